This is an optimization exercise on Yosys and OpenROAD, whose aim is small area, a short achievable clock period and few clock cycles, not a production implementation. Where RTL was checked, it was by simulation tests only, not by an equivalence proof against the original. Order is by start time. A run may have started before the one above it ended, and the first run may already hold edits. Some runs may be left out. An edit can pass the tests and still lose a function that they never use. The RTL of runs 2 to 9, 14, 19, 26, 29 to 31, 33 and 36 was laid out without a check of its function. No activity file was given, so power comes from the tool's default toggle rates.

==> design/flow/design.v <==
module spse_enc4 (
    input  wire         clk,
    input  wire         rst_n,
    input  wire [3:0]   mv_valid,
    output wire [3:0]   mv_ready,
    input  wire [127:0] mv_steps,
    input  wire [3:0]   smp_valid,
    output wire [3:0]   smp_ready,
    input  wire [127:0] smp_ticks,
    output wire [3:0]   desc_valid,
    input  wire [3:0]   desc_ready,
    output wire [127:0] desc_data
);
    genvar g;
    generate
        for (g = 0; g < 4; g = g + 1) begin : g_unit
            spse_unit u (
                .clk(clk), .rst_n(rst_n),
                .mv_valid(mv_valid[g]), .mv_ready(mv_ready[g]),
                .mv_steps(mv_steps[g*32 +: 32]),
                .smp_valid(smp_valid[g]), .smp_ready(smp_ready[g]),
                .smp_ticks(smp_ticks[g*32 +: 32]),
                .desc_valid(desc_valid[g]), .desc_ready(desc_ready[g]),
                .desc_data(desc_data[g*32 +: 32])
            );
        end
    endgenerate
endmodule
module spse_unit (
    input  wire        clk,
    input  wire        rst_n,
    input  wire        mv_valid,
    output wire        mv_ready,
    input  wire [31:0] mv_steps,
    input  wire        smp_valid,
    output wire        smp_ready,
    input  wire [31:0] smp_ticks,
    output wire        desc_valid,
    input  wire        desc_ready,
    output wire [31:0] desc_data
);
    reg  [30:0] out;
    reg         ov;
    reg  [31:0] W;
    reg         wb, wf;
    reg  [31:0] s;
    reg         snz;           
    reg         tr, mk;
    assign desc_valid = ov;
    assign desc_data  = {1'b0, out};
    assign smp_ready  = !wb && !mk && tr && snz;
    assign mv_ready   = !tr || (!snz && !mk);
    wire load = !ov || desc_ready;
    wire [31:0] src   = wb ? W : smp_ticks;
    wire        big   = src > 32'd32777;                     
    wire        sat   = src > 32'd32776;                     
    wire [14:0] lsub  = src[14:0] - 15'd10;
    wire [14:0] L     = sat ? 15'h7fff : lsub;
    wire [30:0] first = {L, 1'b1, 15'd10};
    wire        last  = W < 32'd98311;                       
    wire [14:0] hw    = W[15:1];
    wire [14:0] d0    = hw - 15'd16388;                      
    wire [14:0] d1    = hw - (W[0] ? 15'd16388 : 15'd16389); 
    wire [30:0] cont  = last ? {d1, 1'b0, d0} : {15'h7fff, 1'b0, 15'h7fff};
    wire take  = smp_valid && smp_ready;
    wire mv_go = mv_valid && mv_ready;
    wire e_w     = load && wb;
    wire e_mk    = load && !wb && mk;
    wire e_first = load && take;
    wire e_tr    = load && !wb && !mk && tr && !snz;
    always @(posedge clk) begin
        if (!rst_n) begin
            ov <= 1'b0;
            wb <= 1'b0;
            wf <= 1'b0;
            tr <= 1'b0;
            mk <= 1'b0;
        end else begin
            if (e_w)
                out <= wf ? first : cont;
            else if (e_first)
                out <= first;
            else if (e_mk || e_tr)
                out <= 31'd0;
            if (load)
                ov <= e_w || e_mk || e_first || e_tr;
            if (take) begin
                W  <= smp_ticks;
                wb <= load ? big : 1'b1;
                wf <= !load;
            end else if (e_w) begin
                if (wf) begin
                    wf <= 1'b0;
                    wb <= big;
                end else if (last) begin
                    wb <= 1'b0;
                end else begin
                    W  <= W - 32'd65534;
                    wb <= W != 32'd98311;                
                end
            end
            if (mv_go) begin
                s   <= mv_steps;
                snz <= mv_steps != 32'd0;
                tr  <= 1'b1;
                mk  <= tr && !e_tr;
            end else begin
                if (take) begin
                    s   <= s - 32'd1;
                    snz <= s != 32'd1;
                end
                if (e_mk)
                    mk <= 1'b0;
                if (e_tr)
                    tr <= 1'b0;
            end
        end
    end
endmodule
==> design/flow/run.sh <==
#!/bin/bash
# synth_recipe.tcl (not shown) runs the flow's synth.tcl, then flattens the netlist and writes it again
# the make line also repeats each setting of config.mk as NAME=value (left out here)
make -C /OpenROAD-flow-scripts/flow DESIGN_CONFIG=/design/flow/config.mk WORK_HOME=/design/flow/orfs CLKGATE_MAP_FILE= SYNTH_SCRIPT=/design/flow/synth_recipe.tcl finish
==> design/flow/config.mk <==
export PLATFORM = sky130hd
export DESIGN_NAME = spse_enc4
export DESIGN_NICKNAME = spse_enc4
export VERILOG_FILES = /design/flow/design.v
export SDC_FILE = /design/flow/constraint.sdc
export NUM_CORES = 4
export LEC_CHECK = 0
export CAP_MARGIN = 20
export CORE_MARGIN = 2
export CORE_UTILIZATION = 40
export SLEW_MARGIN = 20
==> design/flow/constraint.sdc <==
create_clock -name core_clock -period 11.0 [get_ports {clk}]
set_input_delay 2.2000 -clock core_clock [delete_from_list [all_inputs] [get_ports {clk}]]
set_output_delay 2.2000 -clock core_clock [all_outputs]
set_load 0.01 [all_outputs]
==> summary.txt, run 1 <==
* Hold WC Path Type: flip-flop to flip-flop
* Worst slew pin tran at 1090 ps
* Core box area at 65,500 sq um
* Critical path class: flip-flop to output pin
* Net Sw Frac at 26.1%
* Final wirelength at 80,900 um
* Hold Violations, Final at 0
* Max Root-Sink Buffers at 3
* Hold depth at 2
* Asr flop ratio synth at 0%
* Internal Pwr Total at 3080 uW
* CTS root buf: clkbuf_16
* DRC violations left at 0
* Setup TNS at 0 ps
* Total number of vias at 23,184
* Count of cell types in the netlist at 70
* R2r startpoint: g_unit[3].u.W[3]
* Power share of the combinational group at 14.5%
* Crit path max-delay family: flip-flops
* Fin crit share at 43.1%
* Buffers added on ports at 405
* Mapped Area at 26,400 sq um
* Slowest stage delay, CP at 950 ps
* Postcts setup bufs at 0
* Clk Latency, worst-skew pair at 600 ps
* Hold Crit Endpoint: g_unit[1].u.mk
* Post-route minimum period at 4740 ps
* Initial Util at 40.3%
* Count of state elements after synthesis at 404
* Die Ht at 261 um
* Final nets at 3,505
* I/O Pins at 410
* WP buf/inv at 1
* Global route overflow at 0
* Vias in the first global route at 22,369
* Sequential element share of the synthesized area at 45.2%
* Cts repair resizes at 0
* Worst setup EP type: output pin
* Synth Instances at 2,899
* Fin Clk Skew at 12.8 ps
* Critical path peak fanout at 46
* Clock-pin slew on the worst setup and hold paths at 60 ps
* Design area at 32,800 sq um
* Critical Path Start: g_unit[3].u.wb
* First-pass GRT wire length at 125,000 um
* Antenna viol nets, final at 0
* H-Tree Depth at 2
* TritonCTS clock tree: built
* Peak Freq at 0.211 GHz
* Clock buffer count from CTS at 49
* DRT Pass-1 Iters at 7
* Number of max-cap violations at 0
* Clk sinks at 404
* Detail Placement HPWL at 59,700 um
* Total track usage at 23.0%
* Std cell rows at 94
* Initial antenna violation count at 12
* Slowest CP cell: dfxtp_2
* Vias per inst at 5.65
* Die X at 261 um
* Hold Startpoint: g_unit[1].u.mk
* Worst vdd ir at 0.000101 V
* Top FF cell, synth: edfxtp_1
* RD Place Congestion at 0.957
* Run status: complete, no violations
* FF-to-FF End: g_unit[3].u.out[19]
* WP data required at 8800 ps
* YS warnings at 1
* Power share of the clock group at 40.4%
* DR WL/cell at 19.7 um
* Sequential share of power at 45.1%
* Pins Over Slew Limit at 0
* Area growth syn-to-layout at 24.3%
* RSZ-0062 raised after global routing: false
* Reg2Reg Setup Slack at 7610 ps
* Placed Area at 31,100 sq um
* Largest net degree at the start of global routing at 70
* Crit start category: flip-flop
* Max-slew headroom at 27.0%
* Static leakage at 0.0106 uW
* Post-synth EDFFs at 384
* Data arrival, critical path at 2540 ps
* Share of post-route cells with drive strength above 1 at 5.26%
* Post-CTS Hold Fix Bufs at 0
* Die area at 68,100 sq um
* Pwr Density at 127 nW/um^2
* Drt initial violations at 1,779
* Avg Cell Area, Syn at 9.11 sq um
* Final Setup Violations at 0
* NetSw at 1090 uW
* Number of cells on the worst reg-to-reg path at 6
* Worst-path cell chain: nor2_1 -> and3_1 -> clkdlybuf4s50_1
* Final core occ at 50.1%
-- flip-flops by register name, indices dropped and copies added, names as in the netlist --
| name | cells |
|---|---|
| g_unit.u.W | 128 |
| g_unit.u.mk | 4 |
| g_unit.u.out | 124 |
| g_unit.u.ov | 4 |
| g_unit.u.s | 128 |
| g_unit.u.snz | 4 |
| g_unit.u.tr | 4 |
| g_unit.u.wb | 4 |
| g_unit.u.wf | 4 |
-- worst max path at each step --
stage | to | depth (start not counted)
after floorplan | g_unit[2].u.out[0] | 3
after global placement | g_unit[3].u.out[28] | 7
after detailed placement | g_unit[2].u.out[25] | 7
after CTS | smp_ready[3] | 3
after global routing | g_unit[2].u.out[30] | 7
final | smp_ready[3] | 3
-- power by group through the flow --
stage / logic, uW / registers [uW] / clock network [uW]
2_1_floorplan: 333 / 1880 / 0
3_3_place_gp: 589 / 1900 / 0
3_5_place_dp: 599 / 1910 / 0
4_1_cts: 602 / 1880 / 1720
5_1_grt: 665 / 1890 / 1780
6_report: 606 / 1880 / 1680
-- cell type report --
type,instances,area (sq um)
Fill cell,6128,32700
Multi-Input combinational cell,2254,13600
Sequential cell,404,11900
Timing Repair Buffer,435,4360
Clock buffer,59,1340
Tap cell,864,1080
Clock inverter,32,315
Inverter,51,191
Antenna cell,2,5.00
-- stage by stage --
step | std cells | hold slack, ps | setup slack, ps | total power [uW]
global route | 4100 | 582 | 6100 | 4330
detailed placement | 4005 | 534 | 5710 | 2510
CTS | 4096 | 546 | 6240 | 4200
floorplan | 2902 | 491 | 5920 | 2220
global placement | 4004 | 499 | 5760 | 2490
finish | 4101 | 544 | 6260 | 4170
-- metal layers --
metal / vias to the layer above / share of wire (%) / GRT usage (%) / wire length (um)
met4: 20 / 2.6 / 6.75 / 2110
li1: 11141 / - / - / -
met1: 11061 / 43 / 31.0 / 34900
met3: 144 / 7.2 / 4.37 / 5830
met2: 818 / 47 / 37.6 / 37900
met5: - / 0.16 / 0 / 127
-- cell usage after synthesis, types with 20 or more instances --
cell / count / area (sq um)
xor2_1: 121 / 1060
or3_1: 45 / 282
nor2b_1: 25 / 156
a31oi_1: 27 / 169
dfxtp_1: 20 / 400
clkbuf_1: 141 / 529
a21o_1: 25 / 188
nor3_1: 136 / 681
ha_1: 40 / 500
a21oi_1: 244 / 1220
or4_1: 32 / 240
o21ai_0: 209 / 1050
edfxtp_1: 384 / 11500
inv_1: 50 / 188
nand4_1: 24 / 150
buf_1: 31 / 116
nor2_1: 365 / 1370
nand3_1: 46 / 230
mux2i_1: 45 / 450
xnor2_1: 229 / 2010
nor4_1: 119 / 744
nand2_1: 255 / 957
nand2b_1: 24 / 150
and3_1: 33 / 206
-- worst min-delay path, stage by stage, from the launching register on --
cell and delay, ps:
dfxtp_1 320, a21oi_1 110, a2111oi_0 70
-- layout by cell type, fill, tap and decap left out, drive strengths merged, types with 6 or more instances in the layout --
cell	instances
nor4b	10
or2	17
o31ai	17
mux2i	45
a21o	25
a21oi	244
buf	30
edfxtp	384
nand3	46
o211ai	15
clkinv	21
nand3b	9
nor3	136
nor2	365
nor2b	25
xor2	121
nor3b	12
a211oi	12
a31oi	28
clkbuf	59
nand2	255
o22ai	9
and3	33
clkdlybuf4s50	405
or3	46
o21ai	210
o41ai	13
bufinv	6
mux2	9
dfxtp	20
nand2b	24
and2	10
ha	40
inv	53
nor4	121
or4	33
xnor2	229
a21boi	7
nand4	24
-- cell families (layout without fill, tap and decap cells) --
logic type | count (synthesis) | count (layout) | synth area share [%]
AO/OA/AOI/OAI | 625 | 625 | 13.6
XOR/XNOR | 350 | 350 | 11.6
adder cells (fa/ha/maj) | 40 | 40 | 1.90
buffers and inverters | 244 | 577 | 3.72
flip-flops | 404 | 404 | 45.2
multiplexers | 54 | 54 | 2.09
other | 1 | 6 | 0.0142
AND/OR/NAND/NOR | 1181 | 1181 | 21.9
Testbench counts, summed over its fixed seeds: cycles 2,549.
==> run 2: changes to the inputs <==
==> design/flow/design.v (replaced) <==
module spse_enc4 (
    input  wire         clk,
    input  wire         rst_n,
    input  wire [3:0]   mv_valid,
    output wire [3:0]   mv_ready,
    input  wire [127:0] mv_steps,
    input  wire [3:0]   smp_valid,
    output wire [3:0]   smp_ready,
    input  wire [127:0] smp_ticks,
    output wire [3:0]   desc_valid,
    input  wire [3:0]   desc_ready,
    output wire [127:0] desc_data
);
    genvar g;
    generate
        for (g = 0; g < 4; g = g + 1) begin : g_unit
            spse_unit u (
                .clk(clk), .rst_n(rst_n),
                .mv_valid(mv_valid[g]), .mv_ready(mv_ready[g]),
                .mv_steps(mv_steps[g*32 +: 32]),
                .smp_valid(smp_valid[g]), .smp_ready(smp_ready[g]),
                .smp_ticks(smp_ticks[g*32 +: 32]),
                .desc_valid(desc_valid[g]), .desc_ready(desc_ready[g]),
                .desc_data(desc_data[g*32 +: 32])
            );
        end
    endgenerate
endmodule
module spse_unit (
    input  wire        clk,
    input  wire        rst_n,
    input  wire        mv_valid,
    output wire        mv_ready,
    input  wire [31:0] mv_steps,
    input  wire        smp_valid,
    output wire        smp_ready,
    input  wire [31:0] smp_ticks,
    output wire        desc_valid,
    input  wire        desc_ready,
    output wire [31:0] desc_data
);
    reg  [30:0] out;
    reg         ov;
    reg  [31:0] W;
    reg         wb, wf;
    reg  [31:0] s;
    reg         snz;           
    reg         tr, mk;
    reg         sr, mr;        
    assign desc_valid = ov;
    assign desc_data  = {1'b0, out};
    assign smp_ready  = sr;
    assign mv_ready   = mr;
    wire load = !ov || desc_ready;
    wire        t_big   = smp_ticks > 32'd32777;             
    wire        t_sat   = smp_ticks > 32'd32776;             
    wire [14:0] t_L     = t_sat ? 15'h7fff : smp_ticks[14:0] - 15'd10;
    wire [30:0] t_first = {t_L, 1'b1, 15'd10};
    wire        w_big   = W > 32'd32777;
    wire        w_sat   = W > 32'd32776;
    wire [14:0] w_L     = w_sat ? 15'h7fff : W[14:0] - 15'd10;
    wire [30:0] w_first = {w_L, 1'b1, 15'd10};
    wire        last  = W < 32'd98311;                       
    wire [14:0] hw    = W[15:1];
    wire [14:0] d0    = hw - 15'd16388;                      
    wire [14:0] d1    = hw - (W[0] ? 15'd16388 : 15'd16389); 
    wire [30:0] cont  = last ? {d1, 1'b0, d0} : {15'h7fff, 1'b0, 15'h7fff};
    wire take  = smp_valid && sr;
    wire mv_go = mv_valid && mr;
    wire e_w     = load && wb;
    wire e_mk    = load && !wb && mk;
    wire e_first = load && take;
    wire e_tr    = load && !wb && !mk && tr && !snz;
    reg        wb_n, wf_n, snz_n, tr_n, mk_n;
    always @(*) begin
        wb_n = wb;
        wf_n = wf;
        if (take) begin
            wb_n = load ? t_big : 1'b1;
            wf_n = !load;
        end else if (e_w) begin
            if (wf) begin
                wf_n = 1'b0;
                wb_n = w_big;
            end else if (last) begin
                wb_n = 1'b0;
            end else begin
                wb_n = W != 32'd98311;                    
            end
        end
        snz_n = snz;
        tr_n  = tr;
        mk_n  = mk;
        if (mv_go) begin
            snz_n = mv_steps != 32'd0;
            tr_n  = 1'b1;
            mk_n  = tr && !e_tr;
        end else begin
            if (take)
                snz_n = s != 32'd1;
            if (e_mk)
                mk_n = 1'b0;
            if (e_tr)
                tr_n = 1'b0;
        end
    end
    always @(posedge clk) begin
        if (!rst_n) begin
            ov <= 1'b0;
            wb <= 1'b0;
            wf <= 1'b0;
            tr <= 1'b0;
            mk <= 1'b0;
            sr <= 1'b0;
            mr <= 1'b1;
        end else begin
            if (e_w)
                out <= wf ? w_first : cont;
            else if (e_first)
                out <= t_first;
            else if (e_mk || e_tr)
                out <= 31'd0;
            if (load)
                ov <= e_w || e_mk || e_first || e_tr;
            if (take)
                W <= smp_ticks;
            else if (e_w && !wf && !last)
                W <= W - 32'd65534;
            if (mv_go)
                s <= mv_steps;
            else if (take)
                s <= s - 32'd1;
            wb  <= wb_n;
            wf  <= wf_n;
            snz <= snz_n;
            tr  <= tr_n;
            mk  <= mk_n;
            sr  <= !wb_n && !mk_n && tr_n && snz_n;
            mr  <= !tr_n || (!snz_n && !mk_n);
        end
    end
endmodule
==> run 2 against run 1 <==
  * Highest routed layer unchanged
  * Largest cell class unchanged
  * Critical path depth increased by 4
  * Worst setup slack lost 150 ps
  * Cell count up 0.83%
  * Core utilization fell by 0.14 points
  * Clock skew shrank 3.4 ps
==> summary.txt, run 2 <==
* Clk Latency, worst-skew pair at 590 ps (was 600 ps)
* Reg2Reg Setup Slack at 7200 ps (was 7610 ps)
* Post-CTS Hold Fix Bufs at 0 (unchanged)
* Vias per inst at 5.57 (was 5.65)
* Total track usage at 22.8% (was 23.0%)
* YS warnings at 1 (unchanged)
* Clock-pin slew on the worst setup and hold paths at 60 ps (about the same)
* Crit start category: input pin (was flip-flop)
* Sequential element share of the synthesized area at 45.6% (was 45.2%)
* Area growth syn-to-layout at 23.9% (was 24.3%)
* Clock buffer count from CTS at 51 (was 49)
* RSZ-0062 raised after global routing: false (unchanged)
* Die Ht at 261 um (about the same)
* Top FF cell, synth: edfxtp_1 (unchanged)
* Cts repair resizes at 0 (unchanged)
* Count of state elements after synthesis at 412 (was 404)
* Max Root-Sink Buffers at 3 (unchanged)
* Initial antenna violation count at 18 (was 12)
* Worst setup EP type: flip-flop (was output pin)
* Postcts setup bufs at 0 (unchanged)
* Power, Total at 4280 uW (was 4170 uW)
* Placed Area at 31,200 sq um (was 31,100 sq um)
* Fin Clk Skew at 9.39 ps (was 12.8 ps)
* DRT Pass-1 Iters at 6 (was 7)
* Pins Over Slew Limit at 0 (unchanged)
* Top flop regs: g_unit.u.W x128, g_unit.u.s x128, g_unit.u.out x124 (unchanged)
* DR WL/cell at 19.4 um (was 19.7 um)
* Critical path class: input pin to flip-flop (was flip-flop to output pin)
* Post-route minimum period at 4880 ps (was 4740 ps)
* Most frequent cell after synthesis: edfxtp_1 (unchanged)
* Top cells by area, synth: edfxtp_1, xnor2_1, xor2_1 (was edfxtp_1, xnor2_1, nor2_1)
* Most frequent cells in the layout: clkdlybuf4s50_1, edfxtp_1, nand2_1 (was clkdlybuf4s50_1, edfxtp_1, nor2_1)
* Vias in the first global route at 22,474 (was 22,369)
* Fin crit share at 44.4% (was 43.1%)
* Setup TNS at 0 ps (unchanged)
* Final nets at 3,542 (was 3,505)
* H-Tree Depth at 2 (unchanged)
* Final Setup Violations at 0 (unchanged)
* Global route overflow at 0 (unchanged)
* RD Place Congestion at 0.901 (was 0.957)
* DRC violations left at 0 (unchanged)
* Worst slew pin tran at 1110 ps (was 1090 ps)
* Run status: complete, no violations (unchanged)
* Largest net degree at the start of global routing at 71 (was 70)
* Hold Violations, Final at 0 (unchanged)
* Share of post-route cells with drive strength above 1 at 4.26% (was 5.26%)
* Buffers added on ports at 405 (unchanged)
* Initial Util at 40.3% (about the same)
* Fillers at 6,100 (was 6,128)
* Post-synth EDFFs at 384 (unchanged)
* Clk sinks at 412 (was 404)
* Detail Placement HPWL at 59,800 um (was 59,700 um)
* Die X at 261 um (about the same)
* CTS root buf: clkbuf_16 (unchanged)
* Static leakage at 0.0110 uW (was 0.0106 uW)
* Final core occ at 50.0% (was 50.1%)
* Post-synth top area cell: edfxtp_1 (unchanged)
* I/O Pins at 410 (unchanged)
* Hold WC Path Type: flip-flop to flip-flop (unchanged)
* Drt initial violations at 1,477 (was 1,779)
* Data arrival, critical path at 5210 ps (was 2540 ps)
* Asr flop ratio synth at 0% (unchanged)
* Synth Instances at 2,921 (was 2,899)
* Core box area at 65,700 sq um (was 65,500 sq um)
* Peak Freq at 0.205 GHz (was 0.211 GHz)
* Pwr Density at 130 nW/um^2 (was 127 nW/um^2)
* Design area at 32,900 sq um (was 32,800 sq um)
* Commonest non-fill, non-tap cell in the layout: clkdlybuf4s50_1 (unchanged)
* First-pass GRT wire length at 124,000 um (was 125,000 um)
* Final wirelength at 80,100 um (was 80,900 um)
* Antenna viol nets, final at 0 (unchanged)
* Yosys top cell area share at 43.5% (was 43.7%)
* Count of cell types in the netlist at 69 (was 70)
* Mapped Area at 26,500 sq um (was 26,400 sq um)
* Top cells by count, synth: edfxtp_1, nand2_1, a21oi_1 (was edfxtp_1, nor2_1, nand2_1)
* Max-slew headroom at 26.0% (was 27.0%)
* Placed insts at 4,035 (was 4,005)
* Total number of vias at 23,034 (was 23,184)
* WP data required at 11,320 ps (was 8800 ps)
* Critical path peak fanout at 14 (was 46)
* Die area at 68,400 sq um (was 68,100 sq um)
* Worst vdd ir at 0.000110 V (was 0.000101 V)
* Non-filler cells, final at 4,135 (was 4,101)
* Avg Cell Area, Syn at 9.08 sq um (was 9.11 sq um)
* TritonCTS clock tree: built (unchanged)
* Number of max-cap violations at 0 (unchanged)
* Std cell rows at 94 (unchanged)
## run 2: final cells by class
cell class	instances	area, sq um	area share, %
tap	864	1080	3.29
antenna	5	12.5	0.0381
inverter	58	218	0.663
multi-input combinational	2269	13500	41.2
clock buffer	66	1410	4.28
clock inverter	29	243	0.739
timing repair buffer	432	4260	13.0
sequential	412	12100	36.8
## run 2: metal layers
| layer | track usage (%) | routed length (um) |
|---|---|---|
| met5 | 0 | 185 |
| met3 | 5.78 | 6160 |
| met4 | 7.78 | 2560 |
| met2 | 37.5 | 37700 |
| met1 | 29.1 | 33500 |
## run 2: report_power, final
group	internal (uW)	switching, uW
clock network	989	679
registers	1860	99.7
logic	304	349
total	3150	1130
## run 2: cell families (layout without fill, tap and decap cells)
logic type | Yosys count | after routing | share of synthesized area [%]
AND/OR/NAND/NOR | 1173 | 1173 | 21.8
adder cells (fa/ha/maj) | 48 | 48 | 2.26
XOR/XNOR | 403 | 403 | 13.3
buffers and inverters | 243 | 585 | 3.71
AO/OA/AOI/OAI | 641 | 641 | 13.3
flip-flops | 412 | 412 | 45.6
other | 1 | 9 | 0.0141
## run 2: stage by stage
step                hold WS, ps  setup slack, ps
floorplan                   480             5510
global placement            503             5530
detailed placement          515             5470
CTS                         523             6100
global route                562             5880
finish                      524             6120
## run 2: worst paths after layout
check	endpoint	depth (start not counted)	from
worst max register to register	g_unit[2].u.out[29]	6	g_unit[2].u.W[6]
worst min register to register	g_unit[3].u.tr	2	g_unit[3].u.tr
worst max-delay path	g_unit[2].u.out[27]	7	smp_ticks[74]
worst min-delay path	g_unit[3].u.tr	2	g_unit[3].u.tr
## run 2: worst max-delay path, stage by stage
cell             delay, ps
clkdlybuf4s50_1        460
or3_1                  440
or4_1                  450
o31ai_1                470
and3_1                 630
a21oi_1                140
or3_1                  420
==> run 3: changes to the inputs <==
==> design/flow/flow/run.sh (new file) <==
#!/bin/bash
# The standard layout, with two changes to how it is made:
#  - ports are buffered with buf_1 instead of the flow's default pick
#  - timing repair aims at a setup slack margin of SETUP_MARGIN ns, so the
#    layout is optimised for a shorter period than the 11 ns constraint
#    (the constraints themselves are unchanged)
set -euo pipefail
SETUP_MARGIN=$(cat flow/setup_margin.txt)
bash standard.sh finish \
  "SETUP_SLACK_MARGIN=${SETUP_MARGIN}" \
  "BUFFER_PORTS_ARGS=-buffer_cell sky130_fd_sc_hd__buf_1" \
  > standard_make.log 2>&1
==> design/flow/flow/setup_margin.txt (new file) <==
7.5
==> design/flow/standard.sh (new file) <==
#!/bin/bash
# synth_recipe.tcl (not shown) runs the flow's synth.tcl, then flattens the netlist and writes it again
# the make line also repeats each setting of config.mk as NAME=value (left out here)
make -C /OpenROAD-flow-scripts/flow DESIGN_CONFIG=/design/flow/config.mk WORK_HOME=/design/flow/orfs CLKGATE_MAP_FILE= SYNTH_SCRIPT=/design/flow/synth_recipe.tcl "${@:-finish}"
removed: design/flow/run.sh
==> run 3 against run 2 <==
  * Still clean on timing, DRC and antenna
  * Worst setup slack improved by 980 ps
  * First-iteration DRC count increased by 36%
  * Hold slack improved by 2.1 ps
  * Die area unchanged
  * Final area decreased by 3.4%
  * Fmax increased by 25%
  * Sequential share of layout area increased by 1.3 points
  * Clock skew increased by 11 ps
  * Clock-buffer cell count decreased by 4
  * Critical path depth increased by 2
  * Via count increased by 1.5%
  * Core utilization decreased by 1.7 points
  * Critical endpoint is now g_unit[3].u.out[19]
  * Largest cell class unchanged
  * Highest routed layer is now met4
==> summary.txt, run 3 <==
* Hold Violations, Final at 0 (unchanged)
* CTS root buf: clkbuf_16 (unchanged)
* Mapped Area at 26,500 sq um (unchanged)
* Pins Over Slew Limit at 0 (unchanged)
* Run status: complete, no violations (unchanged)
* Post-CTS Hold Fix Bufs at 0 (unchanged)
* Worst Slack Setup Final at 7100 ps (was 6120 ps)
* Vias per inst at 5.59 (was 5.57)
* Largest net degree at the start of global routing at 71 (unchanged)
* Clock buffer count from CTS at 49 (was 51)
* Final wirelength at 82,200 um (was 80,100 um)
* RD Place Congestion at 0.909 (was 0.901)
* Global route overflow at 0 (unchanged)
* Detail Placement HPWL at 58,700 um (was 59,800 um)
* Initial Util at 40.3% (unchanged)
* Pwr Density at 133 nW/um^2 (was 130 nW/um^2)
* Total track usage at 23.2% (was 22.8%)
* RSZ-0062 raised after global routing: true (was false)
* DRC violations left at 0 (unchanged)
* Max Root-Sink Buffers at 3 (unchanged)
* First-pass GRT wire length at 126,000 um (was 124,000 um)
* DRT Pass-1 Iters at 5 (was 6)
* I/O Pins at 410 (unchanged)
* Fin crit share at 35.5% (was 44.4%)
* Top cells by area, synth: edfxtp_1, xnor2_1, xor2_1 (unchanged)
* Yosys top cell area share at 43.5% (unchanged)
* Post-synth EDFFs at 384 (unchanged)
* Peak Freq at 0.256 GHz (was 0.205 GHz)
* Total number of vias at 23,391 (was 23,034)
* H-Tree Depth at 2 (unchanged)
* Top cells by count, synth: edfxtp_1, nand2_1, a21oi_1 (unchanged)
* Final nets at 3,597 (was 3,542)
* Asr flop ratio synth at 0% (unchanged)
* Most frequent cells in the layout: buf_1, edfxtp_1, nand2_1 (was clkdlybuf4s50_1, edfxtp_1, nand2_1)
* Critical path peak fanout at 8 (was 14)
* Die Ht at 261 um (unchanged)
* Avg Cell Area, Syn at 9.08 sq um (unchanged)
* Non-filler cells, final at 4,184 (was 4,135)
* Synth Instances at 2,921 (unchanged)
* DR WL/cell at 19.6 um (was 19.4 um)
* Clock-pin slew on the worst setup and hold paths at 60 ps (about the same)
* Number of max-cap violations at 0 (unchanged)
* Sequential element share of the synthesized area at 45.6% (unchanged)
* Die X at 261 um (unchanged)
* Share of post-route cells with drive strength above 1 at 9.37% (was 4.26%)
* Commonest non-fill, non-tap cell in the layout: buf_1 (was clkdlybuf4s50_1)
* Count of cell types in the netlist at 69 (unchanged)
* YS warnings at 1 (unchanged)
* Core box area at 65,700 sq um (unchanged)
* Data arrival, critical path at 4230 ps (was 5210 ps)
* Top flop regs: g_unit.u.W x128, g_unit.u.s x128, g_unit.u.out x124 (unchanged)
* Post-route minimum period at 3900 ps (was 4880 ps)
* Worst slew pin tran at 1080 ps (was 1110 ps)
* Top FF cell, synth: edfxtp_1 (unchanged)
* Initial antenna violation count at 1 (was 18)
* Area growth syn-to-layout at 19.7% (was 23.9%)
* Die area at 68,400 sq um (unchanged)
* Critical path class: input pin to flip-flop (unchanged)
* Fin Clk Skew at 20.8 ps (was 9.39 ps)
* TritonCTS clock tree: built (unchanged)
* Setup Slack @ Placement at 6040 ps (was 5470 ps)
* Placed Area at 28,900 sq um (was 31,200 sq um)
* Clk Latency, worst-skew pair at 590 ps (about the same)
* Clk sinks at 412 (unchanged)
* Crit start category: input pin (unchanged)
* WP data required at 11,320 ps (about the same)
* Post-synth top area cell: edfxtp_1 (unchanged)
* Worst setup EP type: flip-flop (unchanged)
* Design area at 31,700 sq um (was 32,900 sq um)
* Static leakage at 0.0104 uW (was 0.0110 uW)
* Buffers added on ports at 405 (unchanged)
* Final Setup Violations at 0 (unchanged)
* Vias in the first global route at 22,359 (was 22,474)
* Max-slew headroom at 27.1% (was 26.0%)
* Placed insts at 4,022 (was 4,035)
* Worst vdd ir at 0.000117 V (was 0.000110 V)
* Antenna viol nets, final at 0 (unchanged)
* Most frequent cell after synthesis: edfxtp_1 (unchanged)
* Setup TNS at 0 ps (unchanged)
* Std cell rows at 94 (unchanged)
* Hold WC Path Type: flip-flop to flip-flop (unchanged)
* Drt initial violations at 2,007 (was 1,477)
* Count of state elements after synthesis at 412 (unchanged)
-- run 3: worst paths after layout --
path,depth (start not counted),endpoint,from,slack [ps]
min reg2reg,2,g_unit[3].u.tr,g_unit[3].u.tr,530
min,2,g_unit[3].u.tr,g_unit[3].u.tr,530
max reg2reg,7,g_unit[3].u.out[20],g_unit[3].u.W[28],7340
max,9,g_unit[3].u.out[19],smp_ticks[107],7100
-- run 3: critical path, stage by stage --
cell,delay (ps)
buf_8,90
or4_4,560
o41ai_4,220
nand4_1,230
a21oi_4,240
buf_4,150
buf_12,120
a21oi_1,60
or3_1,350
-- run 3: cells by family (layout without fill, tap and decap cells) --
logic type | count (synthesis) | in the layout | share of synthesized area (%)
AO/OA/AOI/OAI | 641 | 644 | 13.3
adder cells (fa/ha/maj) | 48 | 48 | 2.26
buffers and inverters | 243 | 628 | 3.71
XOR/XNOR | 403 | 403 | 13.3
AND/OR/NAND/NOR | 1173 | 1180 | 21.8
flip-flops | 412 | 412 | 45.6
other | 1 | 5 | 0.0141
-- run 3: routing by layer --
| metal | track usage [%] | share of wire (%) |
|---|---|---|
| met1 | 32.2 | 44 |
| met4 | 6.71 | 2.7 |
| met3 | 3.38 | 6.7 |
| met2 | 37.8 | 47 |
| met5 | 0 | 0 |
-- run 3: final cells by class --
cell class,instances,area [sq um]
repair buffers,479,2430
clock buffers,62,1280
flip-flops and latches,412,12100
multi-input cells,2279,14300
diodes,1,2.50
inverters,58,244
well taps,864,1080
clock inverters,29,302
fillers,6329,34000
-- run 3: power by group --
part | internal [uW] | total, uW | switching [uW]
combinational | 231 | 615 | 384
sequential | 1860 | 1960 | 104
clock | 948 | 1630 | 685
-- run 3: repair_timing --
item | 4_1_cts | 5_1_grt
setup buffers | 42 | 15
resized for setup | 86 | 30
endpoints found under the setup margin | 425 | 163
pin swaps | 38 | 29
gates cloned | 12 | 0
-- run 3: stage by stage --
step	utilization (%)	power (uW)	hold WS [ps]
2_1_floorplan	-	2350	481
3_3_place_gp	44.0	2550	509
3_5_place_dp	44.0	2560	514
4_1_cts	47.8	4240	524
5_1_grt	48.3	4390	559
6_report	48.3	4210	526
==> run 4: changes to the inputs <==
==> design/flow/flow/setup_margin.txt (replaced) <==
8.0
==> run 4 against run 3 <==
  * First-iteration DRC count grew 14%
  * Clock skew up 2.2 ps
  * Worst setup slack improved by 55 ps
==> summary.txt, run 4 <==
* RSZ-0062 raised after global routing: true (unchanged)
* Run status: complete, no violations (unchanged)
* Drt initial violations at 2,293 (was 2,007)
* Avg Cell Area, Syn at 9.08 sq um (unchanged)
* DRC violations left at 0 (unchanged)
* Vias per inst at 5.68 (was 5.59)
* H-Tree Depth at 2 (unchanged)
* Initial antenna violation count at 12 (was 1)
* Count of state elements after synthesis at 412 (unchanged)
* Fin Clk Skew at 23.0 ps (was 20.8 ps)
* Max-slew headroom at 35.9% (was 27.1%)
* Slowest stage delay, CP at 530 ps (was 560 ps)
* Worst-path cell chain: buf_8 -> or4_4 -> o41ai_2 -> nand4_1 -> a21oi_4 -> buf_6 -> buf_12 -> a21oi_2 -> or3_1 (was buf_8 -> or4_4 -> o41ai_4 -> nand4_1 -> a21oi_4 -> buf_4 -> buf_12 -> a21oi_1 -> or3_1)
* Multi-input logic area at 15,100 sq um (was 14,300 sq um)
* Post-synth top area cell: edfxtp_1 (unchanged)
* Post-CTS Hold Fix Bufs at 0 (unchanged)
* Worst slew pin tran at 953 ps (was 1080 ps)
* Share of post-route cells with drive strength above 1 at 19.4% (was 9.37%)
* Worst setup EP type: flip-flop (unchanged)
* Static leakage at 0.0117 uW (was 0.0104 uW)
* Commonest non-fill, non-tap cell in the layout: edfxtp_1 (was buf_1)
* TritonCTS clock tree: built (unchanged)
* Total track usage at 24.3% (was 23.2%)
* Slowest CP cell: or4_4 (unchanged)
* DRT Pass-1 Iters at 5 (unchanged)
* Critical path class: input pin to flip-flop (unchanged)
* First-pass GRT wire length at 130,000 um (was 126,000 um)
* Area growth syn-to-layout at 28.1% (was 19.7%)
* Detail Placement HPWL at 58,400 um (was 58,700 um)
* Mapped Area at 26,500 sq um (unchanged)
* YS warnings at 1 (unchanged)
* Peak Freq at 0.260 GHz (was 0.256 GHz)
* Antenna viol nets, final at 0 (unchanged)
* Pwr Density at 132 nW/um^2 (was 133 nW/um^2)
* Total number of vias at 24,333 (was 23,391)
* Worst Slack Setup Final at 7150 ps (was 7100 ps)
* Post-synth EDFFs at 384 (unchanged)
* Pins Over Slew Limit at 0 (unchanged)
* Final core occ at 51.7% (was 48.3%)
* Hold Violations, Final at 0 (unchanged)
* Setup TNS at 0 ps (unchanged)
* Data arrival, critical path at 4170 ps (was 4230 ps)
* Largest net degree at the start of global routing at 71 (unchanged)
* Vias in the first global route at 22,692 (was 22,359)
* Core box area at 65,700 sq um (unchanged)
* Final Setup Violations at 0 (unchanged)
* Asr flop ratio synth at 0% (unchanged)
* Worst vdd ir at 0.000113 V (was 0.000117 V)
* Buffers added on ports at 405 (unchanged)
* Count of cell types in the netlist at 69 (unchanged)
* Clk sinks at 412 (unchanged)
* Initial Util at 40.3% (unchanged)
* Fin crit share at 35.0% (was 35.5%)
* Die Ht at 261 um (unchanged)
* DR WL/cell at 20.4 um (was 19.6 um)
* Post-route minimum period at 3850 ps (was 3900 ps)
* Reg area at 12,100 sq um (about the same)
* RD Place Congestion at 0.940 (was 0.909)
* WP data required at 11,320 ps (about the same)
* Yosys top cell area share at 43.5% (unchanged)
* Clock buffer count from CTS at 50 (was 49)
* Max Root-Sink Buffers at 3 (unchanged)
* Sequential element share of the synthesized area at 45.6% (unchanged)
* Clk Latency, worst-skew pair at 590 ps (about the same)
* Top FF cell, synth: edfxtp_1 (unchanged)
* Clock-pin slew on the worst setup and hold paths at 60 ps (about the same)
* I/O Pins at 410 (unchanged)
* Die area at 68,400 sq um (unchanged)
* Synth Instances at 2,921 (unchanged)
* CTS root buf: clkbuf_16 (unchanged)
* Final nets at 3,692 (was 3,597)
* Number of max-cap violations at 0 (unchanged)
* Top cells by count, synth: edfxtp_1, nand2_1, a21oi_1 (unchanged)
* Std cell rows at 94 (unchanged)
* Setup Slack @ Placement at 6060 ps (was 6040 ps)
* Hold WC Path Type: flip-flop to flip-flop (unchanged)
* Final wirelength at 87,300 um (was 82,200 um)
* Most frequent cell after synthesis: edfxtp_1 (unchanged)
* Top flop regs: g_unit.u.W x128, g_unit.u.s x128, g_unit.u.out x124 (unchanged)
* Most frequent cells in the layout: edfxtp_1, nand2_1, a21oi_1 (was buf_1, edfxtp_1, nand2_1)
* Critical path peak fanout at 8 (unchanged)
* Die X at 261 um (unchanged)
* Global route overflow at 0 (unchanged)
* Fillers at 6,028 (was 6,329)
* Top cells by area, synth: edfxtp_1, xnor2_1, xor2_1 (unchanged)
* Crit start category: input pin (unchanged)
run 4: cell counts after synthesis:
No cell type changed its count.
run 4: logic make-up after synthesis:
family | count (synthesis) | share of synthesized area, %
fa+ha+maj | 48 | 2.26
simple gates | 1173 | 21.8
xor+xnor | 403 | 13.3
other cells | 1 | 0.0141
compound gates | 641 | 13.3
buf+inv | 243 | 3.71
flops | 412 | 45.6
run 4: cell type report:
cell class / count / share of cell area [%]
inverters: 58 / 0.718
multi-input cells: 2291 / 44.4
repair inverters: 1 / 0.0479
clock buffers: 60 / 4.04
flip-flops and latches: 412 / 35.7
clock inverters: 33 / 1.14
well taps: 864 / 3.18
repair buffers: 560 / 10.7
diodes: 7 / 0.0516
run 4: critical path: cells and delay by family:
kind | cells | cell delay [ps]
AOI/OAI and AO/OA | 3 | 500
buffers and inverters | 3 | 350
and+or+nand+nor | 3 | 1120
run 4: final timing paths:
path / start / to / slack (ps) / cells past startpoint
worst min register to register: g_unit[3].u.tr / g_unit[3].u.tr / 530 / 2
worst max-delay path: smp_ticks[107] / g_unit[3].u.out[23] / 7150 / 9
worst max register to register: g_unit[2].u.W[16] / g_unit[2].u.out[29] / 7700 / 6
worst min-delay path: g_unit[3].u.tr / g_unit[3].u.tr / 530 / 2
run 4: metrics by stage:
step	instances	total power, uW	hold WS (ps)	area, sq um
after floorplan	2924	2390	476	27900
after global placement	4020	2570	522	29200
after detailed placement	4021	2580	522	29200
after CTS	4230	4480	528	33100
after global routing	4282	4650	543	34000
final	4286	4480	530	34000
run 4: timing repair:
item                       4_1_cts  5_1_grt
pin swaps                       64       51
gates resized for setup        246      187
hold endpoints to repair         0        0
gates cloned                    26        4
setup endpoints to repair      612      462
setup buffers                   90       45
run 4: power breakdown:
group / internal, uW / total [uW] / switching, uW
sequential: 1860 / 1960 / 101
clock: 1080 / 1790 / 708
combinational: 302 / 737 / 434
total: 3240 / 4480 / 1240
run 4: metal layers:
| metal | global-route usage [%] | share of wire, % |
|---|---|---|
| met3 | 4.62 | 7.7 |
| met2 | 37.4 | 45 |
| met4 | 7.88 | 3.1 |
| met1 | 34.5 | 44 |
| met5 | 0 | 0.079 |
==> run 5: changes to the inputs <==
==> design/flow/flow/setup_margin.txt (replaced) <==
7.5
--- a/design/flow/config.mk
+++ b/design/flow/config.mk
@@ -7,5 +7,7 @@
 export LEC_CHECK = 0
 export CAP_MARGIN = 20
 export CORE_MARGIN = 2
-export CORE_UTILIZATION = 40
+export CORE_UTILIZATION = 60
+export CTS_BUF_LIST = sky130_fd_sc_hd__clkbuf_4 sky130_fd_sc_hd__clkbuf_8
+export CTS_CLUSTER_SIZE = 30
 export SLEW_MARGIN = 20
==> run 5 against run 4 <==
  * Area after synthesis unchanged
  * Synthesized cell count unchanged
  * Global-route usage increased by 9.4 points
  * Clock power decreased by 19%
  * Largest cell class unchanged
  * Via count decreased by 0.94%
  * Still clean on timing, DRC and antenna
==> summary.txt, run 5 <==
* Area growth syn-to-layout at 16.4% (was 28.1%)
* Slowest stage delay, CP at 470 ps (was 530 ps)
* Top cells by area, synth: edfxtp_1, xnor2_1, xor2_1 (unchanged)
* Hold WC Path Type: flip-flop to flip-flop (unchanged)
* Post-route minimum period at 3790 ps (was 3850 ps)
* Max Root-Sink Buffers at 3 (unchanged)
* Synth Instances at 2,921 (unchanged)
* Commonest non-fill, non-tap cell in the layout: edfxtp_1 (unchanged)
* RSZ-0062 raised after global routing: true (unchanged)
* M2 GR Usage at 52.8% (was 37.4%)
* Worst vdd ir at 0.000107 V (was 0.000113 V)
* Die X at 214 um (was 261 um)
* Worst setup EP type: flip-flop (unchanged)
* Fin Clk Skew at 27.4 ps (was 23.0 ps)
* Pins Over Slew Limit at 0 (unchanged)
* Pwr Density at 130 nW/um^2 (was 132 nW/um^2)
* H-Tree Depth at 3 (was 2)
* Asr flop ratio synth at 0% (unchanged)
* DRC violations left at 0 (unchanged)
* Avg Cell Area, Syn at 9.08 sq um (unchanged)
* Sequential element share of the synthesized area at 45.6% (unchanged)
* Total track usage at 33.7% (was 24.3%)
* DR WL/cell at 20.2 um (was 20.4 um)
* Vias in the first global route at 23,091 (was 22,692)
* Post-synth top area cell: edfxtp_1 (unchanged)
* Top flop regs: g_unit.u.W x128, g_unit.u.s x128, g_unit.u.out x124 (unchanged)
* GRT busiest layer: met2 (unchanged)
* Adder-cell area share of the yosys netlist at 2.26% (unchanged)
* Worst-path cell chain: buf_8 -> or3_4 -> or4_4 -> o31ai_4 -> and3_4 -> a21oi_1 -> or3_1 (was buf_8 -> or4_4 -> o41ai_2 -> nand4_1 -> a21oi_4 -> buf_6 -> buf_12 -> a21oi_2 -> or3_1)
* YS warnings at 1 (unchanged)
* Total number of vias at 24,104 (was 24,333)
* Mux cell area share after synthesis at 0% (unchanged)
* Final nets at 3,582 (was 3,692)
* Peak Freq at 0.264 GHz (was 0.260 GHz)
* Post-synthesis xor/xnor area fraction at 13.3% (unchanged)
* Most frequent cells in the layout: edfxtp_1, buf_1, nand2_1 (was edfxtp_1, nand2_1, a21oi_1)
* Die Ht at 214 um (was 261 um)
* Top FF cell, synth: edfxtp_1 (unchanged)
* Hold Violations, Final at 0 (unchanged)
* Post-synth EDFFs at 384 (unchanged)
* Yosys top cell area share at 43.5% (unchanged)
* Data arrival, critical path at 4200 ps (was 4170 ps)
* Worst slew pin tran at 1180 ps (was 953 ps)
* Largest net degree at the start of global routing at 71 (unchanged)
* Crit start category: input pin (unchanged)
* Count of state elements after synthesis at 412 (unchanged)
* Die area at 45,900 sq um (was 68,400 sq um)
* Placed Area at 28,600 sq um (was 29,200 sq um)
* Buffers added on ports at 405 (unchanged)
* Number of max-cap violations at 0 (unchanged)
* Critical path class: input pin to flip-flop (unchanged)
* Clock-pin slew on the worst setup and hold paths at 60 ps (about the same)
* CTS root buf: clkbuf_8 (was clkbuf_16)
* Simple-Gate Fraction of Synth Area at 21.8% (unchanged)
* Post-CTS Hold Fix Bufs at 0 (unchanged)
* Critical path peak fanout at 7 (was 8)
* Top cells by count, synth: edfxtp_1, nand2_1, a21oi_1 (unchanged)
* Design area at 30,900 sq um (was 34,000 sq um)
* Fin crit share at 34.5% (was 35.0%)
* Clock buffer count from CTS at 72 (was 50)
* Static leakage at 0.0102 uW (was 0.0117 uW)
* First-pass GRT wire length at 124,000 um (was 130,000 um)
* I/O Pins at 410 (unchanged)
* Slowest CP cell: or4_4 (unchanged)
* WP data required at 11,410 ps (was 11,320 ps)
* RD Place Congestion at 0.947 (was 0.940)
* Antenna viol nets, final at 0 (unchanged)
* Std cell rows at 77 (was 94)
* Global route overflow at 0 (unchanged)
* Initial antenna violation count at 26 (was 12)
* GR Layer Usage met1 at 44.6% (was 34.5%)
* Final wirelength at 79,200 um (was 87,300 um)
* Run status: complete, no violations (unchanged)
* Core box area at 43,900 sq um (was 65,700 sq um)
* Drt initial violations at 2,141 (was 2,293)
* Max-slew headroom at 20.5% (was 35.9%)
* Compound-Gate Fraction of Synth Area at 13.3% (unchanged)
* Setup TNS at 0 ps (unchanged)
* Initial Util at 60.4% (was 40.3%)
* Clk sinks at 412 (unchanged)
* Share of post-route cells with drive strength above 1 at 9.79% (was 19.4%)
* TritonCTS clock tree: built (unchanged)
* Count of cell types in the netlist at 69 (unchanged)
* Met3 usage at 7.29% (was 4.62%)
* DRT Pass-1 Iters at 5 (unchanged)
* Detail Placement HPWL at 56,600 um (was 58,400 um)
* Final Setup Violations at 0 (unchanged)
* Most frequent cell after synthesis: edfxtp_1 (unchanged)
* Mapped Area at 26,500 sq um (unchanged)
* Vias per inst at 6.14 (was 5.68)
* Clk Latency, worst-skew pair at 670 ps (was 590 ps)
* Largest family of logic cells by synthesized area: simple AND/OR/NAND/NOR gates (unchanged)
run 5: cell counts after synthesis:
No cell type changed its count.
run 5: power breakdown:
| group | leakage (uW) | switching, uW | internal [uW] |
|---|---|---|---|
| clock network | 0.000762 | 653 | 797 |
| logic | 0.00564 | 374 | 212 |
| registers | 0.00379 | 104 | 1860 |
run 5: routing by layer:
metal	vias to the layer above	routed length [um]
li1	11266	-
met1	11537	32400
met2	1070	36900
met3	211	6600
met4	20	3280
met5	-	123
run 5: cell families after synthesis:
| logic type | after synthesis |
|---|---|
| and+or+nand+nor | 1173 |
| AOI/OAI and AO/OA | 641 |
| DFF | 412 |
| xor gates and xnor gates | 403 |
| buffers and inverters | 243 |
| adders and majority gates | 48 |
| other | 1 |
run 5: final timing paths:
| path | start | endpoint | slack, ps | cells after the start |
|---|---|---|---|---|
| max | smp_ticks[73] | g_unit[2].u.out[27] | 7210 | 7 |
| min | g_unit[3].u.tr | g_unit[3].u.tr | 530 | 2 |
| max reg2reg | g_unit[3].u.W[8] | g_unit[3].u.out[17] | 7540 | 7 |
| min reg2reg | g_unit[3].u.tr | g_unit[3].u.tr | 530 | 2 |
run 5: area by class of cell:
type                    count  area, sq um
multi-input cells        2278        14300
fillers                  3538        13100
flip-flops and latches    412        12100
repair buffers            442         1990
clock buffers             107         1340
well taps                 592          741
inverters                  58          230
clock inverters            22          124
diodes                     16         40.0
run 5: what timing repair did:
action / in CTS / in global routing
setup buffers: 15 / 8
pin swaps: 30 / 23
gates cloned: 11 / 0
resized for setup: 80 / 60
setup endpoints to repair: 425 / 143
run 5: through the flow:
step,hold WS (ps),std cells,util [%],setup slack [ps],total power (uW)
2_1_floorplan,481,2924,-,6620,2350
3_3_place_gp,505,3748,65.0,6220,2530
3_5_place_dp,522,3748,65.0,6170,2550
4_1_cts,537,3903,69.6,7300,4000
5_1_grt,585,3923,70.3,7170,4150
6_report,534,3927,70.3,7210,4000
run 5: critical path: cells and delay by family:
kind                   cells  cell delay (ps)
AND/OR/NAND/NOR            4             1540
AO/OA/AOI/OAI              2              380
buffers and inverters      1              100
==> run 6: changes to the inputs <==
==> design/flow/config.mk (replaced) <==
export PLATFORM = sky130hd
export DESIGN_NAME = spse_enc4
export DESIGN_NICKNAME = spse_enc4
export VERILOG_FILES = /design/flow/design.v
export SDC_FILE = /design/flow/constraint.sdc
export NUM_CORES = 4
export LEC_CHECK = 0
export CAP_MARGIN = 20
export CORE_MARGIN = 2
export CORE_UTILIZATION = 75
export CTS_BUF_LIST = sky130_fd_sc_hd__clkbuf_2 sky130_fd_sc_hd__clkbuf_4 sky130_fd_sc_hd__clkbuf_8
export CTS_CLUSTER_SIZE = 40
export PLACE_DENSITY = 0.8
export SLEW_MARGIN = 20
==> run 6 against run 5 <==
  * Sequential cell count unchanged
  * Sequential power about the same
  * Still clean
  * Area after synthesis unchanged
  * Critical path type unchanged
  * Highest routed layer is now met4
  * Global-route usage rose by 11 points
==> summary.txt, run 6 <==
* Top cells by area, synth: edfxtp_1, xnor2_1, xor2_1 (unchanged)
* Die area at 36,900 sq um (was 45,900 sq um)
* Worst slew pin tran at 1100 ps (was 1180 ps)
* Commonest non-fill, non-tap cell in the layout: buf_1 (was edfxtp_1)
* Clock-pin slew on the worst setup and hold paths at 60 ps (about the same)
* Mapped Area at 26,500 sq um (unchanged)
* Most frequent cells in the layout: buf_1, edfxtp_1, nand2_1 (was edfxtp_1, buf_1, nand2_1)
* Number of max-cap violations at 0 (unchanged)
* Crit start category: input pin (unchanged)
* Std cell rows at 68 (was 77)
* Clk Latency, worst-skew pair at 630 ps (was 670 ps)
* Initial Util at 76.4% (was 60.4%)
* I/O Pins at 410 (unchanged)
* Static leakage at 0.0103 uW (was 0.0102 uW)
* YS warnings at 1 (unchanged)
* Vias in the first global route at 24,680 (was 23,091)
* Count of cell types in the netlist at 69 (unchanged)
* WP data required at 11,490 ps (was 11,410 ps)
* Post-synth EDFFs at 384 (unchanged)
* Placed Area at 28,400 sq um (was 28,600 sq um)
* Fin crit share at 35.5% (was 34.5%)
* Critical path peak fanout at 2 (was 7)
* Worst vdd ir at 0.000114 V (was 0.000107 V)
* DRT Pass-1 Iters at 8 (was 5)
* Die X at 192 um (was 214 um)
* Hold WC Path Type: flip-flop to flip-flop (unchanged)
* DRC violations left at 0 (unchanged)
* Initial antenna violation count at 7 (was 26)
* Avg Cell Area, Syn at 9.08 sq um (unchanged)
* CTS root buf: clkbuf_8 (unchanged)
* Max Root-Sink Buffers at 3 (unchanged)
* Final nets at 3,600 (was 3,582)
* Top flop regs: g_unit.u.W x128, g_unit.u.s x128, g_unit.u.out x124 (unchanged)
* Post-route minimum period at 3900 ps (was 3790 ps)
* Critical path class: input pin to flip-flop (unchanged)
* Asr flop ratio synth at 0% (unchanged)
* Antenna viol nets, final at 0 (unchanged)
* Core box area at 34,700 sq um (was 43,900 sq um)
* Power, Total at 4010 uW (was 4000 uW)
* Drt initial violations at 4,048 (was 2,141)
* Yosys top cell area share at 43.5% (unchanged)
* Clk sinks at 412 (unchanged)
* RD Place Congestion at 1.00 (was 0.947)
* Top FF cell, synth: edfxtp_1 (unchanged)
* Run status: complete, no violations (unchanged)
* Max-slew headroom at 26.8% (was 20.5%)
* Most frequent cell after synthesis: edfxtp_1 (unchanged)
* Hold Violations, Final at 0 (unchanged)
* Top cells by count, synth: edfxtp_1, nand2_1, a21oi_1 (unchanged)
* Peak Freq at 0.256 GHz (was 0.264 GHz)
* Global route overflow at 0 (unchanged)
* Detail Placement HPWL at 56,100 um (was 56,600 um)
* Share of post-route cells with drive strength above 1 at 10.3% (was 9.79%)
* Clock buffer count from CTS at 69 (was 72)
* Vias per inst at 7.01 (was 6.14)
* Final wirelength at 87,000 um (was 79,200 um)
* Buffers added on ports at 405 (unchanged)
* Final core occ at 88.9% (was 70.3%)
* RSZ-0062 raised after global routing: true (unchanged)
* Data arrival, critical path at 4390 ps (was 4200 ps)
* H-Tree Depth at 3 (unchanged)
* TritonCTS clock tree: built (unchanged)
* Post-synth top area cell: edfxtp_1 (unchanged)
* Sequential element share of the synthesized area at 45.6% (unchanged)
* Worst setup EP type: flip-flop (unchanged)
* Fin Clk Skew at 23.4 ps (was 27.4 ps)
* Total track usage at 44.9% (was 33.7%)
* Synth Instances at 2,921 (unchanged)
* First-pass GRT wire length at 129,000 um (was 124,000 um)
* Pins Over Slew Limit at 0 (unchanged)
* Die Ht at 192 um (was 214 um)
* Area growth syn-to-layout at 16.3% (was 16.4%)
* Total number of vias at 26,604 (was 24,104)
* DR WL/cell at 22.9 um (was 20.2 um)
* Design area at 30,800 sq um (was 30,900 sq um)
* Largest net degree at the start of global routing at 71 (unchanged)
* Setup TNS at 0 ps (unchanged)
* Final Setup Violations at 0 (unchanged)
* Pwr Density at 130 nW/um^2 (about the same)
* Count of state elements after synthesis at 412 (unchanged)
## run 6: worst max-delay path, stage by stage
cell	delay (ps)
buf_1	90
or4_1	550
nor2_2	280
nand4_1	160
buf_6	170
buf_4	130
a2111oi_4	280
a31oi_2	110
nor4bb_1	420
## run 6: area by class of cell
| type | instances | area (sq um) |
|---|---|---|
| diodes | 6 | 15.0 |
| clock buffers | 106 | 1290 |
| clock inverters | 19 | 100 |
| fillers | 1697 | 3860 |
| inverters | 58 | 230 |
| multi-input cells | 2279 | 14400 |
| flip-flops and latches | 412 | 12100 |
| well taps | 455 | 569 |
| repair buffers | 462 | 2170 |
## run 6: report_power, final
part	leakage, uW	total, uW	switching, uW	internal [uW]
Clock	0.000734	1410	662	749
Combinational	0.00574	624	406	218
Sequential	0.00379	1970	111	1860
## run 6: repair_timing
| action | 4_1_cts | 5_1_grt |
|---|---|---|
| resized for setup | 86 | 56 |
| setup buffers | 23 | 22 |
| hold buffers | 0 | 0 |
| gates cloned | 10 | 0 |
| pin swaps | 39 | 29 |
| endpoints found under the hold margin | 0 | 0 |
| endpoints found under the setup margin | 414 | 164 |
## run 6: stage by stage
step                hold WS [ps]  setup WS [ps]  cells
floorplan                    481           6620   2924
global placement             500           6230   3610
detailed placement           520           6080   3611
CTS                          544           7160   3769
global route                 594           6980   3795
finish                       572           7100   3797
## run 6: worst paths after layout
| path | start | end | slack, ps | cells after the start |
|---|---|---|---|---|
| worst max-delay path | smp_ticks[118] | g_unit[3].u.sr | 7100 | 9 |
| worst min register to register | g_unit[1].u.tr | g_unit[1].u.tr | 570 | 2 |
| worst max register to register | g_unit[0].u.W[8] | g_unit[0].u.out[28] | 7410 | 6 |
| worst min-delay path | g_unit[1].u.tr | g_unit[1].u.tr | 570 | 2 |
## run 6: kinds of logic after synthesis
logic type               synth area share (%)
adder cells (fa/ha/maj)                  2.26
buffers and inverters                    3.71
XOR/XNOR                                 13.3
other                                  0.0141
flip-flops                               45.6
AND/OR/NAND/NOR                          21.8
AO/OA/AOI/OAI                            13.3
## run 6: metal layers
metal  part of all wire [%]  GRT usage (%)  up-vias
met1                     34           56.7    12220
met4                    7.4           26.7        0
met2                     45           70.7     2497
li1                       -              -    11285
met3                     14           10.4      602
met5                      0              0        -
==> run 7: changes to the inputs <==
--- a/design/flow/design.v
+++ b/design/flow/design.v
@@ -47,6 +47,8 @@
     reg         snz;           
     reg         tr, mk;
     reg         sr, mr;        
+    reg         wsat, wbig;    
+    reg         wlast;         
     assign desc_valid = ov;
     assign desc_data  = {1'b0, out};
     assign smp_ready  = sr;
@@ -54,13 +56,12 @@
     wire load = !ov || desc_ready;
     wire        t_big   = smp_ticks > 32'd32777;             
     wire        t_sat   = smp_ticks > 32'd32776;             
-    wire [14:0] t_L     = t_sat ? 15'h7fff : smp_ticks[14:0] - 15'd10;
+    wire [14:0] t_sub   = smp_ticks[14:0] - 15'd10;
+    wire [14:0] t_L     = t_sat ? 15'h7fff : t_sub;
     wire [30:0] t_first = {t_L, 1'b1, 15'd10};
-    wire        w_big   = W > 32'd32777;
-    wire        w_sat   = W > 32'd32776;
-    wire [14:0] w_L     = w_sat ? 15'h7fff : W[14:0] - 15'd10;
+    wire [14:0] w_L     = wsat ? 15'h7fff : W[14:0];
     wire [30:0] w_first = {w_L, 1'b1, 15'd10};
-    wire        last  = W < 32'd98311;                       
+    wire        last  = wlast;
     wire [14:0] hw    = W[15:1];
     wire [14:0] d0    = hw - 15'd16388;                      
     wire [14:0] d1    = hw - (W[0] ? 15'd16388 : 15'd16389); 
@@ -81,7 +82,7 @@
         end else if (e_w) begin
             if (wf) begin
                 wf_n = 1'b0;
-                wb_n = w_big;
+                wb_n = wbig;
             end else if (last) begin
                 wb_n = 1'b0;
             end else begin
@@ -122,10 +123,15 @@
                 out <= 31'd0;
             if (load)
                 ov <= e_w || e_mk || e_first || e_tr;
-            if (take)
-                W <= smp_ticks;
-            else if (e_w && !wf && !last)
-                W <= W - 32'd65534;
+            if (take) begin
+                W     <= {smp_ticks[31:15], t_sat ? smp_ticks[14:0] : t_sub};
+                wsat  <= t_sat;
+                wbig  <= t_big;
+                wlast <= smp_ticks < 32'd98311;
+            end else if (e_w && !wf && !last) begin
+                W     <= W - 32'd65534;
+                wlast <= W < 32'd163845;                 
+            end
             if (mv_go)
                 s <= mv_steps;
             else if (take)
==> design/flow/config.mk (replaced) <==
export PLATFORM = sky130hd
export DESIGN_NAME = spse_enc4
export DESIGN_NICKNAME = spse_enc4
export VERILOG_FILES = /design/flow/design.v
export SDC_FILE = /design/flow/constraint.sdc
export NUM_CORES = 4
export LEC_CHECK = 0
export CAP_MARGIN = 20
export CORE_MARGIN = 2
export CORE_UTILIZATION = 60
export CTS_BUF_LIST = sky130_fd_sc_hd__clkbuf_4 sky130_fd_sc_hd__clkbuf_8
export CTS_CLUSTER_SIZE = 30
export SLEW_MARGIN = 20
==> run 7 against run 6 <==
  * Critical path depth is the same
  * Clock power is essentially flat
  * Clock skew rose by 3.1 ps
  * Cell count up 4.6%
  * Hold slack worse by 32 ps
  * Critical path type unchanged
==> summary.txt, run 7 <==
* Hold WC Path Type: flip-flop to flip-flop (unchanged)
* DR WL/cell at 20.0 um (was 22.9 um)
* Top cells by area, synth: edfxtp_1, xnor2_1, xor2_1 (unchanged)
* H-Tree Depth at 3 (unchanged)
* Count of state elements after synthesis at 424 (was 412)
* Clock-pin slew on the worst setup and hold paths at 70 ps (was 60 ps)
* Detail Placement HPWL at 54,700 um (was 56,100 um)
* Avg Cell Area, Syn at 9.19 sq um (was 9.08 sq um)
* WP data required at 11,370 ps (was 11,490 ps)
* Max-slew headroom at 29.5% (was 26.8%)
* Fin Clk Skew at 26.5 ps (was 23.4 ps)
* R2r startpoint: g_unit[0].u.s[0] (was g_unit[0].u.W[8])
* Hold Startpoint: g_unit[2].u.tr (was g_unit[1].u.tr)
* TritonCTS clock tree: built (unchanged)
* Vias in the first global route at 22,686 (was 24,680)
* Worst slew pin tran at 1050 ps (was 1100 ps)
* Setup TNS at 0 ps (unchanged)
* Fillers at 3,379 (was 1,697)
* Pins Over Slew Limit at 0 (unchanged)
* Final nets at 3,629 (was 3,600)
* RSZ-0062 raised after global routing: true (unchanged)
* Post-synth EDFFs at 396 (was 384)
* Die X at 216 um (was 192 um)
* Initial Util at 61.0% (was 76.4%)
* Count of cell types in the netlist at 70 (was 69)
* Clock buffer count from CTS at 74 (was 69)
* Clk Latency, worst-skew pair at 650 ps (was 630 ps)
* Synth Instances at 2,949 (was 2,921)
* Commonest non-fill, non-tap cell in the layout: edfxtp_1 (was buf_1)
* Worst setup EP type: flip-flop (unchanged)
* Number of max-cap violations at 0 (unchanged)
* Largest net degree at the start of global routing at 73 (was 71)
* Mapped Area at 27,100 sq um (was 26,500 sq um)
* Max Root-Sink Buffers at 3 (unchanged)
* Antenna viol nets, final at 0 (unchanged)
* Final Setup Violations at 0 (unchanged)
* Final wirelength at 79,300 um (was 87,000 um)
* Peak Freq at 0.266 GHz (was 0.256 GHz)
* Critical path peak fanout at 5 (was 2)
* Critical path class: input pin to flip-flop (unchanged)
* Data arrival, critical path at 4130 ps (was 4390 ps)
* Post-CTS Hold Fix Bufs at 0 (unchanged)
* Static leakage at 0.0105 uW (was 0.0103 uW)
* Most frequent cell after synthesis: edfxtp_1 (unchanged)
* Share of post-route cells with drive strength above 1 at 13.2% (was 10.3%)
* Top cells by count, synth: edfxtp_1, nor2_1, nand2_1 (was edfxtp_1, nand2_1, a21oi_1)
* Buffers added on ports at 405 (unchanged)
* Die Ht at 216 um (was 192 um)
* I/O Pins at 410 (unchanged)
* Fin crit share at 34.1% (was 35.5%)
* First-pass GRT wire length at 121,000 um (was 129,000 um)
* Sequential element share of the synthesized area at 46.0% (was 45.6%)
* Post-synth top area cell: edfxtp_1 (unchanged)
* CTS root buf: clkbuf_8 (unchanged)
* Crit start category: input pin (unchanged)
* Clk sinks at 424 (was 412)
* Most frequent cells in the layout: edfxtp_1, buf_1, nor2_1 (was buf_1, edfxtp_1, nand2_1)
* DRT Pass-1 Iters at 6 (was 8)
* Core box area at 44,400 sq um (was 34,700 sq um)
* Drt initial violations at 2,615 (was 4,048)
* Final core occ at 72.5% (was 88.9%)
* YS warnings at 1 (unchanged)
* Top flop regs: g_unit.u.W x128, g_unit.u.s x128, g_unit.u.out x124 (unchanged)
* Worst vdd ir at 0.0000900 V (was 0.000114 V)
* Global route overflow at 0 (unchanged)
* Total track usage at 32.4% (was 44.9%)
* Critical Path Start: smp_ticks[68] (was smp_ticks[118])
* Hold Violations, Final at 0 (unchanged)
* Std cell rows at 77 (was 68)
* Vias per inst at 6.16 (was 7.01)
* Total number of vias at 24,461 (was 26,604)
* Asr flop ratio synth at 0% (unchanged)
* Post-route minimum period at 3760 ps (was 3900 ps)
* Yosys top cell area share at 43.9% (was 43.5%)
* DRC violations left at 0 (unchanged)
* Initial antenna violation count at 18 (was 7)
* Area growth syn-to-layout at 18.8% (was 16.3%)
* Die area at 46,900 sq um (was 36,900 sq um)
* Run status: complete, no violations (unchanged)
* RD Place Congestion at 0.940 (was 1.00)
* Top FF cell, synth: edfxtp_1 (unchanged)
* Pwr Density at 122 nW/um^2 (was 130 nW/um^2)
[run 7: cell count changes after synthesis, sizes merged, moves of 30 or more]
cell | before | now
nand2 | 371 | 250
nor2 | 237 | 324
a21oi | 302 | 219
or3 | 101 | 42
o21ai | 220 | 269
a21o | 4 | 34
[run 7: critical path, stage by stage]
cell	delay [ps]
buf_12	100
or4_4	570
o41ai_4	370
and3_4	260
buf_6	130
inv_8	60
nor3_4	180
xnor2_1	150
a21oi_1	90
[run 7: cell families after synthesis]
group / share of synthesized area, %
flops: 46.0
xor+xnor: 12.8
buf+inv: 3.96
fa+ha+maj: 2.29
other cells: 0.0138
simple gates: 21.2
compound gates: 13.8
[run 7: area by class of cell]
| cell class | count | area (sq um) | area share, % |
|---|---|---|---|
| sequential | 424 | 12500 | 38.7 |
| multi-input combinational | 2268 | 14800 | 46.1 |
| tap | 592 | 741 | 2.30 |
| antenna | 13 | 32.5 | 0.101 |
| inverter | 56 | 258 | 0.801 |
| timing repair buffer | 483 | 2420 | 7.52 |
| clock inverter | 24 | 113 | 0.350 |
| timing repair inverter | 4 | 35.0 | 0.109 |
| clock buffer | 108 | 1300 | 4.03 |
[run 7: what timing repair did]
action / in CTS / in global routing
gates resized for setup: 107 / 99
setup buffers: 28 / 39
pin swaps: 49 / 51
setup endpoints to repair: 422 / 351
gates cloned: 6 / 5
[run 7: where the power goes]
part	switching, uW	total, uW	internal, uW
registers	82.4	1970	1880
clock network	670	1430	756
logic	344	541	198
[run 7: worst paths after layout]
kind                             to  slack (ps)  depth (start not counted)
setup reg to reg  g_unit[0].u.s[28]        7950                          8
hold / removal       g_unit[2].u.tr         540                          2
hold reg to reg      g_unit[2].u.tr         540                          2
setup / recovery  g_unit[2].u.W[12]        7240                          9
[run 7: per-stage QoR]
| step | power [uW] | instance area (sq um) | std cells | hold WS, ps | setup WS (ps) |
|---|---|---|---|---|---|
| after CTS | 3920 | 31300 | 3914 | 526 | 7190 |
| after global routing | 4080 | 32200 | 3966 | 558 | 7190 |
| after detailed placement | 2490 | 29300 | 3748 | 518 | 6300 |
| final | 3930 | 32200 | 3972 | 539 | 7240 |
| after global placement | 2470 | 29300 | 3748 | 506 | 6340 |
| after floorplan | 2320 | 28200 | 2952 | 493 | 6940 |
[run 7: per-layer routing]
| layer | global-route usage [%] | part of all wire, % |
|---|---|---|
| met5 | 0 | 0.087 |
| met4 | 13.7 | 3.8 |
| met3 | 7.41 | 10 |
| met2 | 49.8 | 45 |
| met1 | 44.2 | 41 |
==> run 8: changes to the inputs <==
==> design/flow/flow/setup_margin.txt (replaced) <==
7.0
==> run 8 against run 7 <==
  * Clock power is 5% higher
  * Area after synthesis unchanged
  * Hold slack improved by 6.9 ps
  * Die area stayed put
  * Fmax fell by 7.5%
  * Cell count fell by 1.7%
  * Critical endpoint is now g_unit[1].u.out[27]
==> summary.txt, run 8 <==
* Run status: complete, no violations (unchanged)
* Worst slew pin tran at 1080 ps (was 1050 ps)
* Initial Util at 61.0% (unchanged)
* H-Tree Depth at 3 (unchanged)
* Top cells by count, synth: edfxtp_1, nor2_1, nand2_1 (unchanged)
* Met2 Wirelength at 36,200 um (was 36,000 um)
* Core box area at 44,400 sq um (unchanged)
* Mapped Area at 27,100 sq um (unchanged)
* Top flop regs: g_unit.u.W x128, g_unit.u.s x128, g_unit.u.out x124 (unchanged)
* Hold Violations, Final at 0 (unchanged)
* Top cells by area, synth: edfxtp_1, xnor2_1, xor2_1 (unchanged)
* Fin Clk Skew at 29.0 ps (was 26.5 ps)
* Std cell rows at 77 (unchanged)
* Share of post-route cells with drive strength above 1 at 6.91% (was 13.2%)
* Post-CTS Hold Fix Bufs at 0 (unchanged)
* Slowest stage delay, CP at 530 ps (was 570 ps)
* CTS root buf: clkbuf_8 (unchanged)
* WP data required at 11,370 ps (about the same)
* Power, Total at 3950 uW (was 3930 uW)
* Clk Latency, worst-skew pair at 650 ps (about the same)
* Pins Over Slew Limit at 0 (unchanged)
* Max Used Layer: met5 (unchanged)
* Total number of vias at 23,799 (was 24,461)
* Avg Cell Area, Syn at 9.19 sq um (unchanged)
* Worst Slack Setup Final at 6940 ps (was 7240 ps)
* Top FF cell, synth: edfxtp_1 (unchanged)
* Worst vdd ir at 0.000107 V (was 0.0000900 V)
* Drt initial violations at 2,198 (was 2,615)
* Peak Freq at 0.246 GHz (was 0.266 GHz)
* Post-synth top area cell: edfxtp_1 (unchanged)
* Vias in the first global route at 22,491 (was 22,686)
* Clk sinks at 424 (unchanged)
* First-pass GRT wire length at 121,000 um (about the same)
* YS warnings at 1 (unchanged)
* I/O Pins at 410 (unchanged)
* Number of max-cap violations at 0 (unchanged)
* Data arrival, critical path at 4430 ps (was 4130 ps)
* Wire length on met3 at 6490 um (was 7900 um)
* Global route overflow at 0 (unchanged)
* Max Root-Sink Buffers at 3 (unchanged)
* Worst-path cell chain: buf_1 -> inv_1 -> ha_1 -> inv_1 -> a2111o_1 -> nor4b_1 -> xor2_1 -> o21ai_0 -> o2111ai_1 (was buf_12 -> or4_4 -> o41ai_4 -> and3_4 -> buf_6 -> inv_8 -> nor3_4 -> xnor2_1 -> a21oi_1)
* Antenna viol nets, final at 0 (unchanged)
* Detail Placement HPWL at 56,100 um (was 54,700 um)
* Total track usage at 32.3% (was 32.4%)
* RSZ-0062 raised after global routing: true (unchanged)
* Count of state elements after synthesis at 424 (unchanged)
* Die Ht at 216 um (unchanged)
* Sequential element share of the synthesized area at 46.0% (unchanged)
* Setup TNS at 0 ps (unchanged)
* Final wirelength at 77,300 um (was 79,300 um)
* Postcts setup bufs at 0 (was 28)
* Metal-1 WL at 31,300 um (was 32,300 um)
* Clock buffer count from CTS at 73 (was 74)
* Most frequent cells in the layout: buf_1, edfxtp_1, nor2_1 (was edfxtp_1, buf_1, nor2_1)
* Initial antenna violation count at 25 (was 18)
* Yosys top cell area share at 43.9% (unchanged)
* Post-route minimum period at 4060 ps (was 3760 ps)
* CP dominant cell by count: inv_1
* TritonCTS clock tree: built (unchanged)
* Largest net degree at the start of global routing at 72 (was 73)
* Max-slew headroom at 27.6% (was 29.5%)
* Setup Slack @ Placement at 5990 ps (was 6300 ps)
* Synth Instances at 2,949 (unchanged)
* Commonest non-fill, non-tap cell in the layout: buf_1 (was edfxtp_1)
* Slowest CP cell: nor4b_1 (was or4_4)
* Fin crit share at 36.9% (was 34.1%)
* Post-synth EDFFs at 396 (unchanged)
* Static leakage at 0.00982 uW (was 0.0105 uW)
* Area growth syn-to-layout at 12.7% (was 18.8%)
* Critical path class: input pin to flip-flop (unchanged)
* Final nets at 3,561 (was 3,629)
* RD Place Congestion at 0.948 (was 0.940)
* Design area at 30,500 sq um (was 32,200 sq um)
* Placed Area at 28,900 sq um (was 29,300 sq um)
* Crit start category: input pin (unchanged)
* Worst setup EP type: flip-flop (unchanged)
* Pwr Density at 129 nW/um^2 (was 122 nW/um^2)
* Asr flop ratio synth at 0% (unchanged)
* Clock-pin slew on the worst setup and hold paths at 60 ps (was 70 ps)
* Die area at 46,900 sq um (unchanged)
* Critical path peak fanout at 5 (unchanged)
* Fin Hold WS at 546 ps (was 539 ps)
* Final Setup Violations at 0 (unchanged)
* Hold WC Path Type: flip-flop to flip-flop (unchanged)
* Buffers added on ports at 405 (unchanged)
* DRC violations left at 0 (unchanged)
* Count of cell types in the netlist at 70 (unchanged)
* DR WL/cell at 19.8 um (was 20.0 um)
* Vias per inst at 6.10 (was 6.16)
* DRT Pass-1 Iters at 6 (unchanged)
* Die X at 216 um (unchanged)
* Most frequent cell after synthesis: edfxtp_1 (unchanged)
## run 8: cell counts after synthesis
No cell type changed its count.
## run 8: timing repair
| item | CTS | global route |
|---|---|---|
| pin swaps | 4 | 0 |
| cloned | 4 | 1 |
| setup endpoints to repair | 138 | 166 |
| gates resized for setup | 6 | 14 |
## run 8: cell families (layout without fill, tap and decap cells)
group	count (synthesis)	after routing	synth area share, %
adders and majority gates	50	50	2.29
buffers and inverters	267	611	3.96
AOI/OAI and AO/OA	654	658	13.8
DFF	424	424	46.0
xor gates and xnor gates	397	397	12.8
and+or+nand+nor	1156	1156	21.2
other	1	16	0.0138
## run 8: worst max-delay path, delay by kind of cell
kind | cells | cell delay [ps]
AOI/OAI and AO/OA | 3 | 1100
xor gates and xnor gates | 1 | 120
adders and majority gates | 1 | 190
buffers and inverters | 3 | 280
and+or+nand+nor | 1 | 530
## run 8: layout make-up
class	count	area, sq um
Timing Repair inverter	1	7.51
Tap cell	592	741
Multi-Input combinational cell	2265	13900
Inverter	56	216
Sequential cell	424	12500
Fill cell	3662	13900
Clock inverter	29	224
Antenna cell	12	30.0
Timing Repair Buffer	422	1650
Clock buffer	103	1270
## run 8: worst paths after layout
kind / start / to / slack [ps] / cells after the start
max reg2reg: g_unit[0].u.s[0] / g_unit[0].u.s[28] / 7880 / 8
min: g_unit[0].u.tr / g_unit[0].u.tr / 550 / 2
min reg2reg: g_unit[0].u.tr / g_unit[0].u.tr / 550 / 2
max: smp_ticks[33] / g_unit[1].u.out[27] / 6940 / 9
## run 8: through the flow
stage	std cells	utilization (%)
2_1_floorplan	2952	-
3_3_place_gp	3755	65.0
3_5_place_dp	3755	65.0
4_1_cts	3891	68.6
5_1_grt	3902	68.8
6_report	3904	68.8
## run 8: routing by layer
metal  global-route usage, %  up-vias
met5                       0        -
met4                    13.9       26
met3                    7.68      222
met2                    51.6      981
li1                        -    11273
met1                    42.2    11297
## run 8: report_power, final
group / total, uW / internal, uW / switching [uW] / leakage [uW]
combinational: 486 / 170 / 316 / 0.00514
clock: 1500 / 821 / 676 / 0.000777
sequential: 1970 / 1880 / 80.4 / 0.00391
total: 3950 / 2880 / 1070 / 0.00982
==> run 9: changes to the inputs <==
==> design/flow/flow/setup_margin.txt (replaced) <==
6.5
==> run 9 against run 8 <==
  * Global-route usage shrank 0.71 points
  * Still clean
  * Fmax fell by 5.7%
  * Sequential cell count unchanged
  * Hold slack got worse by 7.2 ps
  * Largest cell class unchanged
==> summary.txt, run 9 <==
* Run status: complete, no violations (unchanged)
* Worst setup EP type: flip-flop (unchanged)
* Top FF cell, synth: edfxtp_1 (unchanged)
* Post-synth EDFFs at 396 (unchanged)
* Post-route minimum period at 4310 ps (was 4060 ps)
* WP data required at 11,380 ps (was 11,370 ps)
* Setup TNS at 0 ps (unchanged)
* Global route overflow at 0 (unchanged)
* Top flop regs: g_unit.u.W x128, g_unit.u.s x128, g_unit.u.out x124 (unchanged)
* YS warnings at 1 (unchanged)
* Worst-path cell chain: buf_1 -> or4_1 -> o41ai_1 -> and3_1 -> inv_2 -> nor3_1 -> xnor2_1 -> a21oi_1 (was buf_1 -> inv_1 -> ha_1 -> inv_1 -> a2111o_1 -> nor4b_1 -> xor2_1 -> o21ai_0 -> o2111ai_1)
* Peak Freq at 0.232 GHz (was 0.246 GHz)
* Crit start category: input pin (unchanged)
* Fin crit share at 39.1% (was 36.9%)
* Reg2Reg Setup Slack at 7730 ps (was 7880 ps)
* Drt initial violations at 2,503 (was 2,198)
* Top cells by count, synth: edfxtp_1, nor2_1, nand2_1 (unchanged)
* Post-CTS Hold Fix Bufs at 0 (unchanged)
* Clk Latency, worst-skew pair at 660 ps (was 650 ps)
* Final wirelength at 76,200 um (was 77,300 um)
* Slowest CP cell: or4_1 (was nor4b_1)
* CTS root buf: clkbuf_8 (unchanged)
* Antenna viol nets, final at 0 (unchanged)
* Sequential share of power at 50.3% (was 49.8%)
* Power share of the combinational group at 12.4% (was 12.3%)
* DR WL/cell at 19.5 um (was 19.8 um)
* Detail Placement HPWL at 54,500 um (was 56,100 um)
* Worst slew pin tran at 1080 ps (about the same)
* Max-slew headroom at 27.5% (was 27.6%)
* Die area at 46,900 sq um (unchanged)
* Initial antenna violation count at 26 (was 25)
* Commonest non-fill, non-tap cell in the layout: buf_1 (unchanged)
* Data arrival, critical path at 4690 ps (was 4430 ps)
* Most frequent cells in the layout: buf_1, edfxtp_1, nor2_1 (unchanged)
* Avg Cell Area, Syn at 9.19 sq um (unchanged)
* NetSw at 1070 uW (about the same)
* Yosys top cell area share at 43.9% (unchanged)
* Non-filler cells, final at 3,911 (was 3,904)
* Vias in the first global route at 22,299 (was 22,491)
* Max Root-Sink Buffers at 3 (unchanged)
* Std cell rows at 77 (unchanged)
* I/O Pins at 410 (unchanged)
* Area growth syn-to-layout at 11.7% (was 12.7%)
* Net Sw Frac at 27.5% (was 27.2%)
* Asr flop ratio synth at 0% (unchanged)
* Initial Util at 61.0% (unchanged)
* Critical path class: input pin to flip-flop (unchanged)
* Die X at 216 um (unchanged)
* Count of cell types in the netlist at 70 (unchanged)
* Post-synth top area cell: edfxtp_1 (unchanged)
* RD Place Congestion at 0.955 (was 0.948)
* Worst Slack Setup Final at 6690 ps (was 6940 ps)
* TritonCTS clock tree: built (unchanged)
* Count of state elements after synthesis at 424 (unchanged)
* Hold Violations, Final at 0 (unchanged)
* Mapped Area at 27,100 sq um (unchanged)
* Worst vdd ir at 0.0000974 V (was 0.000107 V)
* Slowest stage delay, CP at 620 ps (was 530 ps)
* Pins Over Slew Limit at 0 (unchanged)
* First-pass GRT wire length at 118,000 um (was 121,000 um)
* Clk sinks at 424 (unchanged)
* Largest net degree at the start of global routing at 72 (unchanged)
* Sequential element share of the synthesized area at 46.0% (unchanged)
* Clock buffer count from CTS at 76 (was 73)
* Critical path peak fanout at 20 (was 5)
* Power, Total at 3900 uW (was 3950 uW)
* Share of post-route cells with drive strength above 1 at 6.03% (was 6.91%)
* Synth Instances at 2,949 (unchanged)
* Core box area at 44,400 sq um (unchanged)
* Vias per inst at 6.11 (was 6.10)
* Clock-pin slew on the worst setup and hold paths at 70 ps (was 60 ps)
* DRT Pass-1 Iters at 6 (unchanged)
* Final Setup Violations at 0 (unchanged)
* Pwr Density at 129 nW/um^2 (about the same)
* Total track usage at 31.6% (was 32.3%)
* Most frequent cell after synthesis: edfxtp_1 (unchanged)
* Fin Clk Skew at 27.2 ps (was 29.0 ps)
* Final nets at 3,564 (was 3,561)
* Internal Pwr Total at 2830 uW (was 2880 uW)
* Static leakage at 0.00979 uW (was 0.00982 uW)
* Placed insts at 3,759 (was 3,755)
* Setup Slack @ Placement at 6000 ps (was 5990 ps)
* Power share of the clock group at 37.3% (was 37.9%)
* RSZ-0062 raised after global routing: false (was true)
* Total number of vias at 23,892 (was 23,799)
* DRC violations left at 0 (unchanged)
* Die Ht at 216 um (unchanged)
* H-Tree Depth at 3 (unchanged)
* Top cells by area, synth: edfxtp_1, xnor2_1, xor2_1 (unchanged)
* Hold WC Path Type: flip-flop to flip-flop (unchanged)
* Number of max-cap violations at 0 (unchanged)
* Buffers added on ports at 405 (unchanged)
run 9: routing by layer:
| layer | vias to the layer above | routed length [um] | global-route usage, % |
|---|---|---|---|
| met5 | - | 129 | 0 |
| met4 | 20 | 2650 | 12.9 |
| met3 | 187 | 7020 | 7.40 |
| met2 | 1074 | 34100 | 48.2 |
| met1 | 11333 | 32200 | 43.6 |
| li1 | 11278 | - | - |
run 9: area by class of cell:
class                      instances  area, sq um
fill                            3656        14100
multi-input combinational       2261        13700
sequential                       424        12500
timing repair buffer             427         1680
clock buffer                     104         1320
tap                              592          741
inverter                          56          210
clock inverter                    30          139
antenna                           17         42.5
run 9: power groups by stage:
stage | clock network (uW) | logic [uW] | registers [uW]
floorplan | 0 | 311 | 1970
global placement | 0 | 465 | 1990
detailed placement | 0 | 475 | 1990
CTS | 1480 | 478 | 1960
global route | 1540 | 533 | 1970
finish | 1460 | 483 | 1960
run 9: worst max-delay path, delay by kind of cell:
kind	cells	cell delay (ps)
buffers and inverters	2	430
XOR/XNOR	1	160
AO/OA/AOI/OAI	2	500
AND/OR/NAND/NOR	3	1380
run 9: path summary, 6_finish.rpt:
path | end | start | depth (start not counted)
setup / recovery | g_unit[2].u.W[12] | smp_ticks[72] | 8
setup reg to reg | g_unit[1].u.W[27] | g_unit[1].u.wb | 5
hold / removal | g_unit[0].u.tr | g_unit[0].u.tr | 2
hold reg to reg | g_unit[0].u.tr | g_unit[0].u.tr | 2
run 9: metrics by stage:
| stage | hold slack, ps | cell area (sq um) | util (%) |
|---|---|---|---|
| floorplan | 493 | 27200 | - |
| global placement | 509 | 28800 | 64.7 |
| detailed placement | 522 | 28800 | 64.7 |
| CTS | 531 | 30200 | 68.0 |
| global route | 567 | 30300 | 68.1 |
| finish | 539 | 30300 | 68.1 |
run 9: repair_timing:
item                       in CTS  in global routing
setup endpoints to repair       0                 20
resized for setup               0                  1
setup buffers                   0                  0
run 9: cell families after synthesis:
kind of cell,Yosys count,synth area share [%]
other cells,1,0.0138
fa+ha+maj,50,2.29
simple gates,1156,21.2
compound gates,654,13.8
buf+inv,267,3.96
xor+xnor,397,12.8
flops,424,46.0
==> run 10: changes to the inputs <==
--- a/design/flow/design.v
+++ b/design/flow/design.v
@@ -56,10 +56,9 @@
     wire load = !ov || desc_ready;
     wire        t_big   = smp_ticks > 32'd32777;             
     wire        t_sat   = smp_ticks > 32'd32776;             
-    wire [14:0] t_sub   = smp_ticks[14:0] - 15'd10;
-    wire [14:0] t_L     = t_sat ? 15'h7fff : t_sub;
+    wire [14:0] t_L     = t_sat ? 15'h7fff : smp_ticks[14:0] - 15'd10;
     wire [30:0] t_first = {t_L, 1'b1, 15'd10};
-    wire [14:0] w_L     = wsat ? 15'h7fff : W[14:0];
+    wire [14:0] w_L     = wsat ? 15'h7fff : W[14:0] - 15'd10;
     wire [30:0] w_first = {w_L, 1'b1, 15'd10};
     wire        last  = wlast;
     wire [14:0] hw    = W[15:1];
@@ -124,7 +123,7 @@
             if (load)
                 ov <= e_w || e_mk || e_first || e_tr;
             if (take) begin
-                W     <= {smp_ticks[31:15], t_sat ? smp_ticks[14:0] : t_sub};
+                W     <= smp_ticks;
                 wsat  <= t_sat;
                 wbig  <= t_big;
                 wlast <= smp_ticks < 32'd98311;
==> design/flow/flow/setup_margin.txt (replaced) <==
7.5
==> run 10 against run 9 <==
  * Fmax grew 18%
  * Cell count grew 2.7%
  * Sequential share of layout area shrank 2.1 points
  * Still clean on timing, DRC and antenna
  * Critical path type unchanged
  * Clock-buffer cell count shrank 8
  * Critical path depth shrank 2
  * Final area grew 5.3%
  * Hold slack lost 6.6 ps
  * Routed wire length grew 8.8%
  * Combinational power grew 19%
==> summary.txt, run 10 <==
* Peak Freq at 0.275 GHz (was 0.232 GHz)
* Core box area at 45,400 sq um (was 44,400 sq um)
* Placed insts at 3,828 (was 3,759)
* Yosys top cell area share at 43.0% (was 43.9%)
* Share of post-route cells with drive strength above 1 at 9.02% (was 6.03%)
* Crit path max-delay family: simple AND/OR/NAND/NOR gates (unchanged)
* WP data required at 11,390 ps (was 11,380 ps)
* Worst setup EP type: flip-flop (unchanged)
* Pins Over Slew Limit at 0 (unchanged)
* Clk sinks at 424 (unchanged)
* Final wirelength at 82,900 um (was 76,200 um)
* Max Root-Sink Buffers at 3 (unchanged)
* Worst Slack Setup Final at 7360 ps (was 6690 ps)
* Largest net degree at the start of global routing at 73 (was 72)
* Pwr Density at 127 nW/um^2 (was 129 nW/um^2)
* Initial Util at 60.9% (was 61.0%)
* Top cells by area, synth: edfxtp_1, xnor2_1, o21ai_0 (was edfxtp_1, xnor2_1, xor2_1)
* H-Tree Depth at 3 (unchanged)
* DR WL/cell at 20.6 um (was 19.5 um)
* Clock buffer count from CTS at 76 (unchanged)
* Hold WC Path Type: flip-flop to flip-flop (unchanged)
* Setup Slack @ Placement at 6260 ps (was 6000 ps)
* Post-synth top area cell: edfxtp_1 (unchanged)
* Final nets at 3,660 (was 3,564)
* Reg area at 12,500 sq um (about the same)
* Critical path class: input pin to flip-flop (unchanged)
* Vias per inst at 6.30 (was 6.11)
* Asr flop ratio synth at 0% (unchanged)
* Worst vdd ir at 0.000129 V (was 0.0000974 V)
* Top cells by count, synth: edfxtp_1, nand2_1, nor2_1 (was edfxtp_1, nor2_1, nand2_1)
* Final core occ at 70.2% (was 68.1%)
* Std cell rows at 78 (was 77)
* Antenna viol nets, final at 0 (unchanged)
* Vias in the first global route at 23,522 (was 22,299)
* Initial antenna violation count at 16 (was 26)
* Critical Path Start: smp_ticks[69] (was smp_ticks[72])
* FF-to-FF End: g_unit[0].u.W[25] (was g_unit[1].u.W[27])
* WP buf/inv at 1 (was 2)
* Synth Instances at 3,008 (was 2,949)
* Detail Placement HPWL at 59,000 um (was 54,500 um)
* R2r startpoint: g_unit[0].u.W[3] (was g_unit[1].u.wb)
* Count of state elements after synthesis at 424 (unchanged)
* Power, Total at 4060 uW (was 3900 uW)
* CTS root buf: clkbuf_8 (unchanged)
* Most frequent cells in the layout: edfxtp_1, buf_1, nor2_1 (was buf_1, edfxtp_1, nor2_1)
* Number of max-cap violations at 0 (unchanged)
* TritonCTS clock tree: built (unchanged)
* Fin Clk Skew at 32.4 ps (was 27.2 ps)
* Final Setup Violations at 0 (unchanged)
* Area growth syn-to-layout at 15.4% (was 11.7%)
* Worst slew pin tran at 1120 ps (was 1080 ps)
* RD Place Congestion at 0.954 (was 0.955)
* Most frequent cell after synthesis: edfxtp_1 (unchanged)
* RSZ-0062 raised after global routing: true (was false)
* First-pass GRT wire length at 128,000 um (was 118,000 um)
* Data arrival, critical path at 4030 ps (was 4690 ps)
* Die Ht at 219 um (was 216 um)
* Avg Cell Area, Syn at 9.19 sq um (about the same)
* I/O Pins at 410 (unchanged)
* Fin crit share at 33.1% (was 39.1%)
* Worst-path cell chain: buf_4 -> or4_4 -> o41ai_4 -> or3b_4 -> o21ai_2 -> nand3_1 (was buf_1 -> or4_1 -> o41ai_1 -> and3_1 -> inv_2 -> nor3_1 -> xnor2_1 -> a21oi_1)
* Max-slew headroom at 25.4% (was 27.5%)
* Multi-input logic area at 14,800 sq um (was 13,700 sq um)
* Sequential element share of the synthesized area at 45.1% (was 46.0%)
* Static leakage at 0.0101 uW (was 0.00979 uW)
* Slowest CP cell: or4_4 (was or4_1)
* DRT Pass-1 Iters at 6 (unchanged)
* Clock-pin slew on the worst setup and hold paths at 60 ps (was 70 ps)
* Critical Path Stages at 6 (was 8)
* Count of cell types in the netlist at 71 (was 70)
* Post-synth EDFFs at 396 (unchanged)
* DRC violations left at 0 (unchanged)
* Drt initial violations at 2,296 (was 2,503)
* Total number of vias at 25,300 (was 23,892)
* Crit start category: input pin (unchanged)
* Commonest non-fill, non-tap cell in the layout: edfxtp_1 (was buf_1)
* Post-route minimum period at 3640 ps (was 4310 ps)
* Worst setup endpoint: g_unit[2].u.out[28] (was g_unit[2].u.W[12])
* Die area at 47,800 sq um (was 46,900 sq um)
* Run status: complete, no violations (unchanged)
* Number of cells on the worst reg-to-reg path at 6 (was 5)
* Fillers at 3,590 (was 3,656)
* Die X at 219 um (was 216 um)
* Reg2Reg Setup Slack at 7870 ps (was 7730 ps)
* Global route overflow at 0 (unchanged)
* Top FF cell, synth: edfxtp_1 (unchanged)
* Post-CTS Hold Fix Bufs at 0 (unchanged)
* Clk Latency, worst-skew pair at 670 ps (was 660 ps)
* Critical path peak fanout at 8 (was 20)
* Slowest stage delay, CP at 510 ps (was 620 ps)
* Hold Violations, Final at 0 (unchanged)
* Total track usage at 33.7% (was 31.6%)
* Non-filler cells, final at 4,015 (was 3,911)
* Buffers added on ports at 405 (unchanged)
* YS warnings at 1 (unchanged)
* Top flop regs: g_unit.u.W x128, g_unit.u.s x128, g_unit.u.out x124 (unchanged)
* Setup TNS at 0 ps (unchanged)
* Mapped Area at 27,600 sq um (was 27,100 sq um)
run 10: changes by cell type after synthesis, moves of 31 or more:
cell,before,now
a31oi_1,36,73
a21oi_1,219,188
nor2_1,324,261
nand4_1,39,71
nor4_1,104,136
run 10: worst min path at each step:
stage	startpoint	to	slack (ps)	cells after the start
6_report	g_unit[3].u.tr	g_unit[3].u.tr	530	2
5_1_grt	g_unit[1].u.tr	g_unit[1].u.tr	570	2
4_1_cts	g_unit[3].u.tr	g_unit[3].u.tr	530	2
3_5_place_dp	g_unit[3].u.tr	g_unit[3].u.tr	530	2
3_3_place_gp	g_unit[2].u.tr	g_unit[2].u.tr	510	2
2_1_floorplan	g_unit[3].u.tr	g_unit[3].u.tr	480	2
run 10: kinds of logic (layout without fill, tap and decap cells):
logic type	Yosys count	in the layout	synth area share [%]
XOR/XNOR	378	378	12.0
buffers and inverters	274	662	3.97
AND/OR/NAND/NOR	1180	1183	21.7
multiplexers	2	2	0.0725
adder cells (fa/ha/maj)	48	48	2.17
AO/OA/AOI/OAI	701	702	15.0
other	1	16	0.0136
flip-flops	424	424	45.1
run 10: power breakdown:
group          internal (uW)  switching (uW)
Clock                    800             692
Combinational            205             369
Sequential              1900            94.3
Total                   2900            1160
run 10: area by class of cell:
cell class                 count  share of cell area (%)
antenna                       12                  0.0942
clock buffer                  96                    3.83
clock inverter                43                   0.864
inverter                      67                   0.828
multi-input combinational   2317                    46.4
sequential                   424                    39.1
tap                          600                    2.36
timing repair buffer         456                    6.56
run 10: stage by stage:
stage,cell area [sq um],hold slack [ps]
5_1_grt,31900,567
2_1_floorplan,28400,479
3_5_place_dp,29700,528
4_1_cts,31500,533
3_3_place_gp,29700,511
6_report,31900,532
run 10: worst reg2reg max path: stages (launching register included):
cell and delay (ps):
edfxtp_1 860, ha_1 290, nand4_1 130, or2_2 440, o31ai_1 730, nor3_1 100, a221o_1 320
run 10: routing by layer:
layer | wire length, um | share of wire (%) | track usage (%)
met1 | 33600 | 41 | 45.3
met2 | 38700 | 47 | 53.2
met3 | 7490 | 9.0 | 7.42
met4 | 3000 | 3.6 | 13.0
met5 | 69 | 0.083 | 0
run 10: repair_timing:
item,4_1_cts,5_1_grt
setup buffers,12,15
cloned,3,3
pin swaps,19,17
resized for setup,45,48
endpoints found under the setup margin,133,96
Testbench counts for the RTL of run 10, summed over its fixed seeds: cycles 2,549.
==> run 11: changes to the inputs <==
==> design/flow/flow/run.sh (replaced) <==
#!/bin/bash
# The standard layout, with two changes to how it is made:
#  - ports are buffered with buf_1 instead of the flow's default pick
#  - timing repair aims at a setup slack margin (ns) so that the layout is
#    optimised for a shorter period than the 11 ns constraint; the margin
#    for the repair right after synthesis and the one for the later
#    repairs (after CTS and global routing) are read from flow/margins.txt
#    (the constraints themselves are unchanged)
set -euo pipefail
read -r FP_MARGIN LATE_MARGIN < flow/margins.txt
BUF="BUFFER_PORTS_ARGS=-buffer_cell sky130_fd_sc_hd__buf_1"
bash standard.sh floorplan "SETUP_SLACK_MARGIN=${FP_MARGIN}" "$BUF" > standard_make_1.log 2>&1
bash standard.sh finish "SETUP_SLACK_MARGIN=${LATE_MARGIN}" "$BUF" > standard_make_2.log 2>&1
==> design/flow/flow/margins.txt (new file) <==
0 7.5
removed: design/flow/flow/setup_margin.txt
==> run 11 against run 10 <==
  * Register-to-register slack lost 90 ps
  * Global-route usage fell by 0.24 points
  * Sequential cell count unchanged
  * Clock skew fell by 11 ps
  * Highest routed layer unchanged
  * Cell count hardly changed
  * Die area unchanged
  * Clock-buffer cell count grew 4
  * Via count up 0.18%
  * Sequential power barely moved
  * Critical path depth did not move
==> summary.txt, run 11 <==
* Peak Freq at 0.275 GHz (about the same)
* Asr flop ratio synth at 0% (unchanged)
* Largest family of logic cells by synthesized area: simple AND/OR/NAND/NOR gates (unchanged)
* Synth Instances at 3,008 (unchanged)
* Crit start category: input pin (unchanged)
* Worst vdd ir at 0.0000972 V (was 0.000129 V)
* Max Root-Sink Buffers at 3 (unchanged)
* Setup TNS at 0 ps (unchanged)
* Buffers added on ports at 405 (unchanged)
* Max-slew headroom at 21.0% (was 25.4%)
* Post-CTS Hold Fix Bufs at 0 (unchanged)
* Post-route minimum period at 3630 ps (was 3640 ps)
* Top flop regs: g_unit.u.W x128, g_unit.u.s x128, g_unit.u.out x124 (unchanged)
* Compound-Gate Fraction of Synth Area at 15.0% (unchanged)
* Final nets at 3,665 (was 3,660)
* NetSw at 1150 uW (was 1160 uW)
* I/O Pins at 410 (unchanged)
* Clk sinks at 424 (unchanged)
* Power share of the combinational group at 13.8% (was 14.1%)
* Hold WC Path Type: flip-flop to flip-flop (unchanged)
* Drt initial violations at 2,472 (was 2,296)
* Final Setup Violations at 0 (unchanged)
* First-pass GRT wire length at 127,000 um (was 128,000 um)
* Post-synth top area cell: edfxtp_1 (unchanged)
* TritonCTS clock tree: built (unchanged)
* CTS root buf: clkbuf_8 (unchanged)
* Yosys top cell area share at 43.0% (unchanged)
* Total number of vias at 25,346 (was 25,300)
* Die X at 219 um (unchanged)
* Adder-cell area share of the yosys netlist at 2.17% (unchanged)
* Global route overflow at 0 (unchanged)
* Placed Area at 29,400 sq um (was 29,700 sq um)
* Area growth syn-to-layout at 14.5% (was 15.4%)
* Detail Placement HPWL at 58,500 um (was 59,000 um)
* Top FF cell, synth: edfxtp_1 (unchanged)
* Setup Slack @ Placement at 6250 ps (was 6260 ps)
* Antenna viol nets, final at 0 (unchanged)
* Die area at 47,800 sq um (unchanged)
* Hold Violations, Final at 0 (unchanged)
* Top cells by area, synth: edfxtp_1, xnor2_1, o21ai_0 (unchanged)
* Vias in the first global route at 23,564 (was 23,522)
* Final wirelength at 82,300 um (was 82,900 um)
* Power share of the clock group at 37.1% (was 36.8%)
* Design area at 31,600 sq um (was 31,900 sq um)
* Largest net degree at the start of global routing at 74 (was 73)
* RSZ-0062 raised after global routing: true (unchanged)
* Initial antenna violation count at 12 (was 16)
* Die Ht at 219 um (unchanged)
* Total track usage at 33.4% (was 33.7%)
* Sequential element share of the synthesized area at 45.1% (unchanged)
* Avg Cell Area, Syn at 9.19 sq um (unchanged)
* DR WL/cell at 20.5 um (was 20.6 um)
* Pwr Density at 128 nW/um^2 (was 127 nW/um^2)
* Worst slew pin tran at 1190 ps (was 1120 ps)
* Core box area at 45,400 sq um (unchanged)
* Clk Latency, worst-skew pair at 660 ps (was 670 ps)
* Number of max-cap violations at 0 (unchanged)
* Sequential share of power at 49.1% (about the same)
* WP data required at 11,380 ps (was 11,390 ps)
* Simple-Gate Fraction of Synth Area at 21.7% (unchanged)
* Clock-pin slew on the worst setup and hold paths at 60 ps (about the same)
* Commonest non-fill, non-tap cell in the layout: edfxtp_1 (unchanged)
* Fillers at 3,656 (was 3,590)
* Internal Pwr Total at 2920 uW (was 2900 uW)
* H-Tree Depth at 3 (unchanged)
* Count of state elements after synthesis at 424 (unchanged)
* Critical path peak fanout at 7 (was 8)
* Most frequent cells in the layout: edfxtp_1, buf_1, nor2_1 (unchanged)
* Data arrival, critical path at 4010 ps (was 4030 ps)
* Critical path class: input pin to flip-flop (unchanged)
* Fin Clk Skew at 21.0 ps (was 32.4 ps)
* DRT Pass-1 Iters at 6 (unchanged)
* Mux cell area share after synthesis at 0.0725% (unchanged)
* Share of post-route cells with drive strength above 1 at 8.87% (was 9.02%)
* Post-synth EDFFs at 396 (unchanged)
* Initial Util at 60.9% (unchanged)
* Vias per inst at 6.32 (was 6.30)
* Clock buffer count from CTS at 76 (unchanged)
* Worst setup EP type: flip-flop (unchanged)
* Static leakage at 0.0101 uW (about the same)
* Fin crit share at 33.0% (was 33.1%)
* Net Sw Frac at 28.2% (was 28.5%)
* Top cells by count, synth: edfxtp_1, nand2_1, nor2_1 (unchanged)
* Most frequent cell after synthesis: edfxtp_1 (unchanged)
* Std cell rows at 78 (unchanged)
* Worst Slack Setup Final at 7370 ps (was 7360 ps)
* Post-synthesis xor/xnor area fraction at 12.0% (unchanged)
* YS warnings at 1 (unchanged)
* RD Place Congestion at 0.990 (was 0.954)
* Mapped Area at 27,600 sq um (unchanged)
* Count of cell types in the netlist at 71 (unchanged)
* Final core occ at 69.7% (was 70.2%)
* Run status: complete, no violations (unchanged)
* Pins Over Slew Limit at 0 (unchanged)
* DRC violations left at 0 (unchanged)
-- run 11: cell counts after synthesis --
No cell type changed its count.
-- run 11: what timing repair did --
action,CTS,global route
resized for setup,67,71
pin swaps,25,21
gates cloned,2,3
endpoints found under the setup margin,235,169
setup buffers,13,9
-- run 11: logic make-up (layout without fill, tap and decap cells) --
logic type	count (synthesis)	count (layout)
AND/OR/NAND/NOR	1180	1181
AO/OA/AOI/OAI	701	703
flip-flops	424	424
XOR/XNOR	378	378
buffers and inverters	274	664
adder cells (fa/ha/maj)	48	48
multiplexers	2	2
other	1	13
-- run 11: final timing paths --
| path | end | start | depth (start not counted) | slack (ps) |
|---|---|---|---|---|
| max | g_unit[2].u.out[27] | smp_ticks[70] | 6 | 7370 |
| min | g_unit[1].u.tr | g_unit[1].u.tr | 2 | 540 |
| max reg2reg | g_unit[0].u.W[25] | g_unit[0].u.W[3] | 6 | 7780 |
| min reg2reg | g_unit[1].u.tr | g_unit[1].u.tr | 2 | 540 |
-- run 11: final cells by class --
cell class,instances,area (sq um),share of cell area (%)
Antenna cell,9,22.5,0.0712
Clock buffer,100,1260,3.98
Clock inverter,35,251,0.795
Inverter,67,255,0.807
Multi-Input combinational cell,2316,14600,46.2
Sequential cell,424,12500,39.4
Tap cell,600,751,2.37
Timing Repair Buffer,462,2030,6.42
-- run 11: per-stage QoR --
stage	power [uW]	cells	hold WS, ps
finish	4060	4013	543
global route	4220	4011	549
CTS	4060	3992	540
detailed placement	2550	3842	531
global placement	2530	3842	508
floorplan	2340	3011	485
-- run 11: worst max-delay path, stage by stage --
cell and delay (ps):
buf_8 100, or4_4 560, o41ai_4 390, or3b_4 510, o21ai_2 160, nand3_1 80
-- run 11: layer usage --
metal	routed length, um	global-route usage, %
met5	46	0
met4	3910	15.5
met3	7110	6.47
met2	38100	52.5
met1	33100	44.7
-- run 11: power by group through the flow --
stage	logic [uW]	registers, uW	clock network, uW
floorplan	347	2000	0
global placement	517	2020	0
detailed placement	531	2020	0
CTS	545	1990	1520
global route	618	2000	1600
finish	562	1990	1510
==> run 12: changes to the inputs <==
==> design/flow/flow/margins.txt (replaced) <==
0 8.0
==> run 12 against run 11 <==
  * Sequential cell count is the same
  * Hold slack lost 10 ps
  * Clock power is essentially flat
  * Area after synthesis is the same
  * Fmax shrank 0.18%
  * Clock-buffer cell count is the same
  * Non-clock buffer count grew 80
  * Worst setup slack lost 6.6 ps
  * Sequential share of layout area shrank 2.4 points
  * First-iteration DRC count grew 5.9%
  * Critical path depth is the same
  * Sequential power is essentially flat
  * Largest cell class unchanged
  * Largest power group unchanged
==> summary.txt, run 12 <==
* TritonCTS clock tree: built (unchanged)
* Fin Hold WS at 532 ps (was 543 ps)
* Die Ht at 219 um (unchanged)
* Sequential share of power at 47.8% (was 49.1%)
* Power share of the clock group at 36.2% (was 37.1%)
* Compound-Gate Fraction of Synth Area at 15.0% (unchanged)
* Final wirelength at 87,100 um (was 82,300 um)
* Reg area at 12,500 sq um (about the same)
* Final nets at 3,747 (was 3,665)
* Worst setup EP type: flip-flop (unchanged)
* Max Root-Sink Buffers at 3 (unchanged)
* Multi-input logic area at 15,200 sq um (was 14,600 sq um)
* Power share of the combinational group at 16.1% (was 13.8%)
* WP data required at 11,400 ps (was 11,380 ps)
* Largest net degree at the start of global routing at 74 (unchanged)
* Placed Area at 29,400 sq um (unchanged)
* Drt initial violations at 2,618 (was 2,472)
* Mapped Area at 27,600 sq um (unchanged)
* Pwr Density at 124 nW/um^2 (was 128 nW/um^2)
* Post-synth EDFFs at 396 (unchanged)
* Crit start category: input pin (unchanged)
* Core box area at 45,400 sq um (unchanged)
* Buffers added on ports at 405 (unchanged)
* Initial antenna violation count at 14 (was 12)
* Post-synthesis xor/xnor area fraction at 12.0% (unchanged)
* Data arrival, critical path at 4040 ps (was 4010 ps)
* H-Tree Depth at 3 (unchanged)
* Sequential element share of the synthesized area at 45.1% (unchanged)
* Largest family of logic cells by synthesized area: simple AND/OR/NAND/NOR gates (unchanged)
* Static leakage at 0.0113 uW (was 0.0101 uW)
* Most frequent cell after synthesis: edfxtp_1 (unchanged)
* Run status: complete, no violations (unchanged)
* Detail Placement HPWL at 58,500 um (unchanged)
* Yosys top cell area share at 43.0% (unchanged)
* Total track usage at 35.1% (was 33.4%)
* Most frequent cells in the layout: edfxtp_1, nor2_1, nand2_1 (was edfxtp_1, buf_1, nor2_1)
* Share of post-route cells with drive strength above 1 at 17.6% (was 8.87%)
* Asr flop ratio synth at 0% (unchanged)
* Simple-Gate Fraction of Synth Area at 21.7% (unchanged)
* Commonest non-fill, non-tap cell in the layout: edfxtp_1 (unchanged)
* Avg Cell Area, Syn at 9.19 sq um (unchanged)
* Vias per inst at 6.37 (was 6.32)
* Worst vdd ir at 0.0000942 V (was 0.0000972 V)
* Hold depth at 2 (unchanged)
* Die area at 47,800 sq um (unchanged)
* Top FF cell, synth: edfxtp_1 (unchanged)
* Total number of vias at 26,093 (was 25,346)
* Post-route minimum period at 3640 ps (was 3630 ps)
* Count of state elements after synthesis at 424 (unchanged)
* Final Setup Violations at 0 (unchanged)
* Hold WC Path Type: flip-flop to flip-flop (unchanged)
* Setup TNS at 0 ps (unchanged)
* Non-filler cells, final at 4,094 (was 4,013)
* DR WL/cell at 21.3 um (was 20.5 um)
* Hold Crit Endpoint: g_unit[2].u.tr (was g_unit[1].u.tr)
* Top flop regs: g_unit.u.W x128, g_unit.u.s x128, g_unit.u.out x124 (unchanged)
* Critical path class: input pin to flip-flop (unchanged)
* Std cell rows at 78 (unchanged)
* Critical path peak fanout at 8 (was 7)
* Number of cells on the worst reg-to-reg path at 6 (unchanged)
* RD Place Congestion at 0.990 (unchanged)
* CTS root buf: clkbuf_8 (unchanged)
* DRT Pass-1 Iters at 7 (was 6)
* GRT busiest layer: met2 (unchanged)
* GR Layer Usage met1 at 45.7% (was 44.7%)
* YS warnings at 1 (unchanged)
* RSZ-0062 raised after global routing: true (unchanged)
* Top cells by area, synth: edfxtp_1, xnor2_1, o21ai_0 (unchanged)
* Fin crit share at 33.1% (was 33.0%)
* Area growth syn-to-layout at 22.3% (was 14.5%)
* Antenna viol nets, final at 0 (unchanged)
* Net Sw Frac at 28.4% (was 28.2%)
* NetSw at 1190 uW (was 1150 uW)
* Design area at 33,800 sq um (was 31,600 sq um)
* Clock buffer count from CTS at 76 (unchanged)
* Max-slew headroom at 23.5% (was 21.0%)
* Hold Startpoint: g_unit[2].u.tr (was g_unit[1].u.tr)
* Clk sinks at 424 (unchanged)
* Met3 usage at 7.75% (was 6.47%)
* First-pass GRT wire length at 133,000 um (was 127,000 um)
* Placed insts at 3,842 (unchanged)
* Clock-pin slew on the worst setup and hold paths at 60 ps (about the same)
* Peak Freq at 0.275 GHz (about the same)
* Pins Over Slew Limit at 0 (unchanged)
* Count of cell types in the netlist at 71 (unchanged)
* Post-CTS Hold Fix Bufs at 0 (unchanged)
* Global route overflow at 0 (unchanged)
* Adder-cell area share of the yosys netlist at 2.17% (unchanged)
* DRC violations left at 0 (unchanged)
* Initial Util at 60.9% (unchanged)
* Top cells by count, synth: edfxtp_1, nand2_1, nor2_1 (unchanged)
* Reg2Reg Setup Slack at 8010 ps (was 7780 ps)
* I/O Pins at 410 (unchanged)
* Synth Instances at 3,008 (unchanged)
* Vias in the first global route at 24,470 (was 23,564)
* Fillers at 3,330 (was 3,656)
* Number of max-cap violations at 0 (unchanged)
* Post-synth top area cell: edfxtp_1 (unchanged)
* M2 GR Usage at 55.9% (was 52.5%)
* Die X at 219 um (unchanged)
* R2r startpoint: g_unit[0].u.W[3] (unchanged)
* Mux cell area share after synthesis at 0.0725% (unchanged)
* FF-to-FF End: g_unit[0].u.W[25] (unchanged)
* Hold Violations, Final at 0 (unchanged)
* Worst slew pin tran at 1150 ps (was 1190 ps)
* Clk Latency, worst-skew pair at 670 ps (was 660 ps)
* Fin Clk Skew at 27.8 ps (was 21.0 ps)
* Internal Pwr Total at 2990 uW (was 2920 uW)
-- run 12: cell counts after synthesis --
No cell type changed its count.
-- run 12: how the worst max path moves through the flow --
| stage | from | endpoint | slack [ps] | cells after the start |
|---|---|---|---|---|
| CTS | smp_ticks[70] | g_unit[2].u.out[30] | 7440 | 6 |
| detailed placement | desc_ready[2] | g_unit[2].u.W[27] | 6250 | 7 |
| finish | smp_ticks[74] | g_unit[2].u.out[30] | 7360 | 6 |
| global placement | desc_ready[2] | g_unit[2].u.W[26] | 6340 | 7 |
| global route | smp_ticks[74] | g_unit[2].u.out[30] | 7320 | 6 |
| floorplan | smp_valid[0] | g_unit[0].u.out[0] | 5330 | 5 |
-- run 12: repair_timing --
item,4_1_cts,5_1_grt
setup buffers,65,26
endpoints found under the setup margin,638,517
cloned,12,6
pin swaps,123,47
gates resized for setup,354,234
-- run 12: cell families (layout without fill, tap and decap cells) --
family                     Yosys count  in the layout
AOI/OAI and AO/OA                  701            703
xor gates and xnor gates           378            378
adders and majority gates           48             48
buffers and inverters              274            744
DFF                                424            424
muxes                                2              2
other                                1             12
and+or+nand+nor                   1180           1183
-- run 12: metrics by stage --
step / total power (uW) / worst slack, ps / util [%]
floorplan: 2340 / 5330 / -
global placement: 2530 / 6340 / 64.8
detailed placement: 2550 / 6250 / 64.8
CTS: 4130 / 7440 / 72.4
global route: 4330 / 7320 / 74.5
finish: 4180 / 7360 / 74.5
-- run 12: power groups by stage --
stage	sequential (uW)	combinational [uW]	clock (uW)
detailed placement	2020	531	0
CTS	1990	616	1520
global route	2000	726	1600
floorplan	2000	347	0
global placement	2020	517	0
finish	2000	671	1510
-- run 12: critical path, cell delays in order --
cell and delay, ps:
buf_8 100, or4_4 560, o41ai_4 390, or3b_4 520, o21ai_2 160, o211ai_1 90
-- run 12: area by class of cell --
cell class / count / share of cell area [%]
Inverter: 67 / 0.755
Sequential cell: 424 / 36.9
Antenna cell: 8 / 0.0592
Tap cell: 600 / 2.22
Multi-Input combinational cell: 2318 / 45.0
Clock buffer: 100 / 3.72
Timing Repair Buffer: 542 / 10.6
Clock inverter: 35 / 0.744
-- run 12: per-layer routing --
metal,vias up,share of wire [%],routed length [um]
li1,11981,-,-
met1,12402,39,33700
met2,1439,47,40900
met3,259,9.5,8280
met4,12,4.8,4190
met5,-,0.085,74
==> run 13: changes to the inputs <==
==> design/flow/flow/margins.txt (replaced) <==
7.5 8.0
==> run 13 against run 12 <==
  * Clock skew increased by 5.4 ps
  * Via count increased by 0.71%
  * Sequential share of layout area increased by 0.13 points
  * Sequential cell count unchanged
  * Register-to-register slack improved by 150 ps
  * Fmax decreased by 0.57%
  * First-iteration DRC count increased by 7.8%
  * Non-clock buffer count decreased by 23
  * Sequential power about the same
  * Critical endpoint is now g_unit[2].u.out[28]
  * Largest cell class unchanged
  * Largest power group unchanged
==> summary.txt, run 13 <==
* Top flop regs: g_unit.u.W x128, g_unit.u.s x128, g_unit.u.out x124 (unchanged)
* Mapped Area at 27,600 sq um (unchanged)
* First-pass GRT wire length at 133,000 um (about the same)
* DRT Pass-1 Iters at 6 (was 7)
* Most frequent cell after synthesis: edfxtp_1 (unchanged)
* CTS root buf: clkbuf_8 (unchanged)
* Number of cells on the worst reg-to-reg path at 5 (was 6)
* Drt initial violations at 2,822 (was 2,618)
* Yosys top cell area share at 43.0% (unchanged)
* Std cell rows at 78 (unchanged)
* Multi-input logic area at 15,400 sq um (was 15,200 sq um)
* Fillers at 3,301 (was 3,330)
* Clk Latency, worst-skew pair at 670 ps (about the same)
* Reg area at 12,500 sq um (about the same)
* Hold Violations, Final at 0 (unchanged)
* Static leakage at 0.0112 uW (was 0.0113 uW)
* Pins Over Slew Limit at 0 (unchanged)
* Pwr Density at 123 nW/um^2 (was 124 nW/um^2)
* Run status: complete, no violations (unchanged)
* Hold Crit Endpoint: g_unit[3].u.tr (was g_unit[2].u.tr)
* Total track usage at 35.2% (was 35.1%)
* Buffers added on ports at 405 (unchanged)
* Fin crit share at 33.2% (was 33.1%)
* RD Place Congestion at 0.954 (was 0.990)
* Slowest stage delay, CP at 550 ps (was 560 ps)
* Die area at 47,800 sq um (unchanged)
* Sequential element share of the synthesized area at 45.1% (unchanged)
* Critical path class: input pin to flip-flop (unchanged)
* Post-synth EDFFs at 396 (unchanged)
* Die Ht at 219 um (unchanged)
* Final wirelength at 88,200 um (was 87,100 um)
* Count of state elements after synthesis at 424 (unchanged)
* Count of cell types in the netlist at 71 (unchanged)
* Global route overflow at 0 (unchanged)
* Core box area at 45,400 sq um (unchanged)
* Worst setup EP type: flip-flop (unchanged)
* WP data required at 11,390 ps (was 11,400 ps)
* Avg Cell Area, Syn at 9.19 sq um (unchanged)
* Most frequent cells in the layout: edfxtp_1, nor2_1, nand2_1 (unchanged)
* Antenna viol nets, final at 0 (unchanged)
* H-Tree Depth at 3 (unchanged)
* Die X at 219 um (unchanged)
* Synth Instances at 3,008 (unchanged)
* FF-to-FF End: g_unit[0].u.s[26] (was g_unit[0].u.W[25])
* Max-slew headroom at 26.3% (was 23.5%)
* Commonest non-fill, non-tap cell in the layout: edfxtp_1 (unchanged)
* DRC violations left at 0 (unchanged)
* Setup TNS at 0 ps (unchanged)
* Worst vdd ir at 0.000130 V (was 0.0000942 V)
* Post-route minimum period at 3660 ps (was 3640 ps)
* Detail Placement HPWL at 59,000 um (was 58,500 um)
* Top FF cell, synth: edfxtp_1 (unchanged)
* Crit path max-delay family: simple AND/OR/NAND/NOR gates (unchanged)
* Initial Util at 60.9% (unchanged)
* Initial antenna violation count at 14 (unchanged)
* Clk sinks at 424 (unchanged)
* Fin Clk Skew at 33.2 ps (was 27.8 ps)
* Critical path peak fanout at 8 (unchanged)
* Post-synth top area cell: edfxtp_1 (unchanged)
* Hold Startpoint: g_unit[3].u.tr (was g_unit[2].u.tr)
* Max Root-Sink Buffers at 3 (unchanged)
* Reg2Reg Setup Slack at 8160 ps (was 8010 ps)
* TritonCTS clock tree: built (unchanged)
* Number of max-cap violations at 0 (unchanged)
* Hold depth at 2 (unchanged)
* YS warnings at 1 (unchanged)
* WP buf/inv at 1 (unchanged)
* Total number of vias at 26,278 (was 26,093)
* Peak Freq at 0.273 GHz (was 0.275 GHz)
* R2r startpoint: g_unit[0].u.s[4] (was g_unit[0].u.W[3])
* Asr flop ratio synth at 0% (unchanged)
* Worst slew pin tran at 1110 ps (was 1150 ps)
* Top cells by area, synth: edfxtp_1, xnor2_1, o21ai_0 (unchanged)
* Data arrival, critical path at 4050 ps (was 4040 ps)
* Share of post-route cells with drive strength above 1 at 17.3% (was 17.6%)
* Vias per inst at 6.41 (was 6.37)
* Hold WC Path Type: flip-flop to flip-flop (unchanged)
* Area growth syn-to-layout at 21.9% (was 22.3%)
* Crit start category: input pin (unchanged)
* RSZ-0062 raised after global routing: true (unchanged)
* I/O Pins at 410 (unchanged)
* Clock buffer count from CTS at 76 (unchanged)
* DR WL/cell at 21.5 um (was 21.3 um)
* Largest net degree at the start of global routing at 74 (unchanged)
* Clock-pin slew on the worst setup and hold paths at 60 ps (about the same)
* Worst-path cell chain: buf_8 -> or4_4 -> o41ai_4 -> or3b_4 -> o21ai_2 -> nand3_1 (was buf_8 -> or4_4 -> o41ai_4 -> or3b_4 -> o21ai_2 -> o211ai_1)
* Top cells by count, synth: edfxtp_1, nand2_1, nor2_1 (unchanged)
* Final Setup Violations at 0 (unchanged)
* Slowest CP cell: or4_4 (unchanged)
* Vias in the first global route at 24,370 (was 24,470)
* Power, Total at 4160 uW (was 4180 uW)
* Final nets at 3,740 (was 3,747)
-- run 13: timing repair --
item / CTS / global route
gates cloned: 20 / 5
resized for setup: 234 / 211
setup buffers: 56 / 34
endpoints found under the setup margin: 648 / 434
pin swaps: 47 / 57
hold buffers: 0 / 0
-- run 13: power breakdown --
group | internal, uW | switching [uW]
sequential | 1900 | 93.4
clock | 800 | 699
combinational | 258 | 406
-- run 13: kinds of logic (layout without fill, tap and decap cells) --
| logic type | after synthesis | in the layout | synth area share [%] |
|---|---|---|---|
| xor+xnor | 378 | 378 | 12.0 |
| other cells | 1 | 19 | 0.0136 |
| flops | 424 | 424 | 45.1 |
| buf+inv | 274 | 725 | 3.97 |
| fa+ha+maj | 48 | 48 | 2.17 |
| simple gates | 1180 | 1195 | 21.7 |
| compound gates | 701 | 707 | 15.0 |
| mux | 2 | 2 | 0.0725 |
-- run 13: final cells by class --
type	instances	share of cell area (%)
Clock buffer	96	3.63
Clock inverter	43	0.817
Multi-Input combinational cell	2334	45.9
Tap cell	600	2.23
Antenna cell	15	0.111
Inverter	67	0.784
Sequential cell	424	37.1
Timing Repair Buffer	519	9.51
-- run 13: metrics by stage --
stage / hold slack, ps / worst slack, ps / util (%) / area [sq um] / instances
2_1_floorplan: 479 / 6880 / - / 28400 / 3011
3_3_place_gp: 511 / 6360 / 65.4 / 29700 / 3827
3_5_place_dp: 528 / 6260 / 65.5 / 29700 / 3828
4_1_cts: 533 / 7450 / 72.1 / 32700 / 4043
5_1_grt: 570 / 7360 / 74.2 / 33700 / 4090
6_report: 533 / 7340 / 74.2 / 33700 / 4098
-- run 13: how the worst max path moves through the flow --
stage	start	end	slack, ps	depth (start not counted)
after floorplan	smp_ticks[75]	g_unit[2].u.out[29]	6880	6
after global placement	smp_ticks[30]	g_unit[0].u.out[23]	6360	6
after detailed placement	smp_ticks[62]	g_unit[1].u.out[26]	6260	6
after CTS	smp_ticks[70]	g_unit[2].u.out[22]	7450	6
after global routing	smp_ticks[70]	g_unit[2].u.out[24]	7360	6
final	smp_ticks[70]	g_unit[2].u.out[28]	7340	6
-- run 13: layer usage --
| metal | up-vias | share of wire, % | global-route usage [%] | wire length [um] |
|---|---|---|---|---|
| li1 | 12011 | - | - | - |
| met1 | 12521 | 39 | 46.8 | 34700 |
| met2 | 1516 | 48 | 56.6 | 41900 |
| met3 | 224 | 9.7 | 7.25 | 8560 |
| met4 | 6 | 3.5 | 14.0 | 3050 |
| met5 | - | 0.037 | 0 | 33 |
-- run 13: worst register-to-register path: stages (launching register included) --
cell      delay [ps]
edfxtp_1         420
or3_4            430
or4_1            560
or4_1            640
or4_1            430
a31oi_1          180
==> run 14: changes to the inputs <==
--- a/design/flow/design.v
+++ b/design/flow/design.v
@@ -56,9 +56,10 @@
     wire load = !ov || desc_ready;
     wire        t_big   = smp_ticks > 32'd32777;             
     wire        t_sat   = smp_ticks > 32'd32776;             
-    wire [14:0] t_L     = t_sat ? 15'h7fff : smp_ticks[14:0] - 15'd10;
+    wire [14:0] t_sub   = smp_ticks[14:0] - 15'd10;
+    wire [14:0] t_L     = t_sat ? 15'h7fff : t_sub;
     wire [30:0] t_first = {t_L, 1'b1, 15'd10};
-    wire [14:0] w_L     = wsat ? 15'h7fff : W[14:0] - 15'd10;
+    wire [14:0] w_L     = wsat ? 15'h7fff : W[14:0];
     wire [30:0] w_first = {w_L, 1'b1, 15'd10};
     wire        last  = wlast;
     wire [14:0] hw    = W[15:1];
@@ -123,7 +124,7 @@
             if (load)
                 ov <= e_w || e_mk || e_first || e_tr;
             if (take) begin
-                W     <= smp_ticks;
+                W     <= {smp_ticks[31:15], t_sat ? smp_ticks[14:0] : t_sub};
                 wsat  <= t_sat;
                 wbig  <= t_big;
                 wlast <= smp_ticks < 32'd98311;
==> design/flow/flow/margins.txt (replaced) <==
0 7.5
==> run 14 against run 13 <==
  * Still clean
  * Fmax fell by 0.48%
  * Non-clock buffer count fell by 44
  * Synthesized cell count fell by 2.0%
  * Clock power barely moved
  * Routed wire length fell by 12%
  * Critical path type unchanged
  * Highest routed layer unchanged
==> summary.txt, run 14 <==
* Worst slew pin tran at 1060 ps (was 1110 ps)
* RD Place Congestion at 0.968 (was 0.954)
* YS warnings at 1 (unchanged)
* I/O Pins at 410 (unchanged)
* Critical path class: input pin to flip-flop (unchanged)
* DR WL/cell at 19.5 um (was 21.5 um)
* Buffers added on ports at 405 (unchanged)
* Hold Violations, Final at 0 (unchanged)
* Clock-pin slew on the worst setup and hold paths at 60 ps (about the same)
* Worst setup EP type: flip-flop (unchanged)
* Fin crit share at 33.4% (was 33.2%)
* Post-CTS Hold Fix Bufs at 0 (unchanged)
* Max Root-Sink Buffers at 3 (unchanged)
* Avg Cell Area, Syn at 9.19 sq um (about the same)
* Max Used Layer: met5 (unchanged)
* Share of post-route cells with drive strength above 1 at 11.3% (was 17.3%)
* Hold Startpoint: g_unit[2].u.tr (was g_unit[3].u.tr)
* Clk sinks at 424 (unchanged)
* R2r startpoint: g_unit[0].u.s[0] (was g_unit[0].u.s[4])
* Antenna viol nets, final at 0 (unchanged)
* Hold WC Path Type: flip-flop to flip-flop (unchanged)
* Count of state elements after synthesis at 424 (unchanged)
* Synth Instances at 2,949 (was 3,008)
* Mapped Area at 27,100 sq um (was 27,600 sq um)
* Core box area at 44,400 sq um (was 45,400 sq um)
* Crit start category: input pin (unchanged)
* Area growth syn-to-layout at 16.6% (was 21.9%)
* DRC violations left at 0 (unchanged)
* Top cells by area, synth: edfxtp_1, xnor2_1, xor2_1 (was edfxtp_1, xnor2_1, o21ai_0)
* Sequential element share of the synthesized area at 46.0% (was 45.1%)
* Detail Placement HPWL at 54,400 um (was 59,000 um)
* Pins Over Slew Limit at 0 (unchanged)
* Run status: complete, no violations (unchanged)
* Max-slew headroom at 28.7% (was 26.3%)
* Clock buffer count from CTS at 74 (was 76)
* Die Ht at 216 um (was 219 um)
* Final core occ at 71.1% (was 74.2%)
* Peak Freq at 0.272 GHz (was 0.273 GHz)
* Initial Util at 61.0% (was 60.9%)
* Static leakage at 0.0104 uW (was 0.0112 uW)
* Die X at 216 um (was 219 um)
* Critical Path Start: smp_ticks[70] (unchanged)
* Data arrival, critical path at 4070 ps (was 4050 ps)
* Fin Clk Skew at 33.2 ps (about the same)
* Total number of vias at 24,155 (was 26,278)
* Met2 Wirelength at 35,600 um (was 41,900 um)
* Metal-1 WL at 31,700 um (was 34,700 um)
* Std cell rows at 77 (was 78)
* Drt initial violations at 2,243 (was 2,822)
* DRT Pass-1 Iters at 6 (unchanged)
* Final Setup Violations at 0 (unchanged)
* Asr flop ratio synth at 0% (unchanged)
* Power, Total at 3970 uW (was 4160 uW)
* Most frequent cells in the layout: edfxtp_1, buf_1, nor2_1 (was edfxtp_1, nor2_1, nand2_1)
* Clk Latency, worst-skew pair at 660 ps (was 670 ps)
* Largest net degree at the start of global routing at 73 (was 74)
* Top flop regs: g_unit.u.W x128, g_unit.u.s x128, g_unit.u.out x124 (unchanged)
* Top FF cell, synth: edfxtp_1 (unchanged)
* TritonCTS clock tree: built (unchanged)
* First-pass GRT wire length at 120,000 um (was 133,000 um)
* Initial antenna violation count at 23 (was 14)
* Worst Slack Setup Final at 7320 ps (was 7340 ps)
* Final nets at 3,617 (was 3,740)
* Wire length on met3 at 6460 um (was 8560 um)
* Post-synth EDFFs at 396 (unchanged)
* H-Tree Depth at 3 (unchanged)
* Count of cell types in the netlist at 70 (was 71)
* Top cells by count, synth: edfxtp_1, nor2_1, nand2_1 (was edfxtp_1, nand2_1, nor2_1)
* Global route overflow at 0 (unchanged)
* WP data required at 11,400 ps (was 11,390 ps)
* Worst vdd ir at 0.000111 V (was 0.000130 V)
* CTS root buf: clkbuf_8 (unchanged)
* Pwr Density at 126 nW/um^2 (was 123 nW/um^2)
* Final wirelength at 77,500 um (was 88,200 um)
* Fillers at 3,482 (was 3,301)
* Fin Hold WS at 545 ps (was 533 ps)
* Setup TNS at 0 ps (unchanged)
* Number of max-cap violations at 0 (unchanged)
* Yosys top cell area share at 43.9% (was 43.0%)
* Most frequent cell after synthesis: edfxtp_1 (unchanged)
* Vias in the first global route at 22,692 (was 24,370)
* Commonest non-fill, non-tap cell in the layout: edfxtp_1 (unchanged)
* Critical path peak fanout at 5 (was 8)
* Setup Slack @ Placement at 5980 ps (was 6260 ps)
* Post-synth top area cell: edfxtp_1 (unchanged)
* Vias per inst at 6.09 (was 6.41)
* Total track usage at 32.0% (was 35.2%)
* Post-route minimum period at 3680 ps (was 3660 ps)
* Die area at 46,900 sq um (was 47,800 sq um)
* RSZ-0062 raised after global routing: true (unchanged)
-- run 14: changes by cell type in the layout (fill, tap and decap cells not counted), moves of 23 or more --
cell and delta:
buf_1 +139, buf_6 -30, nor3_1 +23, or3_1 -23
nor2_1 +60, nand4_1 -32, a31oi_1 -32, clkbuf_2 -109
a21oi_1 +26
-- run 14: kinds of logic (layout without fill, tap and decap cells) --
logic type	Yosys count	after routing	share of synthesized area, %
compound gates	654	655	13.8
xor+xnor	397	397	12.8
fa+ha+maj	50	50	2.29
buf+inv	267	670	3.96
flops	424	424	46.0
other cells	1	23	0.0138
simple gates	1156	1157	21.2
-- run 14: timing repair --
action | CTS | global route
endpoints found under the setup margin | 474 | 324
setup buffers | 15 | 32
resized for setup | 115 | 149
endpoints found under the hold margin | 0 | 0
gates cloned | 5 | 2
pin swaps | 34 | 59
-- run 14: routing by layer --
metal | GRT usage, % | up-vias
li1 | - | 11383
met2 | 49.5 | 1084
met1 | 43.2 | 11462
met4 | 15.3 | 12
met5 | 0 | -
met3 | 6.41 | 214
-- run 14: final cells by class --
cell class / count / area (sq um) / area share, %
multi-input combinational: 2263 / 14300 / 45.3
sequential: 424 / 12500 / 39.4
timing repair buffer: 475 / 2240 / 7.08
clock buffer: 100 / 1260 / 4.00
tap: 592 / 741 / 2.34
inverter: 56 / 258 / 0.816
clock inverter: 34 / 234 / 0.741
timing repair inverter: 5 / 51.3 / 0.162
antenna: 19 / 47.5 / 0.151
-- run 14: where the power goes --
part	internal, uW	total [uW]	leakage [uW]	switching, uW
clock network	818	1490	0.000798	675
registers	1880	1960	0.00391	80.2
logic	186	510	0.00566	324
total	2890	3970	0.0104	1080
-- run 14: per-stage QoR --
| step | cell area [sq um] | instances |
|---|---|---|
| 2_1_floorplan | 27100 | 2952 |
| 3_3_place_gp | 28800 | 3761 |
| 3_5_place_dp | 28800 | 3761 |
| 4_1_cts | 30900 | 3915 |
| 5_1_grt | 31600 | 3965 |
| 6_report | 31600 | 3968 |
-- run 14: final timing paths --
kind	to	slack [ps]	cells after the start
worst max register to register	g_unit[0].u.s[26]	7910	8
worst min register to register	g_unit[2].u.tr	540	2
worst min-delay path	g_unit[2].u.tr	540	2
worst max-delay path	g_unit[2].u.W[12]	7320	9
-- run 14: worst max-delay path, stage by stage --
cell and delay [ps]:
buf_8 100, or4_4 550, o41ai_2 330, and3_4 260
buf_12 160, inv_16 50, nor3_4 190, xnor2_1 140
a21oi_1 80
==> run 15: changes to the inputs <==
--- a/design/flow/design.v
+++ b/design/flow/design.v
@@ -56,10 +56,9 @@
     wire load = !ov || desc_ready;
     wire        t_big   = smp_ticks > 32'd32777;             
     wire        t_sat   = smp_ticks > 32'd32776;             
-    wire [14:0] t_sub   = smp_ticks[14:0] - 15'd10;
-    wire [14:0] t_L     = t_sat ? 15'h7fff : t_sub;
+    wire [14:0] t_L     = t_sat ? 15'h7fff : smp_ticks[14:0] - 15'd10;
     wire [30:0] t_first = {t_L, 1'b1, 15'd10};
-    wire [14:0] w_L     = wsat ? 15'h7fff : W[14:0];
+    wire [14:0] w_L     = wsat ? 15'h7fff : W[14:0] - 15'd10;
     wire [30:0] w_first = {w_L, 1'b1, 15'd10};
     wire        last  = wlast;
     wire [14:0] hw    = W[15:1];
@@ -124,7 +123,7 @@
             if (load)
                 ov <= e_w || e_mk || e_first || e_tr;
             if (take) begin
-                W     <= {smp_ticks[31:15], t_sat ? smp_ticks[14:0] : t_sub};
+                W     <= smp_ticks;
                 wsat  <= t_sat;
                 wbig  <= t_big;
                 wlast <= smp_ticks < 32'd98311;
--- a/design/flow/config.mk
+++ b/design/flow/config.mk
@@ -8,6 +8,7 @@
 export CAP_MARGIN = 20
 export CORE_MARGIN = 2
 export CORE_UTILIZATION = 60
-export CTS_BUF_LIST = sky130_fd_sc_hd__clkbuf_4 sky130_fd_sc_hd__clkbuf_8
+export CTS_BUF_LIST = sky130_fd_sc_hd__clkbuf_16
+export CTS_CLUSTER_DIAMETER = 100
 export CTS_CLUSTER_SIZE = 30
 export SLEW_MARGIN = 20
==> run 15 against run 14 <==
  * Core utilization is 2.6 points lower
  * Largest power group unchanged
  * Total power is 13% lower
  * Largest cell class unchanged
  * Sequential cell count stayed put
  * Die area is 1.9% higher
==> summary.txt, run 15 <==
* Most frequent cells in the layout: edfxtp_1, buf_1, nor2_1 (unchanged)
* Worst slew pin tran at 1160 ps (was 1060 ps)
* Buffers added on ports at 405 (unchanged)
* Top flop regs: g_unit.u.W x128, g_unit.u.s x128, g_unit.u.out x124 (unchanged)
* Simple-Gate Fraction of Synth Area at 21.7% (was 21.2%)
* R2r startpoint: g_unit[0].u.W[3] (was g_unit[0].u.s[0])
* DRT Pass-1 Iters at 8 (was 6)
* CTS root buf: clkbuf_16 (was clkbuf_8)
* Top FF cell, synth: edfxtp_1 (unchanged)
* Area growth syn-to-layout at 12.5% (was 16.6%)
* Worst setup EP type: flip-flop (unchanged)
* Hold Violations, Final at 0 (unchanged)
* Die area at 47,800 sq um (was 46,900 sq um)
* Peak Freq at 0.267 GHz (was 0.272 GHz)
* H-Tree Depth at 1 (was 3)
* Asr flop ratio synth at 0% (unchanged)
* Post-synth EDFFs at 396 (unchanged)
* Hold Startpoint: g_unit[1].u.tr (was g_unit[2].u.tr)
* Global route overflow at 0 (unchanged)
* FF-to-FF End: g_unit[0].u.W[25] (was g_unit[0].u.s[26])
* Hold depth at 2 (unchanged)
* Post-synth top area cell: edfxtp_1 (unchanged)
* Post-CTS Hold Fix Bufs at 0 (unchanged)
* Compound-Gate Fraction of Synth Area at 15.0% (was 13.8%)
* Placed Area at 29,400 sq um (was 28,800 sq um)
* Critical path peak fanout at 8 (was 5)
* Total track usage at 32.7% (was 32.0%)
* DR WL/cell at 20.7 um (was 19.5 um)
* RD Place Congestion at 0.990 (was 0.968)
* Clk sinks at 424 (unchanged)
* Initial Util at 60.9% (was 61.0%)
* Count of state elements after synthesis at 424 (unchanged)
* TritonCTS clock tree: built (unchanged)
* Core box area at 45,400 sq um (was 44,400 sq um)
* Worst vdd ir at 0.0000959 V (was 0.000111 V)
* Number of max-cap violations at 0 (unchanged)
* Top cells by count, synth: edfxtp_1, nand2_1, nor2_1 (was edfxtp_1, nor2_1, nand2_1)
* Clk Latency, worst-skew pair at 570 ps (was 660 ps)
* Die X at 219 um (was 216 um)
* Pwr Density at 111 nW/um^2 (was 126 nW/um^2)
* Mapped Area at 27,600 sq um (was 27,100 sq um)
* Post-route minimum period at 3750 ps (was 3680 ps)
* Clock buffer count from CTS at 19 (was 74)
* Fin crit share at 34.1% (was 33.4%)
* Static leakage at 0.00976 uW (was 0.0104 uW)
* Max Root-Sink Buffers at 3 (unchanged)
* First-pass GRT wire length at 125,000 um (was 120,000 um)
* Final wirelength at 81,300 um (was 77,500 um)
* DRC violations left at 0 (unchanged)
* Hold Crit Endpoint: g_unit[1].u.tr (was g_unit[2].u.tr)
* Critical path class: input pin to flip-flop (unchanged)
* YS warnings at 1 (unchanged)
* Hold WC Path Type: flip-flop to flip-flop (unchanged)
* Number of cells on the worst reg-to-reg path at 6 (was 8)
* Sequential element share of the synthesized area at 45.1% (was 46.0%)
* Final nets at 3,624 (was 3,617)
* Commonest non-fill, non-tap cell in the layout: edfxtp_1 (unchanged)
* Most frequent cell after synthesis: edfxtp_1 (unchanged)
* Mux cell area share after synthesis at 0.0725% (was 0%)
* Initial antenna violation count at 11 (was 23)
* Total number of vias at 25,025 (was 24,155)
* Setup TNS at 0 ps (unchanged)
* Post-synthesis xor/xnor area fraction at 12.0% (was 12.8%)
* Pins Over Slew Limit at 0 (unchanged)
* Run status: complete, no violations (unchanged)
* Clock-pin slew on the worst setup and hold paths at 120 ps (was 60 ps)
* Antenna viol nets, final at 0 (unchanged)
* Yosys top cell area share at 43.0% (was 43.9%)
* Data arrival, critical path at 4090 ps (was 4070 ps)
* Synth Instances at 3,008 (was 2,949)
* Final Setup Violations at 0 (unchanged)
* Vias per inst at 6.38 (was 6.09)
* Top cells by area, synth: edfxtp_1, xnor2_1, o21ai_0 (was edfxtp_1, xnor2_1, xor2_1)
* Detail Placement HPWL at 58,500 um (was 54,400 um)
* Largest family of logic cells by synthesized area: simple AND/OR/NAND/NOR gates (unchanged)
* RSZ-0062 raised after global routing: true (unchanged)
* Design area at 31,100 sq um (was 31,600 sq um)
* Avg Cell Area, Syn at 9.19 sq um (about the same)
* Std cell rows at 78 (was 77)
* Crit start category: input pin (unchanged)
* Adder-cell area share of the yosys netlist at 2.17% (was 2.29%)
* Max-slew headroom at 23.0% (was 28.7%)
* Reg2Reg Setup Slack at 7770 ps (was 7910 ps)
* Die Ht at 219 um (was 216 um)
* WP data required at 11,340 ps (was 11,400 ps)
* Fillers at 3,691 (was 3,482)
* Share of post-route cells with drive strength above 1 at 7.15% (was 11.3%)
* I/O Pins at 410 (unchanged)
* Largest net degree at the start of global routing at 74 (was 73)
* Fin Clk Skew at 23.0 ps (was 33.2 ps)
* Count of cell types in the netlist at 71 (was 70)
* Vias in the first global route at 23,155 (was 22,692)
* Drt initial violations at 2,525 (was 2,243)
run 15: routing by layer:
layer  global-route usage [%]  up-vias  part of all wire (%)
met5                        0        -                 0.063
met4                     13.9        8                   4.6
met3                     4.40      196                   8.9
met2                     52.6     1269                    47
met1                     44.4    11876                    40
li1                         -    11676                     -
run 15: area by class of cell:
type                            count  area, sq um  area share [%]
Antenna cell                        8         20.0          0.0644
Clock buffer                       19          475            1.53
Clock inverter                     13         96.3           0.310
Inverter                           67          255           0.821
Multi-Input combinational cell   2316        14700            47.4
Sequential cell                   424        12500            40.1
Tap cell                          600          751            2.42
Timing Repair Buffer              478         2300            7.41
run 15: worst max path at each step:
stage / startpoint / endpoint / slack, ps / cells past startpoint
floorplan: smp_valid[0] / g_unit[0].u.out[0] / 5330 / 5
global placement: desc_ready[2] / g_unit[2].u.W[26] / 6340 / 7
detailed placement: desc_ready[2] / g_unit[2].u.W[27] / 6250 / 7
CTS: smp_ticks[70] / g_unit[2].u.out[30] / 7350 / 6
global route: smp_ticks[70] / g_unit[2].u.out[30] / 7230 / 6
finish: smp_ticks[70] / g_unit[2].u.out[20] / 7250 / 6
run 15: kinds of logic after synthesis:
family / after synthesis
simple gates: 1180
compound gates: 701
flops: 424
xor+xnor: 378
buf+inv: 274
fa+ha+maj: 48
mux: 2
other cells: 1
run 15: stage by stage:
stage          utilization, %  std cells  setup WS [ps]  power (uW)  hold WS [ps]
6_report                 68.5       3925           7250        3440           547
5_1_grt                  68.5       3923           7230        3560           558
4_1_cts                  67.3       3899           7350        3420           548
3_5_place_dp             64.8       3842           6250        2550           531
3_3_place_gp             64.8       3842           6340        2530           508
2_1_floorplan               -       3011           5330        2340           485
run 15: critical path, cell delays in order:
cell and delay (ps):
buf_8 100, or4_4 560, o41ai_4 430, or3b_4 530, o21ai_1 170, nand3_1 100
run 15: where the power goes:
part	leakage [uW]	switching (uW)	internal, uW
clock	0.000299	545	333
sequential	0.00390	94.5	1890
combinational	0.00556	367	209
total	0.00976	1010	2440
run 15: timing repair:
item	CTS	global route
gates resized for setup	99	112
setup endpoints to repair	262	172
setup buffers	20	17
pin swaps	51	48
gates cloned	5	1
Testbench counts for the RTL of run 15, summed over its fixed seeds: cycles 2,549.
==> run 16: changes to the inputs <==
--- a/design/flow/config.mk
+++ b/design/flow/config.mk
@@ -8,7 +8,7 @@
 export CAP_MARGIN = 20
 export CORE_MARGIN = 2
 export CORE_UTILIZATION = 60
-export CTS_BUF_LIST = sky130_fd_sc_hd__clkbuf_16
-export CTS_CLUSTER_DIAMETER = 100
-export CTS_CLUSTER_SIZE = 30
+export CTS_BUF_LIST = sky130_fd_sc_hd__clkbuf_8 sky130_fd_sc_hd__clkbuf_16
+export CTS_CLUSTER_DIAMETER = 80
+export CTS_CLUSTER_SIZE = 20
 export SLEW_MARGIN = 20
==> run 16 against run 15 <==
  * Critical path depth unchanged
  * First-iteration DRC count up 3.7%
  * Clock-buffer cell count is 12 higher
  * Critical path type unchanged
==> summary.txt, run 16 <==
* Share of post-route cells with drive strength above 1 at 7.32% (was 7.15%)
* Fin crit share at 33.9% (was 34.1%)
* Post-synth EDFFs at 396 (unchanged)
* Die X at 219 um (unchanged)
* Fin Clk Skew at 21.1 ps (was 23.0 ps)
* Top flop regs: g_unit.u.W x128, g_unit.u.s x128, g_unit.u.out x124 (unchanged)
* Hold WC Path Type: flip-flop to flip-flop (unchanged)
* Clk Latency, worst-skew pair at 590 ps (was 570 ps)
* Clock buffer count from CTS at 29 (was 19)
* Max Root-Sink Buffers at 3 (unchanged)
* Post-synth top area cell: edfxtp_1 (unchanged)
* Critical path peak fanout at 8 (unchanged)
* Slowest CP cell: or4_4 (unchanged)
* Final Setup Violations at 0 (unchanged)
* Static leakage at 0.00991 uW (was 0.00976 uW)
* Worst Slack Setup Final at 7270 ps (was 7250 ps)
* DRT Pass-1 Iters at 6 (was 8)
* Worst slew pin tran at 1150 ps (was 1160 ps)
* H-Tree Depth at 1 (unchanged)
* RD Place Congestion at 0.990 (unchanged)
* Area growth syn-to-layout at 13.7% (was 12.5%)
* Worst-path cell chain: buf_8 -> or4_4 -> o41ai_4 -> or3b_4 -> o21ai_1 -> nand3_1 (unchanged)
* Final wirelength at 81,900 um (was 81,300 um)
* Total number of vias at 25,094 (was 25,025)
* Peak Freq at 0.268 GHz (was 0.267 GHz)
* Yosys top cell area share at 43.0% (unchanged)
* Top cells by area, synth: edfxtp_1, xnor2_1, o21ai_0 (unchanged)
* Avg Cell Area, Syn at 9.19 sq um (unchanged)
* WP data required at 11,350 ps (was 11,340 ps)
* TritonCTS clock tree: built (unchanged)
* Setup Slack @ Placement at 6250 ps (unchanged)
* Initial antenna violation count at 13 (was 11)
* Buffers added on ports at 405 (unchanged)
* Antenna viol nets, final at 0 (unchanged)
* Top FF cell, synth: edfxtp_1 (unchanged)
* Asr flop ratio synth at 0% (unchanged)
* Pins Over Slew Limit at 0 (unchanged)
* Number of max-cap violations at 0 (unchanged)
* Critical path class: input pin to flip-flop (unchanged)
* YS warnings at 1 (unchanged)
* Initial Util at 60.9% (unchanged)
* Most frequent cells in the layout: edfxtp_1, buf_1, nor2_1 (unchanged)
* Final nets at 3,630 (was 3,624)
* Count of state elements after synthesis at 424 (unchanged)
* I/O Pins at 410 (unchanged)
* RSZ-0062 raised after global routing: true (unchanged)
* Hold Violations, Final at 0 (unchanged)
* Placed insts at 3,842 (unchanged)
* Commonest non-fill, non-tap cell in the layout: edfxtp_1 (unchanged)
* Placed Area at 29,400 sq um (unchanged)
* Clk sinks at 424 (unchanged)
* Core box area at 45,400 sq um (unchanged)
* Run status: complete, no violations (unchanged)
* Die Ht at 219 um (unchanged)
* Fin Hold WS at 545 ps (was 547 ps)
* DR WL/cell at 20.8 um (was 20.7 um)
* Crit path max-delay family: simple AND/OR/NAND/NOR gates (unchanged)
* Synth Instances at 3,008 (unchanged)
* First-pass GRT wire length at 126,000 um (was 125,000 um)
* Drt initial violations at 2,619 (was 2,525)
* WP buf/inv at 1 (unchanged)
* Non-filler cells, final at 3,942 (was 3,925)
* Detail Placement HPWL at 58,500 um (unchanged)
* Vias in the first global route at 23,275 (was 23,155)
* Setup TNS at 0 ps (unchanged)
* Design area at 31,400 sq um (was 31,100 sq um)
* Worst setup EP type: flip-flop (unchanged)
* Max-slew headroom at 23.6% (was 23.0%)
* Slowest stage delay, CP at 560 ps (about the same)
* Largest net degree at the start of global routing at 74 (unchanged)
* Worst vdd ir at 0.000105 V (was 0.0000959 V)
* Total track usage at 32.9% (was 32.7%)
* Count of cell types in the netlist at 71 (unchanged)
* Crit start category: input pin (unchanged)
* Pwr Density at 117 nW/um^2 (was 111 nW/um^2)
* Die area at 47,800 sq um (unchanged)
* Data arrival, critical path at 4080 ps (was 4090 ps)
* Clock-pin slew on the worst setup and hold paths at 80 ps (was 120 ps)
* Vias per inst at 6.37 (was 6.38)
* Std cell rows at 78 (unchanged)
* Top cells by count, synth: edfxtp_1, nand2_1, nor2_1 (unchanged)
* CTS root buf: clkbuf_16 (unchanged)
* Post-route minimum period at 3730 ps (was 3750 ps)
* Mapped Area at 27,600 sq um (unchanged)
* Global route overflow at 0 (unchanged)
* Sequential element share of the synthesized area at 45.1% (unchanged)
* Most frequent cell after synthesis: edfxtp_1 (unchanged)
* DRC violations left at 0 (unchanged)
==> run 16: cell counts after synthesis <==
Identical to the previous run, type by type.
==> run 16: through the flow <==
| stage | total power [uW] | util, % |
|---|---|---|
| final | 3680 | 69.2 |
| after global routing | 3810 | 69.2 |
| after CTS | 3670 | 67.8 |
| after detailed placement | 2550 | 64.8 |
| after global placement | 2530 | 64.8 |
| after floorplan | 2340 | - |
==> run 16: final timing paths <==
kind,slack [ps],cells after the start,start,end
min,540,2,g_unit[1].u.tr,g_unit[1].u.tr
min reg2reg,540,2,g_unit[1].u.tr,g_unit[1].u.tr
max,7270,6,smp_ticks[70],g_unit[2].u.out[24]
max reg2reg,7800,6,g_unit[0].u.W[3],g_unit[0].u.W[25]
==> run 16: area by class of cell <==
class / instances / area, sq um
flip-flops and latches: 424 / 12500
diodes: 8 / 20.0
fillers: 3635 / 14000
well taps: 600 / 751
multi-input cells: 2316 / 14800
inverters: 67 / 255
clock inverters: 22 / 159
clock buffers: 31 / 753
repair buffers: 474 / 2250
==> run 16: power breakdown <==
group	internal [uW]	switching, uW
Combinational	208	369
Clock	512	601
Sequential	1890	94.2
==> run 16: cell families (layout without fill, tap and decap cells) <==
family | after synthesis | count (layout) | share of synthesized area [%]
xor+xnor | 378 | 378 | 12.0
buf+inv | 274 | 594 | 3.97
other cells | 1 | 12 | 0.0136
compound gates | 701 | 703 | 15.0
fa+ha+maj | 48 | 48 | 2.17
mux | 2 | 2 | 0.0725
flops | 424 | 424 | 45.1
simple gates | 1180 | 1181 | 21.7
==> run 16: worst register-to-register path, stage by stage (launching register included) <==
cell and delay, ps:
edfxtp_1 850, ha_1 280, nand4_1 140, or2_2 460, o31ai_1 820, nor3_1 100, a221o_1 320
==> run 16: layer usage <==
metal  up-vias  share of wire, %  track usage (%)  wire length (um)
met5         -             0.072                0                59
met4        10               4.8             14.4              3920
met3       209               8.7             4.69              7170
met2      1225                47             52.7             38200
met1     11940                40             44.5             32500
li1      11710                 -                -                 -
==> run 16: repair_timing <==
item / 4_1_cts / 5_1_grt
setup buffers: 15 / 16
setup endpoints to repair: 260 / 118
pin swaps: 34 / 51
gates resized for setup: 84 / 110
gates cloned: 5 / 2
hold buffers: 0 / 0
==> run 17: changes to the inputs <==
==> design/flow/config.mk (replaced) <==
export PLATFORM = sky130hd
export DESIGN_NAME = spse_enc4
export DESIGN_NICKNAME = spse_enc4
export VERILOG_FILES = /design/flow/design.v
export SDC_FILE = /design/flow/constraint.sdc
export NUM_CORES = 4
export LEC_CHECK = 0
export CAP_MARGIN = 20
export CORE_MARGIN = 2
export CORE_UTILIZATION = 50
export CTS_BUF_LIST = sky130_fd_sc_hd__clkbuf_4 sky130_fd_sc_hd__clkbuf_8
export CTS_CLUSTER_SIZE = 30
export SLEW_MARGIN = 20
==> run 17 against run 16 <==
  * Clock skew rose by 15 ps
  * Final area rose by 2.1%
  * Critical path depth did not move
  * Clock-buffer cell count rose by 92
  * Area after synthesis did not move
  * Fmax rose by 1.8%
  * Worst setup slack improved by 65 ps
  * Die area rose by 20%
  * Combinational power barely moved
  * Hold slack got worse by 21 ps
  * Non-clock buffer count rose by 4
  * Synthesized cell count did not move
  * Critical path type unchanged
  * Largest power group unchanged
  * Highest routed layer unchanged
==> summary.txt, run 17 <==
* Run status: complete, no violations (unchanged)
* Mux cell area share after synthesis at 0.0725% (unchanged)
* RD Place Congestion at 0.905 (was 0.990)
* Count of state elements after synthesis at 424 (unchanged)
* Most frequent cells in the layout: edfxtp_1, buf_1, nor2_1 (unchanged)
* Sequential share of power at 48.3% (was 54.1%)
* I/O Pins at 410 (unchanged)
* Simple-Gate Fraction of Synth Area at 21.7% (unchanged)
* Data arrival, critical path at 4050 ps (was 4080 ps)
* Slowest CP cell: or4_4 (unchanged)
* Global route overflow at 0 (unchanged)
* Worst-path cell chain: buf_8 -> or4_4 -> o41ai_4 -> or3b_4 -> o21ai_2 -> nand3_1 (was buf_8 -> or4_4 -> o41ai_4 -> or3b_4 -> o21ai_1 -> nand3_1)
* Reg area at 12,500 sq um (about the same)
* Post-synthesis xor/xnor area fraction at 12.0% (unchanged)
* Worst Slack Setup Final at 7340 ps (was 7270 ps)
* Fin Clk Skew at 35.8 ps (was 21.1 ps)
* Antenna viol nets, final at 0 (unchanged)
* DRC violations left at 0 (unchanged)
* CTS root buf: clkbuf_8 (was clkbuf_16)
* Top cells by area, synth: edfxtp_1, xnor2_1, o21ai_0 (unchanged)
* Detail Placement HPWL at 60,900 um (was 58,500 um)
* Yosys top cell area share at 43.0% (unchanged)
* Placed Area at 29,600 sq um (was 29,400 sq um)
* Asr flop ratio synth at 0% (unchanged)
* Clock buffer count from CTS at 80 (was 29)
* Mapped Area at 27,600 sq um (unchanged)
* Compound-Gate Fraction of Synth Area at 15.0% (unchanged)
* Final nets at 3,685 (was 3,630)
* Vias per inst at 6.08 (was 6.37)
* H-Tree Depth at 3 (was 1)
* Area growth syn-to-layout at 16.1% (was 13.7%)
* Post-CTS Hold Fix Bufs at 0 (unchanged)
* Avg Cell Area, Syn at 9.19 sq um (unchanged)
* Crit start category: input pin (unchanged)
* Slowest stage delay, CP at 550 ps (was 560 ps)
* Largest family of logic cells by synthesized area: simple AND/OR/NAND/NOR gates (unchanged)
* Max Root-Sink Buffers at 3 (unchanged)
* Static leakage at 0.0103 uW (was 0.00991 uW)
* Die X at 239 um (was 219 um)
* Fillers at 4,954 (was 3,635)
* Internal Pwr Total at 2970 uW (was 2610 uW)
* Drt initial violations at 2,246 (was 2,619)
* Top cells by count, synth: edfxtp_1, nand2_1, nor2_1 (unchanged)
* Std cell rows at 86 (was 78)
* Post-synth EDFFs at 396 (unchanged)
* Hold Violations, Final at 0 (unchanged)
* Buffers added on ports at 405 (unchanged)
* DR WL/cell at 20.6 um (was 20.8 um)
* Commonest non-fill, non-tap cell in the layout: edfxtp_1 (unchanged)
* Worst setup EP type: flip-flop (unchanged)
* Largest net degree at the start of global routing at 74 (unchanged)
* Top FF cell, synth: edfxtp_1 (unchanged)
* DRT Pass-1 Iters at 6 (unchanged)
* Count of cell types in the netlist at 71 (unchanged)
* Critical path peak fanout at 8 (unchanged)
* Power share of the clock group at 37.7% (was 30.2%)
* YS warnings at 1 (unchanged)
* Post-route minimum period at 3660 ps (was 3730 ps)
* Top flop regs: g_unit.u.W x128, g_unit.u.s x128, g_unit.u.out x124 (unchanged)
* Peak Freq at 0.273 GHz (was 0.268 GHz)
* Clock-pin slew on the worst setup and hold paths at 60 ps (was 80 ps)
* Most frequent cell after synthesis: edfxtp_1 (unchanged)
* Reg2Reg Setup Slack at 7840 ps (was 7800 ps)
* RSZ-0062 raised after global routing: true (unchanged)
* Design area at 32,100 sq um (was 31,400 sq um)
* Total track usage at 29.0% (was 32.9%)
* First-pass GRT wire length at 131,000 um (was 126,000 um)
* Total number of vias at 25,192 (was 25,094)
* Critical path class: input pin to flip-flop (unchanged)
* WP data required at 11,390 ps (was 11,350 ps)
* Share of post-route cells with drive strength above 1 at 10.1% (was 7.32%)
* Setup Slack @ Placement at 6100 ps (was 6250 ps)
* Max-slew headroom at 32.5% (was 23.6%)
* Synth Instances at 3,008 (unchanged)
* Final wirelength at 85,300 um (was 81,900 um)
* Worst vdd ir at 0.0000857 V (was 0.000105 V)
* Vias in the first global route at 23,741 (was 23,275)
* Fin crit share at 33.3% (was 33.9%)
* Adder-cell area share of the yosys netlist at 2.17% (unchanged)
* Sequential element share of the synthesized area at 45.1% (unchanged)
* Worst slew pin tran at 1000 ps (was 1150 ps)
* Clk Latency, worst-skew pair at 670 ps (was 590 ps)
* Post-synth top area cell: edfxtp_1 (unchanged)
* WP buf/inv at 1 (unchanged)
* Pins Over Slew Limit at 0 (unchanged)
* Net Sw Frac at 28.0% (was 28.9%)
* Final Setup Violations at 0 (unchanged)
* Number of max-cap violations at 0 (unchanged)
* Die area at 57,200 sq um (was 47,800 sq um)
* Die Ht at 239 um (was 219 um)
* Multi-input logic area at 14,600 sq um (was 14,800 sq um)
* Initial Util at 50.3% (was 60.9%)
* Power share of the combinational group at 14.0% (was 15.7%)
* Pwr Density at 128 nW/um^2 (was 117 nW/um^2)
* Initial antenna violation count at 11 (was 13)
* NetSw at 1150 uW (was 1060 uW)
* Clk sinks at 424 (unchanged)
* TritonCTS clock tree: built (unchanged)
* Setup TNS at 0 ps (unchanged)
* Crit path max-delay family: simple AND/OR/NAND/NOR gates (unchanged)
* Hold WC Path Type: flip-flop to flip-flop (unchanged)
* Core box area at 54,900 sq um (was 45,400 sq um)
run 17: cell types whose count changed in the layout (fill, tap and decap cells not counted), sizes merged:
cell,change
buf,-6
inv,-17
bufinv,+1
clkinv,+15
clkbuf,+102
diode,+2
run 17: per-layer routing:
metal	GRT usage [%]	vias up	routed length (um)
met1	39.7	12054	36000
li1	-	11860	-
met3	4.92	182	6550
met5	0	-	33
met4	12.4	6	3340
met2	45.4	1090	39400
run 17: layout make-up:
class | instances | share of cell area [%]
Clock buffer | 123 | 4.54
Sequential cell | 424 | 38.8
Antenna cell | 10 | 0.0780
Tap cell | 704 | 2.75
Timing Repair Buffer | 478 | 7.01
Clock inverter | 21 | 0.386
Inverter | 67 | 0.784
Multi-Input combinational cell | 2316 | 45.6
run 17: stage by stage:
step | instances | util [%] | total power [uW] | hold slack [ps]
after floorplan | 3011 | - | 2340 | 485
after global placement | 3950 | 53.9 | 2550 | 506
after detailed placement | 3950 | 53.9 | 2560 | 513
after CTS | 4108 | 57.4 | 4140 | 522
after global routing | 4140 | 58.4 | 4290 | 550
final | 4143 | 58.4 | 4120 | 524
run 17: tightest hold or removal path, cell delays in order (launching register included):
cell and delay (ps):
dfxtp_1 320, o41ai_1 60, a21oi_1 80
run 17: power groups by stage:
stage                     Sequential, uW  Combinational, uW  Clock [uW]
after floorplan                     2000                347           0
after global placement              2020                532           0
after detailed placement            2020                543           0
after CTS                           1990                557        1590
after global routing                2000                634        1650
final                               1990                575        1550
run 17: cells by family (layout without fill, tap and decap cells):
logic type / after synthesis / after routing
simple gates: 1180 / 1181
compound gates: 701 / 703
flops: 424 / 424
xor+xnor: 378 / 378
buf+inv: 274 / 689
fa+ha+maj: 48 / 48
mux: 2 / 2
other cells: 1 / 14
run 17: timing repair:
item                       in CTS  in global routing
setup endpoints to repair     179                211
resized for setup              76                 99
pin swaps                      23                 38
cloned                          3                  3
setup buffers                  11                 21
run 17: final timing paths:
check,from,cells after the start,to
worst max register to register,g_unit[0].u.W[3],6,g_unit[0].u.W[25]
worst min register to register,g_unit[2].u.tr,2,g_unit[2].u.tr
worst max-delay path,smp_ticks[71],6,g_unit[2].u.out[29]
worst min-delay path,g_unit[2].u.tr,2,g_unit[2].u.tr
==> run 18: changes to the inputs <==
--- a/design/flow/design.v
+++ b/design/flow/design.v
@@ -54,9 +54,9 @@
     assign smp_ready  = sr;
     assign mv_ready   = mr;
     wire load = !ov || desc_ready;
-    wire        t_big   = smp_ticks > 32'd32777;             
-    wire        t_sat   = smp_ticks > 32'd32776;             
-    wire [14:0] t_L     = t_sat ? 15'h7fff : smp_ticks[14:0] - 15'd10;
+    wire        t_big, t_sat;
+    wire [14:0] t_L;
+    spse_first u_first (.t(smp_ticks), .big(t_big), .sat(t_sat), .L(t_L));
     wire [30:0] t_first = {t_L, 1'b1, 15'd10};
     wire [14:0] w_L     = wsat ? 15'h7fff : W[14:0] - 15'd10;
     wire [30:0] w_first = {w_L, 1'b1, 15'd10};
@@ -145,3 +145,13 @@
         end
     end
 endmodule
+module spse_first (
+    input  wire [31:0] t,
+    output wire        big,       
+    output wire        sat,       
+    output wire [14:0] L
+);
+    assign big = t > 32'd32777;
+    assign sat = t > 32'd32776;
+    assign L   = sat ? 15'h7fff : t[14:0] - 15'd10;
+endmodule
--- a/design/flow/config.mk
+++ b/design/flow/config.mk
@@ -7,7 +7,8 @@
 export LEC_CHECK = 0
 export CAP_MARGIN = 20
 export CORE_MARGIN = 2
-export CORE_UTILIZATION = 50
+export CORE_UTILIZATION = 60
 export CTS_BUF_LIST = sky130_fd_sc_hd__clkbuf_4 sky130_fd_sc_hd__clkbuf_8
 export CTS_CLUSTER_SIZE = 30
 export SLEW_MARGIN = 20
+export SYNTH_HIERARCHICAL = 1
==> run 18 against run 17 <==
  * Critical path type is now flip-flop to output pin
  * Sequential power hardly changed
  * Synthesized cell count is 2.0% higher
  * Final area is 0.16% lower
  * Fmax is 5.5% higher
  * Area after synthesis is 2.6% higher
  * Highest routed layer unchanged
  * First-iteration DRC count is 24% higher
==> summary.txt, run 18 <==
* Run status: complete, no violations (unchanged)
* Count of cell types in the netlist at 62 (was 71)
* WP buf/inv at 1 (unchanged)
* Synth Instances at 3,068 (was 3,008)
* DR WL/cell at 20.8 um (was 20.6 um)
* Pwr Density at 130 nW/um^2 (was 128 nW/um^2)
* Hold WC Path Type: flip-flop to flip-flop (unchanged)
* Worst Slack Setup Final at 7530 ps (was 7340 ps)
* Clock-pin slew on the worst setup and hold paths at 60 ps (about the same)
* Pins Over Slew Limit at 0 (unchanged)
* Power, Total at 4150 uW (was 4120 uW)
* Peak Freq at 0.288 GHz (was 0.273 GHz)
* Worst slew pin tran at 1160 ps (was 1000 ps)
* Number of max-cap violations at 0 (unchanged)
* Post-synth EDFFs at 396 (unchanged)
* Placed insts at 3,925 (was 3,950)
* Max-slew headroom at 21.8% (was 32.5%)
* Critical path peak fanout at 1 (was 8)
* RD Place Congestion at 1.00 (was 0.905)
* Non-filler cells, final at 4,094 (was 4,143)
* H-Tree Depth at 3 (unchanged)
* Asr flop ratio synth at 0% (unchanged)
* Post-CTS Hold Fix Bufs at 0 (unchanged)
* FF-to-FF End: g_unit[2].u.W[31] (was g_unit[0].u.W[25])
* Most frequent cell after synthesis: nand2_1 (was edfxtp_1)
* Largest net degree at the start of global routing at 58 (was 74)
* Hold Startpoint: g_unit[3].u.tr (was g_unit[2].u.tr)
* WP data required at 8800 ps (was 11,390 ps)
* Clk sinks at 424 (unchanged)
* Fin crit share at 31.5% (was 33.3%)
* Vias in the first global route at 23,985 (was 23,741)
* Most frequent cells in the layout: nand2_1, buf_1, edfxtp_1 (was edfxtp_1, buf_1, nor2_1)
* Initial antenna violation count at 24 (was 11)
* Top cells by area, synth: edfxtp_1, xnor2_1, nand2_1 (was edfxtp_1, xnor2_1, o21ai_0)
* YS warnings at 7 (was 1)
* Die Ht at 221 um (was 239 um)
* Die X at 221 um (was 239 um)
* Fin Clk Skew at 23.6 ps (was 35.8 ps)
* RSZ-0062 raised after global routing: true (unchanged)
* Sequential element share of the synthesized area at 43.9% (was 45.1%)
* Static leakage at 0.0102 uW (was 0.0103 uW)
* Post-route minimum period at 3470 ps (was 3660 ps)
* CTS root buf: clkbuf_8 (unchanged)
* Area growth syn-to-layout at 13.0% (was 16.1%)
* Worst vdd ir at 0.000125 V (was 0.0000857 V)
* Crit start category: flip-flop (was input pin)
* I/O Pins at 410 (unchanged)
* Worst setup EP type: output pin (was flip-flop)
* Final wirelength at 85,200 um (was 85,300 um)
* Total number of vias at 25,772 (was 25,192)
* Share of post-route cells with drive strength above 1 at 8.01% (was 10.1%)
* Number of cells on the worst reg-to-reg path at 6 (unchanged)
* TritonCTS clock tree: built (unchanged)
* Clk Latency, worst-skew pair at 670 ps (about the same)
* Std cell rows at 79 (was 86)
* Crit path max-delay family: flip-flops (was simple AND/OR/NAND/NOR gates)
* Critical path class: flip-flop to output pin (was input pin to flip-flop)
* Data arrival, critical path at 1270 ps (was 4050 ps)
* Slowest stage delay, CP at 330 ps (was 550 ps)
* Top cells by count, synth: nand2_1, edfxtp_1, o21ai_0, xnor2_1, nor2_1 (was edfxtp_1, nand2_1, nor2_1)
* Reg2Reg Setup Slack at 8030 ps (was 7840 ps)
* DRT Pass-1 Iters at 6 (unchanged)
* Detail Placement HPWL at 61,600 um (was 60,900 um)
* Top FF cell, synth: edfxtp_1 (unchanged)
* Slowest CP cell: edfxtp_1 (was or4_4)
* Final Setup Violations at 0 (unchanged)
* Yosys top cell area share at 42.0% (was 43.0%)
* First-pass GRT wire length at 132,000 um (was 131,000 um)
* Count of state elements after synthesis at 424 (unchanged)
* Hold Crit Endpoint: g_unit[3].u.tr (was g_unit[2].u.tr)
* Avg Cell Area, Syn at 9.24 sq um (was 9.19 sq um)
* Max Root-Sink Buffers at 3 (unchanged)
* Die area at 49,000 sq um (was 57,200 sq um)
* Setup Slack @ Placement at 6480 ps (was 6100 ps)
* Hold depth at 2 (unchanged)
* Total track usage at 33.5% (was 29.0%)
* Buffers added on ports at 405 (unchanged)
* DRC violations left at 0 (unchanged)
* Setup TNS at 0 ps (unchanged)
* Core box area at 46,600 sq um (was 54,900 sq um)
* Vias per inst at 6.30 (was 6.08)
* Hold Violations, Final at 0 (unchanged)
* Mapped Area at 28,300 sq um (was 27,600 sq um)
* Top flop regs: g_unit.u.W x128, g_unit.u.s x128, g_unit.u.out x124 (unchanged)
* Clock buffer count from CTS at 74 (was 80)
* Post-synth top area cell: edfxtp_1 (unchanged)
* Worst-path cell chain: buf_1 (was buf_8 -> or4_4 -> o41ai_4 -> or3b_4 -> o21ai_2 -> nand3_1)
* Drt initial violations at 2,780 (was 2,246)
* Final nets at 3,728 (was 3,685)
* R2r startpoint: g_unit[2].u.W[3] (was g_unit[0].u.W[3])
* Initial Util at 60.9% (was 50.3%)
* Global route overflow at 0 (unchanged)
* Antenna viol nets, final at 0 (unchanged)
-- run 18: stage by stage --
stage	hold WS (ps)	util, %	instance area (sq um)
finish	585	68.8	32000
global route	645	68.7	32000
CTS	591	68.5	31900
detailed placement	574	64.6	30100
global placement	565	64.6	30100
floorplan	526	-	28300
-- run 18: modules after synthesis, one instance, submodules excluded, a selection --
module	copies in the design	flops+latches	cell area (sq um)	cells
spse_unit	4	106	6680	706
spse_first	4	0	409	61
-- run 18: tightest hold or removal path, stage by stage, from the launching register on --
cell      delay (ps)
dfxtp_1          340
o211ai_1         130
inv_1             80
-- run 18: worst max-delay path by stage --
| stage | start | endpoint | slack [ps] | cells after the start |
|---|---|---|---|---|
| finish | g_unit[3].u.out[1] | desc_data[97] | 7530 | 1 |
| floorplan | smp_valid[0] | g_unit[0].u.s[0] | 5640 | 3 |
| global placement | smp_ticks[83] | g_unit[2].u.out[18] | 6530 | 6 |
| CTS | g_unit[0].u.out[17] | desc_data[17] | 7480 | 1 |
| global route | smp_ticks[97] | g_unit[3].u.out[28] | 7460 | 7 |
| detailed placement | smp_ticks[86] | g_unit[2].u.out[18] | 6480 | 6 |
-- run 18: metal layers --
layer | vias up | routed length (um) | part of all wire [%] | global-route usage [%]
met5 | - | 125 | 0.15 | 0
met4 | 20 | 3380 | 4.0 | 14.3
met3 | 243 | 9070 | 11 | 8.43
met2 | 1466 | 38100 | 45 | 50.8
met1 | 12066 | 34500 | 41 | 45.8
li1 | 11977 | - | - | -
-- run 18: where the power goes --
part / leakage [uW] / internal [uW] / switching [uW]
registers: 0.00391 / 1890 / 95.9
clock network: 0.000848 / 934 / 696
logic: 0.00543 / 184 / 344
-- run 18: logic make-up after synthesis --
group | count (synthesis) | share of synthesized area, %
flops | 424 | 43.9
compound gates | 624 | 13.3
simple gates | 1348 | 25.4
xor+xnor | 384 | 11.9
other cells | 4 | 0.0530
fa+ha+maj | 44 | 1.94
buf+inv | 240 | 3.51
-- run 18: area by class of cell --
class / instances / area (sq um)
Multi-Input combinational cell: 2405 / 15000
Fill cell: 3730 / 14500
Sequential cell: 424 / 12500
Timing Repair Buffer: 453 / 1920
Clock buffer: 98 / 1250
Tap cell: 607 / 759
Clock inverter: 35 / 377
Inverter: 56 / 210
Antenna cell: 16 / 40.0
-- run 18: repair_timing --
item,4_1_cts,5_1_grt
setup buffers,10,9
gates cloned,1,0
gates resized for setup,13,9
endpoints found under the setup margin,139,174
pin swaps,4,5
Testbench counts for the RTL of run 18, summed over its fixed seeds: cycles 2,549.
==> run 19: changes to the inputs <==
--- a/design/flow/design.v
+++ b/design/flow/design.v
@@ -58,7 +58,7 @@
     wire [14:0] t_L;
     spse_first u_first (.t(smp_ticks), .big(t_big), .sat(t_sat), .L(t_L));
     wire [30:0] t_first = {t_L, 1'b1, 15'd10};
-    wire [14:0] w_L     = wsat ? 15'h7fff : W[14:0] - 15'd10;
+    wire [14:0] w_L     = wsat ? 15'h7fff : W[14:0];
     wire [30:0] w_first = {w_L, 1'b1, 15'd10};
     wire        last  = wlast;
     wire [14:0] hw    = W[15:1];
@@ -123,7 +123,7 @@
             if (load)
                 ov <= e_w || e_mk || e_first || e_tr;
             if (take) begin
-                W     <= smp_ticks;
+                W     <= {smp_ticks[31:15], t_sat ? smp_ticks[14:0] : t_L};
                 wsat  <= t_sat;
                 wbig  <= t_big;
                 wlast <= smp_ticks < 32'd98311;
==> run 19 against run 18 <==
  * Highest routed layer unchanged
  * Clock power shrank 3%
  * Final area shrank 0.73%
  * Critical endpoint is now g_unit[3].u.W[1]
  * Sequential share of layout area grew 0.28 points
  * Critical path depth grew 9
  * Critical path type is now input pin to flip-flop
==> summary.txt, run 19 <==
* Asr flop ratio synth at 0% (unchanged)
* Worst vdd ir at 0.000144 V (was 0.000125 V)
* Mapped Area at 27,600 sq um (was 28,300 sq um)
* Vias in the first global route at 23,615 (was 23,985)
* Initial Util at 60.9% (about the same)
* Global route overflow at 0 (unchanged)
* Crit path max-delay family: simple AND/OR/NAND/NOR gates (was flip-flops)
* Setup TNS at 0 ps (unchanged)
* Worst slew pin tran at 1040 ps (was 1160 ps)
* Final Setup Violations at 0 (unchanged)
* Static leakage at 0.0104 uW (was 0.0102 uW)
* H-Tree Depth at 3 (unchanged)
* Total track usage at 34.2% (was 33.5%)
* Met2 Wirelength at 39,500 um (was 38,100 um)
* Post-synth top area cell: edfxtp_1 (unchanged)
* I/O Pins at 410 (unchanged)
* Clock buffer count from CTS at 77 (was 74)
* Fin Clk Skew at 32.8 ps (was 23.6 ps)
* Multi-input logic area at 14,600 sq um (was 15,000 sq um)
* Wire length on met3 at 7710 um (was 9070 um)
* Slowest CP cell: nor4_4 (was edfxtp_1)
* RSZ-0062 raised after global routing: true (unchanged)
* Synth Instances at 2,992 (was 3,068)
* YS warnings at 7 (unchanged)
* Run status: complete, no violations (unchanged)
* Area growth syn-to-layout at 15.0% (was 13.0%)
* Sequential element share of the synthesized area at 45.0% (was 43.9%)
* Crit start category: input pin (was flip-flop)
* WP data required at 11,390 ps (was 8800 ps)
* Largest net degree at the start of global routing at 60 (was 58)
* Count of state elements after synthesis at 424 (unchanged)
* Top FF cell, synth: edfxtp_1 (unchanged)
* CTS root buf: clkbuf_8 (unchanged)
* Worst-path cell chain: buf_4 -> nor4_4 -> nand4_1 -> a31oi_2 -> buf_6 -> buf_4 -> nand3_2 -> nor2b_4 -> a211oi_2 -> a21oi_1 (was buf_1)
* Std cell rows at 78 (was 79)
* Pwr Density at 128 nW/um^2 (was 130 nW/um^2)
* Hold WC Path Type: flip-flop to flip-flop (unchanged)
* Avg Cell Area, Syn at 9.24 sq um (about the same)
* CP dominant cell by count: buf_4
* Critical path peak fanout at 7 (was 1)
* Critical path class: input pin to flip-flop (was flip-flop to output pin)
* Slowest stage delay, CP at 290 ps (was 330 ps)
* Vias per inst at 6.35 (was 6.30)
* Die area at 47,800 sq um (was 49,000 sq um)
* DRT Pass-1 Iters at 6 (unchanged)
* Peak Freq at 0.281 GHz (was 0.288 GHz)
* Worst setup EP type: flip-flop (was output pin)
* Initial antenna violation count at 6 (was 24)
* Yosys top cell area share at 43.0% (was 42.0%)
* Most frequent cell after synthesis: edfxtp_1 (was nand2_1)
* Most frequent cells in the layout: edfxtp_1, buf_1, nand2_1 (was nand2_1, buf_1, edfxtp_1)
* Pins Over Slew Limit at 0 (unchanged)
* Final wirelength at 83,900 um (was 85,200 um)
* Clock-pin slew on the worst setup and hold paths at 60 ps (about the same)
* Detail Placement HPWL at 60,200 um (was 61,600 um)
* TritonCTS clock tree: built (unchanged)
* Antenna viol nets, final at 0 (unchanged)
* Fin crit share at 32.4% (was 31.5%)
* Max Root-Sink Buffers at 3 (unchanged)
* WP buf/inv at 3 (was 1)
* Max-slew headroom at 30.3% (was 21.8%)
* Hold Violations, Final at 0 (unchanged)
* First-pass GRT wire length at 129,000 um (was 132,000 um)
* Reg area at 12,500 sq um (about the same)
* Top cells by area, synth: edfxtp_1, xnor2_1, o21ai_0 (was edfxtp_1, xnor2_1, nand2_1)
* DR WL/cell at 20.8 um (about the same)
* Share of post-route cells with drive strength above 1 at 9.60% (was 8.01%)
* Core box area at 45,400 sq um (was 46,600 sq um)
* Clk Latency, worst-skew pair at 680 ps (was 670 ps)
* Post-synth EDFFs at 396 (unchanged)
* Metal-1 WL at 33,300 um (was 34,500 um)
* Buffers added on ports at 405 (unchanged)
* Post-CTS Hold Fix Bufs at 0 (unchanged)
* Die Ht at 219 um (was 221 um)
* Count of cell types in the netlist at 56 (was 62)
* Max Used Layer: met5 (unchanged)
* Number of max-cap violations at 0 (unchanged)
* Fillers at 3,669 (was 3,730)
* Post-route minimum period at 3560 ps (was 3470 ps)
* Clk sinks at 424 (unchanged)
* Die X at 219 um (was 221 um)
* Commonest non-fill, non-tap cell in the layout: edfxtp_1
* DRC violations left at 0 (unchanged)
* RD Place Congestion at 0.954 (was 1.00)
* Data arrival, critical path at 3950 ps (was 1270 ps)
* Fin Hold WS at 548 ps (was 585 ps)
* Drt initial violations at 2,681 (was 2,780)
* Total number of vias at 25,599 (was 25,772)
* Final nets at 3,676 (was 3,728)
* Top flop regs: g_unit.u.W x128, g_unit.u.s x128, g_unit.u.out x124 (unchanged)
* Top cells by count, synth: edfxtp_1, nand2_1, o21ai_0 (was nand2_1, edfxtp_1, o21ai_0, xnor2_1, nor2_1)
run 19: final cells by class:
class,count,area share [%]
well taps,600,2.36
flip-flops and latches,424,39.2
clock inverters,37,0.988
inverters,56,0.661
repair buffers,471,6.69
diodes,7,0.0551
clock buffers,103,4.09
multi-input cells,2336,46.0
run 19: worst reg2reg max path, stage by stage, from the launching register on:
cell	delay, ps
edfxtp_1	450
inv_1	90
ha_1	170
nor3b_1	740
nand4_1	490
nor4_1	470
xnor2_1	180
o21ai_0	90
run 19: kinds of logic after synthesis:
kind of cell / Yosys count / synth area share [%]
compound gates: 624 / 13.5
xor+xnor: 336 / 10.6
fa+ha+maj: 40 / 1.81
buf+inv: 232 / 3.57
flops: 424 / 45.0
mux: 36 / 1.30
other cells: 4 / 0.0543
simple gates: 1296 / 24.1
run 19: metrics by stage:
step | cell area, sq um | util [%] | worst slack (ps) | cells | total power (uW)
after floorplan | 27600 | - | 6590 | 2992 | 2300
after global placement | 29400 | 64.8 | 6220 | 3852 | 2490
after detailed placement | 29400 | 64.8 | 6080 | 3852 | 2500
after CTS | 31200 | 68.8 | 7490 | 4009 | 4080
after global routing | 31800 | 70.0 | 7390 | 4032 | 4240
final | 31800 | 70.0 | 7440 | 4034 | 4080
run 19: report_power, final:
group          internal, uW  switching [uW]
combinational           184             339
sequential             1890            88.9
clock                   889             692
run 19: timing repair:
action,in CTS,in global routing
pin swaps,8,25
cloned,0,2
gates resized for setup,20,109
setup endpoints to repair,151,160
setup buffers,17,16
run 19: path summary, 6_finish.rpt:
check / startpoint / to / slack, ps / cells past startpoint
hold / removal: g_unit[2].u.wf / g_unit[2].u.wf / 550 / 1
setup / recovery: smp_ticks[126] / g_unit[3].u.W[1] / 7440 / 10
setup reg to reg: g_unit[3].u.s[0] / g_unit[3].u.s[30] / 8060 / 7
hold reg to reg: g_unit[2].u.wf / g_unit[2].u.wf / 550 / 1
run 19: Yosys stat by module (local to each module, per instance), excerpt:
module,cells,times used
spse_first,61,4
spse_unit,687,4
run 19: routing by layer:
layer / vias up / GRT usage (%)
li1: 11838 / -
met1: 12213 / 45.2
met2: 1318 / 54.6
met3: 228 / 6.96
met4: 2 / 14.7
met5: - / 0
==> run 20: changes to the inputs <==
--- a/design/flow/design.v
+++ b/design/flow/design.v
@@ -58,7 +58,7 @@
     wire [14:0] t_L;
     spse_first u_first (.t(smp_ticks), .big(t_big), .sat(t_sat), .L(t_L));
     wire [30:0] t_first = {t_L, 1'b1, 15'd10};
-    wire [14:0] w_L     = wsat ? 15'h7fff : W[14:0];
+    wire [14:0] w_L     = wsat ? 15'h7fff : W[14:0] - 15'd10;
     wire [30:0] w_first = {w_L, 1'b1, 15'd10};
     wire        last  = wlast;
     wire [14:0] hw    = W[15:1];
@@ -123,7 +123,7 @@
             if (load)
                 ov <= e_w || e_mk || e_first || e_tr;
             if (take) begin
-                W     <= {smp_ticks[31:15], t_sat ? smp_ticks[14:0] : t_L};
+                W     <= smp_ticks;
                 wsat  <= t_sat;
                 wbig  <= t_big;
                 wlast <= smp_ticks < 32'd98311;
==> design/flow/flow/margins.txt (replaced) <==
0 7.8
==> run 20 against run 19 <==
  * Still clean
  * Total power grew 3.6%
  * Global-route usage shrank 0.29 points
  * Combinational power grew 16%
  * Core utilization grew 2.9 points
  * First-iteration DRC count grew 18%
  * Critical path type is now flip-flop to output pin
  * Largest cell class unchanged
  * Largest power group unchanged
==> summary.txt, run 20 <==
* Run status: complete, no violations (unchanged)
* Post-route minimum period at 3490 ps (was 3560 ps)
* Detail Placement HPWL at 61,600 um (was 60,200 um)
* Max-slew headroom at 17.3% (was 30.3%)
* Number of max-cap violations at 0 (unchanged)
* Top flop regs: g_unit.u.W x128, g_unit.u.s x128, g_unit.u.out x124 (unchanged)
* Vias in the first global route at 24,217 (was 23,615)
* YS warnings at 7 (unchanged)
* CTS root buf: clkbuf_8 (unchanged)
* Count of state elements after synthesis at 424 (unchanged)
* DR WL/cell at 21.6 um (was 20.8 um)
* DRT Pass-1 Iters at 8 (was 6)
* Fin Clk Skew at 18.4 ps (was 32.8 ps)
* Antenna viol nets, final at 0 (unchanged)
* Commonest non-fill, non-tap cell in the layout: edfxtp_1 (unchanged)
* Data arrival, critical path at 1290 ps (was 3950 ps)
* Critical path class: flip-flop to output pin (was input pin to flip-flop)
* Worst-path cell chain: clkbuf_2 (was buf_4 -> nor4_4 -> nand4_1 -> a31oi_2 -> buf_6 -> buf_4 -> nand3_2 -> nor2b_4 -> a211oi_2 -> a21oi_1)
* Final nets at 3,792 (was 3,676)
* Slowest stage delay, CP at 460 ps (was 290 ps)
* Top FF cell, synth: edfxtp_1 (unchanged)
* Static leakage at 0.0113 uW (was 0.0104 uW)
* Post-synth top area cell: edfxtp_1 (unchanged)
* Max Root-Sink Buffers at 3 (unchanged)
* Initial Util at 60.9% (about the same)
* Drt initial violations at 3,158 (was 2,681)
* Die Ht at 221 um (was 219 um)
* Worst vdd ir at 0.000122 V (was 0.000144 V)
* Die area at 49,000 sq um (was 47,800 sq um)
* Clk Latency, worst-skew pair at 670 ps (was 680 ps)
* Fin crit share at 31.8% (was 32.4%)
* Core box area at 46,600 sq um (was 45,400 sq um)
* RD Place Congestion at 1.00 (was 0.954)
* Clock buffer count from CTS at 74 (was 77)
* Clock-pin slew on the worst setup and hold paths at 60 ps (about the same)
* Clk sinks at 424 (unchanged)
* Post-CTS Hold Fix Bufs at 0 (unchanged)
* Hold Violations, Final at 0 (unchanged)
* Initial antenna violation count at 24 (was 6)
* Top cells by area, synth: edfxtp_1, xnor2_1, nand2_1 (was edfxtp_1, xnor2_1, o21ai_0)
* Synth Instances at 3,068 (was 2,992)
* WP buf/inv at 1 (was 3)
* WP data required at 8800 ps (was 11,390 ps)
* Placed insts at 3,925 (was 3,852)
* Final Setup Violations at 0 (unchanged)
* Top cells by count, synth: nand2_1, edfxtp_1, o21ai_0, xnor2_1, nor2_1 (was edfxtp_1, nand2_1, o21ai_0)
* Setup TNS at 0 ps (unchanged)
* Asr flop ratio synth at 0% (unchanged)
* Worst slew pin tran at 1230 ps (was 1040 ps)
* Worst setup EP type: output pin (was flip-flop)
* Hold WC Path Type: flip-flop to flip-flop (unchanged)
* Total number of vias at 26,533 (was 25,599)
* Global route overflow at 0 (unchanged)
* DRC violations left at 0 (unchanged)
* Critical path peak fanout at 1 (was 7)
* Most frequent cells in the layout: edfxtp_1, nand2_1, buf_1 (was edfxtp_1, buf_1, nand2_1)
* First-pass GRT wire length at 133,000 um (was 129,000 um)
* Pwr Density at 125 nW/um^2 (was 128 nW/um^2)
* Crit start category: flip-flop (was input pin)
* Crit path max-delay family: flip-flops (was simple AND/OR/NAND/NOR gates)
* Yosys top cell area share at 42.0% (was 43.0%)
* Pins Over Slew Limit at 0 (unchanged)
* Area growth syn-to-layout at 19.9% (was 15.0%)
* Most frequent cell after synthesis: nand2_1 (was edfxtp_1)
* Vias per inst at 6.39 (was 6.35)
* Final wirelength at 89,900 um (was 83,900 um)
* Avg Cell Area, Syn at 9.24 sq um (about the same)
* Fillers at 3,431 (was 3,669)
* Die X at 221 um (was 219 um)
* Std cell rows at 79 (was 78)
* Post-synth EDFFs at 396 (unchanged)
* Total track usage at 33.9% (was 34.2%)
* Count of cell types in the netlist at 62 (was 56)
* Power, Total at 4230 uW (was 4080 uW)
* Slowest CP cell: edfxtp_1 (was nor4_4)
* Non-filler cells, final at 4,154 (was 4,034)
* Largest net degree at the start of global routing at 58 (was 60)
* Sequential element share of the synthesized area at 43.9% (was 45.0%)
* Share of post-route cells with drive strength above 1 at 17.4% (was 9.60%)
* I/O Pins at 410 (unchanged)
* Buffers added on ports at 405 (unchanged)
* TritonCTS clock tree: built (unchanged)
* H-Tree Depth at 3 (unchanged)
* Mapped Area at 28,300 sq um (was 27,600 sq um)
* RSZ-0062 raised after global routing: true (unchanged)
* Peak Freq at 0.286 GHz (was 0.281 GHz)
-- run 20: cell types whose count changed after synthesis, sizes merged, moves of 16 or more --
cell,change
xor2,+56
nand2,+40
mux2i,-36
nor3,-32
nand3,+24
nor2,+24
a31oi,+16
nand4b,+16
nor2b,-16
-- run 20: kinds of logic (layout without fill, tap and decap cells) --
logic type,count (synthesis),after routing,share of synthesized area (%)
AO/OA/AOI/OAI,624,625,13.3
adder cells (fa/ha/maj),44,44,1.94
XOR/XNOR,384,384,11.9
AND/OR/NAND/NOR,1348,1352,25.4
other,4,16,0.0530
buffers and inverters,240,702,3.51
flip-flops,424,424,43.9
-- run 20: what timing repair did --
item / CTS / global route
setup endpoints to repair: 451 / 536
setup buffers: 37 / 37
cloned: 1 / 8
resized for setup: 101 / 414
pin swaps: 15 / 68
-- run 20: per-module statistics from Yosys, one instance, submodules excluded, excerpt --
module	area [sq um]	copies in the design	flops+latches	cells inside
spse_first	409	4	0	61
spse_unit	6680	4	106	706
-- run 20: through the flow --
step / instance area (sq um) / hold slack [ps] / util [%] / setup WS [ps]
after floorplan: 28300 / 526 / - / 5640
after global placement: 30100 / 565 / 64.6 / 6530
after detailed placement: 30100 / 574 / 64.6 / 6480
after CTS: 32400 / 620 / 69.6 / 7480
after global routing: 34000 / 651 / 72.9 / 7500
final: 34000 / 616 / 73.0 / 7510
-- run 20: power by group --
group          internal (uW)  switching (uW)  total (uW)
Combinational            235             372         607
Clock                    934             699        1630
Sequential              1890            97.6        1990
Total                   3060            1170        4230
-- run 20: per-layer routing --
| layer | vias up | global-route usage (%) | part of all wire, % |
|---|---|---|---|
| li1 | 12102 | - | - |
| met1 | 12458 | 46.2 | 39 |
| met2 | 1625 | 51.4 | 45 |
| met3 | 326 | 8.48 | 11 |
| met4 | 22 | 14.7 | 4.4 |
| met5 | - | 0 | 0.15 |
-- run 20: layout make-up --
class | count | area, sq um | area share [%]
tap | 607 | 759 | 2.24
clock inverter | 35 | 377 | 1.11
inverter | 56 | 210 | 0.619
timing repair buffer | 513 | 3120 | 9.17
clock buffer | 98 | 1250 | 3.69
antenna | 12 | 30.0 | 0.0884
sequential | 424 | 12500 | 36.8
multi-input combinational | 2409 | 15700 | 46.3
-- run 20: worst paths after layout --
kind	startpoint	end	slack [ps]	depth (start not counted)
worst max-delay path	g_unit[0].u.out[17]	desc_data[17]	7510	1
worst min-delay path	g_unit[3].u.tr	g_unit[3].u.tr	620	2
worst max register to register	g_unit[2].u.W[8]	g_unit[2].u.W[18]	7950	5
worst min register to register	g_unit[3].u.tr	g_unit[3].u.tr	620	2
Testbench counts for the RTL of run 20, summed over its fixed seeds: cycles 2,549.
==> run 21: changes to the inputs <==
==> design/flow/flow/margins.txt (replaced) <==
0 8.0
==> run 21 against run 20 <==
  * Cell count up 1.3%
  * Core utilization up 3.6 points
  * Synthesized cell count unchanged
  * Sequential share of layout area down 1.7 points
  * Combinational power up 12%
  * Die area unchanged
  * Sequential cell count unchanged
==> summary.txt, run 21 <==
* Total number of vias at 27,500 (was 26,533)
* Total track usage at 35.7% (was 33.9%)
* H-Tree Depth at 3 (unchanged)
* Count of state elements after synthesis at 424 (unchanged)
* FF-to-FF End: g_unit[1].u.out[30] (was g_unit[2].u.W[18])
* Compound-Gate Fraction of Synth Area at 13.3% (unchanged)
* Worst-path cell chain: clkbuf_2 (unchanged)
* Power, Total at 4320 uW (was 4230 uW)
* First-pass GRT wire length at 140,000 um (was 133,000 um)
* I/O Pins at 410 (unchanged)
* Final wirelength at 96,000 um (was 89,900 um)
* Vias per inst at 6.54 (was 6.39)
* Clk sinks at 424 (unchanged)
* Simple-Gate Fraction of Synth Area at 25.4% (unchanged)
* Max Root-Sink Buffers at 3 (unchanged)
* Drt initial violations at 3,526 (was 3,158)
* YS warnings at 7 (unchanged)
* Run status: complete, no violations (unchanged)
* Post-route minimum period at 3500 ps (was 3490 ps)
* Post-synth top area cell: edfxtp_1 (unchanged)
* Critical path peak fanout at 1 (unchanged)
* Slowest CP cell: edfxtp_1 (unchanged)
* WP buf/inv at 1 (unchanged)
* Critical Path Stages at 1 (unchanged)
* Initial Util at 60.9% (unchanged)
* Largest net degree at the start of global routing at 58 (unchanged)
* Worst setup endpoint: desc_data[17] (unchanged)
* Asr flop ratio synth at 0% (unchanged)
* R2r startpoint: g_unit[1].u.W[11] (was g_unit[2].u.W[8])
* DRT Pass-1 Iters at 12 (was 8)
* WP data required at 8800 ps (about the same)
* Clk Latency, worst-skew pair at 680 ps (was 670 ps)
* Yosys top cell area share at 42.0% (unchanged)
* Number of cells on the worst reg-to-reg path at 5 (unchanged)
* Core box area at 46,600 sq um (unchanged)
* Final nets at 3,843 (was 3,792)
* Area growth syn-to-layout at 25.8% (was 19.9%)
* Sequential element share of the synthesized area at 43.9% (unchanged)
* Number of max-cap violations at 0 (unchanged)
* Top cells by count, synth: nand2_1, edfxtp_1, o21ai_0, xnor2_1, nor2_1 (unchanged)
* Most frequent cell after synthesis: nand2_1 (unchanged)
* Detail Placement HPWL at 61,600 um (unchanged)
* Post-synthesis xor/xnor area fraction at 11.9% (unchanged)
* Top flop regs: g_unit.u.W x128, g_unit.u.s x128, g_unit.u.out x124 (unchanged)
* Mapped Area at 28,300 sq um (unchanged)
* Reg2Reg Setup Slack at 8130 ps (was 7950 ps)
* Peak Freq at 0.286 GHz (about the same)
* Worst vdd ir at 0.000130 V (was 0.000122 V)
* Antenna viol nets, final at 0 (unchanged)
* RSZ-0062 raised after global routing: true (unchanged)
* Hold WC Path Type: flip-flop to flip-flop (unchanged)
* Clock buffer count from CTS at 74 (unchanged)
* Adder-cell area share of the yosys netlist at 1.94% (unchanged)
* Setup Slack @ Placement at 6480 ps (unchanged)
* Static leakage at 0.0120 uW (was 0.0113 uW)
* Critical Path Start: g_unit[0].u.out[17] (unchanged)
* Die X at 221 um (unchanged)
* Global route overflow at 0 (unchanged)
* Max-slew headroom at 25.0% (was 17.3%)
* Die Ht at 221 um (unchanged)
* Largest family of logic cells by synthesized area: simple AND/OR/NAND/NOR gates (unchanged)
* Worst setup EP type: output pin (unchanged)
* Pwr Density at 121 nW/um^2 (was 125 nW/um^2)
* Final core occ at 76.6% (was 73.0%)
* Most frequent cells in the layout: edfxtp_1, nand2_1, xnor2_1 (was edfxtp_1, nand2_1, buf_1)
* Mux cell area share after synthesis at 0% (unchanged)
* Final Setup Violations at 0 (unchanged)
* Commonest non-fill, non-tap cell in the layout: edfxtp_1 (unchanged)
* Setup TNS at 0 ps (unchanged)
* Fillers at 3,131 (was 3,431)
* Critical path class: flip-flop to output pin (unchanged)
* Std cell rows at 79 (unchanged)
* Fin Clk Skew at 30.2 ps (was 18.4 ps)
* Top cells by area, synth: edfxtp_1, xnor2_1, nand2_1 (unchanged)
* TritonCTS clock tree: built (unchanged)
* CTS root buf: clkbuf_8 (unchanged)
* Crit start category: flip-flop (unchanged)
* Worst Slack Setup Final at 7500 ps (was 7510 ps)
* Placed insts at 3,925 (unchanged)
* Die area at 49,000 sq um (unchanged)
* Buffers added on ports at 405 (unchanged)
* Worst slew pin tran at 1130 ps (was 1230 ps)
* Vias in the first global route at 25,037 (was 24,217)
* Post-synth EDFFs at 396 (unchanged)
* Top FF cell, synth: edfxtp_1 (unchanged)
* Synth Instances at 3,068 (unchanged)
* Avg Cell Area, Syn at 9.24 sq um (unchanged)
* Slowest stage delay, CP at 460 ps (about the same)
* DR WL/cell at 22.8 um (was 21.6 um)
* DRC violations left at 0 (unchanged)
* Count of cell types in the netlist at 62 (unchanged)
* Non-filler cells, final at 4,206 (was 4,154)
* Clock-pin slew on the worst setup and hold paths at 60 ps (about the same)
* Fin crit share at 31.8% (about the same)
* Hold Violations, Final at 0 (unchanged)
* Share of post-route cells with drive strength above 1 at 21.8% (was 17.4%)
* Data arrival, critical path at 1300 ps (was 1290 ps)
* Initial antenna violation count at 23 (was 24)
* RD Place Congestion at 1.00 (unchanged)
* Crit path max-delay family: flip-flops (unchanged)
* Post-CTS Hold Fix Bufs at 0 (unchanged)
* Pins Over Slew Limit at 0 (unchanged)
==> run 21: cell count changes in the layout (fill, tap and decap cells not counted), sizes merged <==
cell / delta
buf: +62
diode: +1
clkbuf: -11
==> run 21: stage by stage <==
stage | cell area, sq um | hold WS [ps]
after global routing | 35600 | 667
after global placement | 30100 | 565
final | 35600 | 630
after floorplan | 28300 | 526
after CTS | 34000 | 619
after detailed placement | 30100 | 574
==> run 21: layout make-up <==
type | count | area (sq um) | area share (%)
Clock buffer | 98 | 1250 | 3.52
Tap cell | 607 | 759 | 2.13
Sequential cell | 424 | 12500 | 35.0
Antenna cell | 13 | 32.5 | 0.0913
Timing Repair Buffer | 564 | 4100 | 11.5
Inverter | 56 | 210 | 0.590
Multi-Input combinational cell | 2409 | 16400 | 46.1
Clock inverter | 35 | 377 | 1.06
==> run 21: logic make-up after synthesis <==
group                      count (synthesis)
AOI/OAI and AO/OA                        624
DFF                                      424
and+or+nand+nor                         1348
adders and majority gates                 44
xor gates and xnor gates                 384
other                                      4
buffers and inverters                    240
==> run 21: worst min path at each step <==
stage	slack (ps)	start	endpoint	cells after the start
3_3_place_gp	570	g_unit[1].u.tr	g_unit[1].u.tr	2
6_report	630	g_unit[3].u.ov	g_unit[3].u.ov	2
3_5_place_dp	570	g_unit[3].u.tr	g_unit[3].u.tr	2
5_1_grt	670	g_unit[0].u.W[0]	g_unit[0].u.out[16]	2
2_1_floorplan	530	g_unit[0].u.tr	g_unit[0].u.tr	2
4_1_cts	620	g_unit[3].u.tr	g_unit[3].u.tr	2
==> run 21: Yosys stat by module, one instance, submodules excluded, a selection <==
| module | copies in the design | area (sq um) | cells inside |
|---|---|---|---|
| spse_unit | 4 | 6680 | 706 |
| spse_first | 4 | 409 | 61 |
==> run 21: routing by layer <==
| layer | up-vias | track usage (%) | part of all wire (%) |
|---|---|---|---|
| met4 | 20 | 15.5 | 4.6 |
| met5 | - | 0 | 0.13 |
| met2 | 1910 | 55.1 | 46 |
| met1 | 12966 | 47.9 | 38 |
| li1 | 12206 | - | - |
| met3 | 398 | 8.78 | 12 |
==> run 21: timing repair <==
action                     in CTS  in global routing
setup endpoints to repair     669                622
setup buffers                  75                 44
gates cloned                    9                  7
pin swaps                      79                 93
gates resized for setup       422                347
==> run 21: power by group <==
| group | internal [uW] | switching (uW) |
|---|---|---|
| Combinational | 276 | 404 |
| Clock | 934 | 711 |
| Sequential | 1890 | 100 |
==> run 22: changes to the inputs <==
==> design/flow/flow/margins.txt (replaced) <==
0 7.5
--- a/design/flow/config.mk
+++ b/design/flow/config.mk
@@ -8,7 +8,8 @@
 export CAP_MARGIN = 20
 export CORE_MARGIN = 2
 export CORE_UTILIZATION = 60
-export CTS_BUF_LIST = sky130_fd_sc_hd__clkbuf_4 sky130_fd_sc_hd__clkbuf_8
+export CTS_BUF_LIST = sky130_fd_sc_hd__clkbuf_16
+export CTS_CLUSTER_DIAMETER = 100
 export CTS_CLUSTER_SIZE = 30
 export SLEW_MARGIN = 20
 export SYNTH_HIERARCHICAL = 1
==> run 22 against run 21 <==
  * Core utilization fell by 9.7 points
  * First-iteration DRC count shrank 19%
  * Synthesized cell count unchanged
  * Routed wire length down 12%
  * Largest cell class unchanged
  * Largest power group unchanged
  * Combinational power decreased by 22%
  * Clock skew shrank 10 ps
==> summary.txt, run 22 <==
* Count of state elements after synthesis at 424 (unchanged)
* First-pass GRT wire length at 130,000 um (was 140,000 um)
* I/O Pins at 410 (unchanged)
* Fin Clk Skew at 20.2 ps (was 30.2 ps)
* WP buf/inv at 2 (was 1)
* Antenna viol nets, final at 0 (unchanged)
* DR WL/cell at 21.0 um (was 22.8 um)
* Initial antenna violation count at 24 (was 23)
* R2r startpoint: g_unit[2].u.W[3] (was g_unit[1].u.W[11])
* Slowest CP cell: clkdlybuf4s15_2 (was edfxtp_1)
* Die Ht at 221 um (unchanged)
* GRT busiest layer: met2 (unchanged)
* Peak Freq at 0.286 GHz (about the same)
* Initial Util at 60.9% (unchanged)
* Pwr Density at 110 nW/um^2 (was 121 nW/um^2)
* Top FF cell, synth: edfxtp_1 (unchanged)
* Fin crit share at 31.7% (was 31.8%)
* RD Place Congestion at 1.00 (unchanged)
* Worst setup EP type: flip-flop (was output pin)
* DRC violations left at 0 (unchanged)
* Setup TNS at 0 ps (unchanged)
* Hold Violations, Final at 0 (unchanged)
* Top flop regs: g_unit.u.W x128, g_unit.u.s x128, g_unit.u.out x124 (unchanged)
* Pins Over Slew Limit at 0 (unchanged)
* Largest net degree at the start of global routing at 58 (unchanged)
* DRT Pass-1 Iters at 6 (was 12)
* Count of cell types in the netlist at 62 (unchanged)
* Clk sinks at 424 (unchanged)
* Slowest stage delay, CP at 320 ps (was 460 ps)
* Vias in the first global route at 23,599 (was 25,037)
* Avg Cell Area, Syn at 9.24 sq um (unchanged)
* Final nets at 3,684 (was 3,843)
* Post-route minimum period at 3490 ps (was 3500 ps)
* Core box area at 46,600 sq um (unchanged)
* Post-synth EDFFs at 396 (unchanged)
* Total number of vias at 25,503 (was 27,500)
* Mapped Area at 28,300 sq um (unchanged)
* Max Root-Sink Buffers at 3 (unchanged)
* Clock buffer count from CTS at 19 (was 74)
* Hold WC Path Type: flip-flop to flip-flop (unchanged)
* Sequential element share of the synthesized area at 43.9% (unchanged)
* Final Setup Violations at 0 (unchanged)
* Run status: complete, no violations (unchanged)
* Synth Instances at 3,068 (unchanged)
* Final core occ at 66.9% (was 76.6%)
* Critical path class: input pin to flip-flop (was flip-flop to output pin)
* TritonCTS clock tree: built (unchanged)
* Post-synth top area cell: edfxtp_1 (unchanged)
* Crit path max-delay family: simple AND/OR/NAND/NOR gates (was flip-flops)
* Worst-path cell chain: buf_1 -> nor4_1 -> nand4_1 -> a31oi_2 -> clkdlybuf4s15_2 -> nand3_1 -> nand2_1 -> o211ai_1 (was clkbuf_2)
* Clock-pin slew on the worst setup and hold paths at 110 ps (was 60 ps)
* Most frequent cell after synthesis: nand2_1 (unchanged)
* Power, Total at 3410 uW (was 4320 uW)
* Max-slew headroom at 23.8% (was 25.0%)
* GR Layer Usage met1 at 45.7% (was 47.9%)
* Global route overflow at 0 (unchanged)
* M2 GR Usage at 50.5% (was 55.1%)
* WP data required at 11,300 ps (was 8800 ps)
* Die area at 49,000 sq um (unchanged)
* H-Tree Depth at 1 (was 3)
* Clk Latency, worst-skew pair at 560 ps (was 680 ps)
* Drt initial violations at 2,845 (was 3,526)
* CTS root buf: clkbuf_16 (was clkbuf_8)
* RSZ-0062 raised after global routing: true (unchanged)
* Crit start category: input pin (was flip-flop)
* Hold Startpoint: g_unit[3].u.tr (was g_unit[3].u.ov)
* Met3 usage at 7.26% (was 8.78%)
* Most frequent cells in the layout: nand2_1, buf_1, edfxtp_1 (was edfxtp_1, nand2_1, xnor2_1)
* Placed insts at 3,925 (unchanged)
* Top cells by count, synth: nand2_1, edfxtp_1, o21ai_0, xnor2_1, nor2_1 (unchanged)
* Top cells by area, synth: edfxtp_1, xnor2_1, nand2_1 (unchanged)
* Vias per inst at 6.37 (was 6.54)
* Area growth syn-to-layout at 9.85% (was 25.8%)
* Share of post-route cells with drive strength above 1 at 5.74% (was 21.8%)
* Yosys top cell area share at 42.0% (unchanged)
* Non-filler cells, final at 4,001 (was 4,206)
* Critical path peak fanout at 7 (was 1)
* Worst slew pin tran at 1130 ps (about the same)
* Final wirelength at 84,100 um (was 96,000 um)
* Total track usage at 32.7% (was 35.7%)
* Static leakage at 0.00974 uW (was 0.0120 uW)
* Critical Path Start: smp_ticks[127] (was g_unit[0].u.out[17])
* Number of max-cap violations at 0 (unchanged)
* YS warnings at 7 (unchanged)
* Std cell rows at 79 (unchanged)
* Asr flop ratio synth at 0% (unchanged)
* Detail Placement HPWL at 61,600 um (unchanged)
* Data arrival, critical path at 3790 ps (was 1300 ps)
* Die X at 221 um (unchanged)
* Buffers added on ports at 405 (unchanged)
* Worst vdd ir at 0.000134 V (was 0.000130 V)
[run 22: cell counts after synthesis]
Identical to the previous run, type by type.
[run 22: path summary, 6_finish.rpt]
path | endpoint | slack (ps) | depth (start not counted)
max reg2reg | g_unit[2].u.W[31] | 8040 | 6
min reg2reg | g_unit[3].u.tr | 610 | 2
min | g_unit[3].u.tr | 610 | 2
max | g_unit[3].u.out[29] | 7510 | 8
[run 22: repair_timing]
| action | CTS | global route |
|---|---|---|
| pin swaps | 5 | 11 |
| gates cloned | 1 | 1 |
| hold buffers | 0 | 0 |
| endpoints found under the setup margin | 145 | 201 |
| setup buffers | 13 | 16 |
| endpoints found under the hold margin | 0 | 0 |
| gates resized for setup | 12 | 21 |
[run 22: layout make-up]
class | instances | area, sq um
Inverter | 56 | 210
Tap cell | 607 | 759
Multi-Input combinational cell | 2405 | 15000
Clock buffer | 20 | 500
Antenna cell | 12 | 30.0
Timing Repair Buffer | 464 | 2040
Fill cell | 3813 | 15400
Sequential cell | 424 | 12500
Clock inverter | 13 | 91.3
[run 22: logic make-up (layout without fill, tap and decap cells)]
logic type	count (synthesis)	count (layout)	share of synthesized area (%)
buf+inv	240	553	3.51
xor+xnor	384	384	11.9
other cells	4	16	0.0530
flops	424	424	43.9
fa+ha+maj	44	44	1.94
compound gates	624	625	13.3
simple gates	1348	1348	25.4
[run 22: per-stage QoR]
step	hold slack (ps)	setup slack, ps	area (sq um)
finish	606	7510	31100
floorplan	526	5640	28300
CTS	604	7490	30900
detailed placement	574	6480	30100
global route	664	7470	31100
global placement	565	6530	30100
[run 22: worst reg2reg max path: stages (launching register included)]
cell and delay (ps):
edfxtp_1 820, ha_1 340, nand4_1 130, nor4_2 880, a211oi_1 250, xnor2_1 230
o21ai_1 80
[run 22: per-module statistics from Yosys (local to each module, per instance), a selection]
module / cells inside / area (sq um) / flip-flops and latches
spse_unit: 706 / 6680 / 106
spse_first: 61 / 409 / 0
[run 22: power breakdown]
part / internal, uW / switching (uW)
Sequential: 1890 / 95.9
Combinational: 186 / 345
Clock: 348 / 545
Total: 2430 / 986
[run 22: metal layers]
metal / vias to the layer above / routed length, um / share of wire [%]
li1: 11862 / - / -
met1: 12061 / 34400 / 41
met2: 1336 / 37900 / 45
met4: 22 / 3020 / 3.6
met3: 222 / 8630 / 10
met5: - / 136 / 0.16
==> run 23: changes to the inputs <==
--- a/design/flow/config.mk
+++ b/design/flow/config.mk
@@ -9,7 +9,7 @@
 export CORE_MARGIN = 2
 export CORE_UTILIZATION = 60
 export CTS_BUF_LIST = sky130_fd_sc_hd__clkbuf_16
-export CTS_CLUSTER_DIAMETER = 100
-export CTS_CLUSTER_SIZE = 30
+export CTS_CLUSTER_DIAMETER = 80
+export CTS_CLUSTER_SIZE = 24
 export SLEW_MARGIN = 20
 export SYNTH_HIERARCHICAL = 1
==> run 23 against run 22 <==
  * Sequential cell count did not move
  * Combinational power barely moved
  * Sequential share of layout area fell by 0.40 points
  * Critical path type unchanged
  * Largest power group unchanged
==> summary.txt, run 23 <==
* Area growth syn-to-layout at 11.0% (was 9.85%)
* Commonest non-fill, non-tap cell in the layout: nand2_1
* Reg2Reg Setup Slack at 8010 ps (was 8040 ps)
* Setup TNS at 0 ps (unchanged)
* YS warnings at 7 (unchanged)
* I/O Pins at 410 (unchanged)
* Core box area at 46,600 sq um (unchanged)
* DRT Pass-1 Iters at 8 (was 6)
* Top flop regs: g_unit.u.W x128, g_unit.u.s x128, g_unit.u.out x124 (unchanged)
* Drt initial violations at 2,933 (was 2,845)
* Fin crit share at 31.6% (was 31.7%)
* Worst slew pin tran at 1190 ps (was 1130 ps)
* Max Root-Sink Buffers at 3 (unchanged)
* Clock buffer count from CTS at 28 (was 19)
* WP data required at 11,510 ps (was 11,300 ps)
* Critical path class: input pin to flip-flop (unchanged)
* Total number of vias at 25,692 (was 25,503)
* Final Setup Violations at 0 (unchanged)
* Count of cell types in the netlist at 62 (unchanged)
* First-pass GRT wire length at 130,000 um (about the same)
* Asr flop ratio synth at 0% (unchanged)
* Run status: complete, no violations (unchanged)
* Largest net degree at the start of global routing at 58 (unchanged)
* Share of post-route cells with drive strength above 1 at 6.32% (was 5.74%)
* TritonCTS clock tree: built (unchanged)
* Post-route minimum period at 3470 ps (was 3490 ps)
* R2r startpoint: g_unit[2].u.W[3] (unchanged)
* Post-CTS Hold Fix Bufs at 0 (unchanged)
* Initial Util at 60.9% (unchanged)
* Global route overflow at 0 (unchanged)
* Die area at 49,000 sq um (unchanged)
* Synth Instances at 3,068 (unchanged)
* Hold WC Path Type: flip-flop to flip-flop (unchanged)
* Post-synth EDFFs at 396 (unchanged)
* Top FF cell, synth: edfxtp_1 (unchanged)
* Vias per inst at 6.38 (was 6.37)
* Antenna viol nets, final at 0 (unchanged)
* FF-to-FF End: g_unit[2].u.W[31] (unchanged)
* Crit start category: input pin (unchanged)
* DRC violations left at 0 (unchanged)
* Fin Clk Skew at 28.8 ps (was 20.2 ps)
* Multi-input logic area at 15,000 sq um (about the same)
* Clk sinks at 424 (unchanged)
* Hold Startpoint: g_unit[3].u.tr (unchanged)
* Buffers added on ports at 405 (unchanged)
* Final nets at 3,696 (was 3,684)
* H-Tree Depth at 1 (unchanged)
* Initial antenna violation count at 22 (was 24)
* Peak Freq at 0.288 GHz (was 0.286 GHz)
* Worst setup EP type: flip-flop (unchanged)
* Mapped Area at 28,300 sq um (unchanged)
* Number of cells on the worst reg-to-reg path at 6 (unchanged)
* Hold depth at 2 (unchanged)
* Avg Cell Area, Syn at 9.24 sq um (unchanged)
* Clock-pin slew on the worst setup and hold paths at 100 ps (was 110 ps)
* Post-synth top area cell: edfxtp_1 (unchanged)
* Most frequent cells in the layout: nand2_1, buf_1, edfxtp_1 (unchanged)
* Power, Total at 3630 uW (was 3410 uW)
* Total track usage at 32.8% (was 32.7%)
* Hold Violations, Final at 0 (unchanged)
* Clk Latency, worst-skew pair at 630 ps (was 560 ps)
* Max-slew headroom at 20.3% (was 23.8%)
* RSZ-0062 raised after global routing: true (unchanged)
* Critical path peak fanout at 7 (unchanged)
* Most frequent cell after synthesis: nand2_1 (unchanged)
* Design area at 31,400 sq um (was 31,100 sq um)
* Pwr Density at 115 nW/um^2 (was 110 nW/um^2)
* Detail Placement HPWL at 61,600 um (unchanged)
* Worst vdd ir at 0.000126 V (was 0.000134 V)
* Worst setup endpoint: g_unit[2].u.sr (was g_unit[3].u.out[29])
* Fillers at 3,759 (was 3,813)
* Die X at 221 um (unchanged)
* Top cells by count, synth: nand2_1, edfxtp_1, o21ai_0, xnor2_1, nor2_1 (unchanged)
* RD Place Congestion at 1.00 (unchanged)
* Number of max-cap violations at 0 (unchanged)
* Sequential element share of the synthesized area at 43.9% (unchanged)
* Final wirelength at 84,500 um (was 84,100 um)
* Static leakage at 0.00990 uW (was 0.00974 uW)
* Placed Area at 30,100 sq um (unchanged)
* Std cell rows at 79 (unchanged)
* Fin Hold WS at 604 ps (was 606 ps)
* CTS root buf: clkbuf_16 (unchanged)
* Reg area at 12,500 sq um (unchanged)
* Critical Path Start: smp_ticks[68] (was smp_ticks[127])
* Pins Over Slew Limit at 0 (unchanged)
* DR WL/cell at 21.0 um (about the same)
* Count of state elements after synthesis at 424 (unchanged)
* Vias in the first global route at 23,561 (was 23,599)
* Yosys top cell area share at 42.0% (unchanged)
* Data arrival, critical path at 3980 ps (was 3790 ps)
* Die Ht at 221 um (unchanged)
* Top cells by area, synth: edfxtp_1, xnor2_1, nand2_1 (unchanged)
## run 23: logic make-up (layout without fill, tap and decap cells)
family / count (synthesis) / in the layout / synth area share [%]
AO/OA/AOI/OAI: 624 / 625 / 13.3
flip-flops: 424 / 424 / 43.9
AND/OR/NAND/NOR: 1348 / 1348 / 25.4
adder cells (fa/ha/maj): 44 / 44 / 1.94
XOR/XNOR: 384 / 384 / 11.9
buffers and inverters: 240 / 575 / 3.51
other: 4 / 17 / 0.0530
## run 23: repair_timing
item / CTS / global route
setup endpoints to repair: 140 / 117
gates resized for setup: 13 / 16
gates cloned: 1 / 1
setup buffers: 10 / 22
pin swaps: 4 / 11
## run 23: layer usage
layer  track usage (%)  part of all wire, %  vias up
met5                 0                 0.13        -
met4              10.6                  3.4       18
met3              7.32                   11      235
met2              50.7                   45     1501
met1              46.0                   40    12035
li1                  -                    -    11903
## run 23: worst min-delay path by stage
stage	endpoint	slack, ps
2_1_floorplan	g_unit[0].u.tr	530
3_3_place_gp	g_unit[1].u.tr	570
3_5_place_dp	g_unit[3].u.tr	570
4_1_cts	g_unit[3].u.tr	600
5_1_grt	g_unit[3].u.tr	660
6_report	g_unit[3].u.tr	600
## run 23: critical path, stage by stage
cell and delay (ps):
buf_1 190, nor4_4 450, nand4_2 210, o21ai_4 260, nand2b_1 140, o32ai_1 130
a31oi_1 100, nor4b_1 290
## run 23: metrics by stage
stage / cells / utilization [%] / setup WS, ps
after global routing: 4017 / 67.5 / 7450
after global placement: 3925 / 64.6 / 6530
final: 4024 / 67.5 / 7530
after detailed placement: 3925 / 64.6 / 6480
after floorplan: 3068 / - / 5640
after CTS: 3988 / 66.9 / 7450
## run 23: area by class of cell
cell class	count	area share (%)
Clock buffer	28	2.23
Multi-Input combinational cell	2405	47.8
Timing Repair Buffer	467	6.52
Sequential cell	424	39.6
Inverter	56	0.668
Tap cell	607	2.42
Clock inverter	24	0.688
Antenna cell	13	0.103
## run 23: Yosys stat by module, one instance, submodules excluded, a selection
| module | flops+latches | cell area, sq um |
|---|---|---|
| spse_unit | 106 | 6680 |
| spse_first | 0 | 409 |
## run 23: power by group
group | total (uW) | switching [uW] | internal, uW
clock | 1110 | 621 | 493
combinational | 530 | 345 | 185
sequential | 1990 | 95.7 | 1890
total | 3630 | 1060 | 2570
==> run 24: changes to the inputs <==
--- a/design/flow/config.mk
+++ b/design/flow/config.mk
@@ -9,7 +9,7 @@
 export CORE_MARGIN = 2
 export CORE_UTILIZATION = 60
 export CTS_BUF_LIST = sky130_fd_sc_hd__clkbuf_16
-export CTS_CLUSTER_DIAMETER = 80
-export CTS_CLUSTER_SIZE = 24
+export CTS_CLUSTER_DIAMETER = 60
+export CTS_CLUSTER_SIZE = 20
 export SLEW_MARGIN = 20
 export SYNTH_HIERARCHICAL = 1
==> run 24 against run 23 <==
  * Still clean on timing, DRC and antenna
  * Routed wire length increased by 0.88%
  * Sequential power about the same
  * Final area increased by 1.3%
  * Core utilization increased by 0.89 points
  * Worst setup slack got worse by 33 ps
  * Clock power increased by 29%
  * Cell count increased by 0.32%
  * Die area unchanged
  * Fmax decreased by 0.95%
  * Largest power group unchanged
==> summary.txt, run 24 <==
* CTS root buf: clkbuf_16 (unchanged)
* Hold WC Path Type: flip-flop to flip-flop (unchanged)
* Reg2Reg Setup Slack at 8030 ps (was 8010 ps)
* Worst vdd ir at 0.000133 V (was 0.000126 V)
* Top cells by area, synth: edfxtp_1, xnor2_1, nand2_1 (unchanged)
* Global route overflow at 0 (unchanged)
* Met3 usage at 8.52% (was 7.32%)
* Multi-input logic area at 15,000 sq um (about the same)
* Most frequent cell after synthesis: nand2_1 (unchanged)
* Max Root-Sink Buffers at 3 (unchanged)
* Count of cell types in the netlist at 62 (unchanged)
* Max-slew headroom at 25.7% (was 20.3%)
* Power share of the combinational group at 13.5% (was 14.6%)
* DR WL/cell at 21.1 um (was 21.0 um)
* Post-synth EDFFs at 396 (unchanged)
* RSZ-0062 raised after global routing: true (unchanged)
* Hold Crit Endpoint: g_unit[3].u.tr (unchanged)
* First-pass GRT wire length at 131,000 um (was 130,000 um)
* Die area at 49,000 sq um (unchanged)
* Fin crit share at 31.9% (was 31.6%)
* Adder-cell area share of the yosys netlist at 1.94% (unchanged)
* FF-to-FF End: g_unit[3].u.W[25] (was g_unit[2].u.W[31])
* Critical path peak fanout at 6 (was 7)
* Synth Instances at 3,068 (unchanged)
* Critical Path Stages at 1 (was 8)
* H-Tree Depth at 2 (was 1)
* Mapped Area at 28,300 sq um (unchanged)
* RD Place Congestion at 1.00 (unchanged)
* Share of post-route cells with drive strength above 1 at 7.04% (was 6.32%)
* Slowest stage delay, CP at 530 ps (was 450 ps)
* Count of state elements after synthesis at 424 (unchanged)
* Worst Slack Setup Final at 7490 ps (was 7530 ps)
* Clk Latency, worst-skew pair at 590 ps (was 630 ps)
* Hold Violations, Final at 0 (unchanged)
* Initial antenna violation count at 21 (was 22)
* Die Ht at 221 um (unchanged)
* Static leakage at 0.0101 uW (was 0.00990 uW)
* DRC violations left at 0 (unchanged)
* Asr flop ratio synth at 0% (unchanged)
* Buffers added on ports at 405 (unchanged)
* WP data required at 8800 ps (was 11,510 ps)
* Detail Placement HPWL at 61,600 um (unchanged)
* Top cells by count, synth: nand2_1, edfxtp_1, o21ai_0, xnor2_1, nor2_1 (unchanged)
* TritonCTS clock tree: built (unchanged)
* Worst setup EP type: output pin (was flip-flop)
* I/O Pins at 410 (unchanged)
* Final Setup Violations at 0 (unchanged)
* Setup TNS at 0 ps (unchanged)
* Largest net degree at the start of global routing at 58 (unchanged)
* Setup Slack @ Placement at 6480 ps (unchanged)
* Avg Cell Area, Syn at 9.24 sq um (unchanged)
* Top FF cell, synth: edfxtp_1 (unchanged)
* Worst-path cell chain: buf_1 (was buf_1 -> nor4_4 -> nand4_2 -> o21ai_4 -> nand2b_1 -> o32ai_1 -> a31oi_1 -> nor4b_1)
* R2r startpoint: g_unit[3].u.W[3] (was g_unit[2].u.W[3])
* Hold Startpoint: g_unit[3].u.tr (unchanged)
* Post-route minimum period at 3510 ps (was 3470 ps)
* Pins Over Slew Limit at 0 (unchanged)
* Post-synth top area cell: edfxtp_1 (unchanged)
* Post-CTS Hold Fix Bufs at 0 (unchanged)
* GRT busiest layer: met2 (unchanged)
* Largest family of logic cells by synthesized area: simple AND/OR/NAND/NOR gates (unchanged)
* Simple-Gate Fraction of Synth Area at 25.4% (unchanged)
* GR Layer Usage met1 at 45.8% (was 46.0%)
* Std cell rows at 79 (unchanged)
* Crit start category: flip-flop (was input pin)
* Internal Pwr Total at 2790 uW (was 2570 uW)
* Sequential element share of the synthesized area at 43.9% (unchanged)
* Total number of vias at 25,840 (was 25,692)
* Most frequent cells in the layout: nand2_1, buf_1, edfxtp_1 (unchanged)
* Fin Clk Skew at 26.1 ps (was 28.8 ps)
* NetSw at 1150 uW (was 1060 uW)
* Clk sinks at 424 (unchanged)
* Vias per inst at 6.40 (was 6.38)
* Peak Freq at 0.285 GHz (was 0.288 GHz)
* DRT Pass-1 Iters at 6 (was 8)
* Sequential share of power at 50.3% (was 54.7%)
* Top flop regs: g_unit.u.W x128, g_unit.u.s x128, g_unit.u.out x124 (unchanged)
* Vias in the first global route at 23,679 (was 23,561)
* Mux cell area share after synthesis at 0% (unchanged)
* Antenna viol nets, final at 0 (unchanged)
* Slowest CP cell: dfxtp_1 (was nor4_4)
* Area growth syn-to-layout at 12.4% (was 11.0%)
* Total track usage at 33.2% (was 32.8%)
* Number of max-cap violations at 0 (unchanged)
* Reg area at 12,500 sq um (about the same)
* Number of cells on the worst reg-to-reg path at 6 (unchanged)
* Net Sw Frac at 29.3% (was 29.2%)
* Data arrival, critical path at 1310 ps (was 3980 ps)
* Critical path class: flip-flop to output pin (was input pin to flip-flop)
* Pwr Density at 124 nW/um^2 (was 115 nW/um^2)
* WP buf/inv at 1 (unchanged)
* Initial Util at 60.9% (unchanged)
* Core box area at 46,600 sq um (unchanged)
* M2 GR Usage at 51.2% (was 50.7%)
* Fillers at 3,720 (was 3,759)
* Drt initial violations at 2,793 (was 2,933)
* Clock-pin slew on the worst setup and hold paths at 80 ps (was 100 ps)
* Power share of the clock group at 36.2% (was 30.7%)
* Die X at 221 um (unchanged)
* Clock buffer count from CTS at 38 (was 28)
* Run status: complete, no violations (unchanged)
* Compound-Gate Fraction of Synth Area at 13.3% (unchanged)
* Final wirelength at 85,200 um (was 84,500 um)
* Worst slew pin tran at 1110 ps (was 1190 ps)
* Final nets at 3,706 (was 3,696)
* YS warnings at 7 (unchanged)
* Crit path max-delay family: flip-flops (was simple AND/OR/NAND/NOR gates)
* Post-synthesis xor/xnor area fraction at 11.9% (unchanged)
* Yosys top cell area share at 42.0% (unchanged)
* Hold depth at 2 (unchanged)
-- run 24: cell counts after synthesis --
Identical to the previous run, type by type.
-- run 24: worst max-delay path by stage --
stage	start	end	slack, ps
after floorplan	smp_valid[0]	g_unit[0].u.s[0]	5640
after global placement	smp_ticks[83]	g_unit[2].u.out[18]	6530
after detailed placement	smp_ticks[86]	g_unit[2].u.out[18]	6480
after CTS	smp_valid[1]	g_unit[1].u.wlast	7500
after global routing	smp_ticks[100]	g_unit[3].u.sr	7460
final	g_unit[1].u.sr	smp_ready[1]	7490
-- run 24: metrics by stage --
| stage | total power (uW) | hold WS (ps) | utilization, % | cells | area [sq um] |
|---|---|---|---|---|---|
| global route | 4080 | 654 | 68.4 | 4032 | 31800 |
| floorplan | 2320 | 526 | - | 3068 | 28300 |
| finish | 3950 | 600 | 68.4 | 4037 | 31900 |
| detailed placement | 2530 | 574 | 64.6 | 3925 | 30100 |
| global placement | 2510 | 565 | 64.6 | 3925 | 30100 |
| CTS | 3950 | 596 | 67.9 | 4009 | 31600 |
-- run 24: power by group through the flow --
stage	Sequential [uW]	Combinational [uW]	Clock, uW
global route	2000	583	1500
floorplan	2000	319	0
finish	1990	533	1430
global placement	2020	497	0
CTS	1980	521	1440
detailed placement	2020	509	0
-- run 24: timing repair --
action                                  in CTS  in global routing
setup buffers                               14                 17
endpoints found under the setup margin     143                164
gates cloned                                 1                  1
pin swaps                                    5                 12
gates resized for setup                     13                 22
-- run 24: final cells by class --
cell class | instances | area share (%)
antenna | 9 | 0.0707
tap | 607 | 2.38
clock buffer | 39 | 3.06
clock inverter | 30 | 1.04
inverter | 56 | 0.660
timing repair buffer | 467 | 6.46
sequential | 424 | 39.1
multi-input combinational | 2405 | 47.2
-- run 24: metal layers --
metal / part of all wire (%) / vias up / routed length, um
met2: 45 / 1462 / 38400
met4: 3.7 / 22 / 3120
li1: - / 11934 / -
met1: 40 / 12156 / 34400
met3: 11 / 266 / 9140
met5: 0.16 / - / 137
-- run 24: modules after synthesis (local to each module, per instance), a selection --
module	flip-flops and latches	times used	area, sq um	cells inside
spse_unit	106	4	6680	706
spse_first	0	4	409	61
-- run 24: tightest hold or removal path: cells and delay by family, from the launching register on --
kind | cells | cell delay, ps
buffers and inverters | 1 | 90
AOI/OAI and AO/OA | 1 | 130
DFF | 1 | 350
-- run 24: logic make-up after synthesis --
logic type / after synthesis
and+or+nand+nor: 1348
AOI/OAI and AO/OA: 624
DFF: 424
xor gates and xnor gates: 384
buffers and inverters: 240
adders and majority gates: 44
other: 4
==> run 25: changes to the inputs <==
==> design/flow/flow/run.sh (replaced) <==
#!/bin/bash
# The standard layout, with these changes to how it is made:
#  - synthesis leaves out the flow's Kogge-Stone carry map for adders
#    (SYNTH_OPERATIONS_ARGS replaces the default "-extra-map
#    lcu_kogge_stone.v"; -booth only affects multipliers, of which the
#    design has none), so adders keep Yosys's own smaller carry logic;
#    registers and their names are unchanged
#  - ports are buffered with buf_1 instead of the flow's default pick
#  - timing repair aims at a setup slack margin (ns) so that the layout is
#    optimised for a shorter period than the 11 ns constraint; the margin
#    for the repair right after synthesis and the one for the later
#    repairs (after CTS and global routing) are read from flow/margins.txt
#    (the constraints themselves are unchanged)
set -euo pipefail
read -r FP_MARGIN LATE_MARGIN < flow/margins.txt
BUF="BUFFER_PORTS_ARGS=-buffer_cell sky130_fd_sc_hd__buf_1"
OPS="SYNTH_OPERATIONS_ARGS=-booth"
bash standard.sh floorplan "$OPS" "SETUP_SLACK_MARGIN=${FP_MARGIN}" "$BUF" > standard_make_1.log 2>&1
bash standard.sh finish "$OPS" "SETUP_SLACK_MARGIN=${LATE_MARGIN}" "$BUF" > standard_make_2.log 2>&1
--- a/design/flow/config.mk
+++ b/design/flow/config.mk
@@ -9,7 +9,7 @@
 export CORE_MARGIN = 2
 export CORE_UTILIZATION = 60
 export CTS_BUF_LIST = sky130_fd_sc_hd__clkbuf_16
-export CTS_CLUSTER_DIAMETER = 60
-export CTS_CLUSTER_SIZE = 20
+export CTS_CLUSTER_DIAMETER = 80
+export CTS_CLUSTER_SIZE = 24
 export SLEW_MARGIN = 20
 export SYNTH_HIERARCHICAL = 1
==> run 25 against run 24 <==
  * Sequential power is 2% lower
  * Total power is 4.1% lower
  * Synthesized cell count is 8.5% lower
  * Clock skew is 4.0 ps lower
  * Clock-buffer cell count is 8 lower
  * Sequential cell count stayed put
  * Die area is 4.0% lower
  * Hold slack worse by 16 ps
  * Worst setup slack worse by 86 ps
  * Register-to-register slack better by 140 ps
  * First-iteration DRC count is 15% lower
==> summary.txt, run 25 <==
* Hold Startpoint: g_unit[2].u.wf (was g_unit[3].u.tr)
* Count of state elements after synthesis at 424 (unchanged)
* Total number of vias at 23,139 (was 25,840)
* Most frequent cell after synthesis: edfxtp_1 (was nand2_1)
* Placed insts at 3,695 (was 3,925)
* Power share of the clock group at 34.6% (was 36.2%)
* DRT Pass-1 Iters at 6 (unchanged)
* Total track usage at 31.4% (was 33.2%)
* Worst-path cell chain: buf_2 -> or4_4 -> a211o_4 -> nor3_4 -> ha_2 -> xnor2_1 -> nand4_1 -> a21oi_1 -> nand2_1 (was buf_1)
* Area growth syn-to-layout at 14.2% (was 12.4%)
* Top cells by count, synth: edfxtp_1, nand2_1, a21oi_1 (was nand2_1, edfxtp_1, o21ai_0, xnor2_1, nor2_1)
* Pins Over Slew Limit at 0 (unchanged)
* R2r startpoint: g_unit[3].u.W[4] (was g_unit[3].u.W[3])
* Mapped Area at 27,200 sq um (was 28,300 sq um)
* Adder-cell area share of the yosys netlist at 11.6% (was 1.94%)
* Vias in the first global route at 22,013 (was 23,679)
* Top cells by area, synth: edfxtp_1, ha_1, xnor2_1 (was edfxtp_1, xnor2_1, nand2_1)
* Post-synth top area cell: edfxtp_1 (unchanged)
* Number of max-cap violations at 0 (unchanged)
* Top flop regs: g_unit.u.W x128, g_unit.u.s x128, g_unit.u.out x124 (unchanged)
* Vias per inst at 6.09 (was 6.40)
* Compound-Gate Fraction of Synth Area at 11.5% (was 13.3%)
* Setup TNS at 0 ps (unchanged)
* Yosys top cell area share at 43.7% (was 42.0%)
* RD Place Congestion at 0.949 (was 1.00)
* Non-filler cells, final at 3,798 (was 4,037)
* Max-slew headroom at 24.1% (was 25.7%)
* Antenna viol nets, final at 0 (unchanged)
* Worst vdd ir at 0.000120 V (was 0.000133 V)
* Buffers added on ports at 405 (unchanged)
* Core box area at 44,500 sq um (was 46,600 sq um)
* Initial Util at 61.1% (was 60.9%)
* Asr flop ratio synth at 0% (unchanged)
* DRC violations left at 0 (unchanged)
* Post-synth EDFFs at 396 (unchanged)
* Final Setup Violations at 0 (unchanged)
* Die Ht at 217 um (was 221 um)
* Simple-Gate Fraction of Synth Area at 19.0% (was 25.4%)
* Hold Violations, Final at 0 (unchanged)
* RSZ-0062 raised after global routing: true (unchanged)
* Sequential element share of the synthesized area at 45.8% (was 43.9%)
* Count of cell types in the netlist at 50 (was 62)
* Clk sinks at 424 (unchanged)
* Slowest CP cell: or4_4 (was dfxtp_1)
* Share of post-route cells with drive strength above 1 at 7.31% (was 7.04%)
* Detail Placement HPWL at 55,000 um (was 61,600 um)
* Clk Latency, worst-skew pair at 620 ps (was 590 ps)
* Critical Path Start: smp_ticks[8] (was g_unit[1].u.sr)
* Worst setup EP type: flip-flop (was output pin)
* Post-CTS Hold Fix Bufs at 0 (unchanged)
* Sequential share of power at 51.5% (was 50.3%)
* Run status: complete, no violations (unchanged)
* Largest net degree at the start of global routing at 43 (was 58)
* Final core occ at 69.7% (was 68.4%)
* Fin crit share at 32.7% (was 31.9%)
* Std cell rows at 77 (was 79)
* Synth Instances at 2,808 (was 3,068)
* I/O Pins at 410 (unchanged)
* NetSw at 1080 uW (was 1150 uW)
* Clock-pin slew on the worst setup and hold paths at 100 ps (was 80 ps)
* Clock buffer count from CTS at 30 (was 38)
* Setup Slack @ Placement at 6590 ps (was 6480 ps)
* Hold WC Path Type: flip-flop to flip-flop (unchanged)
* Largest family of logic cells by synthesized area: simple AND/OR/NAND/NOR gates (unchanged)
* Avg Cell Area, Syn at 9.68 sq um (was 9.24 sq um)
* Post-synthesis xor/xnor area fraction at 6.96% (was 11.9%)
* Peak Freq at 0.278 GHz (was 0.285 GHz)
* Mux cell area share after synthesis at 0% (unchanged)
* TritonCTS clock tree: built (unchanged)
* Global route overflow at 0 (unchanged)
* Top FF cell, synth: edfxtp_1 (unchanged)
* Net Sw Frac at 28.6% (was 29.3%)
* Internal Pwr Total at 2700 uW (was 2790 uW)
* Power, Total at 3790 uW (was 3950 uW)
* Fin Clk Skew at 22.1 ps (was 26.1 ps)
* Worst slew pin tran at 1140 ps (was 1110 ps)
* Drt initial violations at 2,386 (was 2,793)
* CTS root buf: clkbuf_16 (unchanged)
* Final wirelength at 76,500 um (was 85,200 um)
* Data arrival, critical path at 3970 ps (was 1310 ps)
* Initial antenna violation count at 24 (was 21)
* Commonest non-fill, non-tap cell in the layout: edfxtp_1
* Power share of the combinational group at 13.9% (was 13.5%)
* DR WL/cell at 20.1 um (was 21.1 um)
* Most frequent cells in the layout: edfxtp_1, buf_1, nand2_1 (was nand2_1, buf_1, edfxtp_1)
* Critical path class: input pin to flip-flop (was flip-flop to output pin)
* Die X at 217 um (was 221 um)
* WP data required at 11,380 ps (was 8800 ps)
* Slowest stage delay, CP at 530 ps (about the same)
* Final nets at 3,684 (was 3,706)
* Post-route minimum period at 3590 ps (was 3510 ps)
* Critical path peak fanout at 4 (was 6)
* Worst Slack Setup Final at 7410 ps (was 7490 ps)
* First-pass GRT wire length at 118,000 um (was 131,000 um)
* Die area at 47,000 sq um (was 49,000 sq um)
* Pwr Density at 122 nW/um^2 (was 124 nW/um^2)
* Static leakage at 0.0120 uW (was 0.0101 uW)
* H-Tree Depth at 1 (was 2)
* YS warnings at 7 (unchanged)
* Max Root-Sink Buffers at 3 (unchanged)
* Crit start category: input pin (was flip-flop)
==> run 25: power groups by stage <==
stage / Combinational [uW] / Sequential (uW) / Clock [uW]
floorplan: 298 / 1980 / 0
global placement: 483 / 1980 / 0
detailed placement: 495 / 1980 / 0
CTS: 509 / 1950 / 1330
global route: 586 / 1960 / 1370
finish: 528 / 1950 / 1310
==> run 25: cell type report <==
| class | count | area [sq um] |
|---|---|---|
| clock buffers | 31 | 776 |
| well taps | 592 | 741 |
| inverters | 212 | 796 |
| diodes | 20 | 50.0 |
| fillers | 3548 | 13500 |
| multi-input cells | 2029 | 13700 |
| flip-flops and latches | 424 | 12500 |
| clock inverters | 25 | 353 |
| repair buffers | 465 | 2150 |
==> run 25: per-layer routing <==
metal	track usage, %	vias up	part of all wire (%)
met5	0	-	0.19
met4	10.9	22	3.1
met3	6.14	175	8.7
met2	49.7	1091	47
met1	43.3	11022	41
li1	-	10829	-
==> run 25: per-module statistics from Yosys (local to each module, per instance), a selection <==
| module | cells | flops+latches | times used | cell area (sq um) |
|---|---|---|---|---|
| spse_first | 60 | 0 | 4 | 444 |
| spse_unit | 642 | 106 | 4 | 6350 |
==> run 25: final timing paths <==
check / end / slack, ps / cells after the start
hold / removal: g_unit[2].u.wf / 580 / 1
setup / recovery: g_unit[0].u.out[28] / 7410 / 9
setup reg to reg: g_unit[3].u.W[24] / 8170 / 9
hold reg to reg: g_unit[2].u.wf / 580 / 1
==> run 25: cell families (layout without fill, tap and decap cells) <==
family          Yosys count  after routing
buf+inv                 356            733
xor+xnor                216            216
flops                   424            424
compound gates          556            557
fa+ha+maj               252            252
other cells               4             24
simple gates           1000           1000
==> run 25: per-stage QoR <==
step | hold slack, ps | area, sq um
after floorplan | 504 | 27200
after global placement | 538 | 29100
after detailed placement | 550 | 29100
after CTS | 564 | 30600
after global routing | 602 | 31000
final | 584 | 31000
==> run 25: repair_timing <==
action / CTS / global route
gates cloned: 1 / 2
gates resized for setup: 31 / 104
setup endpoints to repair: 165 / 139
pin swaps: 33 / 50
setup buffers: 18 / 6
==> run 25: critical path, delay by kind of cell <==
kind / cells / cell delay (ps)
simple gates: 4 / 840
buf+inv: 1 / 130
xor+xnor: 1 / 110
compound gates: 2 / 480
fa+ha+maj: 1 / 210
==> run 26: changes to the inputs <==
--- a/design/flow/design.v
+++ b/design/flow/design.v
@@ -151,7 +151,19 @@
     output wire        sat,       
     output wire [14:0] L
 );
-    assign big = t > 32'd32777;
-    assign sat = t > 32'd32776;
-    assign L   = sat ? 15'h7fff : t[14:0] - 15'd10;
+    wire        hi   = |t[31:16];
+    wire        ge9  = |t[14:4] | (t[3] & |t[2:0]);      
+    wire        ge10 = |t[14:4] | (t[3] & |t[2:1]);      
+    wire        lt10 = !(t[3] & |t[2:1]);                
+    wire [3:0]  low  = t[3:0] - 4'd10;
+    reg  [14:0] sub;
+    integer     i;
+    always @(*) begin
+        sub[3:0] = low;
+        for (i = 4; i < 15; i = i + 1)
+            sub[i] = t[i] ^ (lt10 & ~|(t[14:0] & ((15'd1 << i) - 15'd16)));
+    end
+    assign big = hi | (t[15] & ge10);
+    assign sat = hi | (t[15] & ge9);
+    assign L   = sub | {15{sat}};
 endmodule
==> design/flow/flow/run.sh (replaced) <==
#!/bin/bash
# The standard layout, with these changes to how it is made:
#  - synthesis leaves out the flow's Kogge-Stone carry map for adders
#    (SYNTH_OPERATIONS_ARGS replaces the default "-extra-map
#    lcu_kogge_stone.v"; -booth only affects multipliers, of which the
#    design has none), so adders keep Yosys's own smaller carry logic;
#    registers and their names are unchanged; nor does it map adders to
#    the library's half/full adder cells (ADDER_MAP_FILE empty), leaving
#    them to ABC with the rest of the logic
#  - ports are buffered with buf_1 instead of the flow's default pick
#  - timing repair aims at a setup slack margin (ns) so that the layout is
#    optimised for a shorter period than the 11 ns constraint; the margin
#    for the repair right after synthesis and the one for the later
#    repairs (after CTS and global routing) are read from flow/margins.txt
#    (the constraints themselves are unchanged)
set -euo pipefail
read -r FP_MARGIN LATE_MARGIN < flow/margins.txt
BUF="BUFFER_PORTS_ARGS=-buffer_cell sky130_fd_sc_hd__buf_1"
OPS="SYNTH_OPERATIONS_ARGS=-booth"
ADD="ADDER_MAP_FILE="
bash standard.sh floorplan "$OPS" "$ADD" "SETUP_SLACK_MARGIN=${FP_MARGIN}" "$BUF" > standard_make_1.log 2>&1
bash standard.sh finish "$OPS" "$ADD" "SETUP_SLACK_MARGIN=${LATE_MARGIN}" "$BUF" > standard_make_2.log 2>&1
==> run 26 against run 25 <==
  * Combinational power grew 21%
  * Clock power shrank 12%
  * Fmax grew 1.2%
  * Total power grew 1.4%
  * Sequential cell count is the same
  * Die area shrank 2.0%
  * Non-clock buffer count grew 1
  * Register-to-register slack lost 360 ps
  * Via count grew 6.6%
  * Critical path type unchanged
  * Still clean on timing, DRC and antenna
  * Highest routed layer unchanged
  * Core utilization shrank 2.1 points
  * Cell count grew 0.11%
  * Clock skew grew 18 ps
==> summary.txt, run 26 <==
* Run status: complete, no violations (unchanged)
* Clock buffer count from CTS at 27 (was 30)
* Clock-pin slew on the worst setup and hold paths at 100 ps (about the same)
* Worst vdd ir at 0.000124 V (was 0.000120 V)
* DRT Pass-1 Iters at 8 (was 6)
* Final Setup Violations at 0 (unchanged)
* Pwr Density at 129 nW/um^2 (was 122 nW/um^2)
* Worst-path cell chain: buf_8 -> nor4_4 -> nand3_4 -> or4_4 -> a21bo_4 -> nor3_4 -> a211oi_2 -> nor4b_2 (was buf_2 -> or4_4 -> a211o_4 -> nor3_4 -> ha_2 -> xnor2_1 -> nand4_1 -> a21oi_1 -> nand2_1)
* Hold Startpoint: g_unit[2].u.tr (was g_unit[2].u.wf)
* Critical Path Start: smp_ticks[6] (was smp_ticks[8])
* Clk Latency, worst-skew pair at 610 ps (was 620 ps)
* Buffers added on ports at 405 (unchanged)
* DR WL/cell at 21.1 um (was 20.1 um)
* First-pass GRT wire length at 124,000 um (was 118,000 um)
* Worst slew pin tran at 1020 ps (was 1140 ps)
* Count of state elements after synthesis at 424 (unchanged)
* Crit path max-delay family: simple AND/OR/NAND/NOR gates (unchanged)
* Peak Freq at 0.282 GHz (was 0.278 GHz)
* Final nets at 3,442 (was 3,684)
* Total track usage at 33.3% (was 31.4%)
* DRC violations left at 0 (unchanged)
* WP data required at 11,520 ps (was 11,380 ps)
* Commonest non-fill, non-tap cell in the layout: edfxtp_1 (unchanged)
* Total number of vias at 24,662 (was 23,139)
* Crit start category: input pin (unchanged)
* Detail Placement HPWL at 57,300 um (was 55,000 um)
* Fin Clk Skew at 39.8 ps (was 22.1 ps)
* Yosys top cell area share at 44.6% (was 43.7%)
* RD Place Congestion at 1.00 (was 0.949)
* TritonCTS clock tree: built (unchanged)
* Die Ht at 215 um (was 217 um)
* Fin crit share at 32.3% (was 32.7%)
* Number of cells on the worst reg-to-reg path at 5 (was 9)
* Synth Instances at 2,892 (was 2,808)
* R2r startpoint: g_unit[3].u.s[6] (was g_unit[3].u.W[4])
* Pins Over Slew Limit at 0 (unchanged)
* Vias in the first global route at 22,628 (was 22,013)
* Fin Hold WS at 628 ps (was 584 ps)
* Sequential element share of the synthesized area at 46.7% (was 45.8%)
* Drt initial violations at 2,594 (was 2,386)
* Top FF cell, synth: edfxtp_1 (unchanged)
* Most frequent cells in the layout: edfxtp_1, buf_1, nand2_1 (unchanged)
* Design area at 29,800 sq um (was 31,000 sq um)
* Hold WC Path Type: flip-flop to flip-flop (unchanged)
* Largest net degree at the start of global routing at 47 (was 43)
* Clk sinks at 424 (unchanged)
* Critical path class: input pin to flip-flop (unchanged)
* Core box area at 44,000 sq um (was 44,500 sq um)
* Std cell rows at 77 (unchanged)
* Post-CTS Hold Fix Bufs at 0 (unchanged)
* Static leakage at 0.00922 uW (was 0.0120 uW)
* Top cells by count, synth: edfxtp_1, nand2_1, o21ai_0 (was edfxtp_1, nand2_1, a21oi_1)
* Share of post-route cells with drive strength above 1 at 6.92% (was 7.31%)
* YS warnings at 8 (was 7)
* I/O Pins at 410 (unchanged)
* Post-synth EDFFs at 396 (unchanged)
* CTS root buf: clkbuf_16 (unchanged)
* Initial antenna violation count at 20 (was 24)
* Top flop regs: g_unit.u.W x128, g_unit.u.s x128, g_unit.u.out x124 (unchanged)
* Global route overflow at 0 (unchanged)
* Critical Path Stages at 8 (was 9)
* Post-synth top area cell: edfxtp_1 (unchanged)
* Vias per inst at 6.49 (was 6.09)
* Number of max-cap violations at 0 (unchanged)
* Placed Area at 28,200 sq um (was 29,100 sq um)
* Slowest CP cell: or4_4 (unchanged)
* Count of cell types in the netlist at 59 (was 50)
* Most frequent cell after synthesis: edfxtp_1 (unchanged)
* Worst setup EP type: flip-flop (unchanged)
* Max Root-Sink Buffers at 3 (unchanged)
* Avg Cell Area, Syn at 9.21 sq um (was 9.68 sq um)
* Post-route minimum period at 3550 ps (was 3590 ps)
* H-Tree Depth at 1 (unchanged)
* Setup TNS at 0 ps (unchanged)
* Area growth syn-to-layout at 11.9% (was 14.2%)
* Critical path peak fanout at 4 (unchanged)
* Die X at 215 um (was 217 um)
* Mapped Area at 26,600 sq um (was 27,200 sq um)
* WP buf/inv at 1 (unchanged)
* RSZ-0062 raised after global routing: true (unchanged)
* Top cells by area, synth: edfxtp_1, o21ai_0, nand2_1 (was edfxtp_1, ha_1, xnor2_1)
* Asr flop ratio synth at 0% (unchanged)
* Antenna viol nets, final at 0 (unchanged)
* Final wirelength at 80,300 um (was 76,500 um)
* Hold depth at 3 (was 1)
* Power, Total at 3840 uW (was 3790 uW)
* Max-slew headroom at 32.0% (was 24.1%)
* Die area at 46,100 sq um (was 47,000 sq um)
* Hold Violations, Final at 0 (unchanged)
* Initial Util at 60.5% (was 61.1%)
* Data arrival, critical path at 4070 ps (was 3970 ps)
* Slowest stage delay, CP at 510 ps (was 530 ps)
-- run 26: kinds of logic (layout without fill, tap and decap cells) --
kind of cell,Yosys count,count (layout),synth area share [%]
compound gates,724,725,17.3
xor+xnor,248,248,8.15
buf+inv,248,544,3.81
flops,424,424,46.7
mux,4,4,0.150
other cells,4,21,0.0564
simple gates,1240,1244,23.8
-- run 26: worst paths after layout --
kind | to | slack [ps]
max reg2reg | g_unit[3].u.s[21] | 7810
min reg2reg | g_unit[2].u.sr | 630
max | g_unit[0].u.sr | 7450
min | g_unit[2].u.sr | 630
-- run 26: layer usage --
metal	part of all wire [%]	GRT usage [%]	up-vias	wire, um
met5	0.073	0	-	59
met4	5.2	15.7	10	4150
met3	9.3	5.42	279	7470
met2	46	53.1	1422	37200
met1	39	44.6	11532	31500
li1	-	-	11419	-
-- run 26: power breakdown --
group / switching [uW] / internal, uW
Clock: 626 / 523
Combinational: 412 / 226
Sequential: 120 / 1940
-- run 26: worst register-to-register path: cells and delay by family, from the launching register on --
kind / cells / cell delay (ps)
AO/OA/AOI/OAI: 1 / 180
flip-flops: 1 / 440
AND/OR/NAND/NOR: 4 / 2420
-- run 26: through the flow --
| step | util [%] | setup WS [ps] | cells |
|---|---|---|---|
| after detailed placement | 64.1 | 6510 | 3698 |
| after global placement | 64.1 | 6590 | 3698 |
| after floorplan | - | 5580 | 2892 |
| after CTS | 66.9 | 7470 | 3762 |
| final | 67.7 | 7450 | 3802 |
| after global routing | 67.6 | 7410 | 3796 |
-- run 26: layout make-up --
cell class | instances | area [sq um]
inverters | 28 | 105
clock buffers | 30 | 751
flip-flops and latches | 424 | 12500
repair buffers | 466 | 2090
well taps | 592 | 741
diodes | 17 | 42.5
multi-input cells | 2225 | 13400
clock inverters | 20 | 201
fillers | 3601 | 14200
-- run 26: what timing repair did --
action                     in CTS  in global routing
gates cloned                    3                  2
gates resized for setup        47                 33
setup buffers                  11                 21
pin swaps                      26                 23
setup endpoints to repair     164                126
-- run 26: modules after synthesis, one instance, submodules excluded, excerpt --
| module | flip-flops and latches | times used | cells |
|---|---|---|---|
| spse_unit | 106 | 4 | 666 |
| spse_first | 0 | 4 | 57 |
==> run 27: changes to the inputs <==
--- a/design/flow/design.v
+++ b/design/flow/design.v
@@ -151,19 +151,7 @@
     output wire        sat,       
     output wire [14:0] L
 );
-    wire        hi   = |t[31:16];
-    wire        ge9  = |t[14:4] | (t[3] & |t[2:0]);      
-    wire        ge10 = |t[14:4] | (t[3] & |t[2:1]);      
-    wire        lt10 = !(t[3] & |t[2:1]);                
-    wire [3:0]  low  = t[3:0] - 4'd10;
-    reg  [14:0] sub;
-    integer     i;
-    always @(*) begin
-        sub[3:0] = low;
-        for (i = 4; i < 15; i = i + 1)
-            sub[i] = t[i] ^ (lt10 & ~|(t[14:0] & ((15'd1 << i) - 15'd16)));
-    end
-    assign big = hi | (t[15] & ge10);
-    assign sat = hi | (t[15] & ge9);
-    assign L   = sub | {15{sat}};
+    assign big = t > 32'd32777;
+    assign sat = t > 32'd32776;
+    assign L   = sat ? 15'h7fff : t[14:0] - 15'd10;
 endmodule
==> run 27 against run 26 <==
  * Still clean
  * Clock-buffer cell count unchanged
  * Critical path depth decreased by 2
  * Hold slack got worse by 7.6 ps
  * Register-to-register slack better by 200 ps
  * Clock power about the same
  * Area after synthesis up 0.56%
  * First-iteration DRC count up 1.8%
  * Cell count grew 0.21%
  * Non-clock buffer count fell by 24
  * Total power grew 0.21%
  * Sequential cell count stayed put
==> summary.txt, run 27 <==
* Setup TNS at 0 ps (unchanged)
* Peak Freq at 0.290 GHz (was 0.282 GHz)
* Top cells by area, synth: edfxtp_1, o21ai_0, nand2_1 (unchanged)
* Clk sinks at 424 (unchanged)
* Internal Pwr Total at 2690 uW (was 2680 uW)
* Core box area at 44,100 sq um (was 44,000 sq um)
* Yosys top cell area share at 44.4% (was 44.6%)
* TritonCTS clock tree: built (unchanged)
* Avg Cell Area, Syn at 9.16 sq um (was 9.21 sq um)
* Sequential element share of the synthesized area at 46.5% (was 46.7%)
* CTS root buf: clkbuf_16 (unchanged)
* H-Tree Depth at 1 (unchanged)
* Buffers added on ports at 405 (unchanged)
* Die X at 215 um (about the same)
* Power share of the combinational group at 16.5% (was 16.6%)
* Global route overflow at 0 (unchanged)
* Crit path max-delay family: simple AND/OR/NAND/NOR gates (unchanged)
* Hold WC Path Type: flip-flop to flip-flop (unchanged)
* Top cells by count, synth: edfxtp_1, nand2_1, o21ai_0 (unchanged)
* Die area at 46,300 sq um (was 46,100 sq um)
* Worst slew pin tran at 1020 ps (about the same)
* Asr flop ratio synth at 0% (unchanged)
* Final wirelength at 78,800 um (was 80,300 um)
* Mapped Area at 26,800 sq um (was 26,600 sq um)
* Most frequent cells in the layout: buf_1, edfxtp_1, nand2_1 (was edfxtp_1, buf_1, nand2_1)
* Share of post-route cells with drive strength above 1 at 5.74% (was 6.92%)
* Vias in the first global route at 22,951 (was 22,628)
* DRC violations left at 0 (unchanged)
* Slowest CP cell: nand3b_1 (was or4_4)
* Fin crit share at 31.3% (was 32.3%)
* Count of cell types in the netlist at 63 (was 59)
* Critical path class: input pin to flip-flop (unchanged)
* Most frequent cell after synthesis: edfxtp_1 (unchanged)
* Top flop regs: g_unit.u.W x128, g_unit.u.s x128, g_unit.u.out x124 (unchanged)
* Area growth syn-to-layout at 10.6% (was 11.9%)
* RSZ-0062 raised after global routing: true (unchanged)
* Worst Slack Setup Final at 7550 ps (was 7450 ps)
* Fillers at 3,737 (was 3,601)
* Count of state elements after synthesis at 424 (unchanged)
* Pins Over Slew Limit at 0 (unchanged)
* Power share of the clock group at 30.4% (was 29.9%)
* Crit start category: input pin (unchanged)
* Worst vdd ir at 0.000117 V (was 0.000124 V)
* Clock buffer count from CTS at 28 (was 27)
* Max Root-Sink Buffers at 3 (unchanged)
* Post-CTS Hold Fix Bufs at 0 (unchanged)
* Pwr Density at 130 nW/um^2 (was 129 nW/um^2)
* Max-slew headroom at 31.8% (was 32.0%)
* DRT Pass-1 Iters at 5 (was 8)
* Commonest non-fill, non-tap cell in the layout: buf_1 (was edfxtp_1)
* WP data required at 11,390 ps (was 11,520 ps)
* Sequential share of power at 53.2% (was 53.5%)
* Die Ht at 215 um (about the same)
* Setup Slack @ Placement at 6640 ps (was 6510 ps)
* Total number of vias at 24,574 (was 24,662)
* Static leakage at 0.00913 uW (was 0.00922 uW)
* Clk Latency, worst-skew pair at 600 ps (was 610 ps)
* YS warnings at 7 (was 8)
* WP buf/inv at 1 (unchanged)
* Data arrival, critical path at 3840 ps (was 4070 ps)
* Critical path peak fanout at 13 (was 4)
* Vias per inst at 6.45 (was 6.49)
* Initial Util at 60.7% (was 60.5%)
* Largest net degree at the start of global routing at 47 (unchanged)
* Fin Hold WS at 620 ps (was 628 ps)
* RD Place Congestion at 1.01 (was 1.00)
* Antenna viol nets, final at 0 (unchanged)
* Total track usage at 32.8% (was 33.3%)
* Reg area at 12,500 sq um (unchanged)
* NetSw at 1160 uW (about the same)
* Detail Placement HPWL at 57,200 um (was 57,300 um)
* Initial antenna violation count at 17 (was 20)
* Fin Clk Skew at 29.2 ps (was 39.8 ps)
* Multi-input logic area at 13,400 sq um (about the same)
* Slowest stage delay, CP at 520 ps (was 510 ps)
* Clock-pin slew on the worst setup and hold paths at 100 ps (about the same)
* Post-synth top area cell: edfxtp_1 (unchanged)
* Run status: complete, no violations (unchanged)
* Post-synth EDFFs at 396 (unchanged)
* First-pass GRT wire length at 124,000 um (about the same)
* Hold Violations, Final at 0 (unchanged)
* Worst-path cell chain: buf_1 -> nand2b_1 -> nand3b_1 -> a31oi_1 -> nand3_1 -> o2111ai_1 (was buf_8 -> nor4_4 -> nand3_4 -> or4_4 -> a21bo_4 -> nor3_4 -> a211oi_2 -> nor4b_2)
* Top FF cell, synth: edfxtp_1 (unchanged)
* I/O Pins at 410 (unchanged)
* Std cell rows at 77 (unchanged)
* Post-route minimum period at 3450 ps (was 3550 ps)
* Final Setup Violations at 0 (unchanged)
* Worst setup EP type: flip-flop (unchanged)
* Drt initial violations at 2,641 (was 2,594)
* Final nets at 3,455 (was 3,442)
* Number of max-cap violations at 0 (unchanged)
* DR WL/cell at 20.7 um (was 21.1 um)
* Synth Instances at 2,924 (was 2,892)
* Net Sw Frac at 30.2% (was 30.1%)
==> run 27: power by group through the flow <==
stage | clock [uW] | combinational (uW) | sequential (uW)
after floorplan | 0 | 395 | 2060
after global placement | 0 | 597 | 2070
after detailed placement | 0 | 611 | 2080
after CTS | 1180 | 618 | 2040
after global routing | 1240 | 698 | 2060
final | 1170 | 633 | 2050
==> run 27: through the flow <==
step | utilization [%] | cell area, sq um | cells | power [uW]
2_1_floorplan | - | 26800 | 2924 | 2450
3_3_place_gp | 64.3 | 28400 | 3735 | 2670
3_5_place_dp | 64.3 | 28400 | 3735 | 2690
4_1_cts | 66.7 | 29400 | 3790 | 3840
5_1_grt | 67.1 | 29600 | 3806 | 4000
6_report | 67.1 | 29600 | 3810 | 3850
==> run 27: cell families (layout without fill, tap and decap cells) <==
kind of cell              count (synthesis)  count (layout)  synth area share [%]
and+or+nand+nor                        1268            1272                  24.4
AOI/OAI and AO/OA                       728             729                  16.8
DFF                                     424             424                  46.5
xor gates and xnor gates                248             248                  8.11
buffers and inverters                   248             526                  3.96
other                                     4              15                0.0560
muxes                                     4               4                 0.149
==> run 27: path summary, 6_finish.rpt <==
| path | start | end | slack [ps] | cells after the start |
|---|---|---|---|---|
| worst max-delay path | desc_ready[0] | g_unit[0].u.out[30] | 7550 | 6 |
| worst min-delay path | g_unit[0].u.tr | g_unit[0].u.sr | 620 | 3 |
| worst max register to register | g_unit[0].u.s[6] | g_unit[0].u.s[22] | 8010 | 5 |
| worst min register to register | g_unit[0].u.tr | g_unit[0].u.sr | 620 | 3 |
==> run 27: what timing repair did <==
item                       in CTS  in global routing
pin swaps                       2                  1
gates cloned                    1                  4
setup buffers                   2                  4
setup endpoints to repair     151                167
gates resized for setup        14                 25
==> run 27: per-layer routing <==
metal | GRT usage (%) | vias up | part of all wire (%)
li1 | - | 11464 | -
met1 | 46.5 | 11687 | 41
met2 | 51.4 | 1228 | 45
met3 | 6.03 | 177 | 10
met4 | 10.3 | 18 | 3.2
met5 | 0 | - | 0.15
==> run 27: tightest hold or removal path, delay by kind of cell (launching register included) <==
kind | cells | cell delay (ps)
AND/OR/NAND/NOR | 2 | 110
flip-flops | 1 | 330
AO/OA/AOI/OAI | 1 | 140
==> run 27: layout make-up <==
class | instances | share of cell area [%]
multi-input combinational | 2257 | 45.4
sequential | 424 | 42.0
timing repair buffer | 442 | 6.20
clock buffer | 30 | 2.54
tap | 592 | 2.50
clock inverter | 22 | 0.815
inverter | 32 | 0.406
antenna | 11 | 0.0930
==> run 27: Yosys stat by module (local to each module, per instance), a selection <==
module / copies in the design / cells inside / flip-flops and latches / cell area, sq um
spse_unit: 4 / 666 / 106 / 6260
spse_first: 4 / 65 / 0 / 434
Testbench counts for the RTL of run 27, summed over its fixed seeds: cycles 2,549.
==> run 28: changes to the inputs <==
--- a/design/flow/design.v
+++ b/design/flow/design.v
@@ -67,6 +67,21 @@
     wire [30:0] cont  = last ? {d1, 1'b0, d0} : {15'h7fff, 1'b0, 15'h7fff};
     wire take  = smp_valid && sr;
     wire mv_go = mv_valid && mr;
+    reg  [31:0] s_dec;
+    wire        ef = load && wb && !wf && !wlast;
+    wire        ec = ef && &W[15:1];             
+    wire        ed = ef && !(&W[15:1]);          
+    reg  [31:0] W_sub;
+    integer     k;
+    always @(*) begin
+        for (k = 0; k < 32; k = k + 1)
+            s_dec[k] = s[k] ^ (take && !(|(s & ((32'd1 << k) - 32'd1))));
+        W_sub[0] = W[0];
+        for (k = 1; k < 16; k = k + 1)
+            W_sub[k] = W[k] ^ (ef && &(W[15:0] | ~((32'd1 << k) - 32'd2)));
+        for (k = 16; k < 32; k = k + 1)
+            W_sub[k] = W[k] ^ (ed && !(|(W & ((32'd1 << k) - 32'd65536))));
+    end
     wire e_w     = load && wb;
     wire e_mk    = load && !wb && mk;
     wire e_first = load && take;
@@ -123,18 +138,12 @@
             if (load)
                 ov <= e_w || e_mk || e_first || e_tr;
             if (take) begin
-                W     <= smp_ticks;
                 wsat  <= t_sat;
                 wbig  <= t_big;
                 wlast <= smp_ticks < 32'd98311;
-            end else if (e_w && !wf && !last) begin
-                W     <= W - 32'd65534;
+            end else if (ef) begin
                 wlast <= W < 32'd163845;                 
             end
-            if (mv_go)
-                s <= mv_steps;
-            else if (take)
-                s <= s - 32'd1;
             wb  <= wb_n;
             wf  <= wf_n;
             snz <= snz_n;
@@ -143,6 +152,10 @@
             sr  <= !wb_n && !mk_n && tr_n && snz_n;
             mr  <= !tr_n || (!snz_n && !mk_n);
         end
+    end
+    always @(posedge clk) begin
+        W <= take ? smp_ticks : W_sub;
+        s <= mv_go ? mv_steps : s_dec;
     end
 endmodule
 module spse_first (
==> run 28 against run 27 <==
  * Still clean on timing, DRC and antenna
  * Routed wire length is 5.2% lower
  * Clock skew down 12 ps
  * Sequential cell count is the same
  * Critical path type unchanged
  * Highest routed layer unchanged
==> summary.txt, run 28 <==
* Initial antenna violation count at 23 (was 17)
* Count of state elements after synthesis at 424 (unchanged)
* Worst slew pin tran at 892 ps (was 1020 ps)
* Max Root-Sink Buffers at 3 (unchanged)
* DRC violations left at 0 (unchanged)
* Die X at 210 um (was 215 um)
* Pwr Density at 176 nW/um^2 (was 130 nW/um^2)
* Asr flop ratio synth at 0% (unchanged)
* Critical path class: input pin to flip-flop (unchanged)
* Critical path peak fanout at 15 (was 13)
* Crit start category: input pin (unchanged)
* Initial Util at 60.6% (was 60.7%)
* First-pass GRT wire length at 117,000 um (was 124,000 um)
* Hold Startpoint: g_unit[0].u.s[3] (was g_unit[0].u.tr)
* Max-slew headroom at 40.4% (was 31.8%)
* Slowest CP cell: and3b_4 (was nand3b_1)
* RD Place Congestion at 0.981 (was 1.01)
* FF-to-FF End: g_unit[2].u.W[23] (was g_unit[0].u.s[22])
* Top flop regs: g_unit.u.W x128, g_unit.u.s x128, g_unit.u.out x124 (unchanged)
* Mapped Area at 25,400 sq um (was 26,800 sq um)
* Number of max-cap violations at 0 (unchanged)
* I/O Pins at 410 (unchanged)
* Final wirelength at 74,700 um (was 78,800 um)
* Avg Cell Area, Syn at 8.38 sq um (was 9.16 sq um)
* Hold WC Path Type: flip-flop to flip-flop (unchanged)
* Setup Slack @ Placement at 6670 ps (was 6640 ps)
* DR WL/cell at 19.3 um (was 20.7 um)
* WP data required at 11,350 ps (was 11,390 ps)
* Die area at 43,900 sq um (was 46,300 sq um)
* Total number of vias at 24,505 (was 24,574)
* Number of cells on the worst reg-to-reg path at 5 (unchanged)
* R2r startpoint: g_unit[2].u.W[4] (was g_unit[0].u.s[6])
* Area growth syn-to-layout at 11.1% (was 10.6%)
* Top cells by area, synth: dfxtp_1, edfxtp_1, nand2_1 (was edfxtp_1, o21ai_0, nand2_1)
* Commonest non-fill, non-tap cell in the layout: nand2_1 (was buf_1)
* Worst Slack Setup Final at 7540 ps (was 7550 ps)
* Drt initial violations at 2,398 (was 2,641)
* Yosys top cell area share at 22.1% (was 44.4%)
* RSZ-0062 raised after global routing: true (unchanged)
* H-Tree Depth at 1 (unchanged)
* Static leakage at 0.00913 uW (about the same)
* CTS root buf: clkbuf_16 (unchanged)
* Data arrival, critical path at 3820 ps (was 3840 ps)
* Worst-path cell chain: buf_1 -> nor4_1 -> and4_1 -> and3b_4 -> o21ai_0 -> a221o_1 (was buf_1 -> nand2b_1 -> nand3b_1 -> a31oi_1 -> nand3_1 -> o2111ai_1)
* Clock buffer count from CTS at 29 (was 28)
* Run status: complete, no violations (unchanged)
* Hold Crit Endpoint: g_unit[0].u.s[3] (was g_unit[0].u.sr)
* Top cells by count, synth: nand2_1, o21ai_0, dfxtp_1 (was edfxtp_1, nand2_1, o21ai_0)
* Hold Violations, Final at 0 (unchanged)
* TritonCTS clock tree: built (unchanged)
* Final nets at 3,559 (was 3,455)
* Post-route minimum period at 3460 ps (was 3450 ps)
* Total track usage at 32.5% (was 32.8%)
* Clock-pin slew on the worst setup and hold paths at 100 ps (about the same)
* Largest net degree at the start of global routing at 54 (was 47)
* Top FF cell, synth: dfxtp_1 (was edfxtp_1)
* Post-synth top area cell: dfxtp_1 (was edfxtp_1)
* Synth Instances at 3,024 (was 2,924)
* Fin Hold WS at 498 ps (was 620 ps)
* Share of post-route cells with drive strength above 1 at 6.79% (was 5.74%)
* Fin crit share at 31.5% (was 31.3%)
* Sequential element share of the synthesized area at 39.2% (was 46.5%)
* Buffers added on ports at 405 (unchanged)
* Std cell rows at 75 (was 77)
* Final Setup Violations at 0 (unchanged)
* Most frequent cells in the layout: nand2_1, buf_1, o21ai_0 (was buf_1, edfxtp_1, nand2_1)
* Worst setup EP type: flip-flop (unchanged)
* Die Ht at 210 um (was 215 um)
* Worst vdd ir at 0.000139 V (was 0.000117 V)
* Setup TNS at 0 ps (unchanged)
* Global route overflow at 0 (unchanged)
* Antenna viol nets, final at 0 (unchanged)
* Reg2Reg Setup Slack at 8270 ps (was 8010 ps)
* Clk sinks at 424 (unchanged)
* YS warnings at 7 (unchanged)
* Slowest stage delay, CP at 360 ps (was 520 ps)
* Most frequent cell after synthesis: nand2_1 (was edfxtp_1)
* Fin Clk Skew at 17.2 ps (was 29.2 ps)
* Pins Over Slew Limit at 0 (unchanged)
* DRT Pass-1 Iters at 6 (was 5)
* Vias in the first global route at 22,472 (was 22,951)
* Post-CTS Hold Fix Bufs at 0 (unchanged)
* Post-synth EDFFs at 144 (was 396)
* Peak Freq at 0.289 GHz (was 0.290 GHz)
* Hold depth at 2 (was 3)
* Detail Placement HPWL at 55,100 um (was 57,200 um)
* Power, Total at 4970 uW (was 3850 uW)
* Vias per inst at 6.34 (was 6.45)
* Clk Latency, worst-skew pair at 610 ps (was 600 ps)
* Core box area at 41,900 sq um (was 44,100 sq um)
* Count of cell types in the netlist at 71 (was 63)
-- run 28: worst max-delay path by stage --
stage	slack, ps	endpoint	from	depth (start not counted)
final	7540	g_unit[3].u.out[29]	smp_ticks[126]	6
after detailed placement	6670	g_unit[2].u.out[29]	smp_ticks[68]	6
after CTS	7500	g_unit[0].u.out[28]	desc_ready[0]	5
after floorplan	5550	g_unit[0].u.out[0]	smp_valid[0]	5
after global placement	6750	g_unit[2].u.out[29]	smp_ticks[71]	6
after global routing	7460	g_unit[3].u.sr	smp_ticks[101]	9
-- run 28: worst max-delay path, delay by kind of cell --
kind	cells	cell delay (ps)
simple gates	3	1020
compound gates	2	480
buf+inv	1	120
-- run 28: area by class of cell --
cell class / count / area (sq um)
well taps: 539 / 674
clock inverters: 24 / 251
repair buffers: 442 / 1860
clock buffers: 30 / 751
inverters: 36 / 135
flip-flops and latches: 424 / 9930
multi-input cells: 2356 / 14500
fillers: 3625 / 13700
diodes: 15 / 37.5
-- run 28: report_power, final --
| part | internal, uW | switching [uW] |
|---|---|---|
| Clock | 535 | 648 |
| Sequential | 1920 | 562 |
| Combinational | 588 | 708 |
| Total | 3050 | 1920 |
-- run 28: through the flow --
stage	instance area (sq um)	util, %	cells
after floorplan	25400	-	3024
after global placement	26900	64.2	3790
after detailed placement	26900	64.2	3790
after CTS	27900	66.7	3844
after global routing	28200	67.3	3862
final	28200	67.3	3866
-- run 28: modules after synthesis, one instance, submodules excluded, a selection --
| module | cell area (sq um) | cells inside | flops+latches | times used |
|---|---|---|---|---|
| spse_first | 434 | 65 | 0 | 4 |
| spse_unit | 5900 | 691 | 106 | 4 |
-- run 28: kinds of logic (layout without fill, tap and decap cells) --
group                     Yosys count  count (layout)  synth area share [%]
AOI/OAI and AO/OA                 736             736                  18.4
xor gates and xnor gates          248             248                  8.57
buffers and inverters             244             532                  4.28
DFF                               424             424                  39.2
muxes                              16              16                 0.651
other                               4              19                0.0592
and+or+nand+nor                  1352            1352                  28.9
-- run 28: repair_timing --
item                       CTS  global route
setup endpoints to repair   74           130
hold endpoints to repair     0             0
resized for setup           14            33
setup buffers                0             6
pin swaps                    0             3
-- run 28: per-layer routing --
| metal | track usage (%) | part of all wire, % | up-vias |
|---|---|---|---|
| li1 | - | - | 11762 |
| met3 | 6.51 | 8.3 | 188 |
| met4 | 13.7 | 4.3 | 20 |
| met1 | 42.6 | 41 | 11549 |
| met5 | 0 | 0.17 | - |
| met2 | 52.6 | 47 | 986 |
Testbench counts for the RTL of run 28, summed over its fixed seeds: cycles 2,549.
==> run 29: changes to the inputs <==
--- a/design/flow/design.v
+++ b/design/flow/design.v
@@ -47,8 +47,7 @@
     reg         snz;           
     reg         tr, mk;
     reg         sr, mr;        
-    reg         wsat, wbig;    
-    reg         wlast;         
+    wire        wlast = W < 32'd98311;                   
     assign desc_valid = ov;
     assign desc_data  = {1'b0, out};
     assign smp_ready  = sr;
@@ -58,6 +57,8 @@
     wire [14:0] t_L;
     spse_first u_first (.t(smp_ticks), .big(t_big), .sat(t_sat), .L(t_L));
     wire [30:0] t_first = {t_L, 1'b1, 15'd10};
+    wire        wsat    = W > 32'd32776;
+    wire        wbig    = W > 32'd32777;
     wire [14:0] w_L     = wsat ? 15'h7fff : W[14:0] - 15'd10;
     wire [30:0] w_first = {w_L, 1'b1, 15'd10};
     wire        last  = wlast;
@@ -137,13 +138,6 @@
                 out <= 31'd0;
             if (load)
                 ov <= e_w || e_mk || e_first || e_tr;
-            if (take) begin
-                wsat  <= t_sat;
-                wbig  <= t_big;
-                wlast <= smp_ticks < 32'd98311;
-            end else if (ef) begin
-                wlast <= W < 32'd163845;                 
-            end
             wb  <= wb_n;
             wf  <= wf_n;
             snz <= snz_n;
==> run 29 against run 28 <==
  * Still clean on timing, DRC and antenna
  * Cell count fell by 2.6%
  * Total power rose by 3.7%
  * Core utilization rose by 1.3 points
  * Combinational power rose by 11%
  * Highest routed layer unchanged
  * Synthesized cell count fell by 4.9%
  * Global-route usage rose by 0.52 points
==> summary.txt, run 29 <==
* Largest net degree at the start of global routing at 71 (was 54)
* Most frequent cells in the layout: buf_1, nor2_1, nand2_1 (was nand2_1, buf_1, o21ai_0)
* Total number of vias at 23,572 (was 24,505)
* R2r startpoint: g_unit[0].u.W[19] (was g_unit[2].u.W[4])
* Vias per inst at 6.26 (was 6.34)
* First-pass GRT wire length at 113,000 um (was 117,000 um)
* Max Root-Sink Buffers at 3 (unchanged)
* CTS root buf: clkbuf_16 (unchanged)
* Die Ht at 206 um (was 210 um)
* Clock-pin slew on the worst setup and hold paths at 90 ps (was 100 ps)
* Crit path max-delay family: compound AO/OA/AOI/OAI gates (was simple AND/OR/NAND/NOR gates)
* Fin Clk Skew at 30.9 ps (was 17.2 ps)
* Crit start category: input pin (unchanged)
* Core box area at 40,600 sq um (was 41,900 sq um)
* Data arrival, critical path at 3850 ps (was 3820 ps)
* Reg2Reg Setup Slack at 7690 ps (was 8270 ps)
* Final wirelength at 73,800 um (was 74,700 um)
* Antenna viol nets, final at 0 (unchanged)
* Multi-input logic area at 14,500 sq um (about the same)
* Drt initial violations at 2,268 (was 2,398)
* Critical path peak fanout at 7 (was 15)
* Total track usage at 33.0% (was 32.5%)
* Final nets at 3,462 (was 3,559)
* Fillers at 3,405 (was 3,625)
* Slowest stage delay, CP at 530 ps (was 360 ps)
* Static leakage at 0.00948 uW (was 0.00913 uW)
* Initial antenna violation count at 25 (was 23)
* TritonCTS clock tree: built (unchanged)
* Clock buffer count from CTS at 28 (was 29)
* Std cell rows at 74 (was 75)
* Hold Violations, Final at 0 (unchanged)
* Critical path class: input pin to flip-flop (unchanged)
* Vias in the first global route at 21,192 (was 22,472)
* I/O Pins at 410 (unchanged)
* Buffers added on ports at 405 (unchanged)
* DRT Pass-1 Iters at 6 (unchanged)
* Worst setup EP type: flip-flop (unchanged)
* Worst slew pin tran at 856 ps (was 892 ps)
* Global route overflow at 0 (unchanged)
* FF-to-FF End: g_unit[0].u.out[27] (was g_unit[2].u.W[23])
* WP buf/inv at 2 (was 1)
* Hold WC Path Type: flip-flop to flip-flop (unchanged)
* Die X at 206 um (was 210 um)
* Synth Instances at 2,876 (was 3,024)
* Slowest CP cell: o311ai_0 (was and3b_4)
* Number of max-cap violations at 0 (unchanged)
* YS warnings at 7 (unchanged)
* Pwr Density at 185 nW/um^2 (was 176 nW/um^2)
* WP data required at 11,340 ps (was 11,350 ps)
* H-Tree Depth at 1 (unchanged)
* Setup TNS at 0 ps (unchanged)
* Critical Path Stages at 6 (unchanged)
* Design area at 27,900 sq um (was 28,200 sq um)
* Initial Util at 60.5% (was 60.6%)
* Fin crit share at 31.9% (was 31.5%)
* Max-slew headroom at 42.4% (was 40.4%)
* Commonest non-fill, non-tap cell in the layout: buf_1 (was nand2_1)
* Post-route minimum period at 3510 ps (was 3460 ps)
* Reg area at 9570 sq um (was 9930 sq um)
* Run status: complete, no violations (unchanged)
* Critical Path Start: smp_ticks[97] (was smp_ticks[126])
* Top flop regs: g_unit.u.W x128, g_unit.u.s x128, g_unit.u.out x124 (unchanged)
* Worst vdd ir at 0.000193 V (was 0.000139 V)
* Detail Placement HPWL at 53,500 um (was 55,100 um)
* Area growth syn-to-layout at 13.4% (was 11.1%)
* Worst-path cell chain: buf_1 -> o311ai_0 -> and3b_2 -> buf_4 -> nand3_2 -> a211o_1 (was buf_1 -> nor4_1 -> and4_1 -> and3b_4 -> o21ai_0 -> a221o_1)
* Final Setup Violations at 0 (unchanged)
* Clk Latency, worst-skew pair at 610 ps (about the same)
* Avg Cell Area, Syn at 8.54 sq um (was 8.38 sq um)
* Number of cells on the worst reg-to-reg path at 6 (was 5)
* Mapped Area at 24,600 sq um (was 25,400 sq um)
* RSZ-0062 raised after global routing: true (unchanged)
* RD Place Congestion at 0.964 (was 0.981)
* Clk sinks at 412 (was 424)
* Peak Freq at 0.285 GHz (was 0.289 GHz)
* DR WL/cell at 19.6 um (was 19.3 um)
* Pins Over Slew Limit at 0 (unchanged)
* Share of post-route cells with drive strength above 1 at 10.9% (was 6.79%)
* DRC violations left at 0 (unchanged)
* Placed Area at 26,000 sq um (was 26,900 sq um)
* Worst setup endpoint: g_unit[3].u.out[26] (was g_unit[3].u.out[29])
* Die area at 42,600 sq um (was 43,900 sq um)
* Post-CTS Hold Fix Bufs at 0 (unchanged)
run 29: what timing repair did:
item,CTS,global route
gates resized for setup,40,91
setup endpoints to repair,262,204
setup buffers,21,20
gates cloned,5,2
pin swaps,8,23
run 29: layout make-up:
| cell class | instances | share of cell area (%) |
|---|---|---|
| clock buffers | 29 | 2.60 |
| repair buffers | 464 | 7.35 |
| diodes | 21 | 0.189 |
| inverters | 24 | 0.323 |
| multi-input cells | 2262 | 51.8 |
| well taps | 532 | 2.39 |
| clock inverters | 22 | 0.978 |
| flip-flops and latches | 412 | 34.3 |
run 29: worst register-to-register path, cell delays in order, from the launching register on:
cell and delay, ps:
dfxtp_1 340, or3_1 420, nor4_1 670, nand2_1 490, nor2_2 660, a31oi_1 200, a211o_1 280
run 29: where the power goes:
part,total [uW],internal (uW),switching (uW)
logic,1440,629,807
registers,2550,1930,619
clock network,1170,541,627
total,5150,3100,2050
run 29: metal layers:
metal	share of wire [%]	GRT usage (%)	vias up	wire (um)
met5	0.13	0	-	95
met4	4.2	13.4	12	3140
met3	9.3	6.17	209	6870
met2	45	51.4	1191	33000
met1	42	45.1	11013	30700
li1	-	-	11147	-
run 29: worst min path at each step:
| stage | from | slack (ps) | cells past startpoint | end |
|---|---|---|---|---|
| finish | g_unit[3].u.W[31] | 480 | 2 | g_unit[3].u.W[31] |
| global route | g_unit[0].u.W[31] | 520 | 2 | g_unit[0].u.W[31] |
| CTS | g_unit[3].u.W[31] | 480 | 2 | g_unit[3].u.W[31] |
| detailed placement | g_unit[2].u.W[31] | 460 | 2 | g_unit[2].u.W[31] |
| global placement | g_unit[3].u.W[31] | 460 | 2 | g_unit[3].u.W[31] |
| floorplan | g_unit[0].u.W[31] | 440 | 2 | g_unit[0].u.W[31] |
run 29: through the flow:
step / cells / total power (uW) / hold WS (ps) / setup WS (ps) / util [%]
2_1_floorplan: 2876 / 3520 / 442 / 6400 / -
3_3_place_gp: 3646 / 3870 / 458 / 6030 / 63.9
3_5_place_dp: 3646 / 3920 / 465 / 5930 / 63.9
4_1_cts: 3723 / 5090 / 478 / 7490 / 67.2
5_1_grt: 3756 / 5420 / 516 / 7430 / 68.5
6_report: 3766 / 5150 / 475 / 7490 / 68.6
==> run 30: changes to the inputs <==
--- a/design/flow/design.v
+++ b/design/flow/design.v
@@ -47,24 +47,25 @@
     reg         snz;           
     reg         tr, mk;
     reg         sr, mr;        
-    wire        wlast = W < 32'd98311;                   
+    reg         wsat, wbig;    
+    reg         wlast;         
+    reg         bw;            
     assign desc_valid = ov;
     assign desc_data  = {1'b0, out};
     assign smp_ready  = sr;
     assign mv_ready   = mr;
     wire load = !ov || desc_ready;
-    wire        t_big, t_sat;
-    wire [14:0] t_L;
-    spse_first u_first (.t(smp_ticks), .big(t_big), .sat(t_sat), .L(t_L));
+    wire        t_big, t_sat, t_bw;
+    wire [14:0] t_L, t_sub;
+    spse_first u_first (.t(smp_ticks), .big(t_big), .sat(t_sat), .bw(t_bw),
+                        .sub(t_sub), .L(t_L));
     wire [30:0] t_first = {t_L, 1'b1, 15'd10};
-    wire        wsat    = W > 32'd32776;
-    wire        wbig    = W > 32'd32777;
-    wire [14:0] w_L     = wsat ? 15'h7fff : W[14:0] - 15'd10;
+    wire [14:0] w_L     = wsat ? 15'h7fff : W[14:0];
     wire [30:0] w_first = {w_L, 1'b1, 15'd10};
     wire        last  = wlast;
-    wire [14:0] hw    = W[15:1];
-    wire [14:0] d0    = hw - 15'd16388;                      
-    wire [14:0] d1    = hw - (W[0] ? 15'd16388 : 15'd16389); 
+    wire [14:0] hw    = {W[15] ^ bw, W[14:1]};               
+    wire [14:0] d0    = hw - 15'd16383;                      
+    wire [14:0] d1    = hw - (W[0] ? 15'd16383 : 15'd16384); 
     wire [30:0] cont  = last ? {d1, 1'b0, d0} : {15'h7fff, 1'b0, 15'h7fff};
     wire take  = smp_valid && sr;
     wire mv_go = mv_valid && mr;
@@ -101,7 +102,7 @@
             end else if (last) begin
                 wb_n = 1'b0;
             end else begin
-                wb_n = W != 32'd98311;                    
+                wb_n = W != (bw ? 32'd131069 : 32'd98301);   
             end
         end
         snz_n = snz;
@@ -138,6 +139,14 @@
                 out <= 31'd0;
             if (load)
                 ov <= e_w || e_mk || e_first || e_tr;
+            if (take) begin
+                bw    <= t_bw;
+                wsat  <= t_sat;
+                wbig  <= t_big;
+                wlast <= smp_ticks < 32'd98311;
+            end else if (ef) begin
+                wlast <= W < (bw ? 32'd196603 : 32'd163835);   
+            end
             wb  <= wb_n;
             wf  <= wf_n;
             snz <= snz_n;
@@ -148,7 +157,7 @@
         end
     end
     always @(posedge clk) begin
-        W <= take ? smp_ticks : W_sub;
+        W <= take ? {smp_ticks[31:15], t_sub} : W_sub;
         s <= mv_go ? mv_steps : s_dec;
     end
 endmodule
@@ -156,9 +165,13 @@
     input  wire [31:0] t,
     output wire        big,       
     output wire        sat,       
+    output wire        bw,        
+    output wire [14:0] sub,       
     output wire [14:0] L
 );
     assign big = t > 32'd32777;
     assign sat = t > 32'd32776;
-    assign L   = sat ? 15'h7fff : t[14:0] - 15'd10;
+    assign bw  = t[14:0] < 15'd10;
+    assign sub = t[14:0] - 15'd10;
+    assign L   = sat ? 15'h7fff : sub;
 endmodule
==> run 30 against run 29 <==
  * Still clean
  * Register-to-register slack improved by 440 ps
  * First-iteration DRC count rose by 1.7%
  * Cell count fell by 1.2%
  * Clock power fell by 13%
  * Sequential power fell by 13%
  * Area after synthesis fell by 0.81%
  * Via count fell by 1.8%
  * Die area fell by 0.80%
  * Critical endpoint is now g_unit[0].u.sr
  * Largest power group unchanged
==> summary.txt, run 30 <==
* Run status: complete, no violations (unchanged)
* Clock buffer count from CTS at 24 (was 28)
* Slowest CP cell: or4_4 (was o311ai_0)
* Power, Total at 4090 uW (was 5150 uW)
* Mapped Area at 24,400 sq um (was 24,600 sq um)
* Peak Freq at 0.262 GHz (was 0.285 GHz)
* Post-CTS Hold Fix Bufs at 0 (unchanged)
* Post-route minimum period at 3820 ps (was 3510 ps)
* Crit start category: input pin (unchanged)
* Yosys top cell area share at 23.0%
* Vias per inst at 6.22 (was 6.26)
* Die X at 206 um (about the same)
* Global route overflow at 0 (unchanged)
* Worst setup EP type: flip-flop (unchanged)
* Vias in the first global route at 20,727 (was 21,192)
* Clk sinks at 428 (was 412)
* DRT Pass-1 Iters at 6 (unchanged)
* Clock-pin slew on the worst setup and hold paths at 100 ps (was 90 ps)
* Multi-input logic area at 13,700 sq um (was 14,500 sq um)
* Worst vdd ir at 0.000121 V (was 0.000193 V)
* Sequential element share of the synthesized area at 41.2%
* Final core occ at 68.9% (was 68.6%)
* Top FF cell, synth: dfxtp_1
* WP buf/inv at 1 (was 2)
* Buffers added on ports at 405 (unchanged)
* First-pass GRT wire length at 108,000 um (was 113,000 um)
* Initial antenna violation count at 13 (was 25)
* Fin crit share at 34.7% (was 31.9%)
* Area growth syn-to-layout at 12.8% (was 13.4%)
* Hold WC Path Type: flip-flop to flip-flop (unchanged)
* Worst Slack Setup Final at 7180 ps (was 7490 ps)
* YS warnings at 7 (unchanged)
* Final Setup Violations at 0 (unchanged)
* Fin Hold WS at 487 ps (was 475 ps)
* Static leakage at 0.00885 uW (was 0.00948 uW)
* Count of state elements after synthesis at 428
* Die area at 42,300 sq um (was 42,600 sq um)
* RSZ-0062 raised after global routing: true (unchanged)
* Worst slew pin tran at 952 ps (was 856 ps)
* Net Sw Frac at 32.9% (was 39.8%)
* Sequential share of power at 54.3% (was 49.4%)
* Setup TNS at 0 ps (unchanged)
* Share of post-route cells with drive strength above 1 at 8.55% (was 10.9%)
* Drt initial violations at 2,306 (was 2,268)
* Top flop regs: g_unit.u.W x128, g_unit.u.s x128, g_unit.u.out x124 (unchanged)
* Worst-path cell chain: buf_8 -> o21a_1 -> or4_4 -> or4_4 -> a21o_1 -> nand3_2 -> o21ai_2 -> o22ai_2 -> o311ai_2 -> nor4bb_1 (was buf_1 -> o311ai_0 -> and3b_2 -> buf_4 -> nand3_2 -> a211o_1)
* NetSw at 1350 uW (was 2050 uW)
* Fillers at 3,380 (was 3,405)
* Initial Util at 61.1% (was 60.5%)
* Detail Placement HPWL at 49,000 um (was 53,500 um)
* Asr flop ratio synth at 0%
* Internal Pwr Total at 2750 uW (was 3100 uW)
* Slowest stage delay, CP at 450 ps (was 530 ps)
* WP data required at 11,500 ps (was 11,340 ps)
* Number of max-cap violations at 0 (unchanged)
* Critical path peak fanout at 2 (was 7)
* RD Place Congestion at 0.903 (was 0.964)
* H-Tree Depth at 1 (unchanged)
* Final nets at 3,436 (was 3,462)
* Setup Slack @ Placement at 6390 ps (was 5930 ps)
* Pins Over Slew Limit at 0 (unchanged)
* Die Ht at 206 um (about the same)
* Max Root-Sink Buffers at 3 (unchanged)
* Clk Latency, worst-skew pair at 590 ps (was 610 ps)
* Most frequent cells in the layout: buf_1, nand2_1, o21ai_0 (was buf_1, nor2_1, nand2_1)
* DRC violations left at 0 (unchanged)
* DR WL/cell at 18.7 um (was 19.6 um)
* Fin Clk Skew at 31.0 ps (was 30.9 ps)
* Avg Cell Area, Syn at 8.42 sq um (was 8.54 sq um)
* Std cell rows at 73 (was 74)
* Most frequent cell after synthesis: nand2_1
* Crit path max-delay family: simple AND/OR/NAND/NOR gates (was compound AO/OA/AOI/OAI gates)
* CP dominant cell by count: or4_4
* I/O Pins at 410 (unchanged)
* Largest net degree at the start of global routing at 63 (was 71)
* Final wirelength at 69,500 um (was 73,800 um)
* Data arrival, critical path at 4320 ps (was 3850 ps)
* Commonest non-fill, non-tap cell in the layout: buf_1 (unchanged)
* Pwr Density at 149 nW/um^2 (was 185 nW/um^2)
* Critical path class: input pin to flip-flop (unchanged)
* Core box area at 39,900 sq um (was 40,600 sq um)
* Reg area at 10,100 sq um (was 9570 sq um)
* Hold Violations, Final at 0 (unchanged)
* Total track usage at 31.5% (was 33.0%)
* Max-slew headroom at 36.5% (was 42.4%)
* Power share of the combinational group at 20.9% (was 27.9%)
* Post-synth EDFFs at 148
* Antenna viol nets, final at 0 (unchanged)
* CTS root buf: clkbuf_16 (unchanged)
* Count of cell types in the netlist at 57
* Synth Instances at 2,896 (was 2,876)
* Top cells by count, synth: nand2_1, o21ai_0, dfxtp_1
* Power share of the clock group at 24.8% (was 22.7%)
* Top cells by area, synth: dfxtp_1, edfxtp_1, xnor2_1
* Total number of vias at 23,156 (was 23,572)
* TritonCTS clock tree: built (unchanged)
* Post-synth top area cell: dfxtp_1
==> run 30: timing repair <==
item / 4_1_cts / 5_1_grt
pin swaps: 20 / 34
setup buffers: 21 / 18
gates cloned: 1 / 0
resized for setup: 89 / 57
endpoints found under the setup margin: 212 / 151
==> run 30: per-stage QoR <==
step | instance area (sq um) | cells
floorplan | 24400 | 2896
global placement | 25800 | 3625
CTS | 27100 | 3690
finish | 27500 | 3720
detailed placement | 25800 | 3625
global route | 27500 | 3716
==> run 30: layout make-up <==
cell class                 instances  area share [%]
clock inverter                    19           0.683
sequential                       428            36.6
clock buffer                      24            2.18
inverter                          24           0.328
antenna                           12           0.109
tap                              525            2.39
timing repair buffer             464            7.76
multi-input combinational       2224            50.0
==> run 30: power groups by stage <==
stage                     Sequential, uW  Combinational, uW  Clock (uW)
final                               2220                854        1020
after detailed placement            2250                814           0
after global routing                2270                951        1090
after floorplan                     2080                726           0
after global placement              2230                795           0
after CTS                           2210                837        1030
==> run 30: kinds of logic (layout without fill, tap and decap cells) <==
| family | Yosys count | in the layout | synth area share, % |
|---|---|---|---|
| xor+xnor | 292 | 292 | 10.5 |
| other cells | 4 | 16 | 0.0616 |
| flops | 428 | 428 | 41.2 |
| compound gates | 680 | 680 | 17.2 |
| simple gates | 1248 | 1248 | 27.0 |
| buf+inv | 244 | 531 | 4.05 |
==> run 30: per-layer routing <==
metal	share of wire [%]	vias up	GRT usage, %	routed length [um]
met3	8.9	154	5.57	6170
met2	46	977	51.0	32200
met5	0.037	-	0	26
met4	2.9	4	8.40	2030
li1	-	11088	-	-
met1	42	10933	43.5	29100
==> run 30: Yosys stat by module (local to each module, per instance), a selection <==
module      cells inside  area [sq um]  flops+latches  copies in the design
spse_unit            659          5690            107                     4
spse_first            65           400              0                     4
==> run 30: final timing paths <==
check                                  startpoint                 to  slack (ps)  depth (start not counted)
worst min-delay path            g_unit[0].u.W[23]  g_unit[0].u.W[23]         490                          2
worst min register to register  g_unit[0].u.W[23]  g_unit[0].u.W[23]         490                          2
worst max register to register   g_unit[0].u.s[5]  g_unit[0].u.s[25]        8130                          5
worst max-delay path                 smp_ticks[1]     g_unit[0].u.sr        7180                         10
==> run 30: worst register-to-register path: cells and delay by family (launching register included) <==
kind	cells	cell delay, ps
AOI/OAI and AO/OA	1	90
xor gates and xnor gates	1	170
DFF	1	350
and+or+nand+nor	3	2100
==> run 31: changes to the inputs <==
--- a/design/flow/design.v
+++ b/design/flow/design.v
@@ -57,7 +57,8 @@
     wire load = !ov || desc_ready;
     wire        t_big, t_sat, t_bw;
     wire [14:0] t_L, t_sub;
-    spse_first u_first (.t(smp_ticks), .big(t_big), .sat(t_sat), .bw(t_bw),
+    spse_range u_range (.t(smp_ticks), .big(t_big), .sat(t_sat));
+    spse_first u_first (.t(smp_ticks[14:0]), .sat(t_sat), .bw(t_bw),
                         .sub(t_sub), .L(t_L));
     wire [30:0] t_first = {t_L, 1'b1, 15'd10};
     wire [14:0] w_L     = wsat ? 15'h7fff : W[14:0];
@@ -161,17 +162,22 @@
         s <= mv_go ? mv_steps : s_dec;
     end
 endmodule
-module spse_first (
+module spse_range (
     input  wire [31:0] t,
     output wire        big,       
-    output wire        sat,       
+    output wire        sat        
+);
+    assign big = t > 32'd32777;
+    assign sat = t > 32'd32776;
+endmodule
+module spse_first (
+    input  wire [14:0] t,
+    input  wire        sat,
     output wire        bw,        
     output wire [14:0] sub,       
     output wire [14:0] L
 );
-    assign big = t > 32'd32777;
-    assign sat = t > 32'd32776;
-    assign bw  = t[14:0] < 15'd10;
-    assign sub = t[14:0] - 15'd10;
+    assign bw  = t < 15'd10;
+    assign sub = t - 15'd10;
     assign L   = sat ? 15'h7fff : sub;
 endmodule
==> run 31 against run 30 <==
  * Still clean
  * Clock power barely moved
  * Synthesized cell count increased by 0.41%
  * Cell count grew 0.62%
  * Die area rose by 1.6%
  * Sequential power is essentially flat
  * Final area up 3.8%
  * Global-route usage up 0.45 points
  * Hold slack better by 3.9 ps
  * Via count rose by 1.5%
  * Area after synthesis rose by 1.6%
  * Largest power group unchanged
==> summary.txt, run 31 <==
* Worst setup EP type: flip-flop (unchanged)
* RD Place Congestion at 0.946 (was 0.903)
* Max Root-Sink Buffers at 3 (unchanged)
* Area growth syn-to-layout at 15.3% (was 12.8%)
* Mapped Area at 24,800 sq um (was 24,400 sq um)
* Most frequent cell after synthesis: nand2_1 (unchanged)
* Clock buffer count from CTS at 25 (was 24)
* Top flop regs: g_unit.u.W x128, g_unit.u.s x128, g_unit.u.out x124 (unchanged)
* I/O Pins at 410 (unchanged)
* Pins Over Slew Limit at 0 (unchanged)
* Die Ht at 207 um (was 206 um)
* Die X at 207 um (was 206 um)
* Top cells by area, synth: dfxtp_1, edfxtp_1, xnor2_1 (unchanged)
* Count of state elements after synthesis at 428 (unchanged)
* Commonest non-fill, non-tap cell in the layout: buf_1 (unchanged)
* Clk Latency, worst-skew pair at 580 ps (was 590 ps)
* Post-synth EDFFs at 148 (unchanged)
* Static leakage at 0.00940 uW (was 0.00885 uW)
* Fin Hold WS at 491 ps (was 487 ps)
* Std cell rows at 74 (was 73)
* Avg Cell Area, Syn at 8.52 sq um (was 8.42 sq um)
* Count of cell types in the netlist at 69 (was 57)
* CTS root buf: clkbuf_16 (unchanged)
* DRC violations left at 0 (unchanged)
* Adder-cell area share of the yosys netlist at 0% (unchanged)
* Top FF cell, synth: dfxtp_1 (unchanged)
* Reg2Reg Setup Slack at 8110 ps (was 8130 ps)
* Top cells by count, synth: nand2_1, dfxtp_1, o21ai_0 (was nand2_1, o21ai_0, dfxtp_1)
* H-Tree Depth at 1 (unchanged)
* Largest family of logic cells by synthesized area: simple AND/OR/NAND/NOR gates (unchanged)
* Asr flop ratio synth at 0% (unchanged)
* Pwr Density at 146 nW/um^2 (was 149 nW/um^2)
* Fillers at 3,335 (was 3,380)
* Mux cell area share after synthesis at 0.162% (was 0%)
* Synth Instances at 2,908 (was 2,896)
* Final core occ at 69.9% (was 68.9%)
* YS warnings at 7 (unchanged)
* Post-synth top area cell: dfxtp_1 (unchanged)
* Compound-Gate Fraction of Synth Area at 17.1% (was 17.2%)
* Vias per inst at 6.28 (was 6.22)
* WP data required at 11,290 ps (was 11,500 ps)
* Post-CTS Hold Fix Bufs at 0 (unchanged)
* Vias in the first global route at 21,656 (was 20,727)
* RSZ-0062 raised after global routing: true (unchanged)
* Run status: complete, no violations (unchanged)
* Clk sinks at 428 (unchanged)
* Worst vdd ir at 0.000125 V (was 0.000121 V)
* Data arrival, critical path at 4040 ps (was 4320 ps)
* Post-route minimum period at 3750 ps (was 3820 ps)
* Drt initial violations at 2,232 (was 2,306)
* DRT Pass-1 Iters at 6 (unchanged)
* Share of post-route cells with drive strength above 1 at 12.8% (was 8.55%)
* Worst slew pin tran at 913 ps (was 952 ps)
* Global route overflow at 0 (unchanged)
* Sequential element share of the synthesized area at 40.6% (was 41.2%)
* Peak Freq at 0.266 GHz (was 0.262 GHz)
* Final nets at 3,463 (was 3,436)
* Final Setup Violations at 0 (unchanged)
* Critical path class: input pin to flip-flop (unchanged)
* Die area at 42,900 sq um (was 42,300 sq um)
* Buffers added on ports at 405 (unchanged)
* Antenna viol nets, final at 0 (unchanged)
* Fin crit share at 34.1% (was 34.7%)
* Critical path peak fanout at 5 (was 2)
* Detail Placement HPWL at 50,700 um (was 49,000 um)
* Initial antenna violation count at 0 (was 13)
* Clock-pin slew on the worst setup and hold paths at 100 ps (about the same)
* Hold Violations, Final at 0 (unchanged)
* Max-slew headroom at 38.9% (was 36.5%)
* DR WL/cell at 19.4 um (was 18.7 um)
* Most frequent cells in the layout: buf_1, nand2_1, dfxtp_1 (was buf_1, nand2_1, o21ai_0)
* First-pass GRT wire length at 114,000 um (was 108,000 um)
* Post-synthesis xor/xnor area fraction at 10.5% (about the same)
* Simple-Gate Fraction of Synth Area at 27.8% (was 27.0%)
* Fin Clk Skew at 23.3 ps (was 31.0 ps)
* Yosys top cell area share at 22.6% (was 23.0%)
* Final wirelength at 72,700 um (was 69,500 um)
* Power, Total at 4170 uW (was 4090 uW)
* Hold WC Path Type: flip-flop to flip-flop (unchanged)
* Largest net degree at the start of global routing at 63 (unchanged)
* Antenna Cells at 0 (was 12)
* Core box area at 40,800 sq um (was 39,900 sq um)
* Total track usage at 32.0% (was 31.5%)
* Number of max-cap violations at 0 (unchanged)
* Initial Util at 60.7% (was 61.1%)
* Setup TNS at 0 ps (unchanged)
* Crit start category: input pin (unchanged)
* TritonCTS clock tree: built (unchanged)
* Total number of vias at 23,501 (was 23,156)
[run 31: cell count changes after synthesis, moves of 8 or more]
cell	before	now
and4_1	8	16
nand2b_1	12	36
or2_2	36	44
nand3b_1	32	4
nand4_1	52	40
nor2_1	204	212
a21o_1	40	32
nand2_1	400	388
o21ai_0	296	280
[run 31: layout make-up]
type	count	area, sq um	share of cell area [%]
Timing Repair Buffer	466	2290	8.01
Clock inverter	19	169	0.592
Tap cell	532	666	2.33
Inverter	28	128	0.447
Sequential cell	428	10000	35.2
Multi-Input combinational cell	2244	14600	51.1
Clock buffer	26	651	2.28
[run 31: through the flow]
step / cells / worst slack, ps / cell area [sq um]
after CTS: 3723 / 7320 / 27800
after global routing: 3743 / 7220 / 28600
after floorplan: 2908 / 6460 / 24800
after detailed placement: 3651 / 6180 / 26300
after global placement: 3651 / 6260 / 26300
final: 3743 / 7250 / 28600
[run 31: Yosys stat by module, one instance, submodules excluded, a selection]
module      flops+latches  copies in the design  cells  area (sq um)
spse_unit             107                     4    659          5690
spse_first              0                     4     55           402
spse_range              0                     4     13          97.6
[run 31: worst max-delay path, cell delays in order]
cell and delay [ps]:
clkbuf_2 120, or4_4 530, o31ai_4 310, buf_4 170, nand3_4 120, or3b_1 410
nand2_1 70, o2111ai_1 110
[run 31: logic make-up (layout without fill, tap and decap cells)]
kind of cell,count (synthesis),in the layout
simple gates,1268,1269
other cells,4,4
mux,4,4
compound gates,668,671
buf+inv,240,539
flops,428,428
xor+xnor,296,296
[run 31: report_power, final]
| group | total (uW) | switching, uW | internal (uW) |
|---|---|---|---|
| registers | 2230 | 336 | 1890 |
| logic | 882 | 473 | 409 |
| clock network | 1050 | 582 | 471 |
[run 31: routing by layer]
layer | track usage (%) | up-vias | share of wire, % | wire (um)
met5 | 0 | - | 0 | 0
met4 | 14.1 | 0 | 4.7 | 3450
met3 | 4.91 | 203 | 7.6 | 5530
met2 | 51.8 | 984 | 46 | 33700
met1 | 42.4 | 11174 | 41 | 30000
li1 | - | 11140 | - | -
[run 31: final timing paths]
kind / end / depth (start not counted) / startpoint
worst max register to register: g_unit[0].u.s[25] / 5 / g_unit[0].u.s[4]
worst min-delay path: g_unit[2].u.W[23] / 2 / g_unit[2].u.W[23]
worst min register to register: g_unit[2].u.W[23] / 2 / g_unit[2].u.W[23]
worst max-delay path: g_unit[3].u.out[27] / 8 / smp_ticks[105]
[run 31: repair_timing]
action	CTS	global route
pin swaps	51	40
gates cloned	1	3
setup endpoints to repair	171	83
gates resized for setup	142	161
setup buffers	26	17
==> run 32: changes to the inputs <==
==> design/flow/design.v: back to that of run 28 <==
--- a/design/flow/config.mk
+++ b/design/flow/config.mk
@@ -7,9 +7,9 @@
 export LEC_CHECK = 0
 export CAP_MARGIN = 20
 export CORE_MARGIN = 2
-export CORE_UTILIZATION = 60
+export CORE_UTILIZATION = 65
 export CTS_BUF_LIST = sky130_fd_sc_hd__clkbuf_16
-export CTS_CLUSTER_DIAMETER = 80
-export CTS_CLUSTER_SIZE = 24
+export CTS_CLUSTER_DIAMETER = 90
+export CTS_CLUSTER_SIZE = 26
 export SLEW_MARGIN = 20
 export SYNTH_HIERARCHICAL = 1
==> run 32 against run 31 <==
  * Fmax is 6.8% higher
  * Largest cell class unchanged
  * Clock-buffer cell count is 3 lower
  * Critical path depth is 1 higher
  * Combinational power is 49% higher
==> summary.txt, run 32 <==
* Initial Util at 65.8% (was 60.7%)
* Most frequent cell after synthesis: nand2_1 (unchanged)
* Worst vdd ir at 0.000122 V (was 0.000125 V)
* Yosys top cell area share at 22.1% (was 22.6%)
* Commonest non-fill, non-tap cell in the layout: nand2_1 (was buf_1)
* WP data required at 11,440 ps (was 11,290 ps)
* Worst setup EP type: flip-flop (unchanged)
* Critical path peak fanout at 7 (was 5)
* Fin Hold WS at 497 ps (was 491 ps)
* Antenna viol nets, final at 0 (unchanged)
* Max Root-Sink Buffers at 3 (unchanged)
* Top cells by count, synth: nand2_1, o21ai_0, dfxtp_1 (was nand2_1, dfxtp_1, o21ai_0)
* Post-synth EDFFs at 144 (was 148)
* Vias per inst at 6.48 (was 6.28)
* Hold depth at 2 (unchanged)
* Final wirelength at 73,300 um (was 72,700 um)
* Avg Cell Area, Syn at 8.38 sq um (was 8.52 sq um)
* Std cell rows at 72 (was 74)
* Mapped Area at 25,400 sq um (was 24,800 sq um)
* Area growth syn-to-layout at 9.83% (was 15.3%)
* Number of cells on the worst reg-to-reg path at 5 (unchanged)
* R2r startpoint: g_unit[3].u.W[4] (was g_unit[0].u.s[4])
* I/O Pins at 410 (unchanged)
* Final Setup Violations at 0 (unchanged)
* Vias in the first global route at 22,640 (was 21,656)
* Drt initial violations at 2,354 (was 2,232)
* Crit start category: input pin (unchanged)
* Worst-path cell chain: buf_1 -> nor4_4 -> and2_1 -> and3_2 -> o21ai_1 -> nor3_1 -> a21oi_1 -> o21ai_2 -> and4_1 (was clkbuf_2 -> or4_4 -> o31ai_4 -> buf_4 -> nand3_4 -> or3b_1 -> nand2_1 -> o2111ai_1)
* Worst slew pin tran at 855 ps (was 913 ps)
* Detail Placement HPWL at 53,400 um (was 50,700 um)
* Post-synth top area cell: dfxtp_1 (unchanged)
* Post-route minimum period at 3510 ps (was 3750 ps)
* Hold Startpoint: g_unit[0].u.s[3] (was g_unit[2].u.W[23])
* RSZ-0062 raised after global routing: true (unchanged)
* Fin crit share at 32.0% (was 34.1%)
* Sequential element share of the synthesized area at 39.2% (was 40.6%)
* Slowest stage delay, CP at 430 ps (was 530 ps)
* Clk Latency, worst-skew pair at 550 ps (was 580 ps)
* Critical Path Start: smp_ticks[37] (was smp_ticks[105])
* Global route overflow at 0 (unchanged)
* Synth Instances at 3,024 (was 2,908)
* CTS root buf: clkbuf_16 (unchanged)
* Asr flop ratio synth at 0% (unchanged)
* Initial antenna violation count at 14 (was 0)
* Die Ht at 202 um (was 207 um)
* Hold WC Path Type: flip-flop to flip-flop (unchanged)
* Pins Over Slew Limit at 0 (unchanged)
* Clock-pin slew on the worst setup and hold paths at 100 ps (about the same)
* Clock buffer count from CTS at 20 (was 25)
* Die area at 40,600 sq um (was 42,900 sq um)
* Max-slew headroom at 42.9% (was 38.9%)
* Critical path class: input pin to flip-flop (unchanged)
* YS warnings at 7 (unchanged)
* DRT Pass-1 Iters at 6 (unchanged)
* Total track usage at 34.6% (was 32.0%)
* Count of cell types in the netlist at 71 (was 69)
* Pwr Density at 169 nW/um^2 (was 146 nW/um^2)
* Die X at 202 um (was 207 um)
* Slowest CP cell: buf_1 (was or4_4)
* Static leakage at 0.00902 uW (was 0.00940 uW)
* Most frequent cells in the layout: nand2_1, buf_1, o21ai_0 (was buf_1, nand2_1, dfxtp_1)
* Fillers at 3,204 (was 3,335)
* Final nets at 3,556 (was 3,463)
* Top FF cell, synth: dfxtp_1 (unchanged)
* Post-CTS Hold Fix Bufs at 0 (unchanged)
* Top flop regs: g_unit.u.W x128, g_unit.u.s x128, g_unit.u.out x124 (unchanged)
* Run status: complete, no violations (unchanged)
* Peak Freq at 0.284 GHz (was 0.266 GHz)
* Top cells by area, synth: dfxtp_1, edfxtp_1, nand2_1 (was dfxtp_1, edfxtp_1, xnor2_1)
* First-pass GRT wire length at 117,000 um (was 114,000 um)
* Total number of vias at 24,764 (was 23,501)
* Buffers added on ports at 405 (unchanged)
* Core box area at 38,600 sq um (was 40,800 sq um)
* Largest net degree at the start of global routing at 54 (was 63)
* TritonCTS clock tree: built (unchanged)
* Clk sinks at 424 (was 428)
* Count of state elements after synthesis at 424 (was 428)
* Fin Clk Skew at 18.6 ps (was 23.3 ps)
* DR WL/cell at 19.2 um (was 19.4 um)
* H-Tree Depth at 1 (unchanged)
* Setup TNS at 0 ps (unchanged)
* Number of max-cap violations at 0 (unchanged)
* RD Place Congestion at 0.974 (was 0.946)
* Share of post-route cells with drive strength above 1 at 6.67% (was 12.8%)
* DRC violations left at 0 (unchanged)
* Hold Violations, Final at 0 (unchanged)
* Data arrival, critical path at 3960 ps (was 4040 ps)
## run 32: cell count changes in the layout (fill, tap and decap cells not counted), sizes merged, moves of 19 or more
| cell | before | now |
|---|---|---|
| or3 | 52 | 72 |
| o31a | 8 | 28 |
| xor2 | 68 | 100 |
| or2 | 44 | 20 |
| buf | 458 | 439 |
| a31oi | 52 | 112 |
| nand2 | 388 | 412 |
| xnor2 | 228 | 148 |
| nor4 | 120 | 156 |
| nand3 | 84 | 124 |
## run 32: layout make-up
cell class / count / area, sq um / share of cell area (%)
clock buffers: 23 / 576 / 2.07
flip-flops and latches: 424 / 9930 / 35.7
diodes: 6 / 15.0 / 0.0539
clock inverters: 13 / 53.8 / 0.193
inverters: 36 / 139 / 0.499
repair buffers: 447 / 1910 / 6.84
well taps: 518 / 648 / 2.33
multi-input cells: 2357 / 14600 / 52.4
## run 32: per-layer routing
layer	part of all wire (%)	wire length, um	global-route usage [%]
met2	46	33500	55.7
met1	41	30000	46.9
met4	3.8	2780	11.8
met3	9.4	6880	6.59
met5	0.14	102	0
## run 32: worst paths after layout
kind / end / slack (ps)
min reg2reg: g_unit[0].u.s[3] / 500
max reg2reg: g_unit[3].u.W[28] / 8290
min: g_unit[0].u.s[3] / 500
max: g_unit[1].u.sr / 7490
## run 32: per-stage QoR
step	setup slack [ps]	cell area, sq um	power (uW)	utilization, %	std cells
2_1_floorplan	5550	25400	3390	-	3024
3_3_place_gp	6640	26800	3690	69.5	3767
3_5_place_dp	6620	26800	3760	69.6	3767
4_1_cts	7500	27500	4650	71.4	3805
5_1_grt	7350	27800	4960	72.2	3823
6_report	7490	27800	4690	72.2	3824
## run 32: logic make-up after synthesis
| logic type | count (synthesis) | share of synthesized area, % |
|---|---|---|
| AO/OA/AOI/OAI | 736 | 18.4 |
| XOR/XNOR | 248 | 8.57 |
| buffers and inverters | 244 | 4.28 |
| flip-flops | 424 | 39.2 |
| multiplexers | 16 | 0.651 |
| other | 4 | 0.0592 |
| AND/OR/NAND/NOR | 1352 | 28.9 |
## run 32: worst max-delay path, delay by kind of cell
| kind | cells | cell delay (ps) |
|---|---|---|
| buffers and inverters | 1 | 430 |
| AND/OR/NAND/NOR | 5 | 800 |
| AO/OA/AOI/OAI | 3 | 530 |
## run 32: per-module statistics from Yosys, one instance, submodules excluded, excerpt
module / cell area [sq um] / cells
spse_unit: 5900 / 691
spse_first: 434 / 65
## run 32: what timing repair did
item	in CTS	in global routing
pin swaps	0	3
gates resized for setup	24	45
setup buffers	2	10
setup endpoints to repair	167	151
gates cloned	0	1
## run 32: where the power goes
part	leakage [uW]	internal (uW)	total (uW)	switching (uW)
clock network	0.000351	381	899	518
registers	0.00371	1920	2480	560
logic	0.00496	590	1310	721
Testbench counts for the RTL of run 32, summed over its fixed seeds: cycles 2,549.
==> run 33: changes to the inputs <==
--- a/design/flow/design.v
+++ b/design/flow/design.v
@@ -49,21 +49,23 @@
     reg         sr, mr;        
     reg         wsat, wbig;    
     reg         wlast;         
+    reg         bw;            
     assign desc_valid = ov;
     assign desc_data  = {1'b0, out};
     assign smp_ready  = sr;
     assign mv_ready   = mr;
     wire load = !ov || desc_ready;
-    wire        t_big, t_sat;
-    wire [14:0] t_L;
+    wire        t_big, t_sat, t_bw;
+    wire [14:0] t_L, t_sub;
     spse_first u_first (.t(smp_ticks), .big(t_big), .sat(t_sat), .L(t_L));
+    spse_sub10 u_sub10 (.t(smp_ticks[14:0]), .bw(t_bw), .sub(t_sub));
     wire [30:0] t_first = {t_L, 1'b1, 15'd10};
-    wire [14:0] w_L     = wsat ? 15'h7fff : W[14:0] - 15'd10;
+    wire [14:0] w_L     = wsat ? 15'h7fff : W[14:0];
     wire [30:0] w_first = {w_L, 1'b1, 15'd10};
     wire        last  = wlast;
-    wire [14:0] hw    = W[15:1];
-    wire [14:0] d0    = hw - 15'd16388;                      
-    wire [14:0] d1    = hw - (W[0] ? 15'd16388 : 15'd16389); 
+    wire [14:0] hw    = {W[15] ^ bw, W[14:1]};               
+    wire [14:0] d0    = hw - 15'd16383;                      
+    wire [14:0] d1    = hw - (W[0] ? 15'd16383 : 15'd16384); 
     wire [30:0] cont  = last ? {d1, 1'b0, d0} : {15'h7fff, 1'b0, 15'h7fff};
     wire take  = smp_valid && sr;
     wire mv_go = mv_valid && mr;
@@ -100,7 +102,7 @@
             end else if (last) begin
                 wb_n = 1'b0;
             end else begin
-                wb_n = W != 32'd98311;                    
+                wb_n = W != (bw ? 32'd131069 : 32'd98301);   
             end
         end
         snz_n = snz;
@@ -138,11 +140,12 @@
             if (load)
                 ov <= e_w || e_mk || e_first || e_tr;
             if (take) begin
+                bw    <= t_bw;
                 wsat  <= t_sat;
                 wbig  <= t_big;
                 wlast <= smp_ticks < 32'd98311;
             end else if (ef) begin
-                wlast <= W < 32'd163845;                 
+                wlast <= W < (bw ? 32'd196603 : 32'd163835);   
             end
             wb  <= wb_n;
             wf  <= wf_n;
@@ -154,7 +157,7 @@
         end
     end
     always @(posedge clk) begin
-        W <= take ? smp_ticks : W_sub;
+        W <= take ? {smp_ticks[31:15], t_sub} : W_sub;
         s <= mv_go ? mv_steps : s_dec;
     end
 endmodule
@@ -168,3 +171,11 @@
     assign sat = t > 32'd32776;
     assign L   = sat ? 15'h7fff : t[14:0] - 15'd10;
 endmodule
+module spse_sub10 (
+    input  wire [14:0] t,
+    output wire        bw,
+    output wire [14:0] sub
+);
+    assign bw  = t < 15'd10;
+    assign sub = t - 15'd10;
+endmodule
--- a/design/flow/config.mk
+++ b/design/flow/config.mk
@@ -7,9 +7,9 @@
 export LEC_CHECK = 0
 export CAP_MARGIN = 20
 export CORE_MARGIN = 2
-export CORE_UTILIZATION = 65
+export CORE_UTILIZATION = 60
 export CTS_BUF_LIST = sky130_fd_sc_hd__clkbuf_16
-export CTS_CLUSTER_DIAMETER = 90
-export CTS_CLUSTER_SIZE = 26
+export CTS_CLUSTER_DIAMETER = 80
+export CTS_CLUSTER_SIZE = 24
 export SLEW_MARGIN = 20
 export SYNTH_HIERARCHICAL = 1
==> run 33 against run 32 <==
  * Routed wire length fell by 3.4%
  * Highest routed layer unchanged
  * Sequential cell count rose by 4
  * Clock skew rose by 15 ps
  * Cell count rose by 0.42%
  * Final area rose by 2.0%
  * Die area rose by 8.6%
==> summary.txt, run 33 <==
* Vias in the first global route at 21,308 (was 22,640)
* I/O Pins at 410 (unchanged)
* Synth Instances at 3,020 (was 3,024)
* Die area at 44,100 sq um (was 40,600 sq um)
* RD Place Congestion at 0.911 (was 0.974)
* H-Tree Depth at 1 (unchanged)
* Mapped Area at 25,500 sq um (was 25,400 sq um)
* Hold Violations, Final at 0 (unchanged)
* Fin crit share at 31.5% (was 32.0%)
* Final Setup Violations at 0 (unchanged)
* Antenna viol nets, final at 0 (unchanged)
* Max-slew headroom at 36.7% (was 42.9%)
* CTS root buf: clkbuf_16 (unchanged)
* Clk sinks at 428 (was 424)
* Design area at 28,400 sq um (was 27,800 sq um)
* Pwr Density at 149 nW/um^2 (was 169 nW/um^2)
* Count of cell types in the netlist at 66 (was 71)
* Top cells by count, synth: nand2_1, o21ai_0, dfxtp_1 (unchanged)
* Total number of vias at 23,608 (was 24,764)
* Critical path peak fanout at 8 (was 7)
* Post-synth EDFFs at 148 (was 144)
* Fin Clk Skew at 33.2 ps (was 18.6 ps)
* DR WL/cell at 18.4 um (was 19.2 um)
* Crit start category: input pin (unchanged)
* Top flop regs: g_unit.u.W x128, g_unit.u.s x128, g_unit.u.out x124 (unchanged)
* Worst slew pin tran at 950 ps (was 855 ps)
* Global route overflow at 0 (unchanged)
* Commonest non-fill, non-tap cell in the layout: nand2_1 (unchanged)
* Most frequent cells in the layout: nand2_1, buf_1, o21ai_0 (unchanged)
* Clock-pin slew on the worst setup and hold paths at 90 ps (was 100 ps)
* Setup TNS at 0 ps (unchanged)
* WP buf/inv at 4 (was 1)
* RSZ-0062 raised after global routing: true (unchanged)
* YS warnings at 7 (unchanged)
* Share of post-route cells with drive strength above 1 at 9.54% (was 6.67%)
* Vias per inst at 6.15 (was 6.48)
* Die X at 210 um (was 202 um)
* Initial antenna violation count at 18 (was 14)
* Slowest stage delay, CP at 410 ps (was 430 ps)
* Post-CTS Hold Fix Bufs at 0 (unchanged)
* Run status: complete, no violations (unchanged)
* Peak Freq at 0.289 GHz (was 0.284 GHz)
* Area growth syn-to-layout at 11.5% (was 9.83%)
* Data arrival, critical path at 3780 ps (was 3960 ps)
* Detail Placement HPWL at 51,700 um (was 53,400 um)
* Clock buffer count from CTS at 28 (was 20)
* Post-synth top area cell: dfxtp_1 (unchanged)
* Sequential element share of the synthesized area at 39.5% (was 39.2%)
* TritonCTS clock tree: built (unchanged)
* Drt initial violations at 2,241 (was 2,354)
* Static leakage at 0.00919 uW (was 0.00902 uW)
* Buffers added on ports at 405 (unchanged)
* Die Ht at 210 um (was 202 um)
* Core box area at 41,900 sq um (was 38,600 sq um)
* Max Root-Sink Buffers at 3 (unchanged)
* Clk Latency, worst-skew pair at 600 ps (was 550 ps)
* WP data required at 11,320 ps (was 11,440 ps)
* Most frequent cell after synthesis: nand2_1 (unchanged)
* First-pass GRT wire length at 112,000 um (was 117,000 um)
* Post-route minimum period at 3460 ps (was 3510 ps)
* Critical path class: input pin to flip-flop (unchanged)
* Top FF cell, synth: dfxtp_1 (unchanged)
* Worst vdd ir at 0.000181 V (was 0.000122 V)
* Power, Total at 4240 uW (was 4690 uW)
* Avg Cell Area, Syn at 8.43 sq um (was 8.38 sq um)
* CP dominant cell by count: buf_4
* Fin Hold WS at 485 ps (was 497 ps)
* Total track usage at 30.6% (was 34.6%)
* Hold WC Path Type: flip-flop to flip-flop (unchanged)
* Yosys top cell area share at 22.0% (was 22.1%)
* Initial Util at 60.7% (was 65.8%)
* Top cells by area, synth: dfxtp_1, edfxtp_1, xnor2_1 (was dfxtp_1, edfxtp_1, nand2_1)
* Placed Area at 26,800 sq um (about the same)
* DRT Pass-1 Iters at 5 (was 6)
* Crit path max-delay family: simple AND/OR/NAND/NOR gates (unchanged)
* Pins Over Slew Limit at 0 (unchanged)
* Asr flop ratio synth at 0% (unchanged)
* Count of state elements after synthesis at 428 (was 424)
* Final wirelength at 70,800 um (was 73,300 um)
* Worst setup EP type: flip-flop (unchanged)
* DRC violations left at 0 (unchanged)
* Number of max-cap violations at 0 (unchanged)
* Largest net degree at the start of global routing at 63 (was 54)
* Worst-path cell chain: buf_2 -> nor4_4 -> buf_4 -> buf_4 -> a31oi_2 -> and3b_4 -> buf_4 -> nand2_1 -> nand2_1 -> nand3_1 (was buf_1 -> nor4_4 -> and2_1 -> and3_2 -> o21ai_1 -> nor3_1 -> a21oi_1 -> o21ai_2 -> and4_1)
* Std cell rows at 75 (was 72)
* Final nets at 3,540 (was 3,556)
* Slowest CP cell: and3b_4 (was buf_1)
## run 33: worst min-delay path, cell delays in order, from the launching register on
cell	delay (ps)
dfxtp_1	310
o31ai_1	60
a31oi_1	70
## run 33: cells by family after synthesis
family / count (synthesis) / synth area share, %
buffers and inverters: 252 / 4.38
flip-flops: 428 / 39.5
XOR/XNOR: 328 / 11.3
AO/OA/AOI/OAI: 684 / 16.6
other: 4 / 0.0589
AND/OR/NAND/NOR: 1324 / 28.2
## run 33: area by class of cell
cell class                 count  area (sq um)
antenna                        9          22.5
clock buffer                  29           726
clock inverter                23           255
fill                        3652         13600
inverter                      28           105
multi-input combinational   2341         14700
sequential                   428         10100
tap                          539           674
timing repair buffer         443          1890
## run 33: power breakdown
part / switching, uW / internal [uW] / leakage, uW
Sequential: 330 / 1890 / 0.00374
Combinational: 467 / 401 / 0.00496
Clock: 629 / 517 / 0.000491
## run 33: per-layer routing
metal / vias up / GRT usage [%] / part of all wire, %
met5: - / 0 / 0.15
met1: 11042 / 42.2 / 43
met2: 931 / 48.8 / 45
met3: 160 / 5.88 / 8.4
li1: 11459 / - / -
met4: 16 / 9.64 / 3.3
## run 33: stage by stage
step                instances  setup WS [ps]  utilization, %
global route             3838           7370            67.7
detailed placement       3757           6410            63.9
finish                   3840           7540            67.7
floorplan                3020           6460               -
global placement         3757           6490            63.9
CTS                      3812           7440            66.6
## run 33: repair_timing
action,CTS,global route
pin swaps,9,18
setup buffers,3,18
cloned,0,1
resized for setup,49,101
endpoints found under the setup margin,201,238
## run 33: modules after synthesis, one instance, submodules excluded, a selection
module	cell area, sq um	flip-flops and latches
spse_unit	5690	107
spse_first	434	0
spse_sub10	239	0
## run 33: path summary, 6_finish.rpt
| path | startpoint | endpoint | slack [ps] | cells past startpoint |
|---|---|---|---|---|
| setup / recovery | smp_ticks[12] | g_unit[0].u.out[18] | 7540 | 10 |
| hold / removal | g_unit[0].u.W[23] | g_unit[0].u.W[23] | 480 | 2 |
| setup reg to reg | g_unit[2].u.s[5] | g_unit[2].u.s[29] | 8230 | 5 |
| hold reg to reg | g_unit[0].u.W[23] | g_unit[0].u.W[23] | 480 | 2 |
==> run 34: changes to the inputs <==
--- a/design/flow/design.v
+++ b/design/flow/design.v
@@ -47,25 +47,24 @@
     reg         snz;           
     reg         tr, mk;
     reg         sr, mr;        
-    reg         wsat, wbig;    
     reg         wlast;         
-    reg         bw;            
     assign desc_valid = ov;
     assign desc_data  = {1'b0, out};
     assign smp_ready  = sr;
     assign mv_ready   = mr;
     wire load = !ov || desc_ready;
-    wire        t_big, t_sat, t_bw;
-    wire [14:0] t_L, t_sub;
+    wire        t_big, t_sat;
+    wire [14:0] t_L;
     spse_first u_first (.t(smp_ticks), .big(t_big), .sat(t_sat), .L(t_L));
-    spse_sub10 u_sub10 (.t(smp_ticks[14:0]), .bw(t_bw), .sub(t_sub));
     wire [30:0] t_first = {t_L, 1'b1, 15'd10};
-    wire [14:0] w_L     = wsat ? 15'h7fff : W[14:0];
+    wire        wsat    = W > 32'd32776;
+    wire        wbig    = W > 32'd32777;
+    wire [14:0] w_L     = wsat ? 15'h7fff : W[14:0] - 15'd10;
     wire [30:0] w_first = {w_L, 1'b1, 15'd10};
     wire        last  = wlast;
-    wire [14:0] hw    = {W[15] ^ bw, W[14:1]};               
-    wire [14:0] d0    = hw - 15'd16383;                      
-    wire [14:0] d1    = hw - (W[0] ? 15'd16383 : 15'd16384); 
+    wire [14:0] hw    = W[15:1];
+    wire [14:0] d0    = hw - 15'd16388;                      
+    wire [14:0] d1    = hw - (W[0] ? 15'd16388 : 15'd16389); 
     wire [30:0] cont  = last ? {d1, 1'b0, d0} : {15'h7fff, 1'b0, 15'h7fff};
     wire take  = smp_valid && sr;
     wire mv_go = mv_valid && mr;
@@ -102,7 +101,7 @@
             end else if (last) begin
                 wb_n = 1'b0;
             end else begin
-                wb_n = W != (bw ? 32'd131069 : 32'd98301);   
+                wb_n = W != 32'd98311;                    
             end
         end
         snz_n = snz;
@@ -140,12 +139,9 @@
             if (load)
                 ov <= e_w || e_mk || e_first || e_tr;
             if (take) begin
-                bw    <= t_bw;
-                wsat  <= t_sat;
-                wbig  <= t_big;
                 wlast <= smp_ticks < 32'd98311;
             end else if (ef) begin
-                wlast <= W < (bw ? 32'd196603 : 32'd163835);   
+                wlast <= W < 32'd163845;                 
             end
             wb  <= wb_n;
             wf  <= wf_n;
@@ -157,7 +153,7 @@
         end
     end
     always @(posedge clk) begin
-        W <= take ? {smp_ticks[31:15], t_sub} : W_sub;
+        W <= take ? smp_ticks : W_sub;
         s <= mv_go ? mv_steps : s_dec;
     end
 endmodule
@@ -171,11 +167,3 @@
     assign sat = t > 32'd32776;
     assign L   = sat ? 15'h7fff : t[14:0] - 15'd10;
 endmodule
-module spse_sub10 (
-    input  wire [14:0] t,
-    output wire        bw,
-    output wire [14:0] sub
-);
-    assign bw  = t < 15'd10;
-    assign sub = t - 15'd10;
-endmodule
==> design/flow/flow/margins.txt (replaced) <==
0 7.65
==> run 34 against run 33 <==
  * Combinational power grew about 60%
  * Sequential share of layout area shrank 2.0 points
  * Critical path type unchanged
  * Largest cell class unchanged
  * Still clean on timing, DRC and antenna
  * Final area grew 2.4%
==> summary.txt, run 34 <==
* Peak Freq at 0.288 GHz (was 0.289 GHz)
* Run status: complete, no violations (unchanged)
* Hold Violations, Final at 0 (unchanged)
* Hold depth at 2 (unchanged)
* Data arrival, critical path at 3810 ps (was 3780 ps)
* Final Setup Violations at 0 (unchanged)
* Non-filler cells, final at 3,778 (was 3,840)
* TritonCTS clock tree: built (unchanged)
* Worst vdd ir at 0.000123 V (was 0.000181 V)
* Die area at 42,800 sq um (was 44,100 sq um)
* WP data required at 11,330 ps (was 11,320 ps)
* Final nets at 3,496 (was 3,540)
* Largest net degree at the start of global routing at 64 (was 63)
* Die X at 207 um (was 210 um)
* Reg2Reg Setup Slack at 7870 ps (was 8230 ps)
* Share of post-route cells with drive strength above 1 at 15.1% (was 9.54%)
* I/O Pins at 410 (unchanged)
* Final wirelength at 78,600 um (was 70,800 um)
* Clock-pin slew on the worst setup and hold paths at 90 ps (about the same)
* Crit start category: input pin (unchanged)
* H-Tree Depth at 1 (unchanged)
* Total track usage at 34.3% (was 30.6%)
* Critical path class: input pin to flip-flop (unchanged)
* Detail Placement HPWL at 54,600 um (was 51,700 um)
* Total number of vias at 24,670 (was 23,608)
* Global route overflow at 0 (unchanged)
* Commonest non-fill, non-tap cell in the layout: nand2_1 (unchanged)
* Fin crit share at 31.6% (was 31.5%)
* Drt initial violations at 2,330 (was 2,241)
* Die Ht at 207 um (was 210 um)
* Critical path peak fanout at 3 (was 8)
* Reg area at 9700 sq um (was 10,100 sq um)
* Clock buffer count from CTS at 24 (was 28)
* Vias in the first global route at 22,394 (was 21,308)
* Multi-input logic area at 14,800 sq um (was 14,700 sq um)
* Std cell rows at 74 (was 75)
* Placed Area at 26,100 sq um (was 26,800 sq um)
* Hold Startpoint: g_unit[1].u.W[31] (was g_unit[0].u.W[23])
* Pins Over Slew Limit at 0 (unchanged)
* Post-route minimum period at 3470 ps (was 3460 ps)
* Synth Instances at 2,904 (was 3,020)
* Static leakage at 0.00972 uW (was 0.00919 uW)
* R2r startpoint: g_unit[2].u.W[8] (was g_unit[2].u.s[5])
* Mapped Area at 24,700 sq um (was 25,500 sq um)
* Pwr Density at 168 nW/um^2 (was 149 nW/um^2)
* Fin Clk Skew at 17.7 ps (was 33.2 ps)
* Clk Latency, worst-skew pair at 580 ps (was 600 ps)
* DRC violations left at 0 (unchanged)
* Vias per inst at 6.53 (was 6.15)
* DR WL/cell at 20.8 um (was 18.4 um)
* FF-to-FF End: g_unit[2].u.out[25] (was g_unit[2].u.s[29])
* Max Root-Sink Buffers at 3 (unchanged)
* Number of cells on the worst reg-to-reg path at 5 (unchanged)
* Worst setup EP type: flip-flop (unchanged)
* Placed insts at 3,645 (was 3,757)
* Antenna viol nets, final at 0 (unchanged)
* RD Place Congestion at 0.980 (was 0.911)
* Power, Total at 4890 uW (was 4240 uW)
* Max-slew headroom at 42.3% (was 36.7%)
* Top flop regs: g_unit.u.W x128, g_unit.u.s x128, g_unit.u.out x124 (unchanged)
* Core box area at 40,700 sq um (was 41,900 sq um)
* DRT Pass-1 Iters at 8 (was 5)
* First-pass GRT wire length at 119,000 um (was 112,000 um)
* Fin Hold WS at 500 ps (was 485 ps)
* Initial Util at 60.7% (about the same)
* RSZ-0062 raised after global routing: true (unchanged)
* Buffers added on ports at 405 (unchanged)
* Fillers at 3,240 (was 3,652)
* Initial antenna violation count at 3 (was 18)
* Post-CTS Hold Fix Bufs at 0 (unchanged)
* YS warnings at 7 (unchanged)
* Number of max-cap violations at 0 (unchanged)
* Design area at 29,100 sq um (was 28,400 sq um)
* CTS root buf: clkbuf_16 (unchanged)
* Hold WC Path Type: flip-flop to flip-flop (unchanged)
* Hold Crit Endpoint: g_unit[1].u.W[31] (was g_unit[0].u.W[23])
* Most frequent cells in the layout: nand2_1, o21ai_0, dfxtp_1 (was nand2_1, buf_1, o21ai_0)
* Worst slew pin tran at 858 ps (was 950 ps)
* Avg Cell Area, Syn at 8.51 sq um (was 8.43 sq um)
* Setup TNS at 0 ps (unchanged)
* Clk sinks at 416 (was 428)
* Area growth syn-to-layout at 17.6% (was 11.5%)
-- run 34: cell count changes in the layout (fill, tap and decap cells not counted), sizes merged, moves of 20 or more --
cell / previous run / this run
clkbuf: 47 / 93
a221o: 0 / 36
xnor2: 236 / 172
or2: 36 / 16
o21ai: 308 / 332
nor4: 132 / 160
nor2: 216 / 144
and3: 40 / 16
nand2: 424 / 352
a31oi: 56 / 116
-- run 34: through the flow --
| stage | utilization [%] | setup slack, ps |
|---|---|---|
| after floorplan | - | 7230 |
| after global placement | 64.0 | 6320 |
| after detailed placement | 64.0 | 6170 |
| after CTS | 68.7 | 7580 |
| after global routing | 71.4 | 7490 |
| final | 71.4 | 7530 |
-- run 34: power by group --
group          total [uW]  internal, uW  switching (uW)
Clock                1020           458             566
Sequential           2470          1910             565
Combinational        1390           609             785
Total                4890          2970            1920
-- run 34: final cells by class --
type,instances,share of cell area (%)
multi-input combinational,2247,51.0
inverter,32,0.482
tap,532,2.29
clock inverter,17,0.409
clock buffer,27,2.32
sequential,416,33.4
antenna,2,0.0172
timing repair buffer,505,10.1
-- run 34: worst max path at each step --
stage,from,to
floorplan,desc_ready[0],g_unit[0].u.W[31]
global placement,smp_valid[1],g_unit[1].u.s[28]
detailed placement,smp_valid[3],g_unit[3].u.s[28]
CTS,smp_ticks[6],g_unit[0].u.out[22]
global route,smp_ticks[21],g_unit[0].u.out[22]
finish,smp_ticks[21],g_unit[0].u.out[27]
-- run 34: what timing repair did --
| item | 4_1_cts | 5_1_grt |
|---|---|---|
| setup buffers | 45 | 31 |
| endpoints found under the setup margin | 349 | 243 |
| pin swaps | 49 | 58 |
| endpoints found under the hold margin | 0 | 0 |
| cloned | 8 | 0 |
| resized for setup | 200 | 284 |
-- run 34: metal layers --
| layer | GRT usage [%] | routed length [um] |
|---|---|---|
| met3 | 6.04 | 6510 |
| met2 | 55.3 | 36800 |
| met4 | 15.3 | 3590 |
| met1 | 45.2 | 31700 |
| met5 | 0 | 11 |
-- run 34: critical path: stages --
cell and delay (ps):
buf_8 100, nor4_4 280, and4_4 280, and3b_2 220, buf_4 120, buf_4 90, nand2_1 50, a21oi_2 180
o21ai_1 90, a21o_1 180
Testbench counts for the RTL of run 34, summed over its fixed seeds: cycles 2,549.
==> run 35: changes to the inputs <==
==> design/flow/flow/margins.txt (replaced) <==
0 7.5
==> run 35 against run 34 <==
  * Register-to-register slack barely moved
  * Clock-buffer cell count did not move
  * Critical path depth fell by 2
  * Final area fell by 4.2%
  * Clock power barely moved
  * Critical path type unchanged
  * Largest cell class unchanged
  * Largest power group unchanged
  * Highest routed layer unchanged
==> summary.txt, run 35 <==
* Die area at 42,800 sq um (unchanged)
* Reg2Reg Setup Slack at 7880 ps (was 7870 ps)
* Pwr Density at 173 nW/um^2 (was 168 nW/um^2)
* Drt initial violations at 2,477 (was 2,330)
* Peak Freq at 0.285 GHz (was 0.288 GHz)
* Max-slew headroom at 22.6% (was 42.3%)
* FF-to-FF End: g_unit[2].u.out[25] (unchanged)
* First-pass GRT wire length at 118,000 um (was 119,000 um)
* Critical path peak fanout at 5 (was 3)
* Global route overflow at 0 (unchanged)
* Clk sinks at 416 (unchanged)
* Mapped Area at 24,700 sq um (unchanged)
* Worst setup endpoint: g_unit[0].u.out[22] (was g_unit[0].u.out[27])
* Synth Instances at 2,904 (unchanged)
* Fillers at 3,423 (was 3,240)
* Largest net degree at the start of global routing at 64 (unchanged)
* Antenna viol nets, final at 0 (unchanged)
* Fin Clk Skew at 17.3 ps (was 17.7 ps)
* Final core occ at 68.4% (was 71.4%)
* Fin Hold WS at 499 ps (was 500 ps)
* Post-route minimum period at 3500 ps (was 3470 ps)
* Data arrival, critical path at 3820 ps (was 3810 ps)
* Clk Latency, worst-skew pair at 580 ps (about the same)
* GR Layer Usage met1 at 45.1% (was 45.2%)
* Core box area at 40,700 sq um (unchanged)
* DR WL/cell at 20.6 um (was 20.8 um)
* Total number of vias at 24,363 (was 24,670)
* Buffers added on ports at 405 (unchanged)
* I/O Pins at 410 (unchanged)
* Vias per inst at 6.52 (was 6.53)
* Critical path class: input pin to flip-flop (unchanged)
* Top flop regs: g_unit.u.W x128, g_unit.u.s x128, g_unit.u.out x124 (unchanged)
* Run status: complete, no violations (unchanged)
* Crit start category: input pin (unchanged)
* Static leakage at 0.00900 uW (was 0.00972 uW)
* M2 GR Usage at 55.1% (was 55.3%)
* Hold Violations, Final at 0 (unchanged)
* Final wirelength at 76,900 um (was 78,600 um)
* Avg Cell Area, Syn at 8.51 sq um (unchanged)
* Initial antenna violation count at 4 (was 3)
* Clock buffer count from CTS at 24 (unchanged)
* GRT busiest layer: met2 (unchanged)
* YS warnings at 7 (unchanged)
* Max Root-Sink Buffers at 3 (unchanged)
* Worst slew pin tran at 1160 ps (was 858 ps)
* Worst vdd ir at 0.000122 V (was 0.000123 V)
* Power, Total at 4830 uW (was 4890 uW)
* WP data required at 11,320 ps (was 11,330 ps)
* Critical Path Start: smp_ticks[21] (unchanged)
* Commonest non-fill, non-tap cell in the layout: buf_1 (was nand2_1)
* Clock-pin slew on the worst setup and hold paths at 90 ps (about the same)
* Worst setup EP type: flip-flop (unchanged)
* Slowest CP cell: a221oi_2 (was nor4_4)
* Hold WC Path Type: flip-flop to flip-flop (unchanged)
* DRC violations left at 0 (unchanged)
* Post-CTS Hold Fix Bufs at 0 (unchanged)
* Initial Util at 60.7% (unchanged)
* Area growth syn-to-layout at 12.7% (was 17.6%)
* Fin crit share at 31.9% (was 31.6%)
* Most frequent cells in the layout: buf_1, nand2_1, o21ai_0 (was nand2_1, o21ai_0, dfxtp_1)
* Pins Over Slew Limit at 0 (unchanged)
* Total track usage at 34.0% (was 34.3%)
* Placed insts at 3,645 (unchanged)
* Std cell rows at 74 (unchanged)
* Slowest stage delay, CP at 300 ps (was 280 ps)
* Number of cells on the worst reg-to-reg path at 5 (unchanged)
* Number of max-cap violations at 0 (unchanged)
* Share of post-route cells with drive strength above 1 at 9.00% (was 15.1%)
* Die Ht at 207 um (unchanged)
* Non-filler cells, final at 3,738 (was 3,778)
* Worst-path cell chain: clkbuf_2 -> nor4_4 -> and4_4 -> and3b_2 -> buf_12 -> nand3b_1 -> a221oi_2 -> nand2_1 (was buf_8 -> nor4_4 -> and4_4 -> and3b_2 -> buf_4 -> buf_4 -> nand2_1 -> a21oi_2 -> o21ai_1 -> a21o_1)
* RD Place Congestion at 0.980 (unchanged)
* Final nets at 3,453 (was 3,496)
* R2r startpoint: g_unit[2].u.W[8] (unchanged)
* Setup TNS at 0 ps (unchanged)
* RSZ-0062 raised after global routing: true (unchanged)
* TritonCTS clock tree: built (unchanged)
* Final Setup Violations at 0 (unchanged)
* CTS root buf: clkbuf_16 (unchanged)
* Vias in the first global route at 22,090 (was 22,394)
* Detail Placement HPWL at 54,600 um (unchanged)
* H-Tree Depth at 1 (unchanged)
* Die X at 207 um (unchanged)
* Met3 usage at 5.67% (was 6.04%)
* DRT Pass-1 Iters at 6 (was 8)
## run 35: routing by layer
metal  wire [um]  vias to the layer above  share of wire, %
met2       36000                     1145                47
met5          11                        -             0.014
li1            -                    11447                 -
met3        6430                      199               8.4
met1       31300                    11570                41
met4        3150                        2               4.1
## run 35: worst min path at each step
stage                                  from                 to  slack, ps  cells past startpoint
after floorplan           g_unit[0].u.W[31]  g_unit[0].u.W[31]        460                      2
after global placement    g_unit[1].u.W[31]  g_unit[1].u.W[31]        470                      2
after detailed placement  g_unit[1].u.W[31]  g_unit[1].u.W[31]        480                      2
after CTS                 g_unit[1].u.W[31]  g_unit[1].u.W[31]        500                      2
after global routing      g_unit[0].u.W[31]  g_unit[0].u.W[31]        530                      2
final                     g_unit[1].u.W[31]  g_unit[1].u.W[31]        500                      2
## run 35: worst max-delay path: cells and delay by family
family / cells / cell delay [ps]
AOI/OAI and AO/OA: 1 / 300
buffers and inverters: 2 / 250
and+or+nand+nor: 5 / 1070
## run 35: layout make-up
class | instances | area, sq um | share of cell area (%)
Clock buffer | 27 | 676 | 2.43
Multi-Input combinational cell | 2247 | 14500 | 51.9
Clock inverter | 17 | 119 | 0.427
Tap cell | 532 | 666 | 2.39
Antenna cell | 5 | 12.5 | 0.0449
Sequential cell | 416 | 9690 | 34.8
Timing Repair Buffer | 462 | 2100 | 7.55
Inverter | 32 | 133 | 0.476
## run 35: repair_timing
item | CTS | global route
setup endpoints to repair | 272 | 162
resized for setup | 33 | 148
pin swaps | 10 | 33
gates cloned | 5 | 3
endpoints found under the hold margin | 0 | 0
setup buffers | 25 | 11
## run 35: power by group
group	total, uW	internal [uW]	switching (uW)
Clock	1020	458	560
Combinational	1340	577	764
Sequential	2470	1910	565
## run 35: stage by stage
stage / area, sq um / worst slack [ps]
floorplan: 24700 / 7230
global placement: 26100 / 6320
detailed placement: 26100 / 6170
CTS: 27200 / 7440
global route: 27800 / 7320
finish: 27900 / 7500
==> run 36: changes to the inputs <==
--- a/design/flow/design.v
+++ b/design/flow/design.v
@@ -47,24 +47,26 @@
     reg         snz;           
     reg         tr, mk;
     reg         sr, mr;        
+    reg         wsat, wbig;    
     reg         wlast;         
+    reg         bw;            
     assign desc_valid = ov;
     assign desc_data  = {1'b0, out};
     assign smp_ready  = sr;
     assign mv_ready   = mr;
     wire load = !ov || desc_ready;
-    wire        t_big, t_sat;
-    wire [14:0] t_L;
-    spse_first u_first (.t(smp_ticks), .big(t_big), .sat(t_sat), .L(t_L));
+    wire        t_big, t_sat, t_bw;
+    wire [14:0] t_L, t_sub;
+    spse_first u_first (.t(smp_ticks), .sat(t_sat), .bw(t_bw),
+                        .sub(t_sub), .L(t_L));
+    spse_big   u_big   (.t(smp_ticks), .big(t_big));
     wire [30:0] t_first = {t_L, 1'b1, 15'd10};
-    wire        wsat    = W > 32'd32776;
-    wire        wbig    = W > 32'd32777;
-    wire [14:0] w_L     = wsat ? 15'h7fff : W[14:0] - 15'd10;
+    wire [14:0] w_L     = wsat ? 15'h7fff : W[14:0];
     wire [30:0] w_first = {w_L, 1'b1, 15'd10};
     wire        last  = wlast;
-    wire [14:0] hw    = W[15:1];
-    wire [14:0] d0    = hw - 15'd16388;                      
-    wire [14:0] d1    = hw - (W[0] ? 15'd16388 : 15'd16389); 
+    wire [14:0] hw    = {W[15] ^ bw, W[14:1]};               
+    wire [14:0] d0    = hw - 15'd16383;                      
+    wire [14:0] d1    = hw - (W[0] ? 15'd16383 : 15'd16384); 
     wire [30:0] cont  = last ? {d1, 1'b0, d0} : {15'h7fff, 1'b0, 15'h7fff};
     wire take  = smp_valid && sr;
     wire mv_go = mv_valid && mr;
@@ -101,7 +103,7 @@
             end else if (last) begin
                 wb_n = 1'b0;
             end else begin
-                wb_n = W != 32'd98311;                    
+                wb_n = W != (bw ? 32'd131069 : 32'd98301);   
             end
         end
         snz_n = snz;
@@ -139,9 +141,12 @@
             if (load)
                 ov <= e_w || e_mk || e_first || e_tr;
             if (take) begin
+                bw    <= t_bw;
+                wsat  <= t_sat;
+                wbig  <= t_big;
                 wlast <= smp_ticks < 32'd98311;
             end else if (ef) begin
-                wlast <= W < 32'd163845;                 
+                wlast <= W < (bw ? 32'd196603 : 32'd163835);   
             end
             wb  <= wb_n;
             wf  <= wf_n;
@@ -153,17 +158,25 @@
         end
     end
     always @(posedge clk) begin
-        W <= take ? smp_ticks : W_sub;
+        W <= take ? {smp_ticks[31:15], t_sub} : W_sub;
         s <= mv_go ? mv_steps : s_dec;
     end
 endmodule
 module spse_first (
     input  wire [31:0] t,
-    output wire        big,       
     output wire        sat,       
+    output wire        bw,        
+    output wire [14:0] sub,       
     output wire [14:0] L
 );
+    assign sat = t > 32'd32776;
+    assign bw  = t[14:0] < 15'd10;
+    assign sub = t[14:0] - 15'd10;
+    assign L   = sat ? 15'h7fff : sub;
+endmodule
+module spse_big (
+    input  wire [31:0] t,
+    output wire        big
+);
     assign big = t > 32'd32777;
-    assign sat = t > 32'd32776;
-    assign L   = sat ? 15'h7fff : t[14:0] - 15'd10;
 endmodule
==> run 36 against run 35 <==
  * Area after synthesis is 0.14% higher
  * Global-route usage shrank 2.9 points
  * Routed wire length decreased by 8.2%
  * Clock power increased by 5%
  * Hold slack lost 10 ps
  * Core utilization is 0.22 points lower
  * Sequential power down 9.7%
  * Sequential cell count up 12
  * Total power fell by 14%
  * Critical path type unchanged
==> summary.txt, run 36 <==
* Final nets at 3,469 (was 3,453)
* Clock buffer count from CTS at 26 (was 24)
* Crit start category: input pin (unchanged)
* Worst vdd ir at 0.000154 V (was 0.000122 V)
* Post-synth EDFFs at 148
* Buffers added on ports at 405 (unchanged)
* Fillers at 3,477 (was 3,423)
* Die area at 42,900 sq um (was 42,800 sq um)
* Final wirelength at 70,600 um (was 76,900 um)
* Critical Path Start: smp_ticks[43] (was smp_ticks[21])
* Post-synth top area cell: dfxtp_1
* Max Root-Sink Buffers at 3 (unchanged)
* Max Used Layer: met5 (unchanged)
* Die Ht at 207 um (about the same)
* Initial antenna violation count at 5 (was 4)
* CTS root buf: clkbuf_16 (unchanged)
* Most frequent cells in the layout: buf_1, nand2_1, o21ai_0 (unchanged)
* Max-slew headroom at 45.8% (was 22.6%)
* First-pass GRT wire length at 112,000 um (was 118,000 um)
* Met2 Wirelength at 32,300 um (was 36,000 um)
* Std cell rows at 74 (unchanged)
* Drt initial violations at 1,823 (was 2,477)
* Hold Violations, Final at 0 (unchanged)
* Sequential element share of the synthesized area at 40.6%
* Initial Util at 60.7% (about the same)
* RSZ-0062 raised after global routing: true (unchanged)
* WP data required at 11,310 ps (was 11,320 ps)
* Worst slew pin tran at 808 ps (was 1160 ps)
* Peak Freq at 0.274 GHz (was 0.285 GHz)
* Global route overflow at 0 (unchanged)
* WP buf/inv at 2 (unchanged)
* Hold WC Path Type: flip-flop to flip-flop (unchanged)
* Worst setup endpoint: g_unit[1].u.out[24] (was g_unit[0].u.out[22])
* Post-route minimum period at 3640 ps (was 3500 ps)
* Design area at 27,800 sq um (was 27,900 sq um)
* Count of cell types in the netlist at 60
* Top cells by count, synth: nand2_1, o21ai_0, dfxtp_1
* Avg Cell Area, Syn at 8.41 sq um (was 8.51 sq um)
* Largest net degree at the start of global routing at 63 (was 64)
* Antenna Cells at 0 (was 5)
* Reg2Reg Setup Slack at 8210 ps (was 7880 ps)
* Slowest stage delay, CP at 530 ps (was 300 ps)
* Antenna viol nets, final at 0 (unchanged)
* Fin crit share at 33.1% (was 31.9%)
* Clk sinks at 428 (was 416)
* YS warnings at 7 (unchanged)
* FF-to-FF End: g_unit[2].u.s[25] (was g_unit[2].u.out[25])
* Top FF cell, synth: dfxtp_1
* Share of post-route cells with drive strength above 1 at 8.20% (was 9.00%)
* I/O Pins at 410 (unchanged)
* TritonCTS clock tree: built (unchanged)
* Number of cells on the worst reg-to-reg path at 5 (unchanged)
* Final Setup Violations at 0 (unchanged)
* Placed Area at 26,100 sq um (about the same)
* Vias per inst at 6.19 (was 6.52)
* Critical path class: input pin to flip-flop (unchanged)
* Metal-1 WL at 30,000 um (was 31,300 um)
* Commonest non-fill, non-tap cell in the layout: buf_1 (unchanged)
* Core box area at 40,700 sq um (unchanged)
* Total track usage at 31.0% (was 34.0%)
* Detail Placement HPWL at 50,000 um (was 54,600 um)
* Top cells by area, synth: dfxtp_1, edfxtp_1, xnor2_1
* Critical path peak fanout at 9 (was 5)
* Die X at 207 um (about the same)
* Number of max-cap violations at 0 (unchanged)
* Setup TNS at 0 ps (unchanged)
* Final core occ at 68.2% (was 68.4%)
* Mapped Area at 24,700 sq um (about the same)
* Post-CTS Hold Fix Bufs at 0 (unchanged)
* Top flop regs: g_unit.u.W x128, g_unit.u.s x128, g_unit.u.out x124 (unchanged)
* Pins Over Slew Limit at 0 (unchanged)
* Most frequent cell after synthesis: nand2_1
* Critical Path Stages at 8 (unchanged)
* DRC violations left at 0 (unchanged)
* Clk Latency, worst-skew pair at 580 ps (about the same)
* Vias in the first global route at 21,430 (was 22,090)
* Clock-pin slew on the worst setup and hold paths at 100 ps (was 90 ps)
* Fin Clk Skew at 28.4 ps (was 17.3 ps)
* Count of state elements after synthesis at 428
* Total number of vias at 23,206 (was 24,363)
* DR WL/cell at 18.8 um (was 20.6 um)
* Worst-path cell chain: buf_8 -> or4_4 -> or3_4 -> o21ai_4 -> buf_12 -> nand4_1 -> nand2_1 -> o2111ai_1 (was clkbuf_2 -> nor4_4 -> and4_4 -> and3b_2 -> buf_12 -> nand3b_1 -> a221oi_2 -> nand2_1)
* Static leakage at 0.00881 uW (was 0.00900 uW)
* Area growth syn-to-layout at 12.2% (was 12.7%)
* DRT Pass-1 Iters at 5 (was 6)
* Crit path max-delay family: simple AND/OR/NAND/NOR gates (unchanged)
* Pwr Density at 150 nW/um^2 (was 173 nW/um^2)
* Slowest CP cell: or4_4 (was a221oi_2)
* RD Place Congestion at 0.921 (was 0.980)
* Run status: complete, no violations (unchanged)
* Yosys top cell area share at 22.6%
* Data arrival, critical path at 3960 ps (was 3820 ps)
* Asr flop ratio synth at 0%
* Synth Instances at 2,944 (was 2,904)
* Wire length on met3 at 6160 um (was 6430 um)
* R2r startpoint: g_unit[2].u.s[5] (was g_unit[2].u.W[8])
* H-Tree Depth at 1 (unchanged)
* Worst setup EP type: flip-flop (unchanged)
## run 36: cell types whose count changed in the layout (fill, tap and decap cells not counted), moves of 19 or more
cell / delta
nor2_1: +64
o21ai_0: -30
nor3_1: -21
a31oi_1: -62
o21ai_1: +19
buf_1: +27
nor4_4: -19
xor2_1: -40
nand2_1: +31
and3_1: +21
xnor2_1: +60
clkbuf_2: -23
a221o_1: -36
## run 36: worst min path at each step
stage,depth (start not counted),start,end
6_report,2,g_unit[0].u.W[23],g_unit[0].u.W[23]
5_1_grt,2,g_unit[2].u.W[23],g_unit[2].u.W[23]
4_1_cts,2,g_unit[0].u.W[23],g_unit[0].u.W[23]
3_5_place_dp,2,g_unit[0].u.W[23],g_unit[0].u.W[23]
3_3_place_gp,2,g_unit[2].u.W[23],g_unit[2].u.W[23]
2_1_floorplan,2,g_unit[0].u.W[23],g_unit[0].u.W[23]
## run 36: through the flow
stage | power, uW | worst slack [ps] | hold WS (ps) | instances
CTS | 4150 | 7390 | 489 | 3739
global placement | 3040 | 6310 | 467 | 3667
global route | 4380 | 7300 | 520 | 3751
finish | 4160 | 7360 | 488 | 3751
floorplan | 2810 | 6460 | 456 | 2944
detailed placement | 3080 | 6250 | 475 | 3667
## run 36: where the power goes
group / switching [uW] / internal, uW / leakage [uW]
Clock: 595 / 474 / 0.000447
Sequential: 332 / 1890 / 0.00374
Combinational: 462 / 405 / 0.00462
Total: 1390 / 2770 / 0.00881
## run 36: kinds of logic (layout without fill, tap and decap cells)
kind of cell / Yosys count / in the layout / synth area share, %
AO/OA/AOI/OAI: 684 / 685 / 17.2
buffers and inverters: 256 / 529 / 4.27
other: 4 / 4 / 0.0606
XOR/XNOR: 296 / 296 / 10.5
AND/OR/NAND/NOR: 1276 / 1277 / 27.4
flip-flops: 428 / 428 / 40.6
## run 36: worst min-delay path, stage by stage, from the launching register on
cell and delay [ps]:
dfxtp_1 320, o31ai_1 60, a31oi_1 70
## run 36: area by class of cell
cell class	instances	area (sq um)	share of cell area, %
well taps	532	666	2.40
repair buffers	457	2130	7.68
flip-flops and latches	428	10000	36.2
inverters	24	93.8	0.338
multi-input cells	2262	14000	50.3
clock buffers	27	676	2.43
clock inverters	21	178	0.640
## run 36: timing repair
action,CTS,global route
gates resized for setup,75,57
setup buffers,24,8
cloned,0,4
setup endpoints to repair,205,183
pin swaps,29,33
## run 36: Yosys stat by module, one instance, submodules excluded, a selection
module / flops+latches / cells
spse_first: 0 / 66
spse_big: 0 / 11
spse_unit: 107 / 659
## run 36: layer usage
metal,vias up,GRT usage (%)
li1,11272,-
met1,10852,42.3
met2,918,50.2
met3,152,6.52
met4,12,8.03
met5,-,1.33
==> run 37: changes to the inputs <==
==> design/flow/design.v: back to that of run 34 <==
--- a/design/flow/config.mk
+++ b/design/flow/config.mk
@@ -13,3 +13,4 @@
 export CTS_CLUSTER_SIZE = 24
 export SLEW_MARGIN = 20
 export SYNTH_HIERARCHICAL = 1
+export TNS_END_PERCENT = 5
==> run 37 against run 36 <==
  * Clock-buffer cell count unchanged
  * Largest cell class unchanged
  * Final area decreased by 2.3%
  * Largest power group unchanged
  * Sequential cell count decreased by 12
  * Combinational power increased by 52%
  * Synthesized cell count decreased by 1.4%
  * Global-route usage increased by 2.6 points
==> summary.txt, run 37 <==
* Run status: complete, no violations (unchanged)
* Pins Over Slew Limit at 0 (unchanged)
* Pwr Density at 177 nW/um^2 (was 150 nW/um^2)
* RSZ-0062 raised after global routing: true (unchanged)
* Die X at 207 um (about the same)
* Total number of vias at 24,112 (was 23,206)
* DRC violations left at 0 (unchanged)
* Internal Pwr Total at 2930 uW (was 2770 uW)
* Fin Clk Skew at 16.8 ps (was 28.4 ps)
* Peak Freq at 0.275 GHz (was 0.274 GHz)
* Fin crit share at 33.1% (about the same)
* Power share of the combinational group at 27.4% (was 20.8%)
* Most frequent cells in the layout: buf_1, nand2_1, o21ai_0 (unchanged)
* Max-slew headroom at 23.2% (was 45.8%)
* First-pass GRT wire length at 117,000 um (was 112,000 um)
* Initial antenna violation count at 7 (was 5)
* Drt initial violations at 2,182 (was 1,823)
* Worst vdd ir at 0.000122 V (was 0.000154 V)
* Clk Latency, worst-skew pair at 580 ps (about the same)
* Mapped Area at 24,700 sq um (about the same)
* Critical path peak fanout at 10 (was 9)
* Vias in the first global route at 22,017 (was 21,430)
* TritonCTS clock tree: built (unchanged)
* Top flop regs: g_unit.u.W x128, g_unit.u.s x128, g_unit.u.out x124 (unchanged)
* Total track usage at 33.7% (was 31.0%)
* Final wirelength at 75,800 um (was 70,600 um)
* Final nets at 3,428 (was 3,469)
* NetSw at 1870 uW (was 1390 uW)
* Worst slew pin tran at 1150 ps (was 808 ps)
* CTS root buf: clkbuf_16 (unchanged)
* Hold Violations, Final at 0 (unchanged)
* Vias per inst at 6.49 (was 6.19)
* Post-route minimum period at 3640 ps (about the same)
* Sequential share of power at 51.4% (was 53.5%)
* Number of max-cap violations at 0 (unchanged)
* Buffers added on ports at 405 (unchanged)
* Power share of the clock group at 21.2% (was 25.7%)
* DR WL/cell at 20.4 um (was 18.8 um)
* Static leakage at 0.00865 uW (was 0.00881 uW)
* Final Setup Violations at 0 (unchanged)
* Share of post-route cells with drive strength above 1 at 5.92% (was 8.20%)
* Data arrival, critical path at 3950 ps (was 3960 ps)
* Synth Instances at 2,904 (was 2,944)
* Worst setup EP type: flip-flop (unchanged)
* Max Root-Sink Buffers at 3 (unchanged)
* Std cell rows at 74 (unchanged)
* Avg Cell Area, Syn at 8.51 sq um (was 8.41 sq um)
* Die Ht at 207 um (about the same)
* Setup TNS at 0 ps (unchanged)
* Clk sinks at 416 (was 428)
* Crit start category: input pin (unchanged)
* RD Place Congestion at 0.980 (was 0.921)
* Post-CTS Hold Fix Bufs at 0 (unchanged)
* Core box area at 40,700 sq um (unchanged)
* WP data required at 11,310 ps (about the same)
* I/O Pins at 410 (unchanged)
* Antenna viol nets, final at 0 (unchanged)
* Commonest non-fill, non-tap cell in the layout: buf_1 (unchanged)
* Global route overflow at 0 (unchanged)
* Initial Util at 60.7% (about the same)
* Largest net degree at the start of global routing at 64 (was 63)
* H-Tree Depth at 1 (unchanged)
* Clock buffer count from CTS at 24 (was 26)
* Clock-pin slew on the worst setup and hold paths at 90 ps (was 100 ps)
* Area growth syn-to-layout at 9.81% (was 12.2%)
* Worst Slack Setup Final at 7360 ps (about the same)
* Setup Slack @ Placement at 6170 ps (was 6250 ps)
* Die area at 42,800 sq um (was 42,900 sq um)
* DRT Pass-1 Iters at 8 (was 5)
* Hold WC Path Type: flip-flop to flip-flop (unchanged)
* Net Sw Frac at 39.0% (was 33.4%)
* Detail Placement HPWL at 54,600 um (was 50,000 um)
* Critical path class: input pin to flip-flop (unchanged)
* YS warnings at 7 (unchanged)
run 37: metrics by stage:
| stage | cells | total power [uW] | hold slack (ps) | util (%) | cell area [sq um] |
|---|---|---|---|---|---|
| 2_1_floorplan | 2904 | 3340 | 462 | - | 24700 |
| 3_3_place_gp | 3645 | 3700 | 474 | 64.0 | 26100 |
| 3_5_place_dp | 3645 | 3750 | 484 | 64.0 | 26100 |
| 4_1_cts | 3708 | 4770 | 496 | 66.3 | 27000 |
| 5_1_grt | 3713 | 5070 | 530 | 66.6 | 27100 |
| 6_report | 3716 | 4800 | 499 | 66.6 | 27100 |
run 37: per-layer routing:
metal | track usage, % | share of wire [%] | vias to the layer above
met1 | 44.8 | 41 | 11429
met5 | 0 | 0.015 | -
met3 | 5.62 | 8.5 | 186
li1 | - | - | 11379
met2 | 54.3 | 46 | 1116
met4 | 14.3 | 4.2 | 2
run 37: worst paths after layout:
kind / startpoint / to / slack, ps / cells past startpoint
max reg2reg: g_unit[2].u.W[8] / g_unit[2].u.out[26] / 7860 / 5
max: desc_ready[0] / g_unit[0].u.out[23] / 7360 / 6
min reg2reg: g_unit[2].u.W[31] / g_unit[2].u.W[31] / 500 / 2
min: g_unit[2].u.W[31] / g_unit[2].u.W[31] / 500 / 2
run 37: power groups by stage:
stage | Combinational (uW) | Clock [uW] | Sequential [uW]
after global placement | 1250 | 0 | 2450
after detailed placement | 1280 | 0 | 2470
after global routing | 1470 | 1080 | 2520
after floorplan | 1180 | 0 | 2160
final | 1320 | 1020 | 2470
after CTS | 1290 | 1030 | 2440
run 37: critical path: stages:
cell and delay (ps):
buf_1 80, nor2b_1 630, or3_1 420, o21ai_0 170
a31oi_1 310, nand2_1 130
run 37: repair_timing:
action / 4_1_cts / 5_1_grt
endpoints found under the setup margin: 272 / 276
cloned: 4 / 0
resized for setup: 3 / 24
pin swaps: 7 / 0
setup buffers: 15 / 0
run 37: cell type report:
cell class                 count  area [sq um]
antenna                        8          20.0
clock buffer                  27           676
clock inverter                17           119
fill                        3541         13600
inverter                      32           128
multi-input combinational   2244         14000
sequential                   416          9690
tap                          532           666
timing repair buffer         440          1790
Testbench counts for the RTL of run 37, summed over its fixed seeds: cycles 2,549.
==> run 38: changes to the inputs <==
--- a/design/flow/config.mk
+++ b/design/flow/config.mk
@@ -13,4 +13,4 @@
 export CTS_CLUSTER_SIZE = 24
 export SLEW_MARGIN = 20
 export SYNTH_HIERARCHICAL = 1
-export TNS_END_PERCENT = 5
+export TNS_END_PERCENT = 30
==> run 38 against run 37 <==
  * Still clean
  * Fmax grew 1.0%
  * Cell count is 0.67% higher
  * First-iteration DRC count grew 5.4%
  * Area after synthesis unchanged
  * Clock power barely moved
  * Via count increased by 1.2%
  * Hold slack is essentially flat
  * Global-route usage increased by 0.081 points
  * Non-clock buffer count grew 21
  * Largest cell class unchanged
  * Largest power group unchanged
==> summary.txt, run 38 <==
* Synth Instances at 2,904 (unchanged)
* Antenna viol nets, final at 0 (unchanged)
* Commonest non-fill, non-tap cell in the layout: buf_1 (unchanged)
* Max Root-Sink Buffers at 3 (unchanged)
* Vias in the first global route at 22,043 (was 22,017)
* Top flop regs: g_unit.u.W x128, g_unit.u.s x128, g_unit.u.out x124 (unchanged)
* Die Ht at 207 um (unchanged)
* Share of post-route cells with drive strength above 1 at 8.40% (was 5.92%)
* Die area at 42,800 sq um (unchanged)
* Area growth syn-to-layout at 11.8% (was 9.81%)
* Core box area at 40,700 sq um (unchanged)
* Hold depth at 2 (unchanged)
* Fin crit share at 32.7% (was 33.1%)
* Hold Crit Endpoint: g_unit[2].u.W[31] (unchanged)
* Max-slew headroom at 24.0% (was 23.2%)
* Buffers added on ports at 405 (unchanged)
* Global route overflow at 0 (unchanged)
* Detail Placement HPWL at 54,600 um (unchanged)
* Clk sinks at 416 (unchanged)
* Largest net degree at the start of global routing at 64 (unchanged)
* Most frequent cells in the layout: buf_1, nand2_1, o21ai_0 (unchanged)
* Total number of vias at 24,394 (was 24,112)
* Pins Over Slew Limit at 0 (unchanged)
* Worst setup EP type: flip-flop (unchanged)
* Hold Violations, Final at 0 (unchanged)
* Die X at 207 um (unchanged)
* Post-CTS Hold Fix Bufs at 0 (unchanged)
* Setup TNS at 0 ps (unchanged)
* Initial antenna violation count at 8 (was 7)
* Mapped Area at 24,700 sq um (unchanged)
* Static leakage at 0.00890 uW (was 0.00865 uW)
* Final Setup Violations at 0 (unchanged)
* DR WL/cell at 20.5 um (was 20.4 um)
* RD Place Congestion at 0.980 (unchanged)
* Crit start category: input pin (unchanged)
* Critical path peak fanout at 46 (was 10)
* Final wirelength at 76,700 um (was 75,800 um)
* YS warnings at 7 (unchanged)
* Setup Slack @ Placement at 6170 ps (unchanged)
* Reg2Reg Setup Slack at 7870 ps (was 7860 ps)
* Worst Slack Setup Final at 7400 ps (was 7360 ps)
* Post-route minimum period at 3600 ps (was 3640 ps)
* First-pass GRT wire length at 117,000 um (about the same)
* Vias per inst at 6.52 (was 6.49)
* Number of cells on the worst reg-to-reg path at 5 (unchanged)
* Data arrival, critical path at 3810 ps (was 3950 ps)
* Fillers at 3,472 (was 3,541)
* Pwr Density at 175 nW/um^2 (was 177 nW/um^2)
* Initial Util at 60.7% (unchanged)
* Clk Latency, worst-skew pair at 580 ps (about the same)
* Hold WC Path Type: flip-flop to flip-flop (unchanged)
* Std cell rows at 74 (unchanged)
* WP data required at 11,210 ps (was 11,310 ps)
* R2r startpoint: g_unit[2].u.W[8] (unchanged)
* Clock buffer count from CTS at 24 (unchanged)
* Total track usage at 33.7% (about the same)
* DRC violations left at 0 (unchanged)
* FF-to-FF End: g_unit[2].u.out[25] (was g_unit[2].u.out[26])
* Slowest CP cell: o311a_2 (was nor2b_1)
* CTS root buf: clkbuf_16 (unchanged)
* Drt initial violations at 2,300 (was 2,182)
* Final nets at 3,453 (was 3,428)
* Run status: complete, no violations (unchanged)
* H-Tree Depth at 1 (unchanged)
* Fin Clk Skew at 19.1 ps (was 16.8 ps)
* Slowest stage delay, CP at 820 ps (was 630 ps)
* Avg Cell Area, Syn at 8.51 sq um (unchanged)
* Number of max-cap violations at 0 (unchanged)
* Critical path class: input pin to flip-flop (unchanged)
* RSZ-0062 raised after global routing: true (unchanged)
* Worst vdd ir at 0.000122 V (about the same)
* Peak Freq at 0.278 GHz (was 0.275 GHz)
* DRT Pass-1 Iters at 6 (was 8)
* I/O Pins at 410 (unchanged)
* Hold Startpoint: g_unit[2].u.W[31] (unchanged)
* Worst-path cell chain: buf_1 -> nand2_1 -> inv_2 -> o311a_2 (was buf_1 -> nor2b_1 -> or3_1 -> o21ai_0 -> a31oi_1 -> nand2_1)
* Clock-pin slew on the worst setup and hold paths at 90 ps (about the same)
* Worst slew pin tran at 1140 ps (was 1150 ps)
* Power, Total at 4820 uW (was 4800 uW)
* TritonCTS clock tree: built (unchanged)
## run 38: area by class of cell
cell class,count,area [sq um],area share [%]
Tap cell,532,666,2.41
Clock buffer,27,676,2.44
Timing Repair Buffer,461,2010,7.26
Inverter,32,130,0.471
Multi-Input combinational cell,2248,14300,51.8
Sequential cell,416,9690,35.1
Clock inverter,17,119,0.430
Antenna cell,8,20.0,0.0724
## run 38: worst max path at each step
stage | end | startpoint | slack [ps]
after global placement | g_unit[1].u.s[28] | smp_valid[1] | 6320
after CTS | g_unit[3].u.out[8] | smp_valid[3] | 7210
after detailed placement | g_unit[3].u.s[28] | smp_valid[3] | 6170
after global routing | g_unit[2].u.out[16] | smp_valid[2] | 7270
final | g_unit[2].u.out[17] | smp_valid[2] | 7400
after floorplan | g_unit[0].u.W[31] | desc_ready[0] | 7230
## run 38: through the flow
stage | util (%) | instance area [sq um] | cells | hold WS [ps]
after floorplan | - | 24700 | 2904 | 462
after global placement | 64.0 | 26100 | 3645 | 474
after detailed placement | 64.0 | 26100 | 3645 | 484
after CTS | 66.4 | 27100 | 3710 | 496
after global routing | 67.8 | 27600 | 3738 | 530
final | 67.8 | 27600 | 3741 | 499
## run 38: worst max-delay path, delay by kind of cell
kind,cells,cell delay (ps)
buffers and inverters,2,640
AO/OA/AOI/OAI,1,820
AND/OR/NAND/NOR,1,90
## run 38: power breakdown
group          switching, uW  total (uW)  leakage [uW]  internal, uW
Sequential               564        2470       0.00362          1910
Combinational            763        1340       0.00487           573
Clock                    560        1020      0.000413           458
## run 38: repair_timing
action	in CTS	in global routing
pin swaps	8	21
setup buffers	17	19
cloned	4	4
setup endpoints to repair	272	240
endpoints found under the hold margin	0	0
gates resized for setup	9	116
## run 38: per-layer routing
metal,vias to the layer above,wire [um],global-route usage [%]
li1,11450,-,-
met1,11567,31300,44.9
met2,1179,35600,54.3
met3,196,6510,5.70
met4,2,3320,14.3
met5,-,11,0
==> run 39: changes to the inputs <==
--- a/design/flow/config.mk
+++ b/design/flow/config.mk
@@ -8,9 +8,8 @@
 export CAP_MARGIN = 20
 export CORE_MARGIN = 2
 export CORE_UTILIZATION = 60
-export CTS_BUF_LIST = sky130_fd_sc_hd__clkbuf_16
-export CTS_CLUSTER_DIAMETER = 80
-export CTS_CLUSTER_SIZE = 24
+export CTS_BUF_LIST = sky130_fd_sc_hd__clkbuf_8 sky130_fd_sc_hd__clkbuf_16
+export CTS_CLUSTER_DIAMETER = 70
+export CTS_CLUSTER_SIZE = 16
 export SLEW_MARGIN = 20
 export SYNTH_HIERARCHICAL = 1
-export TNS_END_PERCENT = 30
==> run 39 against run 38 <==
  * Via count grew 0.24%
  * Combinational power barely moved
  * Largest cell class unchanged
  * Routed wire length increased by 0.57%
  * Sequential power hardly changed
  * Clock power is 5% higher
  * Non-clock buffer count unchanged
  * Critical path depth up 3
  * Cell count rose by 0.19%
  * Core utilization is 0.20 points higher
  * Largest power group unchanged
  * Area after synthesis did not move
  * Final area rose by 0.29%
  * Clock skew fell by 4.9 ps
  * Still clean on timing, DRC and antenna
==> summary.txt, run 39 <==
* Run status: complete, no violations (unchanged)
* I/O Pins at 410 (unchanged)
* DR WL/cell at 20.6 um (was 20.5 um)
* Hold WC Path Type: flip-flop to flip-flop (unchanged)
* Std cell rows at 74 (unchanged)
* Initial antenna violation count at 6 (was 8)
* Slowest stage delay, CP at 390 ps (was 820 ps)
* Vias in the first global route at 22,074 (was 22,043)
* Global route overflow at 0 (unchanged)
* Final nets at 3,458 (was 3,453)
* Vias per inst at 6.52 (about the same)
* Critical path class: input pin to flip-flop (unchanged)
* Core box area at 40,700 sq um (unchanged)
* Clk Latency, worst-skew pair at 600 ps (was 580 ps)
* Slowest CP cell: nor4_2 (was o311a_2)
* Hold Violations, Final at 0 (unchanged)
* Die area at 42,800 sq um (unchanged)
* RD Place Congestion at 0.980 (unchanged)
* DRC violations left at 0 (unchanged)
* Share of post-route cells with drive strength above 1 at 7.98% (was 8.40%)
* Static leakage at 0.00899 uW (was 0.00890 uW)
* Peak Freq at 0.286 GHz (was 0.278 GHz)
* Top flop regs: g_unit.u.W x128, g_unit.u.s x128, g_unit.u.out x124 (unchanged)
* Total number of vias at 24,452 (was 24,394)
* Total track usage at 34.1% (was 33.7%)
* Die Ht at 207 um (unchanged)
* Antenna viol nets, final at 0 (unchanged)
* Placed Area at 26,100 sq um (unchanged)
* Worst slew pin tran at 1130 ps (was 1140 ps)
* Drt initial violations at 2,521 (was 2,300)
* Pins Over Slew Limit at 0 (unchanged)
* Clock-pin slew on the worst setup and hold paths at 80 ps (was 90 ps)
* Mapped Area at 24,700 sq um (unchanged)
* Final Setup Violations at 0 (unchanged)
* Clock buffer count from CTS at 30 (was 24)
* Synth Instances at 2,904 (unchanged)
* Number of max-cap violations at 0 (unchanged)
* Number of cells on the worst reg-to-reg path at 5 (unchanged)
* Max-slew headroom at 24.8% (was 24.0%)
* Buffers added on ports at 405 (unchanged)
* TritonCTS clock tree: built (unchanged)
* Worst vdd ir at 0.000113 V (was 0.000122 V)
* Area growth syn-to-layout at 12.1% (was 11.8%)
* Final core occ at 68.0% (was 67.8%)
* Clk sinks at 416 (unchanged)
* DRT Pass-1 Iters at 6 (unchanged)
* CTS root buf: clkbuf_16 (unchanged)
* Die X at 207 um (unchanged)
* Data arrival, critical path at 3850 ps (was 3810 ps)
* Setup TNS at 0 ps (unchanged)
* First-pass GRT wire length at 118,000 um (was 117,000 um)
* Fin crit share at 31.8% (was 32.7%)
* Avg Cell Area, Syn at 8.51 sq um (unchanged)
* Max Root-Sink Buffers at 3 (unchanged)
* Design area at 27,700 sq um (was 27,600 sq um)
* Initial Util at 60.7% (unchanged)
* H-Tree Depth at 1 (unchanged)
* Largest net degree at the start of global routing at 64 (unchanged)
* YS warnings at 7 (unchanged)
* Fin Clk Skew at 14.2 ps (was 19.1 ps)
* WP buf/inv at 2 (unchanged)
* Commonest non-fill, non-tap cell in the layout: buf_1 (unchanged)
* Worst setup EP type: flip-flop (unchanged)
* WP data required at 11,350 ps (was 11,210 ps)
* Post-route minimum period at 3500 ps (was 3600 ps)
* Crit path max-delay family: simple AND/OR/NAND/NOR gates (was compound AO/OA/AOI/OAI gates)
* Post-CTS Hold Fix Bufs at 0 (unchanged)
* Pwr Density at 176 nW/um^2 (was 175 nW/um^2)
* Final wirelength at 77,200 um (was 76,700 um)
* Critical Path Stages at 7 (was 4)
* Most frequent cells in the layout: buf_1, nand2_1, o21ai_0 (unchanged)
* Worst-path cell chain: buf_1 -> nor4_2 -> a31oi_1 -> and3b_2 -> buf_4 -> nand3_1 -> a221o_1 (was buf_1 -> nand2_1 -> inv_2 -> o311a_2)
* Hold depth at 2 (unchanged)
* RSZ-0062 raised after global routing: true (unchanged)
* Fillers at 3,456 (was 3,472)
* Crit start category: input pin (unchanged)
* Critical path peak fanout at 5 (was 46)
* Detail Placement HPWL at 54,600 um (unchanged)
* Reg2Reg Setup Slack at 7900 ps (was 7870 ps)
run 39: routing by layer:
metal  share of wire, %  wire length, um  vias up  global-route usage (%)
li1                   -                -    11470                       -
met1                 41            31400    11689                    45.1
met2                 47            36300     1089                    55.2
met3                8.2             6310      202                    5.92
met4                4.1             3130        2                    14.1
met5              0.017               13        -                       0
run 39: worst min-delay path, delay by kind of cell (launching register included):
family         cells  cell delay (ps)
flip-flops         1              320
AO/OA/AOI/OAI      2              130
run 39: through the flow:
stage	worst slack [ps]	hold slack [ps]	total power, uW	instances
final	7500	496	4870	3748
after global routing	7350	526	5140	3747
after CTS	7450	493	4820	3728
after detailed placement	6170	484	3750	3645
after global placement	6320	474	3700	3645
after floorplan	7230	462	3340	2904
run 39: what timing repair did:
action                                  in CTS  in global routing
gates resized for setup                     29                 78
pin swaps                                    9                 14
setup buffers                               25                 11
cloned                                       4                  3
endpoints found under the setup margin     266                160
run 39: path summary, 6_finish.rpt:
kind,start,end
setup / recovery,smp_ticks[76],g_unit[2].u.out[24]
hold / removal,g_unit[2].u.W[31],g_unit[2].u.W[31]
setup reg to reg,g_unit[2].u.W[8],g_unit[2].u.out[25]
hold reg to reg,g_unit[2].u.W[31],g_unit[2].u.W[31]
run 39: layout make-up:
| class | instances | area [sq um] | area share (%) |
|---|---|---|---|
| clock buffer | 32 | 790 | 2.85 |
| tap | 532 | 666 | 2.40 |
| inverter | 32 | 133 | 0.479 |
| antenna | 6 | 15.0 | 0.0542 |
| multi-input combinational | 2247 | 14300 | 51.7 |
| sequential | 416 | 9690 | 35.0 |
| timing repair buffer | 461 | 2010 | 7.24 |
| clock inverter | 22 | 91.3 | 0.330 |
run 39: power by group:
group / total [uW] / leakage (uW) / switching [uW] / internal [uW]
registers: 2470 / 0.00362 / 563 / 1910
clock network: 1070 / 0.000503 / 556 / 513
logic: 1330 / 0.00487 / 760 / 572
total: 4870 / 0.00899 / 1880 / 2990
==> run 40: changes to the inputs <==
--- a/design/flow/config.mk
+++ b/design/flow/config.mk
@@ -7,7 +7,7 @@
 export LEC_CHECK = 0
 export CAP_MARGIN = 20
 export CORE_MARGIN = 2
-export CORE_UTILIZATION = 60
+export CORE_UTILIZATION = 55
 export CTS_BUF_LIST = sky130_fd_sc_hd__clkbuf_8 sky130_fd_sc_hd__clkbuf_16
 export CTS_CLUSTER_DIAMETER = 70
 export CTS_CLUSTER_SIZE = 16
==> run 40 against run 39 <==
  * Non-clock buffer count is the same
  * Clock power grew 19%
  * Still clean on timing, DRC and antenna
  * Final area grew 2.4%
  * Area after synthesis is the same
  * Cell count grew 1.9%
  * Highest routed layer is now met4
  * Core utilization shrank 4.0 points
  * Fmax shrank 0.72%
  * Critical endpoint is now g_unit[3].u.sr
  * Worst setup slack lost 25 ps
  * Largest power group unchanged
  * Clock-buffer cell count grew 8
  * Register-to-register slack lost 70 ps
==> summary.txt, run 40 <==
* Max Root-Sink Buffers at 3 (unchanged)
* Commonest non-fill, non-tap cell in the layout: buf_1 (unchanged)
* Die Ht at 216 um (was 207 um)
* Fillers at 3,896 (was 3,456)
* Die X at 216 um (was 207 um)
* Clock-pin slew on the worst setup and hold paths at 80 ps (about the same)
* NetSw at 1930 uW (was 1880 uW)
* Worst vdd ir at 0.000200 V (was 0.000113 V)
* Met2 Wirelength at 36,100 um (was 36,300 um)
* Total track usage at 31.9% (was 34.1%)
* Share of post-route cells with drive strength above 1 at 9.57% (was 7.98%)
* Number of max-cap violations at 0 (unchanged)
* Clock buffer count from CTS at 35 (was 30)
* Pins Over Slew Limit at 0 (unchanged)
* Max-slew headroom at 16.9% (was 24.8%)
* Design area at 28,400 sq um (was 27,700 sq um)
* Drt initial violations at 2,518 (was 2,521)
* Final Setup Violations at 0 (unchanged)
* DRT Pass-1 Iters at 6 (unchanged)
* Hold WC Path Type: flip-flop to flip-flop (unchanged)
* Post-CTS Hold Fix Bufs at 0 (unchanged)
* Placed Area at 26,100 sq um (about the same)
* Initial antenna violation count at 5 (was 6)
* YS warnings at 7 (unchanged)
* Final wirelength at 78,100 um (was 77,200 um)
* I/O Pins at 410 (unchanged)
* Clk Latency, worst-skew pair at 560 ps (was 600 ps)
* Power, Total at 5090 uW (was 4870 uW)
* Peak Freq at 0.284 GHz (was 0.286 GHz)
* Final nets at 3,463 (was 3,458)
* Vias per inst at 6.36 (was 6.52)
* Core box area at 44,300 sq um (was 40,700 sq um)
* Vias in the first global route at 22,355 (was 22,074)
* Largest net degree at the start of global routing at 64 (unchanged)
* WP data required at 11,460 ps (was 11,350 ps)
* Std cell rows at 77 (was 74)
* Synth Instances at 2,904 (unchanged)
* Global route overflow at 0 (unchanged)
* Post-route minimum period at 3520 ps (was 3500 ps)
* Antenna viol nets, final at 0 (unchanged)
* Internal Pwr Total at 3150 uW (was 2990 uW)
* Fin crit share at 32.0% (was 31.8%)
* Net Sw Frac at 38.0% (was 38.6%)
* Total number of vias at 24,299 (was 24,452)
* Power share of the combinational group at 26.5% (was 27.3%)
* Area growth syn-to-layout at 14.8% (was 12.1%)
* Worst setup EP type: flip-flop (unchanged)
* Placed insts at 3,704 (was 3,645)
* DR WL/cell at 20.4 um (was 20.6 um)
* Sequential share of power at 48.6% (was 50.7%)
* Crit start category: input pin (unchanged)
* Top flop regs: g_unit.u.W x128, g_unit.u.s x128, g_unit.u.out x124 (unchanged)
* Die area at 46,600 sq um (was 42,800 sq um)
* First-pass GRT wire length at 121,000 um (was 118,000 um)
* Most frequent cells in the layout: buf_1, nand2_1, o21ai_0 (unchanged)
* Worst slew pin tran at 1250 ps (was 1130 ps)
* Max Used Layer: met4 (was met5)
* TritonCTS clock tree: built (unchanged)
* Critical path class: input pin to flip-flop (unchanged)
* Final core occ at 64.0% (was 68.0%)
* Critical path peak fanout at 7 (was 5)
* Power share of the clock group at 24.9% (was 21.9%)
* Metal-1 WL at 33,100 um (was 31,400 um)
* Fin Clk Skew at 20.3 ps (was 14.2 ps)
* Initial Util at 55.8% (was 60.7%)
* Run status: complete, no violations (unchanged)
* Mapped Area at 24,700 sq um (unchanged)
* Clk sinks at 416 (unchanged)
* Buffers added on ports at 405 (unchanged)
* Detail Placement HPWL at 55,100 um (was 54,600 um)
* Data arrival, critical path at 3990 ps (was 3850 ps)
* Static leakage at 0.00917 uW (was 0.00899 uW)
* H-Tree Depth at 2 (was 1)
* Wire length on met3 at 5820 um (was 6310 um)
* CTS root buf: clkbuf_16 (unchanged)
* Pwr Density at 179 nW/um^2 (was 176 nW/um^2)
* RD Place Congestion at 0.947 (was 0.980)
* Hold Violations, Final at 0 (unchanged)
* RSZ-0062 raised after global routing: true (unchanged)
* Non-filler cells, final at 3,819 (was 3,748)
* Setup TNS at 0 ps (unchanged)
* Avg Cell Area, Syn at 8.51 sq um (unchanged)
* DRC violations left at 0 (unchanged)
==> run 40: cell count changes in the layout (fill, tap and decap cells not counted), sizes merged <==
cell | before | now
clkbuf | 50 | 63
buf | 443 | 438
clkinv | 2 | 6
clkinvlp | 0 | 1
bufinv | 0 | 1
diode | 6 | 10
inv | 52 | 45
==> run 40: power by group through the flow <==
stage,clock network (uW),logic [uW],registers [uW]
2_1_floorplan,0,1180,2160
3_3_place_gp,0,1260,2460
3_5_place_dp,0,1280,2480
4_1_cts,1290,1300,2450
5_1_grt,1340,1500,2530
6_report,1270,1350,2470
==> run 40: final cells by class <==
class	instances	area, sq um	area share [%]
multi-input cells	2247	14600	51.3
flip-flops and latches	416	9690	34.1
inverters	32	143	0.503
diodes	10	25.0	0.0882
clock inverters	21	145	0.511
well taps	592	741	2.61
repair buffers	461	2100	7.39
clock buffers	40	978	3.45
==> run 40: worst paths after layout <==
path	startpoint	endpoint	slack, ps	cells after the start
hold / removal	g_unit[0].u.W[31]	g_unit[0].u.W[31]	490	2
setup / recovery	smp_ticks[99]	g_unit[3].u.sr	7480	8
hold reg to reg	g_unit[0].u.W[31]	g_unit[0].u.W[31]	490	2
setup reg to reg	g_unit[2].u.W[8]	g_unit[2].u.out[19]	7830	5
==> run 40: through the flow <==
stage          hold slack (ps)  worst slack, ps
2_1_floorplan              462             7230
3_3_place_gp               475             6240
3_5_place_dp               484             6130
4_1_cts                    496             7440
5_1_grt                    524             7450
6_report                   490             7480
==> run 40: worst max-delay path, cell delays in order <==
cell	delay, ps
buf_1	340
o21ai_2	210
and3_2	260
o21ai_0	330
nor3_1	130
a31oi_1	200
o31ai_2	110
and4_1	200
==> run 40: per-layer routing <==
layer | global-route usage, % | up-vias
met5 | 0 | -
met4 | 12.8 | 0
met3 | 5.24 | 190
met2 | 50.9 | 1018
met1 | 43.1 | 11628
li1 | - | 11463
==> run 40: what timing repair did <==
action	CTS	global route
setup buffers	30	6
pin swaps	13	25
gates cloned	6	2
hold endpoints to repair	0	0
setup endpoints to repair	299	204
gates resized for setup	40	152
==> run 41: changes to the inputs <==
--- a/design/flow/config.mk
+++ b/design/flow/config.mk
@@ -7,9 +7,10 @@
 export LEC_CHECK = 0
 export CAP_MARGIN = 20
 export CORE_MARGIN = 2
-export CORE_UTILIZATION = 55
+export CORE_UTILIZATION = 60
 export CTS_BUF_LIST = sky130_fd_sc_hd__clkbuf_8 sky130_fd_sc_hd__clkbuf_16
 export CTS_CLUSTER_DIAMETER = 70
 export CTS_CLUSTER_SIZE = 16
+export PLACE_DENSITY = 0.7
 export SLEW_MARGIN = 20
 export SYNTH_HIERARCHICAL = 1
==> run 41 against run 40 <==
  * First-iteration DRC count is 0.12% higher
  * Register-to-register slack improved by 70 ps
  * Final area shrank 2.3%
  * Global-route usage rose by 2.2 points
  * Total power shrank 4.3%
  * Clock power decreased by 16%
  * Clock-buffer cell count decreased by 8
  * Cell count down 1.9%
  * Sequential cell count stayed put
==> summary.txt, run 41 <==
* Critical path class: input pin to flip-flop (unchanged)
* Run status: complete, no violations (unchanged)
* Clk Latency, worst-skew pair at 600 ps (was 560 ps)
* RD Place Congestion at 0.980 (was 0.947)
* Fin Clk Skew at 14.2 ps (was 20.3 ps)
* Die X at 207 um (was 216 um)
* Synth Instances at 2,904 (unchanged)
* Vias per inst at 6.52 (was 6.36)
* Pins Over Slew Limit at 0 (unchanged)
* Final Setup Violations at 0 (unchanged)
* I/O Pins at 410 (unchanged)
* Clk sinks at 416 (unchanged)
* Vias in the first global route at 22,074 (was 22,355)
* Area growth syn-to-layout at 12.1% (was 14.8%)
* Power, Total at 4870 uW (was 5090 uW)
* Clock-pin slew on the worst setup and hold paths at 80 ps (about the same)
* Total number of vias at 24,452 (was 24,299)
* DRC violations left at 0 (unchanged)
* Pwr Density at 176 nW/um^2 (was 179 nW/um^2)
* RSZ-0062 raised after global routing: true (unchanged)
* Top flop regs: g_unit.u.W x128, g_unit.u.s x128, g_unit.u.out x124 (unchanged)
* Post-route minimum period at 3500 ps (was 3520 ps)
* Crit start category: input pin (unchanged)
* YS warnings at 7 (unchanged)
* Die area at 42,800 sq um (was 46,600 sq um)
* Initial Util at 60.7% (was 55.8%)
* H-Tree Depth at 1 (was 2)
* Hold Violations, Final at 0 (unchanged)
* Commonest non-fill, non-tap cell in the layout: buf_1 (unchanged)
* Final wirelength at 77,200 um (was 78,100 um)
* Data arrival, critical path at 3850 ps (was 3990 ps)
* Initial antenna violation count at 6 (was 5)
* Detail Placement HPWL at 54,600 um (was 55,100 um)
* Slowest stage delay, CP at 390 ps (was 340 ps)
* Share of post-route cells with drive strength above 1 at 7.98% (was 9.57%)
* Peak Freq at 0.286 GHz (was 0.284 GHz)
* DR WL/cell at 20.6 um (was 20.4 um)
* Die Ht at 207 um (was 216 um)
* Worst slew pin tran at 1130 ps (was 1250 ps)
* Worst-path cell chain: buf_1 -> nor4_2 -> a31oi_1 -> and3b_2 -> buf_4 -> nand3_1 -> a221o_1 (was buf_1 -> o21ai_2 -> and3_2 -> o21ai_0 -> nor3_1 -> a31oi_1 -> o31ai_2 -> and4_1)
* Max-slew headroom at 24.8% (was 16.9%)
* Std cell rows at 74 (was 77)
* Critical path peak fanout at 5 (was 7)
* WP data required at 11,350 ps (was 11,460 ps)
* CTS root buf: clkbuf_16 (unchanged)
* Final nets at 3,458 (was 3,463)
* Hold WC Path Type: flip-flop to flip-flop (unchanged)
* DRT Pass-1 Iters at 6 (unchanged)
* Setup TNS at 0 ps (unchanged)
* Slowest CP cell: nor4_2 (was buf_1)
* Core box area at 40,700 sq um (was 44,300 sq um)
* Worst setup EP type: flip-flop (unchanged)
* Avg Cell Area, Syn at 8.51 sq um (unchanged)
* Drt initial violations at 2,521 (was 2,518)
* Final core occ at 68.0% (was 64.0%)
* Mapped Area at 24,700 sq um (unchanged)
* First-pass GRT wire length at 118,000 um (was 121,000 um)
* Clock buffer count from CTS at 30 (was 35)
* Largest net degree at the start of global routing at 64 (unchanged)
* Total track usage at 34.1% (was 31.9%)
* Fin crit share at 31.8% (was 32.0%)
* Buffers added on ports at 405 (unchanged)
* Antenna viol nets, final at 0 (unchanged)
* Number of max-cap violations at 0 (unchanged)
* Global route overflow at 0 (unchanged)
* Worst vdd ir at 0.000113 V (was 0.000200 V)
* Max Root-Sink Buffers at 3 (unchanged)
* Static leakage at 0.00899 uW (was 0.00917 uW)
* Most frequent cells in the layout: buf_1, nand2_1, o21ai_0 (unchanged)
* TritonCTS clock tree: built (unchanged)
-- run 41: changes by cell type in the layout (fill, tap and decap cells not counted), sizes merged --
cell	before	now
buf	438	443
clkinv	6	2
clkinvlp	1	0
inv	45	52
clkbuf	63	50
diode	10	6
bufinv	1	0
-- run 41: report_power, final --
group	internal, uW	leakage (uW)	switching [uW]
clock network	513	0.000503	556
logic	572	0.00487	760
registers	1910	0.00362	563
-- run 41: path summary, 6_finish.rpt --
path	start	endpoint	slack [ps]	cells after the start
setup / recovery	smp_ticks[76]	g_unit[2].u.out[24]	7500	7
hold / removal	g_unit[2].u.W[31]	g_unit[2].u.W[31]	500	2
setup reg to reg	g_unit[2].u.W[8]	g_unit[2].u.out[25]	7900	5
hold reg to reg	g_unit[2].u.W[31]	g_unit[2].u.W[31]	500	2
-- run 41: critical path: cells and delay by family --
family	cells	cell delay (ps)
buf+inv	2	320
compound gates	2	520
simple gates	3	810
-- run 41: metal layers --
metal | global-route usage, % | part of all wire, %
met2 | 55.2 | 47
met3 | 5.92 | 8.2
met1 | 45.1 | 41
met5 | 0 | 0.017
met4 | 14.1 | 4.1
-- run 41: final cells by class --
| class | count | area, sq um |
|---|---|---|
| flip-flops and latches | 416 | 9690 |
| clock inverters | 22 | 91.3 |
| inverters | 32 | 133 |
| diodes | 6 | 15.0 |
| clock buffers | 32 | 790 |
| multi-input cells | 2247 | 14300 |
| repair buffers | 461 | 2010 |
| fillers | 3456 | 13000 |
| well taps | 532 | 666 |
-- run 41: through the flow --
step / hold slack [ps] / instances / instance area [sq um] / worst slack (ps)
3_3_place_gp: 474 / 3645 / 26100 / 6320
6_report: 496 / 3748 / 27700 / 7500
5_1_grt: 526 / 3747 / 27700 / 7350
4_1_cts: 493 / 3728 / 27300 / 7450
3_5_place_dp: 484 / 3645 / 26100 / 6170
2_1_floorplan: 462 / 2904 / 24700 / 7230
-- run 41: timing repair --
| action | 4_1_cts | 5_1_grt |
|---|---|---|
| endpoints found under the setup margin | 266 | 160 |
| resized for setup | 29 | 78 |
| pin swaps | 9 | 14 |
| setup buffers | 25 | 11 |
| cloned | 4 | 3 |
| endpoints found under the hold margin | 0 | 0 |
| hold buffers | 0 | 0 |

re-timing with driven ports:
How much do the figures lean on ideal ports? The routed layouts below were timed once more, with nothing changed but the port constraints.
Step 1: set_driving_cell puts a clkbuf_16 on clk and a buf_2 on each other input, an assumption about the parent block.
Step 2 times the ports against the registers' clock, not the clock port: input delays grow and output delays shrink by t, the midpoint of the rising clock arrivals with the driver on.
Slacks: ideal ports / drivers / drivers and shift; pairs: ideal ports / drivers.
| run | t (ns) | setup slack, ns | worst hold slack (ns) | clock arrival spread, ns |
|---|---|---|---|---|
| run 1 | 0.652 | 6.263 / 6.203 / 5.668 | 0.544 / 0.544 / 0.544 | 0.017 / 0.016 |
| run 2 | 0.653 | 6.115 / 6.150 / 5.497 | 0.524 / 0.524 / 0.524 | 0.013 / 0.012 |
| run 3 | 0.645 | 7.097 / 7.119 / 6.474 | 0.526 / 0.526 / 0.526 | 0.026 / 0.026 |
| run 4 | 0.647 | 7.152 / 7.175 / 6.529 | 0.530 / 0.530 / 0.530 | 0.029 / 0.029 |
| run 5 | 0.718 | 7.206 / 7.224 / 6.507 | 0.534 / 0.534 / 0.534 | 0.028 / 0.029 |
| run 6 | 0.675 | 7.100 / 7.119 / 6.444 | 0.572 / 0.572 / 0.572 | 0.024 / 0.024 |
| run 7 | 0.690 | 7.244 / 7.243 / 6.553 | 0.539 / 0.539 / 0.539 | 0.028 / 0.028 |
| run 8 | 0.700 | 6.941 / 6.977 / 6.277 | 0.546 / 0.546 / 0.546 | 0.032 / 0.032 |
| run 9 | 0.701 | 6.694 / 6.727 / 6.026 | 0.539 / 0.539 / 0.539 | 0.031 / 0.031 |
| run 10 | 0.706 | 7.358 / 7.376 / 6.670 | 0.532 / 0.532 / 0.532 | 0.037 / 0.036 |
| run 11 | 0.705 | 7.370 / 7.381 / 6.676 | 0.543 / 0.543 / 0.543 | 0.024 / 0.024 |
| run 12 | 0.709 | 7.363 / 7.380 / 6.671 | 0.532 / 0.532 / 0.532 | 0.030 / 0.030 |
| run 13 | 0.713 | 7.343 / 7.362 / 6.649 | 0.533 / 0.533 / 0.533 | 0.038 / 0.038 |
| run 14 | 0.700 | 7.325 / 7.335 / 6.635 | 0.545 / 0.545 / 0.545 | 0.035 / 0.035 |
| run 15 | 0.621 | 7.251 / 7.265 / 6.644 | 0.547 / 0.547 / 0.547 | 0.029 / 0.028 |
| run 16 | 0.645 | 7.273 / 7.285 / 6.639 | 0.545 / 0.545 / 0.545 | 0.029 / 0.029 |
| run 17 | 0.710 | 7.338 / 7.357 / 6.647 | 0.524 / 0.524 / 0.524 | 0.041 / 0.040 |
| run 18 | 0.711 | 7.530 / 7.474 / 6.861 | 0.585 / 0.585 / 0.585 | 0.026 / 0.026 |
| run 19 | 0.718 | 7.439 / 7.423 / 6.747 | 0.548 / 0.548 / 0.548 | 0.038 / 0.037 |
| run 20 | 0.714 | 7.507 / 7.454 / 6.951 | 0.616 / 0.616 / 0.616 | 0.019 / 0.019 |
| run 21 | 0.720 | 7.501 / 7.445 / 6.965 | 0.630 / 0.630 / 0.630 | 0.033 / 0.033 |
| run 22 | 0.611 | 7.509 / 7.512 / 6.929 | 0.606 / 0.606 / 0.606 | 0.025 / 0.025 |
| run 23 | 0.663 | 7.527 / 7.484 / 6.893 | 0.604 / 0.604 / 0.604 | 0.042 / 0.043 |
| run 24 | 0.639 | 7.494 / 7.431 / 6.904 | 0.600 / 0.600 / 0.600 | 0.034 / 0.035 |
| run 25 | 0.668 | 7.408 / 7.413 / 6.745 | 0.584 / 0.584 / 0.584 | 0.027 / 0.028 |
| run 26 | 0.652 | 7.450 / 7.472 / 6.820 | 0.628 / 0.628 / 0.628 | 0.039 / 0.040 |
| run 27 | 0.649 | 7.553 / 7.504 / 6.939 | 0.620 / 0.620 / 0.620 | 0.036 / 0.035 |
| run 28 | 0.659 | 7.538 / 7.492 / 6.920 | 0.498 / 0.498 / 0.498 | 0.025 / 0.025 |
| run 29 | 0.649 | 7.487 / 7.474 / 6.872 | 0.475 / 0.475 / 0.475 | 0.038 / 0.038 |
| run 30 | 0.633 | 7.181 / 7.193 / 6.560 | 0.487 / 0.487 / 0.487 | 0.031 / 0.031 |
| run 31 | 0.631 | 7.247 / 7.263 / 6.632 | 0.491 / 0.491 / 0.491 | 0.024 / 0.024 |
| run 32 | 0.605 | 7.485 / 7.522 / 6.918 | 0.497 / 0.497 / 0.497 | 0.025 / 0.025 |
| run 33 | 0.652 | 7.539 / 7.488 / 6.919 | 0.485 / 0.485 / 0.485 | 0.043 / 0.042 |
| run 34 | 0.637 | 7.529 / 7.511 / 6.874 | 0.500 / 0.500 / 0.500 | 0.024 / 0.024 |
| run 35 | 0.635 | 7.496 / 7.487 / 6.853 | 0.499 / 0.499 / 0.499 | 0.019 / 0.019 |
| run 36 | 0.629 | 7.356 / 7.363 / 6.734 | 0.488 / 0.488 / 0.488 | 0.029 / 0.030 |
| run 37 | 0.635 | 7.362 / 7.377 / 6.742 | 0.499 / 0.499 / 0.499 | 0.020 / 0.020 |
| run 38 | 0.635 | 7.399 / 7.437 / 6.803 | 0.499 / 0.499 / 0.499 | 0.020 / 0.021 |
| run 39 | 0.656 | 7.502 / 7.519 / 6.867 | 0.496 / 0.496 / 0.496 | 0.018 / 0.018 |
| run 40 | 0.613 | 7.477 / 7.509 / 6.897 | 0.490 / 0.490 / 0.490 | 0.026 / 0.027 |
| run 41 | 0.656 | 7.502 / 7.519 / 6.867 | 0.496 / 0.496 / 0.496 | 0.018 / 0.018 |
After both steps setup and hold are still met in every run listed. The setup slack of run 5, which loses most, moves by +0.018 ns with the drivers and by -0.699 ns with both steps.
